This design comes from an exercise in tuning for small area, a short achievable clock period and few clock cycles on the open sky130 flow, not from production work. At most, simulation tests tie the RTL to the original design; equivalence was not proved. Runs are listed by start time; runs that overlapped did not see each other's results, and the first one shown may already differ from the original design. Some runs may be left out. An edit can pass the tests and still lose a function that they never use. For runs 3 to 5, 12 and 22, only the layout was checked, not whether the RTL still works. Power figures rest on the tool's default switching activity, not on a simulated workload.

**design.v**
```verilog
module tbpm_rxdec (
    input  wire        clk,
    input  wire        rst,
    input  wire        cfg_we,
    input  wire [7:0]  cfg_pct,
    input  wire [15:0] cfg_floor,
    input  wire [1:0]  cfg_reg_len,
    input  wire        cfg_reg0,
    input  wire        cfg_reg1,
    input  wire        in_valid,
    output wire        in_ready,
    input  wire [31:0] in_data,
    input  wire        in_last,
    output wire        out_valid,
    input  wire        out_ready,
    output wire        rl_ok,
    output wire [3:0]  rl_cause,
    output wire [31:0] rl_word,
    output wire        fw_ok,
    output wire [3:0]  fw_cause,
    output wire [31:0] fw_word,
    output wire        dsp_ok,
    output wire [1:0]  dsp_tried,
    output wire [31:0] dsp_word
);
    localparam [7:0]  RX_CAP        = 8'd128;
    localparam [7:0]  RL_MIN_SYM    = 8'd42;
    localparam [31:0] RL_UNIT       = 32'd3125;
    localparam [4:0]  RL_NBITS      = 5'd17;
    localparam [2:0]  CODE_ZERO     = 3'd1;
    localparam [2:0]  CODE_SAME     = 3'd2;
    localparam [2:0]  CODE_ONE      = 3'd3;
    localparam [2:0]  CODE_STOP     = 3'd4;
    localparam [2:0]  CODE_START    = 3'd5;
    localparam [31:0] FW_PRE_MARK   = 32'd6200;
    localparam [31:0] FW_PRE_SPACE  = 32'd2800;
    localparam [31:0] FW_BIT_MARK   = 32'd550;
    localparam [31:0] FW_ONE_SPACE  = 32'd1700;
    localparam [31:0] FW_ZERO_SPACE = 32'd550;
    localparam [5:0]  FW_HDR_BITS   = 6'd15;
    localparam [14:0] FW_HDR_CONST  = 15'h2008;
    localparam [6:0]  TOL_PCT_RESET   = 7'd25;
    localparam [15:0] TOL_FLOOR_RESET = 16'd10;
    localparam [3:0] C_NONE      = 4'd0;
    localparam [3:0] C_TOO_SHORT = 4'd1;
    localparam [3:0] C_PREAMBLE  = 4'd2;
    localparam [3:0] C_SYMBOL    = 4'd4;
    localparam [3:0] C_HEADER    = 4'd5;
    localparam [3:0] C_CHECKSUM  = 4'd6;
    localparam [3:0] C_NO_FRAME  = 4'd7;
    localparam [1:0] RL_IDLE = 2'd0;
    localparam [1:0] RL_DATA = 2'd1;
    localparam [1:0] RL_STOP = 2'd2;
    function [40:0] band_lo(input [31:0] e, input [6:0] p, input [15:0] f);
        reg [40:0] rel;
        begin
            rel = ({9'd0, e} * (41'd100 - {34'd0, p})) / 41'd100;
            band_lo = (rel > {25'd0, f}) ? rel - {25'd0, f} : 41'd0;
        end
    endfunction
    function [40:0] band_hi(input [31:0] e, input [6:0] p, input [15:0] f);
        begin
            band_hi = ({9'd0, e} * (41'd100 + {34'd0, p})) / 41'd100 + {25'd0, f};
        end
    endfunction
    function match_mark(input [31:0] v, input [31:0] e, input [6:0] p, input [15:0] f);
        reg [40:0] mag;
        begin
            mag = {9'd0, v};
            match_mark = !v[31] && (v != 32'd0) &&
                         (band_lo(e, p, f) <= mag) && (mag <= band_hi(e, p, f));
        end
    endfunction
    function match_space(input [31:0] v, input [31:0] e, input [6:0] p, input [15:0] f);
        reg [40:0] mag;
        begin
            mag = {9'd0, (32'd0 - v)};
            match_space = v[31] &&
                          (band_lo(e, p, f) <= mag) && (mag <= band_hi(e, p, f));
        end
    endfunction
    reg [6:0]  tol_pct;
    reg [15:0] tol_floor;
    reg [1:0]  reg_len;
    reg        reg0, reg1;
    always @(posedge clk) begin
        if (rst) begin
            tol_pct   <= TOL_PCT_RESET;
            tol_floor <= TOL_FLOOR_RESET;
            reg_len   <= 2'd0;
            reg0      <= 1'b0;
            reg1      <= 1'b0;
        end else if (cfg_we && cfg_pct <= 8'd100 && cfg_reg_len <= 2'd2) begin
            tol_pct   <= cfg_pct[6:0];
            tol_floor <= cfg_floor;
            reg_len   <= cfg_reg_len;
            reg0      <= cfg_reg0;
            reg1      <= cfg_reg1;
        end
    end
    reg        done;           
    reg [7:0]  n_ent;          
    reg [31:0] mark_q;         
    wire take     = in_valid && in_ready;
    wire keep     = take && (n_ent < RX_CAP);      
    wire pair_end = keep && n_ent[0];              
    wire [6:0] pair_idx = n_ent[7:1];              
    wire clear    = out_valid && out_ready;
    assign in_ready  = !done;
    assign out_valid = done;
    wire [31:0] m_ent = mark_q;
    wire [31:0] s_ent = in_data;
    wire [32:0] rl_width = {1'b0, m_ent} + {1'b0, (32'd0 - s_ent)};
    wire [33:0] rl_code  = ({rl_width, 1'b0} + {2'd0, RL_UNIT}) / {RL_UNIT, 1'b0};
    wire        rl_signs = !m_ent[31] && (m_ent != 32'd0) && s_ent[31];
    wire cls_zero  = rl_signs && (rl_code == {31'd0, CODE_ZERO});
    wire cls_same  = rl_signs && (rl_code == {31'd0, CODE_SAME});
    wire cls_one   = rl_signs && (rl_code == {31'd0, CODE_ONE});
    wire cls_stop  = rl_signs && (rl_code == {31'd0, CODE_STOP});
    wire cls_start = rl_signs && (rl_code == {31'd0, CODE_START});
    reg [1:0]  rl_st;
    reg [4:0]  rl_cnt;
    reg [16:0] rl_sh;
    reg        rl_prev;
    reg [7:0]  rl_rep;
    reg [7:0]  rl_src;
    reg [7:0]  rl_cmd;
    reg        rl_bit;
    always @(*) begin
        if (cls_zero)      rl_bit = 1'b0;
        else if (cls_one)  rl_bit = 1'b1;
        else               rl_bit = rl_prev;
    end
    always @(posedge clk) begin
        if (rst || clear) begin
            rl_st   <= RL_IDLE;
            rl_cnt  <= 5'd0;
            rl_sh   <= 17'd0;
            rl_prev <= 1'b0;
            rl_rep  <= 8'd0;
            rl_src  <= 8'd0;
            rl_cmd  <= 8'd0;
        end else if (pair_end) begin
            case (rl_st)
                RL_IDLE: begin
                    if (cls_start) begin
                        rl_cnt  <= 5'd0;
                        rl_sh   <= 17'd0;
                        rl_prev <= 1'b0;
                        rl_st   <= RL_DATA;
                    end
                end
                RL_DATA: begin
                    if (cls_zero || cls_one || cls_same) begin
                        rl_prev <= rl_bit;
                        rl_sh   <= {rl_sh[15:0], rl_bit};
                        rl_cnt  <= rl_cnt + 5'd1;
                        if (rl_cnt + 5'd1 == RL_NBITS)
                            rl_st <= RL_STOP;
                    end else begin
                        rl_st <= RL_IDLE;
                    end
                end
                default: begin  
                    if (cls_stop) begin
                        rl_src <= rl_sh[15:8];
                        rl_cmd <= rl_sh[7:0];
                        if (rl_rep != 8'hFF)
                            rl_rep <= rl_rep + 8'd1;
                    end
                    rl_st <= RL_IDLE;
                end
            endcase
        end
    end
    wire fw_pre  = match_mark(m_ent, FW_PRE_MARK, tol_pct, tol_floor) &&
                   match_space(s_ent, FW_PRE_SPACE, tol_pct, tol_floor);
    wire fw_one  = match_mark(m_ent, FW_BIT_MARK, tol_pct, tol_floor) &&
                   match_space(s_ent, FW_ONE_SPACE, tol_pct, tol_floor);
    wire fw_zero = match_mark(m_ent, FW_BIT_MARK, tol_pct, tol_floor) &&
                   match_space(s_ent, FW_ZERO_SPACE, tol_pct, tol_floor);
    wire fw_bit  = fw_one;    
    reg        fw_dead;       
    reg [3:0]  fw_fcause;
    reg        fw_full;       
    reg [23:0] fw_sh;
    wire [23:0] fw_sh_next = {fw_sh[22:0], fw_bit};
    always @(posedge clk) begin
        if (rst || clear) begin
            fw_dead   <= 1'b0;
            fw_fcause <= C_NONE;
            fw_full   <= 1'b0;
            fw_sh     <= 24'd0;
        end else if (pair_end && !fw_dead && !fw_full) begin
            if (pair_idx == 7'd0) begin
                if (!fw_pre) begin
                    fw_dead   <= 1'b1;
                    fw_fcause <= C_PREAMBLE;
                end
            end else if (!(fw_one || fw_zero)) begin
                fw_dead   <= 1'b1;
                fw_fcause <= C_SYMBOL;
            end else begin
                fw_sh <= fw_sh_next;
                if (pair_idx == {1'b0, FW_HDR_BITS}) begin
                    if (fw_sh_next[14:0] != FW_HDR_CONST) begin
                        fw_dead   <= 1'b1;
                        fw_fcause <= C_HEADER;
                    end
                end else if (pair_idx == {1'b0, FW_HDR_BITS} + 7'd24) begin
                    fw_full <= 1'b1;
                end
            end
        end
    end
    always @(posedge clk) begin
        if (rst || clear) begin
            done   <= 1'b0;
            n_ent  <= 8'd0;
            mark_q <= 32'd0;
        end else if (take) begin
            if (keep) begin
                n_ent <= n_ent + 8'd1;
                if (!n_ent[0])
                    mark_q <= in_data;
            end
            if (in_last)
                done <= 1'b1;
        end
    end
    wire rl_short = (n_ent < RL_MIN_SYM);
    assign rl_ok    = !rl_short && (rl_rep != 8'd0);
    assign rl_cause = rl_short ? C_TOO_SHORT : (rl_rep != 8'd0) ? C_NONE : C_NO_FRAME;
    assign rl_word  = rl_ok ? {8'd0, rl_rep, rl_cmd, rl_src} : 32'd0;
    wire fw_chk_ok = ((fw_sh[23:16] ^ fw_sh[15:8]) == fw_sh[7:0]);
    assign fw_ok    = !fw_dead && fw_full && fw_chk_ok;
    assign fw_cause = fw_dead           ? fw_fcause :
                      fw_full           ? (fw_chk_ok ? C_NONE : C_CHECKSUM) :
                      (n_ent < 8'd2)    ? C_PREAMBLE : C_SYMBOL;
    assign fw_word  = fw_ok ? {8'd1, fw_sh[15:8], 4'd0, fw_sh[19:16], 4'd0, fw_sh[23:20]}
                            : 32'd0;
    wire ok0 = reg0 ? fw_ok : rl_ok;
    wire ok1 = reg1 ? fw_ok : rl_ok;
    wire [31:0] word0 = reg0 ? fw_word : rl_word;
    wire [31:0] word1 = reg1 ? fw_word : rl_word;
    reg        d_ok;
    reg [1:0]  d_tried;
    reg [31:0] d_word;
    always @(*) begin
        d_ok    = 1'b0;
        d_tried = reg_len;
        d_word  = 32'd0;
        if (reg_len >= 2'd1 && ok0) begin
            d_ok    = 1'b1;
            d_tried = 2'd1;
            d_word  = word0;
        end else if (reg_len == 2'd2 && ok1) begin
            d_ok    = 1'b1;
            d_tried = 2'd2;
            d_word  = word1;
        end
    end
    assign dsp_ok    = d_ok;
    assign dsp_tried = d_tried;
    assign dsp_word  = d_word;
endmodule
```
**run.sh**
```bash
#!/bin/bash
# synth_recipe.tcl (not shown) runs the flow's synth.tcl, then flattens the netlist and writes it again
# the make line also repeats each setting of config.mk as NAME=value (left out here)
make -C /OpenROAD-flow-scripts/flow DESIGN_CONFIG=/design/flow/config.mk WORK_HOME=/design/flow/orfs CLKGATE_MAP_FILE= SYNTH_SCRIPT=/design/flow/synth_recipe.tcl finish
```
**config.mk**
```make
export PLATFORM = sky130hd
export DESIGN_NAME = tbpm_rxdec
export DESIGN_NICKNAME = tbpm_rxdec
export VERILOG_FILES = /design/flow/design.v
export SDC_FILE = /design/flow/constraint.sdc
export NUM_CORES = 4
export LEC_CHECK = 0
export CAP_MARGIN = 20
export CORE_MARGIN = 2
export CORE_UTILIZATION = 40
export SLEW_MARGIN = 20
```
**constraint.sdc**
```tcl
create_clock -name core_clock -period 35.0 [get_ports {clk}]
set_input_delay 7.0000 -clock core_clock [delete_from_list [all_inputs] [get_ports {clk}]]
set_output_delay 7.0000 -clock core_clock [all_outputs]
set_load 0.01 [all_outputs]
```
==> key figures, run 1 <==
Status
  • Status: timing/DRC/antenna clean

STA
  • Slew Viols, Final: 0
  • Fmax: 0.02980 GHz
  • # setup viols final: 0
  • Final worst-path cycle share: 95.87%
  • Final Hold Violating Endpoints: 0
  • Min Clock Period, post-route: 33.55 ns
  • Sum Neg Setup Slack: 0 ns
  • Max_slew headroom: 25.83%
  • Worst-margin pin slew: 1.082 ns
  • Final Skew: 0.02598 ns

Worst setup path
  • FF-to-FF path depth: 146
  • Worst setup SP type: primary input
  • WS Path Type: primary input to register
  • Crit path max fanout: 19
  • Critical Path Most Common Cell: buf_4
  • Arr. time, crit path: 33.91 ns
  • Critical Path Max Stage Delay: 0.63 ns
  • CP endpoint kind: register
  • CP required: 35.36 ns
  • Max stage delay cell, worst path: or4_4

Floorplanning
  • Initial Util: 40.34%
  • Core Region: 154,400 um^2
  • I/O pin total: 177
  • Die area: 158,900 um^2
  • Die Y: 398.6 um
  • Die W: 398.6 um
  • Std-Cell Rows: 144

Clock network
  • CTS buffer count: 17
  • Root Driver: clkbuf_16
  • CTS Sinks: 144
  • Max Buffers Root-to-Sink: 2
  • Number of H-tree levels: 4
  • Clk latency of the worst-skew pair: 0.45 ns
  • Hold_buf cts: 0
  • Clock slew at reported path FFs: 0.07 ns
  • CTS tree: built

Detailed routing
  • Post-DR vias/cell: 5.950
  • ANT nets after route: 0
  • Post-Route WL: 213.3 mm
  • DRT iter0 DRCs: 5,197
  • Residual DRC count: 0
  • Drt wl/cell: 19.11 um
  • Pre-antenna DRT Iters: 7
  • Vias: 66,428

Synthesis
  • Yosys warns: 1
  • Xor/xnor share of the synthesized area: 12.42%
  • Cell variety after synth: 150
  • Number of enable flip-flop cells after synthesis: 0
  • Adder and majority cell fraction of the synthesized area: 19.53%
  • Seq/Total Area, Yosys: 4.628%
  • Flip-flop and latch count after synthesis: 144
  • Cells after Synth: 8,870
  • Syn Area/Cell: 7.023 um^2
  • Mapped Area: 62,290 um^2
  • Largest family of logic cells by synthesized area: compound AO/OA/AOI/OAI gates
  • Multiplexer share of the synthesized area: 3.696%
  • Simple-gate share of the synthesized area: 24.06%
  • Ys flop type: dfxtp_1
  • Compound-cell area share of the yosys netlist: 29.39%
  • Async set or reset register ratio after synthesis: 0%

Global routing
  • First-pass GRT wire length: 335.0 mm
  • Initial antenna violation count: 6
  • Overall Global Routing Usage: 25.57%
  • Largest net degree at the start of global routing: 99
  • Grt total ovfl: 0
  • Number of global-route vias before repair: 61,285

Place
  • Dpl hpwl: 177.0 mm
  • Number of port buffers: 144
  • Placer's final routability congestion estimate: 0.9602

Flow run
  • Max-cap check violation count: 0

Cells and area
  • Fin util: 44.77%
  • Layout Nets: 10,013
  • Area delta synth->final: 10.98%
  • Proportion of layout cells with a drive suffix above 1: 8.731%

Worst hold path
  • Worst Hold Path Cells: 2
  • Hold WC Path Type: register to register
==> cell usage in the layout, fill, tap and decap left out, types with 78 or more instances in the layout <==
cell / n
nor2_1: 822
ha_1: 720
nand2_1: 719
a21oi_1: 697
inv_1: 679
xnor2_1: 641
o21ai_0: 470
buf_4: 323
nor3_1: 225
nand3_1: 204
a21o_1: 200
xor2_1: 199
mux2i_1: 158
clkdlybuf4s50_1: 144
dfxtp_1: 142
nand2b_1: 139
nand4_1: 122
fa_1: 120
nor2b_1: 119
o21bai_1: 117
and2_1: 117
a31oi_1: 102
and3_1: 102
o21a_1: 97
a211oi_1: 96
o211ai_1: 89
nor4_1: 81
or2_2: 78
==> kinds of logic after synthesis <==
family / count (synthesis)
buffers and inverters: 981
adders and majority gates: 915
AOI/OAI and AO/OA: 2710
other: 1
DFF: 144
muxes: 220
and+or+nand+nor: 3024
xor gates and xnor gates: 875
==> through the flow <==
step / cell area (um^2) / worst slack, ns / hold WS, ns / cells
final: 69130 / 1.446 / 0.4543 / 11164
after global routing: 69130 / -0.04576 / 0.4716 / 11162
after CTS: 68080 / 0.04232 / 0.4567 / 11141
after detailed placement: 67470 / -0.5131 / 0.4463 / 11108
after global placement: 67470 / 0.03788 / 0.4509 / 11108
after floorplan: 62420 / 2.738 / 0.4285 / 8904
==> sequential cells by signal (all words and copies together), names as in the netlist, 5 cells and up <==
| register | cells |
|---|---|
| mark_q | 32 |
| tol_pct | 7 |
| fw_sh | 24 |
| rl_sh | 15 |
| n_ent | 8 |
| rl_src | 8 |
| rl_cnt | 5 |
| rl_rep | 8 |
| tol_floor | 16 |
| rl_cmd | 8 |
==> layer usage <==
layer	part of all wire [%]	GRT usage [%]	wire, um	vias to the layer above
met5	0.016	0	34	-
met4	3.0	7.129	6335	6
met3	4.6	1.269	9749	279
met2	46	43.37	99100	1861
met1	46	35.03	98080	31495
li1	-	-	-	32787
==> layout make-up <==
| type | count | area (um^2) |
|---|---|---|
| fill | 15789 | 85280 |
| clock buffer | 17 | 425.4 |
| multi-input combinational | 7779 | 56580 |
| timing repair buffer | 471 | 3911 |
| sequential | 144 | 2885 |
| tap | 2044 | 2557 |
| antenna | 3 | 7.507 |
| inverter | 692 | 2618 |
| clock inverter | 14 | 148.9 |
==> path summary, 6_finish.rpt <==
check / from / to / slack (ns)
setup / recovery: in_data[4] / rl_cnt[3] / 1.45
hold / removal: rl_sh[15] / rl_sh[15] / 0.45
setup reg to reg: tol_pct[2] / fw_fcause[1] / 2.32
hold reg to reg: rl_sh[15] / rl_sh[15] / 0.45
==> critical path: cells and delay by family <==
family | cells | cell delay [ns]
AOI/OAI and AO/OA | 49 | 12.46
and+or+nand+nor | 30 | 8.38
xor gates and xnor gates | 8 | 1.78
buffers and inverters | 12 | 2.74
muxes | 3 | 1.11
adders and majority gates | 1 | 0.39
==> synthesized netlist by cell type, drive strengths merged (66+ instances only) <==
cell type | number | share of area [%]
a21oi | 719 | 5.9
dfxtp | 144 | 4.6
nand2b | 140 | 1.4
inv | 684 | 4.1
maj3 | 73 | 1.2
o22ai | 66 | 0.66
a21o | 204 | 2.5
nor2b | 120 | 1.2
nand2 | 722 | 4.4
nor2 | 831 | 5.0
and2 | 122 | 1.2
or3 | 74 | 0.75
mux2i | 168 | 2.7
o211ai | 94 | 1.2
buf | 90 | 0.89
or2 | 91 | 0.91
nand4 | 123 | 1.3
xor2 | 210 | 3.0
o21bai | 117 | 1.4
ha | 722 | 15
o21a | 98 | 1.2
o31ai | 66 | 0.86
fa | 120 | 3.9
and3 | 104 | 1.1
nor3 | 241 | 2.0
a211oi | 118 | 1.5
clkbuf | 199 | 1.2
xnor2 | 664 | 9.4
o21ai | 540 | 4.4
a31oi | 109 | 1.1
nor4 | 96 | 1.1
nand3 | 208 | 1.7
==> timing repair <==
| item | in CTS | in global routing |
|---|---|---|
| resized for setup | 5 | 174 |
| pin swaps | 1 | 16 |
| setup buffers | 2 | 19 |
| setup endpoints to repair | 35 | 76 |
| cloned | 0 | 0 |
Testbench counts, summed over its fixed seeds: cycles 32,386.
Power of run 1 is not shown: default switching activity piles up to over one toggle a cycle in this logic, so the estimate is an artifact.
==> inputs of run 2 (changes only) <==
==> design.v (replaced) <==
module tbpm_rxdec (
    input  wire        clk,
    input  wire        rst,
    input  wire        cfg_we,
    input  wire [7:0]  cfg_pct,
    input  wire [15:0] cfg_floor,
    input  wire [1:0]  cfg_reg_len,
    input  wire        cfg_reg0,
    input  wire        cfg_reg1,
    input  wire        in_valid,
    output wire        in_ready,
    input  wire [31:0] in_data,
    input  wire        in_last,
    output wire        out_valid,
    input  wire        out_ready,
    output wire        rl_ok,
    output wire [3:0]  rl_cause,
    output wire [31:0] rl_word,
    output wire        fw_ok,
    output wire [3:0]  fw_cause,
    output wire [31:0] fw_word,
    output wire        dsp_ok,
    output wire [1:0]  dsp_tried,
    output wire [31:0] dsp_word
);
    reg [6:0]  tol_pct;
    reg [15:0] tol_floor;
    reg [1:0]  reg_len;
    reg        reg0, reg1;
    always @(posedge clk) begin
        if (rst) begin
            tol_pct   <= 7'd25;
            tol_floor <= 16'd10;
            reg_len   <= 2'd0;
            reg0      <= 1'b0;
            reg1      <= 1'b0;
        end else if (cfg_we && cfg_pct <= 8'd100 && cfg_reg_len <= 2'd2) begin
            tol_pct   <= cfg_pct[6:0];
            tol_floor <= cfg_floor;
            reg_len   <= cfg_reg_len;
            reg0      <= cfg_reg0;
            reg1      <= cfg_reg1;
        end
    end
    reg        r_v;            
    reg        r_last;
    reg        r_s;            
    reg        r_u;            
    reg [16:0] r_d;            
    reg        rdy;            
    reg        done;           
    reg [7:0]  n_ent;          
    wire keep    = !n_ent[7];
    wire odd     = n_ent[0];
    wire needfsm = (odd && keep) || r_last;
    wire stall   = r_v && done && needfsm;
    wire absorb  = r_v && !stall;
    wire fin     = absorb && r_last;
    wire take    = in_valid && rdy;
    always @(posedge clk) begin
        if (!stall) begin
            r_last <= in_last;
            r_s    <= in_data[31];
            r_u    <= (in_data[31:17] == 15'd0) || (in_data[31:17] == 15'h7fff);
            r_d    <= in_data[16:0];
        end
    end
    wire       r_v_nx    = !rst && (stall || take);
    wire       r_last_nx = stall ? r_last : in_last;
    wire [7:0] n_nx      = (rst || fin) ? 8'd0 : (absorb && keep) ? n_ent + 8'd1 : n_ent;
    wire       done_nx   = !rst && (fin || (done && !out_ready));
    wire       rdy_nx    = !(r_v_nx && done_nx && ((n_nx[0] && !n_nx[7]) || r_last_nx));
    always @(posedge clk) begin
        r_v   <= r_v_nx;
        n_ent <= n_nx;
        done  <= done_nx;
        rdy   <= rdy_nx;
    end
    assign in_ready  = rdy;
    assign out_valid = done;
    wire [16:0] x = r_d ^ {17{r_s}};
    function lt18(input [17:0] a, input [17:0] b);
        integer i;
        reg l;
        begin
            l = 1'b0;
            for (i = 0; i < 18; i = i + 1)
                l = (!a[i] && b[i]) || ((!a[i] || b[i]) && l);
            lt18 = l;
        end
    endfunction
    wire [12:0] kp1 = odd ? ({1'b0, tol_pct, 5'd0} - {4'd0, tol_pct, 2'd0})
                          : ({tol_pct, 6'd0} - {5'd0, tol_pct, 1'b0});
    wire [10:0] kp2 = {1'b0, tol_pct, 3'd0} + {3'd0, tol_pct, 1'b0} + {4'd0, tol_pct};
    wire [11:0] kp3 = {1'b0, tol_pct, 4'd0} + {5'd0, tol_pct};
    wire [12:0] e1  = odd ? 13'd2800 : 13'd6200;
    wire [12:0] blo1 = e1 - kp1;
    wire [13:0] bhi1 = {1'b0, e1} + {1'b0, kp1};
    wire [12:0] blo2 = 13'd550 - {3'd0, kp2[10:1] + {9'd0, kp2[0]}};
    wire [13:0] bhi2 = 14'd550 + {4'd0, kp2[10:1]};
    wire [12:0] blo3 = 13'd1700 - {1'b0, kp3};
    wire [13:0] bhi3 = 14'd1700 + {2'd0, kp3};
    wire [17:0] sum_a = {1'b0, x} + {2'b0, tol_floor} + {17'd0, r_s};           
    wire [17:0] dif_b = {1'b0, x} + {2'b11, ~tol_floor} + {17'd0, r_s};         
    wire lo1 = !lt18(sum_a, {5'd0, blo1});
    wire lo2 = !lt18(sum_a, {5'd0, blo2});
    wire lo3 = !lt18(sum_a, {5'd0, blo3});
    wire hi1 = dif_b[17] || lt18({1'b0, dif_b[16:0]}, {4'd0, bhi1});
    wire hi2 = dif_b[17] || lt18({1'b0, dif_b[16:0]}, {4'd0, bhi2});
    wire hi3 = dif_b[17] || lt18({1'b0, dif_b[16:0]}, {4'd0, bhi3});
    wire x_nz     = (r_d != 17'd0);
    wire is_mark  = !r_s && r_u && x_nz;
    wire is_space =  r_s && r_u;
    wire in_s1 = lo1 && hi1;
    wire in_s2 = lo2 && hi2;
    wire in_s3 = lo3 && hi3;
    reg        m_6200, m_550;
    reg        m_rl;           
    reg [14:0] m_val;
    always @(posedge clk) begin
        if (absorb && !odd) begin
            m_6200 <= is_mark && in_s1;
            m_550  <= is_mark && in_s2;
            m_rl   <= is_mark && (r_d[16:15] == 2'b00);
            m_val  <= r_d[14:0];
        end
    end
    wire fw_pre  = odd && m_6200 && is_space && in_s1;
    wire fw_one  = odd && m_550  && is_space && in_s3;
    wire fw_zero = odd && m_550  && is_space && in_s2;
    wire        rl_sig = odd && m_rl && is_space && (x[16:15] == 2'b00);
    wire [15:0] wsum   = {1'b0, m_val} + {1'b0, x[14:0]};      
    wire ge1 = !lt18({2'd0, wsum}, 18'd1562);
    wire ge2 = !lt18({2'd0, wsum}, 18'd4687);
    wire ge3 = !lt18({2'd0, wsum}, 18'd7812);
    wire ge4 = !lt18({2'd0, wsum}, 18'd10937);
    wire ge5 = !lt18({2'd0, wsum}, 18'd14062);
    wire ge6 = !lt18({2'd0, wsum}, 18'd17187);
    wire c_zero  = rl_sig && ge1 && !ge2;
    wire c_same  = rl_sig && ge2 && !ge3;
    wire c_one   = rl_sig && ge3 && !ge4;
    wire c_stop  = rl_sig && ge4 && !ge5;
    wire c_start = rl_sig && ge5 && !ge6;
    wire pev = absorb && ((odd && keep) || (n_ent == 8'd0 && r_last));
    wire p0  = pev && (n_ent[6:1] == 6'd0);
    wire [5:0] pidx = n_ent[6:1];
    reg [4:0]  rl_c;
    reg [15:0] rl_sh;
    reg [7:0]  rl_rep;
    reg        rl_repnz;
    reg [7:0]  rl_src, rl_cmd;
    reg        rl_long;        
    wire rl_bit = c_one ? 1'b1 : c_zero ? 1'b0 : rl_sh[0];
    wire rl_idle = (rl_c == 5'd0);
    wire rl_stp  = (rl_c == 5'd18);
    wire rl_fin  = pev && !p0 && rl_stp && c_stop;
    always @(posedge clk) begin
        if (pev) begin
            if (p0 || rl_idle) begin
                if (c_start) begin
                    rl_c     <= 5'd1;
                    rl_sh[0] <= 1'b0;
                end else begin
                    rl_c     <= 5'd0;
                end
            end else if (rl_stp) begin
                rl_c <= 5'd0;
            end else if (c_zero || c_one || c_same) begin
                rl_sh <= {rl_sh[14:0], rl_bit};
                rl_c  <= rl_c + 5'd1;
            end else begin
                rl_c <= 5'd0;
            end
        end
    end
    always @(posedge clk) begin
        if (rl_fin) begin
            rl_src <= rl_sh[15:8];
            rl_cmd <= rl_sh[7:0];
        end
    end
    wire [7:0] rep_nx   = p0 ? 8'd0 : (rl_fin && rl_rep != 8'hff) ? rl_rep + 8'd1 : rl_rep;
    wire       repnz_nx = p0 ? 1'b0 : (rl_repnz || rl_fin);
    wire       long_nx  = p0 ? 1'b0 : (rl_long || (absorb && n_ent == 8'd41));
    always @(posedge clk) begin
        rl_rep   <= rep_nx;
        rl_repnz <= repnz_nx;
        rl_long  <= long_nx;
    end
    reg        fw_stop;
    reg [2:0]  fw_cause_q;
    reg        fw_bad;
    reg [15:0] fw_p;
    localparam [14:0] FW_HDR = 15'h2008;
    wire fw_sym  = fw_one || fw_zero;
    wire fw_hexp = FW_HDR[4'd15 - pidx[3:0]];
    wire fw_hmis = fw_one ^ fw_hexp;
    wire fw_cmis = fw_one ^ fw_p[15] ^ fw_p[7];
    wire in_hdr  = (pidx <= 6'd15);
    wire in_chk  = (pidx >= 6'd32);
    reg        fw_stop_nx;
    reg [2:0]  fw_cause_nx;
    reg        fw_bad_nx;
    always @(*) begin
        fw_stop_nx  = fw_stop;
        fw_cause_nx = fw_cause_q;
        fw_bad_nx   = fw_bad;
        if (p0) begin
            fw_stop_nx  = !fw_pre;
            fw_cause_nx = fw_pre ? 3'd4 : 3'd2;
            fw_bad_nx   = 1'b0;
        end else if (pev && !fw_stop) begin
            if (!fw_sym) begin
                fw_stop_nx = 1'b1;
            end else if (in_hdr) begin
                if (pidx == 6'd15) begin
                    if (fw_bad || fw_hmis) begin
                        fw_stop_nx  = 1'b1;
                        fw_cause_nx = 3'd5;
                    end
                end else begin
                    fw_bad_nx = fw_bad || fw_hmis;
                end
            end else if (in_chk) begin
                if (pidx == 6'd39) begin
                    fw_stop_nx  = 1'b1;
                    fw_cause_nx = (fw_bad || fw_cmis) ? 3'd6 : 3'd0;
                end else begin
                    fw_bad_nx = fw_bad || fw_cmis;
                end
            end
        end
    end
    always @(posedge clk) begin
        fw_stop    <= fw_stop_nx;
        fw_cause_q <= fw_cause_nx;
        fw_bad     <= fw_bad_nx;
        if (pev && !p0 && !fw_stop && fw_sym && !in_hdr)
            fw_p <= {fw_p[14:0], in_chk ? fw_p[15] : fw_one};
    end
    wire rl_ok_nx  = long_nx && repnz_nx;
    wire fw_ok_nx  = (fw_cause_nx == 3'd0);
    wire ok0_nx    = reg0 ? fw_ok_nx : rl_ok_nx;
    wire ok1_nx    = reg1 ? fw_ok_nx : rl_ok_nx;
    wire take0_nx  = (reg_len != 2'd0) && ok0_nx;
    wire take1_nx  = !take0_nx && (reg_len == 2'd2) && ok1_nx;
    reg rl_ok_q, fw_ok_q, sel_rl, sel_fw;
    reg [1:0] tried_q;
    always @(posedge clk) begin
        rl_ok_q <= rl_ok_nx;
        fw_ok_q <= fw_ok_nx;
        sel_rl  <= (take0_nx && !reg0) || (take1_nx && !reg1);
        sel_fw  <= (take0_nx &&  reg0) || (take1_nx &&  reg1);
        tried_q <= take0_nx ? 2'd1 : reg_len;
    end
    wire [23:0] rl_f = {rl_rep, rl_cmd, rl_src};
    wire [31:0] fw_f = {8'd1, fw_p[15:8], 4'd0, fw_p[3:0], 4'd0, fw_p[7:4]};
    assign rl_ok     = rl_ok_q;
    assign rl_cause  = {1'b0, {2{rl_long && !rl_repnz}}, !rl_ok_q};
    assign rl_word   = {8'd0, rl_f & {24{rl_ok_q}}};
    assign fw_ok     = fw_ok_q;
    assign fw_cause  = {1'b0, fw_cause_q};
    assign fw_word   = fw_f & {32{fw_ok_q}};
    assign dsp_ok    = sel_rl || sel_fw;
    assign dsp_tried = tried_q;
    assign dsp_word  = ({8'd0, rl_f} & {32{sel_rl}}) | (fw_f & {32{sel_fw}});
endmodule
==> run 2 against run 1 <==
Highest routed layer is now met4. Sequential cell count rose by 6. Still clean. Synthesized cell count fell by 82%. Largest cell class unchanged. Utilization rose by 2.5 points. Non-clock buffer count fell by 314. Critical path depth fell by 101.
==> key figures, run 2 <==
STA
  • Max_slew headroom: 23.82% (-2.0 points)
  • # setup viols final: 0 (unchanged)
  • RSZ-0062 raised after global routing: false
  • Min Clock Period, post-route: 9.126 ns (-24.43 ns)
  • Worst-margin pin slew: 1.128 ns (+0.04627 ns)
  • Final Hold Violating Endpoints: 0 (unchanged)
  • Final Skew: 0.01581 ns (-0.01018 ns)
  • Slew Viols, Final: 0 (unchanged)
  • Final worst-path cycle share: 26.08% (-70 points)
  • Sum Neg Setup Slack: 0 ns (unchanged)
  • Fmax: 0.1096 GHz (+270%)
  • Final worst-path setup slack: 25.87 ns (+24.43 ns)

Synthesis
  • Xor/xnor share of the synthesized area: 8.052% (-4.4 points)
  • Cell variety after synth: 102 (-32%)
  • Seq/Total Area, Yosys: 29.08% (+24 points)
  • Adder and majority cell fraction of the synthesized area: 10.79% (-8.7 points)
  • Cells after Synth: 1,561 (-82%)
  • Yosys warns: 1 (unchanged)
  • Count leader, synth: nor2_1
  • Flip-flop and latch count after synthesis: 150 (+4.2%)
  • Syn Area/Cell: 8.621 um^2 (+23%)
  • Mapped Area: 13,460 um^2 (-78%)
  • Largest family of logic cells by synthesized area: compound AO/OA/AOI/OAI gates
  • Multiplexer share of the synthesized area: 2.408% (-1.3 points)
  • Top cell type's share of synthesized area: 20.31% (+5.8 points)
  • Number of enable flip-flop cells after synthesis: 91 (+91)
  • Compound-cell area share of the yosys netlist: 23.39% (-6.0 points)
  • Synth area leader: edfxtp_1
  • Simple-gate share of the synthesized area: 20.35% (-3.7 points)
  • Async set or reset register ratio after synthesis: 0% (unchanged)
  • Synth cell count leaders: nor2_1, a21oi_1, edfxtp_1, ha_1, nand2_1
  • Ys flop type: edfxtp_1
  • Top cells by area, synth: edfxtp_1, dfxtp_1, ha_1

Worst hold path
  • Hold WC Path Type: register to register
  • Hold Path Origin: rl_sh[15]

Global routing
  • First-pass GRT wire length: 59.67 mm (-82%)
  • Initial antenna violation count: 0 (-6)
  • Grt total ovfl: 0 (unchanged)
  • Overall Global Routing Usage: 21.25% (-4.3 points)
  • Largest net degree at the start of global routing: 44 (-56%)
  • Number of global-route vias before repair: 11,270 (-82%)

Place
  • Number of port buffers: 144 (unchanged)
  • Setup WS pre-CTS: 25.84 ns (+26.36 ns)
  • Dpl hpwl: 28.91 mm (-84%)
  • Placer's final routability congestion estimate: 0.8860 (-7.7%)

Cells and area
  • Layout Nets: 1,837 (-82%)
  • Filler cells: 3,290 (-79%)
  • Most flop-heavy register: r_d
  • Sequential cell area: 3914 um^2 (+36%)
  • Max reg flops: 17 (-47%)
  • ANT cells: 0 (-3)
  • Multi-input logic area: 8884 um^2 (-84%)
  • Most common cell after layout, fill and taps aside: nor2_1
  • Area delta synth->final: 17.26%
  • Proportion of layout cells with a drive suffix above 1: 5.701% (-3.0 points)
  • Commonest non-fill, non-tap cells in the layout: nor2_1, clkdlybuf4s50_1, a21oi_1

Detailed routing
  • Post-DR vias/cell: 5.629 (-5.4%)
  • Pre-antenna DRT Iters: 7 (unchanged)
  • Residual DRC count: 0 (unchanged)
  • ANT nets after route: 0 (unchanged)
  • DRT iter0 DRCs: 876 (-83%)
  • Post-Route WL: 37.35 mm (-82%)
  • Vias: 12,000 (-82%)
  • Drt wl/cell: 17.52 um (-8.3%)

Status
  • Status: timing/DRC/antenna clean

Clock network
  • CTS buffer count: 17 (unchanged)
  • Root Driver: clkbuf_16
  • Number of post-CTS setup repair buffers: 0 (-2)
  • Clock slew at reported path FFs: 0.07 ns (about the same)
  • Hold_buf cts: 0 (unchanged)
  • Clk latency of the worst-skew pair: 0.45 ns (about the same)
  • Resize count post-CTS: 0 (-5)
  • CTS tree: built
  • Number of H-tree levels: 4 (unchanged)
  • CTS Sinks: 150 (+4.2%)
  • Max Buffers Root-to-Sink: 2 (unchanged)

Worst setup path
  • Worst setup SP type: register
  • Worst Setup SP: sel_rl
  • Reg2reg start: tol_pct[2]
  • Arr. time, crit path: 2.13 ns (-31.78 ns)
  • Worst reg-to-reg setup slack: 28.58 ns (+26.26 ns)
  • WS Path Type: register to output port
  • CP endpoint kind: output port
  • Crit path max fanout: 25 (+6)
  • CP required: 28.00 ns (-7.36 ns)

Flow run
  • Max-cap check violation count: 0 (unchanged)

Floorplanning
  • Initial Util: 40.33% (about the same)
  • Core Region: 33,360 um^2 (-78%)
  • Std-Cell Rows: 67 (-53%)
  • Die area: 35,120 um^2 (-78%)
  • Die Y: 187.4 um (-53%)
  • I/O pin total: 177 (unchanged)
  • Die W: 187.4 um (-53%)

Power
  • Cell Pwr Density: 43.07 nW/um^2
  • Leak: 0.005893 uW
  • Worst vdd ir: 0.03681 mV
==> run 2: changes by cell type in the layout (fill, tap and decap cells not counted), moves of 193 or more <==
cell and change:
ha_1 -629, a21oi_1 -605, nor3_1 -193, buf_4 -311
nand2_1 -632, inv_1 -607, xnor2_1 -570, nor2_1 -669
o21ai_0 -400
==> run 2: metal layers <==
metal	part of all wire [%]	GRT usage [%]	vias to the layer above	wire length [um]
met5	0	0	-	0
met4	1.6	5.179	0	605
met3	5.0	3.246	39	1857
met2	47	35.82	319	17660
met1	46	28.60	5697	17220
li1	-	-	5945	-
==> run 2: path summary, 6_finish.rpt <==
kind	end	cells past startpoint
worst min-delay path	rl_src[7]	0
worst max-delay path	dsp_word[18]	2
worst max register to register	tried_q[0]	18
worst min register to register	rl_src[7]	0
==> run 2: logic make-up (layout without fill, tap and decap cells) <==
kind of cell / count (synthesis) / count (layout)
AND/OR/NAND/NOR: 527 / 527
AO/OA/AOI/OAI: 446 / 446
buffers and inverters: 170 / 262
flip-flops: 150 / 150
XOR/XNOR: 122 / 122
adder cells (fa/ha/maj): 113 / 113
multiplexers: 32 / 32
other: 1 / 32
==> run 2: area by class of cell <==
cell class                      count  area share, %
Tap cell                          448          3.552
Timing Repair Buffer              157          9.737
Clock inverter                     15          1.174
Multi-Input combinational cell   1272          56.30
Inverter                           73          1.737
Clock buffer                       17          2.696
Sequential cell                   150          24.80
==> run 2: report_power, final <==
part	switching [uW]	total (uW)	internal [uW]
sequential	5.48	196	191
combinational	179	294	115
clock	86.8	189	103
total	271	680	409
==> run 2: worst max-delay path: stages (launching register included) <==
cell             delay [ns]
dfxtp_1                0.88
a22o_1                 0.27
clkdlybuf4s50_1        0.54
==> run 2: through the flow <==
step	hold slack, ns	cell area (um^2)	cells	util (%)	total power, uW
global route	0.4496	15780	2132	47.29	725.1
floorplan	0.4003	13570	1592	-	422.1
CTS	0.4340	15770	2131	47.26	681.4
detailed placement	0.4081	15160	2099	45.43	489.3
global placement	0.4031	15160	2099	45.43	486.0
finish	0.4278	15780	2132	47.29	679.7
Testbench counts for the RTL of run 2, summed over its fixed seeds: cycles 31,890.
==> inputs of run 3 (changes only) <==
--- a/design.v
+++ b/design.v
@@ -79,6 +79,16 @@
     assign in_ready  = rdy;
     assign out_valid = done;
     wire [16:0] x = r_d ^ {17{r_s}};
+    function ltc17(input [16:0] a, input [16:0] b, input c);
+        integer i;
+        reg l;
+        begin
+            l = c;
+            for (i = 0; i < 17; i = i + 1)
+                l = (!a[i] && b[i]) || ((!a[i] || b[i]) && l);
+            ltc17 = l;
+        end
+    endfunction
     function lt18(input [17:0] a, input [17:0] b);
         integer i;
         reg l;
@@ -89,45 +99,34 @@
             lt18 = l;
         end
     endfunction
-    wire [12:0] kp1 = odd ? ({1'b0, tol_pct, 5'd0} - {4'd0, tol_pct, 2'd0})
-                          : ({tol_pct, 6'd0} - {5'd0, tol_pct, 1'b0});
-    wire [10:0] kp2 = {1'b0, tol_pct, 3'd0} + {3'd0, tol_pct, 1'b0} + {4'd0, tol_pct};
-    wire [11:0] kp3 = {1'b0, tol_pct, 4'd0} + {5'd0, tol_pct};
-    wire [12:0] e1  = odd ? 13'd2800 : 13'd6200;
-    wire [12:0] blo1 = e1 - kp1;
-    wire [13:0] bhi1 = {1'b0, e1} + {1'b0, kp1};
-    wire [12:0] blo2 = 13'd550 - {3'd0, kp2[10:1] + {9'd0, kp2[0]}};
-    wire [13:0] bhi2 = 14'd550 + {4'd0, kp2[10:1]};
-    wire [12:0] blo3 = 13'd1700 - {1'b0, kp3};
-    wire [13:0] bhi3 = 14'd1700 + {2'd0, kp3};
-    wire [17:0] sum_a = {1'b0, x} + {2'b0, tol_floor} + {17'd0, r_s};           
-    wire [17:0] dif_b = {1'b0, x} + {2'b11, ~tol_floor} + {17'd0, r_s};         
-    wire lo1 = !lt18(sum_a, {5'd0, blo1});
-    wire lo2 = !lt18(sum_a, {5'd0, blo2});
-    wire lo3 = !lt18(sum_a, {5'd0, blo3});
-    wire hi1 = dif_b[17] || lt18({1'b0, dif_b[16:0]}, {4'd0, bhi1});
-    wire hi2 = dif_b[17] || lt18({1'b0, dif_b[16:0]}, {4'd0, bhi2});
-    wire hi3 = dif_b[17] || lt18({1'b0, dif_b[16:0]}, {4'd0, bhi3});
+    wire        j0 = (n_ent[6:1] == 6'd0);
+    wire [12:0] ta = j0 ? (odd ? {1'b0, tol_pct, 5'd0} : {tol_pct, 6'd0}) : {2'd0, tol_pct, 4'd0};
+    wire [12:0] tb = j0 ? (odd ? {4'd0, tol_pct, 2'd0} : {5'd0, tol_pct, 1'b0}) : {6'd0, tol_pct};
+    wire [12:0] kpa = j0 ? ta - tb : ta + tb;
+    wire [16:0] wa  = {4'd0, kpa} + {1'b0, tol_floor};
+    wire [17:0] nea = j0 ? (odd ? -18'sd2800 : -18'sd6200) : -18'sd1700;
+    wire [17:0] da  = {1'b0, x} + nea + {17'd0, r_s};
+    wire        in_a = ltc17(da[16:0] ^ {17{da[17]}}, wa, !da[17]);
+    wire [10:0] kpb = {1'b0, tol_pct, 3'd0} + {3'd0, tol_pct, 1'b0} + {4'd0, tol_pct};
+    wire [16:0] wb  = {7'd0, kpb[10:1]} + {1'b0, tol_floor};
+    wire [17:0] db  = {1'b0, x} - 18'd550 + {17'd0, r_s};
+    wire        in_b = ltc17(db[16:0] ^ {17{db[17]}}, wb, !db[17] || tol_pct[0]);
     wire x_nz     = (r_d != 17'd0);
     wire is_mark  = !r_s && r_u && x_nz;
     wire is_space =  r_s && r_u;
-    wire in_s1 = lo1 && hi1;
-    wire in_s2 = lo2 && hi2;
-    wire in_s3 = lo3 && hi3;
-    reg        m_6200, m_550;
+    reg        m_hit;
     reg        m_rl;           
     reg [14:0] m_val;
     always @(posedge clk) begin
         if (absorb && !odd) begin
-            m_6200 <= is_mark && in_s1;
-            m_550  <= is_mark && in_s2;
+            m_hit  <= is_mark && (j0 ? in_a : in_b);
             m_rl   <= is_mark && (r_d[16:15] == 2'b00);
             m_val  <= r_d[14:0];
         end
     end
-    wire fw_pre  = odd && m_6200 && is_space && in_s1;
-    wire fw_one  = odd && m_550  && is_space && in_s3;
-    wire fw_zero = odd && m_550  && is_space && in_s2;
+    wire fw_pre  = odd && m_hit && is_space && in_a;
+    wire fw_one  = fw_pre;
+    wire fw_zero = odd && m_hit && is_space && in_b;
     wire        rl_sig = odd && m_rl && is_space && (x[16:15] == 2'b00);
     wire [15:0] wsum   = {1'b0, m_val} + {1'b0, x[14:0]};      
     wire ge1 = !lt18({2'd0, wsum}, 18'd1562);
==> run 3 against run 2 <==
Power shrank 9.9%. Register-to-register slack lost 1.3 ns. Clock power shrank 5%. Fmax grew 0.11%. Sequential cell count shrank 1. First-iteration DRC count shrank 18%. Via count shrank 8.2%. Count of clock-buffer cells in the layout grew 1. Final area shrank 6.9%. Synthesized cell count shrank 7.1%. Non-clock buffer count shrank 3. Critical path type unchanged. Critical endpoint is now dsp_word[2]. Highest routed layer unchanged.
==> key figures, run 3 <==
Status
  • Status: timing/DRC/antenna clean

Worst setup path
  • Worst reg-to-reg setup slack: 27.32 ns (-1.26 ns)
  • CP endpoint kind: output port
  • Critical Path Max Stage Delay: 0.87 ns (about the same)
  • Worst r2r dst: tried_q[0]
  • Crit path max fanout: 25 (unchanged)
  • WS Path Type: register to output port
  • FF-to-FF path depth: 37 (+19)
  • CP Cell Sequence: a22o_1 -> clkdlybuf4s50_1
  • Max stage delay cell, worst path: dfxtp_1
  • Crit path capture: dsp_word[2]
  • Worst Setup SP: sel_rl
  • Reg2reg start: n_ent[6]
  • Worst setup SP type: register
  • CP required: 28.00 ns (about the same)
  • Arr. time, crit path: 2.12 ns (about the same)

Synthesis
  • Ys flop type: edfxtp_1
  • Cells after Synth: 1,450 (-7.1%)
  • Flip-flop and latch count after synthesis: 149 (-0.67%)
  • Top cells by area, synth: edfxtp_1, dfxtp_1, ha_1
  • Synth area leader: edfxtp_1
  • Top cell type's share of synthesized area: 21.70% (+1.4 points)
  • Syn Area/Cell: 8.588 um^2 (-0.37%)
  • Seq/Total Area, Yosys: 31.19% (+2.1 points)
  • Number of enable flip-flop cells after synthesis: 90 (-1.1%)
  • Yosys warns: 1 (unchanged)
  • Synth cell count leaders: nor2_1, nand2_1, a21oi_1, edfxtp_1, o21ai_0
  • Mapped Area: 12,450 um^2 (-7.5%)
  • Cell variety after synth: 101 (-0.98%)
  • Async set or reset register ratio after synthesis: 0% (unchanged)
  • Count leader, synth: nor2_1

STA
  • Fmax: 0.1097 GHz (+0.11%)
  • Min Clock Period, post-route: 9.116 ns (-0.01020 ns)
  • Hold_ws: 0.4367 ns (+0.008844 ns)
  • Final worst-path cycle share: 26.05% (-0.029 points)
  • # setup viols final: 0 (unchanged)
  • Max_slew headroom: 37.31% (+13 points)
  • RSZ-0062 raised after global routing: false
  • Slew Viols, Final: 0 (unchanged)
  • Final Hold Violating Endpoints: 0 (unchanged)
  • Final Skew: 0.01564 ns (-0.0001626 ns)
  • Worst-margin pin slew: 0.9374 ns (-0.1905 ns)
  • Sum Neg Setup Slack: 0 ns (unchanged)

Cells and area
  • Most common cell after layout, fill and taps aside: clkdlybuf4s50_1
  • Most flop-heavy register: r_d
  • Max reg flops: 17 (unchanged)
  • Proportion of layout cells with a drive suffix above 1: 5.263% (-0.44 points)
  • Filler cells: 2,984 (-9.3%)
  • Layout Nets: 1,713 (-6.8%)
  • Commonest non-fill, non-tap cells in the layout: clkdlybuf4s50_1, nor2_1, nand2_1
  • ANT cells: 0 (unchanged)
  • Area delta synth->final: 17.92%

Floorplanning
  • Die W: 180.4 um (-3.7%)
  • Std-Cell Rows: 64 (-4.5%)
  • Die area: 32,560 um^2 (-7.3%)
  • Initial Util: 40.71% (+0.38 points)
  • I/O pin total: 177 (unchanged)
  • Die Y: 180.4 um (-3.7%)
  • Core Region: 30,590 um^2 (-8.3%)

Place
  • Placer's final routability congestion estimate: 0.9039 (+2.0%)
  • Number of port buffers: 144 (unchanged)
  • Dpl hpwl: 26.03 mm (-10%)

Detailed routing
  • Pre-antenna DRT Iters: 5 (-2)
  • Drt wl/cell: 16.81 um (-4.1%)
  • Residual DRC count: 0 (unchanged)
  • ANT nets after route: 0 (unchanged)
  • Post-DR vias/cell: 5.582 (-0.82%)
  • DRT iter0 DRCs: 717 (-18%)
  • Post-Route WL: 33.16 mm (-11%)
  • Vias: 11,014 (-8.2%)

Clock network
  • CTS buffer count: 17 (unchanged)
  • Root Driver: clkbuf_16
  • Max Buffers Root-to-Sink: 2 (unchanged)
  • Resize count post-CTS: 0 (unchanged)
  • CTS Sinks: 149 (-0.67%)
  • CTS tree: built
  • Clock slew at reported path FFs: 0.07 ns (about the same)
  • Clk latency of the worst-skew pair: 0.44 ns (about the same)
  • Number of H-tree levels: 4 (unchanged)
  • Hold_buf cts: 0 (unchanged)
  • Number of post-CTS setup repair buffers: 0 (unchanged)

Power
  • Worst vdd ir: 0.03198 mV (-13%)
  • Cell Pwr Density: 41.68 nW/um^2 (-3.2%)
  • Leak: 0.005603 uW (-4.9%)

Worst hold path
  • Hold WC Path Type: register to register

Global routing
  • Largest net degree at the start of global routing: 45 (+2.3%)
  • Grt total ovfl: 0 (unchanged)
  • First-pass GRT wire length: 53.47 mm (-10%)
  • Number of global-route vias before repair: 10,245 (-9.1%)
  • Overall Global Routing Usage: 20.05% (-1.2 points)
  • Initial antenna violation count: 0 (unchanged)

Flow run
  • Max-cap check violation count: 0 (unchanged)
[run 3: worst min-delay path by stage]
stage / from / end / cells after the start
3_3_place_gp: rl_sh[15] / rl_src[7] / 0
4_1_cts: rl_sh[15] / rl_src[7] / 0
6_report: rl_sh[15] / rl_src[7] / 0
5_1_grt: rl_sh[15] / rl_src[7] / 0
3_5_place_dp: rl_sh[15] / rl_src[7] / 0
2_1_floorplan: rl_sh[15] / rl_src[7] / 0
[run 3: through the flow]
step / total power (uW) / setup slack [ns] / std cells / utilization (%) / area [um^2]
after floorplan: 380.8 / 26.67 / 1481 / - / 12570
after global placement: 428.4 / 25.84 / 1940 / 46.05 / 14090
after detailed placement: 431.5 / 25.84 / 1940 / 46.05 / 14090
after CTS: 613.7 / 25.85 / 1972 / 47.92 / 14660
after global routing: 651.0 / 25.74 / 1973 / 48.01 / 14690
final: 612.1 / 25.88 / 1973 / 48.01 / 14690
[run 3: cells by family (layout without fill, tap and decap cells)]
kind of cell | Yosys count | in the layout | share of synthesized area, %
other cells | 1 | 32 | 0.03011
fa+ha+maj | 86 | 86 | 9.073
simple gates | 491 | 491 | 19.78
buf+inv | 159 | 255 | 6.119
flops | 149 | 149 | 31.19
compound gates | 423 | 423 | 23.46
mux | 30 | 30 | 2.421
xor+xnor | 111 | 111 | 7.927
[run 3: where the power goes]
part	leakage, uW	switching, uW	total (uW)	internal [uW]
registers	0.00134	7.85	197	190
clock network	0.000282	80.3	180	100
logic	0.00398	136	234	98.4
total	0.00560	224	612	388
[run 3: cell type report]
type	instances	area, um^2	share of cell area (%)
tap	396	495.5	3.374
timing repair buffer	154	1536	10.46
clock buffer	18	429.2	2.922
clock inverter	14	142.6	0.9713
inverter	69	259.0	1.764
sequential	149	3884	26.45
multi-input combinational	1173	7939	54.06
[run 3: worst max-delay path, delay by kind of cell (launching register included)]
family | cells | cell delay (ns)
flops | 1 | 0.87
buf+inv | 1 | 0.53
compound gates | 1 | 0.27
[run 3: layer usage]
metal | part of all wire, % | up-vias | GRT usage (%)
li1 | - | 5535 | -
met1 | 47 | 5171 | 26.86
met2 | 47 | 282 | 34.11
met3 | 4.5 | 26 | 3.052
met4 | 1.2 | 0 | 4.548
met5 | 0 | - | 0
==> inputs of run 4 (changes only) <==
--- a/config.mk
+++ b/config.mk
@@ -5,7 +5,7 @@
 export SDC_FILE = /design/flow/constraint.sdc
 export NUM_CORES = 4
 export LEC_CHECK = 0
-export CAP_MARGIN = 20
+export CAP_MARGIN = 50
 export CORE_MARGIN = 2
 export CORE_UTILIZATION = 40
-export SLEW_MARGIN = 20
+export SLEW_MARGIN = 70
==> run 4 against run 3 <==
Still clean on timing, DRC and antenna. Cell count up 0.46%. First-iteration DRC count up 18%. Fmax up 4.5%. Register-to-register slack better by 0.22 ns. Routed wire length increased by 0.22%. Power rose by 2.0%. Via count up 0.72%. Combinational power up 4%. Global-route usage increased by 0.090 points. Area after synthesis stayed put.
==> key figures, run 4 <==
Detailed routing
  • Post-Route WL: 33.23 mm (+0.22%)
  • Pre-antenna DRT Iters: 5 (unchanged)
  • WL met2: 15.68 mm (+0.28%)
  • Drt wl/cell: 16.77 um (-0.23%)
  • Top Layer Used: met4
  • WL met1: 15.49 mm (-0.98%)
  • ANT nets after route: 0 (unchanged)
  • Post-DR vias/cell: 5.597 (+0.26%)
  • Residual DRC count: 0 (unchanged)
  • Met3 Wirelength: 1.623 mm (+8.5%)
  • DRT iter0 DRCs: 845 (+18%)
  • Vias: 11,093 (+0.72%)

STA
  • Sum Neg Setup Slack: 0 ns (unchanged)
  • Final Hold Violating Endpoints: 0 (unchanged)
  • Min Clock Period, post-route: 8.727 ns (-0.3889 ns)
  • Hold_ws: 0.4285 ns (-0.008157 ns)
  • # setup viols final: 0 (unchanged)
  • Final Skew: 0.01318 ns (-0.002461 ns)
  • Final worst-path cycle share: 24.93% (-1.1 points)
  • Final worst-path setup slack: 26.27 ns (+0.3889 ns)
  • Slew Viols, Final: 0 (unchanged)
  • Fmax: 0.1146 GHz (+4.5%)
  • RSZ-0062 raised after global routing: false

Clock network
  • Hold_buf cts: 0 (unchanged)
  • Root Driver: clkbuf_16
  • Clock slew at reported path FFs: 0.07 ns (about the same)
  • Max Buffers Root-to-Sink: 2 (unchanged)
  • Number of post-CTS setup repair buffers: 0 (unchanged)
  • CTS Sinks: 149 (unchanged)
  • CTS tree: built
  • Clk latency of the worst-skew pair: 0.44 ns (about the same)
  • Number of H-tree levels: 4 (unchanged)
  • Resize count post-CTS: 0 (unchanged)
  • CTS buffer count: 17 (unchanged)

Place
  • Number of port buffers: 144 (unchanged)
  • Dpl hpwl: 26.12 mm (+0.33%)
  • Placer's final routability congestion estimate: 0.9039 (unchanged)
  • Setup WS pre-CTS: 25.93 ns (+0.09650 ns)

Global routing
  • Grt total ovfl: 0 (unchanged)
  • Number of global-route vias before repair: 10,260 (+0.15%)
  • Largest net degree at the start of global routing: 45 (unchanged)
  • Overall Global Routing Usage: 20.14% (+0.090 points)
  • Initial antenna violation count: 0 (unchanged)
  • First-pass GRT wire length: 53.61 mm (+0.27%)

Floorplanning
  • Die W: 180.4 um (unchanged)
  • Die Y: 180.4 um (unchanged)
  • Die area: 32,560 um^2 (unchanged)
  • Std-Cell Rows: 64 (unchanged)
  • I/O pin total: 177 (unchanged)
  • Core Region: 30,590 um^2 (unchanged)
  • Initial Util: 40.71% (unchanged)

Synthesis
  • Ys flop type: edfxtp_1
  • Seq/Total Area, Yosys: 31.19% (unchanged)
  • Synth area leader: edfxtp_1
  • Number of enable flip-flop cells after synthesis: 90 (unchanged)
  • Top cell type's share of synthesized area: 21.70% (unchanged)
  • Synth cell count leaders: nor2_1, nand2_1, a21oi_1, edfxtp_1, o21ai_0
  • Yosys warns: 1 (unchanged)
  • Mapped Area: 12,450 um^2 (unchanged)
  • Syn Area/Cell: 8.588 um^2 (unchanged)
  • Async set or reset register ratio after synthesis: 0% (unchanged)
  • Flip-flop and latch count after synthesis: 149 (unchanged)
  • Count leader, synth: nor2_1
  • Cells after Synth: 1,450 (unchanged)
  • Top cells by area, synth: edfxtp_1, dfxtp_1, ha_1
  • Cell variety after synth: 101 (unchanged)

Power
  • Cell Pwr Density: 41.38 nW/um^2 (-0.71%)
  • Leak: 0.005698 uW (+1.7%)
  • Worst vdd ir: 0.03355 mV (+4.9%)

Status
  • Status: timing/DRC/antenna clean

Worst setup path
  • CP required: 28.00 ns (about the same)
  • Arr. time, crit path: 1.73 ns (-0.39 ns)
  • CP endpoint kind: output port
  • WS Path Type: register to output port
  • Worst setup SP type: register
  • Crit path max fanout: 25 (unchanged)

Cells and area
  • Layout Nets: 1,722 (+0.53%)
  • Most common cell after layout, fill and taps aside: clkdlybuf4s50_1
  • Max reg flops: 17 (unchanged)
  • ANT cells: 0 (unchanged)
  • Commonest non-fill, non-tap cells in the layout: clkdlybuf4s50_1, nor2_1, nand2_1
  • Area delta synth->final: 21.09%
  • Proportion of layout cells with a drive suffix above 1: 9.079% (+3.8 points)
  • Most flop-heavy register: r_d

Worst hold path
  • Hold WC Path Type: register to register

Flow run
  • Max-cap check violation count: 0 (unchanged)
[run 4: cell counts after synthesis]
Identical to the previous run, type by type.
[run 4: final timing paths]
check / startpoint / endpoint / slack (ns) / cells after the start
worst max-delay path: rl_ok_q / rl_word[22] / 26.27 / 3
worst max register to register: n_ent[6] / tried_q[0] / 27.54 / 37
worst min register to register: rl_sh[15] / rl_src[7] / 0.43 / 0
worst min-delay path: rl_sh[15] / rl_src[7] / 0.43 / 0
[run 4: critical path, stage by stage (launching register included)]
cell	delay (ns)
dfxtp_2	0.55
inv_1	0.10
nor2_1	0.11
clkdlybuf4s50_1	0.54
[run 4: kinds of logic after synthesis]
kind of cell / synth area share [%]
xor+xnor: 7.927
compound gates: 23.46
flops: 31.19
buf+inv: 6.119
fa+ha+maj: 9.073
mux: 2.421
simple gates: 19.78
other cells: 0.03011
[run 4: final cells by class]
class	instances	area [um^2]
Clock inverter	15	157.7
Inverter	69	259.0
Multi-Input combinational cell	1173	8264
Timing Repair Buffer	163	1577
Clock buffer	17	425.4
Tap cell	396	495.5
Fill cell	2914	15510
Sequential cell	149	3901
[run 4: per-stage QoR]
step                std cells  cell area, um^2  power, uW  util [%]
floorplan                1481            12570      380.8         -
global placement         1940            14090      428.4     46.05
detailed placement       1949            14370      435.8     46.98
CTS                      1981            14950      622.3     48.88
global route             1982            15080      663.8     49.30
finish                   1982            15080      624.0     49.30
[run 4: power by group]
| group | switching, uW | internal (uW) |
|---|---|---|
| Clock | 82.3 | 101 |
| Combinational | 142 | 102 |
| Sequential | 7.40 | 190 |
| Total | 231 | 393 |
[run 4: metal layers]
metal / global-route usage (%) / vias up
li1: - / 5540
met1: 27.24 / 5186
met2: 33.74 / 336
met3: 3.072 / 31
met4: 5.032 / 0
met5: 0 / -
==> inputs of run 5 (changes only) <==
==> flow/run.sh (new file) <==
#!/bin/bash
# Standard layout, with plain buf_1 cells as the port buffers.
set -euo pipefail
export BUFFER_PORTS_ARGS="-buffer_cell sky130_fd_sc_hd__buf_1"
bash standard.sh > standard_flow.log 2>&1
==> standard.sh (new file) <==
#!/bin/bash
# synth_recipe.tcl (not shown) runs the flow's synth.tcl, then flattens the netlist and writes it again
# the make line also repeats each setting of config.mk as NAME=value (left out here)
make -C /OpenROAD-flow-scripts/flow DESIGN_CONFIG=/design/flow/config.mk WORK_HOME=/design/flow/orfs CLKGATE_MAP_FILE= SYNTH_SCRIPT=/design/flow/synth_recipe.tcl "${@:-finish}"
removed: run.sh
==> run 5 against run 4 <==
First-iteration DRC count is 12% lower. Fmax is 4.6% higher. Die area stayed put. Sequential cell count stayed put. Clock power is 5% higher. Final area is 5.6% lower. Cell count is 0.20% higher.
==> key figures, run 5 <==
Clock network
  • CTS tree: built
  • Max Buffers Root-to-Sink: 2 (unchanged)
  • CTS Sinks: 149 (unchanged)
  • Clk latency of the worst-skew pair: 0.44 ns (about the same)
  • Resize count post-CTS: 0 (unchanged)
  • Root Driver: clkbuf_16
  • Hold_buf cts: 0 (unchanged)
  • Clock slew at reported path FFs: 0.07 ns (about the same)
  • Number of H-tree levels: 4 (unchanged)
  • CTS buffer count: 17 (unchanged)
  • Number of post-CTS setup repair buffers: 0 (unchanged)

Worst setup path
  • Worst r2r dst: tried_q[0]
  • Crit path max fanout: 25 (unchanged)
  • Worst reg-to-reg setup slack: 27.14 ns (-0.40 ns)
  • WS Path Type: register to output port
  • CP required: 28.00 ns (about the same)
  • Crit path capture: rl_word[22]
  • Worst Setup SP: rl_ok_q
  • Reg2reg start: n_ent[6]
  • FF-to-FF path depth: 38 (+2.7%)
  • Worst setup SP type: register
  • CP endpoint kind: output port
  • Arr. time, crit path: 1.34 ns (-0.39 ns)

Floorplanning
  • Core Region: 30,590 um^2 (unchanged)
  • Std-Cell Rows: 64 (unchanged)
  • Initial Util: 40.71% (unchanged)
  • Die area: 32,560 um^2 (unchanged)
  • Die W: 180.4 um (unchanged)
  • Die Y: 180.4 um (unchanged)
  • I/O pin total: 177 (unchanged)

STA
  • RSZ-0062 raised after global routing: false
  • Slew Viols, Final: 0 (unchanged)
  • Hold_ws: 0.4487 ns (+0.02016 ns)
  • Final Skew: 0.01722 ns (+0.004035 ns)
  • Final Hold Violating Endpoints: 0 (unchanged)
  • Fmax: 0.1199 GHz (+4.6%)
  • # setup viols final: 0 (unchanged)
  • Sum Neg Setup Slack: 0 ns (unchanged)
  • Final worst-path setup slack: 26.66 ns (+0.3857 ns)
  • Min Clock Period, post-route: 8.342 ns (-0.3857 ns)
  • Final worst-path cycle share: 23.83% (-1.1 points)

Synthesis
  • Mapped Area: 12,450 um^2 (unchanged)
  • Multiplexer share of the synthesized area: 2.421% (unchanged)
  • Synth area leader: edfxtp_1
  • Count leader, synth: nor2_1
  • Adder and majority cell fraction of the synthesized area: 9.073% (unchanged)
  • Top cell type's share of synthesized area: 21.70% (unchanged)
  • Synth cell count leaders: nor2_1, nand2_1, a21oi_1, edfxtp_1, o21ai_0
  • Cell variety after synth: 101 (unchanged)
  • Cells after Synth: 1,450 (unchanged)
  • Xor/xnor share of the synthesized area: 7.927% (unchanged)
  • Async set or reset register ratio after synthesis: 0% (unchanged)
  • Ys flop type: edfxtp_1
  • Syn Area/Cell: 8.588 um^2 (unchanged)
  • Flip-flop and latch count after synthesis: 149 (unchanged)
  • Simple-gate share of the synthesized area: 19.78% (unchanged)
  • Compound-cell area share of the yosys netlist: 23.46% (unchanged)
  • Seq/Total Area, Yosys: 31.19% (unchanged)
  • Top cells by area, synth: edfxtp_1, dfxtp_1, ha_1
  • Number of enable flip-flop cells after synthesis: 90 (unchanged)
  • Largest family of logic cells by synthesized area: compound AO/OA/AOI/OAI gates
  • Yosys warns: 1 (unchanged)

Detailed routing
  • Residual DRC count: 0 (unchanged)
  • ANT nets after route: 0 (unchanged)
  • Post-DR vias/cell: 5.569 (-0.49%)
  • DRT iter0 DRCs: 742 (-12%)
  • Drt wl/cell: 16.61 um (-0.91%)
  • Post-Route WL: 33.00 mm (-0.71%)
  • Pre-antenna DRT Iters: 5 (unchanged)
  • Vias: 11,061 (-0.29%)

Cells and area
  • Non-filler cells, final: 1,986 (+0.20%)
  • Multi-input logic area: 8264 um^2 (unchanged)
  • Max reg flops: 17 (unchanged)
  • Most common cell after layout, fill and taps aside: buf_1
  • Layout Nets: 1,726 (+0.23%)
  • Most flop-heavy register: r_d
  • ANT cells: 0 (unchanged)
  • Area delta synth->final: 14.31%
  • Sequential cell area: 3901 um^2 (unchanged)
  • Proportion of layout cells with a drive suffix above 1: 9.245% (+0.17 points)
  • Filler cells: 2,983 (+2.4%)
  • Commonest non-fill, non-tap cells in the layout: buf_1, nor2_1, nand2_1

Place
  • Placer's final routability congestion estimate: 0.9040 (about the same)
  • Dpl hpwl: 25.45 mm (-2.6%)
  • Number of port buffers: 144 (unchanged)
  • Setup WS pre-CTS: 26.26 ns (+0.3298 ns)
  • Placed cells: 1,950 (+0.051%)

Worst hold path
  • Hold WC Path Type: register to register

Power
  • Worst vdd ir: 0.03089 mV (-7.9%)
  • Leak: 0.005385 uW (-5.5%)
  • Total power: 628.8 uW (+0.76%)
  • Cell Pwr Density: 44.17 nW/um^2 (+6.7%)

Flow run
  • Max-cap check violation count: 0 (unchanged)

Global routing
  • Grt total ovfl: 0 (unchanged)
  • Initial antenna violation count: 0 (unchanged)
  • Overall Global Routing Usage: 19.84% (-0.30 points)
  • Largest net degree at the start of global routing: 45 (unchanged)
  • Number of global-route vias before repair: 10,116 (-1.4%)
  • First-pass GRT wire length: 52.94 mm (-1.2%)

Status
  • Status: timing/DRC/antenna clean
[run 5: worst min-delay path by stage]
stage,start,endpoint,slack [ns],cells past startpoint
after CTS,rl_sh[15],rl_src[7],0.45,0
after global routing,rl_sh[15],rl_src[7],0.46,0
after floorplan,rl_sh[15],rl_src[7],0.40,0
after global placement,rl_sh[15],rl_src[7],0.40,0
final,rl_sh[0],rl_sh[1],0.45,0
after detailed placement,rl_sh[15],rl_src[7],0.43,0
[run 5: per-layer routing]
| layer | part of all wire (%) | track usage [%] |
|---|---|---|
| met1 | 47 | 27.03 |
| met5 | 0 | 0 |
| met2 | 47 | 33.22 |
| met3 | 4.3 | 2.324 |
| met4 | 2.0 | 5.613 |
[run 5: stage by stage]
stage          instance area (um^2)  util [%]
5_1_grt                       14230     46.54
3_5_place_dp                  13470     44.05
2_1_floorplan                 12570         -
3_3_place_gp                  13190     43.13
4_1_cts                       14090     46.06
6_report                      14230     46.54
[run 5: critical path: stages (launching register included)]
cell     delay [ns]
dfxtp_2        0.55
inv_1          0.10
nor2_1         0.10
buf_1          0.16
[run 5: final cells by class]
| type | count | share of cell area (%) |
|---|---|---|
| clock buffer | 17 | 2.988 |
| multi-input combinational | 1173 | 58.06 |
| timing repair buffer | 167 | 4.922 |
| tap | 396 | 3.481 |
| sequential | 149 | 27.41 |
| inverter | 69 | 1.819 |
| clock inverter | 15 | 1.327 |
[run 5: cells by family (layout without fill, tap and decap cells)]
kind of cell             Yosys count  in the layout
AND/OR/NAND/NOR                  491            491
flip-flops                       149            149
multiplexers                      30             30
XOR/XNOR                         111            111
other                              1             32
adder cells (fa/ha/maj)           86             86
AO/OA/AOI/OAI                    423            423
buffers and inverters            159            268
[run 5: where the power goes]
part	total (uW)	switching [uW]	leakage, uW	internal (uW)
combinational	240	142	0.00374	97.9
clock	193	94.5	0.000299	98.2
sequential	197	7.17	0.00135	189
total	629	243	0.00538	385
==> inputs of run 6 (changes only) <==
--- a/design.v
+++ b/design.v
@@ -79,16 +79,6 @@
     assign in_ready  = rdy;
     assign out_valid = done;
     wire [16:0] x = r_d ^ {17{r_s}};
-    function ltc17(input [16:0] a, input [16:0] b, input c);
-        integer i;
-        reg l;
-        begin
-            l = c;
-            for (i = 0; i < 17; i = i + 1)
-                l = (!a[i] && b[i]) || ((!a[i] || b[i]) && l);
-            ltc17 = l;
-        end
-    endfunction
     function lt18(input [17:0] a, input [17:0] b);
         integer i;
         reg l;
@@ -99,18 +89,39 @@
             lt18 = l;
         end
     endfunction
+    function top18(input [17:0] a, input [17:0] b, input c);
+        integer i;
+        reg l;
+        begin
+            l = c;
+            for (i = 0; i < 17; i = i + 1)
+                l = (a[i] && b[i]) || ((a[i] || b[i]) && l);
+            top18 = a[17] ^ b[17] ^ l;
+        end
+    endfunction
+    function [35:0] csa18(input [17:0] a, input [17:0] b, input [17:0] c, input cin);
+        reg [17:0] s, k;
+        begin
+            s = a ^ b ^ c;
+            k = (a & b) | (a & c) | (b & c);
+            csa18 = {k[16:0], cin, s};
+        end
+    endfunction
     wire        j0 = (n_ent[6:1] == 6'd0);
     wire [12:0] ta = j0 ? (odd ? {1'b0, tol_pct, 5'd0} : {tol_pct, 6'd0}) : {2'd0, tol_pct, 4'd0};
     wire [12:0] tb = j0 ? (odd ? {4'd0, tol_pct, 2'd0} : {5'd0, tol_pct, 1'b0}) : {6'd0, tol_pct};
-    wire [12:0] kpa = j0 ? ta - tb : ta + tb;
-    wire [16:0] wa  = {4'd0, kpa} + {1'b0, tol_floor};
     wire [17:0] nea = j0 ? (odd ? -18'sd2800 : -18'sd6200) : -18'sd1700;
     wire [17:0] da  = {1'b0, x} + nea + {17'd0, r_s};
-    wire        in_a = ltc17(da[16:0] ^ {17{da[17]}}, wa, !da[17]);
-    wire [10:0] kpb = {1'b0, tol_pct, 3'd0} + {3'd0, tol_pct, 1'b0} + {4'd0, tol_pct};
-    wire [16:0] wb  = {7'd0, kpb[10:1]} + {1'b0, tol_floor};
+    wire [16:0] va  = da[16:0] ^ {17{da[17]}};
+    wire [35:0] la1 = csa18({5'd0, ta}, j0 ? {5'h1f, ~tb} : {5'd0, tb}, {2'd0, tol_floor}, j0);
+    wire [35:0] la2 = csa18(la1[17:0], la1[35:18], {1'b0, ~va}, 1'b0);
+    wire        in_a = top18(la2[17:0], la2[35:18], !da[17]);
     wire [17:0] db  = {1'b0, x} - 18'd550 + {17'd0, r_s};
-    wire        in_b = ltc17(db[16:0] ^ {17{db[17]}}, wb, !db[17] || tol_pct[0]);
+    wire [16:0] vb  = db[16:0] ^ {17{db[17]}};
+    wire [35:0] lb1 = csa18({9'd0, tol_pct, 2'd0}, {11'd0, tol_pct}, {12'd0, tol_pct[6:1]}, 1'b0);
+    wire [35:0] lb2 = csa18(lb1[17:0], lb1[35:18], {2'd0, tol_floor}, 1'b0);
+    wire [35:0] lb3 = csa18(lb2[17:0], lb2[35:18], {1'b0, ~vb}, 1'b0);
+    wire        in_b = top18(lb3[17:0], lb3[35:18], !db[17] || tol_pct[0]);
     wire x_nz     = (r_d != 17'd0);
     wire is_mark  = !r_s && r_u && x_nz;
     wire is_space =  r_s && r_u;
==> run 6 against run 5 <==
First-iteration DRC count fell by 28%. Still clean on timing, DRC and antenna. Power decreased by 5.4%. Non-clock buffer count up 3. Largest cell class unchanged. Worst setup slack lost 0.010 ns. Area after synthesis shrank 9.9%.
==> key figures, run 6 <==
Clock network
  • Number of post-CTS setup repair buffers: 0 (unchanged)
  • Hold_buf cts: 0 (unchanged)
  • Clk latency of the worst-skew pair: 0.44 ns (about the same)
  • Root Driver: clkbuf_16
  • CTS buffer count: 17 (unchanged)
  • Resize count post-CTS: 0 (unchanged)
  • CTS Sinks: 149 (unchanged)
  • Clock slew at reported path FFs: 0.08 ns (about the same)
  • CTS tree: built
  • Number of H-tree levels: 4 (unchanged)
  • Max Buffers Root-to-Sink: 2 (unchanged)

Place
  • Number of port buffers: 144 (unchanged)
  • Placer's final routability congestion estimate: 0.8836 (-2.3%)
  • Placed cells: 1,679 (-14%)
  • Dpl hpwl: 20.65 mm (-19%)

Worst hold path
  • Worst Hold Path Cells: 0 (unchanged)
  • WHS Endpoint: rl_src[7]
  • Hold Path Origin: rl_sh[15]
  • Hold WC Path Type: register to register

Synthesis
  • Async set or reset register ratio after synthesis: 0% (unchanged)
  • Largest family of logic cells by synthesized area: simple AND/OR/NAND/NOR gates
  • Simple-gate share of the synthesized area: 17.38% (-2.4 points)
  • Flip-flop and latch count after synthesis: 149 (unchanged)
  • Ys flop type: edfxtp_1
  • Mapped Area: 11,220 um^2 (-9.9%)
  • Cell variety after synth: 94 (-6.9%)
  • Count leader, synth: nor2_1
  • Xor/xnor share of the synthesized area: 7.571% (-0.36 points)
  • Syn Area/Cell: 9.575 um^2 (+11%)
  • Number of enable flip-flop cells after synthesis: 90 (unchanged)
  • Synth cell count leaders: nor2_1, edfxtp_1, nand2_1
  • Top cells by area, synth: edfxtp_1, dfxtp_1, fa_1
  • Cells after Synth: 1,172 (-19%)
  • Adder and majority cell fraction of the synthesized area: 14.39% (+5.3 points)
  • Multiplexer share of the synthesized area: 3.166% (+0.75 points)
  • Compound-cell area share of the yosys netlist: 16.43% (-7.0 points)
  • Yosys warns: 1 (unchanged)
  • Synth area leader: edfxtp_1
  • Top cell type's share of synthesized area: 24.08% (+2.4 points)
  • Seq/Total Area, Yosys: 34.61% (+3.4 points)

Global routing
  • First-pass GRT wire length: 42.62 mm (-19%)
  • Overall Global Routing Usage: 18.42% (-1.4 points)
  • Largest net degree at the start of global routing: 43 (-4.4%)
  • Number of global-route vias before repair: 8,176 (-19%)
  • Grt total ovfl: 0 (unchanged)
  • Initial antenna violation count: 1 (+1)

Floorplanning
  • Die area: 29,410 um^2 (-9.7%)
  • I/O pin total: 177 (unchanged)
  • Std-Cell Rows: 61 (-4.7%)
  • Die W: 171.5 um (-5.0%)
  • Die Y: 171.5 um (-5.0%)
  • Core Region: 27,710 um^2 (-9.4%)
  • Initial Util: 40.50% (-0.21 points)

STA
  • Final Skew: 0.01136 ns (-0.005857 ns)
  • Slew Viols, Final: 0 (unchanged)
  • RSZ-0062 raised after global routing: false
  • # setup viols final: 0 (unchanged)
  • Final Hold Violating Endpoints: 0 (unchanged)
  • Hold_ws: 0.4239 ns (-0.02483 ns)
  • Min Clock Period, post-route: 8.352 ns (+0.01040 ns)
  • Final worst-path cycle share: 23.86% (+0.030 points)
  • Sum Neg Setup Slack: 0 ns (unchanged)
  • Fmax: 0.1197 GHz (-0.12%)

Detailed routing
  • Vias: 8,953 (-19%)
  • Pre-antenna DRT Iters: 5 (unchanged)
  • Residual DRC count: 0 (unchanged)
  • DRT iter0 DRCs: 531 (-28%)
  • Post-Route WL: 26.85 mm (-19%)
  • Drt wl/cell: 15.68 um (-5.7%)
  • ANT nets after route: 0 (unchanged)
  • Post-DR vias/cell: 5.227 (-6.2%)

Cells and area
  • Multi-input logic area: 6909 um^2 (-16%)
  • Layout Nets: 1,483 (-14%)
  • Sequential cell area: 3895 um^2 (-0.16%)
  • Max reg flops: 17 (unchanged)
  • Most common cell after layout, fill and taps aside: buf_1
  • Proportion of layout cells with a drive suffix above 1: 8.764% (-0.48 points)
  • Filler cells: 2,672 (-10%)
  • Most flop-heavy register: r_d
  • Non-filler cells, final: 1,713 (-14%)
  • Area delta synth->final: 15.17%
  • ANT cells: 0 (unchanged)
  • Commonest non-fill, non-tap cells in the layout: buf_1, nor2_1, edfxtp_1

Worst setup path
  • Worst reg-to-reg setup slack: 27.15 ns (about the same)
  • Arr. time, crit path: 1.35 ns (about the same)
  • CP required: 28.00 ns (about the same)
  • Crit path max fanout: 26 (+4.0%)
  • Worst setup SP type: register
  • WS Path Type: register to output port
  • CP endpoint kind: output port
  • FF-to-FF path depth: 28 (-26%)
  • Reg2reg start: n_ent[5]
  • Worst r2r dst: sel_fw

Power
  • Worst vdd ir: 0.02730 mV (-12%)
  • Leak: 0.004866 uW (-9.6%)
  • Cell Pwr Density: 46.01 nW/um^2 (+4.2%)

Flow run
  • Max-cap check violation count: 0 (unchanged)

Status
  • Status: timing/DRC/antenna clean
-- run 6: cell types whose count changed in the layout (fill, tap and decap cells not counted), moves of 15 or more --
cell / before / now
fa_1: 8 / 42
nor2_1: 135 / 92
nand2_1: 99 / 80
ha_1: 75 / 53
o21ai_0: 79 / 41
a31oi_1: 26 / 7
a21oi_1: 89 / 48
xnor2_1: 64 / 49
-- run 6: final cells by class --
cell class	count	area share, %
tap	378	3.659
clock inverter	15	1.578
timing repair buffer	170	5.470
sequential	149	30.14
multi-input combinational	901	53.46
clock buffer	17	3.291
inverter	83	2.410
-- run 6: power by group --
group | total, uW | internal, uW | switching (uW)
Clock | 191 | 97.9 | 93.2
Combinational | 206 | 86.9 | 119
Sequential | 198 | 190 | 7.47
Total | 595 | 375 | 220
-- run 6: logic make-up after synthesis --
| logic type | after synthesis |
|---|---|
| other | 1 |
| XOR/XNOR | 94 |
| adder cells (fa/ha/maj) | 106 |
| flip-flops | 149 |
| AND/OR/NAND/NOR | 377 |
| buffers and inverters | 153 |
| AO/OA/AOI/OAI | 257 |
| multiplexers | 35 |
-- run 6: per-layer routing --
layer,track usage [%],wire length [um]
met2,31.13,12850
met4,4.790,302
met5,0,13
met1,24.60,12560
met3,2.899,1131
-- run 6: worst max-delay path: stages, from the launching register on --
cell and delay, ns:
dfxtp_2 0.56, and2_1 0.19, buf_1 0.16
-- run 6: per-stage QoR --
step | area [um^2] | power, uW | setup slack, ns | util [%]
floorplan | 11340 | 356.6 | 26.34 | -
global placement | 12030 | 395.6 | 25.98 | 43.41
detailed placement | 12240 | 402.0 | 26.24 | 44.16
CTS | 12860 | 597.6 | 26.60 | 46.43
global route | 12920 | 632.1 | 26.54 | 46.65
finish | 12920 | 594.7 | 26.65 | 46.65
-- run 6: worst max path at each step --
stage | start | endpoint | slack [ns]
final | rl_ok_q | rl_word[0] | 26.65
after floorplan | cfg_pct[0] | reg0 | 26.34
after CTS | fw_ok_q | fw_word[9] | 26.60
after global placement | rst | rdy | 25.98
after global routing | n_ent[5] | sel_fw | 26.54
after detailed placement | cfg_pct[0] | tol_floor[2] | 26.24
Testbench counts for the RTL of run 6, summed over its fixed seeds: cycles 31,890.
==> inputs of run 7 (changes only) <==
--- a/config.mk
+++ b/config.mk
@@ -8,4 +8,5 @@
 export CAP_MARGIN = 50
 export CORE_MARGIN = 2
 export CORE_UTILIZATION = 40
+export CTS_BUF_LIST = sky130_fd_sc_hd__clkbuf_8
 export SLEW_MARGIN = 70
==> run 7 against run 6 <==
Largest cell class unchanged. Clock skew increased by 0.0035 ns. Still clean. Final area decreased by 1.5%. Sequential share of layout area increased by 0.45 points. Utilization decreased by 0.69 points. Count of clock-buffer cells in the layout unchanged. Register-to-register slack got worse by 0.03 ns. Highest routed layer unchanged. Power decreased by 8.2%. Area after synthesis unchanged. Hold slack improved by 0.0078 ns. Combinational power about the same.
==> key figures, run 7 <==
Status
  • Status: timing/DRC/antenna clean

Clock network
  • Number of post-CTS setup repair buffers: 0 (unchanged)
  • Clock slew at reported path FFs: 0.11 ns (+0.03 ns)
  • CTS buffer count: 17 (unchanged)
  • Clk latency of the worst-skew pair: 0.46 ns (+0.02 ns)
  • Number of H-tree levels: 4 (unchanged)
  • Resize count post-CTS: 0 (unchanged)
  • Hold_buf cts: 0 (unchanged)
  • CTS Sinks: 149 (unchanged)
  • CTS tree: built
  • Max Buffers Root-to-Sink: 2 (unchanged)
  • Root Driver: clkbuf_8

Synthesis
  • Cells after Synth: 1,172 (unchanged)
  • Syn Area/Cell: 9.575 um^2 (unchanged)
  • Synth cell count leaders: nor2_1, edfxtp_1, nand2_1
  • Cell variety after synth: 94 (unchanged)
  • Mapped Area: 11,220 um^2 (unchanged)
  • Yosys warns: 1 (unchanged)
  • Flip-flop and latch count after synthesis: 149 (unchanged)
  • Synth area leader: edfxtp_1
  • Count leader, synth: nor2_1
  • Top cells by area, synth: edfxtp_1, dfxtp_1, fa_1
  • Ys flop type: edfxtp_1
  • Seq/Total Area, Yosys: 34.61% (unchanged)
  • Top cell type's share of synthesized area: 24.08% (unchanged)
  • Async set or reset register ratio after synthesis: 0% (unchanged)
  • Number of enable flip-flop cells after synthesis: 90 (unchanged)

Global routing
  • First-pass GRT wire length: 42.29 mm (-0.78%)
  • Grt total ovfl: 0 (unchanged)
  • Overall Global Routing Usage: 18.19% (-0.22 points)
  • Initial antenna violation count: 1 (unchanged)
  • Largest net degree at the start of global routing: 43 (unchanged)
  • Number of global-route vias before repair: 8,137 (-0.48%)

STA
  • Slew Viols, Final: 0 (unchanged)
  • Min Clock Period, post-route: 8.386 ns (+0.03400 ns)
  • Fmax: 0.1192 GHz (-0.41%)
  • Final worst-path cycle share: 23.96% (+0.097 points)
  • Final Skew: 0.01485 ns (+0.003485 ns)
  • Final Hold Violating Endpoints: 0 (unchanged)
  • Sum Neg Setup Slack: 0 ns (unchanged)
  • # setup viols final: 0 (unchanged)
  • Hold_ws: 0.4316 ns (+0.007792 ns)
  • RSZ-0062 raised after global routing: false

Worst setup path
  • WP buf/inv: 1 (unchanged)
  • Crit path max fanout: 26 (unchanged)
  • Worst setup SP type: register
  • Worst reg-to-reg setup slack: 27.12 ns (-0.03 ns)
  • Worst Setup SP: rl_ok_q
  • WS Path Type: register to output port
  • Max stage delay cell, worst path: dfxtp_2
  • Reg2reg start: n_ent[5]
  • Worst r2r dst: sel_fw
  • Top Family by Delay on Critical Path: flip-flops
  • CP required: 28.00 ns (about the same)
  • CP Cell Sequence: and2_1 -> buf_1
  • Arr. time, crit path: 1.39 ns (+0.04 ns)
  • Critical Path Max Stage Delay: 0.57 ns (about the same)
  • FF-to-FF path depth: 28 (unchanged)
  • CP endpoint kind: output port

Detailed routing
  • DRT iter0 DRCs: 514 (-3.2%)
  • Met3 Wirelength: 1.207 mm (+6.7%)
  • ANT nets after route: 0 (unchanged)
  • WL met2: 12.61 mm (-1.8%)
  • Post-DR vias/cell: 5.215 (-0.21%)
  • Residual DRC count: 0 (unchanged)
  • Pre-antenna DRT Iters: 5 (unchanged)
  • Post-Route WL: 26.76 mm (-0.33%)
  • Vias: 8,934 (-0.21%)
  • Top Layer Used: met5
  • WL met1: 12.57 mm (+0.14%)
  • Drt wl/cell: 15.62 um (-0.33%)

Floorplanning
  • Core Region: 27,710 um^2 (unchanged)
  • I/O pin total: 177 (unchanged)
  • Die Y: 171.5 um (unchanged)
  • Std-Cell Rows: 61 (unchanged)
  • Die area: 29,410 um^2 (unchanged)
  • Die W: 171.5 um (unchanged)
  • Initial Util: 40.50% (unchanged)

Cells and area
  • Most flop-heavy register: r_d
  • Commonest non-fill, non-tap cells in the layout: buf_1, nor2_1, edfxtp_1
  • Most common cell after layout, fill and taps aside: buf_1
  • Proportion of layout cells with a drive suffix above 1: 8.764% (unchanged)
  • ANT cells: 0 (unchanged)
  • Filler cells: 2,687 (+0.56%)
  • Max reg flops: 17 (unchanged)
  • Area delta synth->final: 13.47%
  • Layout Nets: 1,483 (unchanged)

Worst hold path
  • Worst Hold Path Cells: 0 (unchanged)
  • Hold Path Origin: rl_sh[15]
  • Hold WC Path Type: register to register
  • WHS Endpoint: rl_src[7]

Power
  • Clock power share: 26.2% (-5.9 points)
  • Internal power: 332.9 uW (-11%)
  • Combinational Power Share: 37.6% (+3.0 points)
  • Sw Share: 39.04% (+2.1 points)
  • Cell Pwr Density: 42.88 nW/um^2 (-6.8%)
  • Seq pwr share: 36.2% (+3.0 points)
  • Leak: 0.004778 uW (-1.8%)
  • NetSw: 213.2 uW (-3.0%)
  • Worst vdd ir: 0.02365 mV (-13%)

Place
  • Number of port buffers: 144 (unchanged)
  • Placer's final routability congestion estimate: 0.8836 (unchanged)
  • Dpl hpwl: 20.65 mm (unchanged)

Flow run
  • Max-cap check violation count: 0 (unchanged)
run 7: routing by layer:
metal	vias up	global-route usage, %
met3	17	2.899
met2	225	30.59
met4	2	4.458
li1	4449	-
met5	-	0
met1	4241	24.52
run 7: how the worst max path moves through the flow:
stage / slack, ns / cells past startpoint / to
6_report: 26.61 / 2 / rl_word[0]
3_5_place_dp: 26.24 / 9 / tol_floor[2]
4_1_cts: 26.55 / 2 / fw_word[9]
2_1_floorplan: 26.34 / 7 / reg0
5_1_grt: 26.52 / 2 / rl_word[1]
3_3_place_gp: 25.98 / 5 / rdy
run 7: power groups by stage:
stage | combinational [uW] | sequential, uW | clock, uW
2_1_floorplan | 158 | 199 | 0
3_3_place_gp | 194 | 201 | 0
3_5_place_dp | 200 | 202 | 0
4_1_cts | 202 | 198 | 147
5_1_grt | 230 | 199 | 154
6_report | 205 | 198 | 143
run 7: area by class of cell:
class,instances,area (um^2),area share (%)
well taps,378,473.0,3.714
inverters,83,311.5,2.447
clock inverters,15,203.9,1.602
multi-input cells,901,6909,54.26
clock buffers,17,234.0,1.837
flip-flops and latches,149,3895,30.59
repair buffers,170,706.9,5.552
run 7: stage by stage:
step	setup WS, ns	std cells	instance area, um^2	total power [uW]	util, %
after global placement	25.98	1664	12030	395.6	43.41
after floorplan	26.34	1203	11340	356.6	-
after global routing	26.52	1713	12730	582.6	45.96
after detailed placement	26.24	1679	12240	402.0	44.16
final	26.61	1713	12730	546.1	45.96
after CTS	26.55	1711	12670	547.5	45.74
run 7: logic make-up after synthesis:
| group | share of synthesized area, % |
|---|---|
| mux | 3.166 |
| flops | 34.61 |
| buf+inv | 6.411 |
| xor+xnor | 7.571 |
| simple gates | 17.38 |
| fa+ha+maj | 14.39 |
| other cells | 0.03342 |
| compound gates | 16.43 |
==> inputs of run 8 (changes only) <==
==> flow/run.sh (replaced) <==
#!/bin/bash
# Standard layout, with plain buf_1 cells as the port buffers and the
# timing repair steps asked for 27 ns of setup slack.
set -euo pipefail
export BUFFER_PORTS_ARGS="-buffer_cell sky130_fd_sc_hd__buf_1"
export SETUP_SLACK_MARGIN=27
bash standard.sh > standard_flow.log 2>&1
==> run 8 against run 7 <==
Hold slack improved by 0.0053 ns. Combinational power is 8% higher. Routed wire length up 5.2%. Count of clock-buffer cells in the layout unchanged. Sequential cell count unchanged. Synthesized cell count unchanged. Power up 2.7%. Utilization is 2.9 points higher. Sequential power is essentially flat. Still clean on timing, DRC and antenna. Global-route usage increased by 0.36 points. Cell count is 1.8% higher. Sequential share of layout area is 1.6 points lower.
==> key figures, run 8 <==
Global routing
  • Grt total ovfl: 0 (unchanged)
  • Initial antenna violation count: 0 (-1)
  • Overall Global Routing Usage: 18.56% (+0.36 points)
  • Largest net degree at the start of global routing: 43 (unchanged)
  • First-pass GRT wire length: 42.95 mm (+1.5%)
  • Number of global-route vias before repair: 8,281 (+1.8%)

Status
  • Status: timing/DRC/antenna clean

Floorplanning
  • Core Region: 27,710 um^2 (unchanged)
  • Std-Cell Rows: 61 (unchanged)
  • Die W: 171.5 um (unchanged)
  • Initial Util: 40.50% (unchanged)
  • Die Y: 171.5 um (unchanged)
  • I/O pin total: 177 (unchanged)
  • Die area: 29,410 um^2 (unchanged)

STA
  • RSZ-0062 raised after global routing: true
  • Sum Neg Setup Slack: 0 ns (unchanged)
  • Hold_ws: 0.4370 ns (+0.005343 ns)
  • Fmax: 0.1193 GHz (about the same)
  • Final Hold Violating Endpoints: 0 (unchanged)
  • # setup viols final: 0 (unchanged)
  • Final worst-path cycle share: 23.95% (about the same)
  • Slew Viols, Final: 0 (unchanged)
  • Min Clock Period, post-route: 8.382 ns (-0.003800 ns)
  • Final Skew: 0.02396 ns (+0.009118 ns)

Worst setup path
  • Critical Path Max Stage Delay: 0.38 ns (-0.19 ns)
  • Max stage delay cell, worst path: dfxtp_4
  • FF-to-FF path depth: 29 (+3.6%)
  • Crit path max fanout: 12 (-54%)
  • CP required: 28.00 ns (about the same)
  • WS Path Type: register to output port
  • Worst r2r dst: tried_q[0]
  • Worst reg-to-reg setup slack: 27.37 ns (+0.25 ns)
  • Arr. time, crit path: 1.38 ns (about the same)
  • Worst setup SP type: register
  • CP endpoint kind: output port
  • Reg2reg start: n_ent[4]
  • CP Cell Sequence: buf_6 -> a22o_1 -> clkbuf_2

Detailed routing
  • Pre-antenna DRT Iters: 5 (unchanged)
  • Vias: 9,156 (+2.5%)
  • Drt wl/cell: 16.15 um (+3.4%)
  • DRT iter0 DRCs: 674 (+31%)
  • ANT nets after route: 0 (unchanged)
  • Post-Route WL: 28.17 mm (+5.2%)
  • Residual DRC count: 0 (unchanged)
  • Post-DR vias/cell: 5.250 (+0.66%)

Synthesis
  • Count leader, synth: nor2_1
  • Top cell type's share of synthesized area: 24.08% (unchanged)
  • Yosys warns: 1 (unchanged)
  • Synth area leader: edfxtp_1
  • Seq/Total Area, Yosys: 34.61% (unchanged)
  • Cells after Synth: 1,172 (unchanged)
  • Top cells by area, synth: edfxtp_1, dfxtp_1, fa_1
  • Cell variety after synth: 94 (unchanged)
  • Async set or reset register ratio after synthesis: 0% (unchanged)
  • Synth cell count leaders: nor2_1, edfxtp_1, nand2_1
  • Ys flop type: edfxtp_1
  • Number of enable flip-flop cells after synthesis: 90 (unchanged)
  • Syn Area/Cell: 9.575 um^2 (unchanged)
  • Mapped Area: 11,220 um^2 (unchanged)
  • Flip-flop and latch count after synthesis: 149 (unchanged)

Clock network
  • Clock slew at reported path FFs: 0.11 ns (about the same)
  • CTS buffer count: 17 (unchanged)
  • Max Buffers Root-to-Sink: 2 (unchanged)
  • Number of H-tree levels: 4 (unchanged)
  • Root Driver: clkbuf_8
  • CTS tree: built
  • Clk latency of the worst-skew pair: 0.48 ns (+0.02 ns)
  • CTS Sinks: 149 (unchanged)

Power
  • Total power: 560.9 uW (+2.7%)
  • Cell Pwr Density: 41.46 nW/um^2 (-3.3%)
  • Worst vdd ir: 0.02506 mV (+5.9%)
  • Leak: 0.005278 uW (+10%)

Cells and area
  • ANT cells: 0 (unchanged)
  • Max reg flops: 17 (unchanged)
  • Filler cells: 2,597 (-3.3%)
  • Layout Nets: 1,514 (+2.1%)
  • Proportion of layout cells with a drive suffix above 1: 19.11% (+10 points)
  • Commonest non-fill, non-tap cells in the layout: nor2_1, edfxtp_1, buf_1
  • Area delta synth->final: 20.57%
  • Most flop-heavy register: r_d
  • Fin util: 48.84% (+2.9 points)

Worst hold path
  • Hold Path Origin: rl_sh[15]
  • WHS Endpoint: rl_src[7]
  • Worst Hold Path Cells: 0 (unchanged)
  • Hold WC Path Type: register to register

Place
  • Dpl hpwl: 20.59 mm (-0.29%)
  • Placer's final routability congestion estimate: 0.8733 (-1.2%)
  • Number of port buffers: 144 (unchanged)

Flow run
  • Max-cap check violation count: 0 (unchanged)
## run 8: cell counts after synthesis
No cell type changed its count.
## run 8: repair_timing
item,CTS,global route
setup buffers,17,10
gates resized for setup,53,121
setup endpoints to repair,81,108
pin swaps,3,4
gates cloned,0,4
hold buffers,0,0
## run 8: critical path: cells and delay by family, from the launching register on
| kind | cells | cell delay, ns |
|---|---|---|
| DFF | 1 | 0.38 |
| AOI/OAI and AO/OA | 1 | 0.25 |
| buffers and inverters | 2 | 0.29 |
## run 8: metal layers
metal	GRT usage, %	share of wire [%]	vias up
met5	0	0	-
met4	4.606	1.5	0
met3	2.623	4.0	27
met2	31.27	48	234
met1	25.12	46	4368
li1	-	-	4527
## run 8: how the worst max path moves through the flow
stage / from / cells past startpoint / end
CTS: sel_rl / 3 / dsp_word[21]
global route: sel_rl / 3 / dsp_word[17]
global placement: cfg_pct[0] / 6 / tol_pct[0]
detailed placement: cfg_pct[0] / 8 / tol_pct[2]
floorplan: cfg_pct[7] / 6 / reg0
finish: sel_rl / 3 / dsp_word[17]
## run 8: cell type report
type	instances	area (um^2)	area share (%)
Clock inverter	15	193.9	1.433
Tap cell	378	473.0	3.495
Inverter	83	314.1	2.321
Clock buffer	17	234.0	1.729
Sequential cell	149	3918	28.95
Multi-Input combinational cell	901	7064	52.21
Timing Repair Buffer	201	1334	9.858
## run 8: kinds of logic after synthesis
logic type | count (synthesis) | synth area share [%]
compound gates | 257 | 16.43
xor+xnor | 94 | 7.571
mux | 35 | 3.166
buf+inv | 153 | 6.411
simple gates | 377 | 17.38
fa+ha+maj | 106 | 14.39
other cells | 1 | 0.03342
flops | 149 | 34.61
## run 8: report_power, final
part / switching (uW) / leakage, uW / internal, uW
registers: 6.85 / 0.00136 / 190
clock network: 87.0 / 0.000212 / 55.8
logic: 125 / 0.00371 / 95.8
## run 8: stage by stage
step | worst slack [ns] | cell area [um^2] | cells
after floorplan | 26.95 | 11370 | 1203
after global placement | 26.21 | 12030 | 1665
after detailed placement | 26.46 | 12250 | 1679
after CTS | 26.62 | 12950 | 1728
after global routing | 26.58 | 13530 | 1744
final | 26.62 | 13530 | 1744
==> inputs of run 9 (changes only) <==
--- a/design.v
+++ b/design.v
@@ -70,9 +70,11 @@
     wire [7:0] n_nx      = (rst || fin) ? 8'd0 : (absorb && keep) ? n_ent + 8'd1 : n_ent;
     wire       done_nx   = !rst && (fin || (done && !out_ready));
     wire       rdy_nx    = !(r_v_nx && done_nx && ((n_nx[0] && !n_nx[7]) || r_last_nx));
+    reg j0;
     always @(posedge clk) begin
         r_v   <= r_v_nx;
         n_ent <= n_nx;
+        j0    <= (n_nx[6:1] == 6'd0);
         done  <= done_nx;
         rdy   <= rdy_nx;
     end
@@ -107,7 +109,6 @@
             csa18 = {k[16:0], cin, s};
         end
     endfunction
-    wire        j0 = (n_ent[6:1] == 6'd0);
     wire [12:0] ta = j0 ? (odd ? {1'b0, tol_pct, 5'd0} : {tol_pct, 6'd0}) : {2'd0, tol_pct, 4'd0};
     wire [12:0] tb = j0 ? (odd ? {4'd0, tol_pct, 2'd0} : {5'd0, tol_pct, 1'b0}) : {6'd0, tol_pct};
     wire [17:0] nea = j0 ? (odd ? -18'sd2800 : -18'sd6200) : -18'sd1700;
@@ -152,7 +153,7 @@
     wire c_stop  = rl_sig && ge4 && !ge5;
     wire c_start = rl_sig && ge5 && !ge6;
     wire pev = absorb && ((odd && keep) || (n_ent == 8'd0 && r_last));
-    wire p0  = pev && (n_ent[6:1] == 6'd0);
+    wire p0  = pev && j0;
     wire [5:0] pidx = n_ent[6:1];
     reg [4:0]  rl_c;
     reg [15:0] rl_sh;
@@ -160,27 +161,22 @@
     reg        rl_repnz;
     reg [7:0]  rl_src, rl_cmd;
     reg        rl_long;        
-    wire rl_bit = c_one ? 1'b1 : c_zero ? 1'b0 : rl_sh[0];
+    wire rl_bit = c_one || (c_same && rl_sh[0]);
     wire rl_idle = (rl_c == 5'd0);
     wire rl_stp  = (rl_c == 5'd18);
     wire rl_fin  = pev && !p0 && rl_stp && c_stop;
     always @(posedge clk) begin
+        if (pev)
+            rl_sh <= {rl_sh[14:0], rl_bit};
+    end
+    always @(posedge clk) begin
         if (pev) begin
-            if (p0 || rl_idle) begin
-                if (c_start) begin
-                    rl_c     <= 5'd1;
-                    rl_sh[0] <= 1'b0;
-                end else begin
-                    rl_c     <= 5'd0;
-                end
-            end else if (rl_stp) begin
+            if (p0 || rl_idle)
+                rl_c <= c_start ? 5'd1 : 5'd0;
+            else if (!rl_stp && (c_zero || c_one || c_same))
+                rl_c <= rl_c + 5'd1;
+            else
                 rl_c <= 5'd0;
-            end else if (c_zero || c_one || c_same) begin
-                rl_sh <= {rl_sh[14:0], rl_bit};
-                rl_c  <= rl_c + 5'd1;
-            end else begin
-                rl_c <= 5'd0;
-            end
         end
     end
     always @(posedge clk) begin
@@ -245,7 +241,7 @@
         fw_stop    <= fw_stop_nx;
         fw_cause_q <= fw_cause_nx;
         fw_bad     <= fw_bad_nx;
-        if (pev && !p0 && !fw_stop && fw_sym && !in_hdr)
+        if (pev && !in_hdr && pidx <= 6'd39)
             fw_p <= {fw_p[14:0], in_chk ? fw_p[15] : fw_one};
     end
     wire rl_ok_nx  = long_nx && repnz_nx;
==> flow/run.sh (replaced) <==
#!/bin/bash
# Standard layout, with plain buf_1 cells as the port buffers.
set -euo pipefail
export BUFFER_PORTS_ARGS="-buffer_cell sky130_fd_sc_hd__buf_1"
bash standard.sh > standard_flow.log 2>&1
==> run 9 against run 8 <==
Sequential cell count increased by 1. Hold slack worse by 0.0039 ns. Highest routed layer unchanged. Worst setup slack better by 0.030 ns. Count of clock-buffer cells in the layout unchanged.
==> key figures, run 9 <==
Status
  • Status: timing/DRC/antenna clean

Detailed routing
  • Post-DR vias/cell: 5.318 (+1.3%)
  • Post-Route WL: 28.72 mm (+2.0%)
  • DRT iter0 DRCs: 575 (-15%)
  • Residual DRC count: 0 (unchanged)
  • Vias: 9,168 (+0.13%)
  • Pre-antenna DRT Iters: 6 (+1)
  • Drt wl/cell: 16.66 um (+3.1%)
  • ANT nets after route: 0 (unchanged)

Worst setup path
  • Arr. time, crit path: 1.35 ns (-0.03 ns)
  • WS Path Type: register to output port
  • CP required: 28.00 ns (about the same)
  • Max stage delay cell, worst path: dfxtp_2
  • Critical Path Max Stage Delay: 0.54 ns (+0.16 ns)
  • Top Family by Delay on Critical Path: flip-flops
  • Crit path max fanout: 18 (+6)
  • CP endpoint kind: output port
  • CP Cell Sequence: a22o_1 -> buf_1
  • Worst setup SP type: register
  • WP buf/inv: 1 (-1)

Global routing
  • Grt total ovfl: 0 (unchanged)
  • Initial antenna violation count: 0 (unchanged)
  • Largest net degree at the start of global routing: 40 (-7.0%)
  • First-pass GRT wire length: 46.42 mm (+8.1%)
  • Overall Global Routing Usage: 19.14% (+0.59 points)
  • Number of global-route vias before repair: 8,784 (+6.1%)

Clock network
  • Number of H-tree levels: 4 (unchanged)
  • Resize count post-CTS: 0 (-100%)
  • CTS tree: built
  • CTS buffer count: 17 (unchanged)
  • Clk latency of the worst-skew pair: 0.47 ns (about the same)
  • Max Buffers Root-to-Sink: 2 (unchanged)
  • Hold_buf cts: 0 (unchanged)
  • Root Driver: clkbuf_8
  • CTS Sinks: 150 (+0.67%)
  • Clock slew at reported path FFs: 0.11 ns (about the same)
  • Number of post-CTS setup repair buffers: 0 (-17)

STA
  • Sum Neg Setup Slack: 0 ns (unchanged)
  • Slew Viols, Final: 0 (unchanged)
  • Final Skew: 0.02405 ns (+0.00008850 ns)
  • RSZ-0062 raised after global routing: false
  • Final Hold Violating Endpoints: 0 (unchanged)
  • Min Clock Period, post-route: 8.352 ns (-0.03000 ns)
  • # setup viols final: 0 (unchanged)
  • Final worst-path cycle share: 23.86% (-0.086 points)
  • Fmax: 0.1197 GHz (+0.36%)

Synthesis
  • Synth area leader: edfxtp_1
  • Cell variety after synth: 96 (+2.1%)
  • Cells after Synth: 1,201 (+2.5%)
  • Mapped Area: 11,470 um^2 (+2.2%)
  • Yosys warns: 1 (unchanged)
  • Synth cell count leaders: nor2_1, edfxtp_1, inv_1
  • Syn Area/Cell: 9.550 um^2 (-0.26%)
  • Top cells by area, synth: edfxtp_1, dfxtp_1, fa_1
  • Count leader, synth: nor2_1
  • Seq/Total Area, Yosys: 34.04% (-0.57 points)
  • Async set or reset register ratio after synthesis: 0% (unchanged)
  • Number of enable flip-flop cells after synthesis: 90 (unchanged)
  • Ys flop type: edfxtp_1
  • Flip-flop and latch count after synthesis: 150 (+0.67%)
  • Top cell type's share of synthesized area: 23.56% (-0.52 points)

Cells and area
  • Most flop-heavy register: r_d
  • Most common cell after layout, fill and taps aside: buf_1
  • Proportion of layout cells with a drive suffix above 1: 9.435% (-9.7 points)
  • Max reg flops: 17 (unchanged)
  • Area delta synth->final: 12.92%
  • Commonest non-fill, non-tap cells in the layout: buf_1, nor2_1, edfxtp_1
  • Layout Nets: 1,491 (-1.5%)
  • ANT cells: 0 (unchanged)

Flow run
  • Max-cap check violation count: 0 (unchanged)

Worst hold path
  • Hold WC Path Type: register to register

Place
  • Placer's final routability congestion estimate: 0.9050 (+3.6%)
  • Number of port buffers: 144 (unchanged)
  • Dpl hpwl: 21.99 mm (+6.8%)

Floorplanning
  • Die Y: 173.3 um (+1.1%)
  • Initial Util: 40.95% (+0.44 points)
  • I/O pin total: 177 (unchanged)
  • Die area: 30,050 um^2 (+2.2%)
  • Core Region: 28,010 um^2 (+1.1%)
  • Die W: 173.3 um (+1.1%)
  • Std-Cell Rows: 61 (unchanged)

Power
  • Leak: 0.004892 uW (-7.3%)
  • Total power: 548.8 uW (-2.2%)
  • Worst vdd ir: 0.02353 mV (-6.1%)
  • Cell Pwr Density: 42.37 nW/um^2 (+2.2%)
[run 9: final cells by class]
cell class	count	area (um^2)
clock buffer	17	234.0
clock inverter	15	193.9
fill	2711	15060
inverter	92	346.6
multi-input combinational	912	7121
sequential	150	3919
tap	378	473.0
timing repair buffer	160	664.4
[run 9: final timing paths]
kind                                start           to  slack (ns)  depth (start not counted)
worst min register to register  rl_sh[15]    rl_src[7]        0.43                          0
worst max-delay path               sel_fw  dsp_word[9]       26.65                          2
worst max register to register        r_s   tried_q[0]       27.71                         24
worst min-delay path            rl_sh[15]    rl_src[7]        0.43                          0
[run 9: cells by family after synthesis]
| family | Yosys count | synth area share, % |
|---|---|---|
| compound gates | 253 | 15.73 |
| mux | 42 | 3.742 |
| simple gates | 378 | 17.02 |
| fa+ha+maj | 101 | 13.58 |
| other cells | 1 | 0.03269 |
| buf+inv | 170 | 6.927 |
| xor+xnor | 106 | 8.934 |
| flops | 150 | 34.04 |
[run 9: stage by stage]
| step | utilization, % | cells | hold slack [ns] | cell area [um^2] | setup slack [ns] |
|---|---|---|---|---|---|
| finish | 46.24 | 1724 | 0.4331 | 12950 | 26.65 |
| global route | 46.24 | 1724 | 0.4409 | 12950 | 26.55 |
| CTS | 45.86 | 1723 | 0.4360 | 12840 | 26.52 |
| detailed placement | 44.33 | 1691 | 0.4071 | 12420 | 26.47 |
| global placement | 43.71 | 1687 | 0.4075 | 12240 | 26.51 |
| floorplan | - | 1232 | 0.4003 | 11590 | 25.84 |
[run 9: power breakdown]
part,internal (uW),switching [uW]
Sequential,192,6.89
Clock,56.2,89.9
Combinational,86.5,117
Total,335,214
[run 9: layer usage]
metal / vias up / GRT usage (%) / part of all wire [%]
met3: 34 / 2.697 / 5.3
met5: - / 0 / 0
li1: 4489 / - / -
met4: 0 / 5.332 / 1.6
met2: 281 / 30.65 / 46
met1: 4364 / 27.08 / 47
Testbench counts for the RTL of run 9, summed over its fixed seeds: cycles 31,890.
==> inputs of run 10 (changes only) <==
--- a/config.mk
+++ b/config.mk
@@ -7,6 +7,6 @@
 export LEC_CHECK = 0
 export CAP_MARGIN = 50
 export CORE_MARGIN = 2
-export CORE_UTILIZATION = 40
+export CORE_UTILIZATION = 60
 export CTS_BUF_LIST = sky130_fd_sc_hd__clkbuf_8
 export SLEW_MARGIN = 70
==> run 10 against run 9 <==
Area after synthesis is the same. Highest routed layer unchanged. Fmax hardly changed. Sequential power about the same. Cell count decreased by 8.1%. Largest power group unchanged. Critical endpoint unchanged. Global-route usage grew 8.1 points. Still clean. Power decreased by 1.8%. First-iteration DRC count increased by 17%.
==> key figures, run 10 <==
Status
  • Status: timing/DRC/antenna clean

Detailed routing
  • DRT iter0 DRCs: 675 (+17%)
  • Pre-antenna DRT Iters: 5 (-1)
  • Vias: 9,135 (-0.36%)
  • Post-DR vias/cell: 5.767 (+8.4%)
  • Drt wl/cell: 17.04 um (+2.3%)
  • Residual DRC count: 0 (unchanged)
  • Post-Route WL: 26.99 mm (-6.0%)
  • ANT nets after route: 0 (unchanged)

Worst hold path
  • Hold WC Path Type: register to register
  • Worst Hold Path Cells: 0 (unchanged)
  • Hold Path Origin: rl_sh[15]
  • WHS Endpoint: rl_src[7]

Clock network
  • CTS Sinks: 150 (unchanged)
  • Hold_buf cts: 0 (unchanged)
  • Clock slew at reported path FFs: 0.10 ns (about the same)
  • Number of post-CTS setup repair buffers: 0 (unchanged)
  • Root Driver: clkbuf_8
  • Max Buffers Root-to-Sink: 2 (unchanged)
  • Resize count post-CTS: 0 (unchanged)
  • CTS tree: built
  • CTS buffer count: 17 (unchanged)
  • Number of H-tree levels: 4 (unchanged)
  • Clk latency of the worst-skew pair: 0.48 ns (about the same)

Power
  • Leak: 0.004869 uW (-0.47%)
  • Worst vdd ir: 0.02483 mV (+5.5%)
  • Cell Pwr Density: 42.37 nW/um^2 (about the same)

Cells and area
  • Commonest non-fill, non-tap cells in the layout: buf_1, nor2_1, edfxtp_1
  • Most flop-heavy register: r_d
  • Layout Nets: 1,495 (+0.27%)
  • Max reg flops: 17 (unchanged)
  • Post-route cell area: 12,720 um^2 (-1.8%)
  • Proportion of layout cells with a drive suffix above 1: 9.407% (-0.028 points)
  • Area delta synth->final: 10.90%
  • Most common cell after layout, fill and taps aside: buf_1
  • Fin util: 68.00% (+22 points)
  • ANT cells: 0 (unchanged)
  • Filler cells: 1,556 (-43%)

Floorplanning
  • Core Region: 18,710 um^2 (-33%)
  • Die area: 20,240 um^2 (-33%)
  • Die Y: 142.3 um (-18%)
  • Std-Cell Rows: 50 (-18%)
  • I/O pin total: 177 (unchanged)
  • Initial Util: 61.32% (+20 points)
  • Die W: 142.3 um (-18%)

STA
  • RSZ-0062 raised after global routing: false
  • Final worst-path cycle share: 23.88% (about the same)
  • # setup viols final: 0 (unchanged)
  • Fmax: 0.1197 GHz (about the same)
  • Final Hold Violating Endpoints: 0 (unchanged)
  • Min Clock Period, post-route: 8.357 ns (+0.004700 ns)
  • Sum Neg Setup Slack: 0 ns (unchanged)
  • Final Skew: 0.02015 ns (-0.003899 ns)
  • Slew Viols, Final: 0 (unchanged)

Synthesis
  • Number of enable flip-flop cells after synthesis: 90 (unchanged)
  • Syn Area/Cell: 9.550 um^2 (unchanged)
  • Cells after Synth: 1,201 (unchanged)
  • Yosys warns: 1 (unchanged)
  • Top cells by area, synth: edfxtp_1, dfxtp_1, fa_1
  • Mapped Area: 11,470 um^2 (unchanged)
  • Seq/Total Area, Yosys: 34.04% (unchanged)
  • Synth cell count leaders: nor2_1, edfxtp_1, inv_1
  • Cell variety after synth: 96 (unchanged)
  • Ys flop type: edfxtp_1
  • Synth area leader: edfxtp_1
  • Flip-flop and latch count after synthesis: 150 (unchanged)
  • Count leader, synth: nor2_1
  • Async set or reset register ratio after synthesis: 0% (unchanged)
  • Top cell type's share of synthesized area: 23.56% (unchanged)

Worst setup path
  • CP endpoint kind: output port
  • Reg2reg start: r_s
  • Crit path max fanout: 18 (unchanged)
  • Worst setup SP type: register
  • Worst r2r dst: tried_q[0]
  • Worst reg-to-reg setup slack: 27.83 ns (+0.12 ns)
  • Arr. time, crit path: 1.36 ns (about the same)
  • WS Path Type: register to output port
  • CP required: 28.00 ns (about the same)
  • FF-to-FF path depth: 24 (unchanged)

Global routing
  • Number of global-route vias before repair: 8,499 (-3.2%)
  • Initial antenna violation count: 0 (unchanged)
  • Largest net degree at the start of global routing: 40 (unchanged)
  • Grt total ovfl: 0 (unchanged)
  • Overall Global Routing Usage: 27.20% (+8.1 points)
  • First-pass GRT wire length: 43.01 mm (-7.3%)

Place
  • Placer's final routability congestion estimate: 0.9471 (+4.7%)
  • Number of port buffers: 144 (unchanged)
  • Dpl hpwl: 20.67 mm (-6.0%)
  • DP Area: 12,190 um^2 (-1.8%)

Flow run
  • Max-cap check violation count: 0 (unchanged)
## run 10: cells by family after synthesis
logic type	share of synthesized area, %
buffers and inverters	6.927
XOR/XNOR	8.934
AND/OR/NAND/NOR	17.02
other	0.03269
flip-flops	34.04
AO/OA/AOI/OAI	15.73
adder cells (fa/ha/maj)	13.58
multiplexers	3.742
## run 10: how the worst max path moves through the flow
stage | start | to | slack [ns] | depth (start not counted)
after floorplan | cfg_pct[0] | reg0 | 25.84 | 7
after global placement | rst | j0 | 26.51 | 6
after detailed placement | rst | j0 | 26.48 | 6
after CTS | fw_ok_q | fw_word[9] | 26.53 | 2
after global routing | sel_fw | dsp_word[19] | 26.55 | 2
final | sel_fw | dsp_word[9] | 26.64 | 2
## run 10: layer usage
metal  track usage [%]  share of wire (%)  vias up
met1             38.70                 47     4314
met4             7.526                1.6        0
met5                 0                  0        -
met2             43.78                 46      306
met3             3.937                5.2       35
li1                  -                  -     4480
## run 10: layout make-up
type / instances / area [um^2] / share of cell area, %
inverters: 92 / 346.6 / 2.725
well taps: 234 / 292.8 / 2.302
clock inverters: 15 / 173.9 / 1.367
clock buffers: 17 / 234.0 / 1.839
flip-flops and latches: 150 / 3919 / 30.81
repair buffers: 164 / 689.4 / 5.420
multi-input cells: 912 / 7064 / 55.54
## run 10: per-stage QoR
stage	std cells	hold slack (ns)	setup WS, ns	total power [uW]
floorplan	1232	0.4003	25.84	355.6
global placement	1544	0.4058	26.51	391.7
detailed placement	1549	0.4233	26.48	398.4
global route	1584	0.4573	26.55	572.5
CTS	1581	0.4478	26.53	536.1
finish	1584	0.4459	26.64	538.9
## run 10: worst max-delay path: stages (launching register included)
cell and delay (ns):
dfxtp_2 0.54, a22o_1 0.19, buf_1 0.15
## run 10: power breakdown
part / total [uW] / leakage (uW) / switching, uW / internal (uW)
registers: 199 / 0.00135 / 6.82 / 192
logic: 202 / 0.00332 / 116 / 86.1
clock network: 138 / 0.000199 / 83.8 / 54.4
==> inputs of run 11 (changes only) <==
--- a/config.mk
+++ b/config.mk
@@ -5,8 +5,8 @@
 export SDC_FILE = /design/flow/constraint.sdc
 export NUM_CORES = 4
 export LEC_CHECK = 0
-export CAP_MARGIN = 50
+export CAP_MARGIN = 20
 export CORE_MARGIN = 2
-export CORE_UTILIZATION = 60
+export CORE_UTILIZATION = 40
 export CTS_BUF_LIST = sky130_fd_sc_hd__clkbuf_8
-export SLEW_MARGIN = 70
+export SLEW_MARGIN = 20
==> run 11 against run 10 <==
Sequential cell count did not move. Worst setup slack got worse by 0.42 ns. Utilization fell by 23 points. Register-to-register slack got worse by 0.97 ns. Combinational power fell by 3%. Die area rose by 48%. Clock skew barely moved. Critical path depth did not move. Area after synthesis did not move. Critical path type unchanged. Critical endpoint is now dsp_word[23].
==> key figures, run 11 <==
Cells and area
  • Most common cell after layout, fill and taps aside: buf_1
  • Fin util: 45.24% (-23 points)
  • Layout Nets: 1,486 (-0.60%)
  • Non-filler cells, final: 1,719 (+8.5%)
  • Max reg flops: 17 (unchanged)
  • Proportion of layout cells with a drive suffix above 1: 6.413% (-3.0 points)
  • Post-route cell area: 12,670 um^2 (-0.37%)
  • Commonest non-fill, non-tap cells in the layout: buf_1, nor2_1, edfxtp_1
  • Most flop-heavy register: r_d
  • Area delta synth->final: 10.48%
  • ANT cells: 0 (unchanged)

Synthesis
  • Async set or reset register ratio after synthesis: 0% (unchanged)
  • Top cell type's share of synthesized area: 23.56% (unchanged)
  • Count leader, synth: nor2_1
  • Top cells by area, synth: edfxtp_1, dfxtp_1, fa_1
  • Synth cell count leaders: nor2_1, edfxtp_1, inv_1
  • Seq/Total Area, Yosys: 34.04% (unchanged)
  • Cells after Synth: 1,201 (unchanged)
  • Cell variety after synth: 96 (unchanged)
  • Number of enable flip-flop cells after synthesis: 90 (unchanged)
  • Ys flop type: edfxtp_1
  • Flip-flop and latch count after synthesis: 150 (unchanged)
  • Synth area leader: edfxtp_1
  • Syn Area/Cell: 9.550 um^2 (unchanged)
  • Mapped Area: 11,470 um^2 (unchanged)
  • Yosys warns: 1 (unchanged)

Floorplanning
  • Core Region: 28,010 um^2 (+50%)
  • Die area: 30,050 um^2 (+48%)
  • I/O pin total: 177 (unchanged)
  • Std-Cell Rows: 61 (+22%)
  • Die Y: 173.3 um (+22%)
  • Initial Util: 40.95% (-20 points)
  • Die W: 173.3 um (+22%)

STA
  • Slew Viols, Final: 0 (unchanged)
  • Worst-margin pin slew: 1.089 ns
  • Final Hold Violating Endpoints: 0 (unchanged)
  • Final worst-path cycle share: 25.08% (+1.2 points)
  • Fmax: 0.1139 GHz (-4.8%)
  • RSZ-0062 raised after global routing: false
  • Min Clock Period, post-route: 8.777 ns (+0.4200 ns)
  • Final Skew: 0.02052 ns (+0.0003676 ns)
  • # setup viols final: 0 (unchanged)
  • Max_slew headroom: 27.14%
  • Sum Neg Setup Slack: 0 ns (unchanged)

Clock network
  • Number of post-CTS setup repair buffers: 0 (unchanged)
  • Clock slew at reported path FFs: 0.11 ns (about the same)
  • Number of H-tree levels: 4 (unchanged)
  • Clk latency of the worst-skew pair: 0.47 ns (about the same)
  • CTS tree: built
  • CTS Sinks: 150 (unchanged)
  • Root Driver: clkbuf_8
  • Resize count post-CTS: 0 (unchanged)
  • Max Buffers Root-to-Sink: 2 (unchanged)
  • Hold_buf cts: 0 (unchanged)
  • CTS buffer count: 17 (unchanged)

Worst hold path
  • Hold WC Path Type: register to register

Detailed routing
  • Post-Route WL: 28.55 mm (+5.8%)
  • Post-DR vias/cell: 5.290 (-8.3%)
  • Residual DRC count: 0 (unchanged)
  • Vias: 9,094 (-0.45%)
  • Pre-antenna DRT Iters: 5 (unchanged)
  • Drt wl/cell: 16.61 um (-2.5%)
  • DRT iter0 DRCs: 658 (-2.5%)
  • ANT nets after route: 0 (unchanged)

Place
  • Placed cells: 1,687 (+8.9%)
  • DP Area: 12,240 um^2 (+0.43%)
  • Dpl hpwl: 21.95 mm (+6.2%)
  • Placer's final routability congestion estimate: 0.9050 (-4.4%)
  • Number of port buffers: 144 (unchanged)

Worst setup path
  • WS Path Type: register to output port
  • CP endpoint kind: output port
  • Worst setup SP type: register
  • Crit path max fanout: 25 (+7)
  • CP required: 28.00 ns (about the same)
  • Arr. time, crit path: 1.78 ns (+0.42 ns)

Global routing
  • Grt total ovfl: 0 (unchanged)
  • Largest net degree at the start of global routing: 40 (unchanged)
  • Overall Global Routing Usage: 19.07% (-8.1 points)
  • First-pass GRT wire length: 46.34 mm (+7.7%)
  • Number of global-route vias before repair: 8,702 (+2.4%)
  • Initial antenna violation count: 0 (unchanged)

Power
  • Total power: 540.8 uW (+0.33%)
  • Worst vdd ir: 0.02653 mV (+6.8%)
  • Leak: 0.004795 uW (-1.5%)
  • Cell Pwr Density: 42.67 nW/um^2 (+0.71%)

Flow run
  • Max-cap check violation count: 0 (unchanged)

Status
  • Status: timing/DRC/antenna clean
run 11: cell counts after synthesis:
No cell type changed its count.
run 11: layout make-up:
class	count	area [um^2]
fillers	2710	15340
inverters	92	345.3
clock inverters	15	193.9
well taps	378	473.0
repair buffers	155	623.1
multi-input cells	912	6899
flip-flops and latches	150	3904
clock buffers	17	234.0
run 11: metrics by stage:
| step | hold slack (ns) | setup slack (ns) |
|---|---|---|
| final | 0.4320 | 26.22 |
| after global routing | 0.4412 | 26.09 |
| after detailed placement | 0.4071 | 26.46 |
| after floorplan | 0.4003 | 25.84 |
| after global placement | 0.4075 | 26.51 |
| after CTS | 0.4357 | 26.21 |
run 11: power breakdown:
part / total (uW) / switching (uW) / internal, uW
clock network: 145 / 89.3 / 56.2
registers: 199 / 6.94 / 192
logic: 196 / 114 / 82.4
total: 541 / 210 / 331
run 11: critical path, cell delays in order (launching register included):
cell     delay [ns]
dfxtp_1        0.89
a22o_1         0.27
buf_1          0.15
run 11: kinds of logic (layout without fill, tap and decap cells):
| logic type | after synthesis | after routing | synth area share [%] |
|---|---|---|---|
| other | 1 | 32 | 0.03269 |
| xor gates and xnor gates | 106 | 106 | 8.934 |
| adders and majority gates | 101 | 101 | 13.58 |
| buffers and inverters | 170 | 279 | 6.927 |
| and+or+nand+nor | 378 | 378 | 17.02 |
| muxes | 42 | 42 | 3.742 |
| AOI/OAI and AO/OA | 253 | 253 | 15.73 |
| DFF | 150 | 150 | 34.04 |
run 11: layer usage:
layer | up-vias | wire [um] | GRT usage (%)
li1 | 4475 | - | -
met1 | 4326 | 13740 | 27.11
met2 | 271 | 13120 | 30.98
met3 | 22 | 1430 | 2.982
met4 | 0 | 264 | 3.496
met5 | - | 0 | 0
run 11: path summary, 6_finish.rpt:
path         startpoint            to  slack (ns)  cells after the start
max              sel_rl  dsp_word[23]       26.22                      2
min           rl_sh[15]     rl_src[7]        0.43                      0
max reg2reg          j0    tried_q[0]       26.86                     24
min reg2reg   rl_sh[15]     rl_src[7]        0.43                      0
==> inputs of run 12 (changes only) <==
--- a/design.v
+++ b/design.v
@@ -74,7 +74,7 @@
     always @(posedge clk) begin
         r_v   <= r_v_nx;
         n_ent <= n_nx;
-        j0    <= (n_nx[6:1] == 6'd0);
+        j0    <= rst || fin || (j0 && !(absorb && odd));
         done  <= done_nx;
         rdy   <= rdy_nx;
     end
@@ -250,24 +250,40 @@
     wire ok1_nx    = reg1 ? fw_ok_nx : rl_ok_nx;
     wire take0_nx  = (reg_len != 2'd0) && ok0_nx;
     wire take1_nx  = !take0_nx && (reg_len == 2'd2) && ok1_nx;
-    reg rl_ok_q, fw_ok_q, sel_rl, sel_fw;
+    wire sel_rl_nx = (take0_nx && !reg0) || (take1_nx && !reg1);
+    wire sel_fw_nx = (take0_nx &&  reg0) || (take1_nx &&  reg1);
+    wire sel_rl_nx2 = rl_ok_nx && (((reg_len != 2'd0) && !reg0) ||
+                                   (reg_len[1] && reg0 && !reg1 && !fw_ok_nx));
+    wire sel_fw_nx2 = fw_ok_nx && (((reg_len != 2'd0) && reg0) ||
+                                   (reg_len[1] && !reg0 && reg1 && !rl_ok_nx));
+    reg rl_ok_q, fw_ok_q, fw_ok_q2, sel_rl, sel_fw, sel_rl2, sel_fw2;
     reg [1:0] tried_q;
     always @(posedge clk) begin
-        rl_ok_q <= rl_ok_nx;
-        fw_ok_q <= fw_ok_nx;
-        sel_rl  <= (take0_nx && !reg0) || (take1_nx && !reg1);
-        sel_fw  <= (take0_nx &&  reg0) || (take1_nx &&  reg1);
-        tried_q <= take0_nx ? 2'd1 : reg_len;
+        rl_ok_q  <= rl_ok_nx;
+        fw_ok_q  <= fw_ok_nx;
+        sel_rl   <= sel_rl_nx;
+        sel_fw   <= sel_fw_nx;
+        sel_rl2  <= sel_rl_nx2;
+        sel_fw2  <= sel_fw_nx2;
+        tried_q  <= take0_nx ? 2'd1 : reg_len;
+    end
+    wire fw_win = pev && !p0 && !fw_stop && fw_sym && in_chk && pidx == 6'd39 &&
+                  !fw_bad && !fw_cmis;
+    always @(posedge clk) begin
+        fw_ok_q2 <= !p0 && (fw_ok_q2 || fw_win);
     end
     wire [23:0] rl_f = {rl_rep, rl_cmd, rl_src};
     wire [31:0] fw_f = {8'd1, fw_p[15:8], 4'd0, fw_p[3:0], 4'd0, fw_p[7:4]};
     assign rl_ok     = rl_ok_q;
     assign rl_cause  = {1'b0, {2{rl_long && !rl_repnz}}, !rl_ok_q};
-    assign rl_word   = {8'd0, rl_f & {24{rl_ok_q}}};
+    assign rl_word   = {8'd0, rl_rep & {8{rl_long}}, {rl_cmd, rl_src} & {16{rl_ok_q}}};
     assign fw_ok     = fw_ok_q;
     assign fw_cause  = {1'b0, fw_cause_q};
-    assign fw_word   = fw_f & {32{fw_ok_q}};
+    assign fw_word   = {7'd0, fw_ok_q, fw_p[15:8] & {8{fw_ok_q}}, 4'd0, fw_p[3:0] & {4{fw_ok_q2}}, 4'd0, fw_p[7:4] & {4{fw_ok_q2}}};
     assign dsp_ok    = sel_rl || sel_fw;
     assign dsp_tried = tried_q;
-    assign dsp_word  = ({8'd0, rl_f} & {32{sel_rl}}) | (fw_f & {32{sel_fw}});
+    assign dsp_word  = {7'd0, sel_fw,
+                        (rl_rep & {8{sel_rl}}) | (fw_p[15:8] & {8{sel_fw}}),
+                        (rl_cmd & {8{sel_rl2}}) | ({4'd0, fw_p[3:0]} & {8{sel_fw2}}),
+                        (rl_src & {8{sel_rl2}}) | ({4'd0, fw_p[7:4]} & {8{sel_fw2}})};
 endmodule
--- a/config.mk
+++ b/config.mk
@@ -5,8 +5,8 @@
 export SDC_FILE = /design/flow/constraint.sdc
 export NUM_CORES = 4
 export LEC_CHECK = 0
-export CAP_MARGIN = 20
+export CAP_MARGIN = 50
 export CORE_MARGIN = 2
 export CORE_UTILIZATION = 40
 export CTS_BUF_LIST = sky130_fd_sc_hd__clkbuf_8
-export SLEW_MARGIN = 20
+export SLEW_MARGIN = 70
==> run 12 against run 11 <==
Via count grew 1.9%. Register-to-register slack gained 0.23 ns. Clock skew shrank 0.0046 ns. Critical path depth grew 8. Global-route usage shrank 0.51 points. Non-clock buffer count grew 14. Cell count grew 2.4%. Utilization grew 0.81 points. Critical endpoint is now tol_floor[14]. Largest power group unchanged.
==> key figures, run 12 <==
STA
  • Sum Neg Setup Slack: 0 ns (unchanged)
  • Fmax: 0.1189 GHz (+4.3%)
  • Slew Viols, Final: 0 (unchanged)
  • Hold_ws: 0.4336 ns (+0.001639 ns)
  • Final Skew: 0.01590 ns (-0.004620 ns)
  • RSZ-0062 raised after global routing: false
  • # setup viols final: 0 (unchanged)
  • Final Hold Violating Endpoints: 0 (unchanged)
  • Final worst-path cycle share: 24.04% (-1.0 points)
  • Final worst-path setup slack: 26.59 ns (+0.3644 ns)
  • Min Clock Period, post-route: 8.412 ns (-0.3644 ns)

Detailed routing
  • Post-DR vias/cell: 5.261 (-0.55%)
  • Post-Route WL: 27.95 mm (-2.1%)
  • Pre-antenna DRT Iters: 7 (+2)
  • Drt wl/cell: 15.87 um (-4.5%)
  • Residual DRC count: 0 (unchanged)
  • DRT iter0 DRCs: 613 (-6.8%)
  • Vias: 9,265 (+1.9%)
  • ANT nets after route: 0 (unchanged)

Global routing
  • Number of global-route vias before repair: 8,620 (-0.94%)
  • Largest net degree at the start of global routing: 36 (-10%)
  • First-pass GRT wire length: 45.04 mm (-2.8%)
  • Grt total ovfl: 0 (unchanged)
  • Initial antenna violation count: 0 (unchanged)
  • Overall Global Routing Usage: 18.56% (-0.51 points)

Worst setup path
  • CP required: 35.35 ns (+7.35 ns)
  • CP endpoint kind: register
  • FF-to-FF path depth: 23 (-4.2%)
  • Critical Path Max Stage Delay: 0.30 ns (-0.59 ns)
  • Critical Path Most Common Cell: buf_4
  • WP buf/inv: 5 (+4)
  • CP Cell Sequence: buf_1 -> o21ai_0 -> nand2_1 -> a31oi_4 -> buf_4 -> buf_4 -> buf_4 -> buf_4 -> mux2i_1 -> nor2_1
  • Crit path max fanout: 10 (-60%)
  • Crit path depth: 10 (+8)
  • Arr. time, crit path: 8.76 ns (+6.98 ns)
  • Max stage delay cell, worst path: a31oi_4
  • WS Path Type: primary input to register
  • Worst setup SP type: primary input
  • Top Family by Delay on Critical Path: buffers and inverters

Floorplanning
  • Initial Util: 40.36% (-0.59 points)
  • Die W: 173.5 um (about the same)
  • Std-Cell Rows: 62 (+1.6%)
  • Core Region: 28,470 um^2 (+1.6%)
  • Die Y: 173.5 um (about the same)
  • I/O pin total: 177 (unchanged)
  • Die area: 30,100 um^2 (+0.17%)

Clock network
  • CTS buffer count: 17 (unchanged)
  • Max Buffers Root-to-Sink: 2 (unchanged)
  • Clock slew at reported path FFs: 0.10 ns (about the same)
  • Clk latency of the worst-skew pair: 0.46 ns (about the same)
  • Resize count post-CTS: 0 (unchanged)
  • Number of H-tree levels: 4 (unchanged)
  • Root Driver: clkbuf_8
  • CTS tree: built
  • Number of post-CTS setup repair buffers: 0 (unchanged)
  • Hold_buf cts: 0 (unchanged)
  • CTS Sinks: 153 (+2.0%)

Place
  • Placed cells: 1,727 (+2.4%)
  • Placer's final routability congestion estimate: 0.8777 (-3.0%)
  • Dpl hpwl: 21.74 mm (-0.97%)
  • Number of port buffers: 144 (unchanged)
  • Setup WS pre-CTS: 26.10 ns (-0.3551 ns)

Synthesis
  • Ys flop type: edfxtp_1
  • Cells after Synth: 1,222 (+1.7%)
  • Top cell type's share of synthesized area: 23.52% (-0.041 points)
  • Number of enable flip-flop cells after synthesis: 90 (unchanged)
  • Synth area leader: edfxtp_1
  • Yosys warns: 1 (unchanged)
  • Syn Area/Cell: 9.402 um^2 (-1.5%)
  • Count leader, synth: nor2_1
  • Seq/Total Area, Yosys: 34.50% (+0.46 points)
  • Cell variety after synth: 91 (-5.2%)
  • Flip-flop and latch count after synthesis: 153 (+2.0%)
  • Synth cell count leaders: nor2_1, inv_1, edfxtp_1
  • Mapped Area: 11,490 um^2 (+0.17%)
  • Async set or reset register ratio after synthesis: 0% (unchanged)
  • Top cells by area, synth: edfxtp_1, dfxtp_1, fa_1

Cells and area
  • Proportion of layout cells with a drive suffix above 1: 9.731% (+3.3 points)
  • Most flop-heavy register: r_d
  • Multi-input logic area: 7117 um^2 (+3.2%)
  • ANT cells: 0 (unchanged)
  • Filler cells: 2,783 (+2.7%)
  • Sequential cell area: 3971 um^2 (+1.7%)
  • Commonest non-fill, non-tap cells in the layout: buf_1, nor2_1, inv_1
  • Most common cell after layout, fill and taps aside: buf_1
  • Non-filler cells, final: 1,761 (+2.4%)
  • Area delta synth->final: 14.11%
  • Layout Nets: 1,522 (+2.4%)
  • Max reg flops: 17 (unchanged)

Flow run
  • Max-cap check violation count: 0 (unchanged)

Status
  • Status: timing/DRC/antenna clean

Power
  • Cell Pwr Density: 41.20 nW/um^2 (-3.5%)
  • Worst vdd ir: 0.02365 mV (-11%)
  • Leak: 0.004915 uW (+2.5%)

Worst hold path
  • Hold WC Path Type: register to register
  • Worst Hold Path Cells: 0 (unchanged)
## run 12: cell count changes in the layout (fill, tap and decap cells not counted), moves of 8 or more
cell and delta:
mux2i_1 -9, nor2_1 -10, o21ai_0 +10, a211oi_1 -8
## run 12: where the power goes
group	switching [uW]	internal, uW	total (uW)
clock network	80.3	67.8	148
logic	110	80.0	190
registers	7.07	195	202
## run 12: final timing paths
| check | endpoint | from | slack (ns) |
|---|---|---|---|
| setup / recovery | tol_floor[14] | cfg_pct[0] | 26.59 |
| hold / removal | rl_src[7] | rl_sh[15] | 0.43 |
| setup reg to reg | sel_rl2 | n_ent[0] | 27.09 |
| hold reg to reg | rl_src[7] | rl_sh[15] | 0.43 |
## run 12: cell type report
class	count	area share, %
Sequential cell	153	30.29
Multi-Input combinational cell	923	54.28
Tap cell	384	3.664
Clock buffer	17	1.785
Inverter	100	2.882
Timing Repair Buffer	169	5.525
Clock inverter	15	1.575
## run 12: cells by family after synthesis
logic type	Yosys count	synth area share, %
buf+inv	177	7.046
flops	153	34.50
simple gates	385	17.35
compound gates	273	16.61
fa+ha+maj	99	13.38
other cells	1	0.03264
xor+xnor	102	8.222
mux	32	2.864
## run 12: per-stage QoR
stage               util (%)  instance area, um^2  total power, uW
detailed placement     44.23                12590            391.8
global route           46.05                13110            576.4
CTS                    45.78                13030            541.4
global placement       43.16                12290            383.5
floorplan                  -                11610            348.7
finish                 46.05                13110            540.1
## run 12: layer usage
metal / wire length [um] / vias to the layer above / part of all wire (%) / track usage [%]
met5: 0 / - / 0 / 0
met4: 361 / 0 / 1.3 / 3.990
met3: 1387 / 28 / 5.0 / 3.136
met2: 13180 / 259 / 47 / 31.02
met1: 13010 / 4381 / 47 / 25.34
li1: - / 4597 / - / -
==> inputs of run 13 (changes only) <==
==> design.v: back to that of run 9 <==
--- a/config.mk
+++ b/config.mk
@@ -8,5 +8,6 @@
 export CAP_MARGIN = 50
 export CORE_MARGIN = 2
 export CORE_UTILIZATION = 40
-export CTS_BUF_LIST = sky130_fd_sc_hd__clkbuf_8
+export CTS_BUF_LIST = sky130_fd_sc_hd__clkbuf_4 sky130_fd_sc_hd__clkbuf_8
+export CTS_CLUSTER_SIZE = 10
 export SLEW_MARGIN = 70
==> run 13 against run 12 <==
Utilization rose by 0.18 points. Non-clock buffer count decreased by 9. Still clean on timing, DRC and antenna. First-iteration DRC count shrank 6.2%. Sequential share of layout area hardly changed. Sequential power barely moved. Synthesized cell count shrank 1.7%. Sequential cell count shrank 3. Critical endpoint is now dsp_word[9]. Largest cell class unchanged. Hold slack worse by 0.00056 ns. Clock skew is 0.0082 ns higher. Critical path depth shrank 8. Final area shrank 1.2%.
==> key figures, run 13 <==
Status
  • Status: timing/DRC/antenna clean

Synthesis
  • Async set or reset register ratio after synthesis: 0% (unchanged)
  • Synth area leader: edfxtp_1
  • Yosys warns: 1 (unchanged)
  • Syn Area/Cell: 9.550 um^2 (+1.6%)
  • Flip-flop and latch count after synthesis: 150 (-2.0%)
  • Top cells by area, synth: edfxtp_1, dfxtp_1, fa_1
  • Top cell type's share of synthesized area: 23.56% (+0.041 points)
  • Cell variety after synth: 96 (+5.5%)
  • Seq/Total Area, Yosys: 34.04% (-0.46 points)
  • Mapped Area: 11,470 um^2 (-0.17%)
  • Count leader, synth: nor2_1
  • Number of enable flip-flop cells after synthesis: 90 (unchanged)
  • Synth cell count leaders: nor2_1, edfxtp_1, inv_1
  • Cells after Synth: 1,201 (-1.7%)
  • Ys flop type: edfxtp_1

Flow run
  • Max-cap check violation count: 0 (unchanged)

Power
  • Total power: 548.8 uW (+1.6%)
  • Worst vdd ir: 0.02353 mV (-0.51%)
  • Cell Pwr Density: 42.37 nW/um^2 (+2.9%)
  • Combinational Power Share: 37.1% (+2.0 points)
  • Clock power share: 26.6% (-0.8 points)
  • Seq pwr share: 36.2% (-1.3 points)
  • Sw Share: 39.01% (+2.5 points)
  • NetSw: 214.1 uW (+8.6%)
  • Leak: 0.004892 uW (-0.48%)
  • Internal power: 334.7 uW (-2.4%)

Clock network
  • CTS buffer count: 17 (unchanged)
  • Number of H-tree levels: 4 (unchanged)
  • CTS Sinks: 150 (-2.0%)
  • Root Driver: clkbuf_8
  • Clk latency of the worst-skew pair: 0.47 ns (about the same)
  • Number of post-CTS setup repair buffers: 0 (unchanged)
  • Resize count post-CTS: 0 (unchanged)
  • Max Buffers Root-to-Sink: 2 (unchanged)
  • Hold_buf cts: 0 (unchanged)
  • Clock slew at reported path FFs: 0.11 ns (about the same)
  • CTS tree: built

Worst hold path
  • Worst Hold Path Cells: 0 (unchanged)
  • Hold WC Path Type: register to register

Floorplanning
  • I/O pin total: 177 (unchanged)
  • Core Region: 28,010 um^2 (-1.6%)
  • Die area: 30,050 um^2 (-0.17%)
  • Die Y: 173.3 um (about the same)
  • Die W: 173.3 um (about the same)
  • Std-Cell Rows: 61 (-1.6%)
  • Initial Util: 40.95% (+0.59 points)

Cells and area
  • Layout Nets: 1,491 (-2.0%)
  • Post-route cell area: 12,950 um^2 (-1.2%)
  • Most common cell after layout, fill and taps aside: buf_1
  • Most flop-heavy register: r_d
  • Filler cells: 2,711 (-2.6%)
  • Proportion of layout cells with a drive suffix above 1: 9.435% (-0.30 points)
  • Area delta synth->final: 12.92%
  • ANT cells: 0 (unchanged)
  • Commonest non-fill, non-tap cells in the layout: buf_1, nor2_1, edfxtp_1
  • Max reg flops: 17 (unchanged)

Global routing
  • GR Util met2: 30.65% (-0.37 points)
  • Grt met1 use: 27.08% (+1.7 points)
  • Overall Global Routing Usage: 19.14% (+0.58 points)
  • Met3 usage: 2.697% (-0.44 points)
  • Number of global-route vias before repair: 8,784 (+1.9%)
  • Top Usage Layer GRT: met2
  • First-pass GRT wire length: 46.42 mm (+3.0%)
  • Largest net degree at the start of global routing: 40 (+11%)
  • Initial antenna violation count: 0 (unchanged)
  • Grt total ovfl: 0 (unchanged)

Worst setup path
  • Crit path max fanout: 18 (+8)
  • CP required: 28.00 ns (-7.35 ns)
  • Max stage delay cell, worst path: dfxtp_2
  • Crit path depth: 2 (-8)
  • Arr. time, crit path: 1.35 ns (-7.41 ns)
  • WS Path Type: register to output port
  • Critical Path Max Stage Delay: 0.54 ns (+0.24 ns)
  • CP endpoint kind: output port
  • CP Cell Sequence: a22o_1 -> buf_1
  • Top Family by Delay on Critical Path: flip-flops
  • WP buf/inv: 1 (-4)
  • FF-to-FF path depth: 24 (+4.3%)
  • Worst setup SP type: register

Detailed routing
  • Post-DR vias/cell: 5.318 (+1.1%)
  • ANT nets after route: 0 (unchanged)
  • Post-Route WL: 28.72 mm (+2.8%)
  • Drt wl/cell: 16.66 um (+5.0%)
  • Pre-antenna DRT Iters: 6 (-1)
  • Residual DRC count: 0 (unchanged)
  • Vias: 9,168 (-1.0%)
  • DRT iter0 DRCs: 575 (-6.2%)

STA
  • Final Hold Violating Endpoints: 0 (unchanged)
  • Fmax: 0.1197 GHz (+0.72%)
  • Final Skew: 0.02405 ns (+0.008151 ns)
  • Min Clock Period, post-route: 8.352 ns (-0.06030 ns)
  • Final worst-path cycle share: 23.86% (-0.17 points)
  • Slew Viols, Final: 0 (unchanged)
  • Hold_ws: 0.4331 ns (-0.0005640 ns)
  • RSZ-0062 raised after global routing: false
  • # setup viols final: 0 (unchanged)
  • Sum Neg Setup Slack: 0 ns (unchanged)

Place
  • Placer's final routability congestion estimate: 0.9050 (+3.1%)
  • DP Area: 12,420 um^2 (-1.4%)
  • Dpl hpwl: 21.99 mm (+1.2%)
  • Number of port buffers: 144 (unchanged)
run 13: routing by layer:
layer	share of wire, %	up-vias
met2	46	281
met1	47	4364
li1	-	4489
met4	1.6	0
met3	5.3	34
met5	0	-
run 13: area by class of cell:
| class | instances | area, um^2 | share of cell area, % |
|---|---|---|---|
| flip-flops and latches | 150 | 3919 | 30.26 |
| repair buffers | 160 | 664.4 | 5.130 |
| inverters | 92 | 346.6 | 2.676 |
| multi-input cells | 912 | 7121 | 54.98 |
| clock inverters | 15 | 193.9 | 1.497 |
| clock buffers | 17 | 234.0 | 1.807 |
| well taps | 378 | 473.0 | 3.652 |
run 13: stage by stage:
stage / util (%) / worst slack (ns) / cells
finish: 46.24 / 26.65 / 1724
global route: 46.24 / 26.55 / 1724
CTS: 45.86 / 26.52 / 1723
detailed placement: 44.33 / 26.47 / 1691
global placement: 43.71 / 26.51 / 1687
floorplan: - / 25.84 / 1232
run 13: logic make-up after synthesis:
kind of cell | count (synthesis) | synth area share, %
and+or+nand+nor | 378 | 17.02
AOI/OAI and AO/OA | 253 | 15.73
buffers and inverters | 170 | 6.927
DFF | 150 | 34.04
xor gates and xnor gates | 106 | 8.934
adders and majority gates | 101 | 13.58
muxes | 42 | 3.742
other | 1 | 0.03269
run 13: worst paths after layout:
check / from / endpoint / slack, ns
setup / recovery: sel_fw / dsp_word[9] / 26.65
hold / removal: rl_sh[15] / rl_src[7] / 0.43
setup reg to reg: r_s / tried_q[0] / 27.71
hold reg to reg: rl_sh[15] / rl_src[7] / 0.43
run 13: power by group through the flow:
stage / Sequential (uW) / Combinational (uW) / Clock [uW]
after detailed placement: 203 / 197 / 0
final: 199 / 204 / 146
after global routing: 200 / 229 / 157
after floorplan: 200 / 156 / 0
after CTS: 199 / 198 / 151
after global placement: 203 / 191 / 0
Testbench counts for the RTL of run 13, summed over its fixed seeds: cycles 31,890.
==> inputs of run 14 (changes only) <==
==> config.mk (replaced) <==
export PLATFORM = sky130hd
export DESIGN_NAME = tbpm_rxdec
export DESIGN_NICKNAME = tbpm_rxdec
export VERILOG_FILES = /design/flow/design.v
export SDC_FILE = /design/flow/constraint.sdc
export NUM_CORES = 4
export LEC_CHECK = 0
export CAP_MARGIN = 30
export CORE_MARGIN = 2
export CORE_UTILIZATION = 40
export CTS_BUF_LIST = sky130_fd_sc_hd__clkbuf_8
export SLEW_MARGIN = 50
==> run 14 against run 13 <==
Still clean. Clock power barely moved. Area after synthesis did not move. Critical path depth did not move. Hold slack improved by 0.0026 ns. Cell count fell by 0.29%. Routed wire length barely moved. Combinational power fell by 4%. Clock skew rose by 0.0021 ns. First-iteration DRC count rose by 3.8%. Sequential cell count did not move. Largest cell class unchanged.
==> key figures, run 14 <==
Cells and area
  • Proportion of layout cells with a drive suffix above 1: 6.861% (-2.6 points)
  • Most flop-heavy register: r_d
  • Non-filler cells, final: 1,719 (-0.29%)
  • Most common cell after layout, fill and taps aside: buf_1
  • Area delta synth->final: 10.58%
  • Post-route cell area: 12,680 um^2 (-2.1%)
  • Fin util: 45.28% (-0.96 points)
  • ANT cells: 0 (unchanged)
  • Commonest non-fill, non-tap cells in the layout: buf_1, nor2_1, edfxtp_1
  • Max reg flops: 17 (unchanged)
  • Layout Nets: 1,486 (-0.34%)

Worst setup path
  • WS Path Type: register to output port
  • Arr. time, crit path: 1.61 ns (+0.26 ns)
  • FF-to-FF path depth: 24 (unchanged)
  • CP endpoint kind: output port
  • Crit path capture: dsp_word[9]
  • Reg2reg start: j0
  • Worst r2r dst: tried_q[0]
  • CP required: 28.00 ns (about the same)
  • Worst setup SP type: register
  • Worst reg-to-reg setup slack: 27.06 ns (-0.65 ns)
  • Crit path max fanout: 18 (unchanged)
  • Worst Setup SP: sel_fw

Place
  • Placed cells: 1,687 (-0.24%)
  • Setup WS pre-CTS: 26.44 ns (-0.02690 ns)
  • Number of port buffers: 144 (unchanged)
  • Placer's final routability congestion estimate: 0.9050 (unchanged)
  • DP Area: 12,260 um^2 (-1.3%)
  • Dpl hpwl: 21.98 mm (about the same)

Floorplanning
  • Initial Util: 40.95% (unchanged)
  • Die Y: 173.3 um (unchanged)
  • Die W: 173.3 um (unchanged)
  • I/O pin total: 177 (unchanged)
  • Die area: 30,050 um^2 (unchanged)
  • Core Region: 28,010 um^2 (unchanged)
  • Std-Cell Rows: 61 (unchanged)

Synthesis
  • Adder and majority cell fraction of the synthesized area: 13.58% (unchanged)
  • Async set or reset register ratio after synthesis: 0% (unchanged)
  • Yosys warns: 1 (unchanged)
  • Mapped Area: 11,470 um^2 (unchanged)
  • Syn Area/Cell: 9.550 um^2 (unchanged)
  • Cells after Synth: 1,201 (unchanged)
  • Simple-gate share of the synthesized area: 17.02% (unchanged)
  • Ys flop type: edfxtp_1
  • Seq/Total Area, Yosys: 34.04% (unchanged)
  • Cell variety after synth: 96 (unchanged)
  • Top cell type's share of synthesized area: 23.56% (unchanged)
  • Xor/xnor share of the synthesized area: 8.934% (unchanged)
  • Count leader, synth: nor2_1
  • Synth cell count leaders: nor2_1, edfxtp_1, inv_1
  • Multiplexer share of the synthesized area: 3.742% (unchanged)
  • Largest family of logic cells by synthesized area: simple AND/OR/NAND/NOR gates
  • Number of enable flip-flop cells after synthesis: 90 (unchanged)
  • Flip-flop and latch count after synthesis: 150 (unchanged)
  • Synth area leader: edfxtp_1
  • Compound-cell area share of the yosys netlist: 15.73% (unchanged)
  • Top cells by area, synth: edfxtp_1, dfxtp_1, fa_1

STA
  • Slew Viols, Final: 0 (unchanged)
  • Max_slew headroom: 50.60%
  • Fmax: 0.1162 GHz (-2.9%)
  • Final worst-path cycle share: 24.59% (+0.73 points)
  • Min Clock Period, post-route: 8.606 ns (+0.2538 ns)
  • Final Hold Violating Endpoints: 0 (unchanged)
  • Final worst-path setup slack: 26.39 ns (-0.2538 ns)
  • RSZ-0062 raised after global routing: false
  • Final Skew: 0.02617 ns (+0.002117 ns)
  • Worst-margin pin slew: 0.7386 ns
  • Sum Neg Setup Slack: 0 ns (unchanged)
  • # setup viols final: 0 (unchanged)

Clock network
  • Max Buffers Root-to-Sink: 2 (unchanged)
  • CTS tree: built
  • CTS buffer count: 17 (unchanged)
  • Clock slew at reported path FFs: 0.12 ns (about the same)
  • Number of H-tree levels: 4 (unchanged)
  • CTS Sinks: 150 (unchanged)
  • Hold_buf cts: 0 (unchanged)
  • Root Driver: clkbuf_8
  • Number of post-CTS setup repair buffers: 0 (unchanged)
  • Clk latency of the worst-skew pair: 0.47 ns (about the same)
  • Resize count post-CTS: 0 (unchanged)

Power
  • Cell Pwr Density: 42.63 nW/um^2 (+0.61%)
  • Worst vdd ir: 0.02015 mV (-14%)
  • Leak: 0.004798 uW (-1.9%)

Detailed routing
  • Residual DRC count: 0 (unchanged)
  • Pre-antenna DRT Iters: 5 (-1)
  • Vias: 9,143 (-0.27%)
  • Post-Route WL: 28.73 mm (about the same)
  • Drt wl/cell: 16.71 um (+0.33%)
  • DRT iter0 DRCs: 597 (+3.8%)
  • Post-DR vias/cell: 5.319 (about the same)
  • ANT nets after route: 0 (unchanged)

Global routing
  • Overall Global Routing Usage: 19.01% (-0.14 points)
  • First-pass GRT wire length: 46.09 mm (-0.70%)
  • Largest net degree at the start of global routing: 40 (unchanged)
  • Initial antenna violation count: 0 (unchanged)
  • Grt total ovfl: 0 (unchanged)
  • Number of global-route vias before repair: 8,744 (-0.46%)

Flow run
  • Max-cap check violation count: 0 (unchanged)

Worst hold path
  • Hold WC Path Type: register to register

Status
  • Status: timing/DRC/antenna clean
==> run 14: cell counts after synthesis <==
No cell type changed its count.
==> run 14: kinds of logic (layout without fill, tap and decap cells) <==
logic type	after synthesis	after routing
AOI/OAI and AO/OA	253	253
xor gates and xnor gates	106	106
adders and majority gates	101	101
buffers and inverters	170	279
DFF	150	150
muxes	42	42
other	1	32
and+or+nand+nor	378	378
==> run 14: layout make-up <==
| cell class | instances | area [um^2] |
|---|---|---|
| Tap cell | 378 | 473.0 |
| Fill cell | 2733 | 15330 |
| Clock inverter | 15 | 188.9 |
| Clock buffer | 17 | 234.0 |
| Sequential cell | 150 | 3906 |
| Inverter | 92 | 345.3 |
| Multi-Input combinational cell | 912 | 6913 |
| Timing Repair Buffer | 155 | 623.1 |
==> run 14: worst max-delay path, stage by stage (launching register included) <==
cell     delay [ns]
dfxtp_1        0.75
a22o_1         0.23
buf_1          0.16
==> run 14: routing by layer <==
layer	global-route usage, %	vias up	share of wire, %
li1	-	4463	-
met5	0	-	0
met4	4.838	0	1.2
met3	2.346	19	4.3
met1	26.59	4405	48
met2	31.23	256	47
==> run 14: report_power, final <==
group	total, uW	internal [uW]	switching [uW]	leakage (uW)
Sequential	199	192	6.98	0.00135
Clock	145	56.1	89.2	0.000212
Combinational	196	82.5	114	0.00324
==> run 14: how the worst min path moves through the flow <==
| stage | startpoint | to | slack [ns] | depth (start not counted) |
|---|---|---|---|---|
| 2_1_floorplan | rl_sh[15] | rl_src[7] | 0.40 | 0 |
| 3_3_place_gp | rl_sh[15] | rl_src[7] | 0.41 | 0 |
| 3_5_place_dp | rl_sh[15] | rl_src[7] | 0.41 | 0 |
| 4_1_cts | rl_sh[15] | rl_src[7] | 0.44 | 0 |
| 5_1_grt | rl_sh[15] | rl_src[7] | 0.44 | 0 |
| 6_report | rl_sh[15] | rl_src[7] | 0.44 | 0 |
==> run 14: per-stage QoR <==
step	power, uW	hold slack, ns
CTS	544.6	0.4370
detailed placement	397.3	0.4071
global route	576.9	0.4409
floorplan	355.6	0.4003
finish	540.7	0.4357
global placement	393.5	0.4075
==> inputs of run 15 (changes only) <==
==> flow/run.sh (replaced) <==
#!/bin/bash
# Standard layout, with plain buf_1 cells as the port buffers; the timing
# repair steps may resize across footprints and aim for 27 ns of setup slack.
set -euo pipefail
export BUFFER_PORTS_ARGS="-buffer_cell sky130_fd_sc_hd__buf_1"
bash standard.sh MATCH_CELL_FOOTPRINT=0 SETUP_SLACK_MARGIN=27 finish > standard_flow.log 2>&1
--- a/config.mk
+++ b/config.mk
@@ -5,8 +5,9 @@
 export SDC_FILE = /design/flow/constraint.sdc
 export NUM_CORES = 4
 export LEC_CHECK = 0
-export CAP_MARGIN = 30
+export ABC_AREA = 1
+export CAP_MARGIN = 50
 export CORE_MARGIN = 2
 export CORE_UTILIZATION = 40
 export CTS_BUF_LIST = sky130_fd_sc_hd__clkbuf_8
-export SLEW_MARGIN = 50
+export SLEW_MARGIN = 70
==> run 15 against run 14 <==
Largest cell class unchanged. First-iteration DRC count decreased by 42%. Utilization increased by 3.1 points. Largest power group unchanged. Clock skew decreased by 0.012 ns. Still clean on timing, DRC and antenna. Combinational power about the same. Highest routed layer unchanged. Critical endpoint is now dsp_word[17]. Critical path depth increased by 1.
==> key figures, run 15 <==
Detailed routing
  • ANT nets after route: 0 (unchanged)
  • Residual DRC count: 0 (unchanged)
  • Post-Route WL: 26.18 mm (-8.9%)
  • Drt wl/cell: 13.86 um (-17%)
  • Vias: 9,084 (-0.65%)
  • Pre-antenna DRT Iters: 5 (unchanged)
  • DRT iter0 DRCs: 344 (-42%)
  • Post-DR vias/cell: 4.809 (-9.6%)

Worst setup path
  • Crit path max fanout: 8 (-10)
  • CP endpoint kind: output port
  • Reg2reg start: r_s
  • Worst Setup SP: sel_rl
  • CP Cell Sequence: inv_1 -> o21ai_1 -> clkbuf_2
  • Worst setup SP type: register
  • WS Path Type: register to output port
  • Top Family by Delay on Critical Path: flip-flops
  • Critical Path Max Stage Delay: 0.40 ns (-0.35 ns)
  • Max stage delay cell, worst path: dfxtp_4
  • Crit path depth: 3 (+1)
  • WP buf/inv: 2 (+1)
  • FF-to-FF path depth: 51 (+110%)
  • Arr. time, crit path: 1.34 ns (-0.27 ns)
  • CP required: 28.00 ns (about the same)

Global routing
  • Top Usage Layer GRT: met2
  • First-pass GRT wire length: 41.59 mm (-9.8%)
  • Grt total ovfl: 0 (unchanged)
  • Grt met1 use: 22.28% (-4.3 points)
  • Overall Global Routing Usage: 18.02% (-0.99 points)
  • Met3 usage: 2.860% (+0.51 points)
  • GR Util met2: 32.56% (+1.3 points)
  • Largest net degree at the start of global routing: 37 (-7.5%)
  • Number of global-route vias before repair: 8,606 (-1.6%)
  • Initial antenna violation count: 0 (unchanged)

Clock network
  • Clk latency of the worst-skew pair: 0.45 ns (-0.02 ns)
  • CTS tree: built
  • Hold_buf cts: 0 (unchanged)
  • CTS Sinks: 150 (unchanged)
  • CTS buffer count: 17 (unchanged)
  • Root Driver: clkbuf_8
  • Number of H-tree levels: 4 (unchanged)
  • Clock slew at reported path FFs: 0.09 ns (-0.03 ns)
  • Max Buffers Root-to-Sink: 2 (unchanged)

Cells and area
  • Most common cell after layout, fill and taps aside: inv_1
  • Commonest non-fill, non-tap cells in the layout: inv_1, nand2_1, edfxtp_1
  • Filler cells: 2,623 (-4.0%)
  • Fin util: 48.41% (+3.1 points)
  • Most flop-heavy register: r_d
  • Area delta synth->final: 18.23%
  • Multi-input logic area: 6086 um^2 (-12%)
  • Layout Nets: 1,693 (+14%)
  • Sequential cell area: 3936 um^2 (+0.77%)
  • Max reg flops: 17 (unchanged)
  • ANT cells: 0 (unchanged)
  • Proportion of layout cells with a drive suffix above 1: 19.19% (+12 points)
  • Post-route cell area: 13,080 um^2 (+3.2%)

STA
  • Final Skew: 0.01421 ns (-0.01196 ns)
  • Slew Viols, Final: 0 (unchanged)
  • Fmax: 0.1198 GHz (+3.1%)
  • Final Hold Violating Endpoints: 0 (unchanged)
  • Min Clock Period, post-route: 8.345 ns (-0.2613 ns)
  • Sum Neg Setup Slack: 0 ns (unchanged)
  • Final worst-path cycle share: 23.84% (-0.75 points)
  • RSZ-0062 raised after global routing: true
  • # setup viols final: 0 (unchanged)

Synthesis
  • Count leader, synth: inv_1
  • Cells after Synth: 1,377 (+15%)
  • Syn Area/Cell: 8.037 um^2 (-16%)
  • Async set or reset register ratio after synthesis: 0% (unchanged)
  • Mapped Area: 11,070 um^2 (-3.5%)
  • Number of enable flip-flop cells after synthesis: 90 (unchanged)
  • Flip-flop and latch count after synthesis: 150 (unchanged)
  • Top cells by area, synth: edfxtp_1, dfxtp_1, inv_1
  • Cell variety after synth: 61 (-36%)
  • Synth cell count leaders: inv_1, nand2_1, edfxtp_1
  • Yosys warns: 1 (unchanged)
  • Synth area leader: edfxtp_1
  • Ys flop type: edfxtp_1
  • Seq/Total Area, Yosys: 35.27% (+1.2 points)
  • Top cell type's share of synthesized area: 24.42% (+0.86 points)

Power
  • Worst vdd ir: 0.02692 mV (+34%)
  • Cell Pwr Density: 41.20 nW/um^2 (-3.4%)
  • Total power: 539.1 uW (-0.30%)
  • Leak: 0.006372 uW (+33%)

Status
  • Status: timing/DRC/antenna clean

Place
  • Number of port buffers: 144 (unchanged)
  • Placer's final routability congestion estimate: 0.8360 (-7.6%)
  • Dpl hpwl: 19.81 mm (-9.9%)
  • DP Area: 11,890 um^2 (-3.0%)

Worst hold path
  • Worst Hold Path Cells: 0 (unchanged)
  • Hold Path Origin: rl_sh[14]
  • Hold WC Path Type: register to register

Flow run
  • Max-cap check violation count: 0 (unchanged)

Floorplanning
  • Std-Cell Rows: 60 (-1.6%)
  • Core Region: 27,030 um^2 (-3.5%)
  • I/O pin total: 177 (unchanged)
  • Die Y: 170.3 um (-1.7%)
  • Die W: 170.3 um (-1.7%)
  • Initial Util: 40.95% (about the same)
  • Die area: 29,010 um^2 (-3.4%)
[run 15: cell types whose count changed in the layout (fill, tap and decap cells not counted), sizes merged, moves of 19 or more]
cell / before / now
o21ai: 44 / 80
nor2b: 23 / 0
nor2: 108 / 88
nand2: 61 / 289
xor2: 39 / 58
xnor2: 65 / 25
and2: 54 / 1
inv: 99 / 292
mux2i: 38 / 0
clkbuf: 17 / 39
nand3: 21 / 61
[run 15: through the flow]
step	worst slack (ns)	std cells	hold slack, ns
4_1_cts	26.65	1885	0.4558
3_3_place_gp	26.32	1839	0.4037
5_1_grt	26.56	1889	0.4693
3_5_place_dp	26.54	1840	0.4253
6_report	26.66	1889	0.4498
2_1_floorplan	26.95	1408	0.4003
[run 15: per-layer routing]
| layer | wire (um) | vias up | share of wire [%] |
|---|---|---|---|
| met5 | 0 | - | 0 |
| met4 | 416 | 0 | 1.6 |
| met3 | 1000 | 25 | 3.8 |
| met2 | 13210 | 223 | 50 |
| met1 | 11550 | 4187 | 44 |
| li1 | - | 4649 | - |
[run 15: worst register-to-register path, delay by kind of cell (launching register included)]
family	cells	cell delay [ns]
xor+xnor	1	0.30
flops	1	0.36
buf+inv	8	0.96
fa+ha+maj	1	0.46
compound gates	4	0.73
simple gates	37	2.98
[run 15: area by class of cell]
class	instances	area share [%]
Tap cell	341	3.261
Timing Repair Buffer	171	8.798
Multi-Input combinational cell	912	46.51
Clock inverter	15	1.377
Inverter	283	8.176
Clock buffer	17	1.788
Sequential cell	150	30.09
[run 15: logic make-up after synthesis]
| family | Yosys count | synth area share [%] |
|---|---|---|
| compound gates | 203 | 10.93 |
| simple gates | 502 | 20.24 |
| other cells | 1 | 0.03388 |
| fa+ha+maj | 92 | 13.25 |
| buf+inv | 346 | 13.16 |
| flops | 150 | 35.27 |
| xor+xnor | 83 | 7.111 |
[run 15: final timing paths]
path / to / slack [ns]
hold / removal: rl_sh[15] / 0.45
setup / recovery: dsp_word[17] / 26.66
hold reg to reg: rl_sh[15] / 0.45
setup reg to reg: sel_fw / 29.15
[run 15: power breakdown]
part | switching [uW] | leakage (uW) | internal [uW] | total, uW
clock | 75.8 | 0.000209 | 66.6 | 142
sequential | 6.63 | 0.00134 | 192 | 199
combinational | 121 | 0.00482 | 76.9 | 198
total | 203 | 0.00637 | 336 | 539
[run 15: timing repair]
item,4_1_cts,5_1_grt
cloned,4,0
pin swaps,16,3
resized for setup,187,100
setup buffers,9,4
endpoints found under the setup margin,76,94
==> inputs of run 16 (changes only) <==
==> flow/run.sh (replaced) <==
#!/bin/bash
# Standard layout, with plain buf_1 cells as the port buffers.
set -euo pipefail
export BUFFER_PORTS_ARGS="-buffer_cell sky130_fd_sc_hd__buf_1"
bash standard.sh > standard_flow.log 2>&1
--- a/config.mk
+++ b/config.mk
@@ -5,9 +5,8 @@
 export SDC_FILE = /design/flow/constraint.sdc
 export NUM_CORES = 4
 export LEC_CHECK = 0
-export ABC_AREA = 1
-export CAP_MARGIN = 50
+export CAP_MARGIN = 70
 export CORE_MARGIN = 2
 export CORE_UTILIZATION = 40
 export CTS_BUF_LIST = sky130_fd_sc_hd__clkbuf_8
-export SLEW_MARGIN = 70
+export SLEW_MARGIN = 85
==> run 16 against run 15 <==
Global-route usage is 3.0 points higher. Cell count is 0.64% higher. Synthesized cell count fell by 13%. Via count increased by 11%. Combinational power up about 60%. Sequential share of layout area shrank 5.4 points. Die area increased by 3.6%. Count of clock-buffer cells in the layout unchanged. Clock skew rose by 0.0062 ns. Sequential power barely moved. Hold slack worse by 0.020 ns. Routed wire length increased by 25%. Largest cell class unchanged. Highest routed layer unchanged.
==> key figures, run 16 <==
Place
  • Placer's final routability congestion estimate: 0.9050 (+8.3%)
  • Setup WS pre-CTS: 25.37 ns (-1.175 ns)
  • Placed cells: 1,840 (unchanged)
  • Dpl hpwl: 25.02 mm (+26%)
  • Number of port buffers: 144 (unchanged)

Cells and area
  • Most common cell after layout, fill and taps aside: buf_1
  • Fin util: 57.51% (+9.1 points)
  • Layout Nets: 1,668 (-1.5%)
  • Multi-input logic area: 8971 um^2 (+47%)
  • ANT cells: 0 (unchanged)
  • Non-filler cells, final: 1,901 (+0.64%)
  • Proportion of layout cells with a drive suffix above 1: 29.48% (+10 points)
  • Sequential cell area: 3969 um^2 (+0.83%)
  • Area delta synth->final: 40.44%
  • Most flop-heavy register: r_d
  • Commonest non-fill, non-tap cells in the layout: buf_1, nor2_1, edfxtp_1
  • Filler cells: 2,318 (-12%)
  • Max reg flops: 17 (unchanged)

Detailed routing
  • Residual DRC count: 0 (unchanged)
  • Vias: 10,073 (+11%)
  • DRT iter0 DRCs: 753 (+120%)
  • Pre-antenna DRT Iters: 5 (unchanged)
  • Post-DR vias/cell: 5.299 (+10%)
  • ANT nets after route: 0 (unchanged)
  • Drt wl/cell: 17.21 um (+24%)
  • Post-Route WL: 32.72 mm (+25%)

Synthesis
  • Seq/Total Area, Yosys: 34.04% (-1.2 points)
  • Count leader, synth: nor2_1
  • Yosys warns: 1 (unchanged)
  • Number of enable flip-flop cells after synthesis: 90 (unchanged)
  • Flip-flop and latch count after synthesis: 150 (unchanged)
  • Top cell type's share of synthesized area: 23.56% (-0.86 points)
  • Mapped Area: 11,470 um^2 (+3.6%)
  • Cell variety after synth: 96 (+57%)
  • Syn Area/Cell: 9.550 um^2 (+19%)
  • Synth cell count leaders: nor2_1, edfxtp_1, inv_1
  • Async set or reset register ratio after synthesis: 0% (unchanged)
  • Synth area leader: edfxtp_1
  • Ys flop type: edfxtp_1
  • Top cells by area, synth: edfxtp_1, dfxtp_1, fa_1
  • Cells after Synth: 1,201 (-13%)

Floorplanning
  • I/O pin total: 177 (unchanged)
  • Die Y: 173.3 um (+1.8%)
  • Die W: 173.3 um (+1.8%)
  • Initial Util: 40.95% (about the same)
  • Die area: 30,050 um^2 (+3.6%)
  • Core Region: 28,010 um^2 (+3.6%)
  • Std-Cell Rows: 61 (+1.7%)

STA
  • RSZ-0062 raised after global routing: false
  • Fmax: 0.09272 GHz (-23%)
  • Final worst-path cycle share: 30.81% (+7.0 points)
  • Final Hold Violating Endpoints: 0 (unchanged)
  • Final Skew: 0.02036 ns (+0.006157 ns)
  • Hold_ws: 0.4294 ns (-0.02035 ns)
  • # setup viols final: 0 (unchanged)
  • Final worst-path setup slack: 24.22 ns (-2.440 ns)
  • Min Clock Period, post-route: 10.78 ns (+2.440 ns)
  • Slew Viols, Final: 0 (unchanged)
  • Sum Neg Setup Slack: 0 ns (unchanged)

Worst setup path
  • CP required: 35.36 ns (+7.36 ns)
  • WS Path Type: register to register
  • Arr. time, crit path: 11.15 ns (+9.81 ns)
  • Critical Path Max Stage Delay: 0.55 ns (+0.15 ns)
  • CP endpoint kind: register
  • Max stage delay cell, worst path: clkdlybuf4s50_1
  • Critical Path Most Common Cell: clkdlybuf4s50_1
  • Worst setup SP type: register
  • Crit path max fanout: 7 (-1)

Flow run
  • Max-cap check violation count: 0 (unchanged)

Worst hold path
  • Hold WC Path Type: register to register

Clock network
  • Clock slew at reported path FFs: 0.10 ns (about the same)
  • Max Buffers Root-to-Sink: 2 (unchanged)
  • Resize count post-CTS: 0 (-100%)
  • CTS Sinks: 150 (unchanged)
  • Number of H-tree levels: 4 (unchanged)
  • Number of post-CTS setup repair buffers: 0 (-9)
  • CTS tree: built
  • Clk latency of the worst-skew pair: 0.47 ns (+0.02 ns)
  • CTS buffer count: 17 (unchanged)
  • Root Driver: clkbuf_8
  • Hold_buf cts: 0 (unchanged)

Global routing
  • Overall Global Routing Usage: 21.02% (+3.0 points)
  • Initial antenna violation count: 0 (unchanged)
  • Largest net degree at the start of global routing: 32 (-14%)
  • Number of global-route vias before repair: 9,873 (+15%)
  • First-pass GRT wire length: 51.16 mm (+23%)
  • Grt total ovfl: 0 (unchanged)

Power
  • Leak: 0.005932 uW (-6.9%)
  • Worst vdd ir: 0.03078 mV (+14%)
  • Cell Pwr Density: 40.83 nW/um^2 (-0.90%)

Status
  • Status: timing/DRC/antenna clean
==> run 16: cell types whose count changed in the layout (fill, tap and decap cells not counted), sizes merged, moves of 20 or more <==
| cell | previous run | this run |
|---|---|---|
| and2 | 1 | 54 |
| buf | 149 | 245 |
| clkbuf | 39 | 60 |
| clkdlybuf4s50 | 0 | 38 |
| inv | 292 | 98 |
| mux2i | 0 | 38 |
| nand2 | 289 | 61 |
| nand3 | 61 | 21 |
| nor2 | 88 | 108 |
| nor2b | 0 | 23 |
| o21ai | 80 | 44 |
| xnor2 | 25 | 65 |
==> run 16: area by class of cell <==
type	instances	share of cell area [%]
Sequential cell	150	24.64
Inverter	92	2.206
Multi-Input combinational cell	912	55.69
Timing Repair Buffer	337	11.97
Clock buffer	17	1.453
Tap cell	378	2.936
Clock inverter	15	1.103
==> run 16: path summary, 6_finish.rpt <==
check,to,slack (ns),cells after the start,startpoint
min reg2reg,rl_src[7],0.43,0,rl_sh[15]
max reg2reg,rl_rep[4],24.22,36,r_s
max,rl_rep[4],24.22,36,r_s
min,rl_src[7],0.43,0,rl_sh[15]
==> run 16: per-stage QoR <==
step | total power (uW) | cell area, um^2
2_1_floorplan | 355.6 | 11590
3_3_place_gp | 393.5 | 12240
3_5_place_dp | 482.4 | 14880
4_1_cts | 626.6 | 15290
5_1_grt | 694.9 | 16110
6_report | 657.7 | 16110
==> run 16: metal layers <==
layer / wire [um] / GRT usage (%) / vias to the layer above
li1: - / - / 4818
met1: 14380 / 28.63 / 4857
met2: 16070 / 35.28 / 353
met3: 1631 / 2.939 / 45
met4: 645 / 5.332 / 0
met5: 0 / 0 / -
==> run 16: worst max-delay path, delay by kind of cell (launching register included) <==
kind / cells / cell delay [ns]
buffers and inverters: 21 / 7.41
adder cells (fa/ha/maj): 3 / 0.86
flip-flops: 1 / 0.42
AO/OA/AOI/OAI: 4 / 0.81
XOR/XNOR: 2 / 0.21
AND/OR/NAND/NOR: 6 / 0.98
==> run 16: cell families after synthesis <==
| logic type | count (synthesis) | share of synthesized area, % |
|---|---|---|
| AO/OA/AOI/OAI | 253 | 15.73 |
| multiplexers | 42 | 3.742 |
| AND/OR/NAND/NOR | 378 | 17.02 |
| XOR/XNOR | 106 | 8.934 |
| adder cells (fa/ha/maj) | 101 | 13.58 |
| other | 1 | 0.03269 |
| flip-flops | 150 | 34.04 |
| buffers and inverters | 170 | 6.927 |
==> run 16: report_power, final <==
group | internal, uW | leakage [uW] | switching, uW | total (uW)
Clock | 54.9 | 0.000196 | 88.0 | 143
Sequential | 192 | 0.00136 | 5.78 | 197
Combinational | 148 | 0.00437 | 169 | 317
Total | 395 | 0.00593 | 263 | 658
==> inputs of run 17 (changes only) <==
==> flow/run.sh (replaced) <==
#!/bin/bash
# Standard layout, with plain buf_1 cells as the port buffers; the timing
# repair steps may resize across footprints and aim for 26.65 ns of setup slack.
set -euo pipefail
export BUFFER_PORTS_ARGS="-buffer_cell sky130_fd_sc_hd__buf_1"
bash standard.sh MATCH_CELL_FOOTPRINT=0 SETUP_SLACK_MARGIN=26.65 finish > standard_flow.log 2>&1
--- a/config.mk
+++ b/config.mk
@@ -5,8 +5,9 @@
 export SDC_FILE = /design/flow/constraint.sdc
 export NUM_CORES = 4
 export LEC_CHECK = 0
-export CAP_MARGIN = 70
+export ABC_AREA = 1
+export CAP_MARGIN = 50
 export CORE_MARGIN = 2
 export CORE_UTILIZATION = 40
 export CTS_BUF_LIST = sky130_fd_sc_hd__clkbuf_8
-export SLEW_MARGIN = 85
+export SLEW_MARGIN = 70
==> run 17 against run 16 <==
Clock power shrank 6%. Synthesized cell count rose by 15%. Worst setup slack better by 2.5 ns. Largest power group is now registers.
==> key figures, run 17 <==
Place
  • DP Area: 11,890 um^2 (-20%)
  • Dpl hpwl: 19.94 mm (-20%)
  • Placer's final routability congestion estimate: 0.8762 (-3.2%)
  • Number of port buffers: 144 (unchanged)

Detailed routing
  • Met3 Wirelength: 915 um (-44%)
  • Vias: 9,021 (-10%)
  • Residual DRC count: 0 (unchanged)
  • ANT nets after route: 0 (unchanged)
  • Pre-antenna DRT Iters: 4 (-1)
  • Top Layer Used: met4
  • DRT iter0 DRCs: 431 (-43%)
  • Drt wl/cell: 13.59 um (-21%)
  • Post-DR vias/cell: 4.804 (-9.3%)
  • WL met1: 11.89 mm (-17%)
  • Post-Route WL: 25.52 mm (-22%)
  • WL met2: 12.47 mm (-22%)

Synthesis
  • Top cell type's share of synthesized area: 24.42% (+0.86 points)
  • Synth cell count leaders: inv_1, nand2_1, edfxtp_1
  • Ys flop type: edfxtp_1
  • Yosys warns: 1 (unchanged)
  • Seq/Total Area, Yosys: 35.27% (+1.2 points)
  • Count leader, synth: inv_1
  • Async set or reset register ratio after synthesis: 0% (unchanged)
  • Syn Area/Cell: 8.037 um^2 (-16%)
  • Cells after Synth: 1,377 (+15%)
  • Mapped Area: 11,070 um^2 (-3.5%)
  • Synth area leader: edfxtp_1
  • Cell variety after synth: 61 (-36%)
  • Number of enable flip-flop cells after synthesis: 90 (unchanged)
  • Top cells by area, synth: edfxtp_1, dfxtp_1, inv_1
  • Flip-flop and latch count after synthesis: 150 (unchanged)

Clock network
  • CTS buffer count: 17 (unchanged)
  • CTS Sinks: 150 (unchanged)
  • CTS tree: built
  • Max Buffers Root-to-Sink: 2 (unchanged)
  • Clk latency of the worst-skew pair: 0.47 ns (about the same)
  • Number of H-tree levels: 4 (unchanged)
  • Hold_buf cts: 0 (unchanged)
  • Root Driver: clkbuf_8
  • Clock slew at reported path FFs: 0.09 ns (about the same)

Power
  • Leak: 0.005871 uW (-1.0%)
  • NetSw: 202.3 uW (-23%)
  • Clock power share: 25.4% (+3.7 points)
  • Sw Share: 38.03% (-2.0 points)
  • Total power: 531.9 uW (-19%)
  • Seq pwr share: 37.4% (+7.4 points)
  • Internal power: 329.6 uW (-16%)
  • Combinational Power Share: 37.1% (-11 points)
  • Cell Pwr Density: 42.77 nW/um^2 (+4.8%)
  • Worst vdd ir: 0.02210 mV (-28%)

Floorplanning
  • Initial Util: 40.95% (about the same)
  • Die Y: 170.3 um (-1.7%)
  • Std-Cell Rows: 60 (-1.6%)
  • I/O pin total: 177 (unchanged)
  • Die W: 170.3 um (-1.7%)
  • Die area: 29,010 um^2 (-3.4%)
  • Core Region: 27,030 um^2 (-3.5%)

Worst setup path
  • Crit path max fanout: 8 (+1)
  • CP endpoint kind: output port
  • WS Path Type: register to output port
  • CP Cell Sequence: inv_1 -> o21ai_1 -> clkbuf_2
  • Arr. time, crit path: 1.33 ns (-9.82 ns)
  • Max stage delay cell, worst path: dfxtp_4
  • Top Family by Delay on Critical Path: flip-flops
  • Critical Path Max Stage Delay: 0.40 ns (-0.15 ns)
  • WP buf/inv: 2 (-90%)
  • Worst setup SP type: register
  • CP required: 28.00 ns (-7.36 ns)

Global routing
  • Grt total ovfl: 0 (unchanged)
  • Largest net degree at the start of global routing: 37 (+16%)
  • First-pass GRT wire length: 41.61 mm (-19%)
  • Number of global-route vias before repair: 8,472 (-14%)
  • Initial antenna violation count: 0 (unchanged)
  • Overall Global Routing Usage: 18.11% (-2.9 points)

Cells and area
  • Area delta synth->final: 12.37%
  • Most common cell after layout, fill and taps aside: inv_1
  • Proportion of layout cells with a drive suffix above 1: 9.954% (-20 points)
  • Most flop-heavy register: r_d
  • Fin util: 46.01% (-11 points)
  • Commonest non-fill, non-tap cells in the layout: inv_1, nand2_1, buf_1
  • Post-route cell area: 12,440 um^2 (-23%)
  • ANT cells: 0 (unchanged)
  • Max reg flops: 17 (unchanged)
  • Layout Nets: 1,682 (+0.84%)

Flow run
  • Max-cap check violation count: 0 (unchanged)

Status
  • Status: timing/DRC/antenna clean

STA
  • Final worst-path cycle share: 23.79% (-7.0 points)
  • Sum Neg Setup Slack: 0 ns (unchanged)
  • Min Clock Period, post-route: 8.326 ns (-2.459 ns)
  • RSZ-0062 raised after global routing: true
  • # setup viols final: 0 (unchanged)
  • Final Hold Violating Endpoints: 0 (unchanged)
  • Fmax: 0.1201 GHz (+30%)
  • Slew Viols, Final: 0 (unchanged)
  • Final Skew: 0.01871 ns (-0.001657 ns)

Worst hold path
  • Hold WC Path Type: register to register
==> run 17: worst reg2reg max path, delay by kind of cell, from the launching register on <==
family	cells	cell delay, ns
adder cells (fa/ha/maj)	1	0.46
buffers and inverters	7	0.85
AND/OR/NAND/NOR	38	3.15
flip-flops	1	0.37
XOR/XNOR	1	0.30
AO/OA/AOI/OAI	4	0.73
==> run 17: cells by family (layout without fill, tap and decap cells) <==
logic type / after synthesis / after routing / synth area share (%)
compound gates: 203 / 203 / 10.93
fa+ha+maj: 92 / 92 / 13.25
other cells: 1 / 32 / 0.03388
buf+inv: 346 / 475 / 13.16
simple gates: 502 / 502 / 20.24
xor+xnor: 83 / 83 / 7.111
flops: 150 / 150 / 35.27
==> run 17: routing by layer <==
| metal | up-vias | global-route usage (%) |
|---|---|---|
| met4 | 0 | 3.976 |
| met2 | 215 | 31.97 |
| li1 | 4632 | - |
| met1 | 4156 | 23.30 |
| met5 | - | 0 |
| met3 | 18 | 2.977 |
==> run 17: layout make-up <==
cell class / count / area, um^2
Clock buffer: 18 / 247.7
Fill cell: 2711 / 14590
Tap cell: 341 / 426.7
Inverter: 283 / 1064
Clock inverter: 14 / 140.1
Timing Repair Buffer: 160 / 726.9
Multi-Input combinational cell: 912 / 5906
Sequential cell: 150 / 3925
==> run 17: per-stage QoR <==
step,hold slack [ns],setup slack (ns),instances
6_report,0.4505,26.67,1878
3_5_place_dp,0.4265,26.51,1840
4_1_cts,0.4545,26.62,1875
5_1_grt,0.4650,26.58,1878
3_3_place_gp,0.4053,26.26,1839
2_1_floorplan,0.4003,26.71,1408
==> run 17: path summary, 6_finish.rpt <==
kind | startpoint | end | slack [ns] | depth (start not counted)
worst max-delay path | sel_rl | dsp_word[23] | 26.67 | 3
worst min-delay path | rl_sh[14] | rl_sh[15] | 0.45 | 0
worst max register to register | r_s | sel_rl | 29.08 | 51
worst min register to register | rl_sh[14] | rl_sh[15] | 0.45 | 0
==> run 17: power groups by stage <==
stage | Clock, uW | Sequential [uW] | Combinational [uW]
after CTS | 140 | 199 | 198
after floorplan | 0 | 201 | 159
after global placement | 0 | 203 | 193
after global routing | 146 | 200 | 231
final | 135 | 199 | 198
after detailed placement | 0 | 203 | 196
==> run 17: repair_timing <==
action | in CTS | in global routing
pin swaps | 0 | 8
cloned | 0 | 1
gates resized for setup | 11 | 32
setup buffers | 3 | 2
setup endpoints to repair | 20 | 46
==> inputs of run 18 (changes only) <==
==> flow/run.sh (replaced) <==
#!/bin/bash
# Standard layout, with plain buf_1 cells as the port buffers.
set -euo pipefail
export BUFFER_PORTS_ARGS="-buffer_cell sky130_fd_sc_hd__buf_1"
bash standard.sh > standard_flow.log 2>&1
==> run 18 against run 17 <==
Clock power is 8% lower. Highest routed layer unchanged. Via count fell by 1.6%. Final area decreased by 1.2%. Critical endpoint unchanged. Global-route usage fell by 0.23 points. Critical path depth did not move.
==> key figures, run 18 <==
Detailed routing
  • Drt wl/cell: 13.39 um (-1.5%)
  • Vias: 8,879 (-1.6%)
  • Residual DRC count: 0 (unchanged)
  • ANT nets after route: 0 (unchanged)
  • DRT iter0 DRCs: 445 (+3.2%)
  • Post-DR vias/cell: 4.743 (-1.3%)
  • Post-Route WL: 25.06 mm (-1.8%)
  • Pre-antenna DRT Iters: 5 (+1)

Global routing
  • Initial antenna violation count: 0 (unchanged)
  • First-pass GRT wire length: 41.14 mm (-1.1%)
  • Overall Global Routing Usage: 17.88% (-0.23 points)
  • Grt total ovfl: 0 (unchanged)
  • Number of global-route vias before repair: 8,437 (-0.41%)
  • Largest net degree at the start of global routing: 37 (unchanged)

STA
  • Final worst-path cycle share: 24.62% (+0.83 points)
  • # setup viols final: 0 (unchanged)
  • Hold_ws: 0.4438 ns (-0.006673 ns)
  • Sum Neg Setup Slack: 0 ns (unchanged)
  • Fmax: 0.1161 GHz (-3.4%)
  • Slew Viols, Final: 0 (unchanged)
  • Final Hold Violating Endpoints: 0 (unchanged)
  • RSZ-0062 raised after global routing: false
  • Final Skew: 0.01856 ns (-0.0001490 ns)
  • Min Clock Period, post-route: 8.616 ns (+0.2903 ns)

Clock network
  • Max Buffers Root-to-Sink: 2 (unchanged)
  • Hold_buf cts: 0 (unchanged)
  • Clk latency of the worst-skew pair: 0.47 ns (about the same)
  • CTS buffer count: 17 (unchanged)
  • Root Driver: clkbuf_8
  • CTS Sinks: 150 (unchanged)
  • Clock slew at reported path FFs: 0.09 ns (about the same)
  • Number of H-tree levels: 4 (unchanged)
  • Resize count post-CTS: 0 (-11)
  • Number of post-CTS setup repair buffers: 0 (-3)
  • CTS tree: built

Cells and area
  • Non-filler cells, final: 1,872 (-0.32%)
  • ANT cells: 0 (unchanged)
  • Commonest non-fill, non-tap cells in the layout: inv_1, nand2_1, buf_1
  • Proportion of layout cells with a drive suffix above 1: 8.165% (-1.8 points)
  • Area delta synth->final: 11.02%
  • Most common cell after layout, fill and taps aside: inv_1
  • Max reg flops: 17 (unchanged)
  • Most flop-heavy register: r_d
  • Layout Nets: 1,676 (-0.36%)

Floorplanning
  • Initial Util: 40.95% (unchanged)
  • Die W: 170.3 um (unchanged)
  • Core Region: 27,030 um^2 (unchanged)
  • Std-Cell Rows: 60 (unchanged)
  • Die area: 29,010 um^2 (unchanged)
  • Die Y: 170.3 um (unchanged)
  • I/O pin total: 177 (unchanged)

Worst setup path
  • WS Path Type: register to output port
  • CP required: 28.00 ns (about the same)
  • Arr. time, crit path: 1.62 ns (+0.29 ns)
  • CP Cell Sequence: inv_1 -> o21ai_0 -> buf_1
  • FF-to-FF path depth: 50 (-2.0%)
  • CP endpoint kind: output port
  • Critical Path Max Stage Delay: 0.54 ns (+0.14 ns)
  • Max stage delay cell, worst path: dfxtp_2
  • Worst reg-to-reg setup slack: 29.08 ns (about the same)
  • Worst setup SP type: register
  • Crit path max fanout: 18 (+10)

Synthesis
  • Seq/Total Area, Yosys: 35.27% (unchanged)
  • Cells after Synth: 1,377 (unchanged)
  • Top cells by area, synth: edfxtp_1, dfxtp_1, inv_1
  • Ys flop type: edfxtp_1
  • Syn Area/Cell: 8.037 um^2 (unchanged)
  • Top cell type's share of synthesized area: 24.42% (unchanged)
  • Async set or reset register ratio after synthesis: 0% (unchanged)
  • Count leader, synth: inv_1
  • Yosys warns: 1 (unchanged)
  • Synth area leader: edfxtp_1
  • Cell variety after synth: 61 (unchanged)
  • Synth cell count leaders: inv_1, nand2_1, edfxtp_1
  • Mapped Area: 11,070 um^2 (unchanged)
  • Number of enable flip-flop cells after synthesis: 90 (unchanged)
  • Flip-flop and latch count after synthesis: 150 (unchanged)

Worst hold path
  • Hold WC Path Type: register to register
  • Worst Hold Path Cells: 0 (unchanged)

Power
  • Leak: 0.005759 uW (-1.9%)
  • Cell Pwr Density: 42.34 nW/um^2 (-1.0%)
  • Total power: 520.3 uW (-2.2%)
  • Worst vdd ir: 0.01966 mV (-11%)

Place
  • Placed cells: 1,840 (unchanged)
  • Dpl hpwl: 19.93 mm (about the same)
  • Placer's final routability congestion estimate: 0.8762 (unchanged)
  • Number of port buffers: 144 (unchanged)

Status
  • Status: timing/DRC/antenna clean

Flow run
  • Max-cap check violation count: 0 (unchanged)
-- run 18: cell types whose count changed in the layout (fill, tap and decap cells not counted), sizes merged --
cell,change
buf,+4
clkbuf,-10
inv,-5
clkinvlp,-2
clkinv,+8
bufinv,-1
-- run 18: cell families after synthesis --
| group | share of synthesized area (%) |
|---|---|
| AOI/OAI and AO/OA | 10.93 |
| xor gates and xnor gates | 7.111 |
| adders and majority gates | 13.25 |
| buffers and inverters | 13.16 |
| DFF | 35.27 |
| other | 0.03388 |
| and+or+nand+nor | 20.24 |
-- run 18: routing by layer --
layer / global-route usage [%] / wire length (um) / part of all wire (%) / up-vias
met4: 4.534 / 297 / 1.2 / 0
met1: 22.94 / 11660 / 47 / 4019
met3: 2.767 / 968 / 3.9 / 21
met2: 31.48 / 12130 / 48 / 231
li1: - / - / - / 4608
met5: 0 / 0 / 0 / -
-- run 18: report_power, final --
group | total (uW) | internal [uW] | switching [uW] | leakage [uW]
logic | 197 | 76.7 | 121 | 0.00423
clock network | 124 | 51.6 | 71.9 | 0.000192
registers | 199 | 193 | 6.63 | 0.00134
total | 520 | 321 | 199 | 0.00576
-- run 18: stage by stage --
step	setup slack, ns	area (um^2)	util (%)
3_5_place_dp	26.51	11890	43.99
3_3_place_gp	26.26	11830	43.76
5_1_grt	26.24	12290	45.46
2_1_floorplan	26.71	11180	-
6_report	26.38	12290	45.46
4_1_cts	26.34	12240	45.29
-- run 18: layout make-up --
type | count | area, um^2
clock inverters | 14 | 103.9
fillers | 2784 | 14740
repair buffers | 154 | 635.6
inverters | 283 | 1066
multi-input cells | 912 | 5892
clock buffers | 18 | 247.7
well taps | 341 | 426.7
flip-flops and latches | 150 | 3915
-- run 18: worst max-delay path: cells and delay by family, from the launching register on --
kind            cells  cell delay [ns]
compound gates      1             0.24
flops               1             0.54
buf+inv             2             0.37
-- run 18: final timing paths --
path	start	endpoint
worst max-delay path	sel_rl	dsp_word[23]
worst min-delay path	rl_sh[2]	rl_cmd[2]
worst max register to register	r_s	sel_fw
worst min register to register	rl_sh[2]	rl_cmd[2]
==> inputs of run 19 (changes only) <==
==> flow/run.sh (replaced) <==
#!/bin/bash
# Standard layout with two changes:
# - synthesis is ORFS's (flow/my_synth.tcl is synth_recipe.tcl plus an abc
#   wrapper) with the abc mapping script flow/abc_map.script, which is ORFS's
#   speed script with area recovery in &nf (-R 100); registers are untouched;
# - plain buf_1 cells as the port buffers.
set -euo pipefail
export BUFFER_PORTS_ARGS="-buffer_cell sky130_fd_sc_hd__buf_1"
export MY_ABC_SCRIPT="$PWD/flow/abc_map.script"
bash standard.sh SYNTH_SCRIPT="$PWD/flow/my_synth.tcl" finish > standard_flow.log 2>&1
==> flow/abc_map.script (new file) <==
&get -n
&st
&dch
&nf -R 100
&st
&syn2
&if -g -K 6
&synch2
&nf -R 100
&st
&syn2
&if -g -K 6
&synch2
&nf -R 100
&st
&syn2
&if -g -K 6
&synch2
&nf -R 100
&st
&syn2
&if -g -K 6
&synch2
&nf -R 100
&st
&syn2
&if -g -K 6
&synch2
&nf -R 100
&put
buffer -c
topo
stime -c
upsize -c
dnsize -c
==> flow/my_synth.tcl (new file) <==
proc synth {args} { yosys synth -nofsm -noshare {*}$args }
proc abc {args} {
  set i [lsearch -exact $args -script]
  if {$i >= 0 && [info exists ::env(MY_ABC_SCRIPT)]} { lset args [expr {$i + 1}] $::env(MY_ABC_SCRIPT) }
  yosys abc {*}$args
}
source $::env(SCRIPTS_DIR)/synth.tcl
# left out here: clear keep_hierarchy, flatten, clean up, hide names made inside functions, write 1_2_yosys.v
--- a/config.mk
+++ b/config.mk
@@ -5,7 +5,6 @@
 export SDC_FILE = /design/flow/constraint.sdc
 export NUM_CORES = 4
 export LEC_CHECK = 0
-export ABC_AREA = 1
 export CAP_MARGIN = 50
 export CORE_MARGIN = 2
 export CORE_UTILIZATION = 40
==> run 19 against run 18 <==
Power increased by 2.9%. Via count decreased by 4.5%. Clock skew increased by 0.0053 ns. Routed wire length increased by 3.5%. Cell count decreased by 12%. Largest power group unchanged. Sequential share of layout area decreased by 0.23 points. First-iteration DRC count increased by 7.0%. Register-to-register slack got worse by 1.2 ns. Area after synthesis decreased by 0.79%. Worst setup slack improved by 0.26 ns.
==> key figures, run 19 <==
Flow run
  • Max-cap check violation count: 0 (unchanged)

Power
  • Cell Pwr Density: 43.22 nW/um^2 (+2.1%)
  • Leak: 0.004729 uW (-18%)
  • Worst vdd ir: 0.02304 mV (+17%)

Global routing
  • Overall Global Routing Usage: 18.37% (+0.48 points)
  • Largest net degree at the start of global routing: 39 (+5.4%)
  • Grt total ovfl: 0 (unchanged)
  • Initial antenna violation count: 0 (unchanged)
  • First-pass GRT wire length: 41.55 mm (+0.99%)
  • Number of global-route vias before repair: 7,864 (-6.8%)

STA
  • Final Hold Violating Endpoints: 0 (unchanged)
  • Slew Viols, Final: 0 (unchanged)
  • RSZ-0062 raised after global routing: false
  • # setup viols final: 0 (unchanged)
  • Final worst-path setup slack: 26.64 ns (+0.2553 ns)
  • Fmax: 0.1196 GHz (+3.1%)
  • Final worst-path cycle share: 23.89% (-0.73 points)
  • Final Skew: 0.02389 ns (+0.005335 ns)
  • Sum Neg Setup Slack: 0 ns (unchanged)
  • Min Clock Period, post-route: 8.361 ns (-0.2553 ns)
  • Hold_ws: 0.4304 ns (-0.01348 ns)

Cells and area
  • Non-filler cells, final: 1,647 (-12%)
  • Area delta synth->final: 12.82%
  • Layout Nets: 1,451 (-13%)
  • Most flop-heavy register: r_d
  • Max reg flops: 17 (unchanged)
  • Fin util: 45.96% (+0.50 points)
  • ANT cells: 0 (unchanged)
  • Proportion of layout cells with a drive suffix above 1: 9.112% (+0.95 points)
  • Most common cell after layout, fill and taps aside: buf_1
  • Commonest non-fill, non-tap cells in the layout: buf_1, nor2_1, edfxtp_1

Clock network
  • Number of post-CTS setup repair buffers: 0 (unchanged)
  • Max Buffers Root-to-Sink: 2 (unchanged)
  • Root Driver: clkbuf_8
  • CTS tree: built
  • Clk latency of the worst-skew pair: 0.48 ns (about the same)
  • Hold_buf cts: 0 (unchanged)
  • CTS buffer count: 17 (unchanged)
  • Clock slew at reported path FFs: 0.10 ns (about the same)
  • Resize count post-CTS: 0 (unchanged)
  • Number of H-tree levels: 4 (unchanged)
  • CTS Sinks: 150 (unchanged)

Status
  • Status: timing/DRC/antenna clean

Synthesis
  • Top cells by area, synth: edfxtp_1, dfxtp_1, fa_1
  • Syn Area/Cell: 9.457 um^2 (+18%)
  • Top cell type's share of synthesized area: 24.62% (+0.19 points)
  • Cell variety after synth: 87 (+43%)
  • Count leader, synth: nor2_1
  • Synth area leader: edfxtp_1
  • Flip-flop and latch count after synthesis: 150 (unchanged)
  • Synth cell count leaders: nor2_1, edfxtp_1, inv_1
  • Mapped Area: 10,980 um^2 (-0.79%)
  • Async set or reset register ratio after synthesis: 0% (unchanged)
  • Seq/Total Area, Yosys: 35.56% (+0.28 points)
  • Cells after Synth: 1,161 (-16%)
  • Yosys warns: 1 (unchanged)
  • Ys flop type: edfxtp_1
  • Number of enable flip-flop cells after synthesis: 90 (unchanged)

Place
  • Setup WS pre-CTS: 26.42 ns (-0.09390 ns)
  • Placer's final routability congestion estimate: 0.8806 (+0.50%)
  • Placed cells: 1,614 (-12%)
  • Number of port buffers: 144 (unchanged)
  • Dpl hpwl: 19.90 mm (-0.13%)

Floorplanning
  • Initial Util: 40.74% (-0.21 points)
  • Die Y: 169.7 um (-0.39%)
  • Die area: 28,790 um^2 (-0.77%)
  • I/O pin total: 177 (unchanged)
  • Die W: 169.7 um (-0.39%)
  • Std-Cell Rows: 60 (unchanged)
  • Core Region: 26,950 um^2 (-0.28%)

Detailed routing
  • WL met2: 12.28 mm (+1.2%)
  • Pre-antenna DRT Iters: 5 (unchanged)
  • ANT nets after route: 0 (unchanged)
  • DRT iter0 DRCs: 476 (+7.0%)
  • Drt wl/cell: 15.75 um (+18%)
  • Post-DR vias/cell: 5.150 (+8.6%)
  • Post-Route WL: 25.94 mm (+3.5%)
  • Met3 Wirelength: 1.089 mm (+13%)
  • Top Layer Used: met4
  • WL met1: 12.12 mm (+3.9%)
  • Residual DRC count: 0 (unchanged)
  • Vias: 8,482 (-4.5%)

Worst setup path
  • Worst reg-to-reg setup slack: 27.88 ns (-1.20 ns)
  • FF-to-FF path depth: 28 (-44%)
  • CP required: 28.00 ns (about the same)
  • Worst Setup SP: sel_fw
  • WS Path Type: register to output port
  • Reg2reg start: n_ent[0]
  • CP endpoint kind: output port
  • Worst r2r dst: sel_rl
  • Crit path max fanout: 18 (unchanged)
  • Arr. time, crit path: 1.36 ns (-0.26 ns)
  • Worst setup SP type: register

Worst hold path
  • Worst Hold Path Cells: 0 (unchanged)
  • Hold WC Path Type: register to register
  • WHS Endpoint: rl_src[7]
  • Hold Path Origin: rl_sh[15]
run 19: kinds of logic after synthesis:
| group | Yosys count | synth area share [%] |
|---|---|---|
| xor+xnor | 111 | 9.539 |
| compound gates | 221 | 13.47 |
| other cells | 1 | 0.03416 |
| simple gates | 379 | 17.15 |
| fa+ha+maj | 100 | 14.11 |
| mux | 34 | 3.134 |
| flops | 150 | 35.56 |
| buf+inv | 165 | 7.008 |
run 19: how the worst max path moves through the flow:
| stage | endpoint | slack (ns) | cells after the start |
|---|---|---|---|
| 2_1_floorplan | reg0 | 25.84 | 7 |
| 3_3_place_gp | j0 | 26.49 | 6 |
| 3_5_place_dp | j0 | 26.42 | 6 |
| 4_1_cts | dsp_word[0] | 26.50 | 2 |
| 5_1_grt | rl_word[23] | 26.52 | 3 |
| 6_report | dsp_word[23] | 26.64 | 2 |
run 19: cell type report:
cell class,instances,area (um^2)
Fill cell,2584,14560
Multi-Input combinational cell,877,6628
Sequential cell,150,3919
Timing Repair Buffer,157,648.1
Tap cell,341,426.7
Inverter,90,337.8
Clock buffer,17,234.0
Clock inverter,15,193.9
run 19: worst max-delay path: stages (launching register included):
cell and delay [ns]:
dfxtp_2 0.54, a22o_1 0.19, buf_1 0.15
run 19: stage by stage:
| stage | cell area, um^2 | total power (uW) |
|---|---|---|
| after CTS | 12260 | 534.8 |
| after detailed placement | 11830 | 387.2 |
| final | 12390 | 535.4 |
| after global routing | 12390 | 573.9 |
| after floorplan | 11100 | 347.1 |
| after global placement | 11700 | 382.5 |
run 19: layer usage:
layer  vias up  GRT usage (%)
li1       4244              -
met1      3968          24.74
met2       241          30.81
met3        29          2.635
met4         0          5.314
met5         -              0
run 19: report_power, final:
group          switching, uW  total, uW  internal [uW]
registers               6.56        199            192
clock network           83.6        146           61.9
logic                    109        191           81.9
total                    200        535            336
==> inputs of run 20 (changes only) <==
==> flow/run.sh (replaced) <==
#!/bin/bash
# Standard layout with two changes:
# - synthesis is ORFS's (flow/my_synth.tcl is synth_recipe.tcl plus an abc
#   wrapper) with the abc mapping script flow/abc_map.script, which is ORFS's
#   speed script with area recovery in &nf (-R 100); registers are untouched;
# - plain buf_1 cells as the port buffers;
# - timing repair may resize across footprints and aims for 26.65 ns of slack.
set -euo pipefail
export BUFFER_PORTS_ARGS="-buffer_cell sky130_fd_sc_hd__buf_1"
export MY_ABC_SCRIPT="$PWD/flow/abc_map.script"
bash standard.sh SYNTH_SCRIPT="$PWD/flow/my_synth.tcl" MATCH_CELL_FOOTPRINT=0 SETUP_SLACK_MARGIN=26.65 finish > standard_flow.log 2>&1
==> run 20 against run 19 <==
Still clean. Cell count is 0.12% higher. Critical path depth is 2 higher. Combinational power hardly changed. Sequential cell count stayed put. Sequential share of layout area is 0.27 points lower. Critical path type unchanged. Critical endpoint is now dsp_word[13].
==> key figures, run 20 <==
Status
  • Status: timing/DRC/antenna clean

Synthesis
  • Top cell type's share of synthesized area: 24.62% (unchanged)
  • Ys flop type: edfxtp_1
  • Seq/Total Area, Yosys: 35.56% (unchanged)
  • Cells after Synth: 1,161 (unchanged)
  • Cell variety after synth: 87 (unchanged)
  • Syn Area/Cell: 9.457 um^2 (unchanged)
  • Count leader, synth: nor2_1
  • Number of enable flip-flop cells after synthesis: 90 (unchanged)
  • Async set or reset register ratio after synthesis: 0% (unchanged)
  • Top cells by area, synth: edfxtp_1, dfxtp_1, fa_1
  • Yosys warns: 1 (unchanged)
  • Synth area leader: edfxtp_1
  • Synth cell count leaders: nor2_1, edfxtp_1, inv_1
  • Flip-flop and latch count after synthesis: 150 (unchanged)
  • Mapped Area: 10,980 um^2 (unchanged)

Cells and area
  • Fin util: 46.40% (+0.44 points)
  • Commonest non-fill, non-tap cells in the layout: buf_1, nor2_1, edfxtp_1
  • Area delta synth->final: 13.90%
  • ANT cells: 0 (unchanged)
  • Proportion of layout cells with a drive suffix above 1: 10.63% (+1.5 points)
  • Max reg flops: 17 (unchanged)
  • Most common cell after layout, fill and taps aside: buf_1
  • Most flop-heavy register: r_d
  • Layout Nets: 1,453 (+0.14%)

STA
  • Final worst-path cycle share: 23.87% (about the same)
  • RSZ-0062 raised after global routing: true
  • # setup viols final: 0 (unchanged)
  • Sum Neg Setup Slack: 0 ns (unchanged)
  • Final Hold Violating Endpoints: 0 (unchanged)
  • Slew Viols, Final: 0 (unchanged)
  • Final Skew: 0.01899 ns (-0.004906 ns)
  • Min Clock Period, post-route: 8.355 ns (-0.006600 ns)
  • Fmax: 0.1197 GHz (about the same)

Detailed routing
  • Drt wl/cell: 15.92 um (+1.1%)
  • Pre-antenna DRT Iters: 6 (+1)
  • Post-Route WL: 26.25 mm (+1.2%)
  • Vias: 8,520 (+0.45%)
  • ANT nets after route: 0 (unchanged)
  • DRT iter0 DRCs: 507 (+6.5%)
  • Post-DR vias/cell: 5.167 (+0.33%)
  • Residual DRC count: 0 (unchanged)

Clock network
  • Clock slew at reported path FFs: 0.11 ns (about the same)
  • Root Driver: clkbuf_8
  • Clk latency of the worst-skew pair: 0.47 ns (about the same)
  • Number of H-tree levels: 4 (unchanged)
  • CTS tree: built
  • CTS buffer count: 17 (unchanged)
  • Max Buffers Root-to-Sink: 2 (unchanged)
  • CTS Sinks: 150 (unchanged)

Floorplanning
  • Initial Util: 40.74% (unchanged)
  • Core Region: 26,950 um^2 (unchanged)
  • Std-Cell Rows: 60 (unchanged)
  • Die Y: 169.7 um (unchanged)
  • I/O pin total: 177 (unchanged)
  • Die W: 169.7 um (unchanged)
  • Die area: 28,790 um^2 (unchanged)

Worst setup path
  • Worst setup SP type: register
  • CP required: 28.00 ns (about the same)
  • WS Path Type: register to output port
  • Crit path max fanout: 7 (-11)
  • FF-to-FF path depth: 28 (unchanged)
  • CP endpoint kind: output port
  • Arr. time, crit path: 1.35 ns (about the same)

Global routing
  • Initial antenna violation count: 0 (unchanged)
  • Largest net degree at the start of global routing: 39 (unchanged)
  • First-pass GRT wire length: 42.08 mm (+1.3%)
  • Grt total ovfl: 0 (unchanged)
  • Overall Global Routing Usage: 18.43% (+0.067 points)
  • Number of global-route vias before repair: 8,088 (+2.8%)

Place
  • Number of port buffers: 144 (unchanged)
  • Placer's final routability congestion estimate: 0.8972 (+1.9%)
  • Dpl hpwl: 19.84 mm (-0.32%)

Power
  • Clock power share: 27.0% (-0.2 points)
  • Seq pwr share: 37.5% (+0.4 points)
  • Combinational Power Share: 35.5% (-0.2 points)
  • Leak: 0.004810 uW (+1.7%)
  • Internal power: 328.1 uW (-2.3%)
  • Cell Pwr Density: 42.31 nW/um^2 (-2.1%)
  • Worst vdd ir: 0.02358 mV (+2.4%)
  • Sw Share: 37.99% (+0.72 points)
  • NetSw: 201.0 uW (+0.72%)
  • Total power: 529.1 uW (-1.2%)

Worst hold path
  • Hold WC Path Type: register to register
  • Worst Hold Path Cells: 0 (unchanged)

Flow run
  • Max-cap check violation count: 0 (unchanged)
-- run 20: critical path, cell delays in order, from the launching register on --
cell and delay (ns):
dfxtp_4 0.37, buf_8 0.14, buf_12 0.13, and2_4 0.15, buf_6 0.11
-- run 20: layout make-up --
class	instances	area [um^2]
fill	2569	14450
multi-input combinational	877	6639
sequential	150	3923
timing repair buffer	159	757.0
tap	341	426.7
inverter	90	337.8
clock buffer	17	234.0
clock inverter	15	188.9
-- run 20: final timing paths --
check,start,to,slack (ns)
worst max-delay path,sel_rl,dsp_word[13],26.65
worst min-delay path,rl_sh[15],rl_src[7],0.45
worst max register to register,n_ent[0],sel_rl,27.85
worst min register to register,rl_sh[15],rl_src[7],0.45
-- run 20: stage by stage --
| step | cell area (um^2) | worst slack [ns] | cells | hold WS, ns |
|---|---|---|---|---|
| finish | 12510 | 26.65 | 1649 | 0.4451 |
| global route | 12510 | 26.60 | 1649 | 0.4473 |
| CTS | 12270 | 26.64 | 1645 | 0.4418 |
| detailed placement | 11840 | 26.42 | 1613 | 0.4189 |
| global placement | 11720 | 26.48 | 1610 | 0.4092 |
| floorplan | 11130 | 26.67 | 1192 | 0.4003 |
-- run 20: power groups by stage --
stage	clock network, uW	registers [uW]	logic (uW)
finish	143	199	188
global route	155	200	213
CTS	147	199	185
detailed placement	0	203	184
global placement	0	203	180
floorplan	0	200	147
-- run 20: logic make-up after synthesis --
kind of cell             share of synthesized area (%)
flip-flops                                       35.56
other                                          0.03416
AND/OR/NAND/NOR                                  17.15
buffers and inverters                            7.008
adder cells (fa/ha/maj)                          14.11
XOR/XNOR                                         9.539
multiplexers                                     3.134
AO/OA/AOI/OAI                                    13.47
-- run 20: repair_timing --
action	4_1_cts	5_1_grt
setup buffers	0	3
gates resized for setup	4	41
setup endpoints to repair	65	27
pin swaps	0	3
hold buffers	0	0
-- run 20: metal layers --
layer | GRT usage, % | up-vias | routed length (um)
li1 | - | 4242 | -
met1 | 24.82 | 4009 | 12220
met2 | 30.68 | 234 | 12350
met3 | 2.845 | 35 | 1173
met4 | 5.537 | 0 | 501
met5 | 0 | - | 0
==> inputs of run 21 (changes only) <==
==> flow/run.sh (replaced) <==
#!/bin/bash
# Standard layout with two changes:
# - synthesis is ORFS's (flow/my_synth.tcl is synth_recipe.tcl plus an abc
#   wrapper) with the abc mapping script flow/abc_map.script, which is ORFS's
#   speed script with area recovery in &nf (-R 100); registers are untouched;
# - plain buf_1 cells as the port buffers;
# - timing repair may resize across footprints and aims for 26.9 ns of slack.
set -euo pipefail
export BUFFER_PORTS_ARGS="-buffer_cell sky130_fd_sc_hd__buf_1"
export MY_ABC_SCRIPT="$PWD/flow/abc_map.script"
bash standard.sh SYNTH_SCRIPT="$PWD/flow/my_synth.tcl" MATCH_CELL_FOOTPRINT=0 SETUP_SLACK_MARGIN=26.9 finish > standard_flow.log 2>&1
==> run 21 against run 20 <==
Register-to-register slack lost 0.10 ns. Non-clock buffer count grew 26. Sequential power is essentially flat. Sequential share of layout area shrank 1.6 points. Clock power is essentially flat. Cell count grew 1.6%. Highest routed layer unchanged. Clock skew grew 0.010 ns. Die area is the same. Power grew 0.23%. Combinational power is essentially flat. Synthesized cell count is the same. Routed wire length grew 5.8%. Still clean on timing, DRC and antenna. Critical endpoint is now dsp_word[8].
==> key figures, run 21 <==
Worst setup path
  • Top Family by Delay on Critical Path: flip-flops
  • WP buf/inv: 2 (-1)
  • WS Path Type: register to output port
  • CP Cell Sequence: buf_8 -> a22o_1 -> clkbuf_2
  • CP required: 28.00 ns (about the same)
  • Arr. time, crit path: 1.34 ns (about the same)
  • Max stage delay cell, worst path: dfxtp_4
  • Critical Path Max Stage Delay: 0.37 ns (about the same)
  • CP endpoint kind: output port
  • Crit path max fanout: 12 (+5)
  • Worst setup SP type: register

Clock network
  • Root Driver: clkbuf_8
  • Clock slew at reported path FFs: 0.11 ns (about the same)
  • CTS buffer count: 17 (unchanged)
  • CTS Sinks: 150 (unchanged)
  • Max Buffers Root-to-Sink: 2 (unchanged)
  • Number of H-tree levels: 4 (unchanged)
  • CTS tree: built
  • Hold_buf cts: 0 (unchanged)
  • Clk latency of the worst-skew pair: 0.48 ns (about the same)

Synthesis
  • Yosys warns: 1 (unchanged)
  • Seq/Total Area, Yosys: 35.56% (unchanged)
  • Number of enable flip-flop cells after synthesis: 90 (unchanged)
  • Async set or reset register ratio after synthesis: 0% (unchanged)
  • Cell variety after synth: 87 (unchanged)
  • Syn Area/Cell: 9.457 um^2 (unchanged)
  • Flip-flop and latch count after synthesis: 150 (unchanged)
  • Mapped Area: 10,980 um^2 (unchanged)
  • Synth area leader: edfxtp_1
  • Top cells by area, synth: edfxtp_1, dfxtp_1, fa_1
  • Top cell type's share of synthesized area: 24.62% (unchanged)
  • Count leader, synth: nor2_1
  • Cells after Synth: 1,161 (unchanged)
  • Ys flop type: edfxtp_1
  • Synth cell count leaders: nor2_1, edfxtp_1, inv_1

STA
  • Final worst-path cycle share: 23.82% (-0.046 points)
  • RSZ-0062 raised after global routing: true
  • Final Skew: 0.02938 ns (+0.01039 ns)
  • Slew Viols, Final: 0 (unchanged)
  • Final Hold Violating Endpoints: 0 (unchanged)
  • Min Clock Period, post-route: 8.339 ns (-0.01600 ns)
  • # setup viols final: 0 (unchanged)
  • Fmax: 0.1199 GHz (+0.19%)
  • Hold_ws: 0.4350 ns (-0.01010 ns)
  • Sum Neg Setup Slack: 0 ns (unchanged)

Global routing
  • Initial antenna violation count: 0 (unchanged)
  • Largest net degree at the start of global routing: 39 (unchanged)
  • Overall Global Routing Usage: 19.08% (+0.65 points)
  • Grt total ovfl: 0 (unchanged)
  • Number of global-route vias before repair: 8,251 (+2.0%)
  • First-pass GRT wire length: 43.14 mm (+2.5%)

Floorplanning
  • I/O pin total: 177 (unchanged)
  • Die area: 28,790 um^2 (unchanged)
  • Std-Cell Rows: 60 (unchanged)
  • Die Y: 169.7 um (unchanged)
  • Core Region: 26,950 um^2 (unchanged)
  • Die W: 169.7 um (unchanged)
  • Initial Util: 40.74% (unchanged)

Status
  • Status: timing/DRC/antenna clean

Place
  • Dpl hpwl: 20.18 mm (+1.7%)
  • Number of port buffers: 144 (unchanged)
  • DP Area: 11,870 um^2 (+0.30%)
  • Placer's final routability congestion estimate: 0.8687 (-3.2%)

Detailed routing
  • ANT nets after route: 0 (unchanged)
  • DRT iter0 DRCs: 496 (-2.2%)
  • Residual DRC count: 0 (unchanged)
  • Post-DR vias/cell: 5.250 (+1.6%)
  • Pre-antenna DRT Iters: 5 (-1)
  • Drt wl/cell: 16.58 um (+4.1%)
  • Post-Route WL: 27.77 mm (+5.8%)
  • Vias: 8,793 (+3.2%)

Cells and area
  • Commonest non-fill, non-tap cells in the layout: nor2_1, edfxtp_1, inv_1
  • Post-route cell area: 13,240 um^2 (+5.8%)
  • Proportion of layout cells with a drive suffix above 1: 19.87% (+9.2 points)
  • Max reg flops: 17 (unchanged)
  • Most common cell after layout, fill and taps aside: nor2_1
  • ANT cells: 0 (unchanged)
  • Most flop-heavy register: r_d
  • Fin util: 49.11% (+2.7 points)
  • Area delta synth->final: 20.55%
  • Layout Nets: 1,479 (+1.8%)

Flow run
  • Max-cap check violation count: 0 (unchanged)

Power
  • NetSw: 202.1 uW (+0.55%)
  • Seq pwr share: 37.4% (about the same)
  • Combinational Power Share: 35.7% (+0.2 points)
  • Clock power share: 26.8% (-0.2 points)
  • Sw Share: 38.11% (+0.12 points)
  • Internal power: 328.2 uW (about the same)
  • Worst vdd ir: 0.02292 mV (-2.8%)
  • Leak: 0.005271 uW (+9.6%)
  • Cell Pwr Density: 40.06 nW/um^2 (-5.3%)

Worst hold path
  • Hold WC Path Type: register to register
run 21: cell counts after synthesis:
No cell type changed its count.
run 21: worst paths after layout:
path | start | end | slack [ns] | depth (start not counted)
worst min register to register | rl_sh[15] | rl_src[7] | 0.43 | 0
worst max register to register | n_ent[0] | sel_rl | 27.75 | 29
worst min-delay path | rl_sh[15] | rl_src[7] | 0.43 | 0
worst max-delay path | sel_rl | dsp_word[8] | 26.66 | 3
run 21: routing by layer:
metal	vias up	GRT usage [%]	share of wire, %
li1	4305	-	-
met1	4182	24.68	44
met5	-	0	0
met3	37	2.752	4.8
met2	269	32.72	49
met4	0	6.577	2.4
run 21: final cells by class:
class	count	area, um^2
fill	2482	13720
sequential	150	3936
timing repair buffer	185	1374
clock buffer	17	234.0
inverter	90	342.8
multi-input combinational	877	6738
tap	341	426.7
clock inverter	15	183.9
run 21: logic make-up after synthesis:
kind of cell	share of synthesized area, %
and+or+nand+nor	17.15
AOI/OAI and AO/OA	13.47
xor gates and xnor gates	9.539
buffers and inverters	7.008
DFF	35.56
other	0.03416
adders and majority gates	14.11
muxes	3.134
run 21: timing repair:
item,in CTS,in global routing
endpoints found under the hold margin,0,0
gates cloned,3,1
setup endpoints to repair,74,76
setup buffers,19,6
resized for setup,89,153
pin swaps,6,1
run 21: worst register-to-register path, delay by kind of cell (launching register included):
| family | cells | cell delay, ns |
|---|---|---|
| AOI/OAI and AO/OA | 11 | 2.23 |
| and+or+nand+nor | 7 | 1.52 |
| adders and majority gates | 3 | 1.15 |
| buffers and inverters | 4 | 1.10 |
| xor gates and xnor gates | 4 | 0.85 |
| DFF | 1 | 0.32 |
run 21: through the flow:
| stage | setup slack (ns) | power (uW) | cells |
|---|---|---|---|
| floorplan | 26.82 | 347.8 | 1192 |
| global placement | 26.49 | 383.0 | 1609 |
| detailed placement | 26.42 | 388.4 | 1613 |
| CTS | 26.65 | 531.4 | 1667 |
| global route | 26.60 | 566.5 | 1675 |
| finish | 26.66 | 530.3 | 1675 |
run 21: power by group through the flow:
stage	clock (uW)	sequential [uW]	combinational, uW
final	142	198	189
after global routing	153	200	214
after CTS	146	199	187
after detailed placement	0	203	185
after global placement	0	203	180
after floorplan	0	200	148
==> inputs of run 22 (changes only) <==
--- a/design.v
+++ b/design.v
@@ -74,7 +74,7 @@
     always @(posedge clk) begin
         r_v   <= r_v_nx;
         n_ent <= n_nx;
-        j0    <= (n_nx[6:1] == 6'd0);
+        j0    <= rst || fin || (j0 && !(absorb && odd));
         done  <= done_nx;
         rdy   <= rdy_nx;
     end
@@ -187,7 +187,8 @@
     end
     wire [7:0] rep_nx   = p0 ? 8'd0 : (rl_fin && rl_rep != 8'hff) ? rl_rep + 8'd1 : rl_rep;
     wire       repnz_nx = p0 ? 1'b0 : (rl_repnz || rl_fin);
-    wire       long_nx  = p0 ? 1'b0 : (rl_long || (absorb && n_ent == 8'd41));
+    wire       long_set = absorb && n_ent == 8'd41;
+    wire       long_nx  = p0 ? 1'b0 : (rl_long || long_set);
     always @(posedge clk) begin
         rl_rep   <= rep_nx;
         rl_repnz <= repnz_nx;
@@ -259,15 +260,30 @@
         sel_fw  <= (take0_nx &&  reg0) || (take1_nx &&  reg1);
         tried_q <= take0_nx ? 2'd1 : reg_len;
     end
-    wire [23:0] rl_f = {rl_rep, rl_cmd, rl_src};
-    wire [31:0] fw_f = {8'd1, fw_p[15:8], 4'd0, fw_p[3:0], 4'd0, fw_p[7:4]};
+    wire fw_win = pev && !p0 && !fw_stop && fw_sym && in_chk && pidx == 6'd39 &&
+                  !fw_bad && !fw_cmis;
+    reg rl_ok_b, rl_ok_c, fw_ok_b, sel_rl_b, sel_fw_b;
+    always @(posedge clk) begin
+        rl_ok_b  <= !p0 && (rl_ok_b || (rl_fin && (rl_long || long_set)) ||
+                            (rl_repnz && long_set));
+        rl_ok_c  <= !p0 && (rl_long || long_set) && (rl_repnz || rl_fin);
+        fw_ok_b  <= !p0 && (fw_ok_b || fw_win);
+        sel_rl_b <= rl_ok_nx && (((reg_len != 2'd0) && !reg0) ||
+                                 (reg_len[1] && reg0 && !reg1 && !fw_ok_nx));
+        sel_fw_b <= fw_ok_nx && (((reg_len != 2'd0) && reg0) ||
+                                 (reg_len[1] && !reg0 && reg1 && !rl_ok_nx));
+    end
     assign rl_ok     = rl_ok_q;
     assign rl_cause  = {1'b0, {2{rl_long && !rl_repnz}}, !rl_ok_q};
-    assign rl_word   = {8'd0, rl_f & {24{rl_ok_q}}};
+    assign rl_word   = {8'd0, rl_rep & {8{rl_ok_b}}, rl_cmd & {8{rl_ok_c}}, rl_src & {8{rl_ok_q}}};
     assign fw_ok     = fw_ok_q;
     assign fw_cause  = {1'b0, fw_cause_q};
-    assign fw_word   = fw_f & {32{fw_ok_q}};
+    assign fw_word   = {7'd0, fw_ok_q, fw_p[15:8] & {8{fw_ok_q}},
+                        4'd0, fw_p[3:0] & {4{fw_ok_b}}, 4'd0, fw_p[7:4] & {4{fw_ok_b}}};
     assign dsp_ok    = sel_rl || sel_fw;
     assign dsp_tried = tried_q;
-    assign dsp_word  = ({8'd0, rl_f} & {32{sel_rl}}) | (fw_f & {32{sel_fw}});
+    assign dsp_word  = {7'd0, sel_fw,
+                        (rl_rep & {8{sel_rl}}) | (fw_p[15:8] & {8{sel_fw}}),
+                        (rl_cmd & {8{sel_rl_b}}) | ({4'd0, fw_p[3:0]} & {8{sel_fw_b}}),
+                        (rl_src & {8{sel_rl_b}}) | ({4'd0, fw_p[7:4]} & {8{sel_fw_b}})};
 endmodule
==> flow/run.sh (replaced) <==
#!/bin/bash
# Standard layout with two changes:
# - synthesis is ORFS's (flow/my_synth.tcl is synth_recipe.tcl plus an abc
#   wrapper) with the abc mapping script flow/abc_map.script, which is ORFS's
#   speed script with area recovery in &nf (-R 100); registers are untouched;
# - plain buf_1 cells as the port buffers.
set -euo pipefail
export BUFFER_PORTS_ARGS="-buffer_cell sky130_fd_sc_hd__buf_1"
export MY_ABC_SCRIPT="$PWD/flow/abc_map.script"
bash standard.sh SYNTH_SCRIPT="$PWD/flow/my_synth.tcl" finish > standard_flow.log 2>&1
==> run 22 against run 21 <==
Highest routed layer unchanged. Critical path type unchanged. Clock skew fell by 0.0037 ns. Sequential share of layout area rose by 2.0 points. Final area fell by 4.5%. Largest power group unchanged. Via count fell by 1.6%.
==> key figures, run 22 <==
Clock network
  • Clock slew at reported path FFs: 0.10 ns (about the same)
  • Number of post-CTS setup repair buffers: 0 (-19)
  • Max Buffers Root-to-Sink: 2 (unchanged)
  • CTS Sinks: 155 (+3.3%)
  • Root Driver: clkbuf_8
  • Clk latency of the worst-skew pair: 0.48 ns (about the same)
  • Resize count post-CTS: 0 (-100%)
  • CTS tree: built
  • CTS buffer count: 17 (unchanged)
  • Hold_buf cts: 0 (unchanged)
  • Number of H-tree levels: 4 (unchanged)

Cells and area
  • Post-route cell area: 12,640 um^2 (-4.5%)
  • ANT cells: 0 (unchanged)
  • Layout Nets: 1,488 (+0.61%)
  • Proportion of layout cells with a drive suffix above 1: 8.265% (-12 points)
  • Non-filler cells, final: 1,721 (+2.7%)
  • Most flop-heavy register: r_d
  • Max reg flops: 17 (unchanged)
  • Most common cell after layout, fill and taps aside: buf_1
  • Filler cells: 2,714 (+9.3%)
  • Commonest non-fill, non-tap cells in the layout: buf_1, nor2_1, edfxtp_1
  • Area delta synth->final: 13.04%

Worst setup path
  • CP endpoint kind: output port
  • WS Path Type: register to output port
  • Worst setup SP type: register
  • Crit path max fanout: 9 (-3)
  • Arr. time, crit path: 1.39 ns (+0.05 ns)
  • Reg2reg start: r_s
  • Worst reg-to-reg setup slack: 27.34 ns (-0.41 ns)
  • CP required: 28.00 ns (about the same)
  • Worst Setup SP: sel_rl

STA
  • Final worst-path cycle share: 23.97% (+0.15 points)
  • Fmax: 0.1192 GHz (-0.61%)
  • Final Skew: 0.02569 ns (-0.003686 ns)
  • Slew Viols, Final: 0 (unchanged)
  • Min Clock Period, post-route: 8.390 ns (+0.05120 ns)
  • Final worst-path setup slack: 26.61 ns (-0.05120 ns)
  • Final Hold Violating Endpoints: 0 (unchanged)
  • # setup viols final: 0 (unchanged)
  • Sum Neg Setup Slack: 0 ns (unchanged)
  • RSZ-0062 raised after global routing: false

Global routing
  • Largest net degree at the start of global routing: 49 (+26%)
  • Overall Global Routing Usage: 18.42% (-0.66 points)
  • First-pass GRT wire length: 42.24 mm (-2.1%)
  • Initial antenna violation count: 0 (unchanged)
  • Number of global-route vias before repair: 8,327 (+0.92%)
  • Grt total ovfl: 0 (unchanged)

Detailed routing
  • Post-DR vias/cell: 5.027 (-4.2%)
  • Drt wl/cell: 15.32 um (-7.6%)
  • Vias: 8,651 (-1.6%)
  • DRT iter0 DRCs: 556 (+12%)
  • ANT nets after route: 0 (unchanged)
  • Pre-antenna DRT Iters: 5 (unchanged)
  • Residual DRC count: 0 (unchanged)
  • Post-Route WL: 26.36 mm (-5.1%)

Power
  • Leak: 0.004790 uW (-9.1%)
  • Internal power: 338.4 uW (+3.1%)
  • NetSw: 197.1 uW (-2.5%)
  • Total power: 535.5 uW (+0.99%)
  • Worst vdd ir: 0.02200 mV (-4.0%)
  • Cell Pwr Density: 42.38 nW/um^2 (+5.8%)
  • Combinational Power Share: 34.3% (-1.4 points)
  • Seq pwr share: 38.3% (+0.9 points)
  • Clock power share: 27.4% (+0.6 points)
  • Sw Share: 36.81% (-1.3 points)

Synthesis
  • Async set or reset register ratio after synthesis: 0% (unchanged)
  • Syn Area/Cell: 9.370 um^2 (-0.92%)
  • Synth cell count leaders: nor2_1, edfxtp_1, inv_1
  • Seq/Total Area, Yosys: 35.82% (+0.26 points)
  • Flip-flop and latch count after synthesis: 155 (+3.3%)
  • Cells after Synth: 1,193 (+2.8%)
  • Ys flop type: edfxtp_1
  • Mapped Area: 11,180 um^2 (+1.8%)
  • Count leader, synth: nor2_1
  • Yosys warns: 1 (unchanged)
  • Number of enable flip-flop cells after synthesis: 90 (unchanged)
  • Synth area leader: edfxtp_1
  • Top cells by area, synth: edfxtp_1, dfxtp_1, fa_1
  • Cell variety after synth: 78 (-10%)
  • Top cell type's share of synthesized area: 24.18% (-0.44 points)

Flow run
  • Max-cap check violation count: 0 (unchanged)

Worst hold path
  • Hold WC Path Type: register to register
  • Hold Path Origin: rl_sh[15]

Place
  • Placed cells: 1,687 (+4.6%)
  • DP Area: 12,160 um^2 (+2.5%)
  • Dpl hpwl: 20.41 mm (+1.1%)
  • Placer's final routability congestion estimate: 0.8423 (-3.0%)
  • Setup WS pre-CTS: 26.35 ns (-0.07000 ns)
  • Number of port buffers: 144 (unchanged)

Floorplanning
  • Die W: 171.2 um (+0.88%)
  • Core Region: 27,630 um^2 (+2.5%)
  • I/O pin total: 177 (unchanged)
  • Die Y: 171.2 um (+0.88%)
  • Die area: 29,300 um^2 (+1.8%)
  • Std-Cell Rows: 61 (+1.7%)
  • Initial Util: 40.46% (-0.28 points)

Status
  • Status: timing/DRC/antenna clean
run 22: cell count changes after synthesis, moves of 4 or more:
cell / previous run / this run
maj3_1: 6 / 12
nor2_1: 122 / 118
a21oi_1: 64 / 60
or2_1: 4 / 0
and2_1: 52 / 57
dfxtp_1: 60 / 65
o211ai_1: 3 / 7
o21ai_0: 42 / 49
nor2b_1: 17 / 21
nand2_2: 0 / 4
a21o_1: 9 / 17
xnor2_2: 4 / 0
run 22: metrics by stage:
step | utilization, % | hold slack (ns)
3_3_place_gp | 43.38 | 0.4038
3_5_place_dp | 44.03 | 0.4066
2_1_floorplan | - | 0.4003
6_report | 45.73 | 0.4329
5_1_grt | 45.73 | 0.4592
4_1_cts | 45.58 | 0.4324
run 22: area by class of cell:
type	count	area, um^2	share of cell area, %
multi-input cells	901	6671	52.80
inverters	91	345.3	2.733
repair buffers	164	708.2	5.604
clock buffers	17	234.0	1.852
clock inverters	15	195.2	1.545
well taps	378	473.0	3.743
flip-flops and latches	155	4009	31.73
run 22: metal layers:
metal | global-route usage (%) | up-vias | wire length [um]
li1 | - | 4345 | -
met1 | 23.99 | 4105 | 12090
met2 | 31.73 | 177 | 12840
met3 | 2.830 | 24 | 965
met4 | 5.343 | 0 | 460
met5 | 0 | - | 0
run 22: power groups by stage:
stage	Combinational [uW]	Sequential (uW)	Clock, uW
after floorplan	146	206	0
after global placement	178	209	0
after detailed placement	182	209	0
after CTS	183	205	152
after global routing	208	206	160
final	184	205	147
run 22: logic make-up after synthesis:
group	synth area share, %
fa+ha+maj	14.29
flops	35.82
buf+inv	6.962
other cells	0.03355
xor+xnor	8.675
compound gates	13.85
simple gates	17.47
mux	2.899
run 22: path summary, 6_finish.rpt:
kind	cells past startpoint	end
hold reg to reg	0	rl_src[7]
hold / removal	0	rl_src[7]
setup reg to reg	33	sel_rl
setup / recovery	2	dsp_word[16]
run 22: critical path: stages, from the launching register on:
cell	delay, ns
dfxtp_1	0.56
a22o_1	0.21
buf_1	0.16
==> inputs of run 23 (changes only) <==
==> design.v: back to that of run 9 <==
--- a/flow/run.sh
+++ b/flow/run.sh
@@ -2,7 +2,7 @@
 # Standard layout with two changes:
 # - synthesis is ORFS's (flow/my_synth.tcl is synth_recipe.tcl plus an abc
 #   wrapper) with the abc mapping script flow/abc_map.script, which is ORFS's
-#   speed script with area recovery in &nf (-R 100); registers are untouched;
+#   speed script with area recovery in &nf (-R 100 -p); registers are untouched;
 # - plain buf_1 cells as the port buffers.
 set -euo pipefail
 export BUFFER_PORTS_ARGS="-buffer_cell sky130_fd_sc_hd__buf_1"
==> flow/abc_map.script (replaced) <==
&get -n
&st
&dch
&nf -R 100 -p
&st
&syn2
&if -g -K 6
&synch2
&nf -R 100 -p
&st
&syn2
&if -g -K 6
&synch2
&nf -R 100 -p
&st
&syn2
&if -g -K 6
&synch2
&nf -R 100 -p
&st
&syn2
&if -g -K 6
&synch2
&nf -R 100 -p
&st
&syn2
&if -g -K 6
&synch2
&nf -R 100 -p
&put
buffer -c
topo
stime -c
upsize -c
dnsize -c
==> run 23 against run 22 <==
Die area decreased by 1.1%. Cell count fell by 4.7%. Sequential power shrank 3%. Utilization is 0.19 points higher. Count of clock-buffer cells in the layout unchanged. Area after synthesis down 1.1%. Global-route usage shrank 0.30 points. Critical path type unchanged. Largest power group unchanged. Highest routed layer unchanged.
==> key figures, run 23 <==
Status
  • Status: timing/DRC/antenna clean

Worst hold path
  • Hold WC Path Type: register to register
  • Worst Hold Path Cells: 0 (unchanged)
  • WHS Endpoint: rl_src[7]
  • Hold Path Origin: rl_sh[15]

Power
  • Sw Share: 37.59% (+0.78 points)
  • Combinational Power Share: 36.2% (+1.9 points)
  • NetSw: 199.7 uW (+1.3%)
  • Leak: 0.004682 uW (-2.3%)
  • Cell Pwr Density: 42.81 nW/um^2 (+1.0%)
  • Total power: 531.3 uW (-0.78%)
  • Clock power share: 26.3% (-1.1 points)
  • Worst vdd ir: 0.02401 mV (+9.1%)
  • Internal power: 331.6 uW (-2.0%)
  • Seq pwr share: 37.4% (-0.9 points)

Clock network
  • CTS Sinks: 150 (-3.2%)
  • Number of post-CTS setup repair buffers: 0 (unchanged)
  • Resize count post-CTS: 0 (unchanged)
  • Hold_buf cts: 0 (unchanged)
  • Root Driver: clkbuf_8
  • Clk latency of the worst-skew pair: 0.46 ns (-0.02 ns)
  • Max Buffers Root-to-Sink: 2 (unchanged)
  • Number of H-tree levels: 4 (unchanged)
  • CTS buffer count: 17 (unchanged)
  • CTS tree: built
  • Clock slew at reported path FFs: 0.11 ns (about the same)

Synthesis
  • Mapped Area: 11,050 um^2 (-1.1%)
  • Syn Area/Cell: 9.593 um^2 (+2.4%)
  • Cell variety after synth: 93 (+19%)
  • Top cells by area, synth: edfxtp_1, dfxtp_1, fa_1
  • Yosys warns: 1 (unchanged)
  • Cells after Synth: 1,152 (-3.4%)
  • Number of enable flip-flop cells after synthesis: 90 (unchanged)
  • Synth area leader: edfxtp_1
  • Async set or reset register ratio after synthesis: 0% (unchanged)
  • Ys flop type: edfxtp_1
  • Top cell type's share of synthesized area: 24.46% (+0.28 points)
  • Synth cell count leaders: nor2_1, edfxtp_1, inv_1
  • Flip-flop and latch count after synthesis: 150 (-3.2%)
  • Count leader, synth: nor2_1
  • Seq/Total Area, Yosys: 35.33% (-0.49 points)

Worst setup path
  • Crit path max fanout: 25 (+16)
  • Arr. time, crit path: 1.34 ns (-0.05 ns)
  • Worst setup SP type: register
  • Reg2reg start: r_s
  • WS Path Type: register to output port
  • Worst reg-to-reg setup slack: 28.05 ns (+0.71 ns)
  • CP endpoint kind: output port
  • Worst r2r dst: sel_rl
  • FF-to-FF path depth: 27 (-18%)
  • CP required: 28.00 ns (about the same)

Cells and area
  • Commonest non-fill, non-tap cells in the layout: buf_1, nor2_1, edfxtp_1
  • Non-filler cells, final: 1,640 (-4.7%)
  • Most flop-heavy register: r_d
  • Proportion of layout cells with a drive suffix above 1: 9.469% (+1.2 points)
  • Area delta synth->final: 12.31%
  • Multi-input logic area: 6671 um^2 (unchanged)
  • ANT cells: 0 (unchanged)
  • Max reg flops: 17 (unchanged)
  • Layout Nets: 1,444 (-3.0%)
  • Sequential cell area: 3915 um^2 (-2.3%)
  • Filler cells: 2,588 (-4.6%)
  • Most common cell after layout, fill and taps aside: buf_1

Floorplanning
  • Die W: 170.2 um (-0.56%)
  • Core Region: 27,030 um^2 (-2.2%)
  • Std-Cell Rows: 60 (-1.6%)
  • I/O pin total: 177 (unchanged)
  • Die Y: 170.2 um (-0.56%)
  • Die area: 28,970 um^2 (-1.1%)
  • Initial Util: 40.89% (+0.43 points)

Detailed routing
  • Vias: 8,449 (-2.3%)
  • Post-Route WL: 26.05 mm (-1.2%)
  • Post-DR vias/cell: 5.152 (+2.5%)
  • Pre-antenna DRT Iters: 5 (unchanged)
  • Drt wl/cell: 15.88 um (+3.7%)
  • Residual DRC count: 0 (unchanged)
  • ANT nets after route: 0 (unchanged)
  • DRT iter0 DRCs: 528 (-5.0%)

STA
  • Sum Neg Setup Slack: 0 ns (unchanged)
  • Final Skew: 0.02457 ns (-0.001116 ns)
  • # setup viols final: 0 (unchanged)
  • Min Clock Period, post-route: 8.341 ns (-0.04830 ns)
  • Final Hold Violating Endpoints: 0 (unchanged)
  • Final worst-path setup slack: 26.66 ns (+0.04830 ns)
  • RSZ-0062 raised after global routing: false
  • Hold_ws: 0.4410 ns (+0.008048 ns)
  • Fmax: 0.1199 GHz (+0.58%)
  • Final worst-path cycle share: 23.83% (-0.14 points)
  • Slew Viols, Final: 0 (unchanged)

Place
  • Placer's final routability congestion estimate: 0.8577 (+1.8%)
  • Number of port buffers: 144 (unchanged)
  • Setup WS pre-CTS: 26.42 ns (+0.06950 ns)
  • Placed cells: 1,608 (-4.7%)
  • Dpl hpwl: 20.28 mm (-0.65%)

Global routing
  • Grt total ovfl: 0 (unchanged)
  • Largest net degree at the start of global routing: 40 (-18%)
  • Number of global-route vias before repair: 7,871 (-5.5%)
  • Overall Global Routing Usage: 18.12% (-0.30 points)
  • Initial antenna violation count: 0 (unchanged)
  • First-pass GRT wire length: 41.18 mm (-2.5%)

Flow run
  • Max-cap check violation count: 0 (unchanged)
-- run 23: critical path, stage by stage, from the launching register on --
cell     delay [ns]
dfxtp_2        0.55
and2_1         0.19
buf_1          0.16
-- run 23: logic make-up (layout without fill, tap and decap cells) --
logic type / after synthesis / count (layout) / share of synthesized area [%]
buffers and inverters: 157 / 273 / 6.793
AOI/OAI and AO/OA: 218 / 218 / 13.44
other: 1 / 32 / 0.03393
muxes: 34 / 34 / 3.114
xor gates and xnor gates: 111 / 111 / 9.749
DFF: 150 / 150 / 35.33
and+or+nand+nor: 381 / 381 / 17.53
adders and majority gates: 100 / 100 / 14.02
-- run 23: area by class of cell --
class	count	share of cell area, %
multi-input combinational	876	53.76
sequential	150	31.55
timing repair buffer	157	5.293
tap	341	3.438
inverter	84	2.541
clock buffer	17	1.885
clock inverter	15	1.542
-- run 23: metal layers --
layer / share of wire (%) / global-route usage, % / routed length [um]
met1: 47 / 24.30 / 12190
met2: 47 / 30.47 / 12260
met3: 5.0 / 3.070 / 1306
met4: 1.1 / 4.496 / 284
met5: 0 / 0 / 0
-- run 23: power groups by stage --
stage	Combinational, uW	Sequential (uW)	Clock [uW]
6_report	193	199	140
5_1_grt	215	200	152
4_1_cts	191	199	145
3_5_place_dp	190	203	0
3_3_place_gp	183	203	0
2_1_floorplan	150	200	0
-- run 23: how the worst max path moves through the flow --
| stage | startpoint | end | cells after the start |
|---|---|---|---|
| floorplan | cfg_pct[0] | reg0 | 7 |
| global placement | rst | j0 | 6 |
| detailed placement | rst | j0 | 6 |
| CTS | sel_rl | dsp_word[10] | 2 |
| global route | rl_ok_q | rl_word[23] | 3 |
| finish | rl_ok_q | rl_word[1] | 2 |
-- run 23: per-stage QoR --
step | util, % | cell area (um^2)
final | 45.92 | 12410
after global routing | 45.92 | 12410
after CTS | 45.72 | 12360
after detailed placement | 44.15 | 11930
after global placement | 43.61 | 11790
after floorplan | - | 11170
Testbench counts for the RTL of run 23, summed over its fixed seeds: cycles 31,890.
==> inputs of run 24 (changes only) <==
==> flow/run.sh (replaced) <==
#!/bin/bash
# Standard layout with two changes:
# - synthesis is ORFS's (flow/my_synth.tcl is synth_recipe.tcl plus an abc
#   wrapper) with the abc mapping script flow/abc_map.script, an area-oriented
#   script (four &nf -R 1000 -p mapping rounds); registers are untouched;
# - plain buf_1 cells as the port buffers.
set -euo pipefail
export BUFFER_PORTS_ARGS="-buffer_cell sky130_fd_sc_hd__buf_1"
export MY_ABC_SCRIPT="$PWD/flow/abc_map.script"
bash standard.sh SYNTH_SCRIPT="$PWD/flow/my_synth.tcl" finish > standard_flow.log 2>&1
==> flow/abc_map.script (replaced) <==
&get -n
&st
&dch
&nf -R 1000 -p
&st
&syn2
&synch2
&nf -R 1000 -p
&st
&syn2
&synch2
&nf -R 1000 -p
&st
&dch -f
&nf -R 1000 -p
&put
buffer -c
topo
stime -c
upsize -c
dnsize -c
==> run 24 against run 23 <==
Synthesized cell count shrank 3.2%. Highest routed layer unchanged. Register-to-register slack worse by 1.2 ns. Fmax is 0.32% lower. Critical endpoint is now rl_word[0]. Sequential power about the same. Utilization fell by 0.15 points. Critical path type unchanged. Sequential share of layout area up 1.3 points. Final area is 4.2% lower. Via count is 4.4% lower.
==> key figures, run 24 <==
Status
  • Status: timing/DRC/antenna clean

Power
  • Worst vdd ir: 0.02212 mV (-7.9%)
  • Leak: 0.004565 uW (-2.5%)
  • Cell Pwr Density: 44.59 nW/um^2 (+4.1%)

Detailed routing
  • Residual DRC count: 0 (unchanged)
  • Post-Route WL: 23.46 mm (-9.9%)
  • DRT iter0 DRCs: 522 (-1.1%)
  • Pre-antenna DRT Iters: 5 (unchanged)
  • Vias: 8,081 (-4.4%)
  • Drt wl/cell: 14.65 um (-7.7%)
  • Post-DR vias/cell: 5.047 (-2.0%)
  • ANT nets after route: 0 (unchanged)

Cells and area
  • Filler cells: 2,528 (-2.3%)
  • Proportion of layout cells with a drive suffix above 1: 7.346% (-2.1 points)
  • Layout Nets: 1,411 (-2.3%)
  • Commonest non-fill, non-tap cells in the layout: buf_1, nand2_1, nor2_1
  • ANT cells: 0 (unchanged)
  • Max reg flops: 17 (unchanged)
  • Most flop-heavy register: r_d
  • Post-route cell area: 11,890 um^2 (-4.2%)
  • Most common cell after layout, fill and taps aside: buf_1
  • Area delta synth->final: 12.98%

Worst setup path
  • Crit path max fanout: 26 (+4.0%)
  • Arr. time, crit path: 1.37 ns (+0.03 ns)
  • Worst setup SP type: register
  • CP endpoint kind: output port
  • WS Path Type: register to output port
  • CP required: 28.00 ns (about the same)
  • FF-to-FF path depth: 43 (+59%)

Floorplanning
  • Std-Cell Rows: 59 (-1.7%)
  • I/O pin total: 177 (unchanged)
  • Core Region: 25,980 um^2 (-3.9%)
  • Initial Util: 40.51% (-0.37 points)
  • Die W: 166.2 um (-2.3%)
  • Die area: 27,630 um^2 (-4.6%)
  • Die Y: 166.2 um (-2.3%)

Synthesis
  • Number of enable flip-flop cells after synthesis: 90 (unchanged)
  • Top cell type's share of synthesized area: 25.67% (+1.2 points)
  • Flip-flop and latch count after synthesis: 150 (unchanged)
  • Top cells by area, synth: edfxtp_1, dfxtp_1, fa_1
  • Synth area leader: edfxtp_1
  • Syn Area/Cell: 9.442 um^2 (-1.6%)
  • Seq/Total Area, Yosys: 37.08% (+1.8 points)
  • Count leader, synth: nand2_1
  • Mapped Area: 10,530 um^2 (-4.7%)
  • Async set or reset register ratio after synthesis: 0% (unchanged)
  • Cells after Synth: 1,115 (-3.2%)
  • Synth cell count leaders: nand2_1, nor2_1, edfxtp_1
  • Cell variety after synth: 77 (-17%)
  • Ys flop type: edfxtp_1
  • Yosys warns: 1 (unchanged)

STA
  • Fmax: 0.1195 GHz (-0.32%)
  • Sum Neg Setup Slack: 0 ns (unchanged)
  • Min Clock Period, post-route: 8.368 ns (+0.02700 ns)
  • # setup viols final: 0 (unchanged)
  • Final worst-path setup slack: 26.63 ns (-0.02700 ns)
  • Slew Viols, Final: 0 (unchanged)
  • RSZ-0062 raised after global routing: false
  • Final worst-path cycle share: 23.91% (+0.077 points)
  • Final Hold Violating Endpoints: 0 (unchanged)
  • Hold_ws: 0.4274 ns (-0.01360 ns)
  • Final Skew: 0.01380 ns (-0.01077 ns)

Clock network
  • Number of post-CTS setup repair buffers: 0 (unchanged)
  • Resize count post-CTS: 0 (unchanged)
  • CTS buffer count: 17 (unchanged)
  • Max Buffers Root-to-Sink: 2 (unchanged)
  • CTS Sinks: 150 (unchanged)
  • Hold_buf cts: 0 (unchanged)
  • Number of H-tree levels: 4 (unchanged)
  • Clock slew at reported path FFs: 0.09 ns (-0.02 ns)
  • Root Driver: clkbuf_8
  • CTS tree: built
  • Clk latency of the worst-skew pair: 0.46 ns (about the same)

Global routing
  • Largest net degree at the start of global routing: 35 (-13%)
  • Initial antenna violation count: 0 (unchanged)
  • Number of global-route vias before repair: 7,652 (-2.8%)
  • First-pass GRT wire length: 38.85 mm (-5.6%)
  • Grt total ovfl: 0 (unchanged)
  • Overall Global Routing Usage: 17.19% (-0.92 points)

Worst hold path
  • Worst Hold Path Cells: 0 (unchanged)
  • Hold WC Path Type: register to register

Flow run
  • Max-cap check violation count: 0 (unchanged)

Place
  • DP Area: 11,410 um^2 (-4.4%)
  • Setup WS pre-CTS: 26.45 ns (+0.02440 ns)
  • Placer's final routability congestion estimate: 0.8504 (-0.85%)
  • Dpl hpwl: 18.03 mm (-11%)
  • Number of port buffers: 144 (unchanged)
run 24: changes by cell type after synthesis, sizes merged, moves of 7 or more:
cell,previous run,this run
a211o,7,0
a21oi,56,81
a31oi,19,11
mux2i,31,5
nand2,67,100
nor2,120,97
nor2b,23,14
nor3,28,20
o21ai,51,38
o22ai,5,12
xnor2,74,64
run 24: critical path: stages, from the launching register on:
cell,delay [ns]
dfxtp_2,0.55
and2_1,0.20
buf_1,0.15
run 24: metrics by stage:
| step | utilization, % | total power [uW] | instances |
|---|---|---|---|
| 2_1_floorplan | - | 347.0 | 1146 |
| 3_3_place_gp | 43.36 | 378.5 | 1565 |
| 3_5_place_dp | 43.92 | 382.0 | 1569 |
| 4_1_cts | 45.63 | 535.3 | 1601 |
| 5_1_grt | 45.77 | 567.4 | 1601 |
| 6_report | 45.77 | 530.3 | 1601 |
run 24: logic make-up (layout without fill, tap and decap cells):
family,count (synthesis),in the layout,synth area share [%]
xor+xnor,103,103,8.640
mux,5,5,0.4754
other cells,1,32,0.03562
compound gates,245,245,15.81
simple gates,361,361,16.88
fa+ha+maj,94,94,14.12
buf+inv,156,276,6.965
flops,150,150,37.08
run 24: per-layer routing:
layer  global-route usage [%]  vias up  routed length [um]
met2                    29.33      198               11350
met4                    5.022        0                 443
met1                    22.67     3765               10710
li1                         -     4087                   -
met3                    2.693       31                 949
met5                        0        -                   0
run 24: report_power, final:
group / switching (uW) / internal (uW) / leakage (uW)
clock: 76.3 / 74.3 / 0.000229
combinational: 103 / 77.8 / 0.00299
sequential: 6.30 / 192 / 0.00134
total: 186 / 344 / 0.00456
run 24: cell type report:
type	count	area [um^2]	share of cell area, %
Tap cell	335	419.2	3.524
Sequential cell	150	3913	32.90
Inverter	86	325.3	2.735
Clock buffer	17	234.0	1.967
Timing Repair Buffer	158	645.6	5.428
Multi-Input combinational cell	840	6147	51.68
Clock inverter	15	210.2	1.767
run 24: path summary, 6_finish.rpt:
path | from | slack, ns | to
setup / recovery | rl_ok_q | 26.63 | rl_word[0]
hold / removal | rl_sh[15] | 0.43 | rl_src[7]
setup reg to reg | j0 | 26.86 | tried_q[0]
hold reg to reg | rl_sh[15] | 0.43 | rl_src[7]
==> inputs of run 25 (changes only) <==
--- a/flow/run.sh
+++ b/flow/run.sh
@@ -2,7 +2,7 @@
 # Standard layout with two changes:
 # - synthesis is ORFS's (flow/my_synth.tcl is synth_recipe.tcl plus an abc
 #   wrapper) with the abc mapping script flow/abc_map.script, an area-oriented
-#   script (four &nf -R 1000 -p mapping rounds); registers are untouched;
+#   script (one &nf -R 1000 -p mapping round); registers are untouched;
 # - plain buf_1 cells as the port buffers.
 set -euo pipefail
 export BUFFER_PORTS_ARGS="-buffer_cell sky130_fd_sc_hd__buf_1"
==> flow/abc_map.script (replaced) <==
&get -n
&st
&dch
&nf -R 1000 -p
&put
buffer -c
topo
stime -c
upsize -c
dnsize -c
==> run 25 against run 24 <==
Global-route usage rose by 0.34 points. Sequential share of layout area grew 1.2 points. Critical path depth increased by 45. Area after synthesis decreased by 3.3%. Combinational power about the same. Count of clock-buffer cells in the layout increased by 1. Utilization barely moved. Highest routed layer unchanged. Critical path type is now register to register. Clock skew rose by 0.0017 ns.
==> key figures, run 25 <==
Synthesis
  • Ys flop type: edfxtp_1
  • Cells after Synth: 1,074 (-3.7%)
  • Seq/Total Area, Yosys: 38.33% (+1.3 points)
  • Count leader, synth: nor2_1
  • Largest family of logic cells by synthesized area: simple AND/OR/NAND/NOR gates
  • Synth area leader: edfxtp_1
  • Mapped Area: 10,180 um^2 (-3.3%)
  • Number of enable flip-flop cells after synthesis: 90 (unchanged)
  • Multiplexer share of the synthesized area: 0.1106% (-0.36 points)
  • Syn Area/Cell: 9.482 um^2 (+0.42%)
  • Yosys warns: 1 (unchanged)
  • Synth cell count leaders: nor2_1, edfxtp_1, nand2_1
  • Top cell type's share of synthesized area: 26.54% (+0.87 points)
  • Flip-flop and latch count after synthesis: 150 (unchanged)
  • Compound-cell area share of the yosys netlist: 12.41% (-3.4 points)
  • Adder and majority cell fraction of the synthesized area: 15.38% (+1.3 points)
  • Top cells by area, synth: edfxtp_1, dfxtp_1, fa_1
  • Async set or reset register ratio after synthesis: 0% (unchanged)
  • Cell variety after synth: 66 (-14%)
  • Simple-gate share of the synthesized area: 17.63% (+0.75 points)
  • Xor/xnor share of the synthesized area: 9.203% (+0.56 points)

Global routing
  • First-pass GRT wire length: 37.20 mm (-4.2%)
  • Grt total ovfl: 0 (unchanged)
  • Number of global-route vias before repair: 7,419 (-3.0%)
  • Overall Global Routing Usage: 17.54% (+0.34 points)
  • Initial antenna violation count: 0 (unchanged)
  • Largest net degree at the start of global routing: 37 (+5.7%)

Cells and area
  • Most flop-heavy register: r_d
  • Layout Nets: 1,376 (-2.5%)
  • Most common cell after layout, fill and taps aside: buf_1
  • Commonest non-fill, non-tap cells in the layout: buf_1, nor2_1, edfxtp_1
  • Area delta synth->final: 12.88% (about the same)
  • Fin util: 45.78% (about the same)
  • Filler cells: 2,490 (-1.5%)
  • ANT cells: 0 (unchanged)
  • Proportion of layout cells with a drive suffix above 1: 7.636% (+0.29 points)
  • Max reg flops: 17 (unchanged)

Floorplanning
  • Die Y: 163.6 um (-1.6%)
  • Std-Cell Rows: 58 (-1.7%)
  • Initial Util: 40.56% (+0.043 points)
  • Die W: 163.6 um (-1.6%)
  • Core Region: 25,110 um^2 (-3.4%)
  • Die area: 26,750 um^2 (-3.2%)
  • I/O pin total: 177 (unchanged)

Detailed routing
  • Drt wl/cell: 14.54 um (-0.76%)
  • Post-DR vias/cell: 5.020 (-0.55%)
  • Post-Route WL: 22.70 mm (-3.2%)
  • ANT nets after route: 0 (unchanged)
  • DRT iter0 DRCs: 308 (-41%)
  • Residual DRC count: 0 (unchanged)
  • Pre-antenna DRT Iters: 5 (unchanged)
  • Vias: 7,836 (-3.0%)

STA
  • Slew Viols, Final: 0 (unchanged)
  • RSZ-0062 raised after global routing: false
  • # setup viols final: 0 (unchanged)
  • Final Hold Violating Endpoints: 0 (unchanged)
  • Min Clock Period, post-route: 9.505 ns (+1.137 ns)
  • Hold_ws: 0.4286 ns (+0.001273 ns)
  • Final worst-path cycle share: 27.16% (+3.2 points)
  • Fmax: 0.1052 GHz (-12%)
  • Sum Neg Setup Slack: 0 ns (unchanged)
  • Final Skew: 0.01545 ns (+0.001654 ns)

Clock network
  • Hold_buf cts: 0 (unchanged)
  • CTS Sinks: 150 (unchanged)
  • Number of post-CTS setup repair buffers: 0 (unchanged)
  • Number of H-tree levels: 4 (unchanged)
  • CTS tree: built
  • Clk latency of the worst-skew pair: 0.47 ns (about the same)
  • Clock slew at reported path FFs: 0.10 ns (about the same)
  • Resize count post-CTS: 0 (unchanged)
  • Max Buffers Root-to-Sink: 2 (unchanged)
  • CTS buffer count: 17 (unchanged)
  • Root Driver: clkbuf_8

Worst setup path
  • Arr. time, crit path: 9.90 ns (+8.53 ns)
  • WS Path Type: register to register
  • Max stage delay cell, worst path: or4b_1
  • Worst reg-to-reg setup slack: 25.50 ns (-1.36 ns)
  • CP endpoint kind: register
  • Critical Path Most Common Cell: o21ai_1
  • Worst setup SP type: register
  • FF-to-FF path depth: 47 (+9.3%)
  • Crit path max fanout: 34 (+31%)
  • Critical Path Max Stage Delay: 0.48 ns (-0.07 ns)
  • CP required: 35.39 ns (+7.39 ns)

Power
  • Worst vdd ir: 0.02304 mV (+4.2%)
  • Total power: 511.0 uW (-3.6%)
  • Cell Pwr Density: 44.46 nW/um^2 (-0.30%)
  • Leak: 0.004463 uW (-2.2%)

Place
  • Placer's final routability congestion estimate: 0.8589 (+1.0%)
  • Dpl hpwl: 17.65 mm (-2.1%)
  • Number of port buffers: 144 (unchanged)

Status
  • Status: timing/DRC/antenna clean

Flow run
  • Max-cap check violation count: 0 (unchanged)

Worst hold path
  • Hold WC Path Type: register to register
  • Worst Hold Path Cells: 0 (unchanged)
[run 25: cell type report]
cell class              count  area, um^2  share of cell area (%)
repair buffers            160       658.1                   5.725
clock buffers              18       247.7                   2.155
clock inverters            14       113.9                  0.9905
well taps                 330       412.9                   3.592
flip-flops and latches    150        3914                   34.05
inverters                  83       314.1                   2.732
multi-input cells         806        5834                   50.76
[run 25: metal layers]
metal  vias to the layer above  share of wire, %  GRT usage [%]
li1                       3935                 -              -
met3                        21               4.0          2.819
met5                         -                 0              0
met1                      3700                46          22.42
met4                         0               1.7          5.183
met2                       180                49          30.57
[run 25: logic make-up (layout without fill, tap and decap cells)]
kind of cell    after synthesis  in the layout
simple gates                368            368
compound gates              199            199
flops                       150            150
buf+inv                     149            275
xor+xnor                    104            104
fa+ha+maj                   102            102
other cells                   1             32
mux                           1              1
[run 25: path summary, 6_finish.rpt]
kind                                start        end
worst max-delay path                   j0     sel_fw
worst min-delay path            rl_sh[15]  rl_src[7]
worst max register to register         j0     sel_fw
worst min register to register  rl_sh[15]  rl_src[7]
[run 25: critical path, delay by kind of cell (launching register included)]
kind / cells / cell delay (ns)
AOI/OAI and AO/OA: 21 / 2.88
buffers and inverters: 6 / 1.15
xor gates and xnor gates: 2 / 0.38
adders and majority gates: 6 / 2.23
and+or+nand+nor: 12 / 2.43
DFF: 1 / 0.32
[run 25: power breakdown]
group	leakage (uW)	internal (uW)	total (uW)	switching [uW]
Clock	0.000190	52.9	127	74.2
Combinational	0.00292	79.5	183	104
Sequential	0.00135	193	200	7.27
Total	0.00446	326	511	185
[run 25: per-stage QoR]
stage | instances | worst slack (ns) | instance area [um^2]
after floorplan | 1105 | 26.04 | 10300
after global placement | 1523 | 25.56 | 10950
after detailed placement | 1528 | 25.37 | 11090
after CTS | 1560 | 25.29 | 11450
after global routing | 1561 | 24.74 | 11490
final | 1561 | 25.50 | 11490
==> inputs of run 26 (changes only) <==
--- a/flow/run.sh
+++ b/flow/run.sh
@@ -2,7 +2,7 @@
 # Standard layout with two changes:
 # - synthesis is ORFS's (flow/my_synth.tcl is synth_recipe.tcl plus an abc
 #   wrapper) with the abc mapping script flow/abc_map.script, an area-oriented
-#   script (one &nf -R 1000 -p mapping round); registers are untouched;
+#   script (three &nf -R 1000 -p mapping rounds, no resizing); registers are untouched;
 # - plain buf_1 cells as the port buffers.
 set -euo pipefail
 export BUFFER_PORTS_ARGS="-buffer_cell sky130_fd_sc_hd__buf_1"
==> flow/abc_map.script (replaced) <==
&get -n
&st
&dch
&nf -R 1000 -p
&st
&syn2
&synch2
&nf -R 1000 -p
&st
&dch -f
&nf -R 1000 -p
&put
==> run 26 against run 25 <==
Still clean on timing, DRC and antenna. Clock power rose by 11%. Final area is 0.96% higher. Global-route usage barely moved. Sequential cell count did not move. Combinational power decreased by about 10%.
==> key figures, run 26 <==
Status
  • Status: timing/DRC/antenna clean

Synthesis
  • Simple-gate share of the synthesized area: 16.00% (-1.6 points)
  • Flip-flop and latch count after synthesis: 150 (unchanged)
  • Ys flop type: edfxtp_1
  • Synth area leader: edfxtp_1
  • Top cell type's share of synthesized area: 26.83% (+0.29 points)
  • Number of enable flip-flop cells after synthesis: 90 (unchanged)
  • Compound-cell area share of the yosys netlist: 14.99% (+2.6 points)
  • Top cells by area, synth: edfxtp_1, dfxtp_1, fa_1
  • Count leader, synth: nand2_1
  • Cells after Synth: 1,050 (-2.2%)
  • Cell variety after synth: 56 (-15%)
  • Synth cell count leaders: nand2_1, edfxtp_1, clkinv_1
  • Async set or reset register ratio after synthesis: 0% (unchanged)
  • Largest family of logic cells by synthesized area: simple AND/OR/NAND/NOR gates
  • Syn Area/Cell: 9.594 um^2 (+1.2%)
  • Seq/Total Area, Yosys: 38.75% (+0.42 points)
  • Mapped Area: 10,070 um^2 (-1.1%)
  • Multiplexer share of the synthesized area: 0.3105% (+0.20 points)
  • Yosys warns: 1 (unchanged)
  • Adder and majority cell fraction of the synthesized area: 14.95% (-0.43 points)
  • Xor/xnor share of the synthesized area: 9.216% (+0.014 points)

Clock network
  • Clock slew at reported path FFs: 0.10 ns (about the same)
  • Number of post-CTS setup repair buffers: 0 (unchanged)
  • Root Driver: clkbuf_8
  • Number of H-tree levels: 4 (unchanged)
  • CTS tree: built
  • Max Buffers Root-to-Sink: 2 (unchanged)
  • Clk latency of the worst-skew pair: 0.48 ns (about the same)
  • CTS Sinks: 150 (unchanged)
  • CTS buffer count: 17 (unchanged)
  • Resize count post-CTS: 0 (unchanged)
  • Hold_buf cts: 0 (unchanged)

Flow run
  • Max-cap check violation count: 0 (unchanged)

Global routing
  • Number of global-route vias before repair: 7,409 (-0.13%)
  • First-pass GRT wire length: 36.96 mm (-0.65%)
  • Initial antenna violation count: 0 (unchanged)
  • Largest net degree at the start of global routing: 36 (-2.7%)
  • Grt total ovfl: 0 (unchanged)
  • Overall Global Routing Usage: 17.58% (+0.046 points)

Worst setup path
  • Arr. time, crit path: 1.43 ns (-8.47 ns)
  • CP required: 28.00 ns (-7.39 ns)
  • WS Path Type: register to output port
  • Worst setup SP type: register
  • Worst reg-to-reg setup slack: 26.92 ns (+1.43 ns)
  • CP endpoint kind: output port
  • Crit path max fanout: 18 (-47%)

Detailed routing
  • ANT nets after route: 0 (unchanged)
  • Pre-antenna DRT Iters: 4 (-1)
  • Residual DRC count: 0 (unchanged)
  • DRT iter0 DRCs: 436 (+42%)
  • Post-Route WL: 22.80 mm (+0.44%)
  • Vias: 7,849 (+0.17%)
  • Drt wl/cell: 14.56 um (+0.12%)
  • Post-DR vias/cell: 5.012 (-0.15%)

Floorplanning
  • Die Y: 162.7 um (-0.53%)
  • Die W: 162.7 um (-0.53%)
  • Initial Util: 40.35% (-0.21 points)
  • Core Region: 24,960 um^2 (-0.58%)
  • Die area: 26,470 um^2 (-1.1%)
  • Std-Cell Rows: 58 (unchanged)
  • I/O pin total: 177 (unchanged)

Place
  • Dpl hpwl: 17.51 mm (-0.78%)
  • Placer's final routability congestion estimate: 0.8369 (-2.6%)
  • Number of port buffers: 144 (unchanged)

STA
  • Sum Neg Setup Slack: 0 ns (unchanged)
  • Final worst-path cycle share: 24.08% (-3.1 points)
  • Fmax: 0.1186 GHz (+13%)
  • # setup viols final: 0 (unchanged)
  • RSZ-0062 raised after global routing: false
  • Final Skew: 0.02360 ns (+0.008143 ns)
  • Slew Viols, Final: 0 (unchanged)
  • Min Clock Period, post-route: 8.429 ns (-1.076 ns)
  • Final Hold Violating Endpoints: 0 (unchanged)

Power
  • Leak: 0.004159 uW (-6.8%)
  • Worst vdd ir: 0.01735 mV (-25%)
  • Sw Share: 36.59% (+0.30 points)
  • Internal power: 319.1 uW (-2.0%)
  • Cell Pwr Density: 43.36 nW/um^2 (-2.5%)
  • Clock power share: 27.9% (+3.0 points)
  • Seq pwr share: 39.4% (+0.2 points)
  • Total power: 503.2 uW (-1.5%)
  • NetSw: 184.1 uW (-0.70%)
  • Combinational Power Share: 32.7% (-3.2 points)

Cells and area
  • Filler cells: 2,496 (+0.24%)
  • Commonest non-fill, non-tap cells in the layout: buf_1, nand2_1, edfxtp_1
  • Layout Nets: 1,381 (+0.36%)
  • Most flop-heavy register: r_d
  • ANT cells: 0 (unchanged)
  • Area delta synth->final: 15.20%
  • Proportion of layout cells with a drive suffix above 1: 5.663% (-2.0 points)
  • Max reg flops: 17 (unchanged)
  • Most common cell after layout, fill and taps aside: buf_1

Worst hold path
  • Hold WC Path Type: register to register
## run 26: cell types whose count changed after synthesis, sizes merged, moves of 6 or more
cell | before | now
clkinv | 1 | 84
xnor2 | 66 | 54
nand2 | 83 | 100
buf | 42 | 35
clkbuf | 24 | 0
inv | 82 | 0
a211oi | 18 | 12
maj3 | 10 | 4
a21oi | 64 | 82
xor2 | 38 | 52
nor3 | 35 | 19
nor4 | 12 | 6
nor2 | 106 | 83
## run 26: final cells by class
type | instances | area, um^2 | area share (%)
Clock buffer | 17 | 234.0 | 2.016
Clock inverter | 15 | 196.4 | 1.693
Inverter | 84 | 316.6 | 2.728
Multi-Input combinational cell | 812 | 5882 | 50.68
Sequential cell | 150 | 3911 | 33.70
Tap cell | 330 | 412.9 | 3.558
Timing Repair Buffer | 158 | 651.9 | 5.617
## run 26: path summary, 6_finish.rpt
kind / cells past startpoint / to / from
min reg2reg: 0 / rl_src[7] / rl_sh[15]
min: 0 / rl_src[7] / rl_sh[15]
max reg2reg: 41 / tried_q[0] / j0
max: 2 / dsp_word[19] / sel_fw
## run 26: metal layers
metal  track usage [%]  wire length [um]
met2             30.34             11050
met1             22.95             10660
met5                 0                 0
met4             5.109               261
met3             2.597               825
## run 26: worst max-delay path, stage by stage, from the launching register on
cell and delay [ns]:
dfxtp_2 0.58, a22o_1 0.21, buf_1 0.16
## run 26: power by group through the flow
stage | Sequential (uW) | Clock, uW | Combinational [uW]
after floorplan | 201 | 0 | 128
after global placement | 202 | 0 | 157
after detailed placement | 202 | 0 | 161
after CTS | 198 | 145 | 163
after global routing | 199 | 151 | 188
final | 198 | 141 | 164
## run 26: logic make-up after synthesis
logic type / count (synthesis)
compound gates: 241
xor+xnor: 106
fa+ha+maj: 96
buf+inv: 119
flops: 150
mux: 3
other cells: 1
simple gates: 334
## run 26: metrics by stage
| stage | setup slack [ns] | hold WS (ns) | area, um^2 | util (%) | cells |
|---|---|---|---|---|---|
| after floorplan | 26.77 | 0.4003 | 10190 | - | 1081 |
| after global placement | 26.38 | 0.4074 | 10970 | 43.95 | 1532 |
| after detailed placement | 26.42 | 0.4194 | 11070 | 44.33 | 1533 |
| after CTS | 26.53 | 0.4428 | 11500 | 46.06 | 1565 |
| after global routing | 26.08 | 0.4662 | 11600 | 46.49 | 1566 |
| final | 26.57 | 0.4404 | 11600 | 46.49 | 1566 |
==> inputs of run 27 (changes only) <==
==> flow/run.sh (replaced) <==
#!/bin/bash
# Standard layout with two changes:
# - synthesis is ORFS's (flow/my_synth.tcl is synth_recipe.tcl plus an abc
#   wrapper) with the abc mapping script flow/abc_map.script, an area-oriented
#   script (three &nf -R 1000 -p mapping rounds); registers are untouched;
# - plain buf_1 cells as the port buffers.
set -euo pipefail
export BUFFER_PORTS_ARGS="-buffer_cell sky130_fd_sc_hd__buf_1"
export MY_ABC_SCRIPT="$PWD/flow/abc_map.script"
bash standard.sh SYNTH_SCRIPT="$PWD/flow/my_synth.tcl" finish > standard_flow.log 2>&1
==> flow/abc_map.script (replaced) <==
&get -n
&st
&dch
&nf -R 1000 -p
&st
&syn2
&synch2
&nf -R 1000 -p
&st
&dch -f
&nf -R 1000 -p
&put
buffer -c
topo
stime -c
upsize -c
dnsize -c
==> run 27 against run 26 <==
Clock power barely moved. Final area rose by 1.4%. Largest power group unchanged. Sequential cell count did not move. Power rose by 1.8%. First-iteration DRC count fell by 1.1%.
==> key figures, run 27 <==
Cells and area
  • Area delta synth->final: 13.34%
  • Fin util: 46.48% (about the same)
  • Max reg flops: 17 (unchanged)
  • Post-route cell area: 11,770 um^2 (+1.4%)
  • ANT cells: 0 (unchanged)
  • Proportion of layout cells with a drive suffix above 1: 7.935% (+2.3 points)
  • Commonest non-fill, non-tap cells in the layout: buf_1, nand2_1, edfxtp_1
  • Layout Nets: 1,380 (-0.072%)
  • Filler cells: 2,450 (-1.8%)
  • Most flop-heavy register: r_d
  • Most common cell after layout, fill and taps aside: buf_1

Global routing
  • Grt total ovfl: 0 (unchanged)
  • Largest net degree at the start of global routing: 36 (unchanged)
  • Number of global-route vias before repair: 7,205 (-2.8%)
  • First-pass GRT wire length: 36.27 mm (-1.9%)
  • Initial antenna violation count: 0 (unchanged)
  • Overall Global Routing Usage: 17.05% (-0.53 points)

Synthesis
  • Number of enable flip-flop cells after synthesis: 90 (unchanged)
  • Cells after Synth: 1,082 (+3.0%)
  • Simple-gate share of the synthesized area: 16.06% (+0.060 points)
  • Yosys warns: 1 (unchanged)
  • Largest family of logic cells by synthesized area: simple AND/OR/NAND/NOR gates
  • Multiplexer share of the synthesized area: 0.3012% (-0.0094 points)
  • Count leader, synth: nand2_1
  • Synth area leader: edfxtp_1
  • Adder and majority cell fraction of the synthesized area: 14.52% (-0.44 points)
  • Top cell type's share of synthesized area: 26.02% (-0.81 points)
  • Syn Area/Cell: 9.599 um^2 (about the same)
  • Flip-flop and latch count after synthesis: 150 (unchanged)
  • Compound-cell area share of the yosys netlist: 15.11% (+0.11 points)
  • Mapped Area: 10,390 um^2 (+3.1%)
  • Async set or reset register ratio after synthesis: 0% (unchanged)
  • Seq/Total Area, Yosys: 37.59% (-1.2 points)
  • Top cells by area, synth: edfxtp_1, dfxtp_1, fa_1
  • Xor/xnor share of the synthesized area: 9.481% (+0.26 points)
  • Ys flop type: edfxtp_1
  • Synth cell count leaders: nand2_1, edfxtp_1, inv_1
  • Cell variety after synth: 80 (+43%)

STA
  • Hold_ws: 0.4296 ns (-0.01081 ns)
  • Min Clock Period, post-route: 8.424 ns (-0.005700 ns)
  • Final Skew: 0.01938 ns (-0.004222 ns)
  • Final worst-path setup slack: 26.58 ns (+0.005700 ns)
  • Slew Viols, Final: 0 (unchanged)
  • Final worst-path cycle share: 24.07% (about the same)
  • # setup viols final: 0 (unchanged)
  • RSZ-0062 raised after global routing: false
  • Fmax: 0.1187 GHz (about the same)
  • Final Hold Violating Endpoints: 0 (unchanged)
  • Sum Neg Setup Slack: 0 ns (unchanged)

Place
  • Number of port buffers: 144 (unchanged)
  • Dpl hpwl: 17.58 mm (+0.42%)
  • Placer's final routability congestion estimate: 0.8370 (about the same)
  • DP Area: 11,270 um^2 (+1.8%)
  • Setup WS pre-CTS: 26.44 ns (+0.01210 ns)

Worst setup path
  • CP required: 28.00 ns (about the same)
  • Worst r2r dst: tried_q[0]
  • Worst setup SP type: register
  • CP endpoint kind: output port
  • Crit path max fanout: 18 (unchanged)
  • Reg2reg start: r_s
  • Worst reg-to-reg setup slack: 27.83 ns (+0.91 ns)
  • WS Path Type: register to output port
  • FF-to-FF path depth: 39 (-4.9%)
  • Arr. time, crit path: 1.42 ns (about the same)

Clock network
  • Number of post-CTS setup repair buffers: 0 (unchanged)
  • Clk latency of the worst-skew pair: 0.47 ns (about the same)
  • CTS tree: built
  • Root Driver: clkbuf_8
  • Clock slew at reported path FFs: 0.11 ns (about the same)
  • Max Buffers Root-to-Sink: 2 (unchanged)
  • Hold_buf cts: 0 (unchanged)
  • CTS Sinks: 150 (unchanged)
  • Resize count post-CTS: 0 (unchanged)
  • CTS buffer count: 17 (unchanged)
  • Number of H-tree levels: 4 (unchanged)

Power
  • Leak: 0.004513 uW (+8.5%)
  • Worst vdd ir: 0.02142 mV (+24%)
  • Cell Pwr Density: 43.51 nW/um^2 (+0.33%)

Floorplanning
  • Std-Cell Rows: 58 (unchanged)
  • I/O pin total: 177 (unchanged)
  • Initial Util: 41.01% (+0.66 points)
  • Die W: 165.1 um (+1.5%)
  • Die Y: 165.1 um (+1.5%)
  • Core Region: 25,330 um^2 (+1.5%)
  • Die area: 27,270 um^2 (+3.0%)

Status
  • Status: timing/DRC/antenna clean

Worst hold path
  • Hold WC Path Type: register to register
  • Worst Hold Path Cells: 0 (unchanged)
  • Hold Path Origin: rl_sh[15]
  • WHS Endpoint: rl_src[7]

Detailed routing
  • Post-DR vias/cell: 5.047 (+0.70%)
  • ANT nets after route: 0 (unchanged)
  • Drt wl/cell: 14.58 um (+0.16%)
  • Pre-antenna DRT Iters: 6 (+2)
  • Vias: 7,899 (+0.64%)
  • Post-Route WL: 22.82 mm (about the same)
  • Residual DRC count: 0 (unchanged)
  • DRT iter0 DRCs: 431 (-1.1%)

Flow run
  • Max-cap check violation count: 0 (unchanged)
run 27: kinds of logic (layout without fill, tap and decap cells):
logic type      Yosys count  count (layout)
simple gates            334             334
flops                   150             150
fa+ha+maj                96              96
buf+inv                 151             273
compound gates          241             241
mux                       3               3
xor+xnor                106             106
other cells               1              32
run 27: per-stage QoR:
| stage | power, uW | std cells |
|---|---|---|
| 2_1_floorplan | 336.5 | 1113 |
| 3_3_place_gp | 365.5 | 1531 |
| 3_5_place_dp | 369.8 | 1533 |
| 4_1_cts | 513.2 | 1565 |
| 5_1_grt | 546.2 | 1565 |
| 6_report | 512.1 | 1565 |
run 27: cell type report:
type	count	area (um^2)	area share (%)
Tap cell	330	412.9	3.508
Clock inverter	15	193.9	1.648
Inverter	84	315.3	2.679
Timing Repair Buffer	157	644.4	5.474
Clock buffer	17	234.0	1.988
Sequential cell	150	3913	33.24
Multi-Input combinational cell	812	6058	51.47
run 27: worst max path at each step:
stage	from	endpoint	slack, ns	depth (start not counted)
4_1_cts	sel_fw	dsp_word[9]	26.53	2
3_5_place_dp	rst	j0	26.44	6
2_1_floorplan	cfg_pct[0]	tol_floor[10]	26.83	6
5_1_grt	rl_ok_q	rl_word[1]	26.46	2
3_3_place_gp	rst	j0	26.48	6
6_report	sel_fw	dsp_word[10]	26.58	2
run 27: where the power goes:
| group | switching (uW) | internal, uW | total [uW] |
|---|---|---|---|
| Clock | 86.6 | 56.0 | 143 |
| Sequential | 6.03 | 192 | 198 |
| Combinational | 97.8 | 73.5 | 171 |
run 27: critical path, stage by stage, from the launching register on:
cell	delay [ns]
dfxtp_2	0.60
a22o_1	0.19
buf_1	0.16
run 27: routing by layer:
layer | share of wire [%] | track usage (%)
met4 | 1.3 | 4.901
met3 | 4.8 | 2.997
met1 | 46 | 22.31
met2 | 48 | 28.98
met5 | 0 | 0
==> inputs of run 28 (changes only) <==
--- a/flow/run.sh
+++ b/flow/run.sh
@@ -2,7 +2,7 @@
 # Standard layout with two changes:
 # - synthesis is ORFS's (flow/my_synth.tcl is synth_recipe.tcl plus an abc
 #   wrapper) with the abc mapping script flow/abc_map.script, an area-oriented
-#   script (three &nf -R 1000 -p mapping rounds); registers are untouched;
+#   script (three &nf -R 1000 -p mapping rounds, no resizing); registers are untouched;
 # - plain buf_1 cells as the port buffers.
 set -euo pipefail
 export BUFFER_PORTS_ARGS="-buffer_cell sky130_fd_sc_hd__buf_1"
==> flow/abc_map.script (replaced) <==
&get -n
&st
&dch
&nf -R 1000 -p
&st
&syn2
&synch2
&nf -R 1000 -p
&st
&dch -f
&nf -R 1000 -p
&put
--- a/config.mk
+++ b/config.mk
@@ -9,4 +9,6 @@
 export CORE_MARGIN = 2
 export CORE_UTILIZATION = 40
 export CTS_BUF_LIST = sky130_fd_sc_hd__clkbuf_8
+export CTS_CLUSTER_DIAMETER = 200
+export CTS_CLUSTER_SIZE = 30
 export SLEW_MARGIN = 70
==> run 28 against run 27 <==
Final area shrank 1.4%. Area after synthesis shrank 3.0%. Clock skew grew 0.0042 ns. Clock power is essentially flat. Non-clock buffer count grew 1. Synthesized cell count shrank 3.0%. Combinational power shrank 4%. Sequential power is essentially flat. Critical endpoint is now dsp_word[19].
==> key figures, run 28 <==
Power
  • Cell Pwr Density: 43.36 nW/um^2 (-0.33%)
  • Sw Share: 36.59% (-0.60 points)
  • Combinational Power Share: 32.7% (-0.7 points)
  • Worst vdd ir: 0.01735 mV (-19%)
  • Clock power share: 27.9% (about the same)
  • Seq pwr share: 39.4% (+0.7 points)
  • Internal power: 319.1 uW (-0.80%)
  • NetSw: 184.1 uW (-3.3%)
  • Leak: 0.004159 uW (-7.8%)

Cells and area
  • Layout Nets: 1,381 (+0.072%)
  • Max reg flops: 17 (unchanged)
  • ANT cells: 0 (unchanged)
  • Commonest non-fill, non-tap cells in the layout: buf_1, nand2_1, edfxtp_1
  • Most flop-heavy register: r_d
  • Most common cell after layout, fill and taps aside: buf_1
  • Non-filler cells, final: 1,566 (+0.064%)
  • Area delta synth->final: 15.20%
  • Proportion of layout cells with a drive suffix above 1: 5.663% (-2.3 points)

STA
  • RSZ-0062 raised after global routing: false
  • Min Clock Period, post-route: 8.429 ns (+0.005700 ns)
  • Final worst-path cycle share: 24.08% (about the same)
  • Fmax: 0.1186 GHz (about the same)
  • Final Skew: 0.02360 ns (+0.004222 ns)
  • Final worst-path setup slack: 26.57 ns (-0.005700 ns)
  • # setup viols final: 0 (unchanged)
  • Slew Viols, Final: 0 (unchanged)
  • Sum Neg Setup Slack: 0 ns (unchanged)
  • Final Hold Violating Endpoints: 0 (unchanged)

Worst setup path
  • Worst Setup SP: sel_fw
  • Crit path max fanout: 18 (unchanged)
  • Crit path depth: 2 (unchanged)
  • Critical Path Max Stage Delay: 0.58 ns (-0.02 ns)
  • Worst setup SP type: register
  • Arr. time, crit path: 1.43 ns (about the same)
  • Max stage delay cell, worst path: dfxtp_2
  • CP endpoint kind: output port
  • Reg2reg start: j0
  • Top Family by Delay on Critical Path: flip-flops
  • CP Cell Sequence: a22o_1 -> buf_1
  • WS Path Type: register to output port
  • FF-to-FF path depth: 41 (+5.1%)
  • CP required: 28.00 ns (about the same)
  • WP buf/inv: 1 (unchanged)

Detailed routing
  • Pre-antenna DRT Iters: 4 (-2)
  • DRT iter0 DRCs: 436 (+1.2%)
  • Post-Route WL: 22.80 mm (about the same)
  • ANT nets after route: 0 (unchanged)
  • Post-DR vias/cell: 5.012 (-0.70%)
  • Vias: 7,849 (-0.63%)
  • Drt wl/cell: 14.56 um (-0.16%)
  • Residual DRC count: 0 (unchanged)

Clock network
  • Clk latency of the worst-skew pair: 0.48 ns (about the same)
  • Max Buffers Root-to-Sink: 2 (unchanged)
  • CTS buffer count: 17 (unchanged)
  • Number of H-tree levels: 4 (unchanged)
  • Number of post-CTS setup repair buffers: 0 (unchanged)
  • Clock slew at reported path FFs: 0.10 ns (about the same)
  • CTS tree: built
  • Resize count post-CTS: 0 (unchanged)
  • Hold_buf cts: 0 (unchanged)
  • CTS Sinks: 150 (unchanged)
  • Root Driver: clkbuf_8

Synthesis
  • Ys flop type: edfxtp_1
  • Async set or reset register ratio after synthesis: 0% (unchanged)
  • Synth cell count leaders: nand2_1, edfxtp_1, clkinv_1
  • Syn Area/Cell: 9.594 um^2 (about the same)
  • Seq/Total Area, Yosys: 38.75% (+1.2 points)
  • Flip-flop and latch count after synthesis: 150 (unchanged)
  • Top cell type's share of synthesized area: 26.83% (+0.81 points)
  • Yosys warns: 1 (unchanged)
  • Cell variety after synth: 56 (-30%)
  • Top cells by area, synth: edfxtp_1, dfxtp_1, fa_1
  • Count leader, synth: nand2_1
  • Synth area leader: edfxtp_1
  • Number of enable flip-flop cells after synthesis: 90 (unchanged)
  • Cells after Synth: 1,050 (-3.0%)
  • Mapped Area: 10,070 um^2 (-3.0%)

Floorplanning
  • Die area: 26,470 um^2 (-2.9%)
  • Initial Util: 40.35% (-0.66 points)
  • Die Y: 162.7 um (-1.5%)
  • Die W: 162.7 um (-1.5%)
  • Std-Cell Rows: 58 (unchanged)
  • I/O pin total: 177 (unchanged)
  • Core Region: 24,960 um^2 (-1.4%)

Global routing
  • Number of global-route vias before repair: 7,409 (+2.8%)
  • Overall Global Routing Usage: 17.58% (+0.53 points)
  • Initial antenna violation count: 0 (unchanged)
  • Largest net degree at the start of global routing: 36 (unchanged)
  • Grt total ovfl: 0 (unchanged)
  • First-pass GRT wire length: 36.96 mm (+1.9%)

Worst hold path
  • Hold Path Origin: rl_sh[15]
  • Hold WC Path Type: register to register
  • Worst Hold Path Cells: 0 (unchanged)

Place
  • Placed cells: 1,533 (unchanged)
  • Dpl hpwl: 17.51 mm (-0.42%)
  • Setup WS pre-CTS: 26.42 ns (-0.01210 ns)
  • Number of port buffers: 144 (unchanged)
  • Placer's final routability congestion estimate: 0.8369 (about the same)

Status
  • Status: timing/DRC/antenna clean

Flow run
  • Max-cap check violation count: 0 (unchanged)
[run 28: cells by family after synthesis]
family          Yosys count  share of synthesized area, %
buf+inv                 119                         5.738
xor+xnor                106                         9.216
simple gates            334                         16.00
other cells               1                       0.03723
fa+ha+maj                96                         14.95
compound gates          241                         14.99
mux                       3                        0.3105
flops                   150                         38.75
[run 28: area by class of cell]
type / instances / area (um^2)
clock buffer: 17 / 234.0
clock inverter: 15 / 196.4
fill: 2496 / 13360
inverter: 84 / 316.6
multi-input combinational: 812 / 5882
sequential: 150 / 3911
tap: 330 / 412.9
timing repair buffer: 158 / 651.9
[run 28: path summary, 6_finish.rpt]
path / slack, ns / to
min: 0.44 / rl_src[7]
max reg2reg: 26.92 / tried_q[0]
max: 26.57 / dsp_word[19]
min reg2reg: 0.44 / rl_src[7]
[run 28: power by group through the flow]
stage	registers, uW	logic (uW)	clock network [uW]
3_5_place_dp	202	161	0
2_1_floorplan	201	128	0
3_3_place_gp	202	157	0
4_1_cts	198	163	145
6_report	198	164	141
5_1_grt	199	188	151
[run 28: layer usage]
layer | vias to the layer above | part of all wire, % | track usage [%]
met4 | 0 | 1.1 | 5.109
met1 | 3675 | 47 | 22.95
li1 | 3981 | - | -
met2 | 176 | 48 | 30.34
met3 | 17 | 3.6 | 2.597
met5 | - | 0 | 0
[run 28: per-stage QoR]
step / utilization (%) / area, um^2 / power (uW) / hold slack (ns)
after floorplan: - / 10190 / 329.6 / 0.4003
after global placement: 43.95 / 10970 / 359.2 / 0.4074
after detailed placement: 44.33 / 11070 / 363.3 / 0.4194
after CTS: 46.06 / 11500 / 506.5 / 0.4428
after global routing: 46.49 / 11600 / 538.4 / 0.4662
final: 46.49 / 11600 / 503.2 / 0.4404
==> inputs of run 29 (changes only) <==
--- a/design.v
+++ b/design.v
@@ -109,15 +109,35 @@
             csa18 = {k[16:0], cin, s};
         end
     endfunction
+    function [17:0] add18(input [17:0] a, input [17:0] b, input c);
+        integer i, l;
+        reg [17:0] g, p, g0, p0;
+        begin
+            p0 = a ^ b;
+            g0 = a & b;
+            g0[0] = g0[0] | (p0[0] & c);
+            g = g0;
+            p = p0;
+            for (l = 0; l < 5; l = l + 1)
+                for (i = 17; i >= 0; i = i - 1)
+                    if ((i >> l) & 1) begin
+                        g[i] = g[i] | (p[i] & g[((i >> l) << l) - 1]);
+                        p[i] = p[i] & p[((i >> l) << l) - 1];
+                    end
+            add18[0] = p0[0] ^ c;
+            for (i = 1; i < 18; i = i + 1)
+                add18[i] = p0[i] ^ g[i - 1];
+        end
+    endfunction
     wire [12:0] ta = j0 ? (odd ? {1'b0, tol_pct, 5'd0} : {tol_pct, 6'd0}) : {2'd0, tol_pct, 4'd0};
     wire [12:0] tb = j0 ? (odd ? {4'd0, tol_pct, 2'd0} : {5'd0, tol_pct, 1'b0}) : {6'd0, tol_pct};
     wire [17:0] nea = j0 ? (odd ? -18'sd2800 : -18'sd6200) : -18'sd1700;
-    wire [17:0] da  = {1'b0, x} + nea + {17'd0, r_s};
+    wire [17:0] da  = add18({1'b0, x}, nea, r_s);
     wire [16:0] va  = da[16:0] ^ {17{da[17]}};
     wire [35:0] la1 = csa18({5'd0, ta}, j0 ? {5'h1f, ~tb} : {5'd0, tb}, {2'd0, tol_floor}, j0);
     wire [35:0] la2 = csa18(la1[17:0], la1[35:18], {1'b0, ~va}, 1'b0);
     wire        in_a = top18(la2[17:0], la2[35:18], !da[17]);
-    wire [17:0] db  = {1'b0, x} - 18'd550 + {17'd0, r_s};
+    wire [17:0] db  = add18({1'b0, x}, -18'sd550, r_s);
     wire [16:0] vb  = db[16:0] ^ {17{db[17]}};
     wire [35:0] lb1 = csa18({9'd0, tol_pct, 2'd0}, {11'd0, tol_pct}, {12'd0, tol_pct[6:1]}, 1'b0);
     wire [35:0] lb2 = csa18(lb1[17:0], lb1[35:18], {2'd0, tol_floor}, 1'b0);
@@ -140,7 +160,27 @@
     wire fw_one  = fw_pre;
     wire fw_zero = odd && m_hit && is_space && in_b;
     wire        rl_sig = odd && m_rl && is_space && (x[16:15] == 2'b00);
-    wire [15:0] wsum   = {1'b0, m_val} + {1'b0, x[14:0]};      
+    function [15:0] add15(input [14:0] a, input [14:0] b);
+        integer i, l;
+        reg [14:0] g, p, g0, p0;
+        begin
+            p0 = a ^ b;
+            g0 = a & b;
+            g = g0;
+            p = p0;
+            for (l = 0; l < 4; l = l + 1)
+                for (i = 14; i >= 0; i = i - 1)
+                    if ((i >> l) & 1) begin
+                        g[i] = g[i] | (p[i] & g[((i >> l) << l) - 1]);
+                        p[i] = p[i] & p[((i >> l) << l) - 1];
+                    end
+            add15[0] = p0[0];
+            for (i = 1; i < 15; i = i + 1)
+                add15[i] = p0[i] ^ g[i - 1];
+            add15[15] = g[14];
+        end
+    endfunction
+    wire [15:0] wsum   = add15(m_val, x[14:0]);      
     wire ge1 = !lt18({2'd0, wsum}, 18'd1562);
     wire ge2 = !lt18({2'd0, wsum}, 18'd4687);
     wire ge3 = !lt18({2'd0, wsum}, 18'd7812);
--- a/config.mk
+++ b/config.mk
@@ -9,6 +9,4 @@
 export CORE_MARGIN = 2
 export CORE_UTILIZATION = 40
 export CTS_BUF_LIST = sky130_fd_sc_hd__clkbuf_8
-export CTS_CLUSTER_DIAMETER = 200
-export CTS_CLUSTER_SIZE = 30
 export SLEW_MARGIN = 70
==> run 29 against run 28 <==
Still clean on timing, DRC and antenna. Clock power fell by 3%. Count of clock-buffer cells in the layout rose by 1. Combinational power fell by 4%. Die area fell by 0.69%. Sequential cell count did not move. Area after synthesis fell by 0.71%. Register-to-register slack improved by 0.27 ns. First-iteration DRC count fell by 11%. Utilization rose by 0.53 points. Via count fell by 1.6%. Critical path type unchanged.
==> key figures, run 29 <==
Clock network
  • Number of post-CTS setup repair buffers: 0 (unchanged)
  • CTS buffer count: 17 (unchanged)
  • Clk latency of the worst-skew pair: 0.47 ns (about the same)
  • CTS tree: built
  • Hold_buf cts: 0 (unchanged)
  • Resize count post-CTS: 0 (unchanged)
  • Number of H-tree levels: 4 (unchanged)
  • CTS Sinks: 150 (unchanged)
  • Clock slew at reported path FFs: 0.10 ns (about the same)
  • Max Buffers Root-to-Sink: 2 (unchanged)
  • Root Driver: clkbuf_8

Floorplanning
  • Die Y: 162.1 um (-0.35%)
  • Std-Cell Rows: 57 (-1.7%)
  • Die area: 26,290 um^2 (-0.69%)
  • Core Region: 24,460 um^2 (-2.0%)
  • Die W: 162.1 um (-0.35%)
  • I/O pin total: 177 (unchanged)
  • Initial Util: 40.89% (+0.54 points)

Detailed routing
  • Residual DRC count: 0 (unchanged)
  • Post-Route WL: 22.20 mm (-2.6%)
  • Post-DR vias/cell: 5.048 (+0.72%)
  • DRT iter0 DRCs: 390 (-11%)
  • Drt wl/cell: 14.51 um (-0.34%)
  • Pre-antenna DRT Iters: 5 (+1)
  • Vias: 7,724 (-1.6%)
  • ANT nets after route: 0 (unchanged)

STA
  • RSZ-0062 raised after global routing: false
  • Slew Viols, Final: 0 (unchanged)
  • Final Hold Violating Endpoints: 0 (unchanged)
  • Fmax: 0.1193 GHz (+0.52%)
  • Min Clock Period, post-route: 8.386 ns (-0.04360 ns)
  • Sum Neg Setup Slack: 0 ns (unchanged)
  • Final Skew: 0.01613 ns (-0.007471 ns)
  • # setup viols final: 0 (unchanged)
  • Final worst-path cycle share: 23.96% (-0.12 points)

Synthesis
  • Yosys warns: 1 (unchanged)
  • Cells after Synth: 1,023 (-2.6%)
  • Simple-gate share of the synthesized area: 16.45% (+0.45 points)
  • Ys flop type: edfxtp_1
  • Cell variety after synth: 56 (unchanged)
  • Flip-flop and latch count after synthesis: 150 (unchanged)
  • Number of enable flip-flop cells after synthesis: 90 (unchanged)
  • Mapped Area: 10,000 um^2 (-0.71%)
  • Seq/Total Area, Yosys: 39.03% (+0.28 points)
  • Largest family of logic cells by synthesized area: adder cells
  • Xor/xnor share of the synthesized area: 7.881% (-1.3 points)
  • Count leader, synth: nand2_1
  • Synth cell count leaders: nand2_1, edfxtp_1, clkinv_1
  • Compound-cell area share of the yosys netlist: 13.70% (-1.3 points)
  • Syn Area/Cell: 9.777 um^2 (+1.9%)
  • Multiplexer share of the synthesized area: 0.5129% (+0.20 points)
  • Adder and majority cell fraction of the synthesized area: 16.46% (+1.5 points)
  • Top cells by area, synth: edfxtp_1, dfxtp_1, fa_1
  • Async set or reset register ratio after synthesis: 0% (unchanged)
  • Top cell type's share of synthesized area: 27.02% (+0.19 points)
  • Synth area leader: edfxtp_1

Worst setup path
  • Arr. time, crit path: 1.39 ns (-0.04 ns)
  • CP required: 28.00 ns (about the same)
  • Worst setup SP type: register
  • Worst reg-to-reg setup slack: 27.19 ns (+0.27 ns)
  • Worst r2r dst: tried_q[0]
  • Crit path max fanout: 18 (unchanged)
  • WS Path Type: register to output port
  • Reg2reg start: r_s
  • FF-to-FF path depth: 38 (-7.3%)
  • CP endpoint kind: output port

Flow run
  • Max-cap check violation count: 0 (unchanged)

Cells and area
  • Area delta synth->final: 15.00%
  • Layout Nets: 1,360 (-1.5%)
  • Commonest non-fill, non-tap cells in the layout: buf_1, nand2_1, edfxtp_1
  • ANT cells: 0 (unchanged)
  • Most flop-heavy register: r_d
  • Proportion of layout cells with a drive suffix above 1: 6.136% (+0.47 points)
  • Post-route cell area: 11,500 um^2 (-0.88%)
  • Max reg flops: 17 (unchanged)
  • Most common cell after layout, fill and taps aside: buf_1

Global routing
  • Largest net degree at the start of global routing: 37 (+2.8%)
  • Overall Global Routing Usage: 17.40% (-0.19 points)
  • Number of global-route vias before repair: 7,341 (-0.92%)
  • Initial antenna violation count: 0 (unchanged)
  • First-pass GRT wire length: 36.41 mm (-1.5%)
  • Grt total ovfl: 0 (unchanged)

Place
  • Dpl hpwl: 17.02 mm (-2.8%)
  • DP Area: 11,010 um^2 (-0.55%)
  • Number of port buffers: 144 (unchanged)
  • Placer's final routability congestion estimate: 0.8272 (-1.2%)

Worst hold path
  • Worst Hold Path Cells: 0 (unchanged)
  • WHS Endpoint: rl_src[7]
  • Hold Path Origin: rl_sh[15]
  • Hold WC Path Type: register to register

Power
  • Worst vdd ir: 0.02200 mV (+27%)
  • Leak: 0.004071 uW (-2.1%)
  • Cell Pwr Density: 42.74 nW/um^2 (-1.4%)

Status
  • Status: timing/DRC/antenna clean
## run 29: changes by cell type after synthesis, moves of 6 or more
| cell | change |
|---|---|
| nor2_1 | -10 |
| a31oi_1 | -6 |
| nand2_1 | -7 |
| o21bai_1 | -7 |
| nor2b_1 | +6 |
| nand4_1 | +6 |
| a21oi_1 | -11 |
| xor2_1 | -15 |
## run 29: worst max-delay path by stage
| stage | start | slack (ns) | to | depth (start not counted) |
|---|---|---|---|---|
| 5_1_grt | r_s | 26.33 | tried_q[0] | 39 |
| 3_5_place_dp | rst | 26.47 | j0 | 6 |
| 4_1_cts | rl_ok_q | 26.54 | rl_word[9] | 2 |
| 2_1_floorplan | j0 | 26.46 | sel_rl | 35 |
| 3_3_place_gp | cfg_reg_len[0] | 26.32 | tol_pct[2] | 6 |
| 6_report | sel_fw | 26.61 | dsp_word[9] | 2 |
## run 29: kinds of logic (layout without fill, tap and decap cells)
group                    count (synthesis)  after routing
buffers and inverters                  123            275
adder cells (fa/ha/maj)                104            104
flip-flops                             150            150
XOR/XNOR                                90             90
AO/OA/AOI/OAI                          218            218
other                                    1             32
multiplexers                             5              5
AND/OR/NAND/NOR                        332            332
## run 29: worst max-delay path, cell delays in order, from the launching register on
cell and delay [ns]:
dfxtp_2 0.57, a22o_1 0.20, buf_1 0.15
## run 29: area by class of cell
class / instances / area [um^2]
Fill cell: 2415 / 12960
Multi-Input combinational cell: 781 / 5803
Sequential cell: 150 / 3914
Timing Repair Buffer: 155 / 646.9
Tap cell: 324 / 405.4
Inverter: 88 / 331.6
Clock buffer: 18 / 247.7
Clock inverter: 14 / 153.9
## run 29: routing by layer
metal | part of all wire [%] | track usage, %
met5 | 0 | 0
met4 | 1.5 | 4.827
met3 | 5.2 | 3.498
met2 | 46 | 28.30
met1 | 47 | 23.69
## run 29: power breakdown
group	internal, uW	switching [uW]
combinational	68.0	88.9
clock	55.8	81.2
sequential	192	6.09
total	315	176
## run 29: through the flow
| stage | total power, uW | hold slack (ns) | setup WS, ns | util, % | cells |
|---|---|---|---|---|---|
| 6_report | 491.6 | 0.4320 | 26.61 | 47.02 | 1530 |
| 4_1_cts | 493.5 | 0.4330 | 26.54 | 46.63 | 1529 |
| 3_5_place_dp | 354.8 | 0.4081 | 26.47 | 44.99 | 1497 |
| 5_1_grt | 528.0 | 0.4387 | 26.33 | 47.02 | 1530 |
| 3_3_place_gp | 350.3 | 0.4040 | 26.32 | 44.47 | 1496 |
| 2_1_floorplan | 321.5 | 0.4003 | 26.46 | - | 1054 |
Testbench counts for the RTL of run 29, summed over its fixed seeds: cycles 31,890.
==> inputs of run 30 (changes only) <==
--- a/config.mk
+++ b/config.mk
@@ -7,6 +7,6 @@
 export LEC_CHECK = 0
 export CAP_MARGIN = 50
 export CORE_MARGIN = 2
-export CORE_UTILIZATION = 40
+export CORE_UTILIZATION = 55
 export CTS_BUF_LIST = sky130_fd_sc_hd__clkbuf_8
 export SLEW_MARGIN = 70
==> run 30 against run 29 <==
Via count decreased by 0.34%. Sequential share of layout area increased by 0.16 points. Sequential cell count unchanged. Global-route usage increased by 5.4 points. First-iteration DRC count increased by 17%. Clock power increased by 19%. Register-to-register slack got worse by 0.07 ns. Cell count decreased by 6.3%. Worst setup slack improved by 0.059 ns. Largest cell class unchanged. Largest power group unchanged. Highest routed layer unchanged.
==> key figures, run 30 <==
Status
  • Status: timing/DRC/antenna clean

Cells and area
  • Most common cell after layout, fill and taps aside: buf_1
  • Non-filler cells, final: 1,434 (-6.3%)
  • Most flop-heavy register: r_d
  • Proportion of layout cells with a drive suffix above 1: 6.058% (-0.078 points)
  • Commonest non-fill, non-tap cells in the layout: buf_1, nand2_1, edfxtp_1
  • Layout Nets: 1,359 (-0.074%)
  • Max reg flops: 17 (unchanged)
  • Area delta synth->final: 14.56%
  • ANT cells: 0 (unchanged)
  • Post-route cell area: 11,460 um^2 (-0.38%)

Clock network
  • CTS tree: built
  • Clock slew at reported path FFs: 0.09 ns (about the same)
  • Root Driver: clkbuf_8
  • Number of H-tree levels: 4 (unchanged)
  • Hold_buf cts: 0 (unchanged)
  • Resize count post-CTS: 0 (unchanged)
  • Clk latency of the worst-skew pair: 0.46 ns (about the same)
  • CTS Sinks: 150 (unchanged)
  • CTS buffer count: 17 (unchanged)
  • Number of post-CTS setup repair buffers: 0 (unchanged)
  • Max Buffers Root-to-Sink: 2 (unchanged)

Detailed routing
  • Residual DRC count: 0 (unchanged)
  • ANT nets after route: 0 (unchanged)
  • Vias: 7,698 (-0.34%)
  • Post-Route WL: 21.65 mm (-2.5%)
  • Post-DR vias/cell: 5.368 (+6.3%)
  • Pre-antenna DRT Iters: 5 (unchanged)
  • DRT iter0 DRCs: 456 (+17%)
  • Drt wl/cell: 15.10 um (+4.1%)

STA
  • Final worst-path cycle share: 23.79% (-0.17 points)
  • Min Clock Period, post-route: 8.327 ns (-0.05860 ns)
  • Final worst-path setup slack: 26.67 ns (+0.05860 ns)
  • Final Hold Violating Endpoints: 0 (unchanged)
  • RSZ-0062 raised after global routing: false
  • Final Skew: 0.01732 ns (+0.001196 ns)
  • Sum Neg Setup Slack: 0 ns (unchanged)
  • Slew Viols, Final: 0 (unchanged)
  • # setup viols final: 0 (unchanged)
  • Fmax: 0.1201 GHz (+0.70%)

Power
  • Cell Pwr Density: 45.17 nW/um^2 (+5.7%)
  • Leak: 0.004102 uW (+0.75%)
  • Total power: 517.6 uW (+5.3%)
  • Worst vdd ir: 0.02434 mV (+11%)

Global routing
  • Largest net degree at the start of global routing: 37 (unchanged)
  • Initial antenna violation count: 0 (unchanged)
  • Grt total ovfl: 0 (unchanged)
  • First-pass GRT wire length: 35.62 mm (-2.2%)
  • Overall Global Routing Usage: 22.75% (+5.4 points)
  • Number of global-route vias before repair: 7,263 (-1.1%)

Worst setup path
  • Crit path max fanout: 18 (unchanged)
  • Arr. time, crit path: 1.33 ns (-0.06 ns)
  • CP endpoint kind: output port
  • Worst setup SP type: register
  • CP required: 28.00 ns (about the same)
  • WS Path Type: register to output port

Synthesis
  • Synth area leader: edfxtp_1
  • Seq/Total Area, Yosys: 39.03% (unchanged)
  • Cells after Synth: 1,023 (unchanged)
  • Async set or reset register ratio after synthesis: 0% (unchanged)
  • Syn Area/Cell: 9.777 um^2 (unchanged)
  • Synth cell count leaders: nand2_1, edfxtp_1, clkinv_1
  • Top cell type's share of synthesized area: 27.02% (unchanged)
  • Top cells by area, synth: edfxtp_1, dfxtp_1, fa_1
  • Flip-flop and latch count after synthesis: 150 (unchanged)
  • Ys flop type: edfxtp_1
  • Mapped Area: 10,000 um^2 (unchanged)
  • Number of enable flip-flop cells after synthesis: 90 (unchanged)
  • Yosys warns: 1 (unchanged)
  • Cell variety after synth: 56 (unchanged)
  • Count leader, synth: nand2_1

Floorplanning
  • Die area: 19,280 um^2 (-27%)
  • I/O pin total: 177 (unchanged)
  • Std-Cell Rows: 49 (-14%)
  • Die Y: 138.9 um (-14%)
  • Initial Util: 55.87% (+15 points)
  • Die W: 138.9 um (-14%)
  • Core Region: 17,900 um^2 (-27%)

Place
  • DP Area: 10,890 um^2 (-1.1%)
  • Dpl hpwl: 16.65 mm (-2.2%)
  • Setup WS pre-CTS: 26.47 ns (+0.002400 ns)
  • Placer's final routability congestion estimate: 0.8040 (-2.8%)
  • Placed cells: 1,402 (-6.3%)
  • Number of port buffers: 144 (unchanged)

Flow run
  • Max-cap check violation count: 0 (unchanged)

Worst hold path
  • Hold WC Path Type: register to register
==> run 30: cell types whose count changed in the layout (fill, tap and decap cells not counted), moves of 2 or more <==
| cell | delta |
|---|---|
| bufinv_16 | +5 |
| o21ai_1 | -2 |
| clkinv_8 | -2 |
| buf_6 | -2 |
| xor2_2 | -4 |
| o21ai_0 | +2 |
| xor2_4 | +3 |
==> run 30: through the flow <==
stage	util, %	hold WS (ns)
after detailed placement	60.82	0.4092
after global placement	60.11	0.4073
final	64.01	0.4273
after global routing	64.01	0.4529
after floorplan	-	0.4003
after CTS	63.55	0.4315
==> run 30: cell type report <==
type,count,area (um^2)
clock buffer,17,234.0
clock inverter,15,255.2
fill,1542,6444
inverter,88,331.6
multi-input combinational,781,5816
sequential,150,3918
tap,229,286.5
timing repair buffer,154,618.1
==> run 30: critical path, stage by stage, from the launching register on <==
cell	delay [ns]
dfxtp_2	0.53
a22o_1	0.18
buf_1	0.15
==> run 30: kinds of logic after synthesis <==
kind of cell    count (synthesis)  synth area share [%]
flops                         150                 39.03
other cells                     1               0.03749
mux                             5                0.5129
buf+inv                       123                 5.929
compound gates                218                 13.70
simple gates                  332                 16.45
xor+xnor                       90                 7.881
fa+ha+maj                     104                 16.46
==> run 30: metal layers <==
| layer | up-vias | wire length, um | global-route usage [%] |
|---|---|---|---|
| li1 | 3884 | - | - |
| met3 | 18 | 995 | 3.971 |
| met1 | 3587 | 9683 | 29.64 |
| met2 | 209 | 10770 | 39.38 |
| met5 | - | 0 | 0 |
| met4 | 0 | 208 | 6.220 |
==> run 30: report_power, final <==
group	internal, uW	switching (uW)	total (uW)
logic	66.9	89.3	156
registers	192	6.93	199
clock network	88.4	74.4	163
total	347	171	518
==> run 30: worst paths after layout <==
| check | startpoint | endpoint | slack, ns | depth (start not counted) |
|---|---|---|---|---|
| hold / removal | rl_sh[15] | rl_src[7] | 0.43 | 0 |
| setup reg to reg | r_s | tried_q[0] | 27.12 | 38 |
| hold reg to reg | rl_sh[15] | rl_src[7] | 0.43 | 0 |
| setup / recovery | sel_fw | dsp_word[9] | 26.67 | 2 |

## afterwards: timing with drivers on the ports
The flow's constraints put no driver on any port. The routed layouts listed below were extracted and timed again, unchanged, in two steps.
Step 1 assumes that a clkbuf_16 drives the clock port and a buf_2 every other input.
Step 2, shift: input delay + t, output delay - t, t = (earliest + latest rising clock arrival at the registers) / 2. This alone moves slack from input paths to output paths.
Three values: ideal, step 1, step 2; two values: the first two.
| run | shift t [ns] | setup slack, ns | latest minus earliest clock arrival (ns) | worst register clock-pin slew, ns | worst slew at a driven data input, ns |
|---|---|---|---|---|---|
| run 1 | 0.489 | 1.446 / 1.432 / 0.943 | 0.026 / 0.026 | 0.08 / 0.08 | 0.17 |
| run 2 | 0.491 | 25.874 / 25.821 / 25.881 | 0.016 / 0.016 | 0.08 / 0.08 | 0.04 |
| run 3 | 0.483 | 25.884 / 25.833 / 26.047 | 0.016 / 0.016 | 0.07 / 0.07 | 0.05 |
| run 4 | 0.481 | 26.273 / 26.223 / 25.925 | 0.013 / 0.014 | 0.07 / 0.07 | 0.05 |
| run 5 | 0.480 | 26.658 / 26.608 / 26.261 | 0.017 / 0.017 | 0.08 / 0.08 | 0.05 |
| run 6 | 0.483 | 26.648 / 26.597 / 26.247 | 0.014 / 0.014 | 0.08 / 0.08 | 0.07 |
| run 7 | 0.506 | 26.614 / 26.566 / 26.254 | 0.018 / 0.017 | 0.11 / 0.11 | 0.07 |
| run 8 | 0.513 | 26.618 / 26.570 / 26.571 | 0.024 / 0.024 | 0.12 / 0.12 | 0.07 |
| run 9 | 0.511 | 26.648 / 26.599 / 26.445 | 0.024 / 0.024 | 0.12 / 0.12 | 0.05 |
| run 10 | 0.518 | 26.643 / 26.598 / 26.422 | 0.020 / 0.020 | 0.11 / 0.11 | 0.05 |
| run 11 | 0.512 | 26.223 / 26.174 / 26.449 | 0.021 / 0.021 | 0.12 / 0.12 | 0.05 |
| run 12 | 0.503 | 26.588 / 26.571 / 26.109 | 0.016 / 0.016 | 0.10 / 0.10 | 0.04 |
| run 13 | 0.511 | 26.648 / 26.599 / 26.445 | 0.024 / 0.024 | 0.12 / 0.12 | 0.05 |
| run 14 | 0.509 | 26.394 / 26.346 / 26.436 | 0.026 / 0.026 | 0.12 / 0.12 | 0.06 |
| run 15 | 0.489 | 26.655 / 26.612 / 26.593 | 0.016 / 0.015 | 0.10 / 0.10 | 0.04 |
| run 16 | 0.511 | 24.215 / 24.215 / 24.091 | 0.020 / 0.020 | 0.12 / 0.12 | 0.05 |
| run 17 | 0.498 | 26.674 / 26.633 / 26.510 | 0.019 / 0.019 | 0.10 / 0.10 | 0.04 |
| run 18 | 0.504 | 26.384 / 26.342 / 26.501 | 0.019 / 0.020 | 0.10 / 0.10 | 0.04 |
| run 19 | 0.519 | 26.639 / 26.592 / 26.418 | 0.024 / 0.024 | 0.11 / 0.11 | 0.05 |
| run 20 | 0.508 | 26.645 / 26.599 / 26.370 | 0.019 / 0.019 | 0.11 / 0.11 | 0.05 |
| run 21 | 0.510 | 26.661 / 26.614 / 26.583 | 0.029 / 0.030 | 0.12 / 0.12 | 0.05 |
| run 22 | 0.508 | 26.610 / 26.565 / 26.357 | 0.027 / 0.027 | 0.12 / 0.12 | 0.05 |
| run 23 | 0.492 | 26.659 / 26.614 / 26.397 | 0.025 / 0.024 | 0.11 / 0.11 | 0.07 |
| run 24 | 0.494 | 26.632 / 26.591 / 26.417 | 0.014 / 0.014 | 0.10 / 0.10 | 0.04 |
| run 25 | 0.506 | 25.495 / 25.495 / 25.495 | 0.018 / 0.018 | 0.10 / 0.10 | 0.03 |
| run 26 | 0.509 | 26.571 / 26.529 / 26.400 | 0.024 / 0.024 | 0.12 / 0.12 | 0.06 |
| run 27 | 0.512 | 26.576 / 26.530 / 26.437 | 0.024 / 0.024 | 0.12 / 0.12 | 0.04 |
| run 28 | 0.509 | 26.571 / 26.529 / 26.400 | 0.024 / 0.024 | 0.12 / 0.12 | 0.06 |
| run 29 | 0.506 | 26.614 / 26.572 / 26.466 | 0.018 / 0.019 | 0.11 / 0.11 | 0.04 |
| run 30 | 0.490 | 26.673 / 26.634 / 26.449 | 0.018 / 0.017 | 0.10 / 0.10 | 0.04 |
After both steps setup and hold are still met in every run listed. The setup slack of run 1, which loses most, moves by -0.014 ns with the drivers and by -0.503 ns with both steps.
